What follows belongs to an exercise in optimizing a design on an open flow for small area, a short achievable clock period and few clock cycles; a production flow would make more cautious choices. RTL that was checked went through simulation tests only; none was proved equivalent to the original. Order is by start time. A run may have started before the one above it ended, and the first run may already hold edits. Not every run is shown, and edits may drop behaviour that the tests do not exercise. For runs 1, 5, 6, 8 and 9, only the layout was checked, not whether the RTL still works.

**flow/constraint.sdc**
```tcl
create_clock -name core_clock -period 30.0 [get_ports {clk}]
set_input_delay 6.0000 -clock core_clock [delete_from_list [all_inputs] [get_ports {clk}]]
set_output_delay 6.0000 -clock core_clock [all_outputs]
set_load 0.01 [all_outputs]
```
**flow/run.sh**
```bash
#!/bin/bash
# synth_recipe.tcl (not shown) runs the flow's synth.tcl, then flattens the netlist and writes it again
# the make line also repeats each setting of config.mk as NAME=value (left out here)
make -C /OpenROAD-flow-scripts/flow DESIGN_CONFIG=/design/flow/config.mk WORK_HOME=/design/flow/orfs CLKGATE_MAP_FILE= SYNTH_SCRIPT=/design/flow/synth_recipe.tcl finish
```
**flow/config.mk**
```make
export PLATFORM = sky130hd
export DESIGN_NAME = bluenumi_led
export DESIGN_NICKNAME = bluenumi_led
export VERILOG_FILES = /design/flow/design.v
export SDC_FILE = /design/flow/constraint.sdc
export NUM_CORES = 4
export LEC_CHECK = 0
export CAP_MARGIN = 20
export CORE_MARGIN = 2
export CORE_UTILIZATION = 25
export PLACE_DENSITY = 0.45
export SLEW_MARGIN = 20
export SYNTH_MEMORY_MAX_BITS = 131072
```
**flow/design.v**
```verilog
module bn_breathe_rom (
    input  wire [11:0] tm,
    output reg  [7:0]  q
);
    always @(*) begin
        case (tm)
            12'd0: q = 8'd68;
            12'd1: q = 8'd68;
            12'd2: q = 8'd68;
            12'd3: q = 8'd68;
            12'd4: q = 8'd68;
            12'd5: q = 8'd69;
            12'd6: q = 8'd69;
            12'd7: q = 8'd69;
            12'd8: q = 8'd69;
            12'd9: q = 8'd69;
            12'd10: q = 8'd69;
            12'd11: q = 8'd70;
            12'd12: q = 8'd70;
            12'd13: q = 8'd70;
            12'd14: q = 8'd70;
            12'd15: q = 8'd70;
            12'd16: q = 8'd71;
            12'd17: q = 8'd71;
            12'd18: q = 8'd71;
            12'd19: q = 8'd71;
            12'd20: q = 8'd71;
            12'd21: q = 8'd71;
            12'd22: q = 8'd72;
            12'd23: q = 8'd72;
            12'd24: q = 8'd72;
            12'd25: q = 8'd72;
            12'd26: q = 8'd72;
            12'd27: q = 8'd72;
            12'd28: q = 8'd73;
            12'd29: q = 8'd73;
            12'd30: q = 8'd73;
            12'd31: q = 8'd73;
            12'd32: q = 8'd73;
            12'd33: q = 8'd74;
            12'd34: q = 8'd74;
            12'd35: q = 8'd74;
            12'd36: q = 8'd74;
            12'd37: q = 8'd74;
            12'd38: q = 8'd74;
            12'd39: q = 8'd75;
            12'd40: q = 8'd75;
            12'd41: q = 8'd75;
            12'd42: q = 8'd75;
            12'd43: q = 8'd75;
            12'd44: q = 8'd75;
            12'd45: q = 8'd76;
            12'd46: q = 8'd76;
            12'd47: q = 8'd76;
            12'd48: q = 8'd76;
            12'd49: q = 8'd76;
            12'd50: q = 8'd77;
            12'd51: q = 8'd77;
            12'd52: q = 8'd77;
            12'd53: q = 8'd77;
            12'd54: q = 8'd77;
            12'd55: q = 8'd78;
            12'd56: q = 8'd78;
            12'd57: q = 8'd78;
            12'd58: q = 8'd78;
            12'd59: q = 8'd78;
            12'd60: q = 8'd78;
            12'd61: q = 8'd79;
            12'd62: q = 8'd79;
            12'd63: q = 8'd79;
            12'd64: q = 8'd79;
            12'd65: q = 8'd79;
            12'd66: q = 8'd80;
            12'd67: q = 8'd80;
            12'd68: q = 8'd80;
            12'd69: q = 8'd80;
            12'd70: q = 8'd80;
            12'd71: q = 8'd80;
            12'd72: q = 8'd81;
            12'd73: q = 8'd81;
            12'd74: q = 8'd81;
            12'd75: q = 8'd81;
            12'd76: q = 8'd81;
            12'd77: q = 8'd82;
            12'd78: q = 8'd82;
            12'd79: q = 8'd82;
            12'd80: q = 8'd82;
            12'd81: q = 8'd82;
            12'd82: q = 8'd83;
            12'd83: q = 8'd83;
            12'd84: q = 8'd83;
            12'd85: q = 8'd83;
            12'd86: q = 8'd83;
            12'd87: q = 8'd84;
            12'd88: q = 8'd84;
            12'd89: q = 8'd84;
            12'd90: q = 8'd84;
            12'd91: q = 8'd84;
            12'd92: q = 8'd84;
            12'd93: q = 8'd85;
            12'd94: q = 8'd85;
            12'd95: q = 8'd85;
            12'd96: q = 8'd85;
            12'd97: q = 8'd85;
            12'd98: q = 8'd86;
            12'd99: q = 8'd86;
            12'd100: q = 8'd86;
            12'd101: q = 8'd86;
            12'd102: q = 8'd86;
            12'd103: q = 8'd87;
            12'd104: q = 8'd87;
            12'd105: q = 8'd87;
            12'd106: q = 8'd87;
            12'd107: q = 8'd87;
            12'd108: q = 8'd88;
            12'd109: q = 8'd88;
            12'd110: q = 8'd88;
            12'd111: q = 8'd88;
            12'd112: q = 8'd88;
            12'd113: q = 8'd89;
            12'd114: q = 8'd89;
            12'd115: q = 8'd89;
            12'd116: q = 8'd89;
            12'd117: q = 8'd89;
            12'd118: q = 8'd90;
            12'd119: q = 8'd90;
            12'd120: q = 8'd90;
            12'd121: q = 8'd90;
            12'd122: q = 8'd90;
            12'd123: q = 8'd91;
            12'd124: q = 8'd91;
            12'd125: q = 8'd91;
            12'd126: q = 8'd91;
            12'd127: q = 8'd91;
            12'd128: q = 8'd92;
            12'd129: q = 8'd92;
            12'd130: q = 8'd92;
            12'd131: q = 8'd92;
            12'd132: q = 8'd92;
            12'd133: q = 8'd93;
            12'd134: q = 8'd93;
            12'd135: q = 8'd93;
            12'd136: q = 8'd93;
            12'd137: q = 8'd93;
            12'd138: q = 8'd94;
            12'd139: q = 8'd94;
            12'd140: q = 8'd94;
            12'd141: q = 8'd94;
            12'd142: q = 8'd95;
            12'd143: q = 8'd95;
            12'd144: q = 8'd95;
            12'd145: q = 8'd95;
            12'd146: q = 8'd95;
            12'd147: q = 8'd96;
            12'd148: q = 8'd96;
            12'd149: q = 8'd96;
            12'd150: q = 8'd96;
            12'd151: q = 8'd96;
            12'd152: q = 8'd97;
            12'd153: q = 8'd97;
            12'd154: q = 8'd97;
            12'd155: q = 8'd97;
            12'd156: q = 8'd97;
            12'd157: q = 8'd98;
            12'd158: q = 8'd98;
            12'd159: q = 8'd98;
            12'd160: q = 8'd98;
            12'd161: q = 8'd98;
            12'd162: q = 8'd99;
            12'd163: q = 8'd99;
            12'd164: q = 8'd99;
            12'd165: q = 8'd99;
            12'd166: q = 8'd100;
            12'd167: q = 8'd100;
            12'd168: q = 8'd100;
            12'd169: q = 8'd100;
            12'd170: q = 8'd100;
            12'd171: q = 8'd101;
            12'd172: q = 8'd101;
            12'd173: q = 8'd101;
            12'd174: q = 8'd101;
            12'd175: q = 8'd101;
            12'd176: q = 8'd102;
            12'd177: q = 8'd102;
            12'd178: q = 8'd102;
            12'd179: q = 8'd102;
            12'd180: q = 8'd103;
            12'd181: q = 8'd103;
            12'd182: q = 8'd103;
            12'd183: q = 8'd103;
            12'd184: q = 8'd103;
            12'd185: q = 8'd104;
            12'd186: q = 8'd104;
            12'd187: q = 8'd104;
            12'd188: q = 8'd104;
            12'd189: q = 8'd104;
            12'd190: q = 8'd105;
            12'd191: q = 8'd105;
            12'd192: q = 8'd105;
            12'd193: q = 8'd105;
            12'd194: q = 8'd106;
            12'd195: q = 8'd106;
            12'd196: q = 8'd106;
            12'd197: q = 8'd106;
            12'd198: q = 8'd106;
            12'd199: q = 8'd107;
            12'd200: q = 8'd107;
            12'd201: q = 8'd107;
            12'd202: q = 8'd107;
            12'd203: q = 8'd108;
            12'd204: q = 8'd108;
            12'd205: q = 8'd108;
            12'd206: q = 8'd108;
            12'd207: q = 8'd108;
            12'd208: q = 8'd109;
            12'd209: q = 8'd109;
            12'd210: q = 8'd109;
            12'd211: q = 8'd109;
            12'd212: q = 8'd110;
            12'd213: q = 8'd110;
            12'd214: q = 8'd110;
            12'd215: q = 8'd110;
            12'd216: q = 8'd110;
            12'd217: q = 8'd111;
            12'd218: q = 8'd111;
            12'd219: q = 8'd111;
            12'd220: q = 8'd111;
            12'd221: q = 8'd112;
            12'd222: q = 8'd112;
            12'd223: q = 8'd112;
            12'd224: q = 8'd112;
            12'd225: q = 8'd112;
            12'd226: q = 8'd113;
            12'd227: q = 8'd113;
            12'd228: q = 8'd113;
            12'd229: q = 8'd113;
            12'd230: q = 8'd114;
            12'd231: q = 8'd114;
            12'd232: q = 8'd114;
            12'd233: q = 8'd114;
            12'd234: q = 8'd114;
            12'd235: q = 8'd115;
            12'd236: q = 8'd115;
            12'd237: q = 8'd115;
            12'd238: q = 8'd115;
            12'd239: q = 8'd116;
            12'd240: q = 8'd116;
            12'd241: q = 8'd116;
            12'd242: q = 8'd116;
            12'd243: q = 8'd117;
            12'd244: q = 8'd117;
            12'd245: q = 8'd117;
            12'd246: q = 8'd117;
            12'd247: q = 8'd117;
            12'd248: q = 8'd118;
            12'd249: q = 8'd118;
            12'd250: q = 8'd118;
            12'd251: q = 8'd118;
            12'd252: q = 8'd119;
            12'd253: q = 8'd119;
            12'd254: q = 8'd119;
            12'd255: q = 8'd119;
            12'd256: q = 8'd120;
            12'd257: q = 8'd120;
            12'd258: q = 8'd120;
            12'd259: q = 8'd120;
            12'd260: q = 8'd120;
            12'd261: q = 8'd121;
            12'd262: q = 8'd121;
            12'd263: q = 8'd121;
            12'd264: q = 8'd121;
            12'd265: q = 8'd122;
            12'd266: q = 8'd122;
            12'd267: q = 8'd122;
            12'd268: q = 8'd122;
            12'd269: q = 8'd123;
            12'd270: q = 8'd123;
            12'd271: q = 8'd123;
            12'd272: q = 8'd123;
            12'd273: q = 8'd123;
            12'd274: q = 8'd124;
            12'd275: q = 8'd124;
            12'd276: q = 8'd124;
            12'd277: q = 8'd124;
            12'd278: q = 8'd125;
            12'd279: q = 8'd125;
            12'd280: q = 8'd125;
            12'd281: q = 8'd125;
            12'd282: q = 8'd126;
            12'd283: q = 8'd126;
            12'd284: q = 8'd126;
            12'd285: q = 8'd126;
            12'd286: q = 8'd127;
            12'd287: q = 8'd127;
            12'd288: q = 8'd127;
            12'd289: q = 8'd127;
            12'd290: q = 8'd127;
            12'd291: q = 8'd128;
            12'd292: q = 8'd128;
            12'd293: q = 8'd128;
            12'd294: q = 8'd128;
            12'd295: q = 8'd129;
            12'd296: q = 8'd129;
            12'd297: q = 8'd129;
            12'd298: q = 8'd129;
            12'd299: q = 8'd130;
            12'd300: q = 8'd130;
            12'd301: q = 8'd130;
            12'd302: q = 8'd130;
            12'd303: q = 8'd131;
            12'd304: q = 8'd131;
            12'd305: q = 8'd131;
            12'd306: q = 8'd131;
            12'd307: q = 8'd131;
            12'd308: q = 8'd132;
            12'd309: q = 8'd132;
            12'd310: q = 8'd132;
            12'd311: q = 8'd132;
            12'd312: q = 8'd133;
            12'd313: q = 8'd133;
            12'd314: q = 8'd133;
            12'd315: q = 8'd133;
            12'd316: q = 8'd134;
            12'd317: q = 8'd134;
            12'd318: q = 8'd134;
            12'd319: q = 8'd134;
            12'd320: q = 8'd135;
            12'd321: q = 8'd135;
            12'd322: q = 8'd135;
            12'd323: q = 8'd135;
            12'd324: q = 8'd136;
            12'd325: q = 8'd136;
            12'd326: q = 8'd136;
            12'd327: q = 8'd136;
            12'd328: q = 8'd137;
            12'd329: q = 8'd137;
            12'd330: q = 8'd137;
            12'd331: q = 8'd137;
            12'd332: q = 8'd138;
            12'd333: q = 8'd138;
            12'd334: q = 8'd138;
            12'd335: q = 8'd138;
            12'd336: q = 8'd138;
            12'd337: q = 8'd139;
            12'd338: q = 8'd139;
            12'd339: q = 8'd139;
            12'd340: q = 8'd139;
            12'd341: q = 8'd140;
            12'd342: q = 8'd140;
            12'd343: q = 8'd140;
            12'd344: q = 8'd140;
            12'd345: q = 8'd141;
            12'd346: q = 8'd141;
            12'd347: q = 8'd141;
            12'd348: q = 8'd141;
            12'd349: q = 8'd142;
            12'd350: q = 8'd142;
            12'd351: q = 8'd142;
            12'd352: q = 8'd142;
            12'd353: q = 8'd143;
            12'd354: q = 8'd143;
            12'd355: q = 8'd143;
            12'd356: q = 8'd143;
            12'd357: q = 8'd144;
            12'd358: q = 8'd144;
            12'd359: q = 8'd144;
            12'd360: q = 8'd144;
            12'd361: q = 8'd145;
            12'd362: q = 8'd145;
            12'd363: q = 8'd145;
            12'd364: q = 8'd145;
            12'd365: q = 8'd146;
            12'd366: q = 8'd146;
            12'd367: q = 8'd146;
            12'd368: q = 8'd146;
            12'd369: q = 8'd147;
            12'd370: q = 8'd147;
            12'd371: q = 8'd147;
            12'd372: q = 8'd147;
            12'd373: q = 8'd148;
            12'd374: q = 8'd148;
            12'd375: q = 8'd148;
            12'd376: q = 8'd148;
            12'd377: q = 8'd148;
            12'd378: q = 8'd149;
            12'd379: q = 8'd149;
            12'd380: q = 8'd149;
            12'd381: q = 8'd149;
            12'd382: q = 8'd150;
            12'd383: q = 8'd150;
            12'd384: q = 8'd150;
            12'd385: q = 8'd150;
            12'd386: q = 8'd151;
            12'd387: q = 8'd151;
            12'd388: q = 8'd151;
            12'd389: q = 8'd151;
            12'd390: q = 8'd152;
            12'd391: q = 8'd152;
            12'd392: q = 8'd152;
            12'd393: q = 8'd152;
            12'd394: q = 8'd153;
            12'd395: q = 8'd153;
            12'd396: q = 8'd153;
            12'd397: q = 8'd153;
            12'd398: q = 8'd154;
            12'd399: q = 8'd154;
            12'd400: q = 8'd154;
            12'd401: q = 8'd154;
            12'd402: q = 8'd155;
            12'd403: q = 8'd155;
            12'd404: q = 8'd155;
            12'd405: q = 8'd155;
            12'd406: q = 8'd156;
            12'd407: q = 8'd156;
            12'd408: q = 8'd156;
            12'd409: q = 8'd156;
            12'd410: q = 8'd157;
            12'd411: q = 8'd157;
            12'd412: q = 8'd157;
            12'd413: q = 8'd157;
            12'd414: q = 8'd158;
            12'd415: q = 8'd158;
            12'd416: q = 8'd158;
            12'd417: q = 8'd158;
            12'd418: q = 8'd159;
            12'd419: q = 8'd159;
            12'd420: q = 8'd159;
            12'd421: q = 8'd159;
            12'd422: q = 8'd160;
            12'd423: q = 8'd160;
            12'd424: q = 8'd160;
            12'd425: q = 8'd160;
            12'd426: q = 8'd161;
            12'd427: q = 8'd161;
            12'd428: q = 8'd161;
            12'd429: q = 8'd161;
            12'd430: q = 8'd162;
            12'd431: q = 8'd162;
            12'd432: q = 8'd162;
            12'd433: q = 8'd162;
            12'd434: q = 8'd163;
            12'd435: q = 8'd163;
            12'd436: q = 8'd163;
            12'd437: q = 8'd163;
            12'd438: q = 8'd164;
            12'd439: q = 8'd164;
            12'd440: q = 8'd164;
            12'd441: q = 8'd164;
            12'd442: q = 8'd165;
            12'd443: q = 8'd165;
            12'd444: q = 8'd165;
            12'd445: q = 8'd165;
            12'd446: q = 8'd166;
            12'd447: q = 8'd166;
            12'd448: q = 8'd166;
            12'd449: q = 8'd166;
            12'd450: q = 8'd167;
            12'd451: q = 8'd167;
            12'd452: q = 8'd167;
            12'd453: q = 8'd167;
            12'd454: q = 8'd168;
            12'd455: q = 8'd168;
            12'd456: q = 8'd168;
            12'd457: q = 8'd168;
            12'd458: q = 8'd169;
            12'd459: q = 8'd169;
            12'd460: q = 8'd169;
            12'd461: q = 8'd169;
            12'd462: q = 8'd169;
            12'd463: q = 8'd170;
            12'd464: q = 8'd170;
            12'd465: q = 8'd170;
            12'd466: q = 8'd170;
            12'd467: q = 8'd171;
            12'd468: q = 8'd171;
            12'd469: q = 8'd171;
            12'd470: q = 8'd171;
            12'd471: q = 8'd172;
            12'd472: q = 8'd172;
            12'd473: q = 8'd172;
            12'd474: q = 8'd172;
            12'd475: q = 8'd173;
            12'd476: q = 8'd173;
            12'd477: q = 8'd173;
            12'd478: q = 8'd173;
            12'd479: q = 8'd174;
            12'd480: q = 8'd174;
            12'd481: q = 8'd174;
            12'd482: q = 8'd174;
            12'd483: q = 8'd175;
            12'd484: q = 8'd175;
            12'd485: q = 8'd175;
            12'd486: q = 8'd175;
            12'd487: q = 8'd176;
            12'd488: q = 8'd176;
            12'd489: q = 8'd176;
            12'd490: q = 8'd176;
            12'd491: q = 8'd177;
            12'd492: q = 8'd177;
            12'd493: q = 8'd177;
            12'd494: q = 8'd177;
            12'd495: q = 8'd178;
            12'd496: q = 8'd178;
            12'd497: q = 8'd178;
            12'd498: q = 8'd178;
            12'd499: q = 8'd179;
            12'd500: q = 8'd179;
            12'd501: q = 8'd179;
            12'd502: q = 8'd179;
            12'd503: q = 8'd180;
            12'd504: q = 8'd180;
            12'd505: q = 8'd180;
            12'd506: q = 8'd180;
            12'd507: q = 8'd181;
            12'd508: q = 8'd181;
            12'd509: q = 8'd181;
            12'd510: q = 8'd181;
            12'd511: q = 8'd181;
            12'd512: q = 8'd182;
            12'd513: q = 8'd182;
            12'd514: q = 8'd182;
            12'd515: q = 8'd182;
            12'd516: q = 8'd183;
            12'd517: q = 8'd183;
            12'd518: q = 8'd183;
            12'd519: q = 8'd183;
            12'd520: q = 8'd184;
            12'd521: q = 8'd184;
            12'd522: q = 8'd184;
            12'd523: q = 8'd184;
            12'd524: q = 8'd185;
            12'd525: q = 8'd185;
            12'd526: q = 8'd185;
            12'd527: q = 8'd185;
            12'd528: q = 8'd186;
            12'd529: q = 8'd186;
            12'd530: q = 8'd186;
            12'd531: q = 8'd186;
            12'd532: q = 8'd187;
            12'd533: q = 8'd187;
            12'd534: q = 8'd187;
            12'd535: q = 8'd187;
            12'd536: q = 8'd187;
            12'd537: q = 8'd188;
            12'd538: q = 8'd188;
            12'd539: q = 8'd188;
            12'd540: q = 8'd188;
            12'd541: q = 8'd189;
            12'd542: q = 8'd189;
            12'd543: q = 8'd189;
            12'd544: q = 8'd189;
            12'd545: q = 8'd190;
            12'd546: q = 8'd190;
            12'd547: q = 8'd190;
            12'd548: q = 8'd190;
            12'd549: q = 8'd191;
            12'd550: q = 8'd191;
            12'd551: q = 8'd191;
            12'd552: q = 8'd191;
            12'd553: q = 8'd192;
            12'd554: q = 8'd192;
            12'd555: q = 8'd192;
            12'd556: q = 8'd192;
            12'd557: q = 8'd192;
            12'd558: q = 8'd193;
            12'd559: q = 8'd193;
            12'd560: q = 8'd193;
            12'd561: q = 8'd193;
            12'd562: q = 8'd194;
            12'd563: q = 8'd194;
            12'd564: q = 8'd194;
            12'd565: q = 8'd194;
            12'd566: q = 8'd195;
            12'd567: q = 8'd195;
            12'd568: q = 8'd195;
            12'd569: q = 8'd195;
            12'd570: q = 8'd195;
            12'd571: q = 8'd196;
            12'd572: q = 8'd196;
            12'd573: q = 8'd196;
            12'd574: q = 8'd196;
            12'd575: q = 8'd197;
            12'd576: q = 8'd197;
            12'd577: q = 8'd197;
            12'd578: q = 8'd197;
            12'd579: q = 8'd198;
            12'd580: q = 8'd198;
            12'd581: q = 8'd198;
            12'd582: q = 8'd198;
            12'd583: q = 8'd198;
            12'd584: q = 8'd199;
            12'd585: q = 8'd199;
            12'd586: q = 8'd199;
            12'd587: q = 8'd199;
            12'd588: q = 8'd200;
            12'd589: q = 8'd200;
            12'd590: q = 8'd200;
            12'd591: q = 8'd200;
            12'd592: q = 8'd201;
            12'd593: q = 8'd201;
            12'd594: q = 8'd201;
            12'd595: q = 8'd201;
            12'd596: q = 8'd201;
            12'd597: q = 8'd202;
            12'd598: q = 8'd202;
            12'd599: q = 8'd202;
            12'd600: q = 8'd202;
            12'd601: q = 8'd203;
            12'd602: q = 8'd203;
            12'd603: q = 8'd203;
            12'd604: q = 8'd203;
            12'd605: q = 8'd203;
            12'd606: q = 8'd204;
            12'd607: q = 8'd204;
            12'd608: q = 8'd204;
            12'd609: q = 8'd204;
            12'd610: q = 8'd205;
            12'd611: q = 8'd205;
            12'd612: q = 8'd205;
            12'd613: q = 8'd205;
            12'd614: q = 8'd205;
            12'd615: q = 8'd206;
            12'd616: q = 8'd206;
            12'd617: q = 8'd206;
            12'd618: q = 8'd206;
            12'd619: q = 8'd207;
            12'd620: q = 8'd207;
            12'd621: q = 8'd207;
            12'd622: q = 8'd207;
            12'd623: q = 8'd207;
            12'd624: q = 8'd208;
            12'd625: q = 8'd208;
            12'd626: q = 8'd208;
            12'd627: q = 8'd208;
            12'd628: q = 8'd208;
            12'd629: q = 8'd209;
            12'd630: q = 8'd209;
            12'd631: q = 8'd209;
            12'd632: q = 8'd209;
            12'd633: q = 8'd210;
            12'd634: q = 8'd210;
            12'd635: q = 8'd210;
            12'd636: q = 8'd210;
            12'd637: q = 8'd210;
            12'd638: q = 8'd211;
            12'd639: q = 8'd211;
            12'd640: q = 8'd211;
            12'd641: q = 8'd211;
            12'd642: q = 8'd211;
            12'd643: q = 8'd212;
            12'd644: q = 8'd212;
            12'd645: q = 8'd212;
            12'd646: q = 8'd212;
            12'd647: q = 8'd212;
            12'd648: q = 8'd213;
            12'd649: q = 8'd213;
            12'd650: q = 8'd213;
            12'd651: q = 8'd213;
            12'd652: q = 8'd214;
            12'd653: q = 8'd214;
            12'd654: q = 8'd214;
            12'd655: q = 8'd214;
            12'd656: q = 8'd214;
            12'd657: q = 8'd215;
            12'd658: q = 8'd215;
            12'd659: q = 8'd215;
            12'd660: q = 8'd215;
            12'd661: q = 8'd215;
            12'd662: q = 8'd216;
            12'd663: q = 8'd216;
            12'd664: q = 8'd216;
            12'd665: q = 8'd216;
            12'd666: q = 8'd216;
            12'd667: q = 8'd217;
            12'd668: q = 8'd217;
            12'd669: q = 8'd217;
            12'd670: q = 8'd217;
            12'd671: q = 8'd217;
            12'd672: q = 8'd218;
            12'd673: q = 8'd218;
            12'd674: q = 8'd218;
            12'd675: q = 8'd218;
            12'd676: q = 8'd218;
            12'd677: q = 8'd219;
            12'd678: q = 8'd219;
            12'd679: q = 8'd219;
            12'd680: q = 8'd219;
            12'd681: q = 8'd219;
            12'd682: q = 8'd220;
            12'd683: q = 8'd220;
            12'd684: q = 8'd220;
            12'd685: q = 8'd220;
            12'd686: q = 8'd220;
            12'd687: q = 8'd221;
            12'd688: q = 8'd221;
            12'd689: q = 8'd221;
            12'd690: q = 8'd221;
            12'd691: q = 8'd221;
            12'd692: q = 8'd222;
            12'd693: q = 8'd222;
            12'd694: q = 8'd222;
            12'd695: q = 8'd222;
            12'd696: q = 8'd222;
            12'd697: q = 8'd222;
            12'd698: q = 8'd223;
            12'd699: q = 8'd223;
            12'd700: q = 8'd223;
            12'd701: q = 8'd223;
            12'd702: q = 8'd223;
            12'd703: q = 8'd224;
            12'd704: q = 8'd224;
            12'd705: q = 8'd224;
            12'd706: q = 8'd224;
            12'd707: q = 8'd224;
            12'd708: q = 8'd225;
            12'd709: q = 8'd225;
            12'd710: q = 8'd225;
            12'd711: q = 8'd225;
            12'd712: q = 8'd225;
            12'd713: q = 8'd225;
            12'd714: q = 8'd226;
            12'd715: q = 8'd226;
            12'd716: q = 8'd226;
            12'd717: q = 8'd226;
            12'd718: q = 8'd226;
            12'd719: q = 8'd227;
            12'd720: q = 8'd227;
            12'd721: q = 8'd227;
            12'd722: q = 8'd227;
            12'd723: q = 8'd227;
            12'd724: q = 8'd227;
            12'd725: q = 8'd228;
            12'd726: q = 8'd228;
            12'd727: q = 8'd228;
            12'd728: q = 8'd228;
            12'd729: q = 8'd228;
            12'd730: q = 8'd228;
            12'd731: q = 8'd229;
            12'd732: q = 8'd229;
            12'd733: q = 8'd229;
            12'd734: q = 8'd229;
            12'd735: q = 8'd229;
            12'd736: q = 8'd229;
            12'd737: q = 8'd230;
            12'd738: q = 8'd230;
            12'd739: q = 8'd230;
            12'd740: q = 8'd230;
            12'd741: q = 8'd230;
            12'd742: q = 8'd231;
            12'd743: q = 8'd231;
            12'd744: q = 8'd231;
            12'd745: q = 8'd231;
            12'd746: q = 8'd231;
            12'd747: q = 8'd231;
            12'd748: q = 8'd231;
            12'd749: q = 8'd232;
            12'd750: q = 8'd232;
            12'd751: q = 8'd232;
            12'd752: q = 8'd232;
            12'd753: q = 8'd232;
            12'd754: q = 8'd232;
            12'd755: q = 8'd233;
            12'd756: q = 8'd233;
            12'd757: q = 8'd233;
            12'd758: q = 8'd233;
            12'd759: q = 8'd233;
            12'd760: q = 8'd233;
            12'd761: q = 8'd234;
            12'd762: q = 8'd234;
            12'd763: q = 8'd234;
            12'd764: q = 8'd234;
            12'd765: q = 8'd234;
            12'd766: q = 8'd234;
            12'd767: q = 8'd235;
            12'd768: q = 8'd235;
            12'd769: q = 8'd235;
            12'd770: q = 8'd235;
            12'd771: q = 8'd235;
            12'd772: q = 8'd235;
            12'd773: q = 8'd235;
            12'd774: q = 8'd236;
            12'd775: q = 8'd236;
            12'd776: q = 8'd236;
            12'd777: q = 8'd236;
            12'd778: q = 8'd236;
            12'd779: q = 8'd236;
            12'd780: q = 8'd236;
            12'd781: q = 8'd237;
            12'd782: q = 8'd237;
            12'd783: q = 8'd237;
            12'd784: q = 8'd237;
            12'd785: q = 8'd237;
            12'd786: q = 8'd237;
            12'd787: q = 8'd238;
            12'd788: q = 8'd238;
            12'd789: q = 8'd238;
            12'd790: q = 8'd238;
            12'd791: q = 8'd238;
            12'd792: q = 8'd238;
            12'd793: q = 8'd238;
            12'd794: q = 8'd238;
            12'd795: q = 8'd239;
            12'd796: q = 8'd239;
            12'd797: q = 8'd239;
            12'd798: q = 8'd239;
            12'd799: q = 8'd239;
            12'd800: q = 8'd239;
            12'd801: q = 8'd239;
            12'd802: q = 8'd240;
            12'd803: q = 8'd240;
            12'd804: q = 8'd240;
            12'd805: q = 8'd240;
            12'd806: q = 8'd240;
            12'd807: q = 8'd240;
            12'd808: q = 8'd240;
            12'd809: q = 8'd241;
            12'd810: q = 8'd241;
            12'd811: q = 8'd241;
            12'd812: q = 8'd241;
            12'd813: q = 8'd241;
            12'd814: q = 8'd241;
            12'd815: q = 8'd241;
            12'd816: q = 8'd241;
            12'd817: q = 8'd242;
            12'd818: q = 8'd242;
            12'd819: q = 8'd242;
            12'd820: q = 8'd242;
            12'd821: q = 8'd242;
            12'd822: q = 8'd242;
            12'd823: q = 8'd242;
            12'd824: q = 8'd242;
            12'd825: q = 8'd243;
            12'd826: q = 8'd243;
            12'd827: q = 8'd243;
            12'd828: q = 8'd243;
            12'd829: q = 8'd243;
            12'd830: q = 8'd243;
            12'd831: q = 8'd243;
            12'd832: q = 8'd243;
            12'd833: q = 8'd243;
            12'd834: q = 8'd244;
            12'd835: q = 8'd244;
            12'd836: q = 8'd244;
            12'd837: q = 8'd244;
            12'd838: q = 8'd244;
            12'd839: q = 8'd244;
            12'd840: q = 8'd244;
            12'd841: q = 8'd244;
            12'd842: q = 8'd244;
            12'd843: q = 8'd245;
            12'd844: q = 8'd245;
            12'd845: q = 8'd245;
            12'd846: q = 8'd245;
            12'd847: q = 8'd245;
            12'd848: q = 8'd245;
            12'd849: q = 8'd245;
            12'd850: q = 8'd245;
            12'd851: q = 8'd245;
            12'd852: q = 8'd246;
            12'd853: q = 8'd246;
            12'd854: q = 8'd246;
            12'd855: q = 8'd246;
            12'd856: q = 8'd246;
            12'd857: q = 8'd246;
            12'd858: q = 8'd246;
            12'd859: q = 8'd246;
            12'd860: q = 8'd246;
            12'd861: q = 8'd246;
            12'd862: q = 8'd247;
            12'd863: q = 8'd247;
            12'd864: q = 8'd247;
            12'd865: q = 8'd247;
            12'd866: q = 8'd247;
            12'd867: q = 8'd247;
            12'd868: q = 8'd247;
            12'd869: q = 8'd247;
            12'd870: q = 8'd247;
            12'd871: q = 8'd247;
            12'd872: q = 8'd247;
            12'd873: q = 8'd248;
            12'd874: q = 8'd248;
            12'd875: q = 8'd248;
            12'd876: q = 8'd248;
            12'd877: q = 8'd248;
            12'd878: q = 8'd248;
            12'd879: q = 8'd248;
            12'd880: q = 8'd248;
            12'd881: q = 8'd248;
            12'd882: q = 8'd248;
            12'd883: q = 8'd248;
            12'd884: q = 8'd249;
            12'd885: q = 8'd249;
            12'd886: q = 8'd249;
            12'd887: q = 8'd249;
            12'd888: q = 8'd249;
            12'd889: q = 8'd249;
            12'd890: q = 8'd249;
            12'd891: q = 8'd249;
            12'd892: q = 8'd249;
            12'd893: q = 8'd249;
            12'd894: q = 8'd249;
            12'd895: q = 8'd249;
            12'd896: q = 8'd249;
            12'd897: q = 8'd250;
            12'd898: q = 8'd250;
            12'd899: q = 8'd250;
            12'd900: q = 8'd250;
            12'd901: q = 8'd250;
            12'd902: q = 8'd250;
            12'd903: q = 8'd250;
            12'd904: q = 8'd250;
            12'd905: q = 8'd250;
            12'd906: q = 8'd250;
            12'd907: q = 8'd250;
            12'd908: q = 8'd250;
            12'd909: q = 8'd250;
            12'd910: q = 8'd250;
            12'd911: q = 8'd250;
            12'd912: q = 8'd251;
            12'd913: q = 8'd251;
            12'd914: q = 8'd251;
            12'd915: q = 8'd251;
            12'd916: q = 8'd251;
            12'd917: q = 8'd251;
            12'd918: q = 8'd251;
            12'd919: q = 8'd251;
            12'd920: q = 8'd251;
            12'd921: q = 8'd251;
            12'd922: q = 8'd251;
            12'd923: q = 8'd251;
            12'd924: q = 8'd251;
            12'd925: q = 8'd251;
            12'd926: q = 8'd251;
            12'd927: q = 8'd251;
            12'd928: q = 8'd251;
            12'd929: q = 8'd252;
            12'd930: q = 8'd252;
            12'd931: q = 8'd252;
            12'd932: q = 8'd252;
            12'd933: q = 8'd252;
            12'd934: q = 8'd252;
            12'd935: q = 8'd252;
            12'd936: q = 8'd252;
            12'd937: q = 8'd252;
            12'd938: q = 8'd252;
            12'd939: q = 8'd252;
            12'd940: q = 8'd252;
            12'd941: q = 8'd252;
            12'd942: q = 8'd252;
            12'd943: q = 8'd252;
            12'd944: q = 8'd252;
            12'd945: q = 8'd252;
            12'd946: q = 8'd252;
            12'd947: q = 8'd252;
            12'd948: q = 8'd252;
            12'd949: q = 8'd252;
            12'd950: q = 8'd252;
            12'd951: q = 8'd252;
            12'd952: q = 8'd253;
            12'd953: q = 8'd253;
            12'd954: q = 8'd253;
            12'd955: q = 8'd253;
            12'd956: q = 8'd253;
            12'd957: q = 8'd253;
            12'd958: q = 8'd253;
            12'd959: q = 8'd253;
            12'd960: q = 8'd253;
            12'd961: q = 8'd253;
            12'd962: q = 8'd253;
            12'd963: q = 8'd253;
            12'd964: q = 8'd253;
            12'd965: q = 8'd253;
            12'd966: q = 8'd253;
            12'd967: q = 8'd253;
            12'd968: q = 8'd253;
            12'd969: q = 8'd253;
            12'd970: q = 8'd253;
            12'd971: q = 8'd253;
            12'd972: q = 8'd253;
            12'd973: q = 8'd253;
            12'd974: q = 8'd253;
            12'd975: q = 8'd253;
            12'd976: q = 8'd253;
            12'd977: q = 8'd253;
            12'd978: q = 8'd253;
            12'd979: q = 8'd253;
            12'd980: q = 8'd253;
            12'd981: q = 8'd253;
            12'd982: q = 8'd253;
            12'd983: q = 8'd253;
            12'd984: q = 8'd253;
            12'd985: q = 8'd253;
            12'd986: q = 8'd253;
            12'd987: q = 8'd253;
            12'd988: q = 8'd253;
            12'd989: q = 8'd253;
            12'd990: q = 8'd253;
            12'd991: q = 8'd253;
            12'd992: q = 8'd253;
            12'd993: q = 8'd253;
            12'd994: q = 8'd253;
            12'd995: q = 8'd253;
            12'd996: q = 8'd253;
            12'd997: q = 8'd253;
            12'd998: q = 8'd253;
            12'd999: q = 8'd253;
            12'd1000: q = 8'd253;
            12'd1001: q = 8'd253;
            12'd1002: q = 8'd253;
            12'd1003: q = 8'd253;
            12'd1004: q = 8'd253;
            12'd1005: q = 8'd253;
            12'd1006: q = 8'd253;
            12'd1007: q = 8'd253;
            12'd1008: q = 8'd253;
            12'd1009: q = 8'd253;
            12'd1010: q = 8'd253;
            12'd1011: q = 8'd253;
            12'd1012: q = 8'd253;
            12'd1013: q = 8'd253;
            12'd1014: q = 8'd253;
            12'd1015: q = 8'd253;
            12'd1016: q = 8'd253;
            12'd1017: q = 8'd253;
            12'd1018: q = 8'd253;
            12'd1019: q = 8'd253;
            12'd1020: q = 8'd253;
            12'd1021: q = 8'd253;
            12'd1022: q = 8'd253;
            12'd1023: q = 8'd253;
            12'd1024: q = 8'd253;
            12'd1025: q = 8'd253;
            12'd1026: q = 8'd253;
            12'd1027: q = 8'd253;
            12'd1028: q = 8'd253;
            12'd1029: q = 8'd253;
            12'd1030: q = 8'd253;
            12'd1031: q = 8'd253;
            12'd1032: q = 8'd253;
            12'd1033: q = 8'd253;
            12'd1034: q = 8'd253;
            12'd1035: q = 8'd253;
            12'd1036: q = 8'd253;
            12'd1037: q = 8'd253;
            12'd1038: q = 8'd253;
            12'd1039: q = 8'd253;
            12'd1040: q = 8'd253;
            12'd1041: q = 8'd253;
            12'd1042: q = 8'd253;
            12'd1043: q = 8'd253;
            12'd1044: q = 8'd253;
            12'd1045: q = 8'd253;
            12'd1046: q = 8'd253;
            12'd1047: q = 8'd253;
            12'd1048: q = 8'd253;
            12'd1049: q = 8'd252;
            12'd1050: q = 8'd252;
            12'd1051: q = 8'd252;
            12'd1052: q = 8'd252;
            12'd1053: q = 8'd252;
            12'd1054: q = 8'd252;
            12'd1055: q = 8'd252;
            12'd1056: q = 8'd252;
            12'd1057: q = 8'd252;
            12'd1058: q = 8'd252;
            12'd1059: q = 8'd252;
            12'd1060: q = 8'd252;
            12'd1061: q = 8'd252;
            12'd1062: q = 8'd252;
            12'd1063: q = 8'd252;
            12'd1064: q = 8'd252;
            12'd1065: q = 8'd252;
            12'd1066: q = 8'd252;
            12'd1067: q = 8'd252;
            12'd1068: q = 8'd252;
            12'd1069: q = 8'd252;
            12'd1070: q = 8'd252;
            12'd1071: q = 8'd252;
            12'd1072: q = 8'd251;
            12'd1073: q = 8'd251;
            12'd1074: q = 8'd251;
            12'd1075: q = 8'd251;
            12'd1076: q = 8'd251;
            12'd1077: q = 8'd251;
            12'd1078: q = 8'd251;
            12'd1079: q = 8'd251;
            12'd1080: q = 8'd251;
            12'd1081: q = 8'd251;
            12'd1082: q = 8'd251;
            12'd1083: q = 8'd251;
            12'd1084: q = 8'd251;
            12'd1085: q = 8'd251;
            12'd1086: q = 8'd251;
            12'd1087: q = 8'd251;
            12'd1088: q = 8'd251;
            12'd1089: q = 8'd250;
            12'd1090: q = 8'd250;
            12'd1091: q = 8'd250;
            12'd1092: q = 8'd250;
            12'd1093: q = 8'd250;
            12'd1094: q = 8'd250;
            12'd1095: q = 8'd250;
            12'd1096: q = 8'd250;
            12'd1097: q = 8'd250;
            12'd1098: q = 8'd250;
            12'd1099: q = 8'd250;
            12'd1100: q = 8'd250;
            12'd1101: q = 8'd250;
            12'd1102: q = 8'd250;
            12'd1103: q = 8'd250;
            12'd1104: q = 8'd249;
            12'd1105: q = 8'd249;
            12'd1106: q = 8'd249;
            12'd1107: q = 8'd249;
            12'd1108: q = 8'd249;
            12'd1109: q = 8'd249;
            12'd1110: q = 8'd249;
            12'd1111: q = 8'd249;
            12'd1112: q = 8'd249;
            12'd1113: q = 8'd249;
            12'd1114: q = 8'd249;
            12'd1115: q = 8'd249;
            12'd1116: q = 8'd249;
            12'd1117: q = 8'd248;
            12'd1118: q = 8'd248;
            12'd1119: q = 8'd248;
            12'd1120: q = 8'd248;
            12'd1121: q = 8'd248;
            12'd1122: q = 8'd248;
            12'd1123: q = 8'd248;
            12'd1124: q = 8'd248;
            12'd1125: q = 8'd248;
            12'd1126: q = 8'd248;
            12'd1127: q = 8'd248;
            12'd1128: q = 8'd247;
            12'd1129: q = 8'd247;
            12'd1130: q = 8'd247;
            12'd1131: q = 8'd247;
            12'd1132: q = 8'd247;
            12'd1133: q = 8'd247;
            12'd1134: q = 8'd247;
            12'd1135: q = 8'd247;
            12'd1136: q = 8'd247;
            12'd1137: q = 8'd247;
            12'd1138: q = 8'd247;
            12'd1139: q = 8'd246;
            12'd1140: q = 8'd246;
            12'd1141: q = 8'd246;
            12'd1142: q = 8'd246;
            12'd1143: q = 8'd246;
            12'd1144: q = 8'd246;
            12'd1145: q = 8'd246;
            12'd1146: q = 8'd246;
            12'd1147: q = 8'd246;
            12'd1148: q = 8'd246;
            12'd1149: q = 8'd245;
            12'd1150: q = 8'd245;
            12'd1151: q = 8'd245;
            12'd1152: q = 8'd245;
            12'd1153: q = 8'd245;
            12'd1154: q = 8'd245;
            12'd1155: q = 8'd245;
            12'd1156: q = 8'd245;
            12'd1157: q = 8'd245;
            12'd1158: q = 8'd244;
            12'd1159: q = 8'd244;
            12'd1160: q = 8'd244;
            12'd1161: q = 8'd244;
            12'd1162: q = 8'd244;
            12'd1163: q = 8'd244;
            12'd1164: q = 8'd244;
            12'd1165: q = 8'd244;
            12'd1166: q = 8'd244;
            12'd1167: q = 8'd243;
            12'd1168: q = 8'd243;
            12'd1169: q = 8'd243;
            12'd1170: q = 8'd243;
            12'd1171: q = 8'd243;
            12'd1172: q = 8'd243;
            12'd1173: q = 8'd243;
            12'd1174: q = 8'd243;
            12'd1175: q = 8'd243;
            12'd1176: q = 8'd242;
            12'd1177: q = 8'd242;
            12'd1178: q = 8'd242;
            12'd1179: q = 8'd242;
            12'd1180: q = 8'd242;
            12'd1181: q = 8'd242;
            12'd1182: q = 8'd242;
            12'd1183: q = 8'd242;
            12'd1184: q = 8'd241;
            12'd1185: q = 8'd241;
            12'd1186: q = 8'd241;
            12'd1187: q = 8'd241;
            12'd1188: q = 8'd241;
            12'd1189: q = 8'd241;
            12'd1190: q = 8'd241;
            12'd1191: q = 8'd241;
            12'd1192: q = 8'd240;
            12'd1193: q = 8'd240;
            12'd1194: q = 8'd240;
            12'd1195: q = 8'd240;
            12'd1196: q = 8'd240;
            12'd1197: q = 8'd240;
            12'd1198: q = 8'd240;
            12'd1199: q = 8'd239;
            12'd1200: q = 8'd239;
            12'd1201: q = 8'd239;
            12'd1202: q = 8'd239;
            12'd1203: q = 8'd239;
            12'd1204: q = 8'd239;
            12'd1205: q = 8'd239;
            12'd1206: q = 8'd238;
            12'd1207: q = 8'd238;
            12'd1208: q = 8'd238;
            12'd1209: q = 8'd238;
            12'd1210: q = 8'd238;
            12'd1211: q = 8'd238;
            12'd1212: q = 8'd238;
            12'd1213: q = 8'd238;
            12'd1214: q = 8'd237;
            12'd1215: q = 8'd237;
            12'd1216: q = 8'd237;
            12'd1217: q = 8'd237;
            12'd1218: q = 8'd237;
            12'd1219: q = 8'd237;
            12'd1220: q = 8'd236;
            12'd1221: q = 8'd236;
            12'd1222: q = 8'd236;
            12'd1223: q = 8'd236;
            12'd1224: q = 8'd236;
            12'd1225: q = 8'd236;
            12'd1226: q = 8'd236;
            12'd1227: q = 8'd235;
            12'd1228: q = 8'd235;
            12'd1229: q = 8'd235;
            12'd1230: q = 8'd235;
            12'd1231: q = 8'd235;
            12'd1232: q = 8'd235;
            12'd1233: q = 8'd235;
            12'd1234: q = 8'd234;
            12'd1235: q = 8'd234;
            12'd1236: q = 8'd234;
            12'd1237: q = 8'd234;
            12'd1238: q = 8'd234;
            12'd1239: q = 8'd234;
            12'd1240: q = 8'd233;
            12'd1241: q = 8'd233;
            12'd1242: q = 8'd233;
            12'd1243: q = 8'd233;
            12'd1244: q = 8'd233;
            12'd1245: q = 8'd233;
            12'd1246: q = 8'd232;
            12'd1247: q = 8'd232;
            12'd1248: q = 8'd232;
            12'd1249: q = 8'd232;
            12'd1250: q = 8'd232;
            12'd1251: q = 8'd232;
            12'd1252: q = 8'd231;
            12'd1253: q = 8'd231;
            12'd1254: q = 8'd231;
            12'd1255: q = 8'd231;
            12'd1256: q = 8'd231;
            12'd1257: q = 8'd231;
            12'd1258: q = 8'd231;
            12'd1259: q = 8'd230;
            12'd1260: q = 8'd230;
            12'd1261: q = 8'd230;
            12'd1262: q = 8'd230;
            12'd1263: q = 8'd230;
            12'd1264: q = 8'd229;
            12'd1265: q = 8'd229;
            12'd1266: q = 8'd229;
            12'd1267: q = 8'd229;
            12'd1268: q = 8'd229;
            12'd1269: q = 8'd229;
            12'd1270: q = 8'd228;
            12'd1271: q = 8'd228;
            12'd1272: q = 8'd228;
            12'd1273: q = 8'd228;
            12'd1274: q = 8'd228;
            12'd1275: q = 8'd228;
            12'd1276: q = 8'd227;
            12'd1277: q = 8'd227;
            12'd1278: q = 8'd227;
            12'd1279: q = 8'd227;
            12'd1280: q = 8'd227;
            12'd1281: q = 8'd227;
            12'd1282: q = 8'd226;
            12'd1283: q = 8'd226;
            12'd1284: q = 8'd226;
            12'd1285: q = 8'd226;
            12'd1286: q = 8'd226;
            12'd1287: q = 8'd225;
            12'd1288: q = 8'd225;
            12'd1289: q = 8'd225;
            12'd1290: q = 8'd225;
            12'd1291: q = 8'd225;
            12'd1292: q = 8'd225;
            12'd1293: q = 8'd224;
            12'd1294: q = 8'd224;
            12'd1295: q = 8'd224;
            12'd1296: q = 8'd224;
            12'd1297: q = 8'd224;
            12'd1298: q = 8'd223;
            12'd1299: q = 8'd223;
            12'd1300: q = 8'd223;
            12'd1301: q = 8'd223;
            12'd1302: q = 8'd223;
            12'd1303: q = 8'd222;
            12'd1304: q = 8'd222;
            12'd1305: q = 8'd222;
            12'd1306: q = 8'd222;
            12'd1307: q = 8'd222;
            12'd1308: q = 8'd222;
            12'd1309: q = 8'd221;
            12'd1310: q = 8'd221;
            12'd1311: q = 8'd221;
            12'd1312: q = 8'd221;
            12'd1313: q = 8'd221;
            12'd1314: q = 8'd220;
            12'd1315: q = 8'd220;
            12'd1316: q = 8'd220;
            12'd1317: q = 8'd220;
            12'd1318: q = 8'd220;
            12'd1319: q = 8'd219;
            12'd1320: q = 8'd219;
            12'd1321: q = 8'd219;
            12'd1322: q = 8'd219;
            12'd1323: q = 8'd219;
            12'd1324: q = 8'd218;
            12'd1325: q = 8'd218;
            12'd1326: q = 8'd218;
            12'd1327: q = 8'd218;
            12'd1328: q = 8'd218;
            12'd1329: q = 8'd217;
            12'd1330: q = 8'd217;
            12'd1331: q = 8'd217;
            12'd1332: q = 8'd217;
            12'd1333: q = 8'd217;
            12'd1334: q = 8'd216;
            12'd1335: q = 8'd216;
            12'd1336: q = 8'd216;
            12'd1337: q = 8'd216;
            12'd1338: q = 8'd216;
            12'd1339: q = 8'd215;
            12'd1340: q = 8'd215;
            12'd1341: q = 8'd215;
            12'd1342: q = 8'd215;
            12'd1343: q = 8'd215;
            12'd1344: q = 8'd214;
            12'd1345: q = 8'd214;
            12'd1346: q = 8'd214;
            12'd1347: q = 8'd214;
            12'd1348: q = 8'd214;
            12'd1349: q = 8'd213;
            12'd1350: q = 8'd213;
            12'd1351: q = 8'd213;
            12'd1352: q = 8'd213;
            12'd1353: q = 8'd212;
            12'd1354: q = 8'd212;
            12'd1355: q = 8'd212;
            12'd1356: q = 8'd212;
            12'd1357: q = 8'd212;
            12'd1358: q = 8'd211;
            12'd1359: q = 8'd211;
            12'd1360: q = 8'd211;
            12'd1361: q = 8'd211;
            12'd1362: q = 8'd211;
            12'd1363: q = 8'd210;
            12'd1364: q = 8'd210;
            12'd1365: q = 8'd210;
            12'd1366: q = 8'd210;
            12'd1367: q = 8'd210;
            12'd1368: q = 8'd209;
            12'd1369: q = 8'd209;
            12'd1370: q = 8'd209;
            12'd1371: q = 8'd209;
            12'd1372: q = 8'd208;
            12'd1373: q = 8'd208;
            12'd1374: q = 8'd208;
            12'd1375: q = 8'd208;
            12'd1376: q = 8'd208;
            12'd1377: q = 8'd207;
            12'd1378: q = 8'd207;
            12'd1379: q = 8'd207;
            12'd1380: q = 8'd207;
            12'd1381: q = 8'd207;
            12'd1382: q = 8'd206;
            12'd1383: q = 8'd206;
            12'd1384: q = 8'd206;
            12'd1385: q = 8'd206;
            12'd1386: q = 8'd205;
            12'd1387: q = 8'd205;
            12'd1388: q = 8'd205;
            12'd1389: q = 8'd205;
            12'd1390: q = 8'd205;
            12'd1391: q = 8'd204;
            12'd1392: q = 8'd204;
            12'd1393: q = 8'd204;
            12'd1394: q = 8'd204;
            12'd1395: q = 8'd203;
            12'd1396: q = 8'd203;
            12'd1397: q = 8'd203;
            12'd1398: q = 8'd203;
            12'd1399: q = 8'd203;
            12'd1400: q = 8'd202;
            12'd1401: q = 8'd202;
            12'd1402: q = 8'd202;
            12'd1403: q = 8'd202;
            12'd1404: q = 8'd201;
            12'd1405: q = 8'd201;
            12'd1406: q = 8'd201;
            12'd1407: q = 8'd201;
            12'd1408: q = 8'd201;
            12'd1409: q = 8'd200;
            12'd1410: q = 8'd200;
            12'd1411: q = 8'd200;
            12'd1412: q = 8'd200;
            12'd1413: q = 8'd199;
            12'd1414: q = 8'd199;
            12'd1415: q = 8'd199;
            12'd1416: q = 8'd199;
            12'd1417: q = 8'd198;
            12'd1418: q = 8'd198;
            12'd1419: q = 8'd198;
            12'd1420: q = 8'd198;
            12'd1421: q = 8'd198;
            12'd1422: q = 8'd197;
            12'd1423: q = 8'd197;
            12'd1424: q = 8'd197;
            12'd1425: q = 8'd197;
            12'd1426: q = 8'd196;
            12'd1427: q = 8'd196;
            12'd1428: q = 8'd196;
            12'd1429: q = 8'd196;
            12'd1430: q = 8'd195;
            12'd1431: q = 8'd195;
            12'd1432: q = 8'd195;
            12'd1433: q = 8'd195;
            12'd1434: q = 8'd195;
            12'd1435: q = 8'd194;
            12'd1436: q = 8'd194;
            12'd1437: q = 8'd194;
            12'd1438: q = 8'd194;
            12'd1439: q = 8'd193;
            12'd1440: q = 8'd193;
            12'd1441: q = 8'd193;
            12'd1442: q = 8'd193;
            12'd1443: q = 8'd192;
            12'd1444: q = 8'd192;
            12'd1445: q = 8'd192;
            12'd1446: q = 8'd192;
            12'd1447: q = 8'd192;
            12'd1448: q = 8'd191;
            12'd1449: q = 8'd191;
            12'd1450: q = 8'd191;
            12'd1451: q = 8'd191;
            12'd1452: q = 8'd190;
            12'd1453: q = 8'd190;
            12'd1454: q = 8'd190;
            12'd1455: q = 8'd190;
            12'd1456: q = 8'd189;
            12'd1457: q = 8'd189;
            12'd1458: q = 8'd189;
            12'd1459: q = 8'd189;
            12'd1460: q = 8'd188;
            12'd1461: q = 8'd188;
            12'd1462: q = 8'd188;
            12'd1463: q = 8'd188;
            12'd1464: q = 8'd187;
            12'd1465: q = 8'd187;
            12'd1466: q = 8'd187;
            12'd1467: q = 8'd187;
            12'd1468: q = 8'd187;
            12'd1469: q = 8'd186;
            12'd1470: q = 8'd186;
            12'd1471: q = 8'd186;
            12'd1472: q = 8'd186;
            12'd1473: q = 8'd185;
            12'd1474: q = 8'd185;
            12'd1475: q = 8'd185;
            12'd1476: q = 8'd185;
            12'd1477: q = 8'd184;
            12'd1478: q = 8'd184;
            12'd1479: q = 8'd184;
            12'd1480: q = 8'd184;
            12'd1481: q = 8'd183;
            12'd1482: q = 8'd183;
            12'd1483: q = 8'd183;
            12'd1484: q = 8'd183;
            12'd1485: q = 8'd182;
            12'd1486: q = 8'd182;
            12'd1487: q = 8'd182;
            12'd1488: q = 8'd182;
            12'd1489: q = 8'd181;
            12'd1490: q = 8'd181;
            12'd1491: q = 8'd181;
            12'd1492: q = 8'd181;
            12'd1493: q = 8'd181;
            12'd1494: q = 8'd180;
            12'd1495: q = 8'd180;
            12'd1496: q = 8'd180;
            12'd1497: q = 8'd180;
            12'd1498: q = 8'd179;
            12'd1499: q = 8'd179;
            12'd1500: q = 8'd179;
            12'd1501: q = 8'd179;
            12'd1502: q = 8'd178;
            12'd1503: q = 8'd178;
            12'd1504: q = 8'd178;
            12'd1505: q = 8'd178;
            12'd1506: q = 8'd177;
            12'd1507: q = 8'd177;
            12'd1508: q = 8'd177;
            12'd1509: q = 8'd177;
            12'd1510: q = 8'd176;
            12'd1511: q = 8'd176;
            12'd1512: q = 8'd176;
            12'd1513: q = 8'd176;
            12'd1514: q = 8'd175;
            12'd1515: q = 8'd175;
            12'd1516: q = 8'd175;
            12'd1517: q = 8'd175;
            12'd1518: q = 8'd174;
            12'd1519: q = 8'd174;
            12'd1520: q = 8'd174;
            12'd1521: q = 8'd174;
            12'd1522: q = 8'd173;
            12'd1523: q = 8'd173;
            12'd1524: q = 8'd173;
            12'd1525: q = 8'd173;
            12'd1526: q = 8'd172;
            12'd1527: q = 8'd172;
            12'd1528: q = 8'd172;
            12'd1529: q = 8'd172;
            12'd1530: q = 8'd171;
            12'd1531: q = 8'd171;
            12'd1532: q = 8'd171;
            12'd1533: q = 8'd171;
            12'd1534: q = 8'd170;
            12'd1535: q = 8'd170;
            12'd1536: q = 8'd170;
            12'd1537: q = 8'd170;
            12'd1538: q = 8'd169;
            12'd1539: q = 8'd169;
            12'd1540: q = 8'd169;
            12'd1541: q = 8'd169;
            12'd1542: q = 8'd169;
            12'd1543: q = 8'd168;
            12'd1544: q = 8'd168;
            12'd1545: q = 8'd168;
            12'd1546: q = 8'd168;
            12'd1547: q = 8'd167;
            12'd1548: q = 8'd167;
            12'd1549: q = 8'd167;
            12'd1550: q = 8'd167;
            12'd1551: q = 8'd166;
            12'd1552: q = 8'd166;
            12'd1553: q = 8'd166;
            12'd1554: q = 8'd166;
            12'd1555: q = 8'd165;
            12'd1556: q = 8'd165;
            12'd1557: q = 8'd165;
            12'd1558: q = 8'd165;
            12'd1559: q = 8'd164;
            12'd1560: q = 8'd164;
            12'd1561: q = 8'd164;
            12'd1562: q = 8'd164;
            12'd1563: q = 8'd163;
            12'd1564: q = 8'd163;
            12'd1565: q = 8'd163;
            12'd1566: q = 8'd163;
            12'd1567: q = 8'd162;
            12'd1568: q = 8'd162;
            12'd1569: q = 8'd162;
            12'd1570: q = 8'd162;
            12'd1571: q = 8'd161;
            12'd1572: q = 8'd161;
            12'd1573: q = 8'd161;
            12'd1574: q = 8'd161;
            12'd1575: q = 8'd160;
            12'd1576: q = 8'd160;
            12'd1577: q = 8'd160;
            12'd1578: q = 8'd160;
            12'd1579: q = 8'd159;
            12'd1580: q = 8'd159;
            12'd1581: q = 8'd159;
            12'd1582: q = 8'd159;
            12'd1583: q = 8'd158;
            12'd1584: q = 8'd158;
            12'd1585: q = 8'd158;
            12'd1586: q = 8'd158;
            12'd1587: q = 8'd157;
            12'd1588: q = 8'd157;
            12'd1589: q = 8'd157;
            12'd1590: q = 8'd157;
            12'd1591: q = 8'd156;
            12'd1592: q = 8'd156;
            12'd1593: q = 8'd156;
            12'd1594: q = 8'd156;
            12'd1595: q = 8'd155;
            12'd1596: q = 8'd155;
            12'd1597: q = 8'd155;
            12'd1598: q = 8'd155;
            12'd1599: q = 8'd154;
            12'd1600: q = 8'd154;
            12'd1601: q = 8'd154;
            12'd1602: q = 8'd154;
            12'd1603: q = 8'd153;
            12'd1604: q = 8'd153;
            12'd1605: q = 8'd153;
            12'd1606: q = 8'd153;
            12'd1607: q = 8'd152;
            12'd1608: q = 8'd152;
            12'd1609: q = 8'd152;
            12'd1610: q = 8'd152;
            12'd1611: q = 8'd151;
            12'd1612: q = 8'd151;
            12'd1613: q = 8'd151;
            12'd1614: q = 8'd151;
            12'd1615: q = 8'd150;
            12'd1616: q = 8'd150;
            12'd1617: q = 8'd150;
            12'd1618: q = 8'd150;
            12'd1619: q = 8'd149;
            12'd1620: q = 8'd149;
            12'd1621: q = 8'd149;
            12'd1622: q = 8'd149;
            12'd1623: q = 8'd148;
            12'd1624: q = 8'd148;
            12'd1625: q = 8'd148;
            12'd1626: q = 8'd148;
            12'd1627: q = 8'd148;
            12'd1628: q = 8'd147;
            12'd1629: q = 8'd147;
            12'd1630: q = 8'd147;
            12'd1631: q = 8'd147;
            12'd1632: q = 8'd146;
            12'd1633: q = 8'd146;
            12'd1634: q = 8'd146;
            12'd1635: q = 8'd146;
            12'd1636: q = 8'd145;
            12'd1637: q = 8'd145;
            12'd1638: q = 8'd145;
            12'd1639: q = 8'd145;
            12'd1640: q = 8'd144;
            12'd1641: q = 8'd144;
            12'd1642: q = 8'd144;
            12'd1643: q = 8'd144;
            12'd1644: q = 8'd143;
            12'd1645: q = 8'd143;
            12'd1646: q = 8'd143;
            12'd1647: q = 8'd143;
            12'd1648: q = 8'd142;
            12'd1649: q = 8'd142;
            12'd1650: q = 8'd142;
            12'd1651: q = 8'd142;
            12'd1652: q = 8'd141;
            12'd1653: q = 8'd141;
            12'd1654: q = 8'd141;
            12'd1655: q = 8'd141;
            12'd1656: q = 8'd140;
            12'd1657: q = 8'd140;
            12'd1658: q = 8'd140;
            12'd1659: q = 8'd140;
            12'd1660: q = 8'd139;
            12'd1661: q = 8'd139;
            12'd1662: q = 8'd139;
            12'd1663: q = 8'd139;
            12'd1664: q = 8'd138;
            12'd1665: q = 8'd138;
            12'd1666: q = 8'd138;
            12'd1667: q = 8'd138;
            12'd1668: q = 8'd138;
            12'd1669: q = 8'd137;
            12'd1670: q = 8'd137;
            12'd1671: q = 8'd137;
            12'd1672: q = 8'd137;
            12'd1673: q = 8'd136;
            12'd1674: q = 8'd136;
            12'd1675: q = 8'd136;
            12'd1676: q = 8'd136;
            12'd1677: q = 8'd135;
            12'd1678: q = 8'd135;
            12'd1679: q = 8'd135;
            12'd1680: q = 8'd135;
            12'd1681: q = 8'd134;
            12'd1682: q = 8'd134;
            12'd1683: q = 8'd134;
            12'd1684: q = 8'd134;
            12'd1685: q = 8'd133;
            12'd1686: q = 8'd133;
            12'd1687: q = 8'd133;
            12'd1688: q = 8'd133;
            12'd1689: q = 8'd132;
            12'd1690: q = 8'd132;
            12'd1691: q = 8'd132;
            12'd1692: q = 8'd132;
            12'd1693: q = 8'd131;
            12'd1694: q = 8'd131;
            12'd1695: q = 8'd131;
            12'd1696: q = 8'd131;
            12'd1697: q = 8'd131;
            12'd1698: q = 8'd130;
            12'd1699: q = 8'd130;
            12'd1700: q = 8'd130;
            12'd1701: q = 8'd130;
            12'd1702: q = 8'd129;
            12'd1703: q = 8'd129;
            12'd1704: q = 8'd129;
            12'd1705: q = 8'd129;
            12'd1706: q = 8'd128;
            12'd1707: q = 8'd128;
            12'd1708: q = 8'd128;
            12'd1709: q = 8'd128;
            12'd1710: q = 8'd127;
            12'd1711: q = 8'd127;
            12'd1712: q = 8'd127;
            12'd1713: q = 8'd127;
            12'd1714: q = 8'd127;
            12'd1715: q = 8'd126;
            12'd1716: q = 8'd126;
            12'd1717: q = 8'd126;
            12'd1718: q = 8'd126;
            12'd1719: q = 8'd125;
            12'd1720: q = 8'd125;
            12'd1721: q = 8'd125;
            12'd1722: q = 8'd125;
            12'd1723: q = 8'd124;
            12'd1724: q = 8'd124;
            12'd1725: q = 8'd124;
            12'd1726: q = 8'd124;
            12'd1727: q = 8'd123;
            12'd1728: q = 8'd123;
            12'd1729: q = 8'd123;
            12'd1730: q = 8'd123;
            12'd1731: q = 8'd123;
            12'd1732: q = 8'd122;
            12'd1733: q = 8'd122;
            12'd1734: q = 8'd122;
            12'd1735: q = 8'd122;
            12'd1736: q = 8'd121;
            12'd1737: q = 8'd121;
            12'd1738: q = 8'd121;
            12'd1739: q = 8'd121;
            12'd1740: q = 8'd120;
            12'd1741: q = 8'd120;
            12'd1742: q = 8'd120;
            12'd1743: q = 8'd120;
            12'd1744: q = 8'd120;
            12'd1745: q = 8'd119;
            12'd1746: q = 8'd119;
            12'd1747: q = 8'd119;
            12'd1748: q = 8'd119;
            12'd1749: q = 8'd118;
            12'd1750: q = 8'd118;
            12'd1751: q = 8'd118;
            12'd1752: q = 8'd118;
            12'd1753: q = 8'd117;
            12'd1754: q = 8'd117;
            12'd1755: q = 8'd117;
            12'd1756: q = 8'd117;
            12'd1757: q = 8'd117;
            12'd1758: q = 8'd116;
            12'd1759: q = 8'd116;
            12'd1760: q = 8'd116;
            12'd1761: q = 8'd116;
            12'd1762: q = 8'd115;
            12'd1763: q = 8'd115;
            12'd1764: q = 8'd115;
            12'd1765: q = 8'd115;
            12'd1766: q = 8'd114;
            12'd1767: q = 8'd114;
            12'd1768: q = 8'd114;
            12'd1769: q = 8'd114;
            12'd1770: q = 8'd114;
            12'd1771: q = 8'd113;
            12'd1772: q = 8'd113;
            12'd1773: q = 8'd113;
            12'd1774: q = 8'd113;
            12'd1775: q = 8'd112;
            12'd1776: q = 8'd112;
            12'd1777: q = 8'd112;
            12'd1778: q = 8'd112;
            12'd1779: q = 8'd112;
            12'd1780: q = 8'd111;
            12'd1781: q = 8'd111;
            12'd1782: q = 8'd111;
            12'd1783: q = 8'd111;
            12'd1784: q = 8'd110;
            12'd1785: q = 8'd110;
            12'd1786: q = 8'd110;
            12'd1787: q = 8'd110;
            12'd1788: q = 8'd110;
            12'd1789: q = 8'd109;
            12'd1790: q = 8'd109;
            12'd1791: q = 8'd109;
            12'd1792: q = 8'd109;
            12'd1793: q = 8'd108;
            12'd1794: q = 8'd108;
            12'd1795: q = 8'd108;
            12'd1796: q = 8'd108;
            12'd1797: q = 8'd108;
            12'd1798: q = 8'd107;
            12'd1799: q = 8'd107;
            12'd1800: q = 8'd107;
            12'd1801: q = 8'd107;
            12'd1802: q = 8'd106;
            12'd1803: q = 8'd106;
            12'd1804: q = 8'd106;
            12'd1805: q = 8'd106;
            12'd1806: q = 8'd106;
            12'd1807: q = 8'd105;
            12'd1808: q = 8'd105;
            12'd1809: q = 8'd105;
            12'd1810: q = 8'd105;
            12'd1811: q = 8'd104;
            12'd1812: q = 8'd104;
            12'd1813: q = 8'd104;
            12'd1814: q = 8'd104;
            12'd1815: q = 8'd104;
            12'd1816: q = 8'd103;
            12'd1817: q = 8'd103;
            12'd1818: q = 8'd103;
            12'd1819: q = 8'd103;
            12'd1820: q = 8'd103;
            12'd1821: q = 8'd102;
            12'd1822: q = 8'd102;
            12'd1823: q = 8'd102;
            12'd1824: q = 8'd102;
            12'd1825: q = 8'd101;
            12'd1826: q = 8'd101;
            12'd1827: q = 8'd101;
            12'd1828: q = 8'd101;
            12'd1829: q = 8'd101;
            12'd1830: q = 8'd100;
            12'd1831: q = 8'd100;
            12'd1832: q = 8'd100;
            12'd1833: q = 8'd100;
            12'd1834: q = 8'd100;
            12'd1835: q = 8'd99;
            12'd1836: q = 8'd99;
            12'd1837: q = 8'd99;
            12'd1838: q = 8'd99;
            12'd1839: q = 8'd98;
            12'd1840: q = 8'd98;
            12'd1841: q = 8'd98;
            12'd1842: q = 8'd98;
            12'd1843: q = 8'd98;
            12'd1844: q = 8'd97;
            12'd1845: q = 8'd97;
            12'd1846: q = 8'd97;
            12'd1847: q = 8'd97;
            12'd1848: q = 8'd97;
            12'd1849: q = 8'd96;
            12'd1850: q = 8'd96;
            12'd1851: q = 8'd96;
            12'd1852: q = 8'd96;
            12'd1853: q = 8'd96;
            12'd1854: q = 8'd95;
            12'd1855: q = 8'd95;
            12'd1856: q = 8'd95;
            12'd1857: q = 8'd95;
            12'd1858: q = 8'd95;
            12'd1859: q = 8'd94;
            12'd1860: q = 8'd94;
            12'd1861: q = 8'd94;
            12'd1862: q = 8'd94;
            12'd1863: q = 8'd93;
            12'd1864: q = 8'd93;
            12'd1865: q = 8'd93;
            12'd1866: q = 8'd93;
            12'd1867: q = 8'd93;
            12'd1868: q = 8'd92;
            12'd1869: q = 8'd92;
            12'd1870: q = 8'd92;
            12'd1871: q = 8'd92;
            12'd1872: q = 8'd92;
            12'd1873: q = 8'd91;
            12'd1874: q = 8'd91;
            12'd1875: q = 8'd91;
            12'd1876: q = 8'd91;
            12'd1877: q = 8'd91;
            12'd1878: q = 8'd90;
            12'd1879: q = 8'd90;
            12'd1880: q = 8'd90;
            12'd1881: q = 8'd90;
            12'd1882: q = 8'd90;
            12'd1883: q = 8'd89;
            12'd1884: q = 8'd89;
            12'd1885: q = 8'd89;
            12'd1886: q = 8'd89;
            12'd1887: q = 8'd89;
            12'd1888: q = 8'd88;
            12'd1889: q = 8'd88;
            12'd1890: q = 8'd88;
            12'd1891: q = 8'd88;
            12'd1892: q = 8'd88;
            12'd1893: q = 8'd87;
            12'd1894: q = 8'd87;
            12'd1895: q = 8'd87;
            12'd1896: q = 8'd87;
            12'd1897: q = 8'd87;
            12'd1898: q = 8'd86;
            12'd1899: q = 8'd86;
            12'd1900: q = 8'd86;
            12'd1901: q = 8'd86;
            12'd1902: q = 8'd86;
            12'd1903: q = 8'd85;
            12'd1904: q = 8'd85;
            12'd1905: q = 8'd85;
            12'd1906: q = 8'd85;
            12'd1907: q = 8'd85;
            12'd1908: q = 8'd84;
            12'd1909: q = 8'd84;
            12'd1910: q = 8'd84;
            12'd1911: q = 8'd84;
            12'd1912: q = 8'd84;
            12'd1913: q = 8'd84;
            12'd1914: q = 8'd83;
            12'd1915: q = 8'd83;
            12'd1916: q = 8'd83;
            12'd1917: q = 8'd83;
            12'd1918: q = 8'd83;
            12'd1919: q = 8'd82;
            12'd1920: q = 8'd82;
            12'd1921: q = 8'd82;
            12'd1922: q = 8'd82;
            12'd1923: q = 8'd82;
            12'd1924: q = 8'd81;
            12'd1925: q = 8'd81;
            12'd1926: q = 8'd81;
            12'd1927: q = 8'd81;
            12'd1928: q = 8'd81;
            12'd1929: q = 8'd80;
            12'd1930: q = 8'd80;
            12'd1931: q = 8'd80;
            12'd1932: q = 8'd80;
            12'd1933: q = 8'd80;
            12'd1934: q = 8'd80;
            12'd1935: q = 8'd79;
            12'd1936: q = 8'd79;
            12'd1937: q = 8'd79;
            12'd1938: q = 8'd79;
            12'd1939: q = 8'd79;
            12'd1940: q = 8'd78;
            12'd1941: q = 8'd78;
            12'd1942: q = 8'd78;
            12'd1943: q = 8'd78;
            12'd1944: q = 8'd78;
            12'd1945: q = 8'd78;
            12'd1946: q = 8'd77;
            12'd1947: q = 8'd77;
            12'd1948: q = 8'd77;
            12'd1949: q = 8'd77;
            12'd1950: q = 8'd77;
            12'd1951: q = 8'd76;
            12'd1952: q = 8'd76;
            12'd1953: q = 8'd76;
            12'd1954: q = 8'd76;
            12'd1955: q = 8'd76;
            12'd1956: q = 8'd75;
            12'd1957: q = 8'd75;
            12'd1958: q = 8'd75;
            12'd1959: q = 8'd75;
            12'd1960: q = 8'd75;
            12'd1961: q = 8'd75;
            12'd1962: q = 8'd74;
            12'd1963: q = 8'd74;
            12'd1964: q = 8'd74;
            12'd1965: q = 8'd74;
            12'd1966: q = 8'd74;
            12'd1967: q = 8'd74;
            12'd1968: q = 8'd73;
            12'd1969: q = 8'd73;
            12'd1970: q = 8'd73;
            12'd1971: q = 8'd73;
            12'd1972: q = 8'd73;
            12'd1973: q = 8'd72;
            12'd1974: q = 8'd72;
            12'd1975: q = 8'd72;
            12'd1976: q = 8'd72;
            12'd1977: q = 8'd72;
            12'd1978: q = 8'd72;
            12'd1979: q = 8'd71;
            12'd1980: q = 8'd71;
            12'd1981: q = 8'd71;
            12'd1982: q = 8'd71;
            12'd1983: q = 8'd71;
            12'd1984: q = 8'd71;
            12'd1985: q = 8'd70;
            12'd1986: q = 8'd70;
            12'd1987: q = 8'd70;
            12'd1988: q = 8'd70;
            12'd1989: q = 8'd70;
            12'd1990: q = 8'd69;
            12'd1991: q = 8'd69;
            12'd1992: q = 8'd69;
            12'd1993: q = 8'd69;
            12'd1994: q = 8'd69;
            12'd1995: q = 8'd69;
            12'd1996: q = 8'd68;
            12'd1997: q = 8'd68;
            12'd1998: q = 8'd68;
            12'd1999: q = 8'd68;
            12'd2000: q = 8'd68;
            12'd2001: q = 8'd68;
            12'd2002: q = 8'd67;
            12'd2003: q = 8'd67;
            12'd2004: q = 8'd67;
            12'd2005: q = 8'd67;
            12'd2006: q = 8'd67;
            12'd2007: q = 8'd67;
            12'd2008: q = 8'd66;
            12'd2009: q = 8'd66;
            12'd2010: q = 8'd66;
            12'd2011: q = 8'd66;
            12'd2012: q = 8'd66;
            12'd2013: q = 8'd66;
            12'd2014: q = 8'd65;
            12'd2015: q = 8'd65;
            12'd2016: q = 8'd65;
            12'd2017: q = 8'd65;
            12'd2018: q = 8'd65;
            12'd2019: q = 8'd65;
            12'd2020: q = 8'd64;
            12'd2021: q = 8'd64;
            12'd2022: q = 8'd64;
            12'd2023: q = 8'd64;
            12'd2024: q = 8'd64;
            12'd2025: q = 8'd64;
            12'd2026: q = 8'd63;
            12'd2027: q = 8'd63;
            12'd2028: q = 8'd63;
            12'd2029: q = 8'd63;
            12'd2030: q = 8'd63;
            12'd2031: q = 8'd63;
            12'd2032: q = 8'd62;
            12'd2033: q = 8'd62;
            12'd2034: q = 8'd62;
            12'd2035: q = 8'd62;
            12'd2036: q = 8'd62;
            12'd2037: q = 8'd62;
            12'd2038: q = 8'd62;
            12'd2039: q = 8'd61;
            12'd2040: q = 8'd61;
            12'd2041: q = 8'd61;
            12'd2042: q = 8'd61;
            12'd2043: q = 8'd61;
            12'd2044: q = 8'd61;
            12'd2045: q = 8'd60;
            12'd2046: q = 8'd60;
            12'd2047: q = 8'd60;
            12'd2048: q = 8'd60;
            12'd2049: q = 8'd60;
            12'd2050: q = 8'd60;
            12'd2051: q = 8'd59;
            12'd2052: q = 8'd59;
            12'd2053: q = 8'd59;
            12'd2054: q = 8'd59;
            12'd2055: q = 8'd59;
            12'd2056: q = 8'd59;
            12'd2057: q = 8'd59;
            12'd2058: q = 8'd58;
            12'd2059: q = 8'd58;
            12'd2060: q = 8'd58;
            12'd2061: q = 8'd58;
            12'd2062: q = 8'd58;
            12'd2063: q = 8'd58;
            12'd2064: q = 8'd57;
            12'd2065: q = 8'd57;
            12'd2066: q = 8'd57;
            12'd2067: q = 8'd57;
            12'd2068: q = 8'd57;
            12'd2069: q = 8'd57;
            12'd2070: q = 8'd57;
            12'd2071: q = 8'd56;
            12'd2072: q = 8'd56;
            12'd2073: q = 8'd56;
            12'd2074: q = 8'd56;
            12'd2075: q = 8'd56;
            12'd2076: q = 8'd56;
            12'd2077: q = 8'd55;
            12'd2078: q = 8'd55;
            12'd2079: q = 8'd55;
            12'd2080: q = 8'd55;
            12'd2081: q = 8'd55;
            12'd2082: q = 8'd55;
            12'd2083: q = 8'd55;
            12'd2084: q = 8'd54;
            12'd2085: q = 8'd54;
            12'd2086: q = 8'd54;
            12'd2087: q = 8'd54;
            12'd2088: q = 8'd54;
            12'd2089: q = 8'd54;
            12'd2090: q = 8'd54;
            12'd2091: q = 8'd53;
            12'd2092: q = 8'd53;
            12'd2093: q = 8'd53;
            12'd2094: q = 8'd53;
            12'd2095: q = 8'd53;
            12'd2096: q = 8'd53;
            12'd2097: q = 8'd53;
            12'd2098: q = 8'd52;
            12'd2099: q = 8'd52;
            12'd2100: q = 8'd52;
            12'd2101: q = 8'd52;
            12'd2102: q = 8'd52;
            12'd2103: q = 8'd52;
            12'd2104: q = 8'd52;
            12'd2105: q = 8'd51;
            12'd2106: q = 8'd51;
            12'd2107: q = 8'd51;
            12'd2108: q = 8'd51;
            12'd2109: q = 8'd51;
            12'd2110: q = 8'd51;
            12'd2111: q = 8'd51;
            12'd2112: q = 8'd50;
            12'd2113: q = 8'd50;
            12'd2114: q = 8'd50;
            12'd2115: q = 8'd50;
            12'd2116: q = 8'd50;
            12'd2117: q = 8'd50;
            12'd2118: q = 8'd50;
            12'd2119: q = 8'd49;
            12'd2120: q = 8'd49;
            12'd2121: q = 8'd49;
            12'd2122: q = 8'd49;
            12'd2123: q = 8'd49;
            12'd2124: q = 8'd49;
            12'd2125: q = 8'd49;
            12'd2126: q = 8'd48;
            12'd2127: q = 8'd48;
            12'd2128: q = 8'd48;
            12'd2129: q = 8'd48;
            12'd2130: q = 8'd48;
            12'd2131: q = 8'd48;
            12'd2132: q = 8'd48;
            12'd2133: q = 8'd48;
            12'd2134: q = 8'd47;
            12'd2135: q = 8'd47;
            12'd2136: q = 8'd47;
            12'd2137: q = 8'd47;
            12'd2138: q = 8'd47;
            12'd2139: q = 8'd47;
            12'd2140: q = 8'd47;
            12'd2141: q = 8'd46;
            12'd2142: q = 8'd46;
            12'd2143: q = 8'd46;
            12'd2144: q = 8'd46;
            12'd2145: q = 8'd46;
            12'd2146: q = 8'd46;
            12'd2147: q = 8'd46;
            12'd2148: q = 8'd46;
            12'd2149: q = 8'd45;
            12'd2150: q = 8'd45;
            12'd2151: q = 8'd45;
            12'd2152: q = 8'd45;
            12'd2153: q = 8'd45;
            12'd2154: q = 8'd45;
            12'd2155: q = 8'd45;
            12'd2156: q = 8'd45;
            12'd2157: q = 8'd44;
            12'd2158: q = 8'd44;
            12'd2159: q = 8'd44;
            12'd2160: q = 8'd44;
            12'd2161: q = 8'd44;
            12'd2162: q = 8'd44;
            12'd2163: q = 8'd44;
            12'd2164: q = 8'd43;
            12'd2165: q = 8'd43;
            12'd2166: q = 8'd43;
            12'd2167: q = 8'd43;
            12'd2168: q = 8'd43;
            12'd2169: q = 8'd43;
            12'd2170: q = 8'd43;
            12'd2171: q = 8'd43;
            12'd2172: q = 8'd42;
            12'd2173: q = 8'd42;
            12'd2174: q = 8'd42;
            12'd2175: q = 8'd42;
            12'd2176: q = 8'd42;
            12'd2177: q = 8'd42;
            12'd2178: q = 8'd42;
            12'd2179: q = 8'd42;
            12'd2180: q = 8'd41;
            12'd2181: q = 8'd41;
            12'd2182: q = 8'd41;
            12'd2183: q = 8'd41;
            12'd2184: q = 8'd41;
            12'd2185: q = 8'd41;
            12'd2186: q = 8'd41;
            12'd2187: q = 8'd41;
            12'd2188: q = 8'd40;
            12'd2189: q = 8'd40;
            12'd2190: q = 8'd40;
            12'd2191: q = 8'd40;
            12'd2192: q = 8'd40;
            12'd2193: q = 8'd40;
            12'd2194: q = 8'd40;
            12'd2195: q = 8'd40;
            12'd2196: q = 8'd40;
            12'd2197: q = 8'd39;
            12'd2198: q = 8'd39;
            12'd2199: q = 8'd39;
            12'd2200: q = 8'd39;
            12'd2201: q = 8'd39;
            12'd2202: q = 8'd39;
            12'd2203: q = 8'd39;
            12'd2204: q = 8'd39;
            12'd2205: q = 8'd38;
            12'd2206: q = 8'd38;
            12'd2207: q = 8'd38;
            12'd2208: q = 8'd38;
            12'd2209: q = 8'd38;
            12'd2210: q = 8'd38;
            12'd2211: q = 8'd38;
            12'd2212: q = 8'd38;
            12'd2213: q = 8'd38;
            12'd2214: q = 8'd37;
            12'd2215: q = 8'd37;
            12'd2216: q = 8'd37;
            12'd2217: q = 8'd37;
            12'd2218: q = 8'd37;
            12'd2219: q = 8'd37;
            12'd2220: q = 8'd37;
            12'd2221: q = 8'd37;
            12'd2222: q = 8'd37;
            12'd2223: q = 8'd36;
            12'd2224: q = 8'd36;
            12'd2225: q = 8'd36;
            12'd2226: q = 8'd36;
            12'd2227: q = 8'd36;
            12'd2228: q = 8'd36;
            12'd2229: q = 8'd36;
            12'd2230: q = 8'd36;
            12'd2231: q = 8'd36;
            12'd2232: q = 8'd35;
            12'd2233: q = 8'd35;
            12'd2234: q = 8'd35;
            12'd2235: q = 8'd35;
            12'd2236: q = 8'd35;
            12'd2237: q = 8'd35;
            12'd2238: q = 8'd35;
            12'd2239: q = 8'd35;
            12'd2240: q = 8'd35;
            12'd2241: q = 8'd34;
            12'd2242: q = 8'd34;
            12'd2243: q = 8'd34;
            12'd2244: q = 8'd34;
            12'd2245: q = 8'd34;
            12'd2246: q = 8'd34;
            12'd2247: q = 8'd34;
            12'd2248: q = 8'd34;
            12'd2249: q = 8'd34;
            12'd2250: q = 8'd33;
            12'd2251: q = 8'd33;
            12'd2252: q = 8'd33;
            12'd2253: q = 8'd33;
            12'd2254: q = 8'd33;
            12'd2255: q = 8'd33;
            12'd2256: q = 8'd33;
            12'd2257: q = 8'd33;
            12'd2258: q = 8'd33;
            12'd2259: q = 8'd32;
            12'd2260: q = 8'd32;
            12'd2261: q = 8'd32;
            12'd2262: q = 8'd32;
            12'd2263: q = 8'd32;
            12'd2264: q = 8'd32;
            12'd2265: q = 8'd32;
            12'd2266: q = 8'd32;
            12'd2267: q = 8'd32;
            12'd2268: q = 8'd32;
            12'd2269: q = 8'd31;
            12'd2270: q = 8'd31;
            12'd2271: q = 8'd31;
            12'd2272: q = 8'd31;
            12'd2273: q = 8'd31;
            12'd2274: q = 8'd31;
            12'd2275: q = 8'd31;
            12'd2276: q = 8'd31;
            12'd2277: q = 8'd31;
            12'd2278: q = 8'd31;
            12'd2279: q = 8'd30;
            12'd2280: q = 8'd30;
            12'd2281: q = 8'd30;
            12'd2282: q = 8'd30;
            12'd2283: q = 8'd30;
            12'd2284: q = 8'd30;
            12'd2285: q = 8'd30;
            12'd2286: q = 8'd30;
            12'd2287: q = 8'd30;
            12'd2288: q = 8'd30;
            12'd2289: q = 8'd29;
            12'd2290: q = 8'd29;
            12'd2291: q = 8'd29;
            12'd2292: q = 8'd29;
            12'd2293: q = 8'd29;
            12'd2294: q = 8'd29;
            12'd2295: q = 8'd29;
            12'd2296: q = 8'd29;
            12'd2297: q = 8'd29;
            12'd2298: q = 8'd29;
            12'd2299: q = 8'd28;
            12'd2300: q = 8'd28;
            12'd2301: q = 8'd28;
            12'd2302: q = 8'd28;
            12'd2303: q = 8'd28;
            12'd2304: q = 8'd28;
            12'd2305: q = 8'd28;
            12'd2306: q = 8'd28;
            12'd2307: q = 8'd28;
            12'd2308: q = 8'd28;
            12'd2309: q = 8'd28;
            12'd2310: q = 8'd27;
            12'd2311: q = 8'd27;
            12'd2312: q = 8'd27;
            12'd2313: q = 8'd27;
            12'd2314: q = 8'd27;
            12'd2315: q = 8'd27;
            12'd2316: q = 8'd27;
            12'd2317: q = 8'd27;
            12'd2318: q = 8'd27;
            12'd2319: q = 8'd27;
            12'd2320: q = 8'd26;
            12'd2321: q = 8'd26;
            12'd2322: q = 8'd26;
            12'd2323: q = 8'd26;
            12'd2324: q = 8'd26;
            12'd2325: q = 8'd26;
            12'd2326: q = 8'd26;
            12'd2327: q = 8'd26;
            12'd2328: q = 8'd26;
            12'd2329: q = 8'd26;
            12'd2330: q = 8'd26;
            12'd2331: q = 8'd25;
            12'd2332: q = 8'd25;
            12'd2333: q = 8'd25;
            12'd2334: q = 8'd25;
            12'd2335: q = 8'd25;
            12'd2336: q = 8'd25;
            12'd2337: q = 8'd25;
            12'd2338: q = 8'd25;
            12'd2339: q = 8'd25;
            12'd2340: q = 8'd25;
            12'd2341: q = 8'd25;
            12'd2342: q = 8'd25;
            12'd2343: q = 8'd24;
            12'd2344: q = 8'd24;
            12'd2345: q = 8'd24;
            12'd2346: q = 8'd24;
            12'd2347: q = 8'd24;
            12'd2348: q = 8'd24;
            12'd2349: q = 8'd24;
            12'd2350: q = 8'd24;
            12'd2351: q = 8'd24;
            12'd2352: q = 8'd24;
            12'd2353: q = 8'd24;
            12'd2354: q = 8'd23;
            12'd2355: q = 8'd23;
            12'd2356: q = 8'd23;
            12'd2357: q = 8'd23;
            12'd2358: q = 8'd23;
            12'd2359: q = 8'd23;
            12'd2360: q = 8'd23;
            12'd2361: q = 8'd23;
            12'd2362: q = 8'd23;
            12'd2363: q = 8'd23;
            12'd2364: q = 8'd23;
            12'd2365: q = 8'd23;
            12'd2366: q = 8'd22;
            12'd2367: q = 8'd22;
            12'd2368: q = 8'd22;
            12'd2369: q = 8'd22;
            12'd2370: q = 8'd22;
            12'd2371: q = 8'd22;
            12'd2372: q = 8'd22;
            12'd2373: q = 8'd22;
            12'd2374: q = 8'd22;
            12'd2375: q = 8'd22;
            12'd2376: q = 8'd22;
            12'd2377: q = 8'd22;
            12'd2378: q = 8'd21;
            12'd2379: q = 8'd21;
            12'd2380: q = 8'd21;
            12'd2381: q = 8'd21;
            12'd2382: q = 8'd21;
            12'd2383: q = 8'd21;
            12'd2384: q = 8'd21;
            12'd2385: q = 8'd21;
            12'd2386: q = 8'd21;
            12'd2387: q = 8'd21;
            12'd2388: q = 8'd21;
            12'd2389: q = 8'd21;
            12'd2390: q = 8'd21;
            12'd2391: q = 8'd20;
            12'd2392: q = 8'd20;
            12'd2393: q = 8'd20;
            12'd2394: q = 8'd20;
            12'd2395: q = 8'd20;
            12'd2396: q = 8'd20;
            12'd2397: q = 8'd20;
            12'd2398: q = 8'd20;
            12'd2399: q = 8'd20;
            12'd2400: q = 8'd20;
            12'd2401: q = 8'd20;
            12'd2402: q = 8'd20;
            12'd2403: q = 8'd20;
            12'd2404: q = 8'd19;
            12'd2405: q = 8'd19;
            12'd2406: q = 8'd19;
            12'd2407: q = 8'd19;
            12'd2408: q = 8'd19;
            12'd2409: q = 8'd19;
            12'd2410: q = 8'd19;
            12'd2411: q = 8'd19;
            12'd2412: q = 8'd19;
            12'd2413: q = 8'd19;
            12'd2414: q = 8'd19;
            12'd2415: q = 8'd19;
            12'd2416: q = 8'd19;
            12'd2417: q = 8'd18;
            12'd2418: q = 8'd18;
            12'd2419: q = 8'd18;
            12'd2420: q = 8'd18;
            12'd2421: q = 8'd18;
            12'd2422: q = 8'd18;
            12'd2423: q = 8'd18;
            12'd2424: q = 8'd18;
            12'd2425: q = 8'd18;
            12'd2426: q = 8'd18;
            12'd2427: q = 8'd18;
            12'd2428: q = 8'd18;
            12'd2429: q = 8'd18;
            12'd2430: q = 8'd18;
            12'd2431: q = 8'd17;
            12'd2432: q = 8'd17;
            12'd2433: q = 8'd17;
            12'd2434: q = 8'd17;
            12'd2435: q = 8'd17;
            12'd2436: q = 8'd17;
            12'd2437: q = 8'd17;
            12'd2438: q = 8'd17;
            12'd2439: q = 8'd17;
            12'd2440: q = 8'd17;
            12'd2441: q = 8'd17;
            12'd2442: q = 8'd17;
            12'd2443: q = 8'd17;
            12'd2444: q = 8'd17;
            12'd2445: q = 8'd17;
            12'd2446: q = 8'd16;
            12'd2447: q = 8'd16;
            12'd2448: q = 8'd16;
            12'd2449: q = 8'd16;
            12'd2450: q = 8'd16;
            12'd2451: q = 8'd16;
            12'd2452: q = 8'd16;
            12'd2453: q = 8'd16;
            12'd2454: q = 8'd16;
            12'd2455: q = 8'd16;
            12'd2456: q = 8'd16;
            12'd2457: q = 8'd16;
            12'd2458: q = 8'd16;
            12'd2459: q = 8'd16;
            12'd2460: q = 8'd16;
            12'd2461: q = 8'd15;
            12'd2462: q = 8'd15;
            12'd2463: q = 8'd15;
            12'd2464: q = 8'd15;
            12'd2465: q = 8'd15;
            12'd2466: q = 8'd15;
            12'd2467: q = 8'd15;
            12'd2468: q = 8'd15;
            12'd2469: q = 8'd15;
            12'd2470: q = 8'd15;
            12'd2471: q = 8'd15;
            12'd2472: q = 8'd15;
            12'd2473: q = 8'd15;
            12'd2474: q = 8'd15;
            12'd2475: q = 8'd15;
            12'd2476: q = 8'd14;
            12'd2477: q = 8'd14;
            12'd2478: q = 8'd14;
            12'd2479: q = 8'd14;
            12'd2480: q = 8'd14;
            12'd2481: q = 8'd14;
            12'd2482: q = 8'd14;
            12'd2483: q = 8'd14;
            12'd2484: q = 8'd14;
            12'd2485: q = 8'd14;
            12'd2486: q = 8'd14;
            12'd2487: q = 8'd14;
            12'd2488: q = 8'd14;
            12'd2489: q = 8'd14;
            12'd2490: q = 8'd14;
            12'd2491: q = 8'd14;
            12'd2492: q = 8'd13;
            12'd2493: q = 8'd13;
            12'd2494: q = 8'd13;
            12'd2495: q = 8'd13;
            12'd2496: q = 8'd13;
            12'd2497: q = 8'd13;
            12'd2498: q = 8'd13;
            12'd2499: q = 8'd13;
            12'd2500: q = 8'd13;
            12'd2501: q = 8'd13;
            12'd2502: q = 8'd13;
            12'd2503: q = 8'd13;
            12'd2504: q = 8'd13;
            12'd2505: q = 8'd13;
            12'd2506: q = 8'd13;
            12'd2507: q = 8'd13;
            12'd2508: q = 8'd13;
            12'd2509: q = 8'd12;
            12'd2510: q = 8'd12;
            12'd2511: q = 8'd12;
            12'd2512: q = 8'd12;
            12'd2513: q = 8'd12;
            12'd2514: q = 8'd12;
            12'd2515: q = 8'd12;
            12'd2516: q = 8'd12;
            12'd2517: q = 8'd12;
            12'd2518: q = 8'd12;
            12'd2519: q = 8'd12;
            12'd2520: q = 8'd12;
            12'd2521: q = 8'd12;
            12'd2522: q = 8'd12;
            12'd2523: q = 8'd12;
            12'd2524: q = 8'd12;
            12'd2525: q = 8'd12;
            12'd2526: q = 8'd12;
            12'd2527: q = 8'd11;
            12'd2528: q = 8'd11;
            12'd2529: q = 8'd11;
            12'd2530: q = 8'd11;
            12'd2531: q = 8'd11;
            12'd2532: q = 8'd11;
            12'd2533: q = 8'd11;
            12'd2534: q = 8'd11;
            12'd2535: q = 8'd11;
            12'd2536: q = 8'd11;
            12'd2537: q = 8'd11;
            12'd2538: q = 8'd11;
            12'd2539: q = 8'd11;
            12'd2540: q = 8'd11;
            12'd2541: q = 8'd11;
            12'd2542: q = 8'd11;
            12'd2543: q = 8'd11;
            12'd2544: q = 8'd11;
            12'd2545: q = 8'd11;
            12'd2546: q = 8'd10;
            12'd2547: q = 8'd10;
            12'd2548: q = 8'd10;
            12'd2549: q = 8'd10;
            12'd2550: q = 8'd10;
            12'd2551: q = 8'd10;
            12'd2552: q = 8'd10;
            12'd2553: q = 8'd10;
            12'd2554: q = 8'd10;
            12'd2555: q = 8'd10;
            12'd2556: q = 8'd10;
            12'd2557: q = 8'd10;
            12'd2558: q = 8'd10;
            12'd2559: q = 8'd10;
            12'd2560: q = 8'd10;
            12'd2561: q = 8'd10;
            12'd2562: q = 8'd10;
            12'd2563: q = 8'd10;
            12'd2564: q = 8'd10;
            12'd2565: q = 8'd10;
            12'd2566: q = 8'd9;
            12'd2567: q = 8'd9;
            12'd2568: q = 8'd9;
            12'd2569: q = 8'd9;
            12'd2570: q = 8'd9;
            12'd2571: q = 8'd9;
            12'd2572: q = 8'd9;
            12'd2573: q = 8'd9;
            12'd2574: q = 8'd9;
            12'd2575: q = 8'd9;
            12'd2576: q = 8'd9;
            12'd2577: q = 8'd9;
            12'd2578: q = 8'd9;
            12'd2579: q = 8'd9;
            12'd2580: q = 8'd9;
            12'd2581: q = 8'd9;
            12'd2582: q = 8'd9;
            12'd2583: q = 8'd9;
            12'd2584: q = 8'd9;
            12'd2585: q = 8'd9;
            12'd2586: q = 8'd8;
            12'd2587: q = 8'd8;
            12'd2588: q = 8'd8;
            12'd2589: q = 8'd8;
            12'd2590: q = 8'd8;
            12'd2591: q = 8'd8;
            12'd2592: q = 8'd8;
            12'd2593: q = 8'd8;
            12'd2594: q = 8'd8;
            12'd2595: q = 8'd8;
            12'd2596: q = 8'd8;
            12'd2597: q = 8'd8;
            12'd2598: q = 8'd8;
            12'd2599: q = 8'd8;
            12'd2600: q = 8'd8;
            12'd2601: q = 8'd8;
            12'd2602: q = 8'd8;
            12'd2603: q = 8'd8;
            12'd2604: q = 8'd8;
            12'd2605: q = 8'd8;
            12'd2606: q = 8'd8;
            12'd2607: q = 8'd8;
            12'd2608: q = 8'd8;
            12'd2609: q = 8'd7;
            12'd2610: q = 8'd7;
            12'd2611: q = 8'd7;
            12'd2612: q = 8'd7;
            12'd2613: q = 8'd7;
            12'd2614: q = 8'd7;
            12'd2615: q = 8'd7;
            12'd2616: q = 8'd7;
            12'd2617: q = 8'd7;
            12'd2618: q = 8'd7;
            12'd2619: q = 8'd7;
            12'd2620: q = 8'd7;
            12'd2621: q = 8'd7;
            12'd2622: q = 8'd7;
            12'd2623: q = 8'd7;
            12'd2624: q = 8'd7;
            12'd2625: q = 8'd7;
            12'd2626: q = 8'd7;
            12'd2627: q = 8'd7;
            12'd2628: q = 8'd7;
            12'd2629: q = 8'd7;
            12'd2630: q = 8'd7;
            12'd2631: q = 8'd7;
            12'd2632: q = 8'd7;
            12'd2633: q = 8'd6;
            12'd2634: q = 8'd6;
            12'd2635: q = 8'd6;
            12'd2636: q = 8'd6;
            12'd2637: q = 8'd6;
            12'd2638: q = 8'd6;
            12'd2639: q = 8'd6;
            12'd2640: q = 8'd6;
            12'd2641: q = 8'd6;
            12'd2642: q = 8'd6;
            12'd2643: q = 8'd6;
            12'd2644: q = 8'd6;
            12'd2645: q = 8'd6;
            12'd2646: q = 8'd6;
            12'd2647: q = 8'd6;
            12'd2648: q = 8'd6;
            12'd2649: q = 8'd6;
            12'd2650: q = 8'd6;
            12'd2651: q = 8'd6;
            12'd2652: q = 8'd6;
            12'd2653: q = 8'd6;
            12'd2654: q = 8'd6;
            12'd2655: q = 8'd6;
            12'd2656: q = 8'd6;
            12'd2657: q = 8'd6;
            12'd2658: q = 8'd6;
            12'd2659: q = 8'd5;
            12'd2660: q = 8'd5;
            12'd2661: q = 8'd5;
            12'd2662: q = 8'd5;
            12'd2663: q = 8'd5;
            12'd2664: q = 8'd5;
            12'd2665: q = 8'd5;
            12'd2666: q = 8'd5;
            12'd2667: q = 8'd5;
            12'd2668: q = 8'd5;
            12'd2669: q = 8'd5;
            12'd2670: q = 8'd5;
            12'd2671: q = 8'd5;
            12'd2672: q = 8'd5;
            12'd2673: q = 8'd5;
            12'd2674: q = 8'd5;
            12'd2675: q = 8'd5;
            12'd2676: q = 8'd5;
            12'd2677: q = 8'd5;
            12'd2678: q = 8'd5;
            12'd2679: q = 8'd5;
            12'd2680: q = 8'd5;
            12'd2681: q = 8'd5;
            12'd2682: q = 8'd5;
            12'd2683: q = 8'd5;
            12'd2684: q = 8'd5;
            12'd2685: q = 8'd5;
            12'd2686: q = 8'd5;
            12'd2687: q = 8'd4;
            12'd2688: q = 8'd4;
            12'd2689: q = 8'd4;
            12'd2690: q = 8'd4;
            12'd2691: q = 8'd4;
            12'd2692: q = 8'd4;
            12'd2693: q = 8'd4;
            12'd2694: q = 8'd4;
            12'd2695: q = 8'd4;
            12'd2696: q = 8'd4;
            12'd2697: q = 8'd4;
            12'd2698: q = 8'd4;
            12'd2699: q = 8'd4;
            12'd2700: q = 8'd4;
            12'd2701: q = 8'd4;
            12'd2702: q = 8'd4;
            12'd2703: q = 8'd4;
            12'd2704: q = 8'd4;
            12'd2705: q = 8'd4;
            12'd2706: q = 8'd4;
            12'd2707: q = 8'd4;
            12'd2708: q = 8'd4;
            12'd2709: q = 8'd4;
            12'd2710: q = 8'd4;
            12'd2711: q = 8'd4;
            12'd2712: q = 8'd4;
            12'd2713: q = 8'd4;
            12'd2714: q = 8'd4;
            12'd2715: q = 8'd4;
            12'd2716: q = 8'd4;
            12'd2717: q = 8'd4;
            12'd2718: q = 8'd4;
            12'd2719: q = 8'd3;
            12'd2720: q = 8'd3;
            12'd2721: q = 8'd3;
            12'd2722: q = 8'd3;
            12'd2723: q = 8'd3;
            12'd2724: q = 8'd3;
            12'd2725: q = 8'd3;
            12'd2726: q = 8'd3;
            12'd2727: q = 8'd3;
            12'd2728: q = 8'd3;
            12'd2729: q = 8'd3;
            12'd2730: q = 8'd3;
            12'd2731: q = 8'd3;
            12'd2732: q = 8'd3;
            12'd2733: q = 8'd3;
            12'd2734: q = 8'd3;
            12'd2735: q = 8'd3;
            12'd2736: q = 8'd3;
            12'd2737: q = 8'd3;
            12'd2738: q = 8'd3;
            12'd2739: q = 8'd3;
            12'd2740: q = 8'd3;
            12'd2741: q = 8'd3;
            12'd2742: q = 8'd3;
            12'd2743: q = 8'd3;
            12'd2744: q = 8'd3;
            12'd2745: q = 8'd3;
            12'd2746: q = 8'd3;
            12'd2747: q = 8'd3;
            12'd2748: q = 8'd3;
            12'd2749: q = 8'd3;
            12'd2750: q = 8'd3;
            12'd2751: q = 8'd3;
            12'd2752: q = 8'd3;
            12'd2753: q = 8'd3;
            12'd2754: q = 8'd3;
            12'd2755: q = 8'd3;
            12'd2756: q = 8'd2;
            12'd2757: q = 8'd2;
            12'd2758: q = 8'd2;
            12'd2759: q = 8'd2;
            12'd2760: q = 8'd2;
            12'd2761: q = 8'd2;
            12'd2762: q = 8'd2;
            12'd2763: q = 8'd2;
            12'd2764: q = 8'd2;
            12'd2765: q = 8'd2;
            12'd2766: q = 8'd2;
            12'd2767: q = 8'd2;
            12'd2768: q = 8'd2;
            12'd2769: q = 8'd2;
            12'd2770: q = 8'd2;
            12'd2771: q = 8'd2;
            12'd2772: q = 8'd2;
            12'd2773: q = 8'd2;
            12'd2774: q = 8'd2;
            12'd2775: q = 8'd2;
            12'd2776: q = 8'd2;
            12'd2777: q = 8'd2;
            12'd2778: q = 8'd2;
            12'd2779: q = 8'd2;
            12'd2780: q = 8'd2;
            12'd2781: q = 8'd2;
            12'd2782: q = 8'd2;
            12'd2783: q = 8'd2;
            12'd2784: q = 8'd2;
            12'd2785: q = 8'd2;
            12'd2786: q = 8'd2;
            12'd2787: q = 8'd2;
            12'd2788: q = 8'd2;
            12'd2789: q = 8'd2;
            12'd2790: q = 8'd2;
            12'd2791: q = 8'd2;
            12'd2792: q = 8'd2;
            12'd2793: q = 8'd2;
            12'd2794: q = 8'd2;
            12'd2795: q = 8'd2;
            12'd2796: q = 8'd2;
            12'd2797: q = 8'd2;
            12'd2798: q = 8'd2;
            12'd2799: q = 8'd2;
            12'd2800: q = 8'd1;
            12'd2801: q = 8'd1;
            12'd2802: q = 8'd1;
            12'd2803: q = 8'd1;
            12'd2804: q = 8'd1;
            12'd2805: q = 8'd1;
            12'd2806: q = 8'd1;
            12'd2807: q = 8'd1;
            12'd2808: q = 8'd1;
            12'd2809: q = 8'd1;
            12'd2810: q = 8'd1;
            12'd2811: q = 8'd1;
            12'd2812: q = 8'd1;
            12'd2813: q = 8'd1;
            12'd2814: q = 8'd1;
            12'd2815: q = 8'd1;
            12'd2816: q = 8'd1;
            12'd2817: q = 8'd1;
            12'd2818: q = 8'd1;
            12'd2819: q = 8'd1;
            12'd2820: q = 8'd1;
            12'd2821: q = 8'd1;
            12'd2822: q = 8'd1;
            12'd2823: q = 8'd1;
            12'd2824: q = 8'd1;
            12'd2825: q = 8'd1;
            12'd2826: q = 8'd1;
            12'd2827: q = 8'd1;
            12'd2828: q = 8'd1;
            12'd2829: q = 8'd1;
            12'd2830: q = 8'd1;
            12'd2831: q = 8'd1;
            12'd2832: q = 8'd1;
            12'd2833: q = 8'd1;
            12'd2834: q = 8'd1;
            12'd2835: q = 8'd1;
            12'd2836: q = 8'd1;
            12'd2837: q = 8'd1;
            12'd2838: q = 8'd1;
            12'd2839: q = 8'd1;
            12'd2840: q = 8'd1;
            12'd2841: q = 8'd1;
            12'd2842: q = 8'd1;
            12'd2843: q = 8'd1;
            12'd2844: q = 8'd1;
            12'd2845: q = 8'd1;
            12'd2846: q = 8'd1;
            12'd2847: q = 8'd1;
            12'd2848: q = 8'd1;
            12'd2849: q = 8'd1;
            12'd2850: q = 8'd1;
            12'd2851: q = 8'd1;
            12'd2852: q = 8'd1;
            12'd2853: q = 8'd1;
            12'd2854: q = 8'd1;
            12'd2855: q = 8'd1;
            12'd2856: q = 8'd1;
            12'd2857: q = 8'd1;
            12'd2858: q = 8'd0;
            12'd2859: q = 8'd0;
            12'd2860: q = 8'd0;
            12'd2861: q = 8'd0;
            12'd2862: q = 8'd0;
            12'd2863: q = 8'd0;
            12'd2864: q = 8'd0;
            12'd2865: q = 8'd0;
            12'd2866: q = 8'd0;
            12'd2867: q = 8'd0;
            12'd2868: q = 8'd0;
            12'd2869: q = 8'd0;
            12'd2870: q = 8'd0;
            12'd2871: q = 8'd0;
            12'd2872: q = 8'd0;
            12'd2873: q = 8'd0;
            12'd2874: q = 8'd0;
            12'd2875: q = 8'd0;
            12'd2876: q = 8'd0;
            12'd2877: q = 8'd0;
            12'd2878: q = 8'd0;
            12'd2879: q = 8'd0;
            12'd2880: q = 8'd0;
            12'd2881: q = 8'd0;
            12'd2882: q = 8'd0;
            12'd2883: q = 8'd0;
            12'd2884: q = 8'd0;
            12'd2885: q = 8'd0;
            12'd2886: q = 8'd0;
            12'd2887: q = 8'd0;
            12'd2888: q = 8'd0;
            12'd2889: q = 8'd0;
            12'd2890: q = 8'd0;
            12'd2891: q = 8'd0;
            12'd2892: q = 8'd0;
            12'd2893: q = 8'd0;
            12'd2894: q = 8'd0;
            12'd2895: q = 8'd0;
            12'd2896: q = 8'd0;
            12'd2897: q = 8'd0;
            12'd2898: q = 8'd0;
            12'd2899: q = 8'd0;
            12'd2900: q = 8'd0;
            12'd2901: q = 8'd0;
            12'd2902: q = 8'd0;
            12'd2903: q = 8'd0;
            12'd2904: q = 8'd0;
            12'd2905: q = 8'd0;
            12'd2906: q = 8'd0;
            12'd2907: q = 8'd0;
            12'd2908: q = 8'd0;
            12'd2909: q = 8'd0;
            12'd2910: q = 8'd0;
            12'd2911: q = 8'd0;
            12'd2912: q = 8'd0;
            12'd2913: q = 8'd0;
            12'd2914: q = 8'd0;
            12'd2915: q = 8'd0;
            12'd2916: q = 8'd0;
            12'd2917: q = 8'd0;
            12'd2918: q = 8'd0;
            12'd2919: q = 8'd0;
            12'd2920: q = 8'd0;
            12'd2921: q = 8'd0;
            12'd2922: q = 8'd0;
            12'd2923: q = 8'd0;
            12'd2924: q = 8'd0;
            12'd2925: q = 8'd0;
            12'd2926: q = 8'd0;
            12'd2927: q = 8'd0;
            12'd2928: q = 8'd0;
            12'd2929: q = 8'd0;
            12'd2930: q = 8'd0;
            12'd2931: q = 8'd0;
            12'd2932: q = 8'd0;
            12'd2933: q = 8'd0;
            12'd2934: q = 8'd0;
            12'd2935: q = 8'd0;
            12'd2936: q = 8'd0;
            12'd2937: q = 8'd0;
            12'd2938: q = 8'd0;
            12'd2939: q = 8'd0;
            12'd2940: q = 8'd0;
            12'd2941: q = 8'd0;
            12'd2942: q = 8'd0;
            12'd2943: q = 8'd0;
            12'd2944: q = 8'd0;
            12'd2945: q = 8'd0;
            12'd2946: q = 8'd0;
            12'd2947: q = 8'd0;
            12'd2948: q = 8'd0;
            12'd2949: q = 8'd0;
            12'd2950: q = 8'd0;
            12'd2951: q = 8'd0;
            12'd2952: q = 8'd0;
            12'd2953: q = 8'd0;
            12'd2954: q = 8'd0;
            12'd2955: q = 8'd0;
            12'd2956: q = 8'd0;
            12'd2957: q = 8'd0;
            12'd2958: q = 8'd0;
            12'd2959: q = 8'd0;
            12'd2960: q = 8'd0;
            12'd2961: q = 8'd0;
            12'd2962: q = 8'd0;
            12'd2963: q = 8'd0;
            12'd2964: q = 8'd0;
            12'd2965: q = 8'd0;
            12'd2966: q = 8'd0;
            12'd2967: q = 8'd0;
            12'd2968: q = 8'd0;
            12'd2969: q = 8'd0;
            12'd2970: q = 8'd0;
            12'd2971: q = 8'd0;
            12'd2972: q = 8'd0;
            12'd2973: q = 8'd0;
            12'd2974: q = 8'd0;
            12'd2975: q = 8'd0;
            12'd2976: q = 8'd0;
            12'd2977: q = 8'd0;
            12'd2978: q = 8'd0;
            12'd2979: q = 8'd0;
            12'd2980: q = 8'd0;
            12'd2981: q = 8'd0;
            12'd2982: q = 8'd0;
            12'd2983: q = 8'd0;
            12'd2984: q = 8'd0;
            12'd2985: q = 8'd0;
            12'd2986: q = 8'd0;
            12'd2987: q = 8'd0;
            12'd2988: q = 8'd0;
            12'd2989: q = 8'd0;
            12'd2990: q = 8'd0;
            12'd2991: q = 8'd0;
            12'd2992: q = 8'd0;
            12'd2993: q = 8'd0;
            12'd2994: q = 8'd0;
            12'd2995: q = 8'd0;
            12'd2996: q = 8'd0;
            12'd2997: q = 8'd0;
            12'd2998: q = 8'd0;
            12'd2999: q = 8'd0;
            12'd3000: q = 8'd0;
            12'd3001: q = 8'd0;
            12'd3002: q = 8'd0;
            12'd3003: q = 8'd0;
            12'd3004: q = 8'd0;
            12'd3005: q = 8'd0;
            12'd3006: q = 8'd0;
            12'd3007: q = 8'd0;
            12'd3008: q = 8'd0;
            12'd3009: q = 8'd0;
            12'd3010: q = 8'd0;
            12'd3011: q = 8'd0;
            12'd3012: q = 8'd0;
            12'd3013: q = 8'd0;
            12'd3014: q = 8'd0;
            12'd3015: q = 8'd0;
            12'd3016: q = 8'd0;
            12'd3017: q = 8'd0;
            12'd3018: q = 8'd0;
            12'd3019: q = 8'd0;
            12'd3020: q = 8'd0;
            12'd3021: q = 8'd0;
            12'd3022: q = 8'd0;
            12'd3023: q = 8'd0;
            12'd3024: q = 8'd0;
            12'd3025: q = 8'd0;
            12'd3026: q = 8'd0;
            12'd3027: q = 8'd0;
            12'd3028: q = 8'd0;
            12'd3029: q = 8'd0;
            12'd3030: q = 8'd0;
            12'd3031: q = 8'd0;
            12'd3032: q = 8'd0;
            12'd3033: q = 8'd0;
            12'd3034: q = 8'd0;
            12'd3035: q = 8'd0;
            12'd3036: q = 8'd0;
            12'd3037: q = 8'd0;
            12'd3038: q = 8'd0;
            12'd3039: q = 8'd0;
            12'd3040: q = 8'd0;
            12'd3041: q = 8'd0;
            12'd3042: q = 8'd0;
            12'd3043: q = 8'd0;
            12'd3044: q = 8'd0;
            12'd3045: q = 8'd0;
            12'd3046: q = 8'd0;
            12'd3047: q = 8'd0;
            12'd3048: q = 8'd0;
            12'd3049: q = 8'd0;
            12'd3050: q = 8'd0;
            12'd3051: q = 8'd0;
            12'd3052: q = 8'd0;
            12'd3053: q = 8'd0;
            12'd3054: q = 8'd0;
            12'd3055: q = 8'd0;
            12'd3056: q = 8'd0;
            12'd3057: q = 8'd0;
            12'd3058: q = 8'd0;
            12'd3059: q = 8'd0;
            12'd3060: q = 8'd0;
            12'd3061: q = 8'd0;
            12'd3062: q = 8'd0;
            12'd3063: q = 8'd0;
            12'd3064: q = 8'd0;
            12'd3065: q = 8'd0;
            12'd3066: q = 8'd0;
            12'd3067: q = 8'd0;
            12'd3068: q = 8'd0;
            12'd3069: q = 8'd0;
            12'd3070: q = 8'd0;
            12'd3071: q = 8'd0;
            12'd3072: q = 8'd0;
            12'd3073: q = 8'd0;
            12'd3074: q = 8'd0;
            12'd3075: q = 8'd0;
            12'd3076: q = 8'd0;
            12'd3077: q = 8'd0;
            12'd3078: q = 8'd0;
            12'd3079: q = 8'd0;
            12'd3080: q = 8'd0;
            12'd3081: q = 8'd0;
            12'd3082: q = 8'd0;
            12'd3083: q = 8'd0;
            12'd3084: q = 8'd0;
            12'd3085: q = 8'd0;
            12'd3086: q = 8'd0;
            12'd3087: q = 8'd0;
            12'd3088: q = 8'd0;
            12'd3089: q = 8'd0;
            12'd3090: q = 8'd0;
            12'd3091: q = 8'd0;
            12'd3092: q = 8'd0;
            12'd3093: q = 8'd0;
            12'd3094: q = 8'd0;
            12'd3095: q = 8'd0;
            12'd3096: q = 8'd0;
            12'd3097: q = 8'd0;
            12'd3098: q = 8'd0;
            12'd3099: q = 8'd0;
            12'd3100: q = 8'd0;
            12'd3101: q = 8'd0;
            12'd3102: q = 8'd0;
            12'd3103: q = 8'd0;
            12'd3104: q = 8'd0;
            12'd3105: q = 8'd0;
            12'd3106: q = 8'd0;
            12'd3107: q = 8'd0;
            12'd3108: q = 8'd0;
            12'd3109: q = 8'd0;
            12'd3110: q = 8'd0;
            12'd3111: q = 8'd0;
            12'd3112: q = 8'd0;
            12'd3113: q = 8'd0;
            12'd3114: q = 8'd0;
            12'd3115: q = 8'd0;
            12'd3116: q = 8'd0;
            12'd3117: q = 8'd0;
            12'd3118: q = 8'd0;
            12'd3119: q = 8'd0;
            12'd3120: q = 8'd0;
            12'd3121: q = 8'd0;
            12'd3122: q = 8'd0;
            12'd3123: q = 8'd0;
            12'd3124: q = 8'd0;
            12'd3125: q = 8'd0;
            12'd3126: q = 8'd0;
            12'd3127: q = 8'd0;
            12'd3128: q = 8'd0;
            12'd3129: q = 8'd0;
            12'd3130: q = 8'd0;
            12'd3131: q = 8'd0;
            12'd3132: q = 8'd0;
            12'd3133: q = 8'd0;
            12'd3134: q = 8'd0;
            12'd3135: q = 8'd0;
            12'd3136: q = 8'd0;
            12'd3137: q = 8'd0;
            12'd3138: q = 8'd0;
            12'd3139: q = 8'd0;
            12'd3140: q = 8'd0;
            12'd3141: q = 8'd0;
            12'd3142: q = 8'd0;
            12'd3143: q = 8'd1;
            12'd3144: q = 8'd1;
            12'd3145: q = 8'd1;
            12'd3146: q = 8'd1;
            12'd3147: q = 8'd1;
            12'd3148: q = 8'd1;
            12'd3149: q = 8'd1;
            12'd3150: q = 8'd1;
            12'd3151: q = 8'd1;
            12'd3152: q = 8'd1;
            12'd3153: q = 8'd1;
            12'd3154: q = 8'd1;
            12'd3155: q = 8'd1;
            12'd3156: q = 8'd1;
            12'd3157: q = 8'd1;
            12'd3158: q = 8'd1;
            12'd3159: q = 8'd1;
            12'd3160: q = 8'd1;
            12'd3161: q = 8'd1;
            12'd3162: q = 8'd1;
            12'd3163: q = 8'd1;
            12'd3164: q = 8'd1;
            12'd3165: q = 8'd1;
            12'd3166: q = 8'd1;
            12'd3167: q = 8'd1;
            12'd3168: q = 8'd1;
            12'd3169: q = 8'd1;
            12'd3170: q = 8'd1;
            12'd3171: q = 8'd1;
            12'd3172: q = 8'd1;
            12'd3173: q = 8'd1;
            12'd3174: q = 8'd1;
            12'd3175: q = 8'd1;
            12'd3176: q = 8'd1;
            12'd3177: q = 8'd1;
            12'd3178: q = 8'd1;
            12'd3179: q = 8'd1;
            12'd3180: q = 8'd1;
            12'd3181: q = 8'd1;
            12'd3182: q = 8'd1;
            12'd3183: q = 8'd1;
            12'd3184: q = 8'd1;
            12'd3185: q = 8'd1;
            12'd3186: q = 8'd1;
            12'd3187: q = 8'd1;
            12'd3188: q = 8'd1;
            12'd3189: q = 8'd1;
            12'd3190: q = 8'd1;
            12'd3191: q = 8'd1;
            12'd3192: q = 8'd1;
            12'd3193: q = 8'd1;
            12'd3194: q = 8'd1;
            12'd3195: q = 8'd1;
            12'd3196: q = 8'd1;
            12'd3197: q = 8'd1;
            12'd3198: q = 8'd1;
            12'd3199: q = 8'd1;
            12'd3200: q = 8'd1;
            12'd3201: q = 8'd2;
            12'd3202: q = 8'd2;
            12'd3203: q = 8'd2;
            12'd3204: q = 8'd2;
            12'd3205: q = 8'd2;
            12'd3206: q = 8'd2;
            12'd3207: q = 8'd2;
            12'd3208: q = 8'd2;
            12'd3209: q = 8'd2;
            12'd3210: q = 8'd2;
            12'd3211: q = 8'd2;
            12'd3212: q = 8'd2;
            12'd3213: q = 8'd2;
            12'd3214: q = 8'd2;
            12'd3215: q = 8'd2;
            12'd3216: q = 8'd2;
            12'd3217: q = 8'd2;
            12'd3218: q = 8'd2;
            12'd3219: q = 8'd2;
            12'd3220: q = 8'd2;
            12'd3221: q = 8'd2;
            12'd3222: q = 8'd2;
            12'd3223: q = 8'd2;
            12'd3224: q = 8'd2;
            12'd3225: q = 8'd2;
            12'd3226: q = 8'd2;
            12'd3227: q = 8'd2;
            12'd3228: q = 8'd2;
            12'd3229: q = 8'd2;
            12'd3230: q = 8'd2;
            12'd3231: q = 8'd2;
            12'd3232: q = 8'd2;
            12'd3233: q = 8'd2;
            12'd3234: q = 8'd2;
            12'd3235: q = 8'd2;
            12'd3236: q = 8'd2;
            12'd3237: q = 8'd2;
            12'd3238: q = 8'd2;
            12'd3239: q = 8'd2;
            12'd3240: q = 8'd2;
            12'd3241: q = 8'd2;
            12'd3242: q = 8'd2;
            12'd3243: q = 8'd2;
            12'd3244: q = 8'd2;
            12'd3245: q = 8'd3;
            12'd3246: q = 8'd3;
            12'd3247: q = 8'd3;
            12'd3248: q = 8'd3;
            12'd3249: q = 8'd3;
            12'd3250: q = 8'd3;
            12'd3251: q = 8'd3;
            12'd3252: q = 8'd3;
            12'd3253: q = 8'd3;
            12'd3254: q = 8'd3;
            12'd3255: q = 8'd3;
            12'd3256: q = 8'd3;
            12'd3257: q = 8'd3;
            12'd3258: q = 8'd3;
            12'd3259: q = 8'd3;
            12'd3260: q = 8'd3;
            12'd3261: q = 8'd3;
            12'd3262: q = 8'd3;
            12'd3263: q = 8'd3;
            12'd3264: q = 8'd3;
            12'd3265: q = 8'd3;
            12'd3266: q = 8'd3;
            12'd3267: q = 8'd3;
            12'd3268: q = 8'd3;
            12'd3269: q = 8'd3;
            12'd3270: q = 8'd3;
            12'd3271: q = 8'd3;
            12'd3272: q = 8'd3;
            12'd3273: q = 8'd3;
            12'd3274: q = 8'd3;
            12'd3275: q = 8'd3;
            12'd3276: q = 8'd3;
            12'd3277: q = 8'd3;
            12'd3278: q = 8'd3;
            12'd3279: q = 8'd3;
            12'd3280: q = 8'd3;
            12'd3281: q = 8'd3;
            12'd3282: q = 8'd4;
            12'd3283: q = 8'd4;
            12'd3284: q = 8'd4;
            12'd3285: q = 8'd4;
            12'd3286: q = 8'd4;
            12'd3287: q = 8'd4;
            12'd3288: q = 8'd4;
            12'd3289: q = 8'd4;
            12'd3290: q = 8'd4;
            12'd3291: q = 8'd4;
            12'd3292: q = 8'd4;
            12'd3293: q = 8'd4;
            12'd3294: q = 8'd4;
            12'd3295: q = 8'd4;
            12'd3296: q = 8'd4;
            12'd3297: q = 8'd4;
            12'd3298: q = 8'd4;
            12'd3299: q = 8'd4;
            12'd3300: q = 8'd4;
            12'd3301: q = 8'd4;
            12'd3302: q = 8'd4;
            12'd3303: q = 8'd4;
            12'd3304: q = 8'd4;
            12'd3305: q = 8'd4;
            12'd3306: q = 8'd4;
            12'd3307: q = 8'd4;
            12'd3308: q = 8'd4;
            12'd3309: q = 8'd4;
            12'd3310: q = 8'd4;
            12'd3311: q = 8'd4;
            12'd3312: q = 8'd4;
            12'd3313: q = 8'd4;
            12'd3314: q = 8'd5;
            12'd3315: q = 8'd5;
            12'd3316: q = 8'd5;
            12'd3317: q = 8'd5;
            12'd3318: q = 8'd5;
            12'd3319: q = 8'd5;
            12'd3320: q = 8'd5;
            12'd3321: q = 8'd5;
            12'd3322: q = 8'd5;
            12'd3323: q = 8'd5;
            12'd3324: q = 8'd5;
            12'd3325: q = 8'd5;
            12'd3326: q = 8'd5;
            12'd3327: q = 8'd5;
            12'd3328: q = 8'd5;
            12'd3329: q = 8'd5;
            12'd3330: q = 8'd5;
            12'd3331: q = 8'd5;
            12'd3332: q = 8'd5;
            12'd3333: q = 8'd5;
            12'd3334: q = 8'd5;
            12'd3335: q = 8'd5;
            12'd3336: q = 8'd5;
            12'd3337: q = 8'd5;
            12'd3338: q = 8'd5;
            12'd3339: q = 8'd5;
            12'd3340: q = 8'd5;
            12'd3341: q = 8'd5;
            12'd3342: q = 8'd6;
            12'd3343: q = 8'd6;
            12'd3344: q = 8'd6;
            12'd3345: q = 8'd6;
            12'd3346: q = 8'd6;
            12'd3347: q = 8'd6;
            12'd3348: q = 8'd6;
            12'd3349: q = 8'd6;
            12'd3350: q = 8'd6;
            12'd3351: q = 8'd6;
            12'd3352: q = 8'd6;
            12'd3353: q = 8'd6;
            12'd3354: q = 8'd6;
            12'd3355: q = 8'd6;
            12'd3356: q = 8'd6;
            12'd3357: q = 8'd6;
            12'd3358: q = 8'd6;
            12'd3359: q = 8'd6;
            12'd3360: q = 8'd6;
            12'd3361: q = 8'd6;
            12'd3362: q = 8'd6;
            12'd3363: q = 8'd6;
            12'd3364: q = 8'd6;
            12'd3365: q = 8'd6;
            12'd3366: q = 8'd6;
            12'd3367: q = 8'd6;
            12'd3368: q = 8'd7;
            12'd3369: q = 8'd7;
            12'd3370: q = 8'd7;
            12'd3371: q = 8'd7;
            12'd3372: q = 8'd7;
            12'd3373: q = 8'd7;
            12'd3374: q = 8'd7;
            12'd3375: q = 8'd7;
            12'd3376: q = 8'd7;
            12'd3377: q = 8'd7;
            12'd3378: q = 8'd7;
            12'd3379: q = 8'd7;
            12'd3380: q = 8'd7;
            12'd3381: q = 8'd7;
            12'd3382: q = 8'd7;
            12'd3383: q = 8'd7;
            12'd3384: q = 8'd7;
            12'd3385: q = 8'd7;
            12'd3386: q = 8'd7;
            12'd3387: q = 8'd7;
            12'd3388: q = 8'd7;
            12'd3389: q = 8'd7;
            12'd3390: q = 8'd7;
            12'd3391: q = 8'd7;
            12'd3392: q = 8'd8;
            12'd3393: q = 8'd8;
            12'd3394: q = 8'd8;
            12'd3395: q = 8'd8;
            12'd3396: q = 8'd8;
            12'd3397: q = 8'd8;
            12'd3398: q = 8'd8;
            12'd3399: q = 8'd8;
            12'd3400: q = 8'd8;
            12'd3401: q = 8'd8;
            12'd3402: q = 8'd8;
            12'd3403: q = 8'd8;
            12'd3404: q = 8'd8;
            12'd3405: q = 8'd8;
            12'd3406: q = 8'd8;
            12'd3407: q = 8'd8;
            12'd3408: q = 8'd8;
            12'd3409: q = 8'd8;
            12'd3410: q = 8'd8;
            12'd3411: q = 8'd8;
            12'd3412: q = 8'd8;
            12'd3413: q = 8'd8;
            12'd3414: q = 8'd8;
            12'd3415: q = 8'd9;
            12'd3416: q = 8'd9;
            12'd3417: q = 8'd9;
            12'd3418: q = 8'd9;
            12'd3419: q = 8'd9;
            12'd3420: q = 8'd9;
            12'd3421: q = 8'd9;
            12'd3422: q = 8'd9;
            12'd3423: q = 8'd9;
            12'd3424: q = 8'd9;
            12'd3425: q = 8'd9;
            12'd3426: q = 8'd9;
            12'd3427: q = 8'd9;
            12'd3428: q = 8'd9;
            12'd3429: q = 8'd9;
            12'd3430: q = 8'd9;
            12'd3431: q = 8'd9;
            12'd3432: q = 8'd9;
            12'd3433: q = 8'd9;
            12'd3434: q = 8'd9;
            12'd3435: q = 8'd10;
            12'd3436: q = 8'd10;
            12'd3437: q = 8'd10;
            12'd3438: q = 8'd10;
            12'd3439: q = 8'd10;
            12'd3440: q = 8'd10;
            12'd3441: q = 8'd10;
            12'd3442: q = 8'd10;
            12'd3443: q = 8'd10;
            12'd3444: q = 8'd10;
            12'd3445: q = 8'd10;
            12'd3446: q = 8'd10;
            12'd3447: q = 8'd10;
            12'd3448: q = 8'd10;
            12'd3449: q = 8'd10;
            12'd3450: q = 8'd10;
            12'd3451: q = 8'd10;
            12'd3452: q = 8'd10;
            12'd3453: q = 8'd10;
            12'd3454: q = 8'd10;
            12'd3455: q = 8'd11;
            12'd3456: q = 8'd11;
            12'd3457: q = 8'd11;
            12'd3458: q = 8'd11;
            12'd3459: q = 8'd11;
            12'd3460: q = 8'd11;
            12'd3461: q = 8'd11;
            12'd3462: q = 8'd11;
            12'd3463: q = 8'd11;
            12'd3464: q = 8'd11;
            12'd3465: q = 8'd11;
            12'd3466: q = 8'd11;
            12'd3467: q = 8'd11;
            12'd3468: q = 8'd11;
            12'd3469: q = 8'd11;
            12'd3470: q = 8'd11;
            12'd3471: q = 8'd11;
            12'd3472: q = 8'd11;
            12'd3473: q = 8'd11;
            12'd3474: q = 8'd12;
            12'd3475: q = 8'd12;
            12'd3476: q = 8'd12;
            12'd3477: q = 8'd12;
            12'd3478: q = 8'd12;
            12'd3479: q = 8'd12;
            12'd3480: q = 8'd12;
            12'd3481: q = 8'd12;
            12'd3482: q = 8'd12;
            12'd3483: q = 8'd12;
            12'd3484: q = 8'd12;
            12'd3485: q = 8'd12;
            12'd3486: q = 8'd12;
            12'd3487: q = 8'd12;
            12'd3488: q = 8'd12;
            12'd3489: q = 8'd12;
            12'd3490: q = 8'd12;
            12'd3491: q = 8'd12;
            12'd3492: q = 8'd13;
            12'd3493: q = 8'd13;
            12'd3494: q = 8'd13;
            12'd3495: q = 8'd13;
            12'd3496: q = 8'd13;
            12'd3497: q = 8'd13;
            12'd3498: q = 8'd13;
            12'd3499: q = 8'd13;
            12'd3500: q = 8'd13;
            12'd3501: q = 8'd13;
            12'd3502: q = 8'd13;
            12'd3503: q = 8'd13;
            12'd3504: q = 8'd13;
            12'd3505: q = 8'd13;
            12'd3506: q = 8'd13;
            12'd3507: q = 8'd13;
            12'd3508: q = 8'd13;
            12'd3509: q = 8'd14;
            12'd3510: q = 8'd14;
            12'd3511: q = 8'd14;
            12'd3512: q = 8'd14;
            12'd3513: q = 8'd14;
            12'd3514: q = 8'd14;
            12'd3515: q = 8'd14;
            12'd3516: q = 8'd14;
            12'd3517: q = 8'd14;
            12'd3518: q = 8'd14;
            12'd3519: q = 8'd14;
            12'd3520: q = 8'd14;
            12'd3521: q = 8'd14;
            12'd3522: q = 8'd14;
            12'd3523: q = 8'd14;
            12'd3524: q = 8'd14;
            12'd3525: q = 8'd15;
            12'd3526: q = 8'd15;
            12'd3527: q = 8'd15;
            12'd3528: q = 8'd15;
            12'd3529: q = 8'd15;
            12'd3530: q = 8'd15;
            12'd3531: q = 8'd15;
            12'd3532: q = 8'd15;
            12'd3533: q = 8'd15;
            12'd3534: q = 8'd15;
            12'd3535: q = 8'd15;
            12'd3536: q = 8'd15;
            12'd3537: q = 8'd15;
            12'd3538: q = 8'd15;
            12'd3539: q = 8'd15;
            12'd3540: q = 8'd16;
            12'd3541: q = 8'd16;
            12'd3542: q = 8'd16;
            12'd3543: q = 8'd16;
            12'd3544: q = 8'd16;
            12'd3545: q = 8'd16;
            12'd3546: q = 8'd16;
            12'd3547: q = 8'd16;
            12'd3548: q = 8'd16;
            12'd3549: q = 8'd16;
            12'd3550: q = 8'd16;
            12'd3551: q = 8'd16;
            12'd3552: q = 8'd16;
            12'd3553: q = 8'd16;
            12'd3554: q = 8'd16;
            12'd3555: q = 8'd17;
            12'd3556: q = 8'd17;
            12'd3557: q = 8'd17;
            12'd3558: q = 8'd17;
            12'd3559: q = 8'd17;
            12'd3560: q = 8'd17;
            12'd3561: q = 8'd17;
            12'd3562: q = 8'd17;
            12'd3563: q = 8'd17;
            12'd3564: q = 8'd17;
            12'd3565: q = 8'd17;
            12'd3566: q = 8'd17;
            12'd3567: q = 8'd17;
            12'd3568: q = 8'd17;
            12'd3569: q = 8'd17;
            12'd3570: q = 8'd18;
            12'd3571: q = 8'd18;
            12'd3572: q = 8'd18;
            12'd3573: q = 8'd18;
            12'd3574: q = 8'd18;
            12'd3575: q = 8'd18;
            12'd3576: q = 8'd18;
            12'd3577: q = 8'd18;
            12'd3578: q = 8'd18;
            12'd3579: q = 8'd18;
            12'd3580: q = 8'd18;
            12'd3581: q = 8'd18;
            12'd3582: q = 8'd18;
            12'd3583: q = 8'd18;
            12'd3584: q = 8'd19;
            12'd3585: q = 8'd19;
            12'd3586: q = 8'd19;
            12'd3587: q = 8'd19;
            12'd3588: q = 8'd19;
            12'd3589: q = 8'd19;
            12'd3590: q = 8'd19;
            12'd3591: q = 8'd19;
            12'd3592: q = 8'd19;
            12'd3593: q = 8'd19;
            12'd3594: q = 8'd19;
            12'd3595: q = 8'd19;
            12'd3596: q = 8'd19;
            12'd3597: q = 8'd20;
            12'd3598: q = 8'd20;
            12'd3599: q = 8'd20;
            12'd3600: q = 8'd20;
            12'd3601: q = 8'd20;
            12'd3602: q = 8'd20;
            12'd3603: q = 8'd20;
            12'd3604: q = 8'd20;
            12'd3605: q = 8'd20;
            12'd3606: q = 8'd20;
            12'd3607: q = 8'd20;
            12'd3608: q = 8'd20;
            12'd3609: q = 8'd20;
            12'd3610: q = 8'd21;
            12'd3611: q = 8'd21;
            12'd3612: q = 8'd21;
            12'd3613: q = 8'd21;
            12'd3614: q = 8'd21;
            12'd3615: q = 8'd21;
            12'd3616: q = 8'd21;
            12'd3617: q = 8'd21;
            12'd3618: q = 8'd21;
            12'd3619: q = 8'd21;
            12'd3620: q = 8'd21;
            12'd3621: q = 8'd21;
            12'd3622: q = 8'd21;
            12'd3623: q = 8'd22;
            12'd3624: q = 8'd22;
            12'd3625: q = 8'd22;
            12'd3626: q = 8'd22;
            12'd3627: q = 8'd22;
            12'd3628: q = 8'd22;
            12'd3629: q = 8'd22;
            12'd3630: q = 8'd22;
            12'd3631: q = 8'd22;
            12'd3632: q = 8'd22;
            12'd3633: q = 8'd22;
            12'd3634: q = 8'd22;
            12'd3635: q = 8'd23;
            12'd3636: q = 8'd23;
            12'd3637: q = 8'd23;
            12'd3638: q = 8'd23;
            12'd3639: q = 8'd23;
            12'd3640: q = 8'd23;
            12'd3641: q = 8'd23;
            12'd3642: q = 8'd23;
            12'd3643: q = 8'd23;
            12'd3644: q = 8'd23;
            12'd3645: q = 8'd23;
            12'd3646: q = 8'd23;
            12'd3647: q = 8'd24;
            12'd3648: q = 8'd24;
            12'd3649: q = 8'd24;
            12'd3650: q = 8'd24;
            12'd3651: q = 8'd24;
            12'd3652: q = 8'd24;
            12'd3653: q = 8'd24;
            12'd3654: q = 8'd24;
            12'd3655: q = 8'd24;
            12'd3656: q = 8'd24;
            12'd3657: q = 8'd24;
            12'd3658: q = 8'd25;
            12'd3659: q = 8'd25;
            12'd3660: q = 8'd25;
            12'd3661: q = 8'd25;
            12'd3662: q = 8'd25;
            12'd3663: q = 8'd25;
            12'd3664: q = 8'd25;
            12'd3665: q = 8'd25;
            12'd3666: q = 8'd25;
            12'd3667: q = 8'd25;
            12'd3668: q = 8'd25;
            12'd3669: q = 8'd25;
            12'd3670: q = 8'd26;
            12'd3671: q = 8'd26;
            12'd3672: q = 8'd26;
            12'd3673: q = 8'd26;
            12'd3674: q = 8'd26;
            12'd3675: q = 8'd26;
            12'd3676: q = 8'd26;
            12'd3677: q = 8'd26;
            12'd3678: q = 8'd26;
            12'd3679: q = 8'd26;
            12'd3680: q = 8'd26;
            12'd3681: q = 8'd27;
            12'd3682: q = 8'd27;
            12'd3683: q = 8'd27;
            12'd3684: q = 8'd27;
            12'd3685: q = 8'd27;
            12'd3686: q = 8'd27;
            12'd3687: q = 8'd27;
            12'd3688: q = 8'd27;
            12'd3689: q = 8'd27;
            12'd3690: q = 8'd27;
            12'd3691: q = 8'd28;
            12'd3692: q = 8'd28;
            12'd3693: q = 8'd28;
            12'd3694: q = 8'd28;
            12'd3695: q = 8'd28;
            12'd3696: q = 8'd28;
            12'd3697: q = 8'd28;
            12'd3698: q = 8'd28;
            12'd3699: q = 8'd28;
            12'd3700: q = 8'd28;
            12'd3701: q = 8'd28;
            12'd3702: q = 8'd29;
            12'd3703: q = 8'd29;
            12'd3704: q = 8'd29;
            12'd3705: q = 8'd29;
            12'd3706: q = 8'd29;
            12'd3707: q = 8'd29;
            12'd3708: q = 8'd29;
            12'd3709: q = 8'd29;
            12'd3710: q = 8'd29;
            12'd3711: q = 8'd29;
            12'd3712: q = 8'd30;
            12'd3713: q = 8'd30;
            12'd3714: q = 8'd30;
            12'd3715: q = 8'd30;
            12'd3716: q = 8'd30;
            12'd3717: q = 8'd30;
            12'd3718: q = 8'd30;
            12'd3719: q = 8'd30;
            12'd3720: q = 8'd30;
            12'd3721: q = 8'd30;
            12'd3722: q = 8'd31;
            12'd3723: q = 8'd31;
            12'd3724: q = 8'd31;
            12'd3725: q = 8'd31;
            12'd3726: q = 8'd31;
            12'd3727: q = 8'd31;
            12'd3728: q = 8'd31;
            12'd3729: q = 8'd31;
            12'd3730: q = 8'd31;
            12'd3731: q = 8'd31;
            12'd3732: q = 8'd32;
            12'd3733: q = 8'd32;
            12'd3734: q = 8'd32;
            12'd3735: q = 8'd32;
            12'd3736: q = 8'd32;
            12'd3737: q = 8'd32;
            12'd3738: q = 8'd32;
            12'd3739: q = 8'd32;
            12'd3740: q = 8'd32;
            12'd3741: q = 8'd32;
            12'd3742: q = 8'd33;
            12'd3743: q = 8'd33;
            12'd3744: q = 8'd33;
            12'd3745: q = 8'd33;
            12'd3746: q = 8'd33;
            12'd3747: q = 8'd33;
            12'd3748: q = 8'd33;
            12'd3749: q = 8'd33;
            12'd3750: q = 8'd33;
            12'd3751: q = 8'd34;
            12'd3752: q = 8'd34;
            12'd3753: q = 8'd34;
            12'd3754: q = 8'd34;
            12'd3755: q = 8'd34;
            12'd3756: q = 8'd34;
            12'd3757: q = 8'd34;
            12'd3758: q = 8'd34;
            12'd3759: q = 8'd34;
            12'd3760: q = 8'd35;
            12'd3761: q = 8'd35;
            12'd3762: q = 8'd35;
            12'd3763: q = 8'd35;
            12'd3764: q = 8'd35;
            12'd3765: q = 8'd35;
            12'd3766: q = 8'd35;
            12'd3767: q = 8'd35;
            12'd3768: q = 8'd35;
            12'd3769: q = 8'd36;
            12'd3770: q = 8'd36;
            12'd3771: q = 8'd36;
            12'd3772: q = 8'd36;
            12'd3773: q = 8'd36;
            12'd3774: q = 8'd36;
            12'd3775: q = 8'd36;
            12'd3776: q = 8'd36;
            12'd3777: q = 8'd36;
            12'd3778: q = 8'd37;
            12'd3779: q = 8'd37;
            12'd3780: q = 8'd37;
            12'd3781: q = 8'd37;
            12'd3782: q = 8'd37;
            12'd3783: q = 8'd37;
            12'd3784: q = 8'd37;
            12'd3785: q = 8'd37;
            12'd3786: q = 8'd37;
            12'd3787: q = 8'd38;
            12'd3788: q = 8'd38;
            12'd3789: q = 8'd38;
            12'd3790: q = 8'd38;
            12'd3791: q = 8'd38;
            12'd3792: q = 8'd38;
            12'd3793: q = 8'd38;
            12'd3794: q = 8'd38;
            12'd3795: q = 8'd38;
            12'd3796: q = 8'd39;
            12'd3797: q = 8'd39;
            12'd3798: q = 8'd39;
            12'd3799: q = 8'd39;
            12'd3800: q = 8'd39;
            12'd3801: q = 8'd39;
            12'd3802: q = 8'd39;
            12'd3803: q = 8'd39;
            12'd3804: q = 8'd40;
            12'd3805: q = 8'd40;
            12'd3806: q = 8'd40;
            12'd3807: q = 8'd40;
            12'd3808: q = 8'd40;
            12'd3809: q = 8'd40;
            12'd3810: q = 8'd40;
            12'd3811: q = 8'd40;
            12'd3812: q = 8'd40;
            12'd3813: q = 8'd41;
            12'd3814: q = 8'd41;
            12'd3815: q = 8'd41;
            12'd3816: q = 8'd41;
            12'd3817: q = 8'd41;
            12'd3818: q = 8'd41;
            12'd3819: q = 8'd41;
            12'd3820: q = 8'd41;
            12'd3821: q = 8'd42;
            12'd3822: q = 8'd42;
            12'd3823: q = 8'd42;
            12'd3824: q = 8'd42;
            12'd3825: q = 8'd42;
            12'd3826: q = 8'd42;
            12'd3827: q = 8'd42;
            12'd3828: q = 8'd42;
            12'd3829: q = 8'd43;
            12'd3830: q = 8'd43;
            12'd3831: q = 8'd43;
            12'd3832: q = 8'd43;
            12'd3833: q = 8'd43;
            12'd3834: q = 8'd43;
            12'd3835: q = 8'd43;
            12'd3836: q = 8'd43;
            12'd3837: q = 8'd44;
            12'd3838: q = 8'd44;
            12'd3839: q = 8'd44;
            12'd3840: q = 8'd44;
            12'd3841: q = 8'd44;
            12'd3842: q = 8'd44;
            12'd3843: q = 8'd44;
            12'd3844: q = 8'd45;
            12'd3845: q = 8'd45;
            12'd3846: q = 8'd45;
            12'd3847: q = 8'd45;
            12'd3848: q = 8'd45;
            12'd3849: q = 8'd45;
            12'd3850: q = 8'd45;
            12'd3851: q = 8'd45;
            12'd3852: q = 8'd46;
            12'd3853: q = 8'd46;
            12'd3854: q = 8'd46;
            12'd3855: q = 8'd46;
            12'd3856: q = 8'd46;
            12'd3857: q = 8'd46;
            12'd3858: q = 8'd46;
            12'd3859: q = 8'd46;
            12'd3860: q = 8'd47;
            12'd3861: q = 8'd47;
            12'd3862: q = 8'd47;
            12'd3863: q = 8'd47;
            12'd3864: q = 8'd47;
            12'd3865: q = 8'd47;
            12'd3866: q = 8'd47;
            12'd3867: q = 8'd48;
            12'd3868: q = 8'd48;
            12'd3869: q = 8'd48;
            12'd3870: q = 8'd48;
            12'd3871: q = 8'd48;
            12'd3872: q = 8'd48;
            12'd3873: q = 8'd48;
            12'd3874: q = 8'd48;
            12'd3875: q = 8'd49;
            12'd3876: q = 8'd49;
            12'd3877: q = 8'd49;
            12'd3878: q = 8'd49;
            12'd3879: q = 8'd49;
            12'd3880: q = 8'd49;
            12'd3881: q = 8'd49;
            12'd3882: q = 8'd50;
            12'd3883: q = 8'd50;
            12'd3884: q = 8'd50;
            12'd3885: q = 8'd50;
            12'd3886: q = 8'd50;
            12'd3887: q = 8'd50;
            12'd3888: q = 8'd50;
            12'd3889: q = 8'd51;
            12'd3890: q = 8'd51;
            12'd3891: q = 8'd51;
            12'd3892: q = 8'd51;
            12'd3893: q = 8'd51;
            12'd3894: q = 8'd51;
            12'd3895: q = 8'd51;
            12'd3896: q = 8'd52;
            12'd3897: q = 8'd52;
            12'd3898: q = 8'd52;
            12'd3899: q = 8'd52;
            12'd3900: q = 8'd52;
            12'd3901: q = 8'd52;
            12'd3902: q = 8'd52;
            12'd3903: q = 8'd53;
            12'd3904: q = 8'd53;
            12'd3905: q = 8'd53;
            12'd3906: q = 8'd53;
            12'd3907: q = 8'd53;
            12'd3908: q = 8'd53;
            12'd3909: q = 8'd53;
            12'd3910: q = 8'd54;
            12'd3911: q = 8'd54;
            12'd3912: q = 8'd54;
            12'd3913: q = 8'd54;
            12'd3914: q = 8'd54;
            12'd3915: q = 8'd54;
            12'd3916: q = 8'd54;
            12'd3917: q = 8'd55;
            12'd3918: q = 8'd55;
            12'd3919: q = 8'd55;
            12'd3920: q = 8'd55;
            12'd3921: q = 8'd55;
            12'd3922: q = 8'd55;
            12'd3923: q = 8'd55;
            12'd3924: q = 8'd56;
            12'd3925: q = 8'd56;
            12'd3926: q = 8'd56;
            12'd3927: q = 8'd56;
            12'd3928: q = 8'd56;
            12'd3929: q = 8'd56;
            12'd3930: q = 8'd57;
            12'd3931: q = 8'd57;
            12'd3932: q = 8'd57;
            12'd3933: q = 8'd57;
            12'd3934: q = 8'd57;
            12'd3935: q = 8'd57;
            12'd3936: q = 8'd57;
            12'd3937: q = 8'd58;
            12'd3938: q = 8'd58;
            12'd3939: q = 8'd58;
            12'd3940: q = 8'd58;
            12'd3941: q = 8'd58;
            12'd3942: q = 8'd58;
            12'd3943: q = 8'd59;
            12'd3944: q = 8'd59;
            12'd3945: q = 8'd59;
            12'd3946: q = 8'd59;
            12'd3947: q = 8'd59;
            12'd3948: q = 8'd59;
            12'd3949: q = 8'd59;
            12'd3950: q = 8'd60;
            12'd3951: q = 8'd60;
            12'd3952: q = 8'd60;
            12'd3953: q = 8'd60;
            12'd3954: q = 8'd60;
            12'd3955: q = 8'd60;
            12'd3956: q = 8'd61;
            12'd3957: q = 8'd61;
            12'd3958: q = 8'd61;
            12'd3959: q = 8'd61;
            12'd3960: q = 8'd61;
            12'd3961: q = 8'd61;
            12'd3962: q = 8'd62;
            12'd3963: q = 8'd62;
            12'd3964: q = 8'd62;
            12'd3965: q = 8'd62;
            12'd3966: q = 8'd62;
            12'd3967: q = 8'd62;
            12'd3968: q = 8'd62;
            12'd3969: q = 8'd63;
            12'd3970: q = 8'd63;
            12'd3971: q = 8'd63;
            12'd3972: q = 8'd63;
            12'd3973: q = 8'd63;
            12'd3974: q = 8'd63;
            12'd3975: q = 8'd64;
            12'd3976: q = 8'd64;
            12'd3977: q = 8'd64;
            12'd3978: q = 8'd64;
            12'd3979: q = 8'd64;
            12'd3980: q = 8'd64;
            12'd3981: q = 8'd65;
            12'd3982: q = 8'd65;
            12'd3983: q = 8'd65;
            12'd3984: q = 8'd65;
            12'd3985: q = 8'd65;
            12'd3986: q = 8'd65;
            12'd3987: q = 8'd66;
            12'd3988: q = 8'd66;
            12'd3989: q = 8'd66;
            12'd3990: q = 8'd66;
            12'd3991: q = 8'd66;
            12'd3992: q = 8'd66;
            12'd3993: q = 8'd67;
            12'd3994: q = 8'd67;
            12'd3995: q = 8'd67;
            12'd3996: q = 8'd67;
            12'd3997: q = 8'd67;
            12'd3998: q = 8'd67;
            12'd3999: q = 8'd68;
            default: q = 8'd0;
        endcase
    end
endmodule
module bluenumi_led (
    input  wire        clk,
    input  wire        rst,           
    input  wire        cmd_valid,
    output wire        cmd_ready,
    input  wire [63:0] cmd_word,
    input  wire [31:0] cmd_now,       
    output reg         rsp_valid,
    output reg  [3:0]  rsp_status,
    output wire [31:0] led_level      
);
    localparam [7:0] OP_NOP     = 8'h00;
    localparam [7:0] OP_UPDATE  = 8'h40;
    localparam [7:0] OP_PAUSE   = 8'h41;
    localparam [7:0] OP_RESUME  = 8'h42;
    localparam [7:0] OP_SET_EN  = 8'h43;
    localparam [7:0] OP_SET_PAT = 8'h44;
    localparam [3:0] ST_OK               = 4'd0;
    localparam [3:0] ST_ILLEGAL_OPCODE   = 4'd1;
    localparam [3:0] ST_RESERVED_NONZERO = 4'd2;
    localparam [3:0] ST_BAD_OPERAND      = 4'd6;
    localparam [31:0] PERIOD_MS = 32'd4000;
    reg        pending;
    reg [63:0] word_q;
    reg [31:0] now_q;
    assign cmd_ready = ~pending;
    always @(posedge clk) begin
        if (rst) begin
            pending <= 1'b0;
        end else begin
            pending <= cmd_valid & cmd_ready;
        end
        if (cmd_valid & cmd_ready) begin
            word_q <= cmd_word;
            now_q  <= cmd_now;
        end
    end
    wire [7:0] op = word_q[63:56];
    reg [3:0] status;
    always @(*) begin
        case (op)
            OP_NOP, OP_UPDATE, OP_PAUSE, OP_RESUME:
                status = (word_q[55:0] != 56'd0) ? ST_RESERVED_NONZERO : ST_OK;
            OP_SET_EN:
                status = (word_q[55:1] != 55'd0) ? ST_RESERVED_NONZERO : ST_OK;
            OP_SET_PAT:
                if (word_q[55:8] != 48'd0)
                    status = ST_RESERVED_NONZERO;
                else if (word_q[7:0] > 8'd1)
                    status = ST_BAD_OPERAND;
                else
                    status = ST_OK;
            default:
                status = ST_ILLEGAL_OPCODE;
        endcase
    end
    wire do_cmd = pending & (status == ST_OK);
    reg         led_en;
    reg         led_paused;
    reg         led_pattern;
    reg  [7:0]  lvl [0:3];
    wire [11:0] tm = now_q % PERIOD_MS;
    wire [11:0] tm_ch [0:3];
    wire [7:0]  q_ch  [0:3];
    genvar k;
    generate
        for (k = 0; k < 4; k = k + 1) begin : g_ch
            wire [12:0] shifted = {1'b0, tm} + (led_pattern ? 13'd500 * k : 13'd0);
            assign tm_ch[k] = (shifted >= 13'd4000) ? shifted[11:0] - 12'd4000 : shifted[11:0];
            bn_breathe_rom u_rom (
                .tm (tm_ch[k]),
                .q  (q_ch[k])
            );
            assign led_level[8*k +: 8] = lvl[k];
        end
    endgenerate
    integer i;
    always @(posedge clk) begin
        if (rst) begin
            led_en      <= 1'b1;
            led_paused  <= 1'b0;
            led_pattern <= 1'b0;
            for (i = 0; i < 4; i = i + 1)
                lvl[i] <= 8'd0;
            rsp_valid   <= 1'b0;
            rsp_status  <= 4'd0;
        end else begin
            rsp_valid <= pending;
            if (pending)
                rsp_status <= status;
            if (do_cmd) begin
                case (op)
                    OP_UPDATE:
                        if (led_en && !led_paused)
                            for (i = 0; i < 4; i = i + 1)
                                lvl[i] <= q_ch[i];
                    OP_PAUSE:
                        led_paused <= 1'b1;
                    OP_RESUME:
                        led_paused <= 1'b0;
                    OP_SET_EN: begin
                        led_en <= word_q[0];
                        if (!word_q[0])
                            for (i = 0; i < 4; i = i + 1)
                                lvl[i] <= 8'd0;
                    end
                    OP_SET_PAT:
                        led_pattern <= word_q[0];
                    default: ;
                endcase
            end
        end
    end
endmodule
```
==> summary.txt, run 1 <==
Status
  – Status: complete, no violations

Floorplan
  – Die height: 438 microns
  – Die X: 438 microns
  – I/O pins: 137
  – FP Rows: 159
  – DIE AREA: 0.192 sq mm
  – Core area: 0.187 sq mm
  – Initial Util: 0.251

Timing
  – Setup tns final: 0 ns
  – Final hold violation count: 0
  – Slew Viols, Final: 0
  – Worst Slack Setup Final: 1.12 ns
  – F_max: roughly 35 MHz
  – Final number of setup-violating endpoints: 0
  – Worst slew pin tran: about 1.2 ns
  – Final Cycle Share: 0.963
  – Clock period minus final worst setup slack: 28.88 ns
  – Worst slew margin relative to its limit: 0.176
  – Clock Skew: about 0.030 ns

Final layout
  – Non-Filler Instances: 9973
  – Nets: 7628
  – Share of layout cells above drive strength 1: 0.135
  – Area delta synth->final: 16.5%
  – Layout Utilization: 0.293
  – Filler cells: approximately 21000

Setup path
  – Cell repeated most along the worst path: buf_4
  – Worst reg2reg startpoint: now_q[2]
  – Crit path DAT: ~30 ns
  – R2r worst-path depth: about 110
  – R2r setup slk: between 1 and 1.5 ns
  – CP max stage delay: between 0.6 and 0.7 ns
  – Critical path required time: ~30 ns
  – CP max FO: 25
  – Crit path kind: register to register
  – Setup crit end kind: register
  – Critical path's slowest cell: or4_1
  – CP startpoint kind: register
  – Worst setup path start: now_q[2]

Drt
  – DRT antenna net count: 0
  – Final WL: 309 mm
  – Number of vias per cell: 6.58
  – DRC Markers: 0
  – Initial drt markers: about 10000
  – Pre-antenna DRT Iters: 10
  – Vias: 65620
  – Avg WL per Cell: 30.9 microns

Worst hold path
  – Hold_sp: lvl[2][7]
  – Hold WC Path Type: register to register
  – Worst hold stages: 2

Clocking
  – Clock Sinks: 136
  – Total CTS buffers: 17
  – Post-CTS Hold Fix Bufs: 0
  – CTS tree: done
  – Clk latency of the worst-skew pair: around 0.55 ns
  – CTS H-tree lvls: 4
  – Clock buffer depth: 2
  – Clk root buf: clkbuf_16
  – CTS clk-pin slew, worst paths: 0.09 ns

Synthesis
  – Top FF cell, synth: edfxtp_1
  – Syn Inst Count: 7457
  – Yosys warnings: 4
  – Yosys reg bits: roughly 140
  – Mapped Area: 0.0471 sq mm
  – Synth unique cells: 143
  – Seq/Total Area, Yosys: 0.0782
  – Post-Syn Nets: 7625
  – Syn Area/Cell: about 6.3 sq um
  – Post-synth EDFFs: 96
  – Ys async rst share: 0

GRT
  – Antenna violations before repair: 14
  – Grt ovf: 0
  – Overall global routing resource usage: 0.301
  – First-pass GRT wire length: 439 mm
  – Vias in the first global route: 60334
  – Largest net degree at the start of global routing: 139

Placement
  – DP Worst Slack: -0.576 ns
  – Dpl hpwl: 224 mm
  – PortBufs: 135
  – Gpl congestion: 0.985
  – Dpl cells: 9875

Run
  – Max cap viols: 0
==> layer usage <==
metal  share of wire  up-vias  wire (microns)  track usage
met5         0.00015        -              45            0
met4           0.042        8           13000        0.108
met3           0.098      756           30300       0.0494
met2            0.44     4387          134000        0.465
met1            0.42    31912          131000        0.419
li1                -    28557               -            -
==> placed cells by master, fill, tap and decap left out, types with 72 or more instances in the layout <==
master           Yosys  final
a211oi_1           150    146
o21ai_1            129    129
edfxtp_1            96     96
nand3_1            263    262
nor2_1             872    852
o31ai_1             77     72
o21ai_0            652    644
xnor2_1            230    203
nand4_1             75     75
a21oi_1            752    740
o211ai_1           161    161
clkdlybuf4s50_1      0    134
nor3_1             278    270
buf_4               14    478
a31oi_1            185    181
inv_1               97     94
mux2i_1             80     74
nand2_1            875    866
==> area by class of cell <==
cell class                 count  area [sq um]  area share
sequential                   136          3680      0.0672
multi-input combinational   6545         41500       0.757
clock inverter                15           158     0.00288
clock buffer                  17           425     0.00776
timing repair buffer         646          5480       0.100
tap                         2495          3120      0.0569
antenna                        5          12.5    0.000228
inverter                     114           433     0.00790
==> state kept, by name, indices dropped and copies added (netlist names) <==
name,count
led_pattern,1
rsp_status,3
rsp_valid,1
word_q,64
pending,1
led_en,1
now_q,32
lvl,32
led_paused,1
==> through the flow <==
step                      cell area [sq um]  hold WS, ns
after global routing                  54800        0.518
after floorplan                       47100        0.450
after detailed placement              52800        0.469
after global placement                52700        0.452
final                                 54800        0.475
after CTS                             53500        0.483
==> path summary, 6_finish.rpt <==
path	endpoint
max reg2reg	lvl[3][3]
max	lvl[3][3]
min reg2reg	lvl[2][7]
min	lvl[2][7]
==> synth_stat cells, drive strengths merged, types with 30 or more instances <==
cell type / instances / area share
o211ai: 169 / 0.028
or4: 30 / 0.0051
mux4: 57 / 0.027
xnor2: 240 / 0.047
o21a: 56 / 0.0091
a21oi: 763 / 0.082
a311oi: 47 / 0.0089
o2111ai: 78 / 0.015
a211oi: 161 / 0.027
edfxtp: 96 / 0.061
o22ai: 75 / 0.010
a21o: 50 / 0.0080
ha: 68 / 0.018
o31ai: 82 / 0.014
clkbuf: 435 / 0.035
nor2: 880 / 0.071
and3: 68 / 0.0090
a22oi: 45 / 0.0074
o311ai: 55 / 0.010
nand2: 878 / 0.070
nand4: 77 / 0.010
mux2i: 81 / 0.017
o221ai: 71 / 0.014
a31oi: 188 / 0.026
a21boi: 37 / 0.0060
inv: 102 / 0.0081
nor4: 72 / 0.011
and2: 63 / 0.0084
or2: 52 / 0.0069
nand2b: 65 / 0.0088
dfxtp: 40 / 0.017
nand3: 263 / 0.028
xor2: 71 / 0.014
a221oi: 68 / 0.013
buf: 231 / 0.024
or3: 56 / 0.0075
a2111oi: 44 / 0.011
o21ai: 785 / 0.084
nor3: 285 / 0.031
==> timing repair <==
action / 4_1_cts / 5_1_grt
resized for setup: 7 / 174
cloned: 0 / 11
endpoints found under the setup margin: 14 / 32
setup buffers: 6 / 42
pin swaps: 1 / 25
endpoints found under the hold margin: 0 / 0
==> logic make-up (layout without fill, tap and decap cells) <==
group | count (synthesis) | after routing | share of synthesized area
mux | 166 | 166 | 0.0515
xor+xnor | 312 | 313 | 0.0610
flops | 136 | 136 | 0.0782
fa+ha+maj | 74 | 74 | 0.0196
simple gates | 2898 | 2899 | 0.286
compound gates | 3090 | 3092 | 0.436
buf+inv | 780 | 792 | 0.0674
other cells | 1 | 6 | 0.0000797
==> worst max-delay path: cells and delay by family (launching register included) <==
| kind | cells | cell delay (ns) |
|---|---|---|
| flops | 1 | 0.42 |
| mux | 2 | 0.68 |
| compound gates | 46 | 11.82 |
| simple gates | 33 | 10.64 |
| fa+ha+maj | 3 | 0.88 |
| buf+inv | 19 | 3.88 |
| xor+xnor | 2 | 0.31 |
Power of run 1 is not shown: default switching activity piles up to over one toggle a cycle in this logic, so the estimate is an artifact.
--- run 2: outline of the changes from run 1 ---
flow/design.v: 4124 -> 2161 lines; modules unchanged: 0
  bn_sin_eval: new, 1013 lines, shown in part
  bn_cos_eval: new, 1013 lines, not shown
  bluenumi_led: edited, 114 -> 135 lines, not shown
  removed: bn_breathe_rom
==> module bn_sin_eval as of run 2, first 60 of 1013 lines <==
module bn_sin_eval (
    input  wire       neg,
    input  wire [8:0] x,
    output reg  [7:0] q
);
    always @(*) begin
        case ({neg, x})
            10'd0: q = 8'd68;
            10'd1: q = 8'd68;
            10'd2: q = 8'd68;
            10'd3: q = 8'd68;
            10'd4: q = 8'd68;
            10'd5: q = 8'd69;
            10'd6: q = 8'd69;
            10'd7: q = 8'd69;
            10'd8: q = 8'd69;
            10'd9: q = 8'd69;
            10'd10: q = 8'd69;
            10'd11: q = 8'd70;
            10'd12: q = 8'd70;
            10'd13: q = 8'd70;
            10'd14: q = 8'd70;
            10'd15: q = 8'd70;
            10'd16: q = 8'd71;
            10'd17: q = 8'd71;
            10'd18: q = 8'd71;
            10'd19: q = 8'd71;
            10'd20: q = 8'd71;
            10'd21: q = 8'd71;
            10'd22: q = 8'd72;
            10'd23: q = 8'd72;
            10'd24: q = 8'd72;
            10'd25: q = 8'd72;
            10'd26: q = 8'd72;
            10'd27: q = 8'd72;
            10'd28: q = 8'd73;
            10'd29: q = 8'd73;
            10'd30: q = 8'd73;
            10'd31: q = 8'd73;
            10'd32: q = 8'd73;
            10'd33: q = 8'd74;
            10'd34: q = 8'd74;
            10'd35: q = 8'd74;
            10'd36: q = 8'd74;
            10'd37: q = 8'd74;
            10'd38: q = 8'd74;
            10'd39: q = 8'd75;
            10'd40: q = 8'd75;
            10'd41: q = 8'd75;
            10'd42: q = 8'd75;
            10'd43: q = 8'd75;
            10'd44: q = 8'd75;
            10'd45: q = 8'd76;
            10'd46: q = 8'd76;
            10'd47: q = 8'd76;
            10'd48: q = 8'd76;
            10'd49: q = 8'd76;
            10'd50: q = 8'd77;
            10'd51: q = 8'd77;
            10'd52: q = 8'd77;
==> run 2 against run 1 <==
Compared with the run above:
- first-iteration DRC count shrank 88%
- worst hold slack lost 0.024 ns
- wire length shrank 85%
- global-route usage shrank 11 points
- non-clock buffer count shrank 480
- critical endpoint is now rsp_status[1]
- sequential share of layout area grew 2.0 points
- final area shrank 76%
- register-to-register slack gained 22 ns
- critical path depth shrank 98
- highest routed layer is now met4
==> summary.txt, run 2 <==
Status
  – Status: complete, no violations

Clocking
  – Total CTS buffers: 5 (-12)
  – Clk latency of the worst-skew pair: 0.31 ns (-0.24 ns)
  – CTS H-tree lvls: 2 (-2)
  – CTS clk-pin slew, worst paths: 0.07 ns (-0.02 ns)
  – Setup Fix Bufs, Post-CTS: 0 (-6)
  – CTS tree: done
  – CTS resizes: 0 (-7)
  – Post-CTS Hold Fix Bufs: 0 (unchanged)
  – Clock buffer depth: 2 (unchanged)
  – Clk root buf: clkbuf_16
  – Clock Sinks: 51 (-63%)

Timing
  – Final number of setup-violating endpoints: 0 (unchanged)
  – Clock period minus final worst setup slack: 14.66 ns (-14.22 ns)
  – F_max: 68.2 MHz (+97%)
  – Final hold violation count: 0 (unchanged)
  – Final Cycle Share: 0.489 (-0.474)
  – Clock Skew: 0.0113 ns (-0.0186 ns)
  – Slew Viols, Final: 0 (unchanged)
  – Worst Slack Setup Final: 15.34 ns (+14.22 ns)
  – Setup tns final: 0 ns (unchanged)
  – Unrepaired setup endpoints after global routing: no
  – Worst slew pin tran: 1.12 ns (-0.107 ns)
  – Worst slew margin relative to its limit: 0.251 (+0.0752)

Synthesis
  – Synth area leader: ha_1
  – Mux cell area share after synthesis: 0.0519 (+0.000406)
  – Top cell type's share of synthesized area: 0.0892 (+0.00924)
  – Yosys reg bits: 51 (-63%)
  – Seq/Total Area, Yosys: 0.102 (+0.0239)
  – Post-synth EDFFs: 14 (-85%)
  – Syn Area/Cell: 7.29 sq um (+16%)
  – Ys async rst share: 0 (unchanged)
  – Largest family of logic cells by synthesized area: compound AO/OA/AOI/OAI gates
  – Compound-Gate Fraction of Synth Area: 0.336 (-0.0999)
  – Commonest cells post-synth: nand2_1, a21oi_1, inv_1, o21ai_0, nor2_1
  – Most common cell in the synthesized netlist: nand2_1
  – Top FF cell, synth: dfxtp_1
  – Yosys warnings: 4 (unchanged)
  – Synth top area cells: ha_1, fa_1, dfxtp_1, a21oi_1, o21ai_0
  – Post-synthesis xor/xnor area fraction: 0.0423 (-0.0187)
  – Adder-Cell Fraction of Synth Area: 0.176 (+0.157)
  – Synth unique cells: 99 (-31%)
  – Syn Inst Count: 1558 (-79%)
  – Mapped Area: 0.0114 sq mm (-76%)
  – Post-Syn Nets: 1787 (-77%)
  – Post-synthesis simple-gate area fraction: 0.197 (-0.0892)

GRT
  – Overall global routing resource usage: 0.187 (-0.114)
  – First-pass GRT wire length: 71.2 mm (-84%)
  – Grt ovf: 0 (unchanged)
  – Antenna violations before repair: 0 (-14)
  – Vias in the first global route: 12153 (-80%)
  – Largest net degree at the start of global routing: 57 (-59%)

Run
  – Max cap viols: 0 (unchanged)

Setup path
  – CP startpoint kind: primary input
  – Crit path DAT: 8.66 ns (-20.61 ns)
  – Setup crit end kind: primary output
  – CP max FO: 4 (-84%)
  – Critical path required time: 24.00 ns (-6.39 ns)
  – Crit path kind: primary input to primary output

Drt
  – Vias: 12543 (-81%)
  – Number of vias per cell: 5.67 (-14%)
  – DRC Markers: 0 (unchanged)
  – Avg WL per Cell: 20.4 microns (-34%)
  – Pre-antenna DRT Iters: 5 (-5)
  – Final WL: 45.2 mm (-85%)
  – DRT antenna net count: 0 (unchanged)
  – Initial drt markers: 1189 (-88%)

Placement
  – DP Worst Slack: 15.19 ns (+15.77 ns)
  – Gpl congestion: 0.902 (-8.4%)
  – Dpl hpwl: 34.1 mm (-85%)
  – PortBufs: 135 (unchanged)

Final layout
  – Register bank with the most flops: lvl
  – Diodes inserted: 0 (-5)
  – Area occupied by registers: 0.00116 sq mm (-68%)
  – Share of layout cells above drive strength 1: 0.0633 (-0.0719)
  – Max reg flops: 32 (-50%)
  – Area delta synth->final: 16.8%
  – Nets: 1841 (-76%)
  – Biggest regs: lvl (32), v_q (9), a_q (3)
  – Most common cell after layout, fill and taps aside: nand2_1
  – Filler cells: 4948 (-76%)
  – Commonest cells after routing, fill and taps aside: nand2_1, clkdlybuf4s50_1, a21oi_1
  – Multi-input logic area: 0.00915 sq mm (-78%)

Floorplan
  – Die X: 217 microns (-50%)
  – DIE AREA: 0.0472 sq mm (-75%)
  – Core area: 0.0451 sq mm (-76%)
  – I/O pins: 137 (unchanged)
  – Initial Util: 0.252 (+0.000821)
  – Die height: 217 microns (-50%)
  – FP Rows: 78 (-51%)

Worst hold path
  – Hold WC Path Type: register to register
run 2: cell count changes after synthesis, sizes merged, moves of 203 or more:
cell,previous run,this run
nor2,880,89
nand2,878,140
o21ai,785,130
a21oi,763,131
clkbuf,435,54
nor3,285,42
nand3,263,60
run 2: area by class of cell:
type                    count  share of cell area
multi-input cells        1258               0.690
repair buffers            166               0.119
flip-flops and latches     51              0.0875
well taps                 600              0.0566
inverters                 130              0.0368
clock buffers               5             0.00943
clock inverters             2             0.00104
run 2: path summary, 6_finish.rpt:
kind / startpoint / cells after the start / to / slack (ns)
hold / removal: lvl[2][2] / 2 / lvl[2][2] / 0.45
setup / recovery: cmd_word[61] / 7 / rsp_status[1] / 15.34
hold reg to reg: lvl[2][2] / 2 / lvl[2][2] / 0.45
setup reg to reg: v_q[3] / 19 / lvl[3][0] / 23.07
run 2: cell families after synthesis:
logic type	count (synthesis)
AO/OA/AOI/OAI	564
XOR/XNOR	54
adder cells (fa/ha/maj)	131
buffers and inverters	249
flip-flops	51
multiplexers	51
other	1
AND/OR/NAND/NOR	457
run 2: stage by stage:
stage | cell area [sq um] | hold WS (ns) | utilization | instances
5_1_grt | 13300 | 0.467 | 0.294 | 2212
3_3_place_gp | 13100 | 0.433 | 0.291 | 2204
2_1_floorplan | 11400 | 0.425 | - | 1558
6_report | 13300 | 0.450 | 0.294 | 2212
4_1_cts | 13300 | 0.452 | 0.294 | 2211
3_5_place_dp | 13100 | 0.441 | 0.291 | 2204
run 2: metal layers:
metal  routed length, microns  track usage  vias to the layer above
li1                         -            -                     5895
met1                    19600        0.251                     5985
met2                    21300        0.317                      590
met3                     3200       0.0222                       73
met4                     1060       0.0493                        0
met5                        0            0                        -
run 2: worst max-delay path, cell delays in order:
cell,delay (ns)
clkdlybuf4s50_1,0.47
nor4_1,0.67
o21ai_0,0.19
nor3_1,0.42
a21oi_1,0.11
a21oi_1,0.18
clkdlybuf4s50_1,0.62
Testbench counts for the RTL of run 2, summed over its fixed seeds: cycles 37,036.
Power of run 2 is left out for the same reason.
==> inputs of run 3 (changes only) <==
--- a/flow/design.v
+++ b/flow/design.v
@@ -2050,3 +2050,2 @@
     reg        upd_q;        
-    reg        rnz_q;        
     reg  [2:0] a_q;          
@@ -2072,3 +2071,3 @@
     wire live_upd = is_upd & led_en & ~led_paused;
-    wire two_cyc  = live_upd | (is_en & ~b0);
+    wire two_cyc  = ~rnz & (live_upd | (is_en & ~b0));
     wire last     = busy & (~upd_q | ~led_pattern | phase);
@@ -2076,3 +2075,3 @@
     assign rsp_valid  = ~rst & (last | (cmd_valid & ~busy & ~two_cyc));
-    assign rsp_status = busy ? {2'b00, rnz_q, 1'b0} : status;
+    assign rsp_status = busy ? 4'd0 : status;
     wire [29:0] A  = cmd_now[31:2];
@@ -2100,7 +2099,7 @@
     wire neg3 = j_q[2];
-    wire s_w = led_pattern ? phase : (j_q[1:0] == 2'd3);
-    wire c_w = led_pattern ? phase : (j_q[1:0] == 2'd1);
+    wire xw = led_pattern ? phase : j_q[0];
+    wire [8:0] x = xw ? w_q : v_q;
     wire [7:0] s_q, c_q;
-    bn_sin_eval u_sin (.neg(s_w ? neg3 : neg0), .x(s_w ? w_q : v_q), .q(s_q));
-    bn_cos_eval u_cos (.neg(c_w ? neg1 : neg2), .x(c_w ? w_q : v_q), .q(c_q));
+    bn_sin_eval u_sin (.neg(xw ? neg3 : neg0), .x(x), .q(s_q));
+    bn_cos_eval u_cos (.neg(xw ? neg1 : neg2), .x(x), .q(c_q));
     wire       eval  = busy & upd_q;
@@ -2116,3 +2115,3 @@
             assign wr_ch[k]  = eval & (~led_pattern | (r_ch[k][0] == phase));
-            assign led_level[8*k +: 8] = (last & wr_ch[k]) ? new_ch[k] : lvl[k];
+            assign led_level[8*k +: 8] = wr_ch[k] ? new_ch[k] : lvl[k];
         end
@@ -2134,3 +2133,2 @@
                 upd_q <= live_upd & ok;
-                rnz_q <= rnz;
                 a_q   <= A[2:0];
@@ -2146,8 +2144,4 @@
                     led_paused <= 1'b0;
-                if (is_en) begin
+                if (is_en)
                     led_en <= b0;
-                    if (!b0)
-                        for (i = 0; i < 4; i = i + 1)
-                            lvl[i] <= 8'd0;
-                end
                 if (is_pat)
@@ -2156,4 +2150,3 @@
             for (i = 0; i < 4; i = i + 1)
-                if (wr_ch[i])
-                    lvl[i] <= new_ch[i];
+                lvl[i] <= (accept & ok & is_en & ~b0) ? 8'd0 : led_level[8*i +: 8];
         end
--- a/flow/config.mk
+++ b/flow/config.mk
@@ -7,6 +7,7 @@
 export LEC_CHECK = 0
+export ABC_AREA = 1
 export CAP_MARGIN = 20
 export CORE_MARGIN = 2
-export CORE_UTILIZATION = 25
-export PLACE_DENSITY = 0.45
+export CORE_UTILIZATION = 45
+export PLACE_DENSITY = 0.6
 export SLEW_MARGIN = 20
==> run 3 against run 2 <==
Compared with the run above:
- still clean
- utilization grew 24 points
- non-clock buffer count decreased by 26
- fmax rose by 0.87%
- synthesized cell count decreased by 4.6%
- setup slack better by 0.13 ns
- global-route usage increased by 15 points
- critical endpoint is now rsp_valid
- largest cell class unchanged
==> summary.txt, run 3 <==
Clocking
  – Total CTS buffers: 5 (unchanged)
  – Clock Sinks: 50 (-2.0%)
  – CTS H-tree lvls: 2 (unchanged)
  – CTS resizes: 0 (unchanged)
  – Post-CTS Hold Fix Bufs: 0 (unchanged)
  – Clock buffer depth: 2 (unchanged)
  – Clk root buf: clkbuf_16
  – CTS clk-pin slew, worst paths: 0.07 ns (about the same)
  – CTS tree: done
  – Clk latency of the worst-skew pair: 0.31 ns (about the same)
  – Setup Fix Bufs, Post-CTS: 0 (unchanged)

Synthesis
  – Yosys reg bits: 50 (-2.0%)
  – Ys async rst share: 0 (unchanged)
  – Most common cell in the synthesized netlist: nand2_1
  – Syn Area/Cell: 6.20 sq um (-15%)
  – Mapped Area: 0.00921 sq mm (-19%)
  – Synth top area cells: nand2_1, fa_1, ha_1, inv_1, dfxtp_1
  – Top FF cell, synth: dfxtp_1
  – Yosys warnings: 4 (unchanged)
  – Post-Syn Nets: 1710 (-4.3%)
  – Synth unique cells: 55 (-44%)
  – Syn Inst Count: 1486 (-4.6%)
  – Commonest cells post-synth: nand2_1, inv_1, nand3_1, nor2_1, a21oi_1
  – Synth area leader: nand2_1
  – Post-synth EDFFs: 13 (-1)
  – Seq/Total Area, Yosys: 0.123 (+0.0206)
  – Top cell type's share of synthesized area: 0.180 (+0.0905)

Worst hold path
  – Hold WC Path Type: register to register
  – Hold_sp: led_paused

Final layout
  – Biggest regs: lvl (32), v_q (9), a_q (3)
  – Commonest cells after routing, fill and taps aside: nand2_1, inv_1, clkdlybuf4s50_1
  – Most common cell after layout, fill and taps aside: nand2_1
  – Area delta synth->final: 16.9% (about the same)
  – Filler cells: 2112 (-57%)
  – Share of layout cells above drive strength 1: 0.0478 (-0.0154)
  – Nets: 1812 (-1.6%)
  – Register bank with the most flops: lvl
  – Diodes inserted: 0 (unchanged)
  – Max reg flops: 32 (unchanged)
  – Final Cell Area: 0.0108 sq mm (-19%)

Placement
  – Dpl hpwl: 28.4 mm (-17%)
  – Gpl congestion: 1.01 (+12%)
  – Placed instance area: 0.0106 sq mm (-19%)
  – PortBufs: 135 (unchanged)

Timing
  – Final Cycle Share: 0.484 (-0.00422)
  – Clock Skew: 0.0103 ns (-0.000945 ns)
  – Final number of setup-violating endpoints: 0 (unchanged)
  – Worst slew pin tran: 0.888 ns (-0.233 ns)
  – Clock period minus final worst setup slack: 14.53 ns (-0.127 ns)
  – Unrepaired setup endpoints after global routing: no
  – F_max: 68.8 MHz (+0.87%)
  – Setup tns final: 0 ns (unchanged)
  – Worst slew margin relative to its limit: 0.407 (+0.156)
  – Final hold violation count: 0 (unchanged)
  – Slew Viols, Final: 0 (unchanged)

Drt
  – Initial drt markers: 1089 (-8.4%)
  – Pre-antenna DRT Iters: 5 (unchanged)
  – Met3 wire length: 3.51 mm (+9.9%)
  – DRC Markers: 0 (unchanged)
  – DR WL met2: 16.2 mm (-24%)
  – Max Used Layer: met4
  – Avg WL per Cell: 19.4 microns (-5.1%)
  – DRT antenna net count: 0 (unchanged)
  – Vias: 10529 (-16%)
  – Number of vias per cell: 5.66 (-0.12%)
  – Met1 WL: 14.5 mm (-26%)
  – Final WL: 36.0 mm (-20%)

Status
  – Status: complete, no violations

Setup path
  – R2r setup slk: 25.21 ns (+2.14 ns)
  – Crit path DAT: 8.53 ns (-0.13 ns)
  – Worst setup path start: cmd_word[60]
  – CP startpoint kind: primary input
  – R2R Path End: lvl[2][2]
  – Critical path required time: 24.00 ns (about the same)
  – Setup crit end kind: primary output
  – Worst reg2reg startpoint: v_q[2]
  – CP max FO: 5 (+1)
  – Crit path kind: primary input to primary output
  – R2r worst-path depth: 18 (-1)
  – Crit path to: rsp_valid

GRT
  – Vias in the first global route: 10290 (-15%)
  – First-pass GRT wire length: 56.5 mm (-21%)
  – Overall global routing resource usage: 0.334 (+0.147)
  – Antenna violations before repair: 0 (unchanged)
  – Largest net degree at the start of global routing: 54 (-5.3%)
  – Grt ovf: 0 (unchanged)

Floorplan
  – DIE AREA: 0.0216 sq mm (-54%)
  – Initial Util: 0.457 (+0.205)
  – Die X: 147 microns (-32%)
  – Die height: 147 microns (-32%)
  – I/O pins: 137 (unchanged)
  – Core area: 0.0202 sq mm (-55%)
  – FP Rows: 52 (-33%)

Run
  – Max cap viols: 0 (unchanged)
==> run 3: cell families after synthesis <==
kind of cell,count (synthesis),share of synthesized area
AND/OR/NAND/NOR,778,0.367
buffers and inverters,264,0.125
AO/OA/AOI/OAI,238,0.144
adder cells (fa/ha/maj),125,0.210
flip-flops,50,0.123
XOR/XNOR,30,0.0310
other,1,0.000407
==> run 3: area by class of cell <==
type	count	area, sq um	share of cell area
Sequential cell	50	1130	0.105
Multi-Input combinational cell	1172	6930	0.643
Clock buffer	5	125	0.0116
Clock inverter	3	28.8	0.00267
Inverter	219	827	0.0768
Timing Repair Buffer	140	1390	0.129
Tap cell	270	338	0.0314
==> run 3: through the flow <==
step | hold WS (ns) | worst slack [ns] | instances | util
after floorplan | 0.433 | 16.74 | 1486 | -
after global placement | 0.458 | 15.49 | 1851 | 0.526
after detailed placement | 0.460 | 15.44 | 1851 | 0.526
after CTS | 0.471 | 15.44 | 1859 | 0.534
after global routing | 0.490 | 15.28 | 1859 | 0.534
final | 0.472 | 15.47 | 1859 | 0.534
==> run 3: how the worst min path moves through the flow <==
stage	to	slack, ns	cells after the start
2_1_floorplan	led_paused	0.43	2
3_3_place_gp	lvl[2][7]	0.46	2
6_report	led_paused	0.47	2
3_5_place_dp	led_paused	0.46	2
5_1_grt	lvl[2][1]	0.49	2
4_1_cts	led_paused	0.47	2
==> run 3: critical path: stages <==
cell	delay (ns)
clkdlybuf4s50_1	0.41
nor2_1	0.18
nand3_1	0.19
nor3_1	0.23
nand3_1	0.12
o21ai_1	0.13
nor2_1	0.06
inv_1	0.08
nand2_1	0.07
nand2_1	0.10
a21oi_1	0.06
a2bb2oi_1	0.13
nor2_1	0.18
clkdlybuf4s50_1	0.57
==> run 3: layer usage <==
| layer | up-vias | global-route usage |
|---|---|---|
| met5 | - | 0 |
| met1 | 4753 | 0.427 |
| met3 | 144 | 0.0649 |
| met4 | 0 | 0.168 |
| met2 | 637 | 0.541 |
| li1 | 4995 | - |
Testbench counts for the RTL of run 3, summed over its fixed seeds: cycles 37,036.
Power of run 3 is left out for the same reason.
==> inputs of run 4 (changes only) <==
==> flow/flow/run.sh (new file) <==
#!/bin/bash
# The standard layout (standard.sh), with one change: the buffers that
# buffer_ports puts on every input and output port are sky130_fd_sc_hd__buf_1
# cells instead of the tool's default pick (clkdlybuf4s50_1, a delay cell).
# ORFS's own logs go to orfs/logs; make's output goes to standard.log.
set -euo pipefail
bash standard.sh 'BUFFER_PORTS_ARGS=-buffer_cell sky130_fd_sc_hd__buf_1' finish > standard.log 2>&1
==> flow/standard.sh (new file) <==
#!/bin/bash
# synth_recipe.tcl (not shown) runs the flow's synth.tcl, then flattens the netlist and writes it again
# the make line also repeats each setting of config.mk as NAME=value (left out here)
make -C /OpenROAD-flow-scripts/flow DESIGN_CONFIG=/design/flow/config.mk WORK_HOME=/design/flow/orfs CLKGATE_MAP_FILE= SYNTH_SCRIPT=/design/flow/synth_recipe.tcl "${@:-finish}"
removed: flow/run.sh
==> run 4 against run 3 <==
Compared with the run above:
- still clean on timing, DRC and antenna
- worst hold slack better by 0.0019 ns
- utilization is 4.2 points lower
- wire length fell by 0.94%
- final area is 7.8% lower
- first-iteration DRC count up 8.3%
- fmax increased by 5.3%
- synthesized area is the same
- non-clock buffer count down 2
- via count down 0.55%
- clock-buffer cell count up 1
- global-route usage fell by 0.70 points
- critical path type unchanged
==> summary.txt, run 4 <==
Status
  – Status: complete, no violations

GRT
  – Overall global routing resource usage: 0.327 (-0.00701)
  – Vias in the first global route: 10099 (-1.9%)
  – Largest net degree at the start of global routing: 54 (unchanged)
  – Grt ovf: 0 (unchanged)
  – Antenna violations before repair: 2 (+2)
  – First-pass GRT wire length: 55.5 mm (-1.6%)

Synthesis
  – Yosys reg bits: 50 (unchanged)
  – Syn Area/Cell: 6.20 sq um (unchanged)
  – Ys async rst share: 0 (unchanged)
  – Commonest cells post-synth: nand2_1, inv_1, nand3_1, nor2_1, a21oi_1
  – Compound-Gate Fraction of Synth Area: 0.144 (unchanged)
  – Synth area leader: nand2_1
  – Adder-Cell Fraction of Synth Area: 0.210 (unchanged)
  – Post-synth EDFFs: 13 (unchanged)
  – Mux cell area share after synthesis: 0 (unchanged)
  – Top FF cell, synth: dfxtp_1
  – Yosys warnings: 4 (unchanged)
  – Post-synthesis xor/xnor area fraction: 0.0310 (unchanged)
  – Most common cell in the synthesized netlist: nand2_1
  – Post-synthesis simple-gate area fraction: 0.367 (unchanged)
  – Post-Syn Nets: 1710 (unchanged)
  – Syn Inst Count: 1486 (unchanged)
  – Mapped Area: 0.00921 sq mm (unchanged)
  – Top cell type's share of synthesized area: 0.180 (unchanged)
  – Largest family of logic cells by synthesized area: simple AND/OR/NAND/NOR gates
  – Seq/Total Area, Yosys: 0.123 (unchanged)
  – Synth top area cells: nand2_1, fa_1, ha_1, inv_1, dfxtp_1
  – Synth unique cells: 55 (unchanged)

Clocking
  – Clk root buf: clkbuf_16
  – Post-CTS Hold Fix Bufs: 0 (unchanged)
  – Total CTS buffers: 5 (unchanged)
  – Clock Sinks: 50 (unchanged)
  – CTS H-tree lvls: 2 (unchanged)
  – CTS tree: done
  – CTS clk-pin slew, worst paths: 0.07 ns (about the same)
  – Clk latency of the worst-skew pair: 0.32 ns (about the same)
  – Clock buffer depth: 2 (unchanged)
  – CTS resizes: 0 (unchanged)
  – Setup Fix Bufs, Post-CTS: 0 (unchanged)

Drt
  – Initial drt markers: 1179 (+8.3%)
  – Number of vias per cell: 5.63 (-0.60%)
  – Vias: 10471 (-0.55%)
  – DRT antenna net count: 0 (unchanged)
  – Avg WL per Cell: 19.2 microns (-0.99%)
  – DRC Markers: 0 (unchanged)
  – Final WL: 35.7 mm (-0.94%)
  – Pre-antenna DRT Iters: 6 (+1)

Setup path
  – Worst setup path start: cmd_word[60]
  – Critical path required time: 24.00 ns (about the same)
  – R2R Path End: lvl[2][0]
  – CP startpoint kind: primary input
  – Critical path depth in cells: 14 (unchanged)
  – Crit path kind: primary input to primary output
  – Crit path to: rsp_valid
  – CP max FO: 5 (unchanged)
  – R2r worst-path depth: 22 (+4)
  – CP top delay family: simple AND/OR/NAND/NOR gates
  – Setup crit end kind: primary output
  – Critical path's slowest cell: nor3_1
  – R2r setup slk: 25.12 ns (-0.09 ns)
  – Cell chain of the critical path: buf_1, nor2_1, nand3_1, nor3_1, nand3_1, o21ai_1, nor2_1, inv_1, nand2_1, nand2_1, a21oi_1, a2bb2oi_1, nor2_1, buf_1
  – CP bufs+invs: 3 (unchanged)
  – Worst reg2reg startpoint: v_q[2]
  – CP max stage delay: 0.26 ns (-0.31 ns)
  – Crit path DAT: 7.80 ns (-0.73 ns)
  – Cell repeated most along the worst path: nor2_1

Final layout
  – Non-Filler Instances: 1860 (+0.054%)
  – Biggest regs: lvl (32), v_q (9), a_q (3)
  – Commonest cells after routing, fill and taps aside: nand2_1, inv_1, buf_1
  – Register bank with the most flops: lvl
  – Most common cell after layout, fill and taps aside: nand2_1
  – Nets: 1810 (-0.11%)
  – Max reg flops: 32 (unchanged)
  – Final Cell Area: 0.00993 sq mm (-7.8%)
  – Share of layout cells above drive strength 1: 0.0466 (-0.00120)
  – Area delta synth->final: 7.75%

Timing
  – Worst Slack Setup Final: 16.20 ns (+0.734 ns)
  – Worst slew pin tran: 0.927 ns (+0.0391 ns)
  – Slew Viols, Final: 0 (unchanged)
  – Unrepaired setup endpoints after global routing: no
  – Setup tns final: 0 ns (unchanged)
  – Clock period minus final worst setup slack: 13.80 ns (-0.734 ns)
  – Worst slew margin relative to its limit: 0.381 (-0.0262)
  – Clock Skew: 0.0169 ns (+0.00656 ns)
  – Final number of setup-violating endpoints: 0 (unchanged)
  – Final hold violation count: 0 (unchanged)
  – Final Cycle Share: 0.460 (-0.0245)
  – F_max: 72.5 MHz (+5.3%)

Placement
  – Dpl hpwl: 28.0 mm (-1.4%)
  – Placed instance area: 0.00975 sq mm (-8.1%)
  – Gpl congestion: 1.02 (+1.4%)
  – Dpl cells: 1849 (-0.11%)
  – PortBufs: 135 (unchanged)
  – DP Worst Slack: 16.19 ns (+0.752 ns)

Run
  – Max cap viols: 0 (unchanged)

Floorplan
  – I/O pins: 137 (unchanged)
  – Core area: 0.0202 sq mm (unchanged)
  – Die height: 147 microns (unchanged)
  – Die X: 147 microns (unchanged)
  – Initial Util: 0.457 (unchanged)
  – FP Rows: 52 (unchanged)
  – DIE AREA: 0.0216 sq mm (unchanged)

Worst hold path
  – Hold WC Path Type: register to register
==> run 4: cell counts after synthesis <==
No cell type changed its count.
==> run 4: per-stage QoR <==
step / hold slack [ns] / utilization
finish: 0.474 / 0.492
global route: 0.495 / 0.492
CTS: 0.476 / 0.492
detailed placement: 0.463 / 0.483
global placement: 0.458 / 0.483
floorplan: 0.433 / -
==> run 4: worst min-delay path by stage <==
stage               startpoint          to  slack, ns  cells after the start
global placement     lvl[1][7]   lvl[1][7]       0.46                      2
detailed placement  led_paused  led_paused       0.46                      2
global route         lvl[3][0]   lvl[3][0]       0.50                      2
finish               lvl[2][2]   lvl[2][2]       0.47                      2
CTS                 led_paused  led_paused       0.48                      2
floorplan           led_paused  led_paused       0.43                      2
==> run 4: cell families after synthesis <==
kind of cell	after synthesis
DFF	50
xor gates and xnor gates	30
AOI/OAI and AO/OA	238
buffers and inverters	264
adders and majority gates	125
and+or+nand+nor	778
other	1
==> run 4: worst register-to-register path, stage by stage, from the launching register on <==
cell	delay, ns
edfxtp_1	0.55
ha_1	0.42
nand2_2	0.15
nand2_4	0.13
inv_4	0.20
nand3_2	0.36
nand2_2	0.78
inv_1	0.37
ha_1	0.36
inv_1	0.20
nand2_1	0.08
nand2_1	0.06
o21ai_0	0.08
nor2_1	0.09
nand2_1	0.06
nand2_1	0.07
nand2_1	0.08
nand2_1	0.06
nand2_1	0.06
nor2_2	0.26
nand3_1	0.11
nand2_1	0.15
a21oi_1	0.08
==> run 4: final cells by class <==
type	instances	area, sq um
fill	2208	10200
multi-input combinational	1172	6930
sequential	50	1130
inverter	219	827
timing repair buffer	138	529
tap	270	338
clock buffer	6	150
clock inverter	2	17.5
antenna	3	7.51
==> run 4: layer usage <==
metal / vias up / track usage / share of wire
li1: 4984 / - / -
met1: 4776 / 0.427 / 0.41
met2: 591 / 0.530 / 0.45
met3: 120 / 0.0500 / 0.090
met4: 0 / 0.161 / 0.050
met5: - / 0 / 0
Power of run 4 is left out for the same reason.
==> run 5: too many edits to list; what changed since run 4 <==
flow/design.v: 2154 -> 1768 lines; modules unchanged: 1
  bn_sin_eval: edited, 1013 -> 468 lines, shown in part
  bn_now_fold: new, 168 lines, not shown
  bluenumi_led: edited, 128 -> 119 lines
==> module bn_sin_eval as of run 5, first 28 of 468 lines <==
module bn_sin_eval (
    input  wire       neg,
    input  wire [8:0] x,
    output wire [7:0] q
);
    wire [9:0] a = {neg, x};
wire new_n19, new_n20, new_n21, new_n22, new_n23, new_n24, new_n25,
    new_n26, new_n27, new_n28, new_n29, new_n30, new_n31, new_n32, new_n33,
    new_n34, new_n35, new_n36, new_n37, new_n38, new_n39, new_n40, new_n41,
    new_n42, new_n43, new_n44, new_n45, new_n46, new_n47, new_n48, new_n49,
    new_n50, new_n51, new_n52, new_n53, new_n54, new_n55, new_n56, new_n57,
    new_n58, new_n59, new_n60, new_n61, new_n62, new_n63, new_n64, new_n65,
    new_n66, new_n67, new_n68, new_n69, new_n70, new_n71, new_n72, new_n73,
    new_n74, new_n75, new_n76, new_n77, new_n78, new_n79, new_n80, new_n81,
    new_n82, new_n83, new_n84, new_n85, new_n86, new_n87, new_n88, new_n89,
    new_n90, new_n91, new_n92, new_n93, new_n94, new_n95, new_n96, new_n97,
    new_n98, new_n99, new_n100, new_n101, new_n102, new_n103, new_n104,
    new_n105, new_n106, new_n107, new_n108, new_n109, new_n110, new_n111,
    new_n112, new_n113, new_n114, new_n115, new_n116, new_n117, new_n118,
    new_n119, new_n120, new_n121, new_n122, new_n123, new_n124, new_n125,
    new_n126, new_n127, new_n128, new_n129, new_n130, new_n131, new_n132,
    new_n133, new_n134, new_n135, new_n136, new_n137, new_n138, new_n139,
    new_n140, new_n141, new_n142, new_n143, new_n144, new_n145, new_n146,
    new_n147, new_n148, new_n149, new_n150, new_n151, new_n152, new_n153,
    new_n154, new_n155, new_n156, new_n157, new_n158, new_n159, new_n160,
    new_n161, new_n162, new_n164, new_n165, new_n166, new_n167, new_n168,
    new_n169, new_n170, new_n171, new_n172, new_n173, new_n174, new_n175,
    new_n176, new_n177, new_n178, new_n179, new_n180, new_n181, new_n182,
==> module bluenumi_led, changes in run 5 <==
@@ -25,3 +25,4 @@
     reg  [2:0] a_q;          
-    reg  [8:0] v_q;
+    reg  [1:0] t_q;          
+    reg  [7:0] s2_q;         
     wire [7:0] op     = cmd_word[63:56];
@@ -50,18 +51,7 @@
     assign rsp_status = busy ? 4'd0 : status;
-    wire [29:0] A  = cmd_now[31:2];
-    wire [6:0]  a0 = A[6:0], a1 = A[13:7], a2 = A[20:14], a3 = A[27:21];
-    wire [1:0]  a4 = A[29:28];
-    reg  [7:0]  c4;
-    always @(*)
-        case (a4)
-            2'd0:    c4 = 8'd0;
-            2'd1:    c4 = 8'd81;
-            2'd2:    c4 = 8'd37;
-            default: c4 = 8'd118;
-        endcase
-    wire [13:0] S1 = {7'd0, a0} + {7'd0, a1} + {6'd0, a1, 1'b0} + {7'd0, a2} + {4'd0, a2, 3'b0}
-                   + {2'd0, a3, 5'b0} + {5'd0, ~a3, 2'b11} + {7'd0, ~a3} + {6'd0, c4} + 14'd112;
-    wire [8:0]  S2 = S1[6:0] + S1[13:7] + {S1[13:7], 1'b0};
-    wire [6:0]  m  = (S2 >= 9'd250) ? S2 - 9'd250 : (S2 >= 9'd125) ? S2 - 9'd125 : S2[6:0];
-    wire [8:0]  v  = {m, cmd_now[1:0]};
+    wire [29:0] A = cmd_now[31:2];
+    wire [7:0]  S2;
+    bn_now_fold u_fold (.A(A), .S2(S2));
+    wire [6:0] m_q = (s2_q >= 8'd125) ? s2_q[6:0] - 7'd125 : s2_q[6:0];
+    wire [8:0] v_q = {m_q, t_q};
     wire [8:0] w_q = 9'd500 - v_q;
@@ -108,3 +98,4 @@
                 a_q   <= A[2:0];
-                v_q   <= v;
+                t_q   <= cmd_now[1:0];
+                s2_q  <= S2;
             end else if (busy) begin
==> run 5 against run 4 <==
Compared with the run above:
- still clean
- via count fell by 18%
- first-iteration DRC count fell by 35%
- flip-flop and latch count rose by 1
- clock-buffer cell count fell by 1
- clock skew fell by 0.0025 ns
- final area fell by 9.9%
- die area fell by 11%
- wire length fell by 25%
- critical path depth fell by 3
- register-to-register slack got worse by 1.1 ns
- setup slack got worse by 0.069 ns
- global-route usage fell by 5.3 points
- critical endpoint is now rsp_status[1]
==> summary.txt, run 5 <==
Status
  – Status: complete, no violations

Timing
  – Clock Skew: 0.0143 ns (-0.00254 ns)
  – Worst slew margin relative to its limit: 0.359 (-0.0215)
  – Worst slew pin tran: 0.958 ns (+0.0312 ns)
  – Final Cycle Share: 0.462 (+0.00231)
  – F_max: 72.1 MHz (-0.50%)
  – Final hold violation count: 0 (unchanged)
  – Clock period minus final worst setup slack: 13.87 ns (+0.0692 ns)
  – Slew Viols, Final: 0 (unchanged)
  – Unrepaired setup endpoints after global routing: no
  – Final number of setup-violating endpoints: 0 (unchanged)
  – Setup tns final: 0 ns (unchanged)

Clocking
  – Clk latency of the worst-skew pair: 0.31 ns (about the same)
  – CTS clk-pin slew, worst paths: 0.08 ns (about the same)
  – CTS resizes: 0 (unchanged)
  – Clock Sinks: 51 (+2.0%)
  – Clk root buf: clkbuf_16
  – Setup Fix Bufs, Post-CTS: 0 (unchanged)
  – CTS H-tree lvls: 2 (unchanged)
  – Clock buffer depth: 2 (unchanged)
  – Total CTS buffers: 5 (unchanged)
  – Post-CTS Hold Fix Bufs: 0 (unchanged)
  – CTS tree: done

Floorplan
  – Die X: 138 microns (-5.9%)
  – Core area: 0.0178 sq mm (-12%)
  – FP Rows: 49 (-5.8%)
  – Die height: 138 microns (-5.9%)
  – DIE AREA: 0.0192 sq mm (-11%)
  – I/O pins: 137 (unchanged)
  – Initial Util: 0.456 (-0.000629)

Setup path
  – CP top delay family: simple AND/OR/NAND/NOR gates
  – CP bufs+invs: 4 (+1)
  – Critical path depth in cells: 11 (-3)
  – Critical path's slowest cell: nor4_1
  – Critical path required time: 24.00 ns (about the same)
  – CP max stage delay: 0.50 ns (+0.24 ns)
  – Worst reg2reg startpoint: s2_q[0]
  – Worst setup path start: cmd_word[49]
  – Setup crit end kind: primary output
  – R2r worst-path depth: 37 (+68%)
  – Crit path DAT: 7.87 ns (+0.07 ns)
  – CP startpoint kind: primary input
  – Crit path kind: primary input to primary output
  – Cell chain of the critical path: buf_1, nor4_1, nand4_1, or3_1, o21ai_0, nand2_1, a21oi_1, inv_1, nand2_1, inv_1, buf_1
  – CP max FO: 2 (-3)

GRT
  – Met2 usage: 0.451 (-0.0789)
  – Vias in the first global route: 8200 (-19%)
  – Antenna violations before repair: 2 (unchanged)
  – Grt ovf: 0 (unchanged)
  – Largest net degree at the start of global routing: 36 (-33%)
  – Grt peak-use layer: met2
  – GR Util met3: 0.0436 (-0.00636)
  – Met1 usage: 0.365 (-0.0624)
  – Overall global routing resource usage: 0.275 (-0.0526)
  – First-pass GRT wire length: 42.4 mm (-24%)

Worst hold path
  – Hold WC Path Type: register to register
  – Hold_sp: lvl[2][7]
  – Worst hold stages: 2 (unchanged)

Final layout
  – Area delta synth->final: 9.86%
  – Max reg flops: 32 (unchanged)
  – Commonest cells after routing, fill and taps aside: nand2_1, inv_1, buf_1
  – Register bank with the most flops: lvl
  – Biggest regs: lvl (32), s2_q (8), a_q (3)
  – Nets: 1525 (-16%)
  – Most common cell after layout, fill and taps aside: nand2_1
  – Share of layout cells above drive strength 1: 0.0854 (+0.0388)

Drt
  – Avg WL per Cell: 17.0 microns (-11%)
  – Vias: 8622 (-18%)
  – Initial drt markers: 768 (-35%)
  – Pre-antenna DRT Iters: 8 (+2)
  – DRT antenna net count: 0 (unchanged)
  – Number of vias per cell: 5.51 (-2.2%)
  – DRC Markers: 0 (unchanged)
  – Final WL: 26.6 mm (-25%)

Synthesis
  – Synth area leader: fa_1
  – Post-synth EDFFs: 14 (+1)
  – Mapped Area: 0.00814 sq mm (-12%)
  – Syn Inst Count: 1223 (-18%)
  – Seq/Total Area, Yosys: 0.143 (+0.0199)
  – Post-Syn Nets: 1414 (-17%)
  – Yosys reg bits: 51 (+2.0%)
  – Synth unique cells: 68 (+24%)
  – Top FF cell, synth: dfxtp_1
  – Commonest cells post-synth: nand2_1, inv_1, a21oi_1, nor2_1, fa_1
  – Yosys warnings: 4 (unchanged)
  – Syn Area/Cell: 6.65 sq um (+7.3%)
  – Most common cell in the synthesized netlist: nand2_1
  – Ys async rst share: 0 (unchanged)
  – Synth top area cells: fa_1, nand2_1, inv_1, dfxtp_1, a21oi_1
  – Top cell type's share of synthesized area: 0.165 (-0.0149)

Placement
  – PortBufs: 135 (unchanged)
  – Gpl congestion: 0.972 (-4.7%)
  – Dpl hpwl: 21.4 mm (-23%)

Run
  – Max cap viols: 0 (unchanged)
==> run 5: cell count changes after synthesis, moves of 18 or more <==
cell | previous run | this run
nand2_1 | 441 | 320
nand3_1 | 133 | 48
ha_1 | 76 | 25
nor2_1 | 116 | 76
a21oi_1 | 108 | 88
fa_1 | 49 | 67
==> run 5: cells by family (layout without fill, tap and decap cells) <==
group	Yosys count	after routing	share of synthesized area
other	1	3	0.000461
adder cells (fa/ha/maj)	92	92	0.203
XOR/XNOR	17	17	0.0238
buffers and inverters	257	369	0.124
flip-flops	51	51	0.143
AO/OA/AOI/OAI	243	243	0.181
AND/OR/NAND/NOR	562	562	0.324
==> run 5: worst register-to-register path, delay by kind of cell (launching register included) <==
kind,cells,cell delay (ns)
AND/OR/NAND/NOR,25,2.67
XOR/XNOR,2,0.93
buffers and inverters,6,0.85
adder cells (fa/ha/maj),2,0.62
flip-flops,1,0.45
AO/OA/AOI/OAI,2,0.32
==> run 5: cell type report <==
| type | instances | area (sq um) |
|---|---|---|
| Sequential cell | 51 | 1160 |
| Inverter | 222 | 835 |
| Antenna cell | 2 | 5.00 |
| Timing Repair Buffer | 139 | 537 |
| Tap cell | 229 | 287 |
| Clock inverter | 3 | 26.3 |
| Fill cell | 1865 | 8900 |
| Multi-Input combinational cell | 915 | 5960 |
| Clock buffer | 5 | 125 |
==> run 5: path summary, 6_finish.rpt <==
path / end / slack [ns]
setup / recovery: rsp_status[1] / 16.13
hold / removal: lvl[2][7] / 0.47
setup reg to reg: lvl[1][5] / 24.06
hold reg to reg: lvl[2][7] / 0.47
==> run 5: metrics by stage <==
stage	utilization	hold slack (ns)	std cells	area [sq um]	setup WS, ns
2_1_floorplan	-	0.438	1223	8140	16.63
3_3_place_gp	0.492	0.460	1556	8780	16.16
3_5_place_dp	0.492	0.464	1556	8780	16.12
4_1_cts	0.501	0.475	1564	8930	16.12
5_1_grt	0.501	0.489	1566	8940	15.88
6_report	0.501	0.473	1566	8940	16.13
==> run 5: layer usage <==
metal	part of all wire	wire, microns	vias to the layer above
met2	0.46	12200	463
li1	-	-	4167
met5	0	0	-
met3	0.085	2260	69
met1	0.42	11100	3923
met4	0.037	980	0
Power of run 5 is left out for the same reason.
==> inputs of run 6 (changes only) <==
==> flow/flow/run.sh (replaced) <==
#!/bin/bash
# The standard layout (standard.sh), with two changes:
# - the buffers that buffer_ports puts on every input and output port are
#   sky130_fd_sc_hd__buf_1 cells instead of the tool's default pick
#   (clkdlybuf4s50_1, a delay cell);
# - repair_timing aims at a setup slack of 17 ns (SETUP_SLACK_MARGIN), so that
#   it speeds up the paths that set the achieved period. The SDC is unchanged.
# ORFS's own logs go to orfs/logs; make's output goes to standard.log.
set -euo pipefail
bash standard.sh 'BUFFER_PORTS_ARGS=-buffer_cell sky130_fd_sc_hd__buf_1' 'SETUP_SLACK_MARGIN=17' finish > standard.log 2>&1
==> run 6 against run 5 <==
Compared with the run above:
- still clean
- wire length rose by 5.5%
- fmax increased by 1.2%
- synthesized area did not move
- sequential share of layout area shrank 1.2 points
- utilization grew 5.2 points
- die area unchanged
- critical endpoint unchanged
==> summary.txt, run 6 <==
Status
  – Status: complete, no violations

Timing
  – Final hold violation count: 0 (unchanged)
  – Final number of setup-violating endpoints: 0 (unchanged)
  – F_max: 73.0 MHz (+1.2%)
  – Worst slew pin tran: 0.864 ns (-0.0938 ns)
  – Final Cycle Share: 0.457 (-0.00552)
  – Slew Viols, Final: 0 (unchanged)
  – Clock Skew: 0.0128 ns (-0.00158 ns)
  – Clock period minus final worst setup slack: 13.70 ns (-0.166 ns)
  – Setup tns final: 0 ns (unchanged)
  – Unrepaired setup endpoints after global routing: yes
  – Worst slew margin relative to its limit: 0.422 (+0.0628)

Final layout
  – Multi-input logic area: 0.00628 sq mm (+5.3%)
  – Most common cell after layout, fill and taps aside: nand2_1
  – Register bank with the most flops: lvl
  – Area occupied by registers: 0.00116 sq mm (unchanged)
  – Area delta synth->final: 21.3%
  – Commonest cells after routing, fill and taps aside: nand2_1, inv_1, buf_1
  – Max reg flops: 32 (unchanged)
  – Biggest regs: lvl (32), s2_q (8), a_q (3)
  – Diodes inserted: 0 (-2)
  – Share of layout cells above drive strength 1: 0.173 (+0.0872)
  – Nets: 1586 (+4.0%)
  – Filler cells: 1723 (-7.6%)

Drt
  – DRC Markers: 0 (unchanged)
  – Initial drt markers: 1049 (+37%)
  – Avg WL per Cell: 17.3 microns (+1.7%)
  – Number of vias per cell: 5.54 (+0.54%)
  – Vias: 8995 (+4.3%)
  – Final WL: 28.1 mm (+5.5%)
  – Pre-antenna DRT Iters: 5 (-3)
  – DRT antenna net count: 0 (unchanged)

Synthesis
  – Yosys warnings: 4 (unchanged)
  – Synth area leader: fa_1
  – Top cell type's share of synthesized area: 0.165 (unchanged)
  – Syn Area/Cell: 6.65 sq um (unchanged)
  – Post-synth EDFFs: 14 (unchanged)
  – Seq/Total Area, Yosys: 0.143 (unchanged)
  – Mapped Area: 0.00814 sq mm (unchanged)
  – Most common cell in the synthesized netlist: nand2_1
  – Ys async rst share: 0 (unchanged)
  – Yosys reg bits: 51 (unchanged)
  – Top FF cell, synth: dfxtp_1
  – Syn Inst Count: 1223 (unchanged)
  – Post-Syn Nets: 1414 (unchanged)
  – Commonest cells post-synth: nand2_1, inv_1, a21oi_1, nor2_1, fa_1
  – Synth top area cells: fa_1, nand2_1, inv_1, dfxtp_1, a21oi_1
  – Synth unique cells: 68 (unchanged)

Setup path
  – Crit path DAT: 7.70 ns (-0.17 ns)
  – CP max FO: 2 (unchanged)
  – Crit path kind: primary input to primary output
  – CP startpoint kind: primary input
  – Critical path required time: 24.00 ns (about the same)
  – Setup crit end kind: primary output

GRT
  – Largest net degree at the start of global routing: 36 (unchanged)
  – GR Util met3: 0.0367 (-0.00693)
  – Grt ovf: 0 (unchanged)
  – Vias in the first global route: 8636 (+5.3%)
  – Met2 usage: 0.445 (-0.00599)
  – Antenna violations before repair: 0 (-2)
  – First-pass GRT wire length: 43.6 mm (+3.0%)
  – Overall global routing resource usage: 0.278 (+0.00309)
  – Met1 usage: 0.382 (+0.0173)
  – Grt peak-use layer: met2

Clocking
  – CTS clk-pin slew, worst paths: 0.07 ns (about the same)
  – Total CTS buffers: 5 (unchanged)
  – CTS tree: done
  – Clock Sinks: 51 (unchanged)
  – Post-CTS Hold Fix Bufs: 0 (unchanged)
  – CTS H-tree lvls: 2 (unchanged)
  – Clock buffer depth: 2 (unchanged)
  – Clk latency of the worst-skew pair: 0.30 ns (about the same)
  – Clk root buf: clkbuf_16

Floorplan
  – I/O pins: 137 (unchanged)
  – Core area: 0.0178 sq mm (unchanged)
  – Initial Util: 0.456 (unchanged)
  – FP Rows: 49 (unchanged)
  – Die X: 138 microns (unchanged)
  – Die height: 138 microns (unchanged)
  – DIE AREA: 0.0192 sq mm (unchanged)

Placement
  – Dpl hpwl: 20.0 mm (-6.9%)
  – Gpl congestion: 0.981 (+0.92%)
  – PortBufs: 135 (unchanged)

Run
  – Max cap viols: 0 (unchanged)

Worst hold path
  – Hold WC Path Type: register to register
## run 6: cell counts after synthesis
Identical to the previous run, type by type.
## run 6: timing repair
action	CTS	global route
endpoints found under the setup margin	4	40
pin swaps	6	11
setup buffers	51	6
gates resized for setup	13	83
gates cloned	0	3
## run 6: area by class of cell
type,instances,share of cell area
clock buffer,6,0.0131
inverter,222,0.0845
multi-input combinational,915,0.636
timing repair buffer,200,0.118
clock inverter,2,0.00139
tap,229,0.0290
sequential,51,0.118
## run 6: path summary, 6_finish.rpt
kind	start	to	slack (ns)	cells past startpoint
min	lvl[3][0]	lvl[3][0]	0.48	2
max reg2reg	s2_q[0]	lvl[1][5]	23.93	37
min reg2reg	lvl[3][0]	lvl[3][0]	0.48	2
max	cmd_word[20]	rsp_status[1]	16.30	12
## run 6: logic make-up after synthesis
group           synth area share
simple gates               0.324
fa+ha+maj                  0.203
flops                      0.143
buf+inv                    0.124
xor+xnor                  0.0238
compound gates             0.181
other cells             0.000461
## run 6: worst max-delay path: stages
cell and delay, ns:
buf_1 0.10, nor4_2 0.25, nand4_1 0.14, or3_4 0.45
o21ai_4 0.19, nand2_2 0.08, a21oi_2 0.12, inv_2 0.06
buf_6 0.11, nand2_2 0.05, inv_2 0.04, buf_6 0.11
## run 6: stage by stage
step / util / area, sq um / hold WS, ns / cells / setup slack (ns)
4_1_cts: 0.529 / 9430 / 0.474 / 1616 / 16.47
2_1_floorplan: - / 8200 / 0.438 / 1223 / 16.75
6_report: 0.553 / 9870 / 0.482 / 1625 / 16.30
3_5_place_dp: 0.497 / 8860 / 0.464 / 1557 / 16.43
3_3_place_gp: 0.496 / 8860 / 0.460 / 1557 / 16.44
5_1_grt: 0.553 / 9870 / 0.494 / 1625 / 16.14
## run 6: metal layers
metal	part of all wire	vias to the layer above
li1	-	4295
met1	0.43	4148
met2	0.46	458
met3	0.071	94
met4	0.037	0
met5	0	-
Power of run 6 is left out for the same reason.
## Run 7: large edit since run 6, in outline
flow/design.v: 1768 -> 1075 lines; modules unchanged: 3
  bn_cos_eval: edited, 1013 -> 320 lines, shown in part
==> module bn_cos_eval as of run 7, first 28 of 320 lines <==
module bn_cos_eval (
    input  wire       neg,
    input  wire [8:0] x,
    output wire [7:0] q
);
    wire [9:0] a = {neg, x};
wire new_n19, new_n20, new_n21, new_n22, new_n23, new_n24, new_n25,
    new_n26, new_n27, new_n28, new_n29, new_n30, new_n31, new_n32, new_n33,
    new_n34, new_n35, new_n36, new_n37, new_n38, new_n39, new_n40, new_n41,
    new_n42, new_n43, new_n44, new_n45, new_n46, new_n47, new_n48, new_n49,
    new_n50, new_n51, new_n52, new_n53, new_n54, new_n55, new_n56, new_n57,
    new_n58, new_n59, new_n60, new_n61, new_n62, new_n63, new_n64, new_n65,
    new_n66, new_n67, new_n68, new_n69, new_n70, new_n71, new_n72, new_n73,
    new_n74, new_n75, new_n76, new_n77, new_n78, new_n79, new_n80, new_n81,
    new_n82, new_n83, new_n84, new_n85, new_n86, new_n87, new_n88, new_n89,
    new_n90, new_n91, new_n92, new_n93, new_n94, new_n95, new_n96, new_n97,
    new_n98, new_n99, new_n100, new_n101, new_n102, new_n103, new_n104,
    new_n105, new_n106, new_n107, new_n108, new_n109, new_n110, new_n111,
    new_n112, new_n113, new_n114, new_n115, new_n116, new_n117, new_n118,
    new_n119, new_n120, new_n121, new_n122, new_n123, new_n124, new_n125,
    new_n126, new_n127, new_n128, new_n129, new_n131, new_n133, new_n134,
    new_n135, new_n136, new_n137, new_n138, new_n139, new_n140, new_n141,
    new_n142, new_n143, new_n144, new_n145, new_n146, new_n147, new_n148,
    new_n149, new_n150, new_n151, new_n152, new_n153, new_n154, new_n155,
    new_n156, new_n157, new_n158, new_n159, new_n160, new_n161, new_n162,
    new_n163, new_n164, new_n165, new_n166, new_n167, new_n168, new_n169,
    new_n170, new_n171, new_n173, new_n175, new_n176, new_n177, new_n178,
    new_n179, new_n180, new_n181, new_n182, new_n183, new_n185, new_n186,
==> flow/flow/run.sh (replaced) <==
#!/bin/bash
# The standard layout (standard.sh), with one change: the buffers that
# buffer_ports puts on every input and output port are sky130_fd_sc_hd__buf_1
# cells instead of the tool's default pick (clkdlybuf4s50_1, a delay cell).
# ORFS's own logs go to orfs/logs; make's output goes to standard.log.
set -euo pipefail
bash standard.sh 'BUFFER_PORTS_ARGS=-buffer_cell sky130_fd_sc_hd__buf_1' finish > standard.log 2>&1
==> run 7 against run 6 <==
Compared with the run above:
- setup slack got worse by 0.16 ns
- final area fell by 9.9%
- first-iteration DRC count fell by 18%
- clock-buffer cell count fell by 1
- synthesized area fell by 1.2%
- wire length decreased by 9.8%
- sequential share of layout area increased by 1.3 points
- critical path depth down 4
- worst hold slack got worse by 0.0073 ns
- non-clock buffer count down 60
- synthesized cell count fell by 1.5%
- fmax decreased by 1.2%
- largest cell class unchanged
==> summary.txt, run 7 <==
GRT
  – Vias in the first global route: 7991 (-7.5%)
  – Overall global routing resource usage: 0.277 (-0.000664)
  – Antenna violations before repair: 1 (+1)
  – First-pass GRT wire length: 41.0 mm (-6.1%)
  – Largest net degree at the start of global routing: 33 (-8.3%)
  – Grt ovf: 0 (unchanged)

Clocking
  – CTS clk-pin slew, worst paths: 0.08 ns (about the same)
  – Clock Sinks: 51 (unchanged)
  – Clk root buf: clkbuf_16
  – Total CTS buffers: 5 (unchanged)
  – Setup Fix Bufs, Post-CTS: 0 (-100%)
  – Clock buffer depth: 2 (unchanged)
  – CTS tree: done
  – CTS resizes: 0 (-13)
  – Clk latency of the worst-skew pair: 0.30 ns (about the same)
  – Post-CTS Hold Fix Bufs: 0 (unchanged)
  – CTS H-tree lvls: 2 (unchanged)

Synthesis
  – Most common cell in the synthesized netlist: nand2_1
  – Syn Inst Count: 1205 (-1.5%)
  – Post-Syn Nets: 1398 (-1.1%)
  – Mapped Area: 0.00804 sq mm (-1.2%)
  – Top cell type's share of synthesized area: 0.167 (+0.00195)
  – Commonest cells post-synth: nand2_1, inv_1, nand3_1, a21oi_1, fa_1
  – Yosys warnings: 3 (-1)
  – Synth unique cells: 64 (-5.9%)
  – Ys async rst share: 0 (unchanged)
  – Syn Area/Cell: 6.67 sq um (+0.31%)
  – Top FF cell, synth: dfxtp_1
  – Seq/Total Area, Yosys: 0.144 (+0.00169)
  – Yosys reg bits: 51 (unchanged)
  – Synth top area cells: fa_1, nand2_1, inv_1, dfxtp_1, edfxtp_1
  – Synth area leader: fa_1
  – Post-synth EDFFs: 14 (unchanged)

Final layout
  – Commonest cells after routing, fill and taps aside: nand2_1, inv_1, buf_1
  – Nets: 1518 (-4.3%)
  – Area delta synth->final: 10.6%
  – Final Cell Area: 0.00889 sq mm (-9.9%)
  – Most common cell after layout, fill and taps aside: nand2_1
  – Register bank with the most flops: lvl
  – Share of layout cells above drive strength 1: 0.0965 (-0.0761)
  – Biggest regs: lvl (32), s2_q (8), a_q (3)
  – Max reg flops: 32 (unchanged)

Drt
  – Number of vias per cell: 5.41 (-2.2%)
  – DRT antenna net count: 0 (unchanged)
  – Pre-antenna DRT Iters: 6 (+1)
  – Initial drt markers: 858 (-18%)
  – Avg WL per Cell: 16.3 microns (-5.6%)
  – DRC Markers: 0 (unchanged)
  – Vias: 8400 (-6.6%)
  – Final WL: 25.3 mm (-9.8%)

Worst hold path
  – Hold WC Path Type: register to register
  – Hold_sp: lvl[2][0]

Floorplan
  – FP Rows: 48 (-2.0%)
  – Die height: 138 microns (-0.57%)
  – Core area: 0.0174 sq mm (-2.7%)
  – DIE AREA: 0.0190 sq mm (-1.1%)
  – I/O pins: 137 (unchanged)
  – Initial Util: 0.463 (+0.00725)
  – Die X: 138 microns (-0.57%)

Setup path
  – CP startpoint kind: primary input
  – Crit path DAT: 7.86 ns (+0.16 ns)
  – Critical path required time: 24.00 ns (about the same)
  – Worst reg2reg startpoint: s2_q[0]
  – Worst setup path start: cmd_word[39]
  – CP max FO: 2 (unchanged)
  – Crit path kind: primary input to primary output
  – Setup crit end kind: primary output

Status
  – Status: complete, no violations

Timing
  – Fin Hold WS: 0.475 ns (-0.00728 ns)
  – Worst Slack Setup Final: 16.14 ns (-0.160 ns)
  – Clock Skew: 0.00979 ns (-0.00298 ns)
  – F_max: 72.2 MHz (-1.2%)
  – Worst slew margin relative to its limit: 0.394 (-0.0282)
  – Clock period minus final worst setup slack: 13.86 ns (+0.160 ns)
  – Final Cycle Share: 0.462 (+0.00532)
  – Final number of setup-violating endpoints: 0 (unchanged)
  – Unrepaired setup endpoints after global routing: no
  – Slew Viols, Final: 0 (unchanged)
  – Setup tns final: 0 ns (unchanged)
  – Worst slew pin tran: 0.906 ns (+0.0422 ns)
  – Final hold violation count: 0 (unchanged)

Placement
  – DP Worst Slack: 16.11 ns (-0.319 ns)
  – Dpl hpwl: 20.7 mm (+3.9%)
  – Gpl congestion: 0.973 (-0.77%)
  – PortBufs: 135 (unchanged)
  – Placed instance area: 0.00873 sq mm (-1.5%)

Run
  – Max cap viols: 0 (unchanged)
## run 7: metrics by stage
stage,cells,utilization
after global routing,1552,0.512
final,1552,0.512
after detailed placement,1543,0.503
after CTS,1551,0.512
after floorplan,1205,-
after global placement,1543,0.503
## run 7: critical path, cell delays in order
cell	delay, ns
buf_1	0.14
nor4_1	0.36
nand4_1	0.12
or3_1	0.38
o21ai_0	0.22
nand2_1	0.11
nor4_1	0.33
buf_1	0.20
## run 7: layout make-up
class                   instances  area [sq um]
diodes                          1          2.50
clock buffers                   5           125
clock inverters                 3          28.8
fillers                      1800          8460
inverters                     220           836
multi-input cells             907          5920
flip-flops and latches         51          1160
well taps                     225           282
repair buffers                140           544
## run 7: final timing paths
| check | endpoint | slack (ns) | depth (start not counted) |
|---|---|---|---|
| worst max-delay path | rsp_status[2] | 16.14 | 8 |
| worst min-delay path | lvl[2][0] | 0.47 | 2 |
| worst max register to register | lvl[2][5] | 24.20 | 32 |
| worst min register to register | lvl[2][0] | 0.47 | 2 |
## run 7: logic make-up (layout without fill, tap and decap cells)
| kind of cell | count (synthesis) | after routing | share of synthesized area |
|---|---|---|---|
| adder cells (fa/ha/maj) | 94 | 94 | 0.209 |
| other | 1 | 2 | 0.000466 |
| AO/OA/AOI/OAI | 188 | 188 | 0.143 |
| AND/OR/NAND/NOR | 603 | 603 | 0.354 |
| flip-flops | 51 | 51 | 0.144 |
| buffers and inverters | 247 | 368 | 0.121 |
| XOR/XNOR | 21 | 21 | 0.0285 |
## run 7: metal layers
metal | vias up | wire length (microns) | GRT usage
li1 | 4101 | - | -
met1 | 3876 | 11200 | 0.374
met2 | 364 | 11400 | 0.451
met3 | 59 | 1810 | 0.0427
met4 | 0 | 928 | 0.0986
met5 | - | 0 | 0
Testbench counts for the RTL of run 7, summed over its fixed seeds: cycles 37,036.
Power of run 7 is left out for the same reason.
==> inputs of run 8 (changes only) <==
--- a/flow/design.v
+++ b/flow/design.v
@@ -980,2 +980,3 @@
     reg        upd_q;        
+    reg        rnz_q;        
     reg  [2:0] a_q;          
@@ -1002,3 +1003,3 @@
     wire live_upd = is_upd & led_en & ~led_paused;
-    wire two_cyc  = ~rnz & (live_upd | (is_en & ~b0));
+    wire two_cyc  = live_upd | (is_en & ~b0);
     wire last     = busy & (~upd_q | ~led_pattern | phase);
@@ -1006,3 +1007,3 @@
     assign rsp_valid  = ~rst & (last | (cmd_valid & ~busy & ~two_cyc));
-    assign rsp_status = busy ? 4'd0 : status;
+    assign rsp_status = busy ? {2'b00, rnz_q, 1'b0} : status;
     wire [29:0] A = cmd_now[31:2];
@@ -1026,3 +1027,2 @@
     wire [1:0] r_ch  [0:3];
-    wire [7:0] new_ch [0:3];
     wire [3:0] wr_ch;
@@ -1033,5 +1033,6 @@
             assign r_ch[k]   = j_q[1:0] + kk;
-            assign new_ch[k] = (r_ch[k][0] ^ r_ch[k][1]) ? c_q : s_q;
             assign wr_ch[k]  = eval & (~led_pattern | (r_ch[k][0] == phase));
-            assign led_level[8*k +: 8] = wr_ch[k] ? new_ch[k] : lvl[k];
+            wire use_c = wr_ch[k] & (r_ch[k][0] ^ r_ch[k][1]);
+            wire use_s = wr_ch[k] & ~(r_ch[k][0] ^ r_ch[k][1]);
+            assign led_level[8*k +: 8] = ({8{use_c}} & c_q) | ({8{use_s}} & s_q) | ({8{~wr_ch[k]}} & lvl[k]);
         end
@@ -1053,2 +1054,3 @@
                 upd_q <= live_upd & ok;
+                rnz_q <= rnz;
                 a_q   <= A[2:0];
==> run 8 against run 7 <==
Compared with the run above:
- final cell count up 0.52%
- synthesized cell count up 0.66%
- worst hold slack better by 0.0074 ns
- non-clock buffer count up 3
- largest cell class unchanged
==> summary.txt, run 8 <==
Clocking
  – Total CTS buffers: 5 (unchanged)
  – CTS H-tree lvls: 2 (unchanged)
  – Clock Sinks: 52 (+2.0%)
  – CTS clk-pin slew, worst paths: 0.09 ns (about the same)
  – Post-CTS Hold Fix Bufs: 0 (unchanged)
  – Clk latency of the worst-skew pair: 0.31 ns (about the same)
  – Clock buffer depth: 2 (unchanged)
  – Setup Fix Bufs, Post-CTS: 0 (unchanged)
  – Clk root buf: clkbuf_16
  – CTS resizes: 0 (unchanged)
  – CTS tree: done

Floorplan
  – Initial Util: 0.463 (about the same)
  – Die X: 138 microns (about the same)
  – Die height: 138 microns (about the same)
  – FP Rows: 48 (unchanged)
  – DIE AREA: 0.0189 sq mm (about the same)
  – Core area: 0.0174 sq mm (unchanged)
  – I/O pins: 137 (unchanged)

Synthesis
  – Post-synth EDFFs: 15 (+1)
  – Post-Syn Nets: 1404 (+0.43%)
  – Top cell type's share of synthesized area: 0.167 (about the same)
  – Largest family of logic cells by synthesized area: simple AND/OR/NAND/NOR gates
  – Compound-Gate Fraction of Synth Area: 0.138 (-0.00551)
  – Syn Inst Count: 1213 (+0.66%)
  – Ys async rst share: 0 (unchanged)
  – Synth area leader: fa_1
  – Seq/Total Area, Yosys: 0.148 (+0.00383)
  – Synth unique cells: 65 (+1.6%)
  – Most common cell in the synthesized netlist: nand2_1
  – Mux cell area share after synthesis: 0.00125 (+0.00125)
  – Post-synthesis xor/xnor area fraction: 0.0218 (-0.00668)
  – Yosys warnings: 3 (unchanged)
  – Adder-Cell Fraction of Synth Area: 0.206 (-0.00298)
  – Post-synthesis simple-gate area fraction: 0.357 (+0.00333)
  – Synth top area cells: fa_1, nand2_1, inv_1, dfxtp_1, nand3_1
  – Syn Area/Cell: 6.63 sq um (-0.72%)
  – Commonest cells post-synth: nand2_1, inv_1, nand3_1, nor2_1, fa_1
  – Yosys reg bits: 52 (+2.0%)
  – Mapped Area: 0.00804 sq mm (about the same)
  – Top FF cell, synth: dfxtp_1

Timing
  – Worst slew margin relative to its limit: 0.337 (-0.0567)
  – Setup tns final: 0 ns (unchanged)
  – Final hold violation count: 0 (unchanged)
  – Clock Skew: 0.0156 ns (+0.00581 ns)
  – F_max: 71.6 MHz (-0.79%)
  – Slew Viols, Final: 0 (unchanged)
  – Final Cycle Share: 0.466 (+0.00367)
  – Unrepaired setup endpoints after global routing: no
  – Worst slew pin tran: 0.991 ns (+0.0848 ns)
  – Clock period minus final worst setup slack: 13.97 ns (+0.110 ns)
  – Final number of setup-violating endpoints: 0 (unchanged)

Setup path
  – R2r worst-path depth: 34 (+6.3%)
  – Crit path DAT: 7.97 ns (+0.11 ns)
  – Critical path required time: 24.00 ns (about the same)
  – R2r setup slk: 24.16 ns (-0.04 ns)
  – Setup crit end kind: primary output
  – Worst reg2reg startpoint: s2_q[0]
  – CP startpoint kind: primary input
  – Crit path kind: primary input to primary output
  – R2R Path End: lvl[3][2]
  – CP max FO: 3 (+1)

Worst hold path
  – Hold_sp: led_paused
  – Hold WC Path Type: register to register
  – Worst Hold Path EP: led_paused
  – Worst hold stages: 2 (unchanged)

Drt
  – DRC Markers: 0 (unchanged)
  – Pre-antenna DRT Iters: 5 (-1)
  – Vias: 8505 (+1.3%)
  – Number of vias per cell: 5.45 (+0.73%)
  – DRT antenna net count: 0 (unchanged)
  – Initial drt markers: 919 (+7.1%)
  – Avg WL per Cell: 16.5 microns (+1.2%)
  – Final WL: 25.8 mm (+1.7%)

GRT
  – Grt ovf: 0 (unchanged)
  – Overall global routing resource usage: 0.279 (+0.00185)
  – Vias in the first global route: 8075 (+1.1%)
  – First-pass GRT wire length: 41.0 mm (+0.17%)
  – Largest net degree at the start of global routing: 31 (-6.1%)
  – Antenna violations before repair: 1 (unchanged)

Final layout
  – Register bank with the most flops: lvl
  – Nets: 1524 (+0.40%)
  – Max reg flops: 32 (unchanged)
  – Filler cells: 1841 (+2.3%)
  – Area delta synth->final: 10.5% (about the same)
  – Biggest regs: lvl (32), s2_q (8), a_q (3)
  – Commonest cells after routing, fill and taps aside: nand2_1, inv_1, buf_1
  – Most common cell after layout, fill and taps aside: nand2_1
  – Share of layout cells above drive strength 1: 0.0780 (-0.0186)

Placement
  – Dpl hpwl: 20.7 mm (-0.40%)
  – Gpl congestion: 0.968 (-0.49%)
  – PortBufs: 135 (unchanged)

Status
  – Status: complete, no violations

Run
  – Max cap viols: 0 (unchanged)
-- run 8: cell types whose count changed after synthesis, sizes merged, moves of 8 or more --
cell,delta
a31oi,+8
inv,+11
nand3,+17
a21oi,-24
nor2,+21
nand2,-25
-- run 8: worst max-delay path by stage --
stage           startpoint       endpoint  slack, ns  depth (start not counted)
2_1_floorplan  cmd_word[2]  rsp_status[2]      16.37                          5
6_report       cmd_word[3]  rsp_status[1]      16.03                         10
3_3_place_gp   cmd_word[3]  rsp_status[1]      16.00                         10
5_1_grt        cmd_word[3]  rsp_status[1]      15.83                         10
3_5_place_dp   cmd_word[3]  rsp_status[1]      16.00                         10
4_1_cts        cmd_word[3]  rsp_status[1]      16.00                         10
-- run 8: cells by family (layout without fill, tap and decap cells) --
logic type | after synthesis | in the layout
AO/OA/AOI/OAI | 177 | 177
multiplexers | 1 | 1
adder cells (fa/ha/maj) | 92 | 92
XOR/XNOR | 17 | 17
other | 1 | 2
flip-flops | 52 | 52
AND/OR/NAND/NOR | 615 | 615
buffers and inverters | 258 | 379
-- run 8: cell type report --
class,count,area (sq um),area share
diodes,1,2.50,0.000282
clock buffers,5,125,0.0141
clock inverters,3,28.8,0.00324
inverters,228,858,0.0966
multi-input cells,903,5820,0.655
flip-flops and latches,52,1190,0.134
well taps,225,282,0.0317
repair buffers,143,574,0.0647
-- run 8: routing by layer --
layer / global-route usage / share of wire
met1: 0.370 / 0.42
met4: 0.116 / 0.037
met5: 0 / 0
met2: 0.457 / 0.46
met3: 0.0375 / 0.086
-- run 8: stage by stage --
step           hold WS, ns  instances  cell area, sq um  utilization  setup slack [ns]
2_1_floorplan        0.444       1213              8040            -             16.37
5_1_grt              0.503       1560              8880        0.512             15.83
4_1_cts              0.488       1559              8880        0.512             16.00
3_3_place_gp         0.465       1550              8710        0.502             16.00
6_report             0.482       1560              8880        0.512             16.03
3_5_place_dp         0.474       1551              8720        0.503             16.00
-- run 8: critical path: stages --
cell and delay, ns:
buf_1 0.14, or4_1 0.51, nor4_1 0.34, nand2_1 0.09, a2111o_1 0.39, nand2_1 0.07, inv_1 0.04, nor2_1 0.10
o21ai_0 0.13, buf_1 0.16
Power of run 8 is left out for the same reason.
## Run 9: large edit since run 8, in outline
flow/design.v: 1077 -> 1082 lines; modules unchanged: 0
  bn_resp: new, 52 lines
  bluenumi_led: edited, 121 -> 1030 lines, shown in part
  removed: bn_sin_eval, bn_cos_eval, bn_now_fold
==> module bn_resp as of run 9 <==
module bn_resp (
    input  wire        rst,
    input  wire        cmd_valid,
    input  wire [63:0] cmd_word,
    input  wire        busy,          
    input  wire        last,          
    input  wire        rnz_q,         
    input  wire        led_en,
    input  wire        led_paused,
    output wire        rsp_valid,
    output wire [3:0]  rsp_status,
    output wire        accept,        
    output wire        ok,            
    output wire        rnz,           
    output wire        two_cyc,       
    output wire        live_upd,      
    output wire        is_pause,
    output wire        is_res,
    output wire        is_en,
    output wire        is_pat
);
    localparam [7:0] OP_NOP     = 8'h00;
    localparam [7:0] OP_UPDATE  = 8'h40;
    localparam [7:0] OP_PAUSE   = 8'h41;
    localparam [7:0] OP_RESUME  = 8'h42;
    localparam [7:0] OP_SET_EN  = 8'h43;
    localparam [7:0] OP_SET_PAT = 8'h44;
    wire [7:0] op     = cmd_word[63:56];
    wire       nz_hi  = (cmd_word[55:8] != 48'd0);
    wire       nz_mid = (cmd_word[7:1] != 7'd0);
    wire       b0     = cmd_word[0];
    wire is_nop = (op == OP_NOP);
    wire is_upd = (op == OP_UPDATE);
    assign is_pause = (op == OP_PAUSE);
    assign is_res   = (op == OP_RESUME);
    assign is_en    = (op == OP_SET_EN);
    assign is_pat   = (op == OP_SET_PAT);
    wire op_ok = is_nop | is_upd | is_pause | is_res | is_en | is_pat;
    assign rnz = ((is_nop | is_upd | is_pause | is_res) & (nz_hi | nz_mid | b0)) |
                 (is_en & (nz_hi | nz_mid)) |
                 (is_pat & nz_hi);
    wire   bad = is_pat & nz_mid;
    assign ok  = op_ok & ~rnz & ~bad;
    assign accept   = cmd_valid & ~busy;
    assign live_upd = is_upd & led_en & ~led_paused;
    assign two_cyc  = live_upd | (is_en & ~b0);
    assign rsp_valid = ~rst & (last | (cmd_valid & ~busy & ~two_cyc));
    wire e1 = ~busy & op_ok;
    wire e2 = (e1 & (nz_mid | (b0 & ~(is_en | is_pat)))) | (busy & rnz_q);
    wire e3 = ~busy & is_pat & nz_mid;
    assign rsp_status = {1'b0, e3 & ~nz_hi, e2 | (e1 & nz_hi), ~busy & ~op_ok};
endmodule
==> module bluenumi_led, changes in run 9, first 40 of 987 lines <==
@@ -11,8 +11,2 @@
 );
-    localparam [7:0] OP_NOP     = 8'h00;
-    localparam [7:0] OP_UPDATE  = 8'h40;
-    localparam [7:0] OP_PAUSE   = 8'h41;
-    localparam [7:0] OP_RESUME  = 8'h42;
-    localparam [7:0] OP_SET_EN  = 8'h43;
-    localparam [7:0] OP_SET_PAT = 8'h44;
     reg        led_en;
@@ -28,29 +22,170 @@
     reg  [7:0] s2_q;         
-    wire [7:0] op     = cmd_word[63:56];
-    wire       hi_z   = (cmd_word[55:8] == 48'd0);
-    wire       mid_z  = (cmd_word[7:1] == 7'd0);
-    wire       b0     = cmd_word[0];
-    wire is_nop   = (op == OP_NOP);
-    wire is_upd   = (op == OP_UPDATE);
-    wire is_pause = (op == OP_PAUSE);
-    wire is_res   = (op == OP_RESUME);
-    wire is_en    = (op == OP_SET_EN);
-    wire is_pat   = (op == OP_SET_PAT);
-    wire op_ok = is_nop | is_upd | is_pause | is_res | is_en | is_pat;
-    wire rnz   = ((is_nop | is_upd | is_pause | is_res) & ~(hi_z & mid_z & ~b0)) |
-                 (is_en & ~(hi_z & mid_z)) |
-                 (is_pat & ~hi_z);
-    wire bad   = is_pat & ~mid_z;
-    wire [3:0] status = ~op_ok ? 4'd1 : rnz ? 4'd2 : bad ? 4'd6 : 4'd0;
-    wire       ok     = op_ok & ~rnz & ~bad;
-    wire accept   = cmd_valid & ~busy;
-    wire live_upd = is_upd & led_en & ~led_paused;
-    wire two_cyc  = live_upd | (is_en & ~b0);
-    wire last     = busy & (~upd_q | ~led_pattern | phase);
-    assign cmd_ready  = ~busy;
-    assign rsp_valid  = ~rst & (last | (cmd_valid & ~busy & ~two_cyc));
-    assign rsp_status = busy ? {2'b00, rnz_q, 1'b0} : status;
+    wire accept, ok, rnz, two_cyc, live_upd, is_pause, is_res, is_en, is_pat;
+    wire b0 = cmd_word[0];
+    wire last = busy & (~upd_q | ~led_pattern | phase);
+    assign cmd_ready = ~busy;
+    bn_resp u_resp (
--- a/flow/config.mk
+++ b/flow/config.mk
@@ -13,2 +13,3 @@
 export SLEW_MARGIN = 20
+export SYNTH_HIERARCHICAL = 1
 export SYNTH_MEMORY_MAX_BITS = 131072
==> run 9 against run 8 <==
Compared with the run above:
- clock skew shrank 0.0040 ns
- still clean on timing, DRC and antenna
- worst hold slack lost 0.0042 ns
- largest cell class unchanged
- clock-buffer cell count is the same
- final cell count grew 3.3%
- highest routed layer unchanged
- register-to-register slack gained 0.06 ns
==> summary.txt, run 9 <==
GRT
  – Grt peak-use layer: met2
  – Vias in the first global route: 8186 (+1.4%)
  – Antenna violations before repair: 0 (-1)
  – Grt ovf: 0 (unchanged)
  – Largest net degree at the start of global routing: 33 (+6.5%)
  – First-pass GRT wire length: 40.9 mm (-0.39%)
  – Met2 usage: 0.452 (-0.00501)
  – Overall global routing resource usage: 0.273 (-0.00604)
  – Met1 usage: 0.371 (+0.00121)
  – GR Util met3: 0.0325 (-0.00500)

Status
  – Status: complete, no violations

Synthesis
  – Synth unique cells: 60 (-7.7%)
  – Syn Area/Cell: 6.39 sq um (-3.5%)
  – Yosys reg bits: 52 (unchanged)
  – Ys async rst share: 0 (unchanged)
  – Top FF cell, synth: dfxtp_1
  – Commonest cells post-synth: nand2_1, inv_1, nand3_1, nor2_1, fa_1
  – Top cell type's share of synthesized area: 0.167 (about the same)
  – Post-Syn Nets: 1450 (+3.3%)
  – Most common cell in the synthesized netlist: nand2_1
  – Synth top area cells: nand2_1, fa_1, inv_1, dfxtp_1, nand3_1
  – Syn Inst Count: 1262 (+4.0%)
  – Seq/Total Area, Yosys: 0.148 (-0.000597)
  – Yosys warnings: 8 (+5)
  – Mapped Area: 0.00807 sq mm (+0.40%)
  – Post-synth EDFFs: 15 (unchanged)
  – Synth area leader: nand2_1

Timing
  – Worst slew pin tran: 0.860 ns (-0.131 ns)
  – F_max: 76.8 MHz (+7.3%)
  – Clock Skew: 0.0116 ns (-0.00397 ns)
  – Worst Slack Setup Final: 16.98 ns (+0.952 ns)
  – Final hold violation count: 0 (unchanged)
  – Clock period minus final worst setup slack: 13.02 ns (-0.952 ns)
  – Final number of setup-violating endpoints: 0 (unchanged)
  – Setup tns final: 0 ns (unchanged)
  – Slew Viols, Final: 0 (unchanged)
  – Worst slew margin relative to its limit: 0.424 (+0.0875)
  – Final Cycle Share: 0.434 (-0.0317)
  – Unrepaired setup endpoints after global routing: no

Setup path
  – CP startpoint kind: primary input
  – Critical path required time: 24.00 ns (about the same)
  – Setup crit end kind: primary output
  – Crit path DAT: 7.02 ns (-0.95 ns)
  – Critical path depth in cells: 9 (-1)
  – Cell chain of the critical path: buf_1, inv_2, nand2_2, nor2_4, nand3_2, nand4_2, nand2_1, o21ai_1, buf_1
  – Critical path's slowest cell: nor2_4
  – Cell repeated most along the worst path: buf_1
  – R2r worst-path depth: 37 (+8.8%)
  – R2R Path End: lvl[0][6]
  – Crit path kind: primary input to primary output
  – CP top delay family: simple AND/OR/NAND/NOR gates
  – Worst reg2reg startpoint: s2_q[0]
  – CP bufs+invs: 3 (unchanged)
  – CP max FO: 5 (+2)
  – CP max stage delay: 0.18 ns (-0.33 ns)
  – R2r setup slk: 24.22 ns (+0.06 ns)

Final layout
  – Share of layout cells above drive strength 1: 0.0801 (+0.00213)
  – Register bank with the most flops: lvl
  – Most common cell after layout, fill and taps aside: nand2_1
  – Filler cells: 1920 (+4.3%)
  – Nets: 1573 (+3.2%)
  – Max reg flops: 32 (unchanged)
  – Area delta synth->final: 10.6%
  – Diodes inserted: 0 (-1)
  – Biggest regs: lvl (32), s2_q (8), a_q (3)
  – Commonest cells after routing, fill and taps aside: nand2_1, inv_1, buf_1

Floorplan
  – I/O pins: 137 (unchanged)
  – Core area: 0.0174 sq mm (+0.35%)
  – Die X: 138 microns (+0.20%)
  – Initial Util: 0.463 (about the same)
  – DIE AREA: 0.0190 sq mm (+0.39%)
  – Die height: 138 microns (+0.20%)
  – FP Rows: 48 (unchanged)

Worst hold path
  – Worst hold stages: 2 (unchanged)
  – Worst Hold Path EP: led_paused
  – Hold_sp: led_paused
  – Hold WC Path Type: register to register

Placement
  – Gpl congestion: 0.981 (+1.3%)
  – PortBufs: 135 (unchanged)
  – Dpl hpwl: 19.9 mm (-3.8%)
  – DP Worst Slack: 16.99 ns (+0.990 ns)

Clocking
  – CTS H-tree lvls: 2 (unchanged)
  – Clk latency of the worst-skew pair: 0.31 ns (about the same)
  – CTS resizes: 0 (unchanged)
  – Post-CTS Hold Fix Bufs: 0 (unchanged)
  – CTS clk-pin slew, worst paths: 0.07 ns (-0.02 ns)
  – Clk root buf: clkbuf_16
  – Clock Sinks: 52 (unchanged)
  – Clock buffer depth: 2 (unchanged)
  – Total CTS buffers: 5 (unchanged)
  – CTS tree: done
  – Setup Fix Bufs, Post-CTS: 0 (unchanged)

Drt
  – DRC Markers: 0 (unchanged)
  – Avg WL per Cell: 15.6 microns (-5.7%)
  – DRT antenna net count: 0 (unchanged)
  – Initial drt markers: 649 (-29%)
  – Final WL: 25.1 mm (-2.7%)
  – Pre-antenna DRT Iters: 5 (unchanged)
  – Vias: 8570 (+0.76%)
  – Number of vias per cell: 5.32 (-2.4%)

Run
  – Max cap viols: 0 (unchanged)
## run 9: changes by cell type after synthesis, sizes merged, moves of 5 or more
cell	change
nor4	-16
nand2	+36
nand3	+7
nor3	-5
nor2	+23
inv	+11
## run 9: per-module statistics from Yosys (local to each module, per instance)
module | cell area [sq um] | times used
bluenumi_led | 7530 | 1
bn_resp | 543 | 1
## run 9: cells by family after synthesis
family | Yosys count | share of synthesized area
AND/OR/NAND/NOR | 658 | 0.368
buffers and inverters | 269 | 0.132
AO/OA/AOI/OAI | 175 | 0.132
adder cells (fa/ha/maj) | 89 | 0.200
flip-flops | 52 | 0.148
XOR/XNOR | 18 | 0.0195
other | 1 | 0.000465
## run 9: worst max-delay path by stage
stage / endpoint / slack [ns] / startpoint
after floorplan: rsp_status[1] / 17.25 / cmd_word[63]
after global placement: rsp_status[1] / 17.00 / cmd_word[63]
after detailed placement: rsp_status[2] / 16.99 / cmd_word[63]
after CTS: rsp_status[1] / 16.98 / cmd_word[63]
after global routing: rsp_status[1] / 16.84 / cmd_word[25]
final: rsp_status[1] / 16.98 / cmd_word[63]
## run 9: cell type report
type | count | area, sq um | share of cell area
multi-input combinational | 941 | 5820 | 0.652
sequential | 52 | 1190 | 0.133
inverter | 242 | 917 | 0.103
timing repair buffer | 143 | 567 | 0.0635
tap | 225 | 282 | 0.0315
clock buffer | 5 | 125 | 0.0140
clock inverter | 3 | 27.5 | 0.00308
## run 9: routing by layer
| layer | share of wire | up-vias |
|---|---|---|
| met1 | 0.44 | 3950 |
| met5 | 0 | - |
| met3 | 0.061 | 54 |
| li1 | - | 4226 |
| met2 | 0.47 | 340 |
| met4 | 0.029 | 0 |
## run 9: per-stage QoR
step | area (sq um) | hold WS, ns | std cells | utilization
floorplan | 8070 | 0.439 | 1262 | -
global placement | 8770 | 0.463 | 1603 | 0.503
detailed placement | 8770 | 0.464 | 1603 | 0.503
CTS | 8920 | 0.477 | 1611 | 0.512
global route | 8930 | 0.527 | 1611 | 0.513
finish | 8930 | 0.478 | 1611 | 0.513
## run 9: tightest hold or removal path: stages, from the launching register on
cell	delay (ns)
dfxtp_1	0.31
inv_1	0.05
a221oi_1	0.06
Power of run 9 is left out for the same reason.
==> inputs of run 10 (changes only) <==
--- a/flow/design.v
+++ b/flow/design.v
@@ -67,2 +67,3 @@
     reg  [7:0] lvl [0:3];
+    reg        rst_q;        
     reg        busy;         
@@ -1031,2 +1032,3 @@
     wire       eval  = busy & upd_q;
+    wire       zap   = busy & ~upd_q & ~rnz_q;
     wire [1:0] r_ch  [0:3];
@@ -1041,3 +1043,4 @@
             wire use_s = wr_ch[k] & ~(r_ch[k][0] ^ r_ch[k][1]);
-            assign led_level[8*k +: 8] = ({8{use_c}} & c_q) | ({8{use_s}} & s_q) | ({8{~wr_ch[k]}} & lvl[k]);
+            wire keep  = ~rst_q & ~wr_ch[k] & ~zap;
+            assign led_level[8*k +: 8] = ({8{use_c}} & c_q) | ({8{use_s}} & s_q) | ({8{keep}} & lvl[k]);
         end
@@ -1046,2 +1049,7 @@
     always @(posedge clk) begin
+        rst_q <= rst;
+        for (i = 0; i < 4; i = i + 1)
+            lvl[i] <= led_level[8*i +: 8];
+    end
+    always @(posedge clk) begin
         if (rst) begin
@@ -1050,4 +1058,2 @@
             led_pattern <= 1'b0;
-            for (i = 0; i < 4; i = i + 1)
-                lvl[i] <= 8'd0;
             busy        <= 1'b0;
@@ -1077,4 +1083,2 @@
             end
-            for (i = 0; i < 4; i = i + 1)
-                lvl[i] <= (accept & ok & is_en & ~b0) ? 8'd0 : led_level[8*i +: 8];
         end
==> run 10 against run 9 <==
Compared with the run above:
- global-route usage shrank 0.32 points
- critical path type unchanged
- clock-buffer cell count did not move
- flip-flop and latch count increased by 1
- setup slack got worse by 0.0041 ns
- worst hold slack worse by 0.017 ns
- synthesized cell count is 3.0% lower
- wire length fell by 0.76%
- still clean
- critical path depth fell by 1
- final area is 1.1% lower
- die area shrank 0.62%
- sequential share of layout area is 0.37 points higher
- critical endpoint is now rsp_valid
==> summary.txt, run 10 <==
GRT
  – Grt ovf: 0 (unchanged)
  – Largest net degree at the start of global routing: 27 (-18%)
  – Antenna violations before repair: 1 (+1)
  – First-pass GRT wire length: 39.6 mm (-3.0%)
  – Vias in the first global route: 7919 (-3.3%)
  – Overall global routing resource usage: 0.270 (-0.00318)

Timing
  – Setup tns final: 0 ns (unchanged)
  – Unrepaired setup endpoints after global routing: no
  – Slew Viols, Final: 0 (unchanged)
  – F_max: 76.8 MHz (about the same)
  – Clock period minus final worst setup slack: 13.02 ns (+0.00410 ns)
  – Final hold violation count: 0 (unchanged)
  – Final Cycle Share: 0.434 (about the same)
  – Worst slew pin tran: 1.06 ns (+0.199 ns)
  – Worst slew margin relative to its limit: 0.291 (-0.133)
  – Worst Slack Setup Final: 16.98 ns (-0.00410 ns)
  – Clock Skew: 0.00934 ns (-0.00229 ns)
  – Final number of setup-violating endpoints: 0 (unchanged)

Synthesis
  – Post-synthesis xor/xnor area fraction: 0.0208 (+0.00122)
  – Yosys reg bits: 53 (+1.9%)
  – Syn Area/Cell: 6.55 sq um (+2.4%)
  – Largest family of logic cells by synthesized area: simple AND/OR/NAND/NOR gates
  – Synth unique cells: 63 (+5.0%)
  – Yosys warnings: 8 (unchanged)
  – Post-Syn Nets: 1412 (-2.6%)
  – Adder-Cell Fraction of Synth Area: 0.202 (+0.00128)
  – Synth area leader: fa_1
  – Seq/Total Area, Yosys: 0.151 (+0.00344)
  – Syn Inst Count: 1224 (-3.0%)
  – Post-synth EDFFs: 15 (unchanged)
  – Compound-Gate Fraction of Synth Area: 0.117 (-0.0152)
  – Most common cell in the synthesized netlist: nand2_1
  – Ys async rst share: 0 (unchanged)
  – Mapped Area: 0.00802 sq mm (-0.64%)
  – Top cell type's share of synthesized area: 0.167 (+0.000288)
  – Synth top area cells: fa_1, nand2_1, inv_1, dfxtp_1, nand3_1
  – Mux cell area share after synthesis: 0 (unchanged)
  – Top FF cell, synth: dfxtp_1
  – Post-synthesis simple-gate area fraction: 0.379 (+0.0112)
  – Commonest cells post-synth: nand2_1, inv_1, nor2_1, nand3_1, fa_1

Clocking
  – Setup Fix Bufs, Post-CTS: 0 (unchanged)
  – CTS resizes: 0 (unchanged)
  – Total CTS buffers: 5 (unchanged)
  – Post-CTS Hold Fix Bufs: 0 (unchanged)
  – Clk root buf: clkbuf_16
  – CTS clk-pin slew, worst paths: 0.07 ns (about the same)
  – CTS tree: done
  – Clock Sinks: 53 (+1.9%)
  – CTS H-tree lvls: 2 (unchanged)
  – Clk latency of the worst-skew pair: 0.31 ns (about the same)
  – Clock buffer depth: 2 (unchanged)

Drt
  – Avg WL per Cell: 15.8 microns (+1.7%)
  – Vias: 8255 (-3.7%)
  – DRT antenna net count: 0 (unchanged)
  – Number of vias per cell: 5.25 (-1.3%)
  – Initial drt markers: 605 (-6.8%)
  – Pre-antenna DRT Iters: 5 (unchanged)
  – Final WL: 24.9 mm (-0.76%)
  – DRC Markers: 0 (unchanged)

Placement
  – Dpl hpwl: 19.9 mm (+0.33%)
  – DP Worst Slack: 16.98 ns (-0.00860 ns)
  – Gpl congestion: 0.992 (+1.1%)
  – PortBufs: 135 (unchanged)
  – Dpl cells: 1563 (-2.5%)

Floorplan
  – I/O pins: 137 (unchanged)
  – Initial Util: 0.462 (-0.00135)
  – Die height: 137 microns (-0.31%)
  – Core area: 0.0174 sq mm (-0.35%)
  – FP Rows: 48 (unchanged)
  – DIE AREA: 0.0189 sq mm (-0.62%)
  – Die X: 137 microns (-0.31%)

Worst hold path
  – Hold WC Path Type: register to register
  – Worst hold stages: 2 (unchanged)

Final layout
  – Max reg flops: 32 (unchanged)
  – Most common cell after layout, fill and taps aside: nand2_1
  – Nets: 1533 (-2.5%)
  – Biggest regs: lvl (32), s2_q (8), a_q (3)
  – Area delta synth->final: 10.1%
  – Register bank with the most flops: lvl
  – Non-Filler Instances: 1572 (-2.4%)
  – Share of layout cells above drive strength 1: 0.0914 (+0.0113)
  – Commonest cells after routing, fill and taps aside: nand2_1, inv_1, buf_1

Setup path
  – CP top delay family: simple AND/OR/NAND/NOR gates
  – CP bufs+invs: 2 (-1)
  – CP max FO: 5 (unchanged)
  – Setup crit end kind: primary output
  – Critical path's slowest cell: or2_1
  – Cell repeated most along the worst path: buf_1
  – R2r worst-path depth: 34 (-8.1%)
  – Critical path required time: 24.00 ns (about the same)
  – CP max stage delay: 0.24 ns (+0.06 ns)
  – Crit path DAT: 7.02 ns (about the same)
  – Crit path kind: primary input to primary output
  – Cell chain of the critical path: buf_1, nand2_1, nor2_1, nand2_2, or2_1, nand3_1, a21oi_1, buf_1
  – Critical path depth in cells: 8 (-1)
  – CP startpoint kind: primary input

Run
  – Max cap viols: 0 (unchanged)

Status
  – Status: complete, no violations
==> run 10: cell count changes after synthesis, sizes merged, moves of 3 or more <==
cell,change
a21oi,-29
a31oi,-7
clkinv,-3
inv,-5
nand2,-12
nand3,-3
nand4,-6
nor2,+9
nor3,+5
o21ai,+6
==> run 10: layer usage <==
layer | vias up | global-route usage | share of wire
met5 | - | 0 | 0
met3 | 77 | 0.0342 | 0.054
met2 | 307 | 0.451 | 0.47
li1 | 4072 | - | -
met1 | 3799 | 0.350 | 0.43
met4 | 0 | 0.118 | 0.041
==> run 10: metrics by stage <==
stage	hold slack, ns	area (sq um)	util
final	0.461	8830	0.509
after global routing	0.494	8830	0.509
after CTS	0.471	8830	0.509
after detailed placement	0.449	8680	0.500
after global placement	0.449	8680	0.500
after floorplan	0.428	8020	-
==> run 10: worst paths after layout <==
kind                      from        end  slack (ns)
setup / recovery  cmd_word[56]  rsp_valid       16.98
hold / removal          led_en     led_en        0.46
setup reg to reg       s2_q[0]  lvl[3][5]       24.18
hold reg to reg         led_en     led_en        0.46
==> run 10: cell families after synthesis <==
kind of cell    Yosys count
compound gates          148
xor+xnor                 19
flops                    53
buf+inv                 259
other cells               1
fa+ha+maj                89
simple gates            655
==> run 10: modules after synthesis, one instance, submodules excluded <==
| module | cells | copies in the design | flops+latches | cell area (sq um) |
|---|---|---|---|---|
| bn_resp | 123 | 1 | 0 | 543 |
| bluenumi_led | 1101 | 1 | 53 | 7480 |
==> run 10: final cells by class <==
type | count | area (sq um)
Inverter | 234 | 883
Clock inverter | 3 | 25.0
Sequential cell | 53 | 1210
Multi-Input combinational cell | 912 | 5770
Antenna cell | 1 | 2.50
Timing Repair Buffer | 139 | 537
Fill cell | 1880 | 8530
Clock buffer | 5 | 125
Tap cell | 225 | 282
==> run 10: worst min-delay path, delay by kind of cell, from the launching register on <==
kind / cells / cell delay (ns)
simple gates: 2 / 0.10
flops: 1 / 0.33
Testbench counts for the RTL of run 10, summed over its fixed seeds: cycles 37,036.
Power of run 10 is left out for the same reason.
==> inputs of run 11 (changes only) <==
==> flow/flow/run.sh (replaced) <==
#!/bin/bash
# The standard layout (standard.sh) with two changes:
# - the buffers that buffer_ports puts on every input and output port are
#   sky130_fd_sc_hd__buf_1 cells instead of the tool's default pick
#   (clkdlybuf4s50_1, a delay cell);
# - after the standard synthesis, flow/fa_polarity.py removes inverters around
#   the full-adder cells (a full adder is self-dual, so each one may work on
#   complemented signals); the netlist computes the same function and keeps
#   every register, then the standard flow goes on from it.
# Logs: synth.log and standard.log (make's output), fa_polarity.log, and
# ORFS's own logs under orfs/logs.
set -euo pipefail
ARGS='BUFFER_PORTS_ARGS=-buffer_cell sky130_fd_sc_hd__buf_1'
R=orfs/results/${FLOW_PLATFORM:-sky130hd}/bluenumi_led/base
bash standard.sh "$ARGS" synth > synth.log 2>&1
python3 flow/fa_polarity.py "$R/1_2_yosys.v" > fa_polarity.log 2>&1
rm -f "$R/1_synth.odb" "$R/1_synth.sdc"
bash standard.sh "$ARGS" finish > standard.log 2>&1
==> flow/flow/fa_polarity.py (new file) <==
#!/usr/bin/env python3
"""Remove inverters around full-adder cells in a Yosys netlist.

A full adder is self-dual: FA(~a, ~b, ~c) = (~cout, ~sum). Yosys's adder
extraction often leaves inverters between full adders; this script chooses,
for every sky130 fa cell, whether it computes on true or on complemented
signals so that as few inverters as possible are needed, and rewrites the
netlist with that choice. Every other cell keeps the same logical inputs, so
the netlist computes the same function. Registers are not touched.

usage: fa_polarity.py NETLIST.v   (rewrites the file in place)
"""
import random
import re
import sys

OUT_PINS = {"X", "Y", "Q", "Q_N", "SUM", "COUT", "HI", "LO"}
INV_RE = re.compile(r"sky130_fd_sc_hd__(clk)?inv_\d+$")
FA_RE = re.compile(r"sky130_fd_sc_hd__fa_\d+$")

path = sys.argv[1]
text = open(path).read()

mstart = text.index("module ")
mend = text.rindex("endmodule")
body = text[mstart:mend]

# ports
ports = set()
for m in re.finditer(r"^\s*(input|output)\s+(\[[^\]]*\]\s*)?([^;]+);", body, re.M):
    for n in m.group(3).split(","):
        ports.add(n.strip())

def base(net):
    net = net.strip()
    if net.startswith("\\"):
        return net.split(" ")[0][1:].split("[")[0]
    return net.split("[")[0]

cell_re = re.compile(r"^(\s*)(sky130_fd_sc_hd__\w+)\s+(\S+)\s*\((.*?)\);\s*$", re.S | re.M)
cells = []
for m in cell_re.finditer(body):
    pins = []
    for pm in re.finditer(r"\.(\w+)\(([^()]*)\)", m.group(4)):
        pins.append([pm.group(1), pm.group(2).strip()])
    cells.append({"type": m.group(2), "name": m.group(3), "pins": pins,
                  "span": m.span(), "indent": m.group(1)})

assign_rhs = []
for m in re.finditer(r"^\s*assign\s+(.+?)\s*=\s*(.+?);", body, re.M):
    assign_rhs.append(m.group(2).strip())

driver = {}
for ci, c in enumerate(cells):
    for p, n in c["pins"]:
        if p in OUT_PINS:
            driver[n] = (ci, p)

def is_inv(c):
    return bool(INV_RE.match(c["type"]))

def is_fa(c):
    return bool(FA_RE.match(c["type"]))

def root(net):
    """(root net, parity) through inverter chains."""
    par = 0
    seen = 0
    while net in driver and is_inv(cells[driver[net][0]]) and seen < 100:
        c = cells[driver[net][0]]
        net = dict(c["pins"])["A"]
        par ^= 1
        seen += 1
    return net, par

# consumers: (cell index or None, pin index or None, root, parity)
consumers = {}
fixed_roots = set()
for ci, c in enumerate(cells):
    if is_inv(c):
        y = dict(c["pins"])["Y"]
        if base(y) in ports:
            r, _ = root(y)
            fixed_roots.add(r)
        continue
    for pi, (p, n) in enumerate(c["pins"]):
        if p in OUT_PINS:
            continue
        r, par = root(n)
        consumers.setdefault(r, []).append((ci, pi, par))
for n in assign_rhs:
    r, _ = root(n)
    fixed_roots.add(r)
# an inverter output used by anything we do not rewrite keeps its tree as is
inv_outs = {dict(c["pins"])["Y"] for c in cells if is_inv(c)}
for n in assign_rhs:
    if n in inv_outs:
        fixed_roots.add(root(n)[0])

roots = [r for r in consumers if r not in fixed_roots]
fa_cells = [ci for ci, c in enumerate(cells) if is_fa(c)]
fa_out_roots = {}
for ci in fa_cells:
    for p, n in cells[ci]["pins"]:
        if p in OUT_PINS:
            fa_out_roots.setdefault(ci, []).append(n)
# an fa whose output tree is fixed may not flip
frozen = {ci for ci in fa_cells if any(n in fixed_roots or base(n) in ports for n in fa_out_roots[ci])}

def root_cost(r, flip):
    d = driver.get(r)
    avail = flip.get(d[0], 0) if d is not None else 0
    need_inv = False
    for ci, pi, par in consumers[r]:
        q = par ^ (flip.get(ci, 0) if is_fa(cells[ci]) else 0)
        if q != avail:
            need_inv = True
            break
    return 1 if need_inv else 0

def total(flip):
    return sum(root_cost(r, flip) for r in roots)

# roots each fa touches
touch = {ci: set() for ci in fa_cells}
for r in roots:
    d = driver.get(r)
    if d is not None and d[0] in touch:
        touch[d[0]].add(r)
    for ci, pi, par in consumers[r]:
        if ci in touch:
            touch[ci].add(r)

orig_invs = sum(1 for c in cells if is_inv(c))
best = {}
best_cost = total(best)
start_cost = best_cost
rng = random.Random(1)
movable = [ci for ci in fa_cells if ci not in frozen]
for restart in range(30):
    flip = {} if restart == 0 else {ci: rng.randint(0, 1) for ci in movable}
    improved = True
    while improved:
        improved = False
        order = movable[:]
        rng.shuffle(order)
        for ci in order:
            before = sum(root_cost(r, flip) for r in touch[ci])
            flip[ci] = flip.get(ci, 0) ^ 1
            after = sum(root_cost(r, flip) for r in touch[ci])
            if after < before:
                improved = True
            else:
                flip[ci] ^= 1
    cost = total(flip)
    if cost < best_cost:
        best_cost, best = cost, dict(flip)

# inverters outside the rewritten trees stay
keep_inv = set()
rewritten = set(roots)
for ci, c in enumerate(cells):
    if is_inv(c):
        r, _ = root(dict(c["pins"])["Y"])
        if r not in rewritten:
            keep_inv.add(ci)

# the outputs of a flipped fa carry complemented values: give them new names
rename = {}
for ci in fa_cells:
    if best.get(ci, 0):
        for n in fa_out_roots[ci]:
            if n.startswith("\\"):
                rename[n] = n + "_n"
            elif re.match(r"^[A-Za-z_][A-Za-z0-9_$]*$", n):
                rename[n] = n + "n"

def emit(net):
    net = rename.get(net, net)
    # an escaped identifier ends at white space
    return net + " " if net.startswith("\\") else net

# rebuild
new_cells = []
new_wires = []
pin_net = {}
k = 0
for r in roots:
    d = driver.get(r)
    avail = best.get(d[0], 0) if d is not None else 0
    inv_net = None
    for ci, pi, par in consumers[r]:
        q = par ^ (best.get(ci, 0) if is_fa(cells[ci]) else 0)
        if q == avail:
            pin_net[(ci, pi)] = r
        else:
            if inv_net is None:
                k += 1
                inv_net = f"_polinv{k}_"
                new_wires.append(inv_net)
                new_cells.append(f"  sky130_fd_sc_hd__inv_1 _polinv{k}_cell_ (\n    .A({emit(r)}),\n    .Y({inv_net})\n  );\n")
            pin_net[(ci, pi)] = inv_net

out = []
pos = 0
for ci, c in enumerate(cells):
    s, e = c["span"]
    out.append(body[pos:s])
    pos = e
    if is_inv(c) and ci not in keep_inv:
        continue
    pins = []
    for pi, (p, n) in enumerate(c["pins"]):
        pins.append(f"    .{p}({emit(pin_net.get((ci, pi), n))})")
    out.append(f"{c['indent']}{c['type']} {c['name']} (\n" + ",\n".join(pins) + "\n  );")
out.append(body[pos:])
new_body = "".join(out)
decl = "".join(f"  wire {emit(w)};\n" for w in new_wires) + "".join(f"  wire {w}{' ' if w.startswith(chr(92)) else ''};\n" for w in sorted(rename.values()))
new_body = new_body.rstrip() + "\n" + decl + "".join(new_cells)
open(path, "w").write(text[:mstart] + new_body + "\n" + text[mend:])
print(f"fa cells {len(fa_cells)} (frozen {len(frozen)}), flipped {sum(best.values())}; "
      f"inverters {orig_invs} -> {len(keep_inv) + k} (rewritten trees: {start_cost} -> {best_cost})")
==> run 11 against run 10 <==
Compared with the run above:
- critical endpoint is now rsp_status[2]
- flip-flop and latch count unchanged
- sequential share of layout area increased by 0.53 points
- global-route usage increased by 0.062 points
- worst hold slack improved by 0.015 ns
- non-clock buffer count increased by 2
- clock skew increased by 0.0012 ns
- via count decreased by 3.3%
- register-to-register slack got worse by 0.13 ns
- synthesized cell count decreased by 7.2%
==> summary.txt, run 11 <==
Status
  – Status: complete, no violations

GRT
  – First-pass GRT wire length: 39.0 mm (-1.6%)
  – Largest net degree at the start of global routing: 27 (unchanged)
  – Grt ovf: 0 (unchanged)
  – Overall global routing resource usage: 0.270 (+0.000621)
  – Antenna violations before repair: 0 (-1)
  – Vias in the first global route: 7805 (-1.4%)

Setup path
  – CP max stage delay: 0.17 ns (-0.07 ns)
  – Crit path kind: primary input to primary output
  – CP bufs+invs: 4 (+2)
  – Setup crit end kind: primary output
  – CP startpoint kind: primary input
  – R2r setup slk: 24.05 ns (-0.13 ns)
  – Crit path DAT: 7.03 ns (about the same)
  – CP top delay family: simple AND/OR/NAND/NOR gates
  – CP max FO: 5 (unchanged)
  – Critical path required time: 24.00 ns (about the same)
  – Critical path's slowest cell: nor2_4
  – Cell chain of the critical path: buf_1, inv_1, nand2_2, nor2_4, nand3_2, inv_1, o21ai_1, nor3_2, buf_1

Timing
  – Clock Skew: 0.0106 ns (+0.00124 ns)
  – Final hold violation count: 0 (unchanged)
  – Slew Viols, Final: 0 (unchanged)
  – Worst slew pin tran: 1.03 ns (-0.0276 ns)
  – Unrepaired setup endpoints after global routing: no
  – Worst slew margin relative to its limit: 0.310 (+0.0184)
  – Clock period minus final worst setup slack: 13.03 ns (+0.00380 ns)
  – Final Cycle Share: 0.434 (about the same)
  – Final number of setup-violating endpoints: 0 (unchanged)
  – F_max: 76.8 MHz (about the same)
  – Worst Slack Setup Final: 16.97 ns (-0.00380 ns)
  – Setup tns final: 0 ns (unchanged)

Synthesis
  – Syn Area/Cell: 6.76 sq um (+3.2%)
  – Mapped Area: 0.00768 sq mm (-4.2%)
  – Post-Syn Nets: 1324 (-6.2%)
  – Yosys warnings: 8 (unchanged)
  – Syn Inst Count: 1136 (-7.2%)

Clocking
  – CTS tree: done
  – Setup Fix Bufs, Post-CTS: 0 (unchanged)
  – CTS resizes: 0 (unchanged)
  – Clk latency of the worst-skew pair: 0.31 ns (about the same)
  – Clock Sinks: 53 (unchanged)
  – Total CTS buffers: 5 (unchanged)
  – CTS H-tree lvls: 2 (unchanged)
  – Post-CTS Hold Fix Bufs: 0 (unchanged)
  – Clock buffer depth: 2 (unchanged)
  – CTS clk-pin slew, worst paths: 0.07 ns (about the same)
  – Clk root buf: clkbuf_16

Placement
  – Gpl congestion: 0.996 (+0.46%)
  – Dpl cells: 1472 (-5.8%)
  – PortBufs: 135 (unchanged)
  – DP Worst Slack: 16.98 ns (+0.00410 ns)
  – Dpl hpwl: 19.1 mm (-4.4%)

Floorplan
  – Core area: 0.0166 sq mm (-4.1%)
  – Die X: 135 microns (-2.1%)
  – Die height: 135 microns (-2.1%)
  – Initial Util: 0.462 (about the same)
  – FP Rows: 47 (-2.1%)
  – I/O pins: 137 (unchanged)
  – DIE AREA: 0.0181 sq mm (-4.1%)

Drt
  – Final WL: 23.9 mm (-4.0%)
  – Pre-antenna DRT Iters: 5 (unchanged)
  – Avg WL per Cell: 16.1 microns (+2.0%)
  – DRT antenna net count: 0 (unchanged)
  – DRC Markers: 0 (unchanged)
  – Initial drt markers: 661 (+9.3%)
  – Number of vias per cell: 5.39 (+2.7%)
  – Vias: 7983 (-3.3%)

Final layout
  – Biggest regs: lvl (32), s2_q (8), a_q (3)
  – Filler cells: 1754 (-6.7%)
  – Non-Filler Instances: 1480 (-5.9%)
  – Max reg flops: 32 (unchanged)
  – Share of layout cells above drive strength 1: 0.0841 (-0.00725)
  – Diodes inserted: 0 (-1)
  – Nets: 1447 (-5.6%)
  – Register bank with the most flops: lvl
  – Commonest cells after routing, fill and taps aside: nand2_1, inv_1, buf_1
  – Most common cell after layout, fill and taps aside: nand2_1
  – Area delta synth->final: 10.6%

Worst hold path
  – Hold WC Path Type: register to register

Run
  – Max cap viols: 0 (unchanged)
-- run 11: changes by cell type in the layout (fill, tap and decap cells not counted), sizes merged --
| cell | before | now |
|---|---|---|
| buf | 139 | 141 |
| diode | 1 | 0 |
| inv | 235 | 148 |
| clkinv | 1 | 0 |
-- run 11: routing by layer --
layer,part of all wire,vias to the layer above,global-route usage
met4,0.027,0,0.0930
li1,-,3915,-
met3,0.069,59,0.0428
met5,0,-,0
met1,0.42,3696,0.353
met2,0.48,313,0.456
-- run 11: final timing paths --
| path | startpoint | to | depth (start not counted) |
|---|---|---|---|
| setup / recovery | cmd_word[63] | rsp_status[2] | 9 |
| hold / removal | led_en | led_en | 2 |
| setup reg to reg | s2_q[0] | lvl[0][5] | 35 |
| hold reg to reg | led_en | led_en | 2 |
-- run 11: final cells by class --
type                            instances  area, sq um  area share
Clock buffer                            5          125      0.0147
Clock inverter                          3         25.0     0.00294
Inverter                              146          548      0.0645
Multi-Input combinational cell        912         5770       0.678
Sequential cell                        53         1210       0.142
Tap cell                              220          275      0.0324
Timing Repair Buffer                  141          552      0.0649
-- run 11: tightest hold or removal path: stages (launching register included) --
cell     delay, ns
dfxtp_1       0.34
nand2_1       0.06
nand3_1       0.05
-- run 11: through the flow --
stage | utilization | hold WS (ns) | area, sq um
after floorplan | - | 0.428 | 7680
after detailed placement | 0.502 | 0.452 | 8350
after CTS | 0.511 | 0.473 | 8500
after global routing | 0.511 | 0.486 | 8500
after global placement | 0.502 | 0.452 | 8350
final | 0.511 | 0.476 | 8500
Power of run 11 is left out for the same reason.
==> inputs of run 12 (changes only) <==
--- a/flow/design.v
+++ b/flow/design.v
@@ -719,16 +719,16 @@
     wire cos_n19, cos_n20, cos_n21, cos_n22, cos_n23, cos_n24, cos_n25,
-    cos_n26, cos_n27, cos_n28, cos_n29, cos_n30, cos_n31, cos_n32, cos_n33,
-    cos_n34, cos_n35, cos_n36, cos_n37, cos_n38, cos_n39, cos_n40, cos_n41,
-    cos_n42, cos_n43, cos_n44, cos_n45, cos_n46, cos_n47, cos_n48, cos_n49,
-    cos_n50, cos_n51, cos_n52, cos_n53, cos_n54, cos_n55, cos_n56, cos_n57,
-    cos_n58, cos_n59, cos_n60, cos_n61, cos_n62, cos_n63, cos_n64, cos_n65,
-    cos_n66, cos_n67, cos_n68, cos_n69, cos_n70, cos_n71, cos_n72, cos_n73,
-    cos_n74, cos_n75, cos_n76, cos_n77, cos_n78, cos_n79, cos_n80, cos_n81,
-    cos_n82, cos_n83, cos_n84, cos_n85, cos_n86, cos_n87, cos_n88, cos_n89,
-    cos_n90, cos_n91, cos_n92, cos_n93, cos_n94, cos_n95, cos_n96, cos_n97,
-    cos_n98, cos_n99, cos_n100, cos_n101, cos_n102, cos_n103, cos_n104,
-    cos_n105, cos_n106, cos_n107, cos_n108, cos_n109, cos_n110, cos_n111,
-    cos_n112, cos_n113, cos_n114, cos_n115, cos_n116, cos_n117, cos_n118,
-    cos_n119, cos_n120, cos_n121, cos_n122, cos_n123, cos_n124, cos_n125,
-    cos_n126, cos_n127, cos_n128, cos_n129, cos_n131, cos_n133, cos_n134,
+    cos_n26, cos_n29, cos_n30, cos_n31, cos_n32, cos_n33, cos_n34, cos_n35,
+    cos_n36, cos_n37, cos_n38, cos_n39, cos_n40, cos_n41, cos_n42, cos_n43,
+    cos_n44, cos_n45, cos_n46, cos_n47, cos_n48, cos_n49, cos_n50, cos_n51,
+    cos_n52, cos_n53, cos_n54, cos_n55, cos_n56, cos_n57, cos_n58, cos_n59,
+    cos_n60, cos_n61, cos_n62, cos_n63, cos_n64, cos_n65, cos_n66, cos_n67,
+    cos_n68, cos_n69, cos_n70, cos_n71, cos_n72, cos_n73, cos_n74, cos_n75,
+    cos_n76, cos_n77, cos_n78, cos_n79, cos_n80, cos_n81, cos_n82, cos_n83,
+    cos_n84, cos_n85, cos_n86, cos_n87, cos_n88, cos_n89, cos_n90, cos_n91,
+    cos_n92, cos_n93, cos_n94, cos_n95, cos_n96, cos_n97, cos_n98, cos_n99,
+    cos_n100, cos_n101, cos_n102, cos_n103, cos_n104, cos_n105, cos_n106,
+    cos_n107, cos_n108, cos_n109, cos_n110, cos_n111, cos_n112, cos_n113,
+    cos_n114, cos_n115, cos_n116, cos_n117, cos_n118, cos_n119, cos_n120,
+    cos_n121, cos_n122, cos_n123, cos_n124, cos_n125, cos_n126, cos_n127,
+    cos_n128, cos_n129, cos_n130, cos_n131, cos_n132, cos_n133, cos_n134,
     cos_n135, cos_n136, cos_n137, cos_n138, cos_n139, cos_n140, cos_n141,
@@ -738,295 +738,270 @@
     cos_n163, cos_n164, cos_n165, cos_n166, cos_n167, cos_n168, cos_n169,
-    cos_n170, cos_n171, cos_n173, cos_n175, cos_n176, cos_n177, cos_n178,
-    cos_n179, cos_n180, cos_n181, cos_n182, cos_n183, cos_n185, cos_n186,
-    cos_n187, cos_n188, cos_n189, cos_n190, cos_n191, cos_n192, cos_n193,
-    cos_n194, cos_n195, cos_n196, cos_n197, cos_n198, cos_n199, cos_n200,
-    cos_n202, cos_n203, cos_n204, cos_n205, cos_n206, cos_n207, cos_n208,
-    cos_n209, cos_n210, cos_n211, cos_n212, cos_n213, cos_n214, cos_n215,
-    cos_n216, cos_n217, cos_n218, cos_n219, cos_n220, cos_n221, cos_n222,
-    cos_n223, cos_n224, cos_n225, cos_n226, cos_n227, cos_n228, cos_n229,
-    cos_n230, cos_n231, cos_n232, cos_n233, cos_n234, cos_n235, cos_n236,
-    cos_n237, cos_n238, cos_n239, cos_n240, cos_n241, cos_n242, cos_n243,
-    cos_n244, cos_n246, cos_n247, cos_n248, cos_n249, cos_n250, cos_n251,
+    cos_n170, cos_n171, cos_n172, cos_n173, cos_n174, cos_n175, cos_n176,
+    cos_n177, cos_n178, cos_n179, cos_n180, cos_n181, cos_n182, cos_n183,
+    cos_n184, cos_n185, cos_n186, cos_n187, cos_n188, cos_n189, cos_n190,
+    cos_n191, cos_n192, cos_n193, cos_n194, cos_n195, cos_n197, cos_n198,
+    cos_n199, cos_n200, cos_n201, cos_n202, cos_n204, cos_n205, cos_n207,
+    cos_n208, cos_n209, cos_n210, cos_n212, cos_n213, cos_n215, cos_n216,
+    cos_n217, cos_n218, cos_n219, cos_n220, cos_n221, cos_n222, cos_n223,
+    cos_n224, cos_n225, cos_n226, cos_n227, cos_n228, cos_n229, cos_n230,
+    cos_n231, cos_n232, cos_n233, cos_n234, cos_n235, cos_n236, cos_n237,
+    cos_n238, cos_n239, cos_n240, cos_n241, cos_n242, cos_n243, cos_n244,
+    cos_n245, cos_n246, cos_n247, cos_n248, cos_n249, cos_n250, cos_n251,
     cos_n252, cos_n253, cos_n254, cos_n255, cos_n256, cos_n257, cos_n258,
     cos_n259, cos_n260, cos_n261, cos_n262, cos_n263, cos_n264, cos_n265,
-    cos_n266, cos_n267, cos_n268, cos_n269, cos_n270, cos_n271, cos_n272,
-    cos_n273, cos_n274, cos_n275, cos_n276, cos_n277, cos_n278, cos_n279,
-    cos_n280, cos_n281, cos_n282, cos_n283, cos_n284, cos_n285, cos_n286,
-    cos_n287, cos_n288, cos_n289, cos_n290, cos_n291, cos_n292, cos_n293;
-    assign cos_n19 = ~cos_a[4] & ~cos_a[3];
-    assign cos_n20 = cos_a[2] & cos_a[1];
-    assign cos_n21 = cos_a[0] & cos_n20;
-    assign cos_n22 = cos_n19 & ~cos_n21;
-    assign cos_n23 = cos_a[5] & ~cos_a[4];
-    assign cos_n24 = ~cos_a[5] & cos_a[4];
-    assign cos_n25 = ~cos_n23 & ~cos_n24;
-    assign cos_n26 = ~cos_a[5] & ~cos_a[3];
-    assign cos_n27 = ~cos_n20 & cos_n26;
-    assign cos_n28 = ~cos_n25 & ~cos_n27;
-    assign cos_n29 = ~cos_a[2] & ~cos_a[1];
-    assign cos_n30 = cos_a[3] & ~cos_n29;
-    assign cos_n31 = ~cos_a[6] & ~cos_n30;
-    assign cos_n32 = ~cos_n28 & ~cos_n31;
-    assign cos_n33 = cos_n22 & cos_n32;
-    assign cos_n34 = ~cos_a[8] & ~cos_n33;
-    assign cos_n35 = cos_a[2] & cos_a[0];
-    assign cos_n36 = ~cos_a[4] & cos_a[3];
-    assign cos_n37 = cos_n35 & ~cos_n36;
-    assign cos_n38 = ~cos_n20 & ~cos_n37;
-    assign cos_n39 = ~cos_a[0] & cos_n29;
-    assign cos_n40 = cos_n28 & ~cos_n39;
-    assign cos_n41 = cos_n38 & cos_n40;
-    assign cos_n42 = cos_a[1] & cos_a[0];
-    assign cos_n43 = ~cos_a[2] & ~cos_n42;
-    assign cos_n44 = ~cos_a[5] & cos_a[3];
+    cos_n266, cos_n267, cos_n268, cos_n269, cos_n270, cos_n271;
+    assign cos_n19 = ~cos_a[1] & ~cos_a[0];
+    assign cos_n20 = cos_a[2] & ~cos_n19;
+    assign cos_n21 = ~cos_a[3] & ~cos_n20;
+    assign cos_n22 = cos_a[5] & cos_a[4];
+    assign cos_n23 = ~cos_n21 & cos_n22;
+    assign cos_n24 = cos_a[8] & cos_a[6];
+    assign cos_n25 = cos_a[7] & cos_n24;
+    assign cos_n26 = cos_n23 & cos_n25;
+    assign c_q[7] = ~cos_a[9] & ~cos_n26;
+    assign c_q[6] = ~cos_a[9] & ~cos_n25;
+    assign cos_n29 = ~cos_a[7] & cos_a[6];
+    assign cos_n30 = cos_a[6] & ~cos_n23;
+    assign cos_n31 = cos_a[7] & ~cos_n30;
+    assign cos_n32 = cos_a[2] & cos_a[1];
+    assign cos_n33 = cos_a[0] & cos_n32;
+    assign cos_n34 = ~cos_a[6] & ~cos_n33;
+    assign cos_n35 = ~cos_a[2] & ~cos_a[1];
+    assign cos_n36 = ~cos_a[0] & cos_n35;
+    assign cos_n37 = ~cos_n34 & ~cos_n36;
+    assign cos_n38 = cos_n23 & ~cos_n37;
+    assign cos_n39 = cos_a[1] & cos_a[0];
+    assign cos_n40 = cos_n20 & ~cos_n34;
+    assign cos_n41 = cos_a[4] & ~cos_n40;
+    assign cos_n42 = cos_n32 & ~cos_n41;
+    assign cos_n43 = cos_a[4] & ~cos_a[2];
+    assign cos_n44 = ~cos_a[5] & ~cos_n35;
     assign cos_n45 = ~cos_n43 & cos_n44;
-    assign cos_n46 = ~cos_n41 & cos_n45;
-    assign cos_n47 = ~cos_a[3] & ~cos_a[2];
-    assign cos_n48 = cos_n24 & ~cos_n47;
-    assign cos_n49 = cos_a[4] & ~cos_n48;
-    assign cos_n50 = ~cos_a[3] & ~cos_n35;
-    assign cos_n51 = cos_n49 & cos_n50;
-    assign cos_n52 = cos_a[5] & ~cos_a[3];
-    assign cos_n53 = ~cos_n20 & cos_n52;
-    assign cos_n54 = ~cos_n51 & ~cos_n53;
-    assign cos_n55 = ~cos_n46 & cos_n54;
-    assign cos_n56 = cos_n20 & cos_n36;
-    assign cos_n57 = ~cos_a[1] & cos_n47;
-    assign cos_n58 = ~cos_n56 & ~cos_n57;
-    assign cos_n59 = cos_n55 & cos_n58;
-    assign cos_n60 = cos_a[4] & ~cos_n43;
-    assign cos_n61 = cos_a[4] & cos_a[3];
-    assign cos_n62 = ~cos_a[5] & ~cos_n61;
-    assign cos_n63 = ~cos_n60 & cos_n62;
-    assign cos_n64 = cos_n29 & ~cos_n63;
-    assign cos_n65 = ~cos_n41 & cos_n64;
-    assign cos_n66 = cos_a[7] & cos_a[6];
-    assign cos_n67 = ~cos_n65 & cos_n66;
-    assign cos_n68 = ~cos_a[6] & ~cos_a[3];
-    assign cos_n69 = ~cos_n67 & ~cos_n68;
-    assign cos_n70 = ~cos_n59 & cos_n69;
-    assign cos_n71 = cos_a[4] & ~cos_n70;
-    assign cos_n72 = ~cos_a[4] & cos_n70;
-    assign cos_n73 = cos_a[7] & ~cos_n72;
-    assign cos_n74 = ~cos_n71 & cos_n73;
-    assign cos_n75 = cos_a[6] & cos_a[3];
-    assign cos_n76 = ~cos_n68 & ~cos_n75;
-    assign cos_n77 = cos_a[4] & ~cos_n39;
-    assign cos_n78 = ~cos_n76 & cos_n77;
-    assign cos_n79 = cos_a[7] & ~cos_n29;
-    assign cos_n80 = cos_a[6] & ~cos_a[4];
-    assign cos_n81 = ~cos_a[7] & ~cos_n80;
-    assign cos_n82 = ~cos_a[3] & ~cos_n81;
-    assign cos_n83 = ~cos_n79 & ~cos_n82;
-    assign cos_n84 = ~cos_n78 & cos_n83;
-    assign cos_n85 = cos_a[5] & cos_n84;
-    assign cos_n86 = ~cos_n63 & ~cos_n85;
-    assign cos_n87 = cos_a[6] & ~cos_n86;
-    assign cos_n88 = cos_a[5] & cos_n29;
-    assign cos_n89 = cos_n36 & cos_n88;
-    assign cos_n90 = ~cos_a[7] & ~cos_n89;
-    assign cos_n91 = ~cos_n87 & cos_n90;
-    assign cos_n92 = cos_a[5] & ~cos_n19;
-    assign cos_n93 = cos_n91 & ~cos_n92;
-    assign cos_n94 = ~cos_n91 & cos_n92;
-    assign cos_n95 = ~cos_n93 & ~cos_n94;
-    assign cos_n96 = ~cos_n74 & cos_n95;
-    assign cos_n97 = ~cos_n34 & ~cos_n96;
-    assign cos_n98 = ~cos_a[5] & ~cos_a[4];
-    assign cos_n99 = ~cos_a[3] & cos_n98;
-    assign cos_n100 = ~cos_a[7] & cos_a[6];
-    assign cos_n101 = ~cos_n99 & cos_n100;
-    assign cos_n102 = cos_a[6] & ~cos_n98;
-    assign cos_n103 = ~cos_n43 & cos_n102;
-    assign cos_n104 = cos_n22 & ~cos_n103;
-    assign cos_n105 = cos_a[7] & ~cos_n104;
-    assign cos_n106 = cos_a[5] & cos_n105;
-    assign cos_n107 = ~cos_n101 & ~cos_n106;
-    assign cos_n108 = ~cos_n97 & cos_n107;
-    assign cos_n109 = ~cos_a[8] & ~cos_n108;
-    assign cos_n110 = ~cos_n92 & cos_n101;
-    assign cos_n111 = ~cos_a[5] & ~cos_a[2];
-    assign cos_n112 = ~cos_n52 & ~cos_n111;
-    assign cos_n113 = cos_n25 & cos_n112;
-    assign cos_n114 = cos_n38 & ~cos_n113;
-    assign cos_n115 = ~cos_a[3] & cos_a[1];
-    assign cos_n116 = cos_a[6] & ~cos_n115;
-    assign cos_n117 = ~cos_n114 & ~cos_n116;
-    assign cos_n118 = cos_a[3] & ~cos_a[2];
-    assign cos_n119 = ~cos_n44 & ~cos_n52;
-    assign cos_n120 = ~cos_n118 & cos_n119;
-    assign cos_n121 = ~cos_n117 & cos_n120;
-    assign cos_n122 = cos_a[4] & ~cos_n121;
-    assign cos_n123 = cos_n105 & ~cos_n122;
-    assign cos_n124 = ~cos_n110 & ~cos_n123;
-    assign cos_n125 = ~cos_a[8] & cos_n124;
-    assign cos_n126 = cos_n49 & ~cos_n114;
-    assign cos_n127 = cos_n66 & cos_n126;
-    assign cos_n128 = ~cos_n125 & cos_n127;
-    assign cos_n129 = ~cos_n109 & cos_n128;
-    assign c_q[7] = ~cos_a[9] & ~cos_n129;
-    assign cos_n131 = cos_a[8] & cos_n66;
-    assign c_q[6] = ~cos_a[9] & ~cos_n131;
-    assign cos_n133 = ~cos_a[9] & ~cos_a[8];
-    assign cos_n134 = cos_a[5] & ~cos_n60;
-    assign cos_n135 = cos_a[7] & ~cos_a[6];
-    assign cos_n136 = cos_n21 & cos_n61;
-    assign cos_n137 = cos_n135 & ~cos_n136;
-    assign cos_n138 = ~cos_n134 & cos_n137;
-    assign cos_n139 = ~cos_n19 & cos_n138;
-    assign cos_n140 = cos_a[8] & ~cos_n139;
-    assign cos_n141 = ~cos_n33 & ~cos_n126;
-    assign cos_n142 = cos_a[7] & ~cos_n141;
-    assign cos_n143 = cos_a[4] & cos_n30;
-    assign cos_n144 = ~cos_a[5] & ~cos_n100;
-    assign cos_n145 = ~cos_n143 & cos_n144;
-    assign cos_n146 = ~cos_n135 & ~cos_n145;
-    assign cos_n147 = cos_a[7] & cos_n120;
-    assign cos_n148 = ~cos_n32 & ~cos_n147;
-    assign cos_n149 = cos_n146 & cos_n148;
-    assign cos_n150 = ~cos_n142 & ~cos_n149;
-    assign cos_n151 = cos_n140 & cos_n150;
-    assign cos_n152 = cos_a[8] & cos_n135;
-    assign cos_n153 = cos_a[5] & cos_n152;
-    assign cos_n154 = ~cos_n151 & cos_n153;
-    assign cos_n155 = ~cos_a[5] & cos_n151;
-    assign cos_n156 = ~cos_a[8] & ~cos_a[7];
-    assign cos_n157 = cos_a[8] & cos_a[7];
-    assign cos_n158 = cos_a[6] & ~cos_n157;
-    assign cos_n159 = ~cos_n156 & cos_n158;
-    assign cos_n160 = ~cos_n155 & cos_n159;
-    assign cos_n161 = ~cos_n154 & ~cos_n160;
-    assign cos_n162 = ~cos_n97 & cos_n161;
-    assign cos_n163 = cos_a[6] & ~cos_n126;
-    assign cos_n164 = cos_n161 & ~cos_n163;
-    assign cos_n165 = cos_n97 & ~cos_n164;
-    assign cos_n166 = ~cos_n162 & ~cos_n165;
-    assign cos_n167 = ~cos_a[7] & cos_n166;
-    assign cos_n168 = ~cos_n66 & ~cos_n167;
-    assign cos_n169 = cos_a[6] & cos_n166;
-    assign cos_n170 = ~cos_a[9] & ~cos_n169;
-    assign cos_n171 = ~cos_n168 & cos_n170;
-    assign c_q[5] = cos_n133 | cos_n171;
-    assign cos_n173 = ~cos_a[9] & ~cos_n152;
-    assign c_q[4] = ~cos_n166 & cos_n173;
-    assign cos_n175 = ~cos_a[9] & ~cos_n97;
-    assign cos_n176 = ~cos_a[9] & ~cos_n98;
-    assign cos_n177 = cos_n157 & ~cos_n176;
-    assign cos_n178 = ~cos_n175 & ~cos_n177;
-    assign cos_n179 = ~cos_a[8] & cos_a[7];
-    assign cos_n180 = cos_a[9] & cos_n99;
+    assign cos_n46 = ~cos_n42 & ~cos_n45;
+    assign cos_n47 = ~cos_a[6] & ~cos_n46;
+    assign cos_n48 = cos_a[4] & ~cos_a[3];
+    assign cos_n49 = ~cos_a[5] & ~cos_a[4];
+    assign cos_n50 = cos_n19 & ~cos_n49;
+    assign cos_n51 = ~cos_n48 & cos_n50;
+    assign cos_n52 = ~cos_n22 & ~cos_n51;
+    assign cos_n53 = cos_a[5] & cos_a[3];
+    assign cos_n54 = ~cos_a[1] & cos_n53;
+    assign cos_n55 = cos_n52 & ~cos_n54;
+    assign cos_n56 = ~cos_a[2] & ~cos_n39;
+    assign cos_n57 = cos_n55 & ~cos_n56;
+    assign cos_n58 = cos_n47 & cos_n57;
+    assign cos_n59 = cos_a[3] & ~cos_n58;
+    assign cos_n60 = cos_n47 & ~cos_n59;
+    assign cos_n61 = cos_a[2] & ~cos_n50;
+    assign cos_n62 = cos_n55 & cos_n61;
+    assign cos_n63 = cos_n30 & ~cos_n62;
+    assign cos_n64 = ~cos_n60 & ~cos_n63;
+    assign cos_n65 = cos_n39 & ~cos_n64;
+    assign cos_n66 = ~cos_a[5] & ~cos_a[2];
+    assign cos_n67 = cos_n48 & cos_n66;
+    assign cos_n68 = ~cos_n65 & cos_n67;
+    assign cos_n69 = ~cos_n38 & ~cos_n68;
+    assign cos_n70 = cos_a[6] & cos_n32;
+    assign cos_n71 = cos_a[5] & ~cos_n70;
+    assign cos_n72 = cos_a[3] & ~cos_n35;
+    assign cos_n73 = cos_a[6] & cos_a[3];
+    assign cos_n74 = ~cos_n72 & ~cos_n73;
+    assign cos_n75 = cos_n71 & cos_n74;
+    assign cos_n76 = ~cos_a[4] & ~cos_n75;
+    assign cos_n77 = cos_n22 & cos_n74;
+    assign cos_n78 = cos_a[8] & ~cos_n77;
+    assign cos_n79 = ~cos_n76 & cos_n78;
+    assign cos_n80 = cos_n69 & cos_n79;
+    assign cos_n81 = ~cos_a[9] & ~cos_n80;
+    assign cos_n82 = cos_a[6] & cos_n81;
+    assign cos_n83 = ~cos_a[7] & ~cos_n82;
+    assign cos_n84 = cos_a[6] & cos_n23;
+    assign cos_n85 = cos_a[6] & cos_a[5];
+    assign cos_n86 = ~cos_n56 & cos_n85;
+    assign cos_n87 = ~cos_a[6] & ~cos_a[5];
+    assign cos_n88 = ~cos_a[3] & ~cos_n87;
+    assign cos_n89 = ~cos_n33 & cos_n88;
+    assign cos_n90 = ~cos_n86 & cos_n89;
+    assign cos_n91 = ~cos_a[4] & ~cos_n90;
+    assign cos_n92 = cos_n32 & cos_n48;
+    assign cos_n93 = cos_a[3] & cos_n43;
+    assign cos_n94 = ~cos_n92 & ~cos_n93;
+    assign cos_n95 = cos_a[7] & cos_n94;
+    assign cos_n96 = ~cos_n48 & cos_n95;
+    assign cos_n97 = ~cos_n91 & cos_n96;
+    assign cos_n98 = cos_a[4] & cos_n72;
+    assign cos_n99 = ~cos_a[5] & ~cos_n98;
+    assign cos_n100 = cos_n29 & ~cos_n94;
+    assign cos_n101 = cos_n99 & ~cos_n100;
+    assign cos_n102 = cos_n97 & cos_n101;
+    assign cos_n103 = ~cos_a[4] & ~cos_a[3];
+    assign cos_n104 = ~cos_a[7] & ~cos_n103;
+    assign cos_n105 = ~cos_a[5] & ~cos_n104;
+    assign cos_n106 = ~cos_n97 & ~cos_n105;
+    assign cos_n107 = ~cos_a[6] & cos_n22;
+    assign cos_n108 = ~cos_a[8] & ~cos_n107;
+    assign cos_n109 = ~cos_n106 & cos_n108;
+    assign cos_n110 = ~cos_n83 & ~cos_n109;
+    assign cos_n111 = ~cos_n102 & ~cos_n110;
+    assign cos_n112 = ~cos_n24 & ~cos_n81;
+    assign cos_n113 = cos_n111 & ~cos_n112;
+    assign cos_n114 = cos_a[6] & cos_n35;
+    assign cos_n115 = ~cos_n52 & cos_n114;
+    assign cos_n116 = ~cos_a[3] & ~cos_n115;
+    assign cos_n117 = ~cos_n59 & ~cos_n116;
+    assign cos_n118 = ~cos_a[4] & cos_n117;
+    assign cos_n119 = cos_a[4] & ~cos_n117;
+    assign cos_n120 = ~cos_a[9] & cos_a[8];
+    assign cos_n121 = cos_a[7] & cos_n120;
+    assign cos_n122 = ~cos_n119 & cos_n121;
+    assign cos_n123 = ~cos_n118 & cos_n122;
+    assign cos_n124 = ~cos_n113 & ~cos_n123;
+    assign cos_n125 = cos_n84 & ~cos_n124;
+    assign cos_n126 = ~cos_n53 & ~cos_n111;
+    assign cos_n127 = cos_a[2] & cos_a[0];
+    assign cos_n128 = cos_n41 & cos_n127;
+    assign cos_n129 = cos_n95 & ~cos_n128;
+    assign cos_n130 = ~cos_n126 & ~cos_n129;
+    assign cos_n131 = ~cos_a[9] & ~cos_a[8];
+    assign cos_n132 = cos_a[4] & cos_n85;
+    assign cos_n133 = cos_n131 & ~cos_n132;
+    assign cos_n134 = ~cos_n97 & cos_n133;
+    assign cos_n135 = ~cos_n130 & cos_n134;
+    assign cos_n136 = cos_a[7] & cos_a[6];
+    assign cos_n137 = cos_a[3] & cos_n37;
+    assign cos_n138 = cos_n49 & ~cos_n137;
+    assign cos_n139 = cos_n136 & cos_n138;
+    assign cos_n140 = ~cos_a[3] & cos_n36;
+    assign cos_n141 = cos_n107 & ~cos_n140;
+    assign cos_n142 = ~cos_a[9] & ~cos_n141;
+    assign cos_n143 = ~cos_n139 & ~cos_n142;
+    assign cos_n144 = cos_n136 & cos_n143;
+    assign cos_n145 = ~cos_a[5] & ~cos_n36;
+    assign cos_n146 = ~cos_n74 & ~cos_n145;
+    assign cos_n147 = ~cos_a[3] & ~cos_n71;
+    assign cos_n148 = ~cos_n146 & ~cos_n147;
+    assign cos_n149 = cos_n41 & ~cos_n85;
+    assign cos_n150 = cos_n148 & ~cos_n149;
+    assign cos_n151 = cos_n69 & ~cos_n150;
+    assign cos_n152 = cos_a[7] & ~cos_n115;
+    assign cos_n153 = ~cos_n84 & ~cos_n152;
+    assign cos_n154 = cos_n151 & cos_n153;
+    assign cos_n155 = ~cos_n47 & ~cos_n84;
+    assign cos_n156 = ~cos_a[3] & ~cos_n155;
+    assign cos_n157 = ~cos_n59 & cos_n152;
+    assign cos_n158 = ~cos_n156 & cos_n157;
+    assign cos_n159 = ~cos_a[9] & ~cos_n158;
+    assign cos_n160 = ~cos_n154 & cos_n159;
+    assign cos_n161 = cos_a[8] & ~cos_n160;
+    assign cos_n162 = ~cos_n144 & ~cos_n161;
+    assign cos_n163 = ~cos_n135 & cos_n162;
+    assign cos_n164 = ~cos_n125 & cos_n163;
+    assign cos_n165 = ~cos_a[3] & cos_n56;
+    assign cos_n166 = cos_a[7] & cos_n107;
+    assign cos_n167 = ~cos_n165 & cos_n166;
+    assign cos_n168 = cos_a[9] & cos_a[8];
+    assign cos_n169 = ~cos_n167 & cos_n168;
+    assign cos_n170 = cos_a[4] & cos_n137;
+    assign cos_n171 = ~cos_n103 & ~cos_n170;
+    assign cos_n172 = cos_a[7] & cos_n87;
+    assign cos_n173 = cos_n171 & cos_n172;
+    assign cos_n174 = cos_n169 & ~cos_n173;
+    assign cos_n175 = cos_n99 & cos_n174;
+    assign cos_n176 = ~cos_n29 & cos_n169;
+    assign cos_n177 = ~cos_n175 & cos_n176;
+    assign cos_n178 = ~cos_n164 & ~cos_n177;
+    assign cos_n179 = cos_a[7] & ~cos_n178;
+    assign cos_n180 = ~cos_n87 & cos_n178;
     assign cos_n181 = ~cos_n179 & ~cos_n180;
-    assign cos_n182 = ~cos_a[6] & ~cos_n181;
-    assign cos_n183 = ~cos_n128 & ~cos_n182;
-    assign c_q[3] = ~cos_n178 & cos_n183;
-    assign cos_n185 = cos_n109 & ~cos_n128;
-    assign cos_n186 = ~cos_n138 & ~cos_n146;
-    assign cos_n187 = cos_n140 & ~cos_n186;
-    assign cos_n188 = cos_a[9] & ~cos_n187;
-    assign cos_n189 = cos_a[6] & ~cos_n20;
-    assign cos_n190 = cos_a[5] & cos_n19;
-    assign cos_n191 = ~cos_n189 & cos_n190;
-    assign cos_n192 = ~cos_n48 & ~cos_n136;
-    assign cos_n193 = ~cos_a[6] & ~cos_n192;
-    assign cos_n194 = ~cos_n191 & ~cos_n193;
-    assign cos_n195 = cos_n91 & cos_n194;
-    assign cos_n196 = ~cos_a[9] & cos_a[8];
-    assign cos_n197 = ~cos_n195 & cos_n196;
-    assign cos_n198 = ~cos_n74 & cos_n197;
-    assign cos_n199 = ~cos_n188 & ~cos_n198;
-    assign cos_n200 = ~cos_n129 & cos_n199;
-    assign c_q[2] = ~cos_n185 & cos_n200;
-    assign cos_n202 = cos_n39 & cos_n98;
-    assign cos_n203 = ~cos_n99 & ~cos_n202;
-    assign cos_n204 = ~cos_n161 & cos_n203;
-    assign cos_n205 = cos_n140 & cos_n145;
-    assign cos_n206 = ~cos_n204 & ~cos_n205;
-    assign cos_n207 = cos_a[9] & ~cos_n206;
-    assign cos_n208 = ~cos_a[6] & ~cos_n59;
-    assign cos_n209 = ~cos_n167 & cos_n208;
-    assign cos_n210 = cos_n32 & ~cos_n91;
-    assign cos_n211 = ~cos_n32 & ~cos_n55;
-    assign cos_n212 = ~cos_n210 & ~cos_n211;
-    assign cos_n213 = ~cos_n202 & ~cos_n212;
-    assign cos_n214 = cos_a[6] & ~cos_n67;
-    assign cos_n215 = ~cos_n213 & cos_n214;
-    assign cos_n216 = cos_n23 & cos_n30;
-    assign cos_n217 = cos_a[8] & ~cos_n99;
-    assign cos_n218 = ~cos_n216 & cos_n217;
-    assign cos_n219 = ~cos_n193 & cos_n218;
-    assign cos_n220 = ~cos_n157 & ~cos_n219;
-    assign cos_n221 = ~cos_a[3] & ~cos_n126;
-    assign cos_n222 = cos_n67 & cos_n221;
-    assign cos_n223 = ~cos_n220 & ~cos_n222;
-    assign cos_n224 = ~cos_n215 & cos_n223;
-    assign cos_n225 = ~cos_n209 & cos_n224;
-    assign cos_n226 = ~cos_a[3] & cos_n135;
-    assign cos_n227 = cos_n25 & cos_n226;
-    assign cos_n228 = cos_n125 & ~cos_n227;
-    assign cos_n229 = cos_n19 & ~cos_n43;
-    assign cos_n230 = ~cos_n41 & cos_n229;
-    assign cos_n231 = ~cos_n21 & ~cos_n143;
-    assign cos_n232 = cos_n21 & ~cos_n36;
-    assign cos_n233 = ~cos_n231 & ~cos_n232;
-    assign cos_n234 = ~cos_a[6] & ~cos_n233;
-    assign cos_n235 = cos_n51 & cos_n114;
-    assign cos_n236 = ~cos_a[5] & cos_n56;
-    assign cos_n237 = cos_n90 & ~cos_n236;
-    assign cos_n238 = ~cos_n235 & cos_n237;
-    assign cos_n239 = cos_n234 & cos_n238;
+    assign cos_n182 = cos_n84 & ~cos_n181;
+    assign cos_n183 = ~cos_n83 & ~cos_n182;
+    assign cos_n184 = cos_n103 & cos_n115;
+    assign cos_n185 = ~cos_a[9] & cos_a[5];
+    assign cos_n186 = ~cos_n184 & cos_n185;
+    assign cos_n187 = cos_a[8] & ~cos_n186;
+    assign cos_n188 = ~cos_n183 & cos_n187;
+    assign cos_n189 = ~cos_n81 & cos_n181;
+    assign cos_n190 = ~cos_n83 & ~cos_n187;
+    assign cos_n191 = ~cos_n189 & ~cos_n190;
+    assign cos_n192 = ~cos_n188 & cos_n191;
+    assign cos_n193 = cos_n97 & ~cos_n148;
+    assign cos_n194 = cos_a[6] & cos_n131;
+    assign cos_n195 = ~cos_n193 & cos_n194;
+    assign c_q[3] = cos_n192 | cos_n195;
+    assign cos_n197 = cos_a[7] & c_q[3];
+    assign cos_n198 = ~cos_n133 & ~c_q[3];
+    assign cos_n199 = ~cos_n197 & ~cos_n198;
+    assign cos_n200 = ~cos_n31 & ~cos_n199;
+    assign cos_n201 = ~cos_n29 & cos_n200;
+    assign cos_n202 = cos_a[8] & ~cos_n201;
+    assign c_q[5] = ~cos_a[9] & ~cos_n202;
+    assign cos_n204 = cos_a[6] & cos_n120;
+    assign cos_n205 = ~cos_n199 & ~cos_n204;
+    assign c_q[4] = ~cos_n182 & ~cos_n205;
+    assign cos_n207 = cos_n175 & ~cos_n200;
+    assign cos_n208 = ~cos_n99 & cos_n174;
+    assign cos_n209 = cos_n200 & cos_n208;
+    assign cos_n210 = cos_n124 & ~cos_n209;
+    assign c_q[2] = cos_n207 | ~cos_n210;
+    assign cos_n212 = cos_a[9] & cos_n29;
+    assign cos_n213 = cos_n101 & cos_n212;
+    assign c_q[1] = cos_n178 & ~cos_n213;
+    assign cos_n215 = ~cos_n32 & cos_n49;
+    assign cos_n216 = cos_a[6] & ~cos_n215;
+    assign cos_n217 = cos_n59 & ~cos_n216;
+    assign cos_n218 = ~cos_a[9] & cos_n132;
+    assign cos_n219 = cos_n129 & cos_n218;
+    assign cos_n220 = ~cos_n23 & ~cos_n129;
+    assign cos_n221 = cos_a[5] & ~cos_n73;
+    assign cos_n222 = cos_n72 & ~cos_n221;
+    assign cos_n223 = cos_n91 & ~cos_n222;
+    assign cos_n224 = ~cos_n220 & ~cos_n223;
+    assign cos_n225 = ~cos_n219 & cos_n224;
+    assign cos_n226 = ~cos_n217 & cos_n225;
+    assign cos_n227 = ~cos_n112 & cos_n226;
+    assign cos_n228 = cos_a[2] & cos_n227;
+    assign cos_n229 = cos_a[5] & ~cos_a[4];
+    assign cos_n230 = ~cos_n228 & cos_n229;
+    assign cos_n231 = cos_n29 & ~cos_n171;
+    assign cos_n232 = cos_n31 & ~cos_n138;
+    assign cos_n233 = cos_n143 & ~cos_n232;
+    assign cos_n234 = ~cos_n231 & ~cos_n233;
+    assign cos_n235 = ~cos_n35 & cos_n53;
+    assign cos_n236 = ~cos_n85 & ~cos_n235;
+    assign cos_n237 = ~cos_n101 & cos_n236;
+    assign cos_n238 = cos_n174 & ~cos_n237;
+    assign cos_n239 = ~cos_n234 & cos_n238;
     assign cos_n240 = ~cos_n230 & cos_n239;
-    assign cos_n241 = ~cos_n55 & cos_n240;
-    assign cos_n242 = ~cos_a[9] & ~cos_n241;
-    assign cos_n243 = ~cos_n228 & cos_n242;
-    assign cos_n244 = ~cos_n225 & cos_n243;
-    assign c_q[1] = cos_n207 | cos_n244;
-    assign cos_n246 = ~cos_n126 & cos_n204;
-    assign cos_n247 = cos_n98 & cos_n234;
-    assign cos_n248 = cos_n179 & ~cos_n247;
-    assign cos_n249 = ~cos_n246 & cos_n248;
-    assign cos_n250 = cos_a[9] & ~cos_n249;
-    assign cos_n251 = cos_a[5] & ~cos_n42;
-    assign cos_n252 = cos_a[6] & cos_n25;
-    assign cos_n253 = ~cos_n251 & ~cos_n252;
-    assign cos_n254 = ~cos_a[2] & ~cos_n253;
-    assign cos_n255 = ~cos_n212 & ~cos_n254;
-    assign cos_n256 = cos_n115 & cos_n255;
-    assign cos_n257 = cos_n75 & ~cos_n255;
-    assign cos_n258 = ~cos_n68 & cos_n106;
-    assign cos_n259 = ~cos_n257 & cos_n258;
-    assign cos_n260 = ~cos_n256 & cos_n259;
-    assign cos_n261 = cos_n74 & ~cos_n124;
-    assign cos_n262 = ~cos_a[5] & ~cos_n80;
-    assign cos_n263 = cos_n124 & cos_n262;
-    assign cos_n264 = ~cos_n261 & ~cos_n263;
-    assign cos_n265 = ~cos_a[1] & ~cos_n102;
-    assign cos_n266 = cos_a[3] & ~cos_n111;
-    assign cos_n267 = ~cos_n265 & cos_n266;
-    assign cos_n268 = ~cos_n264 & ~cos_n267;
-    assign cos_n269 = cos_n84 & ~cos_n126;
-    assign cos_n270 = cos_n133 & ~cos_n269;
-    assign cos_n271 = ~cos_n268 & cos_n270;
-    assign cos_n272 = ~cos_n260 & cos_n271;
-    assign cos_n273 = ~cos_n250 & ~cos_n272;
-    assign cos_n274 = ~cos_n151 & ~cos_n273;
-    assign cos_n275 = ~cos_n45 & cos_n255;
-    assign cos_n276 = cos_n36 & cos_n43;
-    assign cos_n277 = ~cos_n79 & cos_n276;
-    assign cos_n278 = cos_n41 & ~cos_n277;
-    assign cos_n279 = cos_n20 & ~cos_n24;
-    assign cos_n280 = ~cos_n23 & cos_n39;
-    assign cos_n281 = ~cos_n279 & ~cos_n280;
-    assign cos_n282 = cos_a[3] & ~cos_n281;
-    assign cos_n283 = cos_n100 & ~cos_n282;
-    assign cos_n284 = ~cos_n29 & ~cos_n232;
-    assign cos_n285 = cos_n98 & ~cos_n284;
-    assign cos_n286 = cos_n135 & ~cos_n285;
-    assign cos_n287 = ~cos_n283 & ~cos_n286;
-    assign cos_n288 = ~cos_n278 & ~cos_n287;
-    assign cos_n289 = ~cos_n275 & cos_n288;
-    assign cos_n290 = cos_n67 & cos_n114;
-    assign cos_n291 = cos_n196 & ~cos_n240;
-    assign cos_n292 = ~cos_n290 & cos_n291;
-    assign cos_n293 = ~cos_n289 & cos_n292;
-    assign c_q[0] = ~cos_n274 & ~cos_n293;
+    assign cos_n241 = ~cos_a[6] & cos_n56;
+    assign cos_n242 = ~cos_n55 & cos_n241;
+    assign cos_n243 = cos_n64 & ~cos_n242;
+    assign cos_n244 = cos_n152 & ~cos_n243;
+    assign cos_n245 = cos_n21 & ~cos_n37;
+    assign cos_n246 = cos_n148 & ~cos_n245;
+    assign cos_n247 = ~cos_n65 & ~cos_n246;
+    assign cos_n248 = ~cos_a[5] & ~cos_n32;
+    assign cos_n249 = ~cos_a[4] & ~cos_n248;
+    assign cos_n250 = cos_a[2] & cos_n85;
+    assign cos_n251 = ~cos_n249 & ~cos_n250;
+    assign cos_n252 = ~cos_n245 & cos_n251;
+    assign cos_n253 = ~cos_n247 & ~cos_n252;
+    assign cos_n254 = ~cos_n69 & cos_n247;
+    assign cos_n255 = ~cos_n253 & ~cos_n254;
+    assign cos_n256 = cos_n244 & cos_n255;
+    assign cos_n257 = ~cos_n71 & ~cos_n74;
+    assign cos_n258 = ~cos_a[4] & cos_a[2];
+    assign cos_n259 = ~cos_n221 & cos_n258;
+    assign cos_n260 = ~cos_n77 & ~cos_n259;
+    assign cos_n261 = ~cos_n257 & cos_n260;
+    assign cos_n262 = cos_n151 & ~cos_n261;
+    assign cos_n263 = ~cos_n256 & cos_n262;
+    assign cos_n264 = ~cos_a[7] & cos_n255;
+    assign cos_n265 = ~cos_n244 & ~cos_n264;
+    assign cos_n266 = cos_n120 & ~cos_n265;
+    assign cos_n267 = ~cos_n263 & cos_n266;
+    assign cos_n268 = cos_a[8] & ~cos_n174;
+    assign cos_n269 = cos_n234 & ~cos_n268;
+    assign cos_n270 = ~cos_n227 & cos_n269;
+    assign cos_n271 = ~cos_n267 & ~cos_n270;
+    assign c_q[0] = cos_n240 | ~cos_n271;
     wire       eval  = busy & upd_q;
==> run 12 against run 11 <==
Compared with the run above:
- non-clock buffer count decreased by 1
- final cell count is 6.6% lower
- clock skew is 0.0015 ns higher
- sequential share of layout area up 0.48 points
- fmax about the same
- first-iteration DRC count decreased by 12%
- synthesized cell count fell by 8.4%
- utilization increased by 0.51 points
- wire length down 6.7%
- via count down 5.0%
- critical path depth unchanged
==> summary.txt, run 12 <==
Final layout
  – Register bank with the most flops: lvl
  – Nets: 1351 (-6.6%)
  – Share of layout cells above drive strength 1: 0.0986 (+0.0145)
  – Area delta synth->final: 11.4%
  – Max reg flops: 32 (unchanged)
  – Most common cell after layout, fill and taps aside: nand2_1
  – Commonest cells after routing, fill and taps aside: nand2_1, buf_1, inv_1
  – Diodes inserted: 0 (unchanged)
  – Biggest regs: lvl (32), s2_q (8), a_q (3)

Clocking
  – Total CTS buffers: 5 (unchanged)
  – Clk root buf: clkbuf_16
  – Clk latency of the worst-skew pair: 0.31 ns (about the same)
  – Setup Fix Bufs, Post-CTS: 0 (unchanged)
  – CTS resizes: 0 (unchanged)
  – CTS clk-pin slew, worst paths: 0.07 ns (about the same)
  – CTS H-tree lvls: 2 (unchanged)
  – Clock Sinks: 53 (unchanged)
  – Clock buffer depth: 2 (unchanged)
  – CTS tree: done
  – Post-CTS Hold Fix Bufs: 0 (unchanged)

Timing
  – Worst slew margin relative to its limit: 0.278 (-0.0319)
  – Clock Skew: 0.0120 ns (+0.00147 ns)
  – Slew Viols, Final: 0 (unchanged)
  – Final hold violation count: 0 (unchanged)
  – Final number of setup-violating endpoints: 0 (unchanged)
  – Clock period minus final worst setup slack: 13.04 ns (+0.00910 ns)
  – F_max: 76.7 MHz (about the same)
  – Fin Hold WS: 0.470 ns (-0.00611 ns)
  – Unrepaired setup endpoints after global routing: no
  – Setup tns final: 0 ns (unchanged)
  – Final Cycle Share: 0.435 (about the same)
  – Worst slew pin tran: 1.07 ns (+0.0378 ns)

Drt
  – Final WL: 22.3 mm (-6.7%)
  – DRC Markers: 0 (unchanged)
  – Initial drt markers: 582 (-12%)
  – Vias: 7587 (-5.0%)
  – Avg WL per Cell: 16.1 microns (about the same)
  – DRT antenna net count: 0 (unchanged)
  – Pre-antenna DRT Iters: 6 (+1)
  – Number of vias per cell: 5.49 (+1.8%)

Placement
  – Gpl congestion: 0.949 (-4.8%)
  – PortBufs: 135 (unchanged)
  – Dpl hpwl: 17.9 mm (-6.0%)

Setup path
  – Crit path DAT: 7.04 ns (about the same)
  – CP max FO: 5 (unchanged)
  – Critical path required time: 24.00 ns (about the same)
  – Setup crit end kind: primary output
  – Crit path kind: primary input to primary output
  – CP startpoint kind: primary input
  – Cell chain of the critical path: buf_1, inv_1, nand2_2, nor2_4, nand3_2, inv_1, o21ai_1, nor3_2, buf_1
  – Critical path's slowest cell: buf_1
  – CP max stage delay: 0.18 ns (about the same)
  – R2r setup slk: 23.52 ns (-0.53 ns)

Floorplan
  – Die X: 132 microns (-1.9%)
  – FP Rows: 46 (-2.1%)
  – Die height: 132 microns (-1.9%)
  – Core area: 0.0159 sq mm (-4.2%)
  – Initial Util: 0.463 (+0.00134)
  – I/O pins: 137 (unchanged)
  – DIE AREA: 0.0174 sq mm (-3.8%)

Synthesis
  – Post-Syn Nets: 1227 (-7.3%)
  – Syn Inst Count: 1041 (-8.4%)
  – Mapped Area: 0.00738 sq mm (-3.9%)
  – Syn Area/Cell: 7.09 sq um (+4.8%)
  – Yosys warnings: 8 (unchanged)

GRT
  – Largest net degree at the start of global routing: 22 (-19%)
  – First-pass GRT wire length: 37.3 mm (-4.3%)
  – Vias in the first global route: 7400 (-5.2%)
  – Grt ovf: 0 (unchanged)
  – Antenna violations before repair: 0 (unchanged)
  – Overall global routing resource usage: 0.263 (-0.00750)

Run
  – Max cap viols: 0 (unchanged)

Status
  – Status: complete, no violations

Worst hold path
  – Hold WC Path Type: register to register
## run 12: final cells by class
cell class / instances / area [sq um]
fill: 1653 / 7720
multi-input combinational: 833 / 5560
sequential: 53 / 1210
timing repair buffer: 140 / 544
inverter: 132 / 495
tap: 216 / 270
clock buffer: 5 / 125
clock inverter: 3 / 25.0
## run 12: final timing paths
kind | from | end | depth (start not counted)
worst max register to register | s2_q[0] | lvl[0][1] | 30
worst min register to register | led_paused | led_paused | 2
worst max-delay path | cmd_word[63] | rsp_status[2] | 9
worst min-delay path | led_paused | led_paused | 2
## run 12: routing by layer
layer | track usage | part of all wire
met1 | 0.355 | 0.43
met4 | 0.101 | 0.034
met3 | 0.0373 | 0.075
met2 | 0.427 | 0.46
met5 | 0 | 0
## run 12: critical path: cells and delay by family
family                 cells  cell delay [ns]
buffers and inverters      4             0.44
and+or+nand+nor            4             0.51
AOI/OAI and AO/OA          1             0.09
## run 12: stage by stage
stage	area, sq um	util	cells	worst slack (ns)
after floorplan	7380	-	1041	17.24
after global placement	8070	0.506	1374	16.99
after detailed placement	8070	0.506	1374	16.97
after CTS	8220	0.516	1382	16.96
after global routing	8230	0.516	1382	16.56
final	8230	0.516	1382	16.97
Testbench counts for the RTL of run 12, summed over its fixed seeds: cycles 37,036.
Power of run 12 is left out for the same reason.
==> inputs of run 13 (changes only) <==
==> flow/flow/run.sh (replaced) <==
#!/bin/bash
# The standard layout (standard.sh) with these changes:
# - the buffers that buffer_ports puts on every input and output port are
#   sky130_fd_sc_hd__buf_1 cells instead of the tool's default pick
#   (clkdlybuf4s50_1, a delay cell);
# - after the standard synthesis, the netlist's combinational logic is
#   improved without touching any register (same cells, same names):
#   flow/fa_polarity.py removes inverters around the full-adder cells (a full
#   adder is self-dual), then flow/remap.py maps the logic again with ABC
#   (flow/remap.abc, the standard dont_use list in flow/dontuse.txt), keeping
#   flip-flops, adder cells and the logic of the rsp_valid/rsp_status paths as
#   they are. The netlist computes the same function; the standard flow then
#   goes on from it.
# Logs: synth.log, standard.log (make's output), fa_polarity.log, remap.log
# (and the netlist's .remap.log beside it), and ORFS's own logs in orfs/logs.
set -euo pipefail
ARGS='BUFFER_PORTS_ARGS=-buffer_cell sky130_fd_sc_hd__buf_1'
R=orfs/results/${FLOW_PLATFORM:-sky130hd}/bluenumi_led/base
bash standard.sh "$ARGS" synth > synth.log 2>&1
python3 flow/fa_polarity.py "$R/1_2_yosys.v" > fa_polarity.log 2>&1
python3 flow/remap.py "$R/1_2_yosys.v" flow/remap.abc flow/dontuse.txt rsp_valid rsp_status > remap.log 2>&1
rm -f "$R/1_synth.odb" "$R/1_synth.sdc"
bash standard.sh "$ARGS" finish > standard.log 2>&1
==> flow/flow/dontuse.txt (new file) <==
-dont_use sky130_fd_sc_hd__probe_p_8 -dont_use sky130_fd_sc_hd__probec_p_8 -dont_use sky130_fd_sc_hd__lpflow_bleeder_1 -dont_use sky130_fd_sc_hd__lpflow_clkbufkapwr_1 -dont_use sky130_fd_sc_hd__lpflow_clkbufkapwr_16 -dont_use sky130_fd_sc_hd__lpflow_clkbufkapwr_2 -dont_use sky130_fd_sc_hd__lpflow_clkbufkapwr_4 -dont_use sky130_fd_sc_hd__lpflow_clkbufkapwr_8 -dont_use sky130_fd_sc_hd__lpflow_clkinvkapwr_1 -dont_use sky130_fd_sc_hd__lpflow_clkinvkapwr_16 -dont_use sky130_fd_sc_hd__lpflow_clkinvkapwr_2 -dont_use sky130_fd_sc_hd__lpflow_clkinvkapwr_4 -dont_use sky130_fd_sc_hd__lpflow_clkinvkapwr_8 -dont_use sky130_fd_sc_hd__lpflow_decapkapwr_12 -dont_use sky130_fd_sc_hd__lpflow_decapkapwr_3 -dont_use sky130_fd_sc_hd__lpflow_decapkapwr_4 -dont_use sky130_fd_sc_hd__lpflow_decapkapwr_6 -dont_use sky130_fd_sc_hd__lpflow_decapkapwr_8 -dont_use sky130_fd_sc_hd__lpflow_inputiso0n_1 -dont_use sky130_fd_sc_hd__lpflow_inputiso0p_1 -dont_use sky130_fd_sc_hd__lpflow_inputiso1n_1 -dont_use sky130_fd_sc_hd__lpflow_inputiso1p_1 -dont_use sky130_fd_sc_hd__lpflow_inputisolatch_1 -dont_use sky130_fd_sc_hd__lpflow_isobufsrc_1 -dont_use sky130_fd_sc_hd__lpflow_isobufsrc_16 -dont_use sky130_fd_sc_hd__lpflow_isobufsrc_2 -dont_use sky130_fd_sc_hd__lpflow_isobufsrc_4 -dont_use sky130_fd_sc_hd__lpflow_isobufsrc_8 -dont_use sky130_fd_sc_hd__lpflow_isobufsrckapwr_16 -dont_use sky130_fd_sc_hd__lpflow_lsbuf_lh_hl_isowell_tap_1 -dont_use sky130_fd_sc_hd__lpflow_lsbuf_lh_hl_isowell_tap_2 -dont_use sky130_fd_sc_hd__lpflow_lsbuf_lh_hl_isowell_tap_4 -dont_use sky130_fd_sc_hd__lpflow_lsbuf_lh_isowell_4 -dont_use sky130_fd_sc_hd__lpflow_lsbuf_lh_isowell_tap_1 -dont_use sky130_fd_sc_hd__lpflow_lsbuf_lh_isowell_tap_2 -dont_use sky130_fd_sc_hd__lpflow_lsbuf_lh_isowell_tap_4 
==> flow/flow/remap.abc (new file) <==
strash
dch -f
map -a
topo
stime -c
buffer -c
upsize -c
dnsize -c
==> flow/flow/remap.py (new file) <==
#!/usr/bin/env python3
"""Map the combinational logic of a Yosys sky130 netlist again with ABC.

Keeps every flip-flop, full/half adder and tie cell as it is, and keeps the
logic in the fan-in cone of the given output ports (the one-cycle response
paths) as it is; all other combinational cells are mapped again from their
functions with an ABC script, with the same dont_use list as the standard
synthesis. The function of the netlist does not change.

usage: remap.py NETLIST.v ABC_SCRIPT DONT_USE_FILE KEEP_PORT... (rewrites NETLIST.v)
"""
import os
import re
import subprocess
import sys

FLOW_HOME = os.environ.get("FLOW_HOME", "/OpenROAD-flow-scripts/flow")
LIB = os.path.join(FLOW_HOME, "platforms/sky130hd/lib/sky130_fd_sc_hd__tt_025C_1v80.lib")
YOSYS = os.environ.get("YOSYS_EXE") or (
    os.path.join(FLOW_HOME, "../tools/install/yosys/bin/yosys")
    if os.path.exists(os.path.join(FLOW_HOME, "../tools/install/yosys/bin/yosys")) else "yosys")
OUT_PINS = {"X", "Y", "Q", "Q_N", "SUM", "COUT", "HI", "LO"}
SEQ_RE = re.compile(r"sky130_fd_sc_hd__(e?dfx|dfr|dfs|dfb|sdf|edf|dlx|dlr|sdl|dlc|fa_|ha_|conb)")

path, script, dontuse_file = sys.argv[1:4]
keep_ports = sys.argv[4:]
text = open(path).read()
mstart = text.index("module ")
top = re.match(r"module\s+(\S+?)\s*\(", text[mstart:]).group(1)

cell_re = re.compile(r"^\s*(sky130_fd_sc_hd__\w+)\s+(\S+)\s*\((.*?)\);\s*$", re.S | re.M)
cells = []
for m in cell_re.finditer(text):
    pins = [(pm.group(1), pm.group(2).strip()) for pm in re.finditer(r"\.(\w+)\(([^()]*)\)", m.group(3))]
    cells.append((m.group(1), m.group(2), pins))
driver = {}
for ci, (t, n, pins) in enumerate(cells):
    for p, net in pins:
        if p in OUT_PINS:
            driver[net] = ci
assigns = {}
for m in re.finditer(r"^\s*assign\s+(.+?)\s*=\s*(.+?);", text, re.M):
    assigns[m.group(1).strip()] = m.group(2).strip()

def port_bits(name):
    out = []
    for m in re.finditer(r"^\s*output\s+(\[(\d+):(\d+)\]\s*)?(\S+?)\s*;", text, re.M):
        if m.group(4) == name:
            if m.group(1):
                hi, lo = int(m.group(2)), int(m.group(3))
                out += [f"{name}[{i}]" for i in range(min(hi, lo), max(hi, lo) + 1)]
            else:
                out.append(name)
    return out

# fan-in cone of the kept ports, through combinational cells only
keep = set()
stack = []
for p in keep_ports:
    stack += port_bits(p)
seen = set()
while stack:
    net = stack.pop()
    if net in seen:
        continue
    seen.add(net)
    if net in assigns:
        stack.append(assigns[net])
    ci = driver.get(net)
    if ci is None or SEQ_RE.match(cells[ci][0]):
        continue
    keep.add(cells[ci][1])
    for p, n in cells[ci][2]:
        if p not in OUT_PINS:
            stack.append(n)

# kept cells (sequential, adders, tie cells, the cone) become blackbox stubs
stub_pins = {}
for t, n, pins in cells:
    if SEQ_RE.match(t) or n in keep:
        stub_pins.setdefault(t, set()).update(p for p, _ in pins)
body = text
def retype(m):
    t, n = m.group(1), m.group(2)
    if t in stub_pins and (SEQ_RE.match(t) or n in keep):
        return m.group(0).replace(t, "KEEP__" + t, 1)
    return m.group(0)
body = cell_re.sub(retype, body)
stubs = []
for t, ps in sorted(stub_pins.items()):
    decl = ", ".join(("output " if p in OUT_PINS else "input ") + p for p in sorted(ps))
    stubs.append(f"(* blackbox *)\nmodule KEEP__{t}({decl});\nendmodule\n")
dontuse = open(dontuse_file).read().strip()
src = path + ".remap_in.v"
tmp = path + ".remap_out.v"
ys = path + ".remap.ys"
open(src, "w").write("".join(stubs) + body)
with open(ys, "w") as f:
    f.write(f"read_liberty -ignore_miss_func -ignore_miss_dir {LIB}\n")
    f.write(f"read_verilog {src}\n")
    f.write(f"hierarchy -top {top}\n")
    f.write("flatten\nopt_clean\n")
    f.write(f"abc -script {script} -liberty {LIB} {dontuse}\n")
    f.write("opt_clean -purge\n")
    f.write("rename -enumerate -pattern _rm%_\n")
    f.write(f"select -module {top}\n")
    f.write(f"write_verilog -noattr -noexpr -selected {tmp}\n")
r = subprocess.run([YOSYS, "-s", ys], capture_output=True, text=True)
open(path + ".remap.log", "w").write(r.stdout + r.stderr)
if r.returncode != 0:
    sys.stderr.write(r.stdout[-5000:] + r.stderr)
    sys.exit(1)
new = open(tmp).read().replace("KEEP__sky130_fd_sc_hd__", "sky130_fd_sc_hd__")
open(path, "w").write(new)
print(f"kept {len(keep)} cells in the cone of {' '.join(keep_ports)}")
==> run 13 against run 12 <==
Compared with the run above:
- wire length down 2.4%
- final area down 5.2%
- fmax down 1.8%
- non-clock buffer count up 4
- first-iteration DRC count up 7.0%
- final cell count down 6.5%
- register-to-register slack worse by 0.46 ns
==> summary.txt, run 13 <==
Status
  – Status: complete, no violations

Placement
  – Gpl congestion: 1.01 (+6.0%)
  – Dpl hpwl: 17.6 mm (-2.0%)
  – PortBufs: 135 (unchanged)

Timing
  – Clock period minus final worst setup slack: 13.27 ns (+0.238 ns)
  – Unrepaired setup endpoints after global routing: no
  – Final number of setup-violating endpoints: 0 (unchanged)
  – Clock Skew: 0.00759 ns (-0.00445 ns)
  – Worst slew pin tran: 1.07 ns (+0.00360 ns)
  – F_max: 75.3 MHz (-1.8%)
  – Final Cycle Share: 0.442 (+0.00793)
  – Setup tns final: 0 ns (unchanged)
  – Worst slew margin relative to its limit: 0.282 (+0.00401)
  – Slew Viols, Final: 0 (unchanged)
  – Final hold violation count: 0 (unchanged)

Setup path
  – Crit path DAT: 7.27 ns (+0.23 ns)
  – Setup crit end kind: primary output
  – CP top delay family: compound AO/OA/AOI/OAI gates
  – CP max FO: 26 (+21)
  – CP bufs+invs: 16 (+12)
  – CP startpoint kind: register
  – Critical path's slowest cell: edfxtp_1
  – Cell repeated most along the worst path: inv_2
  – Worst reg2reg startpoint: s2_q[0]
  – R2r worst-path depth: 51 (+70%)
  – R2r setup slk: 23.06 ns (-0.46 ns)
  – CP max stage delay: 0.46 ns (+0.28 ns)
  – R2R Path End: lvl[0][2]
  – Critical path required time: 24.00 ns (about the same)
  – Crit path kind: register to primary output

GRT
  – Met1 usage: 0.367 (+0.0119)
  – Grt peak-use layer: met2
  – Antenna violations before repair: 0 (unchanged)
  – GR Util met3: 0.0413 (+0.00403)
  – Met2 usage: 0.460 (+0.0331)
  – Largest net degree at the start of global routing: 27 (+23%)
  – Vias in the first global route: 7195 (-2.8%)
  – First-pass GRT wire length: 36.2 mm (-2.9%)
  – Overall global routing resource usage: 0.279 (+0.0165)
  – Grt ovf: 0 (unchanged)

Worst hold path
  – Worst hold stages: 2 (unchanged)
  – Worst Hold Path EP: lvl[1][6]
  – Hold_sp: lvl[1][6]
  – Hold WC Path Type: register to register

Floorplan
  – Core area: 0.0151 sq mm (-5.4%)
  – Initial Util: 0.459 (-0.00425)
  – Die X: 128 microns (-3.1%)
  – FP Rows: 45 (-2.2%)
  – DIE AREA: 0.0164 sq mm (-6.0%)
  – I/O pins: 137 (unchanged)
  – Die height: 128 microns (-3.1%)

Final layout
  – Register bank with the most flops: lvl
  – Most common cell after layout, fill and taps aside: nor2_1
  – Area delta synth->final: 12.7%
  – Commonest cells after routing, fill and taps aside: nor2_1, nand2_1, buf_1
  – Max reg flops: 32 (unchanged)
  – Biggest regs: lvl (32), s2_q (8), a_q (3)
  – Diodes inserted: 0 (unchanged)
  – Multi-input logic area: 0.00505 sq mm (-9.2%)
  – Area occupied by registers: 0.00121 sq mm (unchanged)
  – Nets: 1289 (-4.6%)
  – Filler cells: 1532 (-7.3%)
  – Share of layout cells above drive strength 1: 0.0770 (-0.0216)

Clocking
  – Setup Fix Bufs, Post-CTS: 0 (unchanged)
  – CTS tree: done
  – CTS H-tree lvls: 2 (unchanged)
  – Clk latency of the worst-skew pair: 0.30 ns (about the same)
  – Post-CTS Hold Fix Bufs: 0 (unchanged)
  – Clk root buf: clkbuf_16
  – Clock Sinks: 53 (unchanged)
  – Total CTS buffers: 5 (unchanged)
  – CTS resizes: 0 (unchanged)
  – Clock buffer depth: 2 (unchanged)
  – CTS clk-pin slew, worst paths: 0.07 ns (about the same)

Drt
  – DRC Markers: 0 (unchanged)
  – Vias: 7313 (-3.6%)
  – DRT antenna net count: 0 (unchanged)
  – Number of vias per cell: 5.66 (+3.1%)
  – Initial drt markers: 623 (+7.0%)
  – Pre-antenna DRT Iters: 5 (-1)
  – Final WL: 21.8 mm (-2.4%)
  – Avg WL per Cell: 16.8 microns (+4.4%)

Synthesis
  – Post-Syn Nets: 1159 (-5.5%)
  – Syn Area/Cell: 7.11 sq um (+0.33%)
  – Yosys warnings: 8 (unchanged)
  – Syn Inst Count: 973 (-6.5%)
  – Mapped Area: 0.00692 sq mm (-6.2%)

Run
  – Max cap viols: 0 (unchanged)
## run 13: worst register-to-register path, delay by kind of cell, from the launching register on
kind / cells / cell delay (ns)
AO/OA/AOI/OAI: 17 / 2.66
adder cells (fa/ha/maj): 1 / 0.22
AND/OR/NAND/NOR: 18 / 2.11
buffers and inverters: 15 / 1.33
flip-flops: 1 / 0.46
## run 13: per-stage QoR
step                      worst slack (ns)  hold slack, ns   util  std cells  area, sq um
final                                16.73           0.487  0.517       1292         7800
after global routing                 15.90           0.513  0.517       1292         7800
after CTS                            16.79           0.493  0.517       1292         7800
after detailed placement             16.95           0.474  0.506       1284         7630
after global placement               16.96           0.473  0.506       1284         7630
after floorplan                      17.25           0.452      -        973         6920
## run 13: worst max path at each step
stage	start	endpoint	slack [ns]	depth (start not counted)
floorplan	cmd_word[63]	rsp_valid	17.25	7
global placement	cmd_word[63]	rsp_status[2]	16.96	9
detailed placement	cmd_word[56]	rsp_valid	16.95	8
CTS	s2_q[0]	led_level[2]	16.79	51
global route	s2_q[0]	led_level[2]	15.90	43
finish	s2_q[0]	led_level[2]	16.73	51
## run 13: cell type report
cell class	count	share of cell area
clock buffer	7	0.0197
sequential	53	0.155
multi-input combinational	751	0.647
tap	188	0.0302
clock inverter	1	0.00112
inverter	148	0.0731
timing repair buffer	144	0.0736
## run 13: layer usage
layer | part of all wire | wire [microns]
met1 | 0.41 | 8870
met2 | 0.47 | 10100
met3 | 0.083 | 1820
met4 | 0.044 | 958
met5 | 0 | 0
Power of run 13 is left out for the same reason.
==> inputs of run 14 (changes only) <==
==> flow/flow/remap.abc (replaced) <==
strash
&get -n
&st
&dch -f
&nf -R 1000
&put
topo
stime -c
buffer -c
upsize -c
dnsize -c
==> run 14 against run 13 <==
Compared with the run above:
- final cell count is 11% lower
- global-route usage is 1.2 points lower
- final area is 3.0% lower
- via count is 5.4% lower
- critical path type unchanged
- non-clock buffer count is 3 higher
- wire length is 3.7% lower
- fmax is 4.2% lower
- die area is 3.3% lower
- sequential share of layout area is 0.49 points higher
- utilization is 0.34 points higher
- still clean
- first-iteration DRC count is 19% higher
==> summary.txt, run 14 <==
Status
  – Status: complete, no violations

Synthesis
  – Yosys warnings: 8 (unchanged)
  – Syn Area/Cell: 7.95 sq um (+12%)
  – Post-Syn Nets: 1027 (-11%)
  – Mapped Area: 0.00669 sq mm (-3.4%)
  – Syn Inst Count: 841 (-14%)

Timing
  – Unrepaired setup endpoints after global routing: no
  – Final hold violation count: 0 (unchanged)
  – Clock Skew: 0.00866 ns (+0.00107 ns)
  – F_max: 72.2 MHz (-4.2%)
  – Worst slew pin tran: 1.09 ns (+0.0195 ns)
  – Setup tns final: 0 ns (unchanged)
  – Final number of setup-violating endpoints: 0 (unchanged)
  – Slew Viols, Final: 0 (unchanged)
  – Final Cycle Share: 0.462 (+0.0195)
  – Worst slew margin relative to its limit: 0.268 (-0.0143)
  – Clock period minus final worst setup slack: 13.86 ns (+0.584 ns)

Drt
  – Max Used Layer: met4
  – DRT antenna net count: 0 (unchanged)
  – Avg WL per Cell: 18.2 microns (+8.3%)
  – DRC Markers: 0 (unchanged)
  – Final WL: 21.0 mm (-3.7%)
  – DR WL met2: 9.91 mm (-2.1%)
  – Number of vias per cell: 6.02 (+6.4%)
  – Met1 WL: 8.56 mm (-3.5%)
  – Initial drt markers: 740 (+19%)
  – Pre-antenna DRT Iters: 6 (+1)
  – Vias: 6920 (-5.4%)
  – Met3 wire length: 1.64 mm (-9.6%)

Final layout
  – Biggest regs: lvl (32), s2_q (8), a_q (3)
  – Diodes inserted: 0 (unchanged)
  – Most common cell after layout, fill and taps aside: nand2_1
  – Final Cell Area: 0.00756 sq mm (-3.0%)
  – Filler cells: 1466 (-4.3%)
  – Share of layout cells above drive strength 1: 0.0736 (-0.00342)
  – Register bank with the most flops: lvl
  – Nets: 1150 (-11%)
  – Area delta synth->final: 13.1%
  – Max reg flops: 32 (unchanged)
  – Commonest cells after routing, fill and taps aside: nand2_1, buf_1, nor2_1

Clocking
  – CTS resizes: 0 (unchanged)
  – Post-CTS Hold Fix Bufs: 0 (unchanged)
  – Total CTS buffers: 5 (unchanged)
  – Setup Fix Bufs, Post-CTS: 0 (unchanged)
  – CTS tree: done
  – CTS clk-pin slew, worst paths: 0.08 ns (about the same)
  – CTS H-tree lvls: 2 (unchanged)
  – Clock Sinks: 53 (unchanged)
  – Clock buffer depth: 2 (unchanged)
  – Clk latency of the worst-skew pair: 0.30 ns (about the same)
  – Clk root buf: clkbuf_16

Floorplan
  – FP Rows: 44 (-2.2%)
  – DIE AREA: 0.0158 sq mm (-3.3%)
  – Die X: 126 microns (-1.7%)
  – I/O pins: 137 (unchanged)
  – Initial Util: 0.460 (+0.00127)
  – Core area: 0.0145 sq mm (-3.7%)
  – Die height: 126 microns (-1.7%)

GRT
  – Antenna violations before repair: 0 (unchanged)
  – Grt ovf: 0 (unchanged)
  – Vias in the first global route: 6928 (-3.7%)
  – Largest net degree at the start of global routing: 29 (+7.4%)
  – Overall global routing resource usage: 0.267 (-0.0123)
  – First-pass GRT wire length: 34.5 mm (-4.9%)

Worst hold path
  – Hold WC Path Type: register to register
  – Hold_sp: lvl[1][4]

Setup path
  – CP max FO: 28 (+7.7%)
  – Critical path's slowest cell: edfxtp_1
  – Worst reg2reg startpoint: s2_q[0]
  – Crit path DAT: 7.86 ns (+0.59 ns)
  – CP bufs+invs: 3 (-13)
  – Crit path kind: register to primary output
  – Worst setup path start: s2_q[0]
  – Setup crit end kind: primary output
  – CP startpoint kind: register
  – CP top delay family: simple AND/OR/NAND/NOR gates
  – Cell repeated most along the worst path: o21ai_2
  – CP max stage delay: 0.51 ns (+0.05 ns)
  – Critical path required time: 24.00 ns (about the same)

Placement
  – Placed instance area: 0.00741 sq mm (-2.9%)
  – Gpl congestion: 0.964 (-4.1%)
  – PortBufs: 135 (unchanged)
  – Dpl hpwl: 16.7 mm (-5.1%)

Run
  – Max cap viols: 0 (unchanged)
[run 14: cell type report]
type                       instances  area (sq um)  area share
sequential                        53          1210       0.160
multi-input combinational        720          5240       0.692
clock inverter                     3          25.0     0.00331
tap                              184           230      0.0304
inverter                          37           139      0.0184
clock buffer                       5           125      0.0165
timing repair buffer             147           597      0.0789
[run 14: metal layers]
layer,vias up,GRT usage
met1,3232,0.352
met4,0,0.111
met5,-,0
met2,371,0.434
met3,82,0.0501
li1,3235,-
[run 14: worst paths after layout]
kind / end / slack [ns] / depth (start not counted)
worst max-delay path: led_level[18] / 16.14 / 37
worst min register to register: lvl[1][4] / 0.47 / 2
worst min-delay path: lvl[1][4] / 0.47 / 2
worst max register to register: lvl[2][2] / 22.45 / 36
[run 14: worst min-delay path, stage by stage (launching register included)]
cell and delay [ns]:
dfxtp_1 0.31, nand2_1 0.05, o221ai_1 0.07
[run 14: through the flow]
stage          utilization  instances  hold slack, ns  setup slack (ns)
3_5_place_dp         0.510       1141           0.445             16.64
6_report             0.520       1149           0.467             16.14
5_1_grt              0.520       1149           0.492             15.63
2_1_floorplan            -        841           0.436             17.25
3_3_place_gp         0.510       1141           0.444             16.64
4_1_cts              0.520       1149           0.468             16.29
Power of run 14 is left out for the same reason.
==> inputs of run 15 (changes only) <==
--- a/flow/design.v
+++ b/flow/design.v
@@ -243,6 +243,10 @@
     assign S2 = {fold_t153, fold_t151, fold_t149, fold_t147, fold_t145, fold_t143, fold_t141, fold_t139};
-    wire [6:0] m_q = (s2_q >= 8'd125) ? s2_q[6:0] - 7'd125 : s2_q[6:0];
-    wire [8:0] v_q = {m_q, t_q};
-    wire [8:0] w_q = 9'd500 - v_q;
-    wire [2:0] dj  = a_q - v_q[4:2];
+    wire       k_q  = (s2_q >= 8'd125);
+    wire [9:0] u_q  = {s2_q, t_q};
+    wire [8:0] v0_q = u_q[8:0];
+    wire [8:0] v1_q = u_q - 10'd500;
+    wire [8:0] w0_q = 10'd500 - u_q;
+    wire [8:0] w1_q = 10'd1000 - u_q;
+    wire [2:0] m3  = s2_q[2:0] - (k_q ? 3'd5 : 3'd0);
+    wire [2:0] dj  = a_q - m3;
     wire [2:0] j_q = {dj[2] ^ dj[0], dj[1:0]};
@@ -253,3 +257,3 @@
     wire xw = led_pattern ? phase : j_q[0];
-    wire [8:0] x = xw ? w_q : v_q;
+    wire [8:0] x = xw ? (k_q ? w1_q : w0_q) : (k_q ? v1_q : v0_q);
     wire [9:0] sin_a = {xw ? neg3 : neg0, x};
--- a/flow/flow/run.sh
+++ b/flow/flow/run.sh
@@ -10,3 +10,3 @@
 #   (flow/remap.abc, the standard dont_use list in flow/dontuse.txt), keeping
-#   flip-flops, adder cells and the logic of the rsp_valid/rsp_status paths as
+#   flip-flops, full-adder cells and the logic of the rsp_valid/rsp_status paths as
 #   they are. The netlist computes the same function; the standard flow then
--- a/flow/flow/remap.py
+++ b/flow/flow/remap.py
@@ -22,3 +22,3 @@
 OUT_PINS = {"X", "Y", "Q", "Q_N", "SUM", "COUT", "HI", "LO"}
-SEQ_RE = re.compile(r"sky130_fd_sc_hd__(e?dfx|dfr|dfs|dfb|sdf|edf|dlx|dlr|sdl|dlc|fa_|ha_|conb)")
+SEQ_RE = re.compile(r"sky130_fd_sc_hd__(e?dfx|dfr|dfs|dfb|sdf|edf|dlx|dlr|sdl|dlc|fa_|conb)")
 
==> run 15 against run 14 <==
Compared with the run above:
- non-clock buffer count increased by 2
- flip-flop and latch count unchanged
- wire length decreased by 2.1%
- final area decreased by 2.4%
- sequential share of layout area increased by 0.40 points
- highest routed layer unchanged
==> summary.txt, run 15 <==
Run
  – Max cap viols: 0 (unchanged)

Setup path
  – Crit path to: led_level[18]
  – R2r worst-path depth: 37 (+2.8%)
  – Critical path's slowest cell: xor2_2
  – R2R Path End: lvl[0][2]
  – Critical path required time: 24.00 ns (about the same)
  – CP max FO: 20 (-29%)
  – Cell repeated most along the worst path: nand2_1
  – Worst reg2reg startpoint: s2_q[1]
  – R2r setup slk: 21.77 ns (-0.68 ns)
  – Worst setup path start: s2_q[1]
  – Crit path kind: register to primary output
  – Crit path DAT: 8.55 ns (+0.69 ns)
  – CP max stage delay: 0.83 ns (+0.32 ns)
  – CP startpoint kind: register
  – Setup crit end kind: primary output

Placement
  – Gpl congestion: 0.966 (+0.17%)
  – PortBufs: 135 (unchanged)
  – Dpl hpwl: 16.3 mm (-2.5%)
  – Dpl cells: 1143 (+0.18%)

Clocking
  – CTS clk-pin slew, worst paths: 0.07 ns (about the same)
  – Post-CTS Hold Fix Bufs: 0 (unchanged)
  – Clock Sinks: 53 (unchanged)
  – CTS resizes: 0 (unchanged)
  – Total CTS buffers: 5 (unchanged)
  – Clock buffer depth: 2 (unchanged)
  – Clk latency of the worst-skew pair: 0.31 ns (about the same)
  – CTS H-tree lvls: 2 (unchanged)
  – CTS tree: done
  – Setup Fix Bufs, Post-CTS: 0 (unchanged)
  – Clk root buf: clkbuf_16

Floorplan
  – Core area: 0.0140 sq mm (-3.4%)
  – Initial Util: 0.464 (+0.00444)
  – Die height: 124 microns (-1.2%)
  – DIE AREA: 0.0155 sq mm (-2.4%)
  – I/O pins: 137 (unchanged)
  – FP Rows: 43 (-2.3%)
  – Die X: 124 microns (-1.2%)

Synthesis
  – Yosys warnings: 8 (unchanged)
  – Syn Inst Count: 847 (+0.71%)
  – Syn Area/Cell: 7.70 sq um (-3.1%)
  – Post-Syn Nets: 1013 (-1.4%)
  – Mapped Area: 0.00652 sq mm (-2.5%)

Final layout
  – Most common cell after layout, fill and taps aside: nand2_1
  – Area delta synth->final: 13.1% (about the same)
  – Commonest cells after routing, fill and taps aside: nand2_1, buf_1, nor2_1
  – Register bank with the most flops: lvl
  – Non-Filler Instances: 1151 (+0.17%)
  – Share of layout cells above drive strength 1: 0.0639 (-0.00972)
  – Max reg flops: 32 (unchanged)
  – Nets: 1136 (-1.2%)
  – Biggest regs: lvl (32), s2_q (8), a_q (3)
  – Diodes inserted: 0 (unchanged)

Drt
  – DRT antenna net count: 0 (unchanged)
  – DRC Markers: 0 (unchanged)
  – Pre-antenna DRT Iters: 6 (unchanged)
  – Initial drt markers: 636 (-14%)
  – Number of vias per cell: 6.06 (+0.63%)
  – Avg WL per Cell: 17.8 microns (-2.3%)
  – Vias: 6976 (+0.81%)
  – Final WL: 20.5 mm (-2.1%)

Timing
  – F_max: 68.7 MHz (-4.8%)
  – Worst slew margin relative to its limit: 0.300 (+0.0320)
  – Final hold violation count: 0 (unchanged)
  – Final Cycle Share: 0.485 (+0.0231)
  – Clock Skew: 0.00886 ns (+0.000205 ns)
  – Clock period minus final worst setup slack: 14.55 ns (+0.693 ns)
  – Worst slew pin tran: 1.05 ns (-0.0430 ns)
  – Slew Viols, Final: 0 (unchanged)
  – Setup tns final: 0 ns (unchanged)
  – Final number of setup-violating endpoints: 0 (unchanged)
  – Fin Hold WS: 0.465 ns (-0.00174 ns)
  – Unrepaired setup endpoints after global routing: no

GRT
  – Grt ovf: 0 (unchanged)
  – Antenna violations before repair: 0 (unchanged)
  – Largest net degree at the start of global routing: 37 (+28%)
  – First-pass GRT wire length: 33.5 mm (-2.8%)
  – Vias in the first global route: 6809 (-1.7%)
  – Overall global routing resource usage: 0.263 (-0.00410)

Status
  – Status: complete, no violations

Worst hold path
  – Hold WC Path Type: register to register
-- run 15: stage by stage --
step,cell area (sq um),worst slack (ns),util
finish,7380,15.45,0.526
detailed placement,7230,16.02,0.515
global placement,7230,16.27,0.515
floorplan,6520,17.24,-
CTS,7380,15.67,0.526
global route,7380,14.64,0.526
-- run 15: layer usage --
metal	GRT usage	up-vias	routed length (microns)
li1	-	3287	-
met1	0.358	3202	8590
met2	0.412	409	9210
met3	0.0473	78	1950
met4	0.111	0	779
met5	0	-	0
-- run 15: final cells by class --
cell class | count | area [sq um]
Multi-Input combinational cell | 739 | 5100
Sequential cell | 53 | 1210
Tap cell | 180 | 225
Fill cell | 1390 | 6660
Clock buffer | 5 | 125
Clock inverter | 3 | 25.0
Inverter | 22 | 82.6
Timing Repair Buffer | 149 | 612
-- run 15: worst min path at each step --
stage                     cells after the start      start         to
final                                         2  lvl[2][5]  lvl[2][5]
after floorplan                               2     led_en     led_en
after CTS                                     2  lvl[3][0]  lvl[3][0]
after global placement                        2  lvl[1][4]  lvl[1][4]
after detailed placement                      2  lvl[2][5]  lvl[2][5]
after global routing                          2     led_en     led_en
-- run 15: worst max-delay path, delay by kind of cell (launching register included) --
| family | cells | cell delay, ns |
|---|---|---|
| xor+xnor | 1 | 0.83 |
| simple gates | 20 | 3.14 |
| buf+inv | 1 | 0.17 |
| flops | 1 | 0.52 |
| compound gates | 16 | 3.57 |
Testbench counts for the RTL of run 15, summed over its fixed seeds: cycles 37,036.
Power of run 15 is left out for the same reason.
==> inputs of run 16 (changes only) <==
--- a/flow/flow/run.sh
+++ b/flow/flow/run.sh
@@ -13,6 +13,5 @@
 #   goes on from it.
-# Logs: synth.log, standard.log (make's output), fa_polarity.log, remap.log
-# (and the netlist's .remap.log beside it), and ORFS's own logs in orfs/logs.
 set -euo pipefail
 ARGS='BUFFER_PORTS_ARGS=-buffer_cell sky130_fd_sc_hd__buf_1'
+MARGIN='SETUP_SLACK_MARGIN=16.9'
 R=orfs/results/${FLOW_PLATFORM:-sky130hd}/bluenumi_led/base
@@ -22,2 +21,2 @@
 rm -f "$R/1_synth.odb" "$R/1_synth.sdc"
-bash standard.sh "$ARGS" finish > standard.log 2>&1
+bash standard.sh "$ARGS" "$MARGIN" finish > standard.log 2>&1
==> flow/flow/remap.abc (replaced) <==
strash
dch -f
map -a
topo
stime -c
buffer -c
upsize -c
dnsize -c
==> run 16 against run 15 <==
Compared with the run above:
- clock skew fell by 0.0016 ns
- global-route usage rose by 0.98 points
- synthesized area rose by 5.3%
- largest cell class unchanged
==> summary.txt, run 16 <==
Status
  – Status: complete, no violations

Timing
  – Worst slew pin tran: 1.08 ns (+0.0350 ns)
  – Final number of setup-violating endpoints: 0 (unchanged)
  – Worst slew margin relative to its limit: 0.274 (-0.0254)
  – Final Cycle Share: 0.436 (-0.0489)
  – Final hold violation count: 0 (unchanged)
  – Fin Hold WS: 0.491 ns (+0.0256 ns)
  – Setup tns final: 0 ns (unchanged)
  – Clock period minus final worst setup slack: 13.08 ns (-1.47 ns)
  – F_max: 76.4 MHz (+11%)
  – Clock Skew: 0.00724 ns (-0.00162 ns)
  – Slew Viols, Final: 0 (unchanged)
  – Unrepaired setup endpoints after global routing: yes

Setup path
  – Cell chain of the critical path: buf_6, inv_4, nand2_4, nor2_4, nand2_4, or2_4, nand3_2, a21oi_2, buf_2
  – R2r setup slk: 23.77 ns (+2.00 ns)
  – Critical path's slowest cell: or2_4
  – Cell repeated most along the worst path: nand2_4
  – Crit path kind: primary input to primary output
  – Crit path DAT: 7.08 ns (-1.47 ns)
  – CP startpoint kind: primary input
  – Worst reg2reg startpoint: s2_q[1]
  – CP max FO: 6 (-70%)
  – R2r worst-path depth: 46 (+24%)
  – Critical path required time: 24.00 ns (about the same)
  – Setup crit end kind: primary output
  – CP max stage delay: 0.27 ns (-0.56 ns)
  – R2R Path End: lvl[1][2]

Clocking
  – Clock Sinks: 53 (unchanged)
  – Post-CTS Hold Fix Bufs: 0 (unchanged)
  – Total CTS buffers: 5 (unchanged)
  – CTS H-tree lvls: 2 (unchanged)
  – Clock buffer depth: 2 (unchanged)
  – Clk root buf: clkbuf_16
  – CTS clk-pin slew, worst paths: 0.08 ns (about the same)
  – CTS tree: done
  – Clk latency of the worst-skew pair: 0.30 ns (about the same)

Final layout
  – Share of layout cells above drive strength 1: 0.146 (+0.0822)
  – Area delta synth->final: 18.1%
  – Commonest cells after routing, fill and taps aside: nor2_1, nand2_1, buf_1
  – Register bank with the most flops: lvl
  – Biggest regs: lvl (32), s2_q (8), a_q (3)
  – Diodes inserted: 0 (unchanged)
  – Nets: 1288 (+13%)
  – Max reg flops: 32 (unchanged)
  – Most common cell after layout, fill and taps aside: nor2_1

Worst hold path
  – Worst hold stages: 2 (unchanged)
  – Hold_sp: lvl[2][6]
  – Hold WC Path Type: register to register
  – Worst Hold Path EP: lvl[2][6]

GRT
  – Vias in the first global route: 7052 (+3.6%)
  – First-pass GRT wire length: 35.3 mm (+5.4%)
  – Largest net degree at the start of global routing: 25 (-32%)
  – Overall global routing resource usage: 0.273 (+0.00976)
  – Grt ovf: 0 (unchanged)
  – Antenna violations before repair: 0 (unchanged)

Drt
  – DRT antenna net count: 0 (unchanged)
  – Initial drt markers: 760 (+19%)
  – Final WL: 22.3 mm (+8.4%)
  – Pre-antenna DRT Iters: 6 (unchanged)
  – Avg WL per Cell: 17.0 microns (-4.8%)
  – Vias: 7496 (+7.5%)
  – DRC Markers: 0 (unchanged)
  – Number of vias per cell: 5.72 (-5.7%)

Synthesis
  – Post-Syn Nets: 1133 (+12%)
  – Mapped Area: 0.00687 sq mm (+5.3%)
  – Yosys warnings: 8 (unchanged)
  – Syn Area/Cell: 7.10 sq um (-7.8%)
  – Syn Inst Count: 967 (+14%)

Floorplan
  – Core area: 0.0150 sq mm (+7.1%)
  – I/O pins: 137 (unchanged)
  – FP Rows: 45 (+4.7%)
  – Initial Util: 0.457 (-0.00765)
  – DIE AREA: 0.0163 sq mm (+5.1%)
  – Die height: 128 microns (+2.5%)
  – Die X: 128 microns (+2.5%)

Placement
  – PortBufs: 135 (unchanged)
  – Gpl congestion: 0.977 (+1.1%)
  – Dpl hpwl: 17.3 mm (+6.1%)

Run
  – Max cap viols: 0 (unchanged)
-- run 16: cell type report --
cell class	count	area [sq um]
inverters	125	523
well taps	188	235
flip-flops and latches	53	1210
clock buffers	5	125
fillers	1507	6920
multi-input cells	769	5170
repair buffers	168	827
clock inverters	3	25.0
-- run 16: through the flow --
stage                     cells  cell area, sq um  setup WS (ns)  utilization
after global placement     1276              7530          16.96        0.501
final                      1311              8110          16.92        0.540
after CTS                  1284              7680          16.94        0.511
after global routing       1311              8110          16.85        0.540
after detailed placement   1276              7530          16.95        0.501
after floorplan             967              6870          17.23            -
-- run 16: worst max path at each step --
stage | startpoint | end | slack (ns) | depth (start not counted)
6_report | cmd_word[61] | rsp_valid | 16.92 | 9
5_1_grt | cmd_word[63] | rsp_valid | 16.85 | 9
4_1_cts | cmd_word[63] | rsp_status[2] | 16.94 | 9
3_5_place_dp | cmd_word[63] | rsp_status[2] | 16.95 | 9
3_3_place_gp | cmd_word[63] | rsp_valid | 16.96 | 9
2_1_floorplan | cmd_word[63] | rsp_status[2] | 17.23 | 7
-- run 16: worst max-delay path, delay by kind of cell --
family	cells	cell delay, ns
AND/OR/NAND/NOR	5	0.74
buffers and inverters	3	0.30
AO/OA/AOI/OAI	1	0.05
-- run 16: per-layer routing --
| layer | vias up | wire length (microns) | track usage | share of wire |
|---|---|---|---|---|
| met5 | - | 0 | 0 | 0 |
| met4 | 0 | 825 | 0.0976 | 0.037 |
| met3 | 80 | 1950 | 0.0490 | 0.087 |
| met2 | 416 | 10300 | 0.448 | 0.46 |
| met1 | 3452 | 9140 | 0.362 | 0.41 |
| li1 | 3548 | - | - | - |
-- run 16: timing repair --
| item | CTS | global route |
|---|---|---|
| endpoints found under the setup margin | 4 | 23 |
| pin swaps | 0 | 17 |
| gates cloned | 0 | 1 |
| resized for setup | 1 | 70 |
| setup buffers | 0 | 26 |
Power of run 16 is left out for the same reason.
==> inputs of run 17 (changes only) <==
--- a/flow/flow/run.sh
+++ b/flow/flow/run.sh
@@ -15,3 +15,3 @@
 ARGS='BUFFER_PORTS_ARGS=-buffer_cell sky130_fd_sc_hd__buf_1'
-MARGIN='SETUP_SLACK_MARGIN=16.9'
+MARGIN='SETUP_SLACK_MARGIN=17.1'
 R=orfs/results/${FLOW_PLATFORM:-sky130hd}/bluenumi_led/base
==> run 17 against run 16 <==
Compared with the run above:
- still clean
- setup slack improved by 0.031 ns
- worst hold slack got worse by 0.0035 ns
- sequential share of layout area decreased by 0.80 points
- synthesized area unchanged
- global-route usage increased by 0.39 points
- via count increased by 3.2%
- register-to-register slack got worse by 0.07 ns
- final area increased by 5.7%
- final cell count increased by 3.1%
- non-clock buffer count increased by 38
- critical endpoint unchanged
- largest cell class unchanged
- highest routed layer unchanged
==> summary.txt, run 17 <==
Clocking
  – CTS clk-pin slew, worst paths: 0.07 ns (about the same)
  – Clock buffer depth: 2 (unchanged)
  – CTS tree: done
  – Clk root buf: clkbuf_16
  – Total CTS buffers: 5 (unchanged)
  – Clock Sinks: 53 (unchanged)
  – Clk latency of the worst-skew pair: 0.31 ns (about the same)
  – CTS H-tree lvls: 2 (unchanged)
  – Post-CTS Hold Fix Bufs: 0 (unchanged)

Setup path
  – Crit path DAT: 7.05 ns (-0.03 ns)
  – CP max FO: 6 (unchanged)
  – CP startpoint kind: primary input
  – Worst reg2reg startpoint: s2_q[0]
  – CP max stage delay: 0.27 ns (about the same)
  – Cell chain of the critical path: buf_6, inv_4, nand2_4, nor2_4, nand2_4, or2_4, nand3_2, a21oi_2, buf_2
  – CP bufs+invs: 3 (unchanged)
  – Crit path to: rsp_valid
  – Cell repeated most along the worst path: nand2_4
  – R2R Path End: lvl[1][5]
  – Critical path depth in cells: 9 (unchanged)
  – CP top delay family: simple AND/OR/NAND/NOR gates
  – Setup crit end kind: primary output
  – Crit path kind: primary input to primary output
  – Critical path required time: 24.00 ns (about the same)
  – Worst setup path start: cmd_word[63]
  – R2r setup slk: 23.70 ns (-0.07 ns)
  – Critical path's slowest cell: or2_4
  – R2r worst-path depth: 49 (+6.5%)

Timing
  – Final Cycle Share: 0.435 (-0.00105)
  – Worst slew margin relative to its limit: 0.282 (+0.00793)
  – Final number of setup-violating endpoints: 0 (unchanged)
  – Slew Viols, Final: 0 (unchanged)
  – Final hold violation count: 0 (unchanged)
  – Clock period minus final worst setup slack: 13.05 ns (-0.0315 ns)
  – Clock Skew: 0.00819 ns (+0.000946 ns)
  – Worst slew pin tran: 1.07 ns (-0.0119 ns)
  – Unrepaired setup endpoints after global routing: yes
  – F_max: 76.6 MHz (+0.24%)
  – Setup tns final: 0 ns (unchanged)

Floorplan
  – DIE AREA: 0.0163 sq mm (unchanged)
  – Die X: 128 microns (unchanged)
  – FP Rows: 45 (unchanged)
  – I/O pins: 137 (unchanged)
  – Core area: 0.0150 sq mm (unchanged)
  – Die height: 128 microns (unchanged)
  – Initial Util: 0.457 (unchanged)

Final layout
  – Register bank with the most flops: lvl
  – Commonest cells after routing, fill and taps aside: nor2_1, nand2_1, buf_1
  – Area delta synth->final: 24.8%
  – Non-Filler Instances: 1352 (+3.1%)
  – Max reg flops: 32 (unchanged)
  – Layout Utilization: 0.570 (+0.0305)
  – Share of layout cells above drive strength 1: 0.198 (+0.0516)
  – Nets: 1329 (+3.2%)
  – Area occupied by registers: 0.00121 sq mm (unchanged)
  – Filler cells: 1481 (-1.7%)
  – Biggest regs: lvl (32), s2_q (8), a_q (3)
  – Most common cell after layout, fill and taps aside: nor2_1
  – Diodes inserted: 0 (unchanged)
  – Multi-input logic area: 0.00530 sq mm (+2.5%)

Status
  – Status: complete, no violations

Placement
  – PortBufs: 135 (unchanged)
  – Gpl congestion: 0.977 (unchanged)
  – Dpl hpwl: 17.3 mm (unchanged)
  – Dpl cells: 1276 (unchanged)

Drt
  – Final WL: 23.7 mm (+6.4%)
  – Pre-antenna DRT Iters: 5 (-1)
  – DRT antenna net count: 0 (unchanged)
  – Avg WL per Cell: 17.5 microns (+3.2%)
  – DRC Markers: 0 (unchanged)
  – Initial drt markers: 648 (-15%)
  – Number of vias per cell: 5.72 (about the same)
  – Vias: 7736 (+3.2%)

Synthesis
  – Yosys warnings: 8 (unchanged)
  – Syn Inst Count: 967 (unchanged)
  – Mapped Area: 0.00687 sq mm (unchanged)
  – Post-Syn Nets: 1133 (unchanged)
  – Syn Area/Cell: 7.10 sq um (unchanged)

Worst hold path
  – Worst hold stages: 2 (unchanged)
  – Hold WC Path Type: register to register

GRT
  – Overall global routing resource usage: 0.277 (+0.00393)
  – Grt ovf: 0 (unchanged)
  – Antenna violations before repair: 0 (unchanged)
  – Vias in the first global route: 7126 (+1.0%)
  – Largest net degree at the start of global routing: 25 (unchanged)
  – First-pass GRT wire length: 35.8 mm (+1.4%)

Run
  – Max cap viols: 0 (unchanged)
## run 17: how the worst min path moves through the flow
stage | endpoint | startpoint | slack [ns]
after detailed placement | lvl[2][6] | lvl[2][6] | 0.47
after global placement | lvl[0][4] | lvl[0][4] | 0.48
final | lvl[1][2] | lvl[1][2] | 0.49
after CTS | lvl[2][6] | lvl[2][6] | 0.49
after global routing | lvl[0][2] | lvl[0][2] | 0.51
after floorplan | led_paused | led_paused | 0.45
## run 17: through the flow
stage | hold slack (ns) | instance area [sq um] | worst slack [ns]
3_3_place_gp | 0.475 | 7530 | 16.96
4_1_cts | 0.494 | 7780 | 16.99
6_report | 0.488 | 8570 | 16.95
5_1_grt | 0.509 | 8570 | 16.87
2_1_floorplan | 0.452 | 6870 | 17.23
3_5_place_dp | 0.474 | 7530 | 16.95
## run 17: final cells by class
| class | count | area share |
|---|---|---|
| flip-flops and latches | 53 | 0.141 |
| inverters | 125 | 0.0635 |
| multi-input cells | 771 | 0.618 |
| clock buffers | 5 | 0.0146 |
| repair buffers | 206 | 0.132 |
| repair inverters | 1 | 0.00102 |
| clock inverters | 3 | 0.00292 |
| well taps | 188 | 0.0274 |
## run 17: per-layer routing
layer | GRT usage | vias to the layer above | share of wire
met1 | 0.368 | 3551 | 0.40
met5 | 0 | - | 0
met4 | 0.0970 | 0 | 0.044
met3 | 0.0486 | 107 | 0.090
met2 | 0.455 | 441 | 0.46
li1 | - | 3637 | -
## run 17: repair_timing
action / CTS / global route
gates resized for setup: 17 / 100
setup buffers: 7 / 56
pin swaps: 11 / 44
endpoints found under the setup margin: 16 / 26
gates cloned: 1 / 4
## run 17: worst min-delay path, cell delays in order (launching register included)
cell and delay (ns):
dfxtp_1 0.32, nand2_1 0.05, o211ai_1 0.08
Power of run 17 is left out for the same reason.
==> inputs of run 18 (changes only) <==
--- a/flow/flow/run.sh
+++ b/flow/flow/run.sh
@@ -13,5 +13,6 @@
 #   goes on from it.
+# Logs: synth.log, standard.log (make's output), fa_polarity.log, remap.log
+# (and the netlist's .remap.log beside it), and ORFS's own logs in orfs/logs.
 set -euo pipefail
 ARGS='BUFFER_PORTS_ARGS=-buffer_cell sky130_fd_sc_hd__buf_1'
-MARGIN='SETUP_SLACK_MARGIN=17.1'
 R=orfs/results/${FLOW_PLATFORM:-sky130hd}/bluenumi_led/base
@@ -21,2 +22,2 @@
 rm -f "$R/1_synth.odb" "$R/1_synth.sdc"
-bash standard.sh "$ARGS" "$MARGIN" finish > standard.log 2>&1
+bash standard.sh "$ARGS" finish > standard.log 2>&1
==> run 18 against run 17 <==
Compared with the run above:
- register-to-register slack lost 0.68 ns
- synthesized area is the same
- setup slack lost 0.25 ns
- utilization shrank 5.9 points
- clock-buffer cell count is the same
- final cell count shrank 5.0%
- wire length shrank 8.8%
- fmax shrank 1.9%
- critical path type is now register to primary output
- critical endpoint is now led_level[18]
==> summary.txt, run 18 <==
Run
  – Max cap viols: 0 (unchanged)

Clocking
  – Clock Sinks: 53 (unchanged)
  – CTS tree: done
  – Clock buffer depth: 2 (unchanged)
  – CTS clk-pin slew, worst paths: 0.08 ns (about the same)
  – CTS resizes: 0 (-17)
  – CTS H-tree lvls: 2 (unchanged)
  – Post-CTS Hold Fix Bufs: 0 (unchanged)
  – Clk latency of the worst-skew pair: 0.31 ns (about the same)
  – Setup Fix Bufs, Post-CTS: 0 (-7)
  – Clk root buf: clkbuf_16
  – Total CTS buffers: 5 (unchanged)

Timing
  – Slew Viols, Final: 0 (unchanged)
  – Clock Skew: 0.00787 ns (-0.000313 ns)
  – Fin Hold WS: 0.491 ns (+0.00349 ns)
  – Final hold violation count: 0 (unchanged)
  – Worst slew margin relative to its limit: 0.269 (-0.0127)
  – Final Cycle Share: 0.443 (+0.00831)
  – Unrepaired setup endpoints after global routing: no
  – Final number of setup-violating endpoints: 0 (unchanged)
  – Worst slew pin tran: 1.09 ns (+0.0190 ns)
  – F_max: 75.2 MHz (-1.9%)
  – Setup tns final: 0 ns (unchanged)
  – Clock period minus final worst setup slack: 13.30 ns (+0.249 ns)

Floorplan
  – Initial Util: 0.457 (unchanged)
  – DIE AREA: 0.0163 sq mm (unchanged)
  – Die X: 128 microns (unchanged)
  – FP Rows: 45 (unchanged)
  – I/O pins: 137 (unchanged)
  – Die height: 128 microns (unchanged)
  – Core area: 0.0150 sq mm (unchanged)

Worst hold path
  – Hold_sp: lvl[2][6]
  – Worst hold stages: 2 (unchanged)
  – Hold WC Path Type: register to register
  – Worst Hold Path EP: lvl[2][6]

Setup path
  – CP max stage delay: 0.65 ns (+0.38 ns)
  – Crit path kind: register to primary output
  – R2r setup slk: 23.02 ns (-0.68 ns)
  – R2R Path End: lvl[1][2]
  – Setup crit end kind: primary output
  – Critical path required time: 24.00 ns (about the same)
  – Crit path DAT: 7.30 ns (+0.25 ns)
  – CP max FO: 20 (+14)
  – Critical path's slowest cell: o21ai_0
  – Worst reg2reg startpoint: s2_q[3]
  – R2r worst-path depth: 37 (-24%)
  – CP startpoint kind: register
  – Cell repeated most along the worst path: o21ai_0

Drt
  – Initial drt markers: 672 (+3.7%)
  – Final WL: 21.6 mm (-8.8%)
  – Pre-antenna DRT Iters: 6 (+1)
  – Vias: 7302 (-5.6%)
  – DRC Markers: 0 (unchanged)
  – Avg WL per Cell: 16.8 microns (-3.9%)
  – Number of vias per cell: 5.69 (-0.61%)
  – DRT antenna net count: 0 (unchanged)

Synthesis
  – Post-Syn Nets: 1133 (unchanged)
  – Syn Inst Count: 967 (unchanged)
  – Syn Area/Cell: 7.10 sq um (unchanged)
  – Mapped Area: 0.00687 sq mm (unchanged)
  – Yosys warnings: 8 (unchanged)

GRT
  – Grt ovf: 0 (unchanged)
  – First-pass GRT wire length: 35.3 mm (-1.4%)
  – Vias in the first global route: 7052 (-1.0%)
  – Largest net degree at the start of global routing: 25 (unchanged)
  – Antenna violations before repair: 0 (unchanged)
  – Overall global routing resource usage: 0.273 (-0.00393)

Final layout
  – Max reg flops: 32 (unchanged)
  – Filler cells: 1555 (+5.0%)
  – Area delta synth->final: 11.9%
  – Register bank with the most flops: lvl
  – Share of layout cells above drive strength 1: 0.0912 (-0.106)
  – Nets: 1261 (-5.1%)
  – Most common cell after layout, fill and taps aside: nor2_1
  – Commonest cells after routing, fill and taps aside: nor2_1, nand2_1, buf_1
  – Biggest regs: lvl (32), s2_q (8), a_q (3)
  – Diodes inserted: 0 (unchanged)
  – Multi-input logic area: 0.00503 sq mm (-5.0%)
  – Area occupied by registers: 0.00121 sq mm (unchanged)
  – Non-Filler Instances: 1284 (-5.0%)

Placement
  – Dpl hpwl: 17.3 mm (unchanged)
  – Gpl congestion: 0.977 (unchanged)
  – Dpl cells: 1276 (unchanged)
  – PortBufs: 135 (unchanged)

Status
  – Status: complete, no violations
## run 18: cell types whose count changed in the layout (fill, tap and decap cells not counted), moves of 8 or more
| cell | delta |
|---|---|
| buf_4 | -60 |
| buf_1 | +18 |
| nor2_1 | +15 |
| buf_2 | -10 |
| nor2_2 | -9 |
| o21ai_2 | -8 |
## run 18: layer usage
| metal | wire length [microns] | up-vias | part of all wire | track usage |
|---|---|---|---|---|
| met5 | 0 | - | 0 | 0 |
| met4 | 711 | 0 | 0.033 | 0.0976 |
| met3 | 1780 | 65 | 0.082 | 0.0490 |
| met2 | 9960 | 384 | 0.46 | 0.448 |
| met1 | 9160 | 3365 | 0.42 | 0.362 |
| li1 | - | 3488 | - | - |
## run 18: layout make-up
| cell class | count | share of cell area |
|---|---|---|
| clock inverter | 3 | 0.00326 |
| tap | 188 | 0.0306 |
| multi-input combinational | 768 | 0.655 |
| inverter | 125 | 0.0645 |
| sequential | 53 | 0.158 |
| clock buffer | 5 | 0.0163 |
| timing repair buffer | 142 | 0.0728 |
## run 18: worst max-delay path by stage
| stage | startpoint | end | slack [ns] |
|---|---|---|---|
| 2_1_floorplan | cmd_word[63] | rsp_status[2] | 17.23 |
| 3_3_place_gp | cmd_word[63] | rsp_valid | 16.96 |
| 3_5_place_dp | cmd_word[63] | rsp_status[2] | 16.95 |
| 4_1_cts | s2_q[3] | led_level[18] | 16.85 |
| 5_1_grt | s2_q[3] | led_level[10] | 16.04 |
| 6_report | s2_q[3] | led_level[18] | 16.70 |
## run 18: per-stage QoR
step / utilization / setup WS (ns) / area, sq um
2_1_floorplan: - / 17.23 / 6870
3_3_place_gp: 0.501 / 16.96 / 7530
3_5_place_dp: 0.501 / 16.95 / 7530
4_1_cts: 0.511 / 16.85 / 7680
5_1_grt: 0.511 / 16.04 / 7680
6_report: 0.511 / 16.70 / 7680
## run 18: critical path: cells and delay by family, from the launching register on
| family | cells | cell delay, ns |
|---|---|---|
| compound gates | 16 | 3.50 |
| buf+inv | 9 | 1.30 |
| flops | 1 | 0.59 |
| simple gates | 13 | 1.56 |
Power of run 18 is left out for the same reason.
==> inputs of run 19 (changes only) <==
==> flow/flow/remap.abc (replaced) <==
strash
dch -f
map -D 4000
topo
stime -c
buffer -c
upsize -c
dnsize -c
==> run 19 against run 18 <==
Compared with the run above:
- fmax grew 1.4%
- clock skew decreased by 0.0021 ns
- synthesized area increased by 1.3%
==> summary.txt, run 19 <==
Drt
  – Pre-antenna DRT Iters: 5 (-1)
  – Initial drt markers: 669 (-0.45%)
  – Number of vias per cell: 5.66 (-0.53%)
  – Vias: 7167 (-1.8%)
  – DRT antenna net count: 0 (unchanged)
  – Avg WL per Cell: 16.5 microns (-1.9%)
  – DRC Markers: 0 (unchanged)
  – Final WL: 20.9 mm (-3.2%)

Final layout
  – Most common cell after layout, fill and taps aside: nor2_1
  – Nets: 1244 (-1.3%)
  – Register bank with the most flops: lvl
  – Max reg flops: 32 (unchanged)
  – Diodes inserted: 0 (unchanged)
  – Commonest cells after routing, fill and taps aside: nor2_1, nand2_1, buf_1
  – Biggest regs: lvl (32), s2_q (8), a_q (3)
  – Share of layout cells above drive strength 1: 0.0945 (+0.00329)
  – Final Cell Area: 0.00778 sq mm (+1.2%)
  – Filler cells: 1542 (-0.84%)
  – Area delta synth->final: 11.8% (about the same)

Status
  – Status: complete, no violations

Run
  – Max cap viols: 0 (unchanged)

Setup path
  – Setup crit end kind: primary output
  – Critical path's slowest cell: edfxtp_1
  – Cell repeated most along the worst path: o21ai_1
  – CP bufs+invs: 4 (-5)
  – Critical path required time: 24.00 ns (about the same)
  – Crit path kind: register to primary output
  – CP startpoint kind: register
  – CP max stage delay: 0.61 ns (-0.04 ns)
  – CP top delay family: compound AO/OA/AOI/OAI gates
  – CP max FO: 26 (+30%)
  – Crit path DAT: 7.12 ns (-0.18 ns)

Clocking
  – Clk root buf: clkbuf_16
  – Clock buffer depth: 2 (unchanged)
  – Post-CTS Hold Fix Bufs: 0 (unchanged)
  – CTS resizes: 0 (unchanged)
  – CTS H-tree lvls: 2 (unchanged)
  – Setup Fix Bufs, Post-CTS: 0 (unchanged)
  – Total CTS buffers: 5 (unchanged)
  – Clk latency of the worst-skew pair: 0.30 ns (about the same)
  – CTS clk-pin slew, worst paths: 0.07 ns (about the same)
  – Clock Sinks: 53 (unchanged)
  – CTS tree: done

Synthesis
  – Syn Inst Count: 953 (-1.4%)
  – Mapped Area: 0.00696 sq mm (+1.3%)
  – Syn Area/Cell: 7.30 sq um (+2.8%)
  – Post-Syn Nets: 1119 (-1.2%)
  – Yosys warnings: 8 (unchanged)

Timing
  – Final Cycle Share: 0.437 (-0.00602)
  – F_max: 76.2 MHz (+1.4%)
  – Final number of setup-violating endpoints: 0 (unchanged)
  – Slew Viols, Final: 0 (unchanged)
  – Clock Skew: 0.00578 ns (-0.00210 ns)
  – Unrepaired setup endpoints after global routing: no
  – Final hold violation count: 0 (unchanged)
  – Worst slew pin tran: 1.06 ns (-0.0269 ns)
  – Worst slew margin relative to its limit: 0.287 (+0.0180)
  – Clock period minus final worst setup slack: 13.12 ns (-0.180 ns)
  – Setup tns final: 0 ns (unchanged)

Placement
  – PortBufs: 135 (unchanged)
  – Gpl congestion: 1.00 (+2.9%)
  – Placed instance area: 0.00763 sq mm (+1.3%)
  – Dpl hpwl: 16.9 mm (-2.2%)

Floorplan
  – DIE AREA: 0.0165 sq mm (+1.3%)
  – Core area: 0.0151 sq mm (+0.75%)
  – Die X: 128 microns (+0.63%)
  – Initial Util: 0.459 (+0.00255)
  – FP Rows: 45 (unchanged)
  – I/O pins: 137 (unchanged)
  – Die height: 128 microns (+0.63%)

GRT
  – Largest net degree at the start of global routing: 27 (+8.0%)
  – Overall global routing resource usage: 0.262 (-0.0110)
  – First-pass GRT wire length: 34.6 mm (-2.0%)
  – Antenna violations before repair: 0 (unchanged)
  – Grt ovf: 0 (unchanged)
  – Vias in the first global route: 6957 (-1.3%)

Worst hold path
  – Hold WC Path Type: register to register
[run 19: changes by cell type in the layout (fill, tap and decap cells not counted), moves of 4 or more]
| cell | previous run | this run |
|---|---|---|
| inv_2 | 15 | 8 |
| nand2_4 | 3 | 8 |
| nor2_2 | 18 | 12 |
| nor2_1 | 184 | 171 |
| nand2_2 | 8 | 12 |
| nand2_1 | 150 | 137 |
[run 19: cell type report]
| cell class | count | area [sq um] | share of cell area |
|---|---|---|---|
| Tap cell | 188 | 235 | 0.0302 |
| Inverter | 114 | 460 | 0.0592 |
| Multi-Input combinational cell | 763 | 5170 | 0.665 |
| Clock inverter | 3 | 25.0 | 0.00322 |
| Timing Repair Buffer | 141 | 552 | 0.0709 |
| Clock buffer | 5 | 125 | 0.0161 |
| Sequential cell | 53 | 1210 | 0.156 |
[run 19: final timing paths]
path              slack (ns)       from  cells after the start            end
setup / recovery       16.88    s2_q[3]                     36  led_level[13]
hold / removal          0.49  lvl[2][0]                      2      lvl[2][0]
setup reg to reg       23.27    s2_q[3]                     35      lvl[1][5]
hold reg to reg         0.49  lvl[2][0]                      2      lvl[2][0]
[run 19: tightest hold or removal path: stages, from the launching register on]
cell and delay [ns]:
dfxtp_1 0.31, a22oi_1 0.07, nand2_1 0.08
[run 19: layer usage]
metal | vias to the layer above | global-route usage | wire length (microns)
met3 | 44 | 0.0536 | 1920
met4 | 0 | 0.0659 | 464
met5 | - | 0 | 0
met2 | 360 | 0.417 | 9420
met1 | 3281 | 0.366 | 9130
li1 | 3482 | - | -
[run 19: stage by stage]
stage	instances	worst slack [ns]	hold slack [ns]	util
6_report	1267	16.88	0.486	0.514
5_1_grt	1267	16.37	0.516	0.514
4_1_cts	1267	16.97	0.492	0.514
3_5_place_dp	1259	16.97	0.473	0.504
3_3_place_gp	1258	16.98	0.472	0.503
2_1_floorplan	953	17.23	0.452	-
Power of run 19 is left out for the same reason.
==> inputs of run 20 (changes only) <==
==> flow/flow/remap.abc (replaced) <==
strash
dch -f
map -D 3500
topo
stime -c
buffer -c
upsize -c
dnsize -c
==> run 20 against run 19 <==
Compared with the run above:
- synthesized cell count grew 2.7%
- sequential share of layout area is essentially flat
- critical path depth shrank 27
- setup slack better by 0.071 ns
- final cell count grew 2.2%
- highest routed layer unchanged
==> summary.txt, run 20 <==
Clocking
  – Post-CTS Hold Fix Bufs: 0 (unchanged)
  – CTS resizes: 0 (unchanged)
  – Clk root buf: clkbuf_16
  – Clock buffer depth: 2 (unchanged)
  – Setup Fix Bufs, Post-CTS: 0 (unchanged)
  – Clock Sinks: 53 (unchanged)
  – CTS clk-pin slew, worst paths: 0.08 ns (about the same)
  – CTS H-tree lvls: 2 (unchanged)
  – CTS tree: done
  – Total CTS buffers: 5 (unchanged)
  – Clk latency of the worst-skew pair: 0.31 ns (about the same)

Drt
  – DRC Markers: 0 (unchanged)
  – Pre-antenna DRT Iters: 6 (+1)
  – Avg WL per Cell: 16.9 microns (+2.4%)
  – Initial drt markers: 640 (-4.3%)
  – Number of vias per cell: 5.70 (+0.70%)
  – DRT antenna net count: 0 (unchanged)
  – Vias: 7377 (+2.9%)
  – Final WL: 21.9 mm (+4.6%)

Timing
  – Setup tns final: 0 ns (unchanged)
  – Clock Skew: 0.00833 ns (+0.00256 ns)
  – Final number of setup-violating endpoints: 0 (unchanged)
  – Worst slew margin relative to its limit: 0.374 (+0.0870)
  – Final Cycle Share: 0.435 (-0.00238)
  – Unrepaired setup endpoints after global routing: no
  – Slew Viols, Final: 0 (unchanged)
  – Worst slew pin tran: 0.935 ns (-0.130 ns)
  – Clock period minus final worst setup slack: 13.05 ns (-0.0714 ns)
  – F_max: 76.6 MHz (+0.55%)
  – Final hold violation count: 0 (unchanged)

Setup path
  – Critical path required time: 24.00 ns (about the same)
  – CP max FO: 5 (-81%)
  – CP max stage delay: 0.18 ns (-0.43 ns)
  – Critical path's slowest cell: buf_1
  – CP startpoint kind: primary input
  – CP top delay family: simple AND/OR/NAND/NOR gates
  – Crit path DAT: 7.05 ns (-0.07 ns)
  – CP bufs+invs: 4 (unchanged)
  – Setup crit end kind: primary output
  – Cell chain of the critical path: buf_1, inv_1, nand2_2, nor2_4, nand3_2, inv_1, o21ai_1, nor3_2, buf_1
  – Crit path kind: primary input to primary output

Final layout
  – Max reg flops: 32 (unchanged)
  – Most common cell after layout, fill and taps aside: nor2_1
  – Share of layout cells above drive strength 1: 0.0831 (-0.0114)
  – Area delta synth->final: 12.1%
  – Register bank with the most flops: lvl
  – Commonest cells after routing, fill and taps aside: nor2_1, nand2_1, buf_1
  – Diodes inserted: 0 (unchanged)
  – Biggest regs: lvl (32), s2_q (8), a_q (3)
  – Nets: 1272 (+2.3%)

Floorplan
  – FP Rows: 45 (unchanged)
  – Die height: 128 microns (-0.25%)
  – Core area: 0.0151 sq mm (-0.37%)
  – Initial Util: 0.459 (-0.000690)
  – DIE AREA: 0.0164 sq mm (-0.51%)
  – I/O pins: 137 (unchanged)
  – Die X: 128 microns (-0.25%)

Synthesis
  – Syn Inst Count: 979 (+2.7%)
  – Post-Syn Nets: 1145 (+2.3%)
  – Mapped Area: 0.00692 sq mm (-0.52%)
  – Yosys warnings: 8 (unchanged)
  – Syn Area/Cell: 7.07 sq um (-3.2%)

Run
  – Max cap viols: 0 (unchanged)

GRT
  – First-pass GRT wire length: 35.8 mm (+3.5%)
  – Grt ovf: 0 (unchanged)
  – Largest net degree at the start of global routing: 24 (-11%)
  – Vias in the first global route: 6995 (+0.55%)
  – Antenna violations before repair: 0 (unchanged)
  – Overall global routing resource usage: 0.275 (+0.0131)

Worst hold path
  – Hold WC Path Type: register to register

Status
  – Status: complete, no violations

Placement
  – Gpl congestion: 0.998 (-0.71%)
  – PortBufs: 135 (unchanged)
  – Dpl hpwl: 17.6 mm (+4.5%)
run 20: metal layers:
layer  up-vias  track usage  part of all wire
met3        73       0.0509             0.088
met1      3362        0.362              0.41
met4         0        0.106             0.031
met2       396        0.450              0.47
met5         -            0                 0
li1       3546            -                 -
run 20: stage by stage:
step           hold WS [ns]  setup WS, ns   util  area [sq um]  instances
2_1_floorplan         0.452         17.23      -          6920        979
3_3_place_gp          0.453         16.98  0.504          7610       1287
3_5_place_dp          0.448         16.96  0.504          7610       1287
4_1_cts               0.466         16.95  0.514          7760       1295
5_1_grt               0.498         16.60  0.514          7760       1295
6_report              0.474         16.95  0.514          7760       1295
run 20: cell type report:
class | instances | area (sq um)
Sequential cell | 53 | 1210
Fill cell | 1554 | 7330
Inverter | 124 | 475
Tap cell | 188 | 235
Multi-Input combinational cell | 779 | 5120
Clock buffer | 5 | 125
Timing Repair Buffer | 143 | 567
Clock inverter | 3 | 25.0
run 20: path summary, 6_finish.rpt:
check,startpoint,endpoint,slack [ns],depth (start not counted)
setup / recovery,cmd_word[63],rsp_status[2],16.95,9
hold / removal,lvl[3][2],lvl[3][2],0.47,2
setup reg to reg,s2_q[1],lvl[0][5],23.46,30
hold reg to reg,lvl[3][2],lvl[3][2],0.47,2
run 20: tightest hold or removal path: cells and delay by family, from the launching register on:
family	cells	cell delay, ns
and+or+nand+nor	1	0.08
DFF	1	0.31
AOI/OAI and AO/OA	1	0.04
Power of run 20 is left out for the same reason.
==> inputs of run 21 (changes only) <==
==> flow/flow/remap.abc (replaced) <==
strash
dch -f
map -D 3500
topo
stime -c
buffer -c
upsize -c -D 4000
dnsize -c -D 4000
==> run 21 against run 20 <==
Compared with the run above:
- critical path depth grew 22
- fmax shrank 1.6%
- die area shrank 1.6%
- utilization grew 0.67 points
- still clean on timing, DRC and antenna
- non-clock buffer count shrank 1
- worst hold slack gained 0.0035 ns
- final area shrank 1.7%
==> summary.txt, run 21 <==
Placement
  – Dpl hpwl: 17.3 mm (-1.9%)
  – Gpl congestion: 0.999 (+0.18%)
  – PortBufs: 135 (unchanged)

Final layout
  – Filler cells: 1524 (-1.9%)
  – Share of layout cells above drive strength 1: 0.0669 (-0.0162)
  – Nets: 1271 (-0.079%)
  – Commonest cells after routing, fill and taps aside: nor2_1, nand2_1, buf_1
  – Biggest regs: lvl (32), s2_q (8), a_q (3)
  – Area delta synth->final: 12.1% (about the same)
  – Register bank with the most flops: lvl
  – Diodes inserted: 0 (unchanged)
  – Max reg flops: 32 (unchanged)
  – Most common cell after layout, fill and taps aside: nor2_1
  – Layout Utilization: 0.521 (+0.00668)

Timing
  – Setup tns final: 0 ns (unchanged)
  – Final number of setup-violating endpoints: 0 (unchanged)
  – Slew Viols, Final: 0 (unchanged)
  – Unrepaired setup endpoints after global routing: no
  – Clock Skew: 0.0116 ns (+0.00326 ns)
  – Final Cycle Share: 0.442 (+0.00686)
  – Final hold violation count: 0 (unchanged)
  – F_max: 75.4 MHz (-1.6%)
  – Worst slew margin relative to its limit: 0.356 (-0.0189)
  – Clock period minus final worst setup slack: 13.26 ns (+0.206 ns)
  – Worst slew pin tran: 0.967 ns (+0.0319 ns)

GRT
  – Largest net degree at the start of global routing: 24 (unchanged)
  – Antenna violations before repair: 0 (unchanged)
  – Grt ovf: 0 (unchanged)
  – Vias in the first global route: 7239 (+3.5%)
  – First-pass GRT wire length: 36.2 mm (+1.1%)
  – Overall global routing resource usage: 0.280 (+0.00494)

Synthesis
  – Post-Syn Nets: 1145 (unchanged)
  – Syn Inst Count: 979 (unchanged)
  – Mapped Area: 0.00681 sq mm (-1.7%)
  – Syn Area/Cell: 6.95 sq um (-1.7%)
  – Yosys warnings: 8 (unchanged)

Floorplan
  – Die X: 127 microns (-0.81%)
  – Core area: 0.0146 sq mm (-3.0%)
  – I/O pins: 137 (unchanged)
  – DIE AREA: 0.0161 sq mm (-1.6%)
  – Die height: 127 microns (-0.81%)
  – Initial Util: 0.465 (+0.00609)
  – FP Rows: 44 (-2.2%)

Setup path
  – CP max FO: 15 (+10)
  – Crit path DAT: 7.26 ns (+0.21 ns)
  – Critical path required time: 24.00 ns (about the same)
  – Crit path kind: register to primary output
  – CP startpoint kind: register
  – Setup crit end kind: primary output
  – CP max stage delay: 0.64 ns (+0.46 ns)
  – Critical path's slowest cell: nor2_1
  – CP bufs+invs: 4 (unchanged)
  – CP top delay family: simple AND/OR/NAND/NOR gates

Status
  – Status: complete, no violations

Clocking
  – Post-CTS Hold Fix Bufs: 0 (unchanged)
  – Clock Sinks: 53 (unchanged)
  – Clk root buf: clkbuf_16
  – CTS H-tree lvls: 2 (unchanged)
  – Clk latency of the worst-skew pair: 0.31 ns (about the same)
  – Setup Fix Bufs, Post-CTS: 0 (unchanged)
  – CTS clk-pin slew, worst paths: 0.08 ns (about the same)
  – Clock buffer depth: 2 (unchanged)
  – CTS tree: done
  – CTS resizes: 0 (unchanged)
  – Total CTS buffers: 5 (unchanged)

Drt
  – Pre-antenna DRT Iters: 5 (-1)
  – DRC Markers: 0 (unchanged)
  – Initial drt markers: 625 (-2.3%)
  – Number of vias per cell: 5.65 (-0.85%)
  – Final WL: 21.6 mm (-1.4%)
  – DRT antenna net count: 0 (unchanged)
  – Vias: 7286 (-1.2%)
  – Avg WL per Cell: 16.7 microns (-0.98%)

Worst hold path
  – Hold WC Path Type: register to register

Run
  – Max cap viols: 0 (unchanged)
[run 21: per-stage QoR]
stage / instance area [sq um] / instances / setup slack (ns) / hold slack, ns
after floorplan: 6810 / 979 / 17.23 / 0.452
after global placement: 7480 / 1282 / 16.97 / 0.456
after detailed placement: 7480 / 1282 / 16.96 / 0.459
after CTS: 7630 / 1290 / 16.96 / 0.477
after global routing: 7630 / 1290 / 16.11 / 0.501
final: 7630 / 1290 / 16.74 / 0.477
[run 21: layer usage]
metal | global-route usage | vias to the layer above | share of wire
met3 | 0.0574 | 68 | 0.085
met1 | 0.379 | 3341 | 0.43
met5 | 0 | - | 0
met4 | 0.111 | 0 | 0.033
met2 | 0.441 | 340 | 0.45
li1 | - | 3537 | -
[run 21: area by class of cell]
| class | count | area (sq um) | area share |
|---|---|---|---|
| Clock buffer | 5 | 125 | 0.0164 |
| Sequential cell | 53 | 1210 | 0.159 |
| Timing Repair Buffer | 142 | 559 | 0.0733 |
| Clock inverter | 3 | 25.0 | 0.00328 |
| Inverter | 124 | 467 | 0.0612 |
| Tap cell | 184 | 230 | 0.0302 |
| Multi-Input combinational cell | 779 | 5010 | 0.657 |
[run 21: worst reg2reg max path: cells and delay by family, from the launching register on]
kind | cells | cell delay [ns]
AO/OA/AOI/OAI | 13 | 2.35
buffers and inverters | 3 | 0.72
flip-flops | 1 | 0.45
AND/OR/NAND/NOR | 14 | 3.26
[run 21: worst paths after layout]
kind | from | end | slack (ns) | cells after the start
max reg2reg | s2_q[1] | lvl[3][5] | 23.14 | 30
max | s2_q[1] | led_level[29] | 16.74 | 31
min reg2reg | lvl[0][3] | lvl[0][3] | 0.48 | 2
min | lvl[0][3] | lvl[0][3] | 0.48 | 2
Power of run 21 is left out for the same reason.
==> inputs of run 22 (changes only) <==
==> flow/flow/remap.abc (replaced) <==
strash
dch -f
map -D 3500
topo
stime -c
buffer -c
upsize -c -D 4200
dnsize -c -D 4200
==> run 22 against run 21 <==
Compared with the run above:
- final area is 0.92% lower
- utilization is 0.28 points lower
- critical path type is now primary input to primary output
- worst hold slack worse by 0.0033 ns
- register-to-register slack better by 0.26 ns
- wire length is 0.99% higher
- first-iteration DRC count is 13% higher
- non-clock buffer count stayed put
- critical path depth is 22 lower
- via count is 1.9% higher
- synthesized area is 1.2% lower
- clock-buffer cell count stayed put
- global-route usage is 0.080 points higher
==> summary.txt, run 22 <==
Status
  – Status: complete, no violations

Drt
  – Number of vias per cell: 5.75 (+1.9%)
  – Pre-antenna DRT Iters: 8 (+3)
  – DRC Markers: 0 (unchanged)
  – Final WL: 21.8 mm (+0.99%)
  – Avg WL per Cell: 16.9 microns (+0.99%)
  – Vias: 7423 (+1.9%)
  – DRT antenna net count: 0 (unchanged)
  – Initial drt markers: 707 (+13%)

Synthesis
  – Post-Syn Nets: 1145 (unchanged)
  – Yosys warnings: 8 (unchanged)
  – Syn Inst Count: 979 (unchanged)
  – Syn Area/Cell: 6.87 sq um (-1.2%)
  – Mapped Area: 0.00673 sq mm (-1.2%)

Clocking
  – CTS H-tree lvls: 2 (unchanged)
  – Clk root buf: clkbuf_16
  – Setup Fix Bufs, Post-CTS: 0 (unchanged)
  – Total CTS buffers: 5 (unchanged)
  – CTS resizes: 0 (unchanged)
  – Clk latency of the worst-skew pair: 0.31 ns (about the same)
  – CTS tree: done
  – Post-CTS Hold Fix Bufs: 0 (unchanged)
  – Clock Sinks: 53 (unchanged)
  – Clock buffer depth: 2 (unchanged)
  – CTS clk-pin slew, worst paths: 0.07 ns (about the same)

Setup path
  – Worst reg2reg startpoint: s2_q[3]
  – Cell chain of the critical path: buf_1, inv_1, nand2_2, nor2_4, nand3_2, inv_1, o21ai_1, nor3_2, buf_1
  – Critical path required time: 24.00 ns (about the same)
  – CP startpoint kind: primary input
  – CP bufs+invs: 4 (unchanged)
  – CP max FO: 5 (-10)
  – CP max stage delay: 0.17 ns (-0.47 ns)
  – Worst setup path start: cmd_word[63]
  – Setup crit end kind: primary output
  – Critical path depth in cells: 9 (-71%)
  – Crit path DAT: 7.06 ns (-0.20 ns)
  – CP top delay family: simple AND/OR/NAND/NOR gates
  – R2r worst-path depth: 30 (unchanged)
  – Critical path's slowest cell: nor2_4
  – Crit path kind: primary input to primary output

GRT
  – First-pass GRT wire length: 36.3 mm (+0.19%)
  – Vias in the first global route: 7346 (+1.5%)
  – Overall global routing resource usage: 0.281 (+0.000803)
  – Antenna violations before repair: 0 (unchanged)
  – Grt ovf: 0 (unchanged)
  – Largest net degree at the start of global routing: 24 (unchanged)

Timing
  – Slew Viols, Final: 0 (unchanged)
  – Final number of setup-violating endpoints: 0 (unchanged)
  – F_max: 76.6 MHz (+1.5%)
  – Final hold violation count: 0 (unchanged)
  – Final Cycle Share: 0.435 (-0.00660)
  – Clock period minus final worst setup slack: 13.06 ns (-0.198 ns)
  – Clock Skew: 0.00741 ns (-0.00419 ns)
  – Worst slew margin relative to its limit: 0.397 (+0.0417)
  – Setup tns final: 0 ns (unchanged)
  – Worst slew pin tran: 0.904 ns (-0.0625 ns)
  – Fin Hold WS: 0.474 ns (-0.00329 ns)
  – Unrepaired setup endpoints after global routing: no

Run
  – Max cap viols: 0 (unchanged)

Final layout
  – Final Cell Area: 0.00756 sq mm (-0.92%)
  – Most common cell after layout, fill and taps aside: nor2_1
  – Share of layout cells above drive strength 1: 0.0488 (-0.0181)
  – Nets: 1271 (unchanged)
  – Diodes inserted: 0 (unchanged)
  – Area delta synth->final: 12.4%
  – Filler cells: 1509 (-0.98%)
  – Commonest cells after routing, fill and taps aside: nor2_1, nand2_1, buf_1
  – Max reg flops: 32 (unchanged)
  – Register bank with the most flops: lvl
  – Biggest regs: lvl (32), s2_q (8), a_q (3)

Floorplan
  – Die X: 126 microns (-0.58%)
  – DIE AREA: 0.0159 sq mm (-1.2%)
  – Core area: 0.0146 sq mm (-0.38%)
  – FP Rows: 44 (unchanged)
  – Die height: 126 microns (-0.58%)
  – Initial Util: 0.461 (-0.00382)
  – I/O pins: 137 (unchanged)

Worst hold path
  – Worst hold stages: 2 (unchanged)
  – Hold WC Path Type: register to register
  – Hold_sp: lvl[1][2]

Placement
  – Gpl congestion: 0.999 (about the same)
  – Dpl hpwl: 17.5 mm (+1.1%)
  – Placed instance area: 0.00741 sq mm (-0.90%)
  – PortBufs: 135 (unchanged)
[run 22: worst reg2reg max path: cells and delay by family (launching register included)]
| family | cells | cell delay [ns] |
|---|---|---|
| flops | 1 | 0.47 |
| simple gates | 12 | 2.32 |
| xor+xnor | 1 | 0.27 |
| compound gates | 14 | 2.88 |
| buf+inv | 3 | 0.58 |
[run 22: final cells by class]
class	count	area [sq um]	share of cell area
multi-input cells	779	4940	0.654
flip-flops and latches	53	1210	0.160
well taps	184	230	0.0304
repair buffers	142	559	0.0740
clock inverters	3	25.0	0.00331
clock buffers	5	125	0.0165
inverters	124	465	0.0616
[run 22: metrics by stage]
stage / utilization / setup WS [ns] / instances
final: 0.518 / 16.94 / 1290
after floorplan: - / 17.23 / 979
after CTS: 0.518 / 16.96 / 1290
after global routing: 0.518 / 16.37 / 1290
after detailed placement: 0.508 / 16.96 / 1282
after global placement: 0.508 / 16.97 / 1282
[run 22: worst paths after layout]
kind / slack, ns / to
worst max-delay path: 16.94 / rsp_status[2]
worst min-delay path: 0.47 / lvl[1][2]
worst max register to register: 23.40 / lvl[3][5]
worst min register to register: 0.47 / lvl[1][2]
[run 22: per-layer routing]
layer / vias up / global-route usage / part of all wire
met2: 411 / 0.452 / 0.46
met1: 3373 / 0.381 / 0.42
met3: 86 / 0.0472 / 0.088
met5: - / 0 / 0
li1: 3553 / - / -
met4: 0 / 0.105 / 0.035
Power of run 22 is left out for the same reason.
==> inputs of run 23 (changes only) <==
==> flow/flow/remap.abc (replaced) <==
strash
dch -f
map -D 3500
topo
stime -c
buffer -c
upsize -c
dnsize -c
--- a/flow/config.mk
+++ b/flow/config.mk
@@ -11,2 +11,3 @@
 export CORE_UTILIZATION = 45
+export CTS_BUF_LIST = sky130_fd_sc_hd__clkbuf_8
 export PLACE_DENSITY = 0.6
==> run 23 against run 22 <==
Compared with the run above:
- fmax about the same
- still clean on timing, DRC and antenna
- wire length down 0.23%
- utilization down 0.76 points
- clock skew up 0.0044 ns
- register-to-register slack better by 0.14 ns
- non-clock buffer count up 1
- critical endpoint unchanged
==> summary.txt, run 23 <==
Status
  – Status: complete, no violations

Worst hold path
  – Worst hold stages: 2 (unchanged)
  – Hold WC Path Type: register to register
  – Worst Hold Path EP: lvl[3][2]
  – Hold_sp: lvl[3][2]

Timing
  – Worst slew pin tran: 0.920 ns (+0.0163 ns)
  – Unrepaired setup endpoints after global routing: no
  – Setup tns final: 0 ns (unchanged)
  – Clock Skew: 0.0118 ns (+0.00439 ns)
  – Slew Viols, Final: 0 (unchanged)
  – Final Cycle Share: 0.435 (about the same)
  – Final hold violation count: 0 (unchanged)
  – F_max: 76.6 MHz (about the same)
  – Worst slew margin relative to its limit: 0.384 (-0.0131)
  – Clock period minus final worst setup slack: 13.05 ns (-0.00850 ns)
  – Final number of setup-violating endpoints: 0 (unchanged)

GRT
  – Largest net degree at the start of global routing: 24 (unchanged)
  – Antenna violations before repair: 0 (unchanged)
  – Grt ovf: 0 (unchanged)
  – Vias in the first global route: 7007 (-4.6%)
  – Overall global routing resource usage: 0.274 (-0.00619)
  – First-pass GRT wire length: 35.8 mm (-1.4%)

Drt
  – Number of vias per cell: 5.67 (-1.4%)
  – Pre-antenna DRT Iters: 6 (-2)
  – Final WL: 21.8 mm (-0.23%)
  – DRT antenna net count: 0 (unchanged)
  – DRC Markers: 0 (unchanged)
  – Vias: 7347 (-1.0%)
  – Initial drt markers: 598 (-15%)
  – Avg WL per Cell: 16.8 microns (-0.62%)

Final layout
  – Commonest cells after routing, fill and taps aside: nor2_1, nand2_1, buf_1
  – Filler cells: 1566 (+3.8%)
  – Nets: 1272 (+0.079%)
  – Area delta synth->final: 11.3%
  – Diodes inserted: 0 (unchanged)
  – Max reg flops: 32 (unchanged)
  – Register bank with the most flops: lvl
  – Share of layout cells above drive strength 1: 0.0831 (+0.0343)
  – Biggest regs: lvl (32), s2_q (8), a_q (3)
  – Non-Filler Instances: 1295 (+0.39%)
  – Most common cell after layout, fill and taps aside: nor2_1

Clocking
  – CTS clk-pin slew, worst paths: 0.11 ns (+0.04 ns)
  – Clk root buf: clkbuf_8
  – Total CTS buffers: 5 (unchanged)
  – Post-CTS Hold Fix Bufs: 0 (unchanged)
  – Setup Fix Bufs, Post-CTS: 0 (unchanged)
  – CTS resizes: 0 (unchanged)
  – Clock Sinks: 53 (unchanged)
  – Clock buffer depth: 2 (unchanged)
  – Clk latency of the worst-skew pair: 0.34 ns (+0.03 ns)
  – CTS H-tree lvls: 2 (unchanged)
  – CTS tree: done

Setup path
  – R2R Path End: lvl[0][5]
  – CP startpoint kind: primary input
  – R2r worst-path depth: 31 (+3.3%)
  – Setup crit end kind: primary output
  – Critical path required time: 24.00 ns (about the same)
  – CP max FO: 5 (unchanged)
  – Worst reg2reg startpoint: s2_q[3]
  – Crit path DAT: 7.05 ns (about the same)
  – Crit path kind: primary input to primary output
  – R2r setup slk: 23.54 ns (+0.14 ns)

Run
  – Max cap viols: 0 (unchanged)

Placement
  – PortBufs: 135 (unchanged)
  – Dpl cells: 1287 (+0.39%)
  – Dpl hpwl: 17.6 mm (+0.78%)
  – Gpl congestion: 0.998 (-0.16%)

Floorplan
  – DIE AREA: 0.0164 sq mm (+2.8%)
  – Die height: 128 microns (+1.4%)
  – I/O pins: 137 (unchanged)
  – Core area: 0.0151 sq mm (+3.4%)
  – Die X: 128 microns (+1.4%)
  – FP Rows: 45 (+2.3%)
  – Initial Util: 0.459 (-0.00227)

Synthesis
  – Post-Syn Nets: 1145 (unchanged)
  – Syn Area/Cell: 7.07 sq um (+2.9%)
  – Syn Inst Count: 979 (unchanged)
  – Yosys warnings: 8 (unchanged)
  – Mapped Area: 0.00692 sq mm (+2.9%)
-- run 23: stage by stage --
stage / util / setup WS (ns) / area (sq um) / hold slack, ns
2_1_floorplan: - / 17.23 / 6920 / 0.452
3_3_place_gp: 0.504 / 16.98 / 7610 / 0.453
3_5_place_dp: 0.504 / 16.96 / 7610 / 0.448
4_1_cts: 0.511 / 16.95 / 7700 / 0.475
5_1_grt: 0.511 / 16.55 / 7710 / 0.507
6_report: 0.511 / 16.95 / 7710 / 0.476
-- run 23: layout make-up --
cell class	count	area [sq um]	area share
Multi-Input combinational cell	779	5120	0.665
Sequential cell	53	1210	0.157
Timing Repair Buffer	143	567	0.0736
Inverter	124	475	0.0617
Tap cell	188	235	0.0305
Clock buffer	5	68.8	0.00893
Clock inverter	3	25.0	0.00325
-- run 23: how the worst max path moves through the flow --
stage                            start             to  slack (ns)  cells after the start
after floorplan           cmd_word[63]  rsp_status[2]       17.23                      7
final                     cmd_word[63]  rsp_status[2]       16.95                      9
after global routing           s2_q[1]   led_level[5]       16.55                     31
after global placement    cmd_word[63]  rsp_status[2]       16.98                      9
after CTS                 cmd_word[63]  rsp_status[2]       16.95                      9
after detailed placement  cmd_word[63]  rsp_status[2]       16.96                      9
-- run 23: worst max-delay path, cell delays in order --
cell     delay (ns)
buf_1          0.08
inv_1          0.08
nand2_2        0.06
nor2_4         0.17
nand3_2        0.11
inv_1          0.11
o21ai_1        0.10
nor3_2         0.15
buf_1          0.18
-- run 23: per-layer routing --
| metal | vias to the layer above | track usage | share of wire | wire [microns] |
|---|---|---|---|---|
| met3 | 63 | 0.0509 | 0.083 | 1800 |
| met4 | 0 | 0.108 | 0.027 | 594 |
| met2 | 365 | 0.450 | 0.47 | 10300 |
| met5 | - | 0 | 0 | 0 |
| li1 | 3551 | - | - | - |
| met1 | 3368 | 0.360 | 0.42 | 9080 |
Power of run 23 is left out for the same reason.
==> inputs of run 24 (changes only) <==
==> flow/flow/remap.abc (replaced) <==
strash
dch -f
map -D 3500
topo
stime -c
buffer -c
upsize -c -D 4400
dnsize -c -D 4400
==> run 24 against run 23 <==
Compared with the run above:
- still clean on timing, DRC and antenna
- register-to-register slack got worse by 0.22 ns
- final cell count down 0.15%
- critical path depth increased by 20
- via count up 1.6%
- worst hold slack gained 0.0065 ns
- clock-buffer cell count did not move
- clock skew is essentially flat
- final area shrank 2.8%
- synthesized cell count unchanged
- sequential share of layout area increased by 0.46 points
- setup slack got worse by 0.055 ns
- critical endpoint is now led_level[4]
==> summary.txt, run 24 <==
Clocking
  – CTS resizes: 0 (unchanged)
  – Clk root buf: clkbuf_8
  – CTS H-tree lvls: 2 (unchanged)
  – CTS tree: done
  – Clk latency of the worst-skew pair: 0.34 ns (about the same)
  – Total CTS buffers: 5 (unchanged)
  – Clock Sinks: 53 (unchanged)
  – Setup Fix Bufs, Post-CTS: 0 (unchanged)
  – Clock buffer depth: 2 (unchanged)
  – Post-CTS Hold Fix Bufs: 0 (unchanged)
  – CTS clk-pin slew, worst paths: 0.11 ns (about the same)

GRT
  – Largest net degree at the start of global routing: 24 (unchanged)
  – First-pass GRT wire length: 35.9 mm (+0.31%)
  – Overall global routing resource usage: 0.279 (+0.00438)
  – Grt ovf: 0 (unchanged)
  – Antenna violations before repair: 0 (unchanged)
  – Vias in the first global route: 7148 (+2.0%)

Setup path
  – Crit path to: led_level[4]
  – Critical path's slowest cell: nor2_1
  – Worst reg2reg startpoint: s2_q[3]
  – Cell repeated most along the worst path: nor2_1
  – Setup crit end kind: primary output
  – Worst setup path start: s2_q[3]
  – Crit path kind: register to primary output
  – CP startpoint kind: register
  – CP max FO: 21 (+16)
  – R2r worst-path depth: 28 (-9.7%)
  – Crit path DAT: 7.10 ns (+0.05 ns)
  – CP max stage delay: 0.65 ns (+0.47 ns)
  – R2r setup slk: 23.32 ns (-0.22 ns)
  – R2R Path End: lvl[3][2]
  – Critical path required time: 24.00 ns (about the same)

Synthesis
  – Mapped Area: 0.00669 sq mm (-3.4%)
  – Post-Syn Nets: 1145 (unchanged)
  – Syn Area/Cell: 6.83 sq um (-3.4%)
  – Yosys warnings: 8 (unchanged)
  – Syn Inst Count: 979 (unchanged)

Drt
  – Number of vias per cell: 5.77 (+1.8%)
  – Initial drt markers: 765 (+28%)
  – DRC Markers: 0 (unchanged)
  – Final WL: 21.8 mm (+0.34%)
  – Vias: 7467 (+1.6%)
  – Avg WL per Cell: 16.9 microns (+0.50%)
  – DRT antenna net count: 0 (unchanged)
  – Pre-antenna DRT Iters: 5 (-1)

Timing
  – Setup tns final: 0 ns (unchanged)
  – Clock Skew: 0.0113 ns (-0.000464 ns)
  – Worst Slack Setup Final: 16.90 ns (-0.0553 ns)
  – Final number of setup-violating endpoints: 0 (unchanged)
  – Final Cycle Share: 0.437 (+0.00184)
  – F_max: 76.3 MHz (-0.42%)
  – Unrepaired setup endpoints after global routing: no
  – Final hold violation count: 0 (unchanged)
  – Slew Viols, Final: 0 (unchanged)
  – Clock period minus final worst setup slack: 13.10 ns (+0.0553 ns)
  – Worst slew margin relative to its limit: 0.431 (+0.0465)
  – Worst slew pin tran: 0.843 ns (-0.0770 ns)

Floorplan
  – Initial Util: 0.460 (+0.00143)
  – Die X: 126 microns (-1.7%)
  – Die height: 126 microns (-1.7%)
  – I/O pins: 137 (unchanged)
  – DIE AREA: 0.0159 sq mm (-3.3%)
  – FP Rows: 44 (-2.2%)
  – Core area: 0.0145 sq mm (-3.7%)

Final layout
  – Commonest cells after routing, fill and taps aside: nor2_1, nand2_1, buf_1
  – Nets: 1274 (+0.16%)
  – Most common cell after layout, fill and taps aside: nor2_1
  – Register bank with the most flops: lvl
  – Area delta synth->final: 12.0%
  – Max reg flops: 32 (unchanged)
  – Biggest regs: lvl (32), s2_q (8), a_q (3)
  – Share of layout cells above drive strength 1: 0.0433 (-0.0398)
  – Diodes inserted: 0 (unchanged)
  – Filler cells: 1533 (-2.1%)

Worst hold path
  – Hold WC Path Type: register to register
  – Hold_sp: lvl[1][3]

Placement
  – DP Worst Slack: 16.97 ns (+0.00860 ns)
  – Gpl congestion: 0.991 (-0.68%)
  – Dpl hpwl: 17.4 mm (-1.1%)
  – PortBufs: 135 (unchanged)

Run
  – Max cap viols: 0 (unchanged)

Status
  – Status: complete, no violations
-- run 24: changes by cell type in the layout (fill, tap and decap cells not counted), moves of 3 or more --
cell | before | now
o21ai_0 | 67 | 77
or2_1 | 6 | 2
inv_2 | 12 | 0
a21oi_1 | 59 | 62
o21ai_2 | 6 | 3
nand2_4 | 3 | 0
or2_2 | 2 | 6
nor2_1 | 176 | 184
o21ai_1 | 12 | 5
nand2_1 | 152 | 162
nor2_2 | 12 | 6
nand2_2 | 11 | 5
inv_1 | 109 | 123
-- run 24: metrics by stage --
stage          utilization  hold WS [ns]  instance area, sq um  instances
2_1_floorplan            -         0.452                  6690        979
3_3_place_gp         0.508         0.465                  7390       1284
3_5_place_dp         0.509         0.457                  7390       1285
4_1_cts              0.515         0.483                  7490       1293
5_1_grt              0.515         0.521                  7490       1293
6_report             0.515         0.482                  7490       1293
-- run 24: layer usage --
layer / vias up / part of all wire / track usage
met5: - / 0 / 0
met4: 0 / 0.024 / 0.0840
met3: 47 / 0.098 / 0.0510
met2: 451 / 0.46 / 0.447
met1: 3421 / 0.42 / 0.386
li1: 3548 / - / -
-- run 24: area by class of cell --
| type | instances | area, sq um | share of cell area |
|---|---|---|---|
| Clock buffer | 5 | 68.8 | 0.00919 |
| Sequential cell | 53 | 1210 | 0.162 |
| Tap cell | 184 | 230 | 0.0307 |
| Multi-Input combinational cell | 779 | 4910 | 0.655 |
| Timing Repair Buffer | 145 | 582 | 0.0777 |
| Clock inverter | 3 | 25.0 | 0.00334 |
| Inverter | 124 | 465 | 0.0622 |
-- run 24: worst max-delay path, delay by kind of cell, from the launching register on --
kind / cells / cell delay [ns]
AOI/OAI and AO/OA: 12 / 2.54
and+or+nand+nor: 12 / 2.49
xor gates and xnor gates: 1 / 0.15
buffers and inverters: 4 / 1.11
DFF: 1 / 0.45
-- run 24: worst min-delay path by stage --
stage | end | slack, ns | cells past startpoint
after CTS | lvl[2][2] | 0.48 | 2
after floorplan | led_paused | 0.45 | 2
final | lvl[1][3] | 0.48 | 2
after global routing | lvl[0][2] | 0.52 | 2
after global placement | lvl[1][2] | 0.47 | 2
after detailed placement | lvl[2][2] | 0.46 | 2
Power of run 24 is left out for the same reason.
==> inputs of run 25 (changes only) <==
==> flow/flow/remap.abc (replaced) <==
strash
dch -f
map -D 3500
topo
stime -c
buffer -c
upsize -c -D 4200
dnsize -c -D 4200
==> run 25 against run 24 <==
Compared with the run above:
- still clean on timing, DRC and antenna
- fmax increased by 0.44%
- setup slack improved by 0.057 ns
- first-iteration DRC count decreased by 7.8%
- flip-flop and latch count unchanged
- global-route usage increased by 0.15 points
- critical endpoint is now rsp_status[2]
==> summary.txt, run 25 <==
Status
  – Status: complete, no violations

Setup path
  – Critical path's slowest cell: nor2_4
  – Crit path DAT: 7.05 ns (-0.05 ns)
  – Setup crit end kind: primary output
  – CP top delay family: simple AND/OR/NAND/NOR gates
  – Cell chain of the critical path: buf_1, inv_1, nand2_2, nor2_4, nand3_2, inv_1, o21ai_1, nor3_2, buf_1
  – CP max FO: 5 (-76%)
  – Crit path kind: primary input to primary output
  – CP max stage delay: 0.17 ns (-0.48 ns)
  – CP startpoint kind: primary input
  – Critical path required time: 24.00 ns (about the same)
  – CP bufs+invs: 4 (unchanged)

Placement
  – Gpl congestion: 0.999 (+0.85%)
  – PortBufs: 135 (unchanged)
  – Dpl hpwl: 17.5 mm (+0.30%)
  – DP Worst Slack: 16.96 ns (-0.00560 ns)

Synthesis
  – Syn Inst Count: 979 (unchanged)
  – Mapped Area: 0.00673 sq mm (+0.56%)
  – Yosys warnings: 8 (unchanged)
  – Syn Area/Cell: 6.87 sq um (+0.56%)
  – Post-Syn Nets: 1145 (unchanged)

Drt
  – Avg WL per Cell: 16.9 microns (-0.22%)
  – DRT antenna net count: 0 (unchanged)
  – Pre-antenna DRT Iters: 6 (+1)
  – DRC Markers: 0 (unchanged)
  – Initial drt markers: 705 (-7.8%)
  – Vias: 7410 (-0.76%)
  – Final WL: 21.7 mm (-0.45%)
  – Number of vias per cell: 5.74 (-0.53%)

Clocking
  – CTS H-tree lvls: 2 (unchanged)
  – Clock Sinks: 53 (unchanged)
  – Setup Fix Bufs, Post-CTS: 0 (unchanged)
  – CTS clk-pin slew, worst paths: 0.10 ns (about the same)
  – Clk latency of the worst-skew pair: 0.33 ns (about the same)
  – Post-CTS Hold Fix Bufs: 0 (unchanged)
  – CTS resizes: 0 (unchanged)
  – Clock buffer depth: 2 (unchanged)
  – Total CTS buffers: 5 (unchanged)
  – Clk root buf: clkbuf_8
  – CTS tree: done

Floorplan
  – I/O pins: 137 (unchanged)
  – Die X: 126 microns (+0.27%)
  – DIE AREA: 0.0159 sq mm (+0.55%)
  – Core area: 0.0146 sq mm (+0.38%)
  – Initial Util: 0.461 (+0.000837)
  – Die height: 126 microns (+0.27%)
  – FP Rows: 44 (unchanged)

Timing
  – Final Cycle Share: 0.435 (-0.00190)
  – Worst slew pin tran: 0.898 ns (+0.0543 ns)
  – Slew Viols, Final: 0 (unchanged)
  – F_max: 76.6 MHz (+0.44%)
  – Final number of setup-violating endpoints: 0 (unchanged)
  – Worst Slack Setup Final: 16.95 ns (+0.0569 ns)
  – Unrepaired setup endpoints after global routing: no
  – Worst slew margin relative to its limit: 0.401 (-0.0291)
  – Final hold violation count: 0 (unchanged)
  – Fin Hold WS: 0.480 ns (-0.00238 ns)
  – Clock Skew: 0.00798 ns (-0.00335 ns)
  – Clock period minus final worst setup slack: 13.05 ns (-0.0569 ns)
  – Setup tns final: 0 ns (unchanged)

GRT
  – Overall global routing resource usage: 0.280 (+0.00154)
  – Grt ovf: 0 (unchanged)
  – Largest net degree at the start of global routing: 24 (unchanged)
  – Vias in the first global route: 7375 (+3.2%)
  – First-pass GRT wire length: 36.2 mm (+0.79%)
  – Antenna violations before repair: 0 (unchanged)

Final layout
  – Commonest cells after routing, fill and taps aside: nor2_1, nand2_1, buf_1
  – Nets: 1271 (-0.24%)
  – Diodes inserted: 0 (unchanged)
  – Most common cell after layout, fill and taps aside: nor2_1
  – Area delta synth->final: 11.6%
  – Max reg flops: 32 (unchanged)
  – Register bank with the most flops: lvl
  – Share of layout cells above drive strength 1: 0.0488 (+0.00554)
  – Biggest regs: lvl (32), s2_q (8), a_q (3)

Run
  – Max cap viols: 0 (unchanged)

Worst hold path
  – Hold WC Path Type: register to register
run 25: worst paths after layout:
path              cells past startpoint  slack, ns            end         start
setup / recovery                      9      16.95  rsp_status[2]  cmd_word[63]
hold / removal                        2       0.48      lvl[1][2]     lvl[1][2]
setup reg to reg                     30      23.43      lvl[3][5]       s2_q[1]
hold reg to reg                       2       0.48      lvl[1][2]     lvl[1][2]
run 25: through the flow:
stage	utilization	std cells	instance area, sq um
after global placement	0.508	1282	7410
after detailed placement	0.508	1282	7410
after floorplan	-	979	6730
final	0.514	1290	7500
after global routing	0.514	1290	7500
after CTS	0.514	1290	7500
run 25: cell type report:
cell class                 instances  area [sq um]
clock inverter                     3          25.0
fill                            1517          7080
multi-input combinational        779          4940
clock buffer                       5          68.8
tap                              184           230
inverter                         124           465
timing repair buffer             142           559
sequential                        53          1210
run 25: worst min-delay path, delay by kind of cell (launching register included):
kind / cells / cell delay [ns]
compound gates: 1 / 0.05
flops: 1 / 0.32
simple gates: 1 / 0.08
run 25: metal layers:
layer	vias up	routed length (microns)	track usage	share of wire
met5	-	0	0	0
met4	0	967	0.115	0.044
met3	110	2070	0.0506	0.095
met2	421	9730	0.448	0.45
met1	3338	8970	0.376	0.41
li1	3541	-	-	-
Power of run 25 is left out for the same reason.
==> inputs of run 26 (changes only) <==
--- a/flow/config.mk
+++ b/flow/config.mk
@@ -10,5 +10,5 @@
 export CORE_MARGIN = 2
-export CORE_UTILIZATION = 45
+export CORE_UTILIZATION = 60.0
 export CTS_BUF_LIST = sky130_fd_sc_hd__clkbuf_8
-export PLACE_DENSITY = 0.6
+export PLACE_DENSITY = 0.7
 export SLEW_MARGIN = 20
==> run 26 against run 25 <==
Compared with the run above:
- synthesized cell count is the same
- clock skew increased by 0.00083 ns
- worst hold slack better by 0.0066 ns
- register-to-register slack worse by 0.48 ns
- setup slack got worse by 0.41 ns
- clock-buffer cell count stayed put
- wire length is 1.3% higher
- flip-flop and latch count is the same
- critical endpoint is now led_level[28]
- critical path type is now register to primary output
==> summary.txt, run 26 <==
Run
  – Max cap viols: 0 (unchanged)

Drt
  – DRT antenna net count: 0 (unchanged)
  – DRC Markers: 0 (unchanged)
  – Final WL: 22.0 mm (+1.3%)
  – Number of vias per cell: 6.12 (+6.5%)
  – Avg WL per Cell: 17.6 microns (+4.7%)
  – Pre-antenna DRT Iters: 6 (unchanged)
  – Initial drt markers: 872 (+24%)
  – Vias: 7632 (+3.0%)

Clocking
  – Setup Fix Bufs, Post-CTS: 0 (unchanged)
  – CTS clk-pin slew, worst paths: 0.10 ns (about the same)
  – Clock Sinks: 53 (unchanged)
  – CTS tree: done
  – CTS resizes: 0 (unchanged)
  – Total CTS buffers: 5 (unchanged)
  – Clk latency of the worst-skew pair: 0.33 ns (about the same)
  – CTS H-tree lvls: 2 (unchanged)
  – Clock buffer depth: 2 (unchanged)
  – Clk root buf: clkbuf_8
  – Post-CTS Hold Fix Bufs: 0 (unchanged)

Final layout
  – Max reg flops: 32 (unchanged)
  – Multi-input logic area: 0.00494 sq mm (about the same)
  – Area occupied by registers: 0.00121 sq mm (unchanged)
  – Commonest cells after routing, fill and taps aside: nor2_1, nand2_1, buf_1
  – Layout Utilization: 0.685 (+0.171)
  – Diodes inserted: 0 (unchanged)
  – Share of layout cells above drive strength 1: 0.0496 (+0.000814)
  – Nets: 1273 (+0.16%)
  – Register bank with the most flops: lvl
  – Non-Filler Instances: 1248 (-3.3%)
  – Biggest regs: lvl (32), s2_q (8), a_q (3)
  – Most common cell after layout, fill and taps aside: nor2_1
  – Filler cells: 952 (-37%)
  – Area delta synth->final: 10.9%

Timing
  – Slew Viols, Final: 0 (unchanged)
  – Final Cycle Share: 0.449 (+0.0137)
  – Setup tns final: 0 ns (unchanged)
  – Worst slew margin relative to its limit: 0.295 (-0.106)
  – Clock period minus final worst setup slack: 13.46 ns (+0.412 ns)
  – Final hold violation count: 0 (unchanged)
  – Worst slew pin tran: 1.05 ns (+0.156 ns)
  – Worst Slack Setup Final: 16.54 ns (-0.412 ns)
  – Clock Skew: 0.00881 ns (+0.000833 ns)
  – Unrepaired setup endpoints after global routing: no
  – Final number of setup-violating endpoints: 0 (unchanged)
  – F_max: 74.3 MHz (-3.1%)

Setup path
  – Critical path required time: 24.00 ns (about the same)
  – Crit path DAT: 7.46 ns (+0.41 ns)
  – CP startpoint kind: register
  – CP max FO: 15 (+10)
  – Crit path kind: register to primary output
  – Setup crit end kind: primary output

Placement
  – PortBufs: 135 (unchanged)
  – Dpl hpwl: 17.4 mm (-0.52%)
  – DP Worst Slack: 16.78 ns (-0.180 ns)
  – Dpl cells: 1240 (-3.3%)
  – Gpl congestion: 1.03 (+2.6%)

Status
  – Status: complete, no violations

Synthesis
  – Syn Area/Cell: 6.87 sq um (unchanged)
  – Post-Syn Nets: 1145 (unchanged)
  – Yosys warnings: 8 (unchanged)
  – Mapped Area: 0.00673 sq mm (unchanged)
  – Syn Inst Count: 979 (unchanged)

Worst hold path
  – Hold WC Path Type: register to register

Floorplan
  – Core area: 0.0109 sq mm (-25%)
  – FP Rows: 38 (-14%)
  – Die height: 110 microns (-13%)
  – Die X: 110 microns (-13%)
  – DIE AREA: 0.0121 sq mm (-24%)
  – Initial Util: 0.618 (+0.157)
  – I/O pins: 137 (unchanged)

GRT
  – Antenna violations before repair: 0 (unchanged)
  – Overall global routing resource usage: 0.378 (+0.0977)
  – Vias in the first global route: 7422 (+0.64%)
  – Grt ovf: 0 (unchanged)
  – First-pass GRT wire length: 35.3 mm (-2.5%)
  – Largest net degree at the start of global routing: 24 (unchanged)
## run 26: per-stage QoR
step / hold WS (ns) / instance area, sq um
2_1_floorplan: 0.452 / 6730
3_3_place_gp: 0.450 / 7370
3_5_place_dp: 0.450 / 7370
4_1_cts: 0.487 / 7460
5_1_grt: 0.508 / 7460
6_report: 0.487 / 7460
## run 26: area by class of cell
type,count,area share
flip-flops and latches,53,0.162
clock inverters,3,0.00302
repair buffers,144,0.0770
clock buffers,5,0.00923
inverters,124,0.0624
multi-input cells,779,0.663
well taps,140,0.0235
## run 26: worst max-delay path, stage by stage, from the launching register on
cell	delay (ns)
edfxtp_1	0.47
inv_2	0.12
nand2_1	0.13
a31oi_1	0.34
nand2_1	0.16
nand2_2	0.18
xor2_2	0.15
o21ai_2	0.40
nor2_1	0.07
nor2_1	0.66
inv_1	0.54
nor2_1	0.49
nor2_1	0.25
nor2_1	0.34
o21ai_1	0.19
a21oi_1	0.21
o21a_1	0.30
a21oi_1	0.11
o21ai_0	0.11
and3_1	0.21
o21ai_0	0.10
or2_1	0.31
a21oi_1	0.34
a21oi_1	0.08
o22ai_1	0.36
a22oi_1	0.13
o21ai_0	0.18
buf_1	0.19
## run 26: path summary, 6_finish.rpt
check | startpoint | to | slack (ns) | depth (start not counted)
worst max-delay path | s2_q[1] | led_level[28] | 16.54 | 27
worst min-delay path | lvl[1][2] | lvl[1][2] | 0.49 | 2
worst max register to register | s2_q[1] | lvl[3][4] | 22.95 | 26
worst min register to register | lvl[1][2] | lvl[1][2] | 0.49 | 2
## run 26: per-layer routing
metal | vias up | global-route usage | wire length (microns)
met5 | - | 0 | 0
met4 | 0 | 0.165 | 804
met3 | 86 | 0.0741 | 2170
met2 | 489 | 0.636 | 10700
met1 | 3508 | 0.470 | 8360
li1 | 3549 | - | -
Power of run 26 is left out for the same reason.
==> inputs of run 27 (changes only) <==
--- a/flow/config.mk
+++ b/flow/config.mk
@@ -10,5 +10,6 @@
 export CORE_MARGIN = 2
-export CORE_UTILIZATION = 60.0
+export CORE_UTILIZATION = 45
 export CTS_BUF_LIST = sky130_fd_sc_hd__clkbuf_8
-export PLACE_DENSITY = 0.7
+export GPL_TIMING_DRIVEN = 1
+export PLACE_DENSITY = 0.6
 export SLEW_MARGIN = 20
==> run 27 against run 26 <==
Compared with the run above:
- clock skew fell by 0.00083 ns
- critical path depth is 18 lower
- fmax increased by 3.2%
- setup slack better by 0.41 ns
- via count down 2.9%
- non-clock buffer count fell by 2
- final area grew 0.60%
- final cell count increased by 3.4%
- register-to-register slack gained 0.48 ns
- critical path type is now primary input to primary output
- critical endpoint is now rsp_status[2]
==> summary.txt, run 27 <==
Setup path
  – Crit path kind: primary input to primary output
  – Worst setup path start: cmd_word[63]
  – Crit path DAT: 7.05 ns (-0.41 ns)
  – Critical path's slowest cell: nor2_4
  – Setup crit end kind: primary output
  – CP max stage delay: 0.17 ns (-0.49 ns)
  – CP max FO: 5 (-10)
  – Worst reg2reg startpoint: s2_q[1]
  – R2r worst-path depth: 30 (+15%)
  – R2r setup slk: 23.43 ns (+0.48 ns)
  – Critical path required time: 24.00 ns (about the same)
  – CP startpoint kind: primary input
  – R2R Path End: lvl[3][5]
  – Cell chain of the critical path: buf_1, inv_1, nand2_2, nor2_4, nand3_2, inv_1, o21ai_1, nor3_2, buf_1
  – Crit path to: rsp_status[2]

Timing
  – F_max: 76.6 MHz (+3.2%)
  – Slew Viols, Final: 0 (unchanged)
  – Worst slew margin relative to its limit: 0.401 (+0.106)
  – Final hold violation count: 0 (unchanged)
  – Final number of setup-violating endpoints: 0 (unchanged)
  – Unrepaired setup endpoints after global routing: no
  – Worst slew pin tran: 0.898 ns (-0.156 ns)
  – Clock Skew: 0.00798 ns (-0.000833 ns)
  – Final Cycle Share: 0.435 (-0.0137)
  – Setup tns final: 0 ns (unchanged)
  – Clock period minus final worst setup slack: 13.05 ns (-0.412 ns)
  – Fin Hold WS: 0.480 ns (-0.00664 ns)

Worst hold path
  – Hold WC Path Type: register to register

Placement
  – Dpl hpwl: 17.5 mm (+0.52%)
  – PortBufs: 135 (unchanged)
  – Placed instance area: 0.00741 sq mm (+0.58%)
  – Gpl congestion: 0.999 (-2.6%)

Clocking
  – CTS H-tree lvls: 2 (unchanged)
  – CTS clk-pin slew, worst paths: 0.10 ns (about the same)
  – Clock Sinks: 53 (unchanged)
  – Clk root buf: clkbuf_8
  – Total CTS buffers: 5 (unchanged)
  – Post-CTS Hold Fix Bufs: 0 (unchanged)
  – Clock buffer depth: 2 (unchanged)
  – Setup Fix Bufs, Post-CTS: 0 (unchanged)
  – CTS resizes: 0 (unchanged)
  – Clk latency of the worst-skew pair: 0.33 ns (about the same)
  – CTS tree: done

Drt
  – Number of vias per cell: 5.74 (-6.1%)
  – Initial drt markers: 705 (-19%)
  – Avg WL per Cell: 16.9 microns (-4.5%)
  – Vias: 7410 (-2.9%)
  – Final WL: 21.7 mm (-1.3%)
  – DRT antenna net count: 0 (unchanged)
  – DRC Markers: 0 (unchanged)
  – Pre-antenna DRT Iters: 6 (unchanged)

Final layout
  – Most common cell after layout, fill and taps aside: nor2_1
  – Final Cell Area: 0.00750 sq mm (+0.60%)
  – Commonest cells after routing, fill and taps aside: nor2_1, nand2_1, buf_1
  – Max reg flops: 32 (unchanged)
  – Nets: 1271 (-0.16%)
  – Biggest regs: lvl (32), s2_q (8), a_q (3)
  – Diodes inserted: 0 (unchanged)
  – Share of layout cells above drive strength 1: 0.0488 (-0.000814)
  – Area delta synth->final: 11.6%
  – Register bank with the most flops: lvl

Floorplan
  – Die X: 126 microns (+15%)
  – Initial Util: 0.461 (-0.157)
  – Core area: 0.0146 sq mm (+34%)
  – I/O pins: 137 (unchanged)
  – Die height: 126 microns (+15%)
  – FP Rows: 44 (+16%)
  – DIE AREA: 0.0159 sq mm (+32%)

GRT
  – Antenna violations before repair: 0 (unchanged)
  – Vias in the first global route: 7375 (-0.63%)
  – Grt ovf: 0 (unchanged)
  – First-pass GRT wire length: 36.2 mm (+2.5%)
  – Overall global routing resource usage: 0.280 (-0.0977)
  – Largest net degree at the start of global routing: 24 (unchanged)

Synthesis
  – Syn Area/Cell: 6.87 sq um (unchanged)
  – Post-Syn Nets: 1145 (unchanged)
  – Mapped Area: 0.00673 sq mm (unchanged)
  – Yosys warnings: 8 (unchanged)
  – Syn Inst Count: 979 (unchanged)

Status
  – Status: complete, no violations

Run
  – Max cap viols: 0 (unchanged)
[run 27: stage by stage]
stage	setup slack, ns	instances	util
after floorplan	17.23	979	-
after detailed placement	16.96	1282	0.508
after global routing	16.33	1290	0.514
after CTS	16.96	1290	0.514
after global placement	16.97	1282	0.508
final	16.95	1290	0.514
[run 27: worst max-delay path: cells and delay by family]
kind	cells	cell delay, ns
AOI/OAI and AO/OA	1	0.10
buffers and inverters	4	0.44
and+or+nand+nor	4	0.49
[run 27: worst min-delay path by stage]
stage	startpoint	end	depth (start not counted)
after floorplan	led_paused	led_paused	2
after global placement	lvl[1][2]	lvl[1][2]	2
after detailed placement	lvl[3][2]	lvl[3][2]	2
after CTS	lvl[1][2]	lvl[1][2]	2
after global routing	lvl[1][2]	lvl[1][2]	2
final	lvl[1][2]	lvl[1][2]	2
[run 27: cell type report]
type / count / area [sq um]
fill: 1517 / 7080
multi-input combinational: 779 / 4940
sequential: 53 / 1210
timing repair buffer: 142 / 559
inverter: 124 / 465
tap: 184 / 230
clock buffer: 5 / 68.8
clock inverter: 3 / 25.0
[run 27: routing by layer]
metal  vias up  global-route usage  wire length [microns]
met2       421               0.448                   9730
met4         0               0.115                    967
li1       3541                   -                      -
met5         -                   0                      0
met1      3338               0.376                   8970
met3       110              0.0506                   2070
Power of run 27 is left out for the same reason.
==> inputs of run 28 (changes only) <==
--- a/flow/config.mk
+++ b/flow/config.mk
@@ -12,5 +12,4 @@
 export CTS_BUF_LIST = sky130_fd_sc_hd__clkbuf_8
-export GPL_TIMING_DRIVEN = 1
 export PLACE_DENSITY = 0.6
-export SLEW_MARGIN = 20
+export SLEW_MARGIN = 70
 export SYNTH_HIERARCHICAL = 1
==> run 28 against run 27 <==
Compared with the run above:
- setup slack gained 0.011 ns
- die area is the same
- highest routed layer unchanged
- critical path type unchanged
- sequential share of layout area shrank 0.32 points
- largest cell class unchanged
==> summary.txt, run 28 <==
Timing
  – Clock period minus final worst setup slack: 13.04 ns (-0.0112 ns)
  – Final Cycle Share: 0.435 (about the same)
  – F_max: 76.7 MHz (about the same)
  – Clock Skew: 0.00295 ns (-0.00503 ns)
  – Slew Viols, Final: 0 (unchanged)
  – Unrepaired setup endpoints after global routing: no
  – Setup tns final: 0 ns (unchanged)
  – Final hold violation count: 0 (unchanged)
  – Final number of setup-violating endpoints: 0 (unchanged)

Floorplan
  – Die X: 126 microns (unchanged)
  – DIE AREA: 0.0159 sq mm (unchanged)
  – Die height: 126 microns (unchanged)
  – Initial Util: 0.461 (unchanged)
  – I/O pins: 137 (unchanged)
  – Core area: 0.0146 sq mm (unchanged)
  – FP Rows: 44 (unchanged)

Final layout
  – Register bank with the most flops: lvl
  – Diodes inserted: 0 (unchanged)
  – Nets: 1272 (+0.079%)
  – Biggest regs: lvl (32), s2_q (8), a_q (3)
  – Share of layout cells above drive strength 1: 0.0822 (+0.0334)
  – Max reg flops: 32 (unchanged)
  – Most common cell after layout, fill and taps aside: nor2_1
  – Commonest cells after routing, fill and taps aside: nor2_1, nand2_1, buf_1
  – Area delta synth->final: 14.0%

Synthesis
  – Syn Inst Count: 979 (unchanged)
  – Syn Area/Cell: 6.87 sq um (unchanged)
  – Yosys warnings: 8 (unchanged)
  – Mapped Area: 0.00673 sq mm (unchanged)
  – Post-Syn Nets: 1145 (unchanged)

Drt
  – Vias: 7510 (+1.3%)
  – Avg WL per Cell: 17.1 microns (+1.2%)
  – DRT antenna net count: 0 (unchanged)
  – Pre-antenna DRT Iters: 5 (-1)
  – Initial drt markers: 885 (+26%)
  – Number of vias per cell: 5.82 (+1.3%)
  – Final WL: 22.0 mm (+1.3%)
  – DRC Markers: 0 (unchanged)

GRT
  – Overall global routing resource usage: 0.280 (about the same)
  – Antenna violations before repair: 0 (unchanged)
  – Vias in the first global route: 7233 (-1.9%)
  – Grt ovf: 0 (unchanged)
  – Largest net degree at the start of global routing: 24 (unchanged)
  – First-pass GRT wire length: 36.1 mm (about the same)

Placement
  – PortBufs: 135 (unchanged)
  – Gpl congestion: 0.999 (unchanged)
  – Dpl hpwl: 17.5 mm (+0.11%)

Setup path
  – Crit path kind: primary input to primary output
  – R2r worst-path depth: 32 (+6.7%)
  – CP max stage delay: 0.18 ns (about the same)
  – CP max FO: 5 (unchanged)
  – Setup crit end kind: primary output
  – CP startpoint kind: primary input
  – Critical path's slowest cell: nor2_4
  – Crit path DAT: 7.04 ns (about the same)
  – Critical path required time: 24.00 ns (about the same)
  – Cell chain of the critical path: buf_1, inv_1, nand2_2, nor2_4, nand3_2, inv_1, o21ai_1, nor3_2, buf_1

Clocking
  – CTS H-tree lvls: 2 (unchanged)
  – Clk root buf: clkbuf_8
  – Clock buffer depth: 2 (unchanged)
  – CTS resizes: 0 (unchanged)
  – CTS tree: done
  – Setup Fix Bufs, Post-CTS: 0 (unchanged)
  – Clock Sinks: 53 (unchanged)
  – Post-CTS Hold Fix Bufs: 0 (unchanged)
  – Clk latency of the worst-skew pair: 0.33 ns (about the same)
  – CTS clk-pin slew, worst paths: 0.10 ns (about the same)
  – Total CTS buffers: 5 (unchanged)

Status
  – Status: complete, no violations

Worst hold path
  – Hold WC Path Type: register to register
  – Worst hold stages: 2 (unchanged)

Run
  – Max cap viols: 0 (unchanged)
[run 28: worst paths after layout]
path | end | slack, ns | startpoint
setup / recovery | rsp_status[2] | 16.96 | cmd_word[63]
hold / removal | lvl[0][2] | 0.48 | lvl[0][2]
setup reg to reg | lvl[3][5] | 23.78 | s2_q[3]
hold reg to reg | lvl[0][2] | 0.48 | lvl[0][2]
[run 28: final cells by class]
type	count	area, sq um
multi-input combinational	779	5100
sequential	53	1210
tap	184	230
clock buffer	5	68.8
fill	1451	6920
timing repair buffer	143	567
clock inverter	3	25.0
inverter	124	467
[run 28: metrics by stage]
step / hold slack [ns] / setup WS, ns / std cells / area [sq um] / util
after global routing: 0.505 / 16.80 / 1291 / 7670 / 0.525
final: 0.478 / 16.96 / 1291 / 7670 / 0.525
after floorplan: 0.452 / 17.23 / 979 / 6730 / -
after detailed placement: 0.451 / 16.96 / 1282 / 7550 / 0.517
after global placement: 0.451 / 16.97 / 1282 / 7410 / 0.508
after CTS: 0.476 / 16.96 / 1290 / 7640 / 0.524
[run 28: critical path, delay by kind of cell]
kind                   cells  cell delay, ns
buffers and inverters      4            0.44
and+or+nand+nor            4            0.50
AOI/OAI and AO/OA          1            0.10
[run 28: metal layers]
layer  track usage  vias up  wire length [microns]
met2         0.455      448                   9910
met4        0.0957        0                    846
met3        0.0514       99                   2160
met5             0        -                      0
li1              -     3544                      -
met1         0.378     3419                   9100
Power of run 28 is left out for the same reason.
==> inputs of run 29 (changes only) <==
--- a/flow/config.mk
+++ b/flow/config.mk
@@ -13,3 +13,3 @@
 export PLACE_DENSITY = 0.6
-export SLEW_MARGIN = 70
+export SLEW_MARGIN = 85
 export SYNTH_HIERARCHICAL = 1
==> run 29 against run 28 <==
Compared with the run above:
- setup slack worse by 3.4 ns
- clock-buffer cell count is the same
- critical path depth is 34 higher
- non-clock buffer count rose by 113
- register-to-register slack lost 3.8 ns
- flip-flop and latch count is the same
- wire length is 9.5% higher
==> summary.txt, run 29 <==
Status
  – Status: complete, no violations

Final layout
  – Most common cell after layout, fill and taps aside: nand2_1
  – Filler cells: 1238 (-15%)
  – Biggest regs: lvl (32), s2_q (8), a_q (3)
  – Register bank with the most flops: lvl
  – Diodes inserted: 0 (unchanged)
  – Nets: 1385 (+8.9%)
  – Area delta synth->final: 47.1%
  – Max reg flops: 32 (unchanged)
  – Share of layout cells above drive strength 1: 0.293 (+0.210)
  – Layout Utilization: 0.678 (+0.153)
  – Commonest cells after routing, fill and taps aside: nand2_1, buf_1, nor2_1

Setup path
  – Cell repeated most along the worst path: clkdlybuf4s50_1
  – CP bufs+invs: 20 (+16)
  – Critical path depth in cells: 43 (+34)
  – CP startpoint kind: register
  – CP max stage delay: 0.53 ns (+0.35 ns)
  – Setup crit end kind: primary output
  – Crit path DAT: 10.45 ns (+3.41 ns)
  – R2r setup slk: 19.99 ns (-3.79 ns)
  – Critical path required time: 24.00 ns (about the same)
  – Worst reg2reg startpoint: s2_q[3]
  – R2R Path End: lvl[1][0]
  – Critical path's slowest cell: clkdlybuf4s50_1
  – CP top delay family: buffers and inverters
  – Crit path kind: register to primary output
  – R2r worst-path depth: 42 (+31%)
  – CP max FO: 7 (+2)

Worst hold path
  – Worst hold stages: 2 (unchanged)
  – Hold_sp: lvl[1][3]
  – Hold WC Path Type: register to register
  – Worst Hold Path EP: lvl[1][3]

Timing
  – Unrepaired setup endpoints after global routing: no
  – Clock Skew: 0.0110 ns (+0.00805 ns)
  – Final hold violation count: 0 (unchanged)
  – F_max: 60.8 MHz (-21%)
  – Setup tns final: 0 ns (unchanged)
  – Clock period minus final worst setup slack: 16.45 ns (+3.41 ns)
  – Final Cycle Share: 0.548 (+0.114)
  – Final number of setup-violating endpoints: 0 (unchanged)
  – Slew Viols, Final: 0 (unchanged)

GRT
  – Vias in the first global route: 7964 (+10%)
  – Overall global routing resource usage: 0.308 (+0.0274)
  – Antenna violations before repair: 0 (unchanged)
  – Grt ovf: 0 (unchanged)
  – First-pass GRT wire length: 39.6 mm (+9.5%)
  – Largest net degree at the start of global routing: 24 (unchanged)

Synthesis
  – Post-Syn Nets: 1145 (unchanged)
  – Syn Area/Cell: 6.87 sq um (unchanged)
  – Syn Inst Count: 979 (unchanged)
  – Yosys warnings: 8 (unchanged)
  – Mapped Area: 0.00673 sq mm (unchanged)

Drt
  – Vias: 7967 (+6.1%)
  – Pre-antenna DRT Iters: 5 (unchanged)
  – Initial drt markers: 537 (-39%)
  – Number of vias per cell: 5.67 (-2.5%)
  – DRT antenna net count: 0 (unchanged)
  – Avg WL per Cell: 17.2 microns (+0.69%)
  – DRC Markers: 0 (unchanged)
  – Final WL: 24.1 mm (+9.5%)

Placement
  – Gpl congestion: 0.999 (unchanged)
  – Dpl hpwl: 20.0 mm (+14%)
  – PortBufs: 135 (unchanged)

Floorplan
  – Core area: 0.0146 sq mm (unchanged)
  – FP Rows: 44 (unchanged)
  – Initial Util: 0.461 (unchanged)
  – DIE AREA: 0.0159 sq mm (unchanged)
  – Die X: 126 microns (unchanged)
  – Die height: 126 microns (unchanged)
  – I/O pins: 137 (unchanged)

Clocking
  – Post-CTS Hold Fix Bufs: 0 (unchanged)
  – Clk root buf: clkbuf_8
  – CTS tree: done
  – CTS H-tree lvls: 2 (unchanged)
  – Clock Sinks: 53 (unchanged)
  – Clock buffer depth: 2 (unchanged)
  – Total CTS buffers: 5 (unchanged)
  – Clk latency of the worst-skew pair: 0.34 ns (about the same)
  – Setup Fix Bufs, Post-CTS: 0 (unchanged)
  – CTS resizes: 0 (unchanged)
  – CTS clk-pin slew, worst paths: 0.11 ns (about the same)

Run
  – Max cap viols: 0 (unchanged)
-- run 29: area by class of cell --
| type | count | area [sq um] | share of cell area |
|---|---|---|---|
| Clock buffer | 5 | 68.8 | 0.00696 |
| Clock inverter | 3 | 25.0 | 0.00253 |
| Inverter | 124 | 512 | 0.0517 |
| Multi-Input combinational cell | 779 | 6420 | 0.649 |
| Sequential cell | 53 | 1220 | 0.123 |
| Tap cell | 184 | 230 | 0.0233 |
| Timing Repair Buffer | 256 | 1420 | 0.144 |
-- run 29: worst max-delay path by stage --
stage | start | end | slack [ns]
6_report | s2_q[3] | led_level[8] | 13.55
5_1_grt | s2_q[3] | led_level[16] | 13.12
4_1_cts | s2_q[3] | led_level[8] | 13.70
3_5_place_dp | s2_q[3] | led_level[16] | 14.10
3_3_place_gp | cmd_word[63] | rsp_status[2] | 16.97
2_1_floorplan | cmd_word[63] | rsp_status[2] | 17.23
-- run 29: per-stage QoR --
step	cell area (sq um)	hold WS [ns]	setup slack [ns]	cells
5_1_grt	9890	0.500	13.12	1404
3_5_place_dp	9400	0.451	14.10	1384
3_3_place_gp	7410	0.451	16.97	1282
6_report	9890	0.476	13.55	1404
4_1_cts	9490	0.474	13.70	1392
2_1_floorplan	6730	0.452	17.23	979
-- run 29: routing by layer --
| metal | wire (microns) | up-vias | GRT usage |
|---|---|---|---|
| met3 | 2000 | 84 | 0.0544 |
| met2 | 11300 | 389 | 0.513 |
| met4 | 888 | 0 | 0.0950 |
| met5 | 0 | - | 0 |
| met1 | 9890 | 3701 | 0.409 |
| li1 | - | 3793 | - |
-- run 29: tightest hold or removal path, stage by stage, from the launching register on --
cell and delay (ns):
dfxtp_1 0.33, nand2_1 0.06, o221ai_2 0.06
Power of run 29 is left out for the same reason.
==> inputs of run 30 (changes only) <==
--- a/flow/config.mk
+++ b/flow/config.mk
@@ -12,4 +12,5 @@
 export CTS_BUF_LIST = sky130_fd_sc_hd__clkbuf_8
+export CTS_CLUSTER_SIZE = 40
 export PLACE_DENSITY = 0.6
-export SLEW_MARGIN = 85
+export SLEW_MARGIN = 20
 export SYNTH_HIERARCHICAL = 1
==> run 30 against run 29 <==
Compared with the run above:
- sequential share of layout area is 3.8 points higher
- fmax is 26% higher
- synthesized cell count stayed put
- first-iteration DRC count is 31% higher
- synthesized area stayed put
- final cell count is 8.1% lower
==> summary.txt, run 30 <==
Synthesis
  – Mapped Area: 0.00673 sq mm (unchanged)
  – Syn Area/Cell: 6.87 sq um (unchanged)
  – Yosys warnings: 8 (unchanged)
  – Syn Inst Count: 979 (unchanged)
  – Post-Syn Nets: 1145 (unchanged)

Drt
  – Initial drt markers: 705 (+31%)
  – DRT antenna net count: 0 (unchanged)
  – Pre-antenna DRT Iters: 6 (+1)
  – DRC Markers: 0 (unchanged)
  – Final WL: 21.7 mm (-9.8%)
  – Number of vias per cell: 5.74 (+1.2%)
  – Vias: 7410 (-7.0%)
  – Avg WL per Cell: 16.9 microns (-1.9%)

Final layout
  – Max reg flops: 32 (unchanged)
  – Most common cell after layout, fill and taps aside: nor2_1
  – Final Cell Area: 0.00750 sq mm (-24%)
  – Biggest regs: lvl (32), s2_q (8), a_q (3)
  – Filler cells: 1517 (+23%)
  – Share of layout cells above drive strength 1: 0.0488 (-0.244)
  – Commonest cells after routing, fill and taps aside: nor2_1, nand2_1, buf_1
  – Nets: 1271 (-8.2%)
  – Area delta synth->final: 11.6%
  – Area occupied by registers: 0.00121 sq mm (-0.41%)
  – Multi-input logic area: 0.00494 sq mm (-23%)
  – Diodes inserted: 0 (unchanged)
  – Layout Utilization: 0.514 (-0.164)
  – Register bank with the most flops: lvl

Worst hold path
  – Worst Hold Path EP: lvl[1][2]
  – Hold WC Path Type: register to register
  – Hold_sp: lvl[1][2]
  – Worst hold stages: 2 (unchanged)

Setup path
  – Crit path DAT: 7.05 ns (-3.40 ns)
  – Critical path required time: 24.00 ns (about the same)
  – R2r setup slk: 23.43 ns (+3.44 ns)
  – CP max FO: 5 (-2)
  – R2r worst-path depth: 30 (-29%)
  – CP startpoint kind: primary input
  – Crit path kind: primary input to primary output
  – Worst reg2reg startpoint: s2_q[1]
  – Setup crit end kind: primary output
  – R2R Path End: lvl[3][5]

Timing
  – Unrepaired setup endpoints after global routing: no
  – Setup tns final: 0 ns (unchanged)
  – Worst slew margin relative to its limit: 0.401
  – Final hold violation count: 0 (unchanged)
  – Clock period minus final worst setup slack: 13.05 ns (-3.40 ns)
  – Final number of setup-violating endpoints: 0 (unchanged)
  – Worst slew pin tran: 0.898 ns
  – Final Cycle Share: 0.435 (-0.113)
  – F_max: 76.6 MHz (+26%)
  – Clock Skew: 0.00798 ns (-0.00302 ns)
  – Slew Viols, Final: 0 (unchanged)

Floorplan
  – DIE AREA: 0.0159 sq mm (unchanged)
  – I/O pins: 137 (unchanged)
  – Die height: 126 microns (unchanged)
  – Die X: 126 microns (unchanged)
  – FP Rows: 44 (unchanged)
  – Core area: 0.0146 sq mm (unchanged)
  – Initial Util: 0.461 (unchanged)

Placement
  – PortBufs: 135 (unchanged)
  – Gpl congestion: 0.999 (unchanged)
  – Dpl hpwl: 17.5 mm (-12%)
  – Placed instance area: 0.00741 sq mm (-21%)

GRT
  – Vias in the first global route: 7375 (-7.4%)
  – Grt ovf: 0 (unchanged)
  – Antenna violations before repair: 0 (unchanged)
  – Overall global routing resource usage: 0.280 (-0.0273)
  – Largest net degree at the start of global routing: 24 (unchanged)
  – First-pass GRT wire length: 36.2 mm (-8.6%)

Clocking
  – Clk latency of the worst-skew pair: 0.33 ns (about the same)
  – CTS resizes: 0 (unchanged)
  – Post-CTS Hold Fix Bufs: 0 (unchanged)
  – CTS H-tree lvls: 2 (unchanged)
  – Total CTS buffers: 5 (unchanged)
  – CTS clk-pin slew, worst paths: 0.10 ns (about the same)
  – Clock buffer depth: 2 (unchanged)
  – Clock Sinks: 53 (unchanged)
  – CTS tree: done
  – Clk root buf: clkbuf_8
  – Setup Fix Bufs, Post-CTS: 0 (unchanged)

Status
  – Status: complete, no violations

Run
  – Max cap viols: 0 (unchanged)
-- run 30: layer usage --
metal  up-vias  GRT usage  wire length [microns]
met4         0      0.115                    967
li1       3541          -                      -
met5         -          0                      0
met3       110     0.0506                   2070
met1      3338      0.376                   8970
met2       421      0.448                   9730
-- run 30: worst max-delay path by stage --
stage	start	endpoint	slack [ns]	cells after the start
finish	cmd_word[63]	rsp_status[2]	16.95	9
global route	s2_q[3]	led_level[29]	16.33	32
CTS	cmd_word[63]	rsp_status[2]	16.96	9
detailed placement	cmd_word[63]	rsp_status[2]	16.96	9
global placement	cmd_word[63]	rsp_status[2]	16.97	9
floorplan	cmd_word[63]	rsp_status[2]	17.23	7
-- run 30: final cells by class --
type,instances,area share
sequential,53,0.161
multi-input combinational,779,0.659
inverter,124,0.0620
tap,184,0.0307
clock inverter,3,0.00333
timing repair buffer,142,0.0745
clock buffer,5,0.00917
-- run 30: stage by stage --
stage                     setup WS (ns)  hold slack [ns]  cells
after floorplan                   17.23            0.452    979
after global placement            16.97            0.451   1282
after CTS                         16.96            0.480   1290
after global routing              16.33            0.505   1290
after detailed placement          16.96            0.449   1282
final                             16.95            0.480   1290
-- run 30: critical path: stages --
cell and delay [ns]:
buf_1 0.08, inv_1 0.08, nand2_2 0.06, nor2_4 0.17, nand3_2 0.11, inv_1 0.11
o21ai_1 0.10, nor3_2 0.15, buf_1 0.17
Power of run 30 is left out for the same reason.
==> inputs of run 31 (changes only) <==
--- a/flow/config.mk
+++ b/flow/config.mk
@@ -12,3 +12,3 @@
 export CTS_BUF_LIST = sky130_fd_sc_hd__clkbuf_8
-export CTS_CLUSTER_SIZE = 40
+export CTS_CLUSTER_SIZE = 60
 export PLACE_DENSITY = 0.6
==> run 31 against run 30 <==
Compared with the run above:
- final area unchanged
- fmax stayed put
- non-clock buffer count unchanged
- via count stayed put
- synthesized cell count is the same
- utilization is the same
- register-to-register slack is essentially flat
- clock-buffer cell count unchanged
- sequential share of layout area did not move
- largest cell class unchanged
==> summary.txt, run 31 <==
Floorplan
  – DIE AREA: 0.0159 sq mm (unchanged)
  – Initial Util: 0.461 (unchanged)
  – FP Rows: 44 (unchanged)
  – Die height: 126 microns (unchanged)
  – Die X: 126 microns (unchanged)
  – Core area: 0.0146 sq mm (unchanged)
  – I/O pins: 137 (unchanged)

Drt
  – Avg WL per Cell: 16.9 microns (unchanged)
  – Final WL: 21.7 mm (unchanged)
  – Met1 WL: 8.97 mm (unchanged)
  – Met3 wire length: 2.07 mm (unchanged)
  – Number of vias per cell: 5.74 (unchanged)
  – Initial drt markers: 705 (unchanged)
  – Pre-antenna DRT Iters: 6 (unchanged)
  – Vias: 7410 (unchanged)
  – DR WL met2: 9.73 mm (unchanged)
  – DRT antenna net count: 0 (unchanged)
  – DRC Markers: 0 (unchanged)
  – Max Used Layer: met4

Final layout
  – Register bank with the most flops: lvl
  – Nets: 1271 (unchanged)
  – Max reg flops: 32 (unchanged)
  – Most common cell after layout, fill and taps aside: nor2_1
  – Area delta synth->final: 11.6% (unchanged)
  – Biggest regs: lvl (32), s2_q (8), a_q (3)
  – Diodes inserted: 0 (unchanged)
  – Commonest cells after routing, fill and taps aside: nor2_1, nand2_1, buf_1
  – Share of layout cells above drive strength 1: 0.0488 (unchanged)
  – Layout Utilization: 0.514 (unchanged)
  – Filler cells: 1517 (unchanged)

Clocking
  – CTS tree: done
  – Post-CTS Hold Fix Bufs: 0 (unchanged)
  – CTS resizes: 0 (unchanged)
  – Clock Sinks: 53 (unchanged)
  – Setup Fix Bufs, Post-CTS: 0 (unchanged)
  – Clk latency of the worst-skew pair: 0.33 ns (about the same)
  – Total CTS buffers: 5 (unchanged)
  – Clock buffer depth: 2 (unchanged)
  – CTS clk-pin slew, worst paths: 0.10 ns (about the same)
  – CTS H-tree lvls: 2 (unchanged)
  – Clk root buf: clkbuf_8

Timing
  – Final hold violation count: 0 (unchanged)
  – Unrepaired setup endpoints after global routing: no
  – Clock Skew: 0.00798 ns (unchanged)
  – Clock period minus final worst setup slack: 13.05 ns (unchanged)
  – Final number of setup-violating endpoints: 0 (unchanged)
  – F_max: 76.6 MHz (unchanged)
  – Final Cycle Share: 0.435 (unchanged)
  – Slew Viols, Final: 0 (unchanged)
  – Setup tns final: 0 ns (unchanged)
  – Worst slew margin relative to its limit: 0.401 (unchanged)
  – Worst slew pin tran: 0.898 ns (unchanged)

Placement
  – PortBufs: 135 (unchanged)
  – Gpl congestion: 0.999 (unchanged)
  – Dpl hpwl: 17.5 mm (unchanged)

GRT
  – Vias in the first global route: 7375 (unchanged)
  – Antenna violations before repair: 0 (unchanged)
  – Overall global routing resource usage: 0.280 (unchanged)
  – Largest net degree at the start of global routing: 24 (unchanged)
  – Grt ovf: 0 (unchanged)
  – First-pass GRT wire length: 36.2 mm (unchanged)

Setup path
  – R2R Path End: lvl[3][5]
  – Worst reg2reg startpoint: s2_q[1]
  – R2r setup slk: 23.43 ns (about the same)
  – Setup crit end kind: primary output
  – Crit path DAT: 7.05 ns (about the same)
  – CP max FO: 5 (unchanged)
  – Critical path required time: 24.00 ns (about the same)
  – R2r worst-path depth: 30 (unchanged)
  – Crit path kind: primary input to primary output
  – CP startpoint kind: primary input

Worst hold path
  – Hold_sp: lvl[1][2]
  – Hold WC Path Type: register to register
  – Worst hold stages: 2 (unchanged)
  – Worst Hold Path EP: lvl[1][2]

Synthesis
  – Mapped Area: 0.00673 sq mm (unchanged)
  – Syn Inst Count: 979 (unchanged)
  – Post-Syn Nets: 1145 (unchanged)
  – Yosys warnings: 8 (unchanged)
  – Syn Area/Cell: 6.87 sq um (unchanged)

Run
  – Max cap viols: 0 (unchanged)

Status
  – Status: complete, no violations
-- run 31: worst max-delay path by stage --
stage	slack (ns)	end	from	depth (start not counted)
2_1_floorplan	17.23	rsp_status[2]	cmd_word[63]	7
3_3_place_gp	16.97	rsp_status[2]	cmd_word[63]	9
3_5_place_dp	16.96	rsp_status[2]	cmd_word[63]	9
4_1_cts	16.96	rsp_status[2]	cmd_word[63]	9
5_1_grt	16.33	led_level[29]	s2_q[3]	32
6_report	16.95	rsp_status[2]	cmd_word[63]	9
-- run 31: per-stage QoR --
stage / setup slack (ns) / cells / instance area, sq um / hold slack (ns)
final: 16.95 / 1290 / 7500 / 0.480
after global routing: 16.33 / 1290 / 7500 / 0.505
after CTS: 16.96 / 1290 / 7500 / 0.480
after detailed placement: 16.96 / 1282 / 7410 / 0.449
after floorplan: 17.23 / 979 / 6730 / 0.452
after global placement: 16.97 / 1282 / 7410 / 0.451
-- run 31: final cells by class --
cell class                      instances  area, sq um  share of cell area
Tap cell                              184          230              0.0307
Inverter                              124          465              0.0620
Timing Repair Buffer                  142          559              0.0745
Sequential cell                        53         1210               0.161
Clock inverter                          3         25.0             0.00333
Multi-Input combinational cell        779         4940               0.659
Clock buffer                            5         68.8             0.00917
-- run 31: routing by layer --
metal  track usage  vias to the layer above
li1              -                     3541
met1         0.376                     3338
met2         0.448                      421
met3        0.0506                      110
met4         0.115                        0
met5             0                        -
-- run 31: critical path: stages --
cell and delay (ns):
buf_1 0.08, inv_1 0.08, nand2_2 0.06, nor2_4 0.17, nand3_2 0.11, inv_1 0.11
o21ai_1 0.10, nor3_2 0.15, buf_1 0.17
Power of run 31 is left out for the same reason.
==> inputs of run 32 (changes only) <==
==> flow/flow/remap.abc (replaced) <==
strash
dch -f
map -D 3200
topo
stime -c
buffer -c
upsize -c -D 4200
dnsize -c -D 4200
--- a/flow/config.mk
+++ b/flow/config.mk
@@ -12,3 +12,2 @@
 export CTS_BUF_LIST = sky130_fd_sc_hd__clkbuf_8
-export CTS_CLUSTER_SIZE = 60
 export PLACE_DENSITY = 0.6
==> run 32 against run 31 <==
Compared with the run above:
- global-route usage shrank 1.1 points
- synthesized area decreased by 0.22%
- setup slack better by 0.0041 ns
- clock skew rose by 0.0069 ns
- flip-flop and latch count unchanged
- critical path depth is the same
- worst hold slack better by 0.0067 ns
- fmax is essentially flat
- first-iteration DRC count is 15% lower
- non-clock buffer count grew 4
- register-to-register slack worse by 0.05 ns
- critical path type unchanged
- largest cell class unchanged
==> summary.txt, run 32 <==
Timing
  – Unrepaired setup endpoints after global routing: no
  – Worst slew pin tran: 1.03 ns (+0.132 ns)
  – Clock Skew: 0.0149 ns (+0.00694 ns)
  – Clock period minus final worst setup slack: 13.04 ns (-0.00410 ns)
  – Final number of setup-violating endpoints: 0 (unchanged)
  – Setup tns final: 0 ns (unchanged)
  – Final Cycle Share: 0.435 (about the same)
  – Slew Viols, Final: 0 (unchanged)
  – F_max: 76.7 MHz (about the same)
  – Worst slew margin relative to its limit: 0.311 (-0.0903)
  – Final hold violation count: 0 (unchanged)

Drt
  – Final WL: 21.5 mm (-1.2%)
  – Number of vias per cell: 5.75 (about the same)
  – Pre-antenna DRT Iters: 6 (unchanged)
  – DRC Markers: 0 (unchanged)
  – Initial drt markers: 602 (-15%)
  – Vias: 7409 (-0.013%)
  – DRT antenna net count: 0 (unchanged)
  – Avg WL per Cell: 16.7 microns (-1.1%)

Floorplan
  – I/O pins: 137 (unchanged)
  – Core area: 0.0145 sq mm (-0.38%)
  – Initial Util: 0.462 (+0.000713)
  – FP Rows: 44 (unchanged)
  – Die height: 126 microns (-0.11%)
  – Die X: 126 microns (-0.11%)
  – DIE AREA: 0.0159 sq mm (-0.22%)

Final layout
  – Area delta synth->final: 12.1%
  – Max reg flops: 32 (unchanged)
  – Nets: 1270 (-0.079%)
  – Most common cell after layout, fill and taps aside: nand2_1
  – Diodes inserted: 0 (unchanged)
  – Biggest regs: lvl (32), s2_q (8), a_q (3)
  – Share of layout cells above drive strength 1: 0.0489 (about the same)
  – Filler cells: 1537 (+1.3%)
  – Commonest cells after routing, fill and taps aside: nand2_1, nor2_1, buf_1
  – Register bank with the most flops: lvl

Clocking
  – Clk latency of the worst-skew pair: 0.33 ns (about the same)
  – Setup Fix Bufs, Post-CTS: 0 (unchanged)
  – Clock buffer depth: 2 (unchanged)
  – CTS tree: done
  – Clk root buf: clkbuf_8
  – Total CTS buffers: 5 (unchanged)
  – CTS resizes: 0 (unchanged)
  – Post-CTS Hold Fix Bufs: 0 (unchanged)
  – CTS clk-pin slew, worst paths: 0.11 ns (about the same)
  – CTS H-tree lvls: 2 (unchanged)
  – Clock Sinks: 53 (unchanged)

Synthesis
  – Yosys warnings: 8 (unchanged)
  – Mapped Area: 0.00671 sq mm (-0.22%)
  – Syn Area/Cell: 6.88 sq um (+0.19%)
  – Post-Syn Nets: 1141 (-0.35%)
  – Syn Inst Count: 975 (-0.41%)

GRT
  – First-pass GRT wire length: 35.0 mm (-3.2%)
  – Grt ovf: 0 (unchanged)
  – Antenna violations before repair: 0 (unchanged)
  – Vias in the first global route: 6978 (-5.4%)
  – Largest net degree at the start of global routing: 27 (+13%)
  – Overall global routing resource usage: 0.269 (-0.0110)

Setup path
  – Setup crit end kind: primary output
  – Critical path's slowest cell: nor2_4
  – Critical path required time: 24.00 ns (about the same)
  – Crit path kind: primary input to primary output
  – Cell chain of the critical path: buf_1, inv_1, nand2_2, nor2_4, nand3_2, inv_1, o21ai_1, nor3_2, buf_1
  – CP startpoint kind: primary input
  – CP max stage delay: 0.17 ns (about the same)
  – Crit path DAT: 7.04 ns (about the same)
  – CP max FO: 5 (unchanged)

Placement
  – Gpl congestion: 0.999 (about the same)
  – PortBufs: 135 (unchanged)
  – Dpl hpwl: 17.4 mm (-0.43%)

Run
  – Max cap viols: 0 (unchanged)

Worst hold path
  – Hold WC Path Type: register to register

Status
  – Status: complete, no violations
-- run 32: final timing paths --
check	end	slack, ns	start	cells past startpoint
max reg2reg	lvl[3][4]	23.38	s2_q[4]	28
min	lvl[2][2]	0.49	lvl[2][2]	2
min reg2reg	lvl[2][2]	0.49	lvl[2][2]	2
max	rsp_status[2]	16.96	cmd_word[63]	9
-- run 32: stage by stage --
step	setup WS (ns)	cells	hold slack, ns	cell area, sq um	utilization
CTS	16.96	1289	0.488	7520	0.518
global placement	16.98	1281	0.459	7430	0.511
detailed placement	16.97	1281	0.461	7430	0.511
floorplan	17.23	975	0.452	6710	-
global route	16.50	1289	0.514	7520	0.518
finish	16.96	1289	0.487	7520	0.518
-- run 32: layout make-up --
class | count | area [sq um] | area share
Tap cell | 184 | 230 | 0.0306
Clock buffer | 5 | 68.8 | 0.00915
Sequential cell | 53 | 1210 | 0.161
Inverter | 115 | 432 | 0.0574
Timing Repair Buffer | 146 | 589 | 0.0783
Multi-Input combinational cell | 783 | 4970 | 0.660
Clock inverter | 3 | 25.0 | 0.00333
-- run 32: critical path: cells and delay by family --
kind	cells	cell delay, ns
simple gates	4	0.51
buf+inv	4	0.42
compound gates	1	0.10
-- run 32: routing by layer --
| metal | GRT usage | part of all wire | up-vias |
|---|---|---|---|
| li1 | - | - | 3567 |
| met1 | 0.381 | 0.44 | 3458 |
| met2 | 0.432 | 0.46 | 326 |
| met3 | 0.0374 | 0.072 | 58 |
| met4 | 0.0789 | 0.028 | 0 |
| met5 | 0 | 0 | - |
Power of run 32 is left out for the same reason.
==> inputs of run 33 (changes only) <==
==> flow/flow/remap.abc (replaced) <==
strash
dch -f
map -D 3500
topo
stime -c
buffer -c
upsize -c -D 4000
dnsize -c -D 4000
==> run 33 against run 32 <==
Compared with the run above:
- final cell count hardly changed
- sequential share of layout area is 0.11 points lower
- critical path type is now register to primary output
- synthesized area is 1.4% higher
- critical path depth is 22 higher
- highest routed layer unchanged
- setup slack worse by 0.22 ns
==> summary.txt, run 33 <==
Timing
  – Worst slew margin relative to its limit: 0.366 (+0.0545)
  – Final number of setup-violating endpoints: 0 (unchanged)
  – Unrepaired setup endpoints after global routing: no
  – Final hold violation count: 0 (unchanged)
  – F_max: 75.4 MHz (-1.7%)
  – Clock period minus final worst setup slack: 13.27 ns (+0.223 ns)
  – Fin Hold WS: 0.486 ns (-0.000642 ns)
  – Worst slew pin tran: 0.952 ns (-0.0779 ns)
  – Clock Skew: 0.0119 ns (-0.00307 ns)
  – Setup tns final: 0 ns (unchanged)
  – Final Cycle Share: 0.442 (+0.00744)
  – Slew Viols, Final: 0 (unchanged)

Drt
  – Pre-antenna DRT Iters: 8 (+2)
  – DRC Markers: 0 (unchanged)
  – Avg WL per Cell: 16.6 microns (-0.14%)
  – Number of vias per cell: 5.65 (-1.6%)
  – Vias: 7293 (-1.6%)
  – DRT antenna net count: 0 (unchanged)
  – Initial drt markers: 728 (+21%)
  – Final WL: 21.5 mm (about the same)

Clocking
  – Clock Sinks: 53 (unchanged)
  – Clock buffer depth: 2 (unchanged)
  – CTS resizes: 0 (unchanged)
  – CTS tree: done
  – Total CTS buffers: 5 (unchanged)
  – Post-CTS Hold Fix Bufs: 0 (unchanged)
  – Clk root buf: clkbuf_8
  – CTS H-tree lvls: 2 (unchanged)
  – Clk latency of the worst-skew pair: 0.34 ns (about the same)
  – Setup Fix Bufs, Post-CTS: 0 (unchanged)
  – CTS clk-pin slew, worst paths: 0.11 ns (about the same)

Final layout
  – Filler cells: 1530 (-0.46%)
  – Register bank with the most flops: lvl
  – Share of layout cells above drive strength 1: 0.0669 (+0.0180)
  – Area delta synth->final: 11.3%
  – Max reg flops: 32 (unchanged)
  – Nets: 1271 (+0.079%)
  – Commonest cells after routing, fill and taps aside: nor2_1, nand2_1, buf_1
  – Diodes inserted: 0 (unchanged)
  – Most common cell after layout, fill and taps aside: nor2_1
  – Biggest regs: lvl (32), s2_q (8), a_q (3)

Worst hold path
  – Worst hold stages: 2 (unchanged)
  – Hold WC Path Type: register to register
  – Hold_sp: lvl[0][3]
  – Worst Hold Path EP: lvl[0][3]

Placement
  – PortBufs: 135 (unchanged)
  – Gpl congestion: 0.999 (about the same)
  – Dpl hpwl: 17.3 mm (-0.69%)

Floorplan
  – Initial Util: 0.465 (+0.00311)
  – Core area: 0.0146 sq mm (+0.76%)
  – I/O pins: 137 (unchanged)
  – Die height: 127 microns (+0.69%)
  – FP Rows: 44 (unchanged)
  – Die X: 127 microns (+0.69%)
  – DIE AREA: 0.0161 sq mm (+1.4%)

Setup path
  – CP startpoint kind: register
  – CP max FO: 15 (+10)
  – Setup crit end kind: primary output
  – R2R Path End: lvl[3][5]
  – Crit path kind: register to primary output
  – Critical path required time: 24.00 ns (about the same)
  – R2r setup slk: 23.16 ns (-0.22 ns)
  – Worst reg2reg startpoint: s2_q[1]
  – R2r worst-path depth: 30 (+7.1%)
  – Critical path's slowest cell: nor2_1
  – Crit path DAT: 7.27 ns (+0.23 ns)
  – CP max stage delay: 0.64 ns (+0.47 ns)
  – Worst setup path start: s2_q[1]

Synthesis
  – Syn Area/Cell: 6.95 sq um (+1.0%)
  – Mapped Area: 0.00681 sq mm (+1.4%)
  – Yosys warnings: 8 (unchanged)
  – Syn Inst Count: 979 (+0.41%)
  – Post-Syn Nets: 1145 (+0.35%)

Status
  – Status: complete, no violations

GRT
  – Vias in the first global route: 7208 (+3.3%)
  – Overall global routing resource usage: 0.278 (+0.00902)
  – Grt ovf: 0 (unchanged)
  – Antenna violations before repair: 0 (unchanged)
  – Largest net degree at the start of global routing: 24 (-11%)
  – First-pass GRT wire length: 36.1 mm (+3.1%)

Run
  – Max cap viols: 0 (unchanged)
==> run 33: worst max-delay path: cells and delay by family (launching register included) <==
family	cells	cell delay [ns]
buffers and inverters	4	0.91
and+or+nand+nor	14	3.23
AOI/OAI and AO/OA	13	2.35
DFF	1	0.46
==> run 33: area by class of cell <==
cell class | count | area [sq um] | area share
clock buffer | 5 | 68.8 | 0.00908
timing repair buffer | 142 | 559 | 0.0738
clock inverter | 3 | 25.0 | 0.00330
multi-input combinational | 779 | 5010 | 0.662
sequential | 53 | 1210 | 0.160
tap | 184 | 230 | 0.0304
inverter | 124 | 467 | 0.0616
==> run 33: how the worst max path moves through the flow <==
stage | endpoint | slack, ns | cells after the start
finish | led_level[29] | 16.73 | 31
global route | led_level[29] | 16.08 | 31
CTS | led_level[29] | 16.94 | 31
detailed placement | rsp_status[2] | 16.96 | 9
global placement | rsp_status[2] | 16.97 | 9
floorplan | rsp_status[2] | 17.23 | 7
==> run 33: routing by layer <==
| metal | vias to the layer above | GRT usage | share of wire |
|---|---|---|---|
| met5 | - | 0 | 0 |
| met4 | 0 | 0.104 | 0.030 |
| met3 | 65 | 0.0574 | 0.079 |
| met2 | 343 | 0.439 | 0.46 |
| met1 | 3345 | 0.380 | 0.43 |
| li1 | 3540 | - | - |
==> run 33: stage by stage <==
stage	cell area, sq um	cells	util	setup WS [ns]
5_1_grt	7570	1290	0.517	16.08
3_5_place_dp	7480	1282	0.511	16.96
4_1_cts	7570	1290	0.517	16.94
3_3_place_gp	7480	1282	0.511	16.97
2_1_floorplan	6810	979	-	17.23
6_report	7570	1290	0.517	16.73
Power of run 33 is left out for the same reason.

[separate check: timing with driven ports]
In the flow no input, the clock included, has a driving cell. The finished layouts below were timed again as built, in two steps. Step 1: set_driving_cell puts a clkbuf_16 on clk and a buf_2 on each other input, an assumption about the parent block. Step 2 times the ports against the registers' clock, not the clock port: input delays grow and output delays shrink by t, the midpoint of the rising clock arrivals with the driver on. a / b / c = ideal / step 1 / step 2; a / b = the first two.
run | shift t [ns] | setup WS [ns] | slew at the worst register clock pin (ns) | pins driven straight from the clock port
run 1 | 0.610 | 1.125 / 1.125 / 1.125 | 0.10 / 0.10 | 1
run 2 | 0.344 | 15.342 / 15.321 / 15.321 | 0.07 / 0.07 | 1
run 3 | 0.342 | 15.469 / 15.446 / 15.446 | 0.08 / 0.08 | 1
run 4 | 0.350 | 16.203 / 16.181 / 16.181 | 0.08 / 0.08 | 1
run 5 | 0.343 | 16.134 / 16.113 / 16.113 | 0.08 / 0.08 | 1
run 6 | 0.330 | 16.300 / 16.277 / 16.027 | 0.07 / 0.07 | 1
run 7 | 0.337 | 16.140 / 16.120 / 16.120 | 0.08 / 0.08 | 1
run 8 | 0.337 | 16.030 / 16.008 / 16.008 | 0.09 / 0.09 | 1
run 9 | 0.344 | 16.982 / 16.956 / 16.956 | 0.08 / 0.08 | 1
run 10 | 0.347 | 16.978 / 16.953 / 16.953 | 0.08 / 0.08 | 1
run 11 | 0.345 | 16.974 / 16.952 / 16.952 | 0.08 / 0.08 | 1
run 12 | 0.344 | 16.965 / 16.938 / 16.938 | 0.08 / 0.08 | 1
run 13 | 0.334 | 16.727 / 16.688 / 16.928 | 0.07 / 0.07 | 1
run 14 | 0.337 | 16.143 / 16.103 / 16.440 | 0.08 / 0.08 | 1
run 15 | 0.344 | 15.450 / 15.408 / 15.751 | 0.08 / 0.08 | 1
run 16 | 0.343 | 16.916 / 16.886 / 16.886 | 0.08 / 0.08 | 1
run 17 | 0.346 | 16.947 / 16.916 / 16.916 | 0.08 / 0.08 | 1
run 18 | 0.345 | 16.698 / 16.655 / 16.925 | 0.08 / 0.08 | 1
run 19 | 0.336 | 16.879 / 16.839 / 16.948 | 0.07 / 0.07 | 1
run 20 | 0.349 | 16.950 / 16.931 / 16.931 | 0.08 / 0.08 | 1
run 21 | 0.349 | 16.744 / 16.703 / 16.941 | 0.08 / 0.08 | 1
run 22 | 0.343 | 16.942 / 16.923 / 16.923 | 0.07 / 0.07 | 1
run 23 | 0.370 | 16.951 / 16.931 / 16.931 | 0.11 / 0.11 | 1
run 24 | 0.369 | 16.895 / 16.861 / 16.925 | 0.11 / 0.11 | 1
run 25 | 0.364 | 16.952 / 16.933 / 16.933 | 0.10 / 0.10 | 1
run 26 | 0.359 | 16.540 / 16.504 / 16.774 | 0.10 / 0.10 | 1
run 27 | 0.364 | 16.952 / 16.933 / 16.933 | 0.10 / 0.10 | 1
run 28 | 0.364 | 16.963 / 16.944 / 16.944 | 0.10 / 0.10 | 1
run 29 | 0.370 | 13.548 / 13.510 / 13.880 | 0.11 / 0.11 | 1
run 30 | 0.364 | 16.952 / 16.933 / 16.933 | 0.10 / 0.10 | 1
run 31 | 0.364 | 16.952 / 16.933 / 16.933 | 0.10 / 0.10 | 1
run 32 | 0.357 | 16.956 / 16.937 / 16.937 | 0.11 / 0.11 | 1
run 33 | 0.369 | 16.733 / 16.697 / 16.941 | 0.11 / 0.11 | 1
After both steps setup and hold are still met in every run listed. The setup slack of run 6, which loses most, moves by -0.023 ns with the drivers and by -0.273 ns with both steps.
